This design comes from an exercise in tuning for small area, a short achievable clock period and few clock cycles on the open sky130 flow, not from production work.
Where RTL was checked, it was by simulation tests only, not by an equivalence proof against the original.
Runs are listed by start time; runs that overlapped did not see each other's results, and the first one shown may already differ from the original design.
The series may have gaps, and a smaller design here may also do less where the tests do not look.
Only the layout flow was run in runs 1 to 4, 7 to 10, 12, 13, 15 to 18, 20 and 23; the RTL was not checked for function there.
Power and IR drop assume default switching activity.

**flow/config.mk**
```make
export PLATFORM = sky130hd
export DESIGN_NAME = frame_rx
export DESIGN_NICKNAME = frame_rx
export VERILOG_FILES = /design/flow/design.v
export SDC_FILE = /design/flow/constraint.sdc
export NUM_CORES = 4
export LEC_CHECK = 0
export CAP_MARGIN = 20
export CORE_MARGIN = 2
export CORE_UTILIZATION = 40
export PLACE_DENSITY = 0.6
export SLEW_MARGIN = 20
```
**flow/constraint.sdc**
```tcl
create_clock -name core_clock -period 8.0 [get_ports {clk}]
set_input_delay 1.6000 -clock core_clock [delete_from_list [all_inputs] [get_ports {clk}]]
set_output_delay 1.6000 -clock core_clock [all_outputs]
set_load 0.01 [all_outputs]
```
**flow/design.v**
```verilog
module frame_rx (
    input  wire        clk,
    input  wire        rst,
    input  wire        in_valid,
    input  wire [7:0]  in_data,
    output wire        in_ready,
    output wire        o_valid,
    input  wire        o_ready,
    output wire [1:0]  o_kind,    
    output wire [15:0] o_pn,
    output wire [7:0]  o_type,
    output wire [5:0]  o_len,
    output wire [31:0] o_sid,
    output wire [15:0] o_tf,
    output wire [15:0] o_fi,
    output wire [7:0]  o_data,
    output wire        o_last
);
    localparam HDR_SIZE    = 13;
    localparam MAX_PAYLOAD = 49;
    localparam S_IDLE   = 3'd0;
    localparam S_CHECK  = 3'd1;
    localparam S_CRC    = 3'd2;
    localparam S_DECIDE = 3'd3;
    localparam S_HDR    = 3'd4;
    localparam S_DATA   = 3'd5;
    localparam S_NACK   = 3'd6;
    reg [7:0]  ring [0:63];
    reg [5:0]  head;
    reg [6:0]  count;
    reg [2:0]  state;
    reg [6:0]  flen;       
    reg [6:0]  idx;        
    reg [15:0] crc;
    reg [15:0] rx_crc;
    reg [7:0]  hdr [0:12];
    wire [5:0]  ps_lo_ptr = head + 6'd3;
    wire [5:0]  ps_hi_ptr = head + 6'd4;
    wire [15:0] peek_ps   = {ring[ps_hi_ptr], ring[ps_lo_ptr]};
    wire [5:0]  rd_ptr  = head + idx[5:0];
    wire [7:0]  rd_byte = ring[rd_ptr];
    wire [5:0]  pl_ptr  = head + 6'd13 + idx[5:0];
    wire [7:0]  pl_byte = ring[pl_ptr];
    wire [5:0]  wr_ptr  = head + count[5:0];
    wire [5:0]  hdr_len = hdr[3][5:0];
    function [15:0] crc_byte;
        input [15:0] c_in;
        input [7:0]  b;
        integer k;
        reg [15:0] c;
        begin
            c = c_in ^ {b, 8'h00};
            for (k = 0; k < 8; k = k + 1)
                c = c[15] ? ((c << 1) ^ 16'h1021) : (c << 1);
            crc_byte = c;
        end
    endfunction
    assign in_ready = (state == S_IDLE);
    assign o_valid = (state == S_HDR) || (state == S_DATA) || (state == S_NACK);
    assign o_kind  = (state == S_DATA) ? 2'd1 : (state == S_NACK) ? 2'd2 : 2'd0;
    assign o_pn    = {hdr[1], hdr[0]};
    assign o_type  = hdr[2];
    assign o_len   = hdr_len;
    assign o_sid   = {hdr[8], hdr[7], hdr[6], hdr[5]};
    assign o_tf    = {hdr[10], hdr[9]};
    assign o_fi    = {hdr[12], hdr[11]};
    assign o_data  = pl_byte;
    assign o_last  = (idx[5:0] == hdr_len - 6'd1);
    integer i;
    always @(posedge clk) begin
        if (state == S_IDLE && in_valid)
            ring[wr_ptr] <= in_data;
    end
    always @(posedge clk) begin
        if (rst) begin
            state  <= S_IDLE;
            head   <= 6'd0;
            count  <= 7'd0;
            flen   <= 7'd0;
            idx    <= 7'd0;
            crc    <= 16'hFFFF;
            rx_crc <= 16'h0000;
            for (i = 0; i < HDR_SIZE; i = i + 1)
                hdr[i] <= 8'h00;
        end else begin
            case (state)
                S_IDLE: begin
                    if (in_valid) begin
                        count <= count + 7'd1;
                        state <= S_CHECK;
                    end
                end
                S_CHECK: begin
                    if (count < HDR_SIZE) begin
                        state <= S_IDLE;
                    end else if (peek_ps > MAX_PAYLOAD) begin
                        head  <= head + 6'd1;
                        count <= count - 7'd1;
                    end else if (count < peek_ps[6:0] + 7'd15) begin
                        state <= S_IDLE;
                    end else begin
                        flen  <= peek_ps[6:0] + 7'd15;
                        idx   <= 7'd0;
                        crc   <= 16'hFFFF;
                        state <= S_CRC;
                    end
                end
                S_CRC: begin
                    if (idx < HDR_SIZE)
                        hdr[idx[3:0]] <= rd_byte;
                    if (idx < flen - 7'd2)
                        crc <= crc_byte(crc, rd_byte);
                    else if (idx == flen - 7'd2)
                        rx_crc[7:0] <= rd_byte;
                    else
                        rx_crc[15:8] <= rd_byte;
                    if (idx == flen - 7'd1)
                        state <= S_DECIDE;
                    else
                        idx <= idx + 7'd1;
                end
                S_DECIDE: begin
                    idx <= 7'd0;
                    if (crc == rx_crc) begin
                        if (hdr[2] <= 8'd4) begin
                            state <= S_HDR;
                        end else begin
                            head  <= head + 6'd1;
                            count <= count - 7'd1;
                            state <= S_CHECK;
                        end
                    end else if (hdr[2] <= 8'd1) begin
                        state <= S_NACK;
                    end else begin
                        head  <= head + 6'd1;
                        count <= count - 7'd1;
                        state <= S_CHECK;
                    end
                end
                S_HDR: begin
                    if (o_ready) begin
                        if (hdr_len == 6'd0) begin
                            head  <= head + flen[5:0];
                            count <= count - flen;
                            state <= S_CHECK;
                        end else begin
                            state <= S_DATA;
                        end
                    end
                end
                S_DATA: begin
                    if (o_ready) begin
                        if (o_last) begin
                            head  <= head + flen[5:0];
                            count <= count - flen;
                            state <= S_CHECK;
                        end else begin
                            idx <= idx + 7'd1;
                        end
                    end
                end
                S_NACK: begin
                    if (o_ready) begin
                        head  <= head + flen[5:0];
                        count <= count - flen;
                        state <= S_CHECK;
                    end
                end
                default: state <= S_IDLE;
            endcase
        end
    end
endmodule
```
**flow/run.sh**
```bash
#!/bin/bash
# synth_recipe.tcl (not shown) runs the flow's synth.tcl, then flattens the netlist and writes it again
# the make line also repeats each setting of config.mk as NAME=value (left out here)
make -C /OpenROAD-flow-scripts/flow DESIGN_CONFIG=/design/flow/config.mk WORK_HOME=/design/flow/orfs CLKGATE_MAP_FILE= SYNTH_SCRIPT=/design/flow/synth_recipe.tcl finish
```
==> results of run 1 <==
==> metrics by stage <==
step / cell area, um^2 / utilization / setup slack [ns]
4_1_cts: 44180 / 0.4589 / 0.9426
5_1_grt: 44180 / 0.4589 / 0.8444
3_5_place_dp: 41580 / 0.4318 / 1.320
3_3_place_gp: 41580 / 0.4318 / 1.408
2_1_floorplan: 38740 / - / 1.418
6_report: 44200 / 0.4591 / 0.8550
==> power by group through the flow <==
stage                     combinational [mW]  clock, mW  sequential, mW
final                                   6.24       3.64            4.04
after global routing                    6.36       3.82            4.05
after CTS                               6.07       3.68            4.04
after detailed placement                6.03          0            4.11
after global placement                  6.08          0            4.11
after floorplan                         3.80          0            4.06
==> per-layer routing <==
layer	global-route usage	vias up
li1	-	11110
met1	0.4087	14610
met2	0.4516	2255
met3	0.09157	420
met4	0.1509	16
met5	0.007253	-
==> path summary, 6_finish.rpt <==
| kind | endpoint | slack (ns) | start |
|---|---|---|---|
| setup / recovery | o_data[4] | 0.85 | head[2]$_SDFFE_PP0P_ |
| hold / removal | rx_crc[5]$_SDFFE_PP0P_ | 0.52 | rx_crc[5]$_SDFFE_PP0P_ |
| setup reg to reg | crc[12]$_SDFFE_PP1P_ | 1.23 | head[0]$_SDFFE_PP0P_ |
| hold reg to reg | rx_crc[5]$_SDFFE_PP0P_ | 0.52 | rx_crc[5]$_SDFFE_PP0P_ |
==> layout make-up <==
type                       count  share of cell area
tap                         1276             0.03612
timing repair buffer         202             0.04337
sequential                   668              0.4399
inverter                      41            0.003482
multi-input combinational   1760              0.4178
antenna                        9           0.0005095
clock buffer                  84             0.04413
clock inverter                53             0.01472
==> cells by family after synthesis <==
kind of cell | count (synthesis) | synth area share
buffers and inverters | 212 | 0.02613
DFF | 668 | 0.5017
adders and majority gates | 60 | 0.02054
and+or+nand+nor | 823 | 0.1058
xor gates and xnor gates | 103 | 0.02435
muxes | 495 | 0.2704
AOI/OAI and AO/OA | 279 | 0.05099
==> cell usage after synthesis (all sizes together) (54+ instances only) <==
library cell,n,share of area
clkbuf,75,0.0073
xnor2,58,0.014
dfxtp,62,0.032
nand2,199,0.019
nor2,149,0.014
buf,96,0.015
ha,54,0.017
nor2b,102,0.016
nand3,126,0.016
nor4,125,0.020
mux4,437,0.25
a21oi,63,0.0081
edfxtp,606,0.47
==> placed cells by master (no fill, tap or decap), drive strengths merged, types with 84 or more instances in the layout <==
master / Yosys / final
edfxtp: 606 / 606
mux4: 437 / 437
nand2: 199 / 199
nor2: 149 / 149
nand3: 126 / 126
nor4: 125 / 125
clkdlybuf4s50: 0 / 109
nor2b: 102 / 102
buf: 96 / 93
clkbuf: 75 / 84
==> sequential cells by signal (all words and copies together) (netlist names) <==
name	flops
ring	512
hdr	94
crc	16
rx_crc	16
count	7
flen	7
idx	7
head	6
state	3
==> worst register-to-register path, stage by stage, from the launching register on <==
cell and delay, ns:
dfxtp_4 0.36, buf_12 0.48, buf_4 0.90, mux4_2 0.67, mux4_1 0.53, mux2i_1 0.37, o221ai_1 0.37, o21ai_2 0.30
a31oi_1 0.08, xnor2_1 0.18, ha_1 0.32, nand4_1 0.13, o311ai_0 0.38, a31o_2 0.18, nand2_1 0.07, or3_1 0.61
a211oi_4 0.52, a22oi_1 0.16
==> impl_results.rst, run 1 <==
.. list-table::
   :header-rows: 1

   * - Metric
     - Value
   * - Routed metal-1 wire length
     - 57.23 mm
   * - Setup Buffers After CTS
     - 0
   * - Largest net degree at the start of global routing
     - 100
   * - Critical Path Slowest Stage Cell
     - dfxtp_2
   * - Number of cell rows
     - about 110
   * - Post-route antenna net violation count
     - 0
   * - Met3 routed WL
     - approximately 19 mm
   * - Combinational share of power
     - 0.448
   * - Depth of the worst hold-timing path
     - 2
   * - Type of element capturing the critical path
     - output port
   * - Synth cell types
     - 80
   * - RSZ-0062 raised after global routing
     - false
   * - Fraction of layout instances using a drive strength above 1
     - 0.2532
   * - Number of hold-repair buffers added at the cts stage
     - 0
   * - Grt ovf
     - 0
   * - Layout-stage area growth over the synthesis result
     - 14.09%
   * - Final period utilization
     - 0.8931
   * - Root buffer cell
     - clkbuf_16
   * - CP Class
     - reg -> out
   * - Fraction of registers with async set/reset
     - 0
   * - Starting density of the core
     - 0.4024
   * - Worst EP required
     - about 6.4 ns
   * - Buffers plus inverters on the worst setup path
     - 4
   * - Max-slew headroom at the worst pin
     - 0.1471
   * - Syn_area_per_cell
     - 14.68 um^2
   * - Flip-flop cell with the highest count after synthesis
     - edfxtp_1
   * - CTS H-Tree Depth
     - 3
   * - Leakage power summed over all cells
     - between 10 and 15 nW
   * - Result of the run
     - finished clean
   * - Initial drt markers
     - 4,287
   * - WP depth
     - 11
   * - Ordered cell list for the critical path
     - inv_1 -> ha_1 -> inv_1 -> ha_1 -> a21o_1 -> a21oi_1 -> xnor2_2 -> buf_4 -> mux4_2 -> mux4_2 -> clkdlybuf4s50_1
   * - Slew Viols, Final
     - 0
   * - Family with the most delay on the worst path
     - buffers and inverters
   * - Core region area
     - 96,280 um^2
   * - Total via count in the routed design
     - 28,410
   * - Count of input and output buffers
     - 118
   * - Clock Tree Buf Depth
     - 3
   * - Netlist area before placement
     - roughly 39,000 um^2
   * - Via-to-Cell Ratio
     - 6.941
   * - Portion of total power attributed to sequential cells
     - 0.290
   * - Final setup fails
     - 0
   * - Total Neg Setup Slack
     - 0 ns
   * - Net Switching
     - 5.353 mW
   * - Number of buffers added by the clock tree synthesis step
     - 75
   * - Routed wire length
     - 152.1 mm
   * - Int Pwr
     - 8.564 mW
   * - Number of violations of the max-capacitance limit
     - 0
   * - Register bit count reported by yosys
     - roughly 670
   * - TritonCTS clock tree
     - done
   * - Height of the chip
     - 315.2 um
   * - Crit Path Max Fanout
     - 32
   * - Total power
     - ~14 mW
   * - Area occupied by multi-input gates
     - 18,470 um^2
   * - PwrDens
     - 314.9 nW/um^2
   * - Average wire per standard cell
     - approximately 37 um
   * - Transition time at the pin with the least slew margin
     - 1.247 ns
   * - Minimum clock period
     - roughly 7.1 ns
   * - Clock share of power
     - 0.261
   * - Number of cells on the worst reg-to-reg path
     - 17
   * - Number of flops mapped to enable cells by yosys
     - 606
   * - Number of fillers in the final layout
     - 8,351
   * - Final nets
     - 2,820
   * - Initial antenna violation count
     - 15
   * - Wire length of the first global-routing pass
     - 214.2 mm
   * - Global-route usage over all layers
     - 0.3051
   * - Syn Inst Count
     - 2,640
   * - Pre-Repair DR Iteration Count
     - 6
   * - Hold Fails Final Rpt
     - 0
   * - Detail Placement HPWL
     - ~110 mm
   * - X dimension of the die
     - 315.2 um
   * - Fmax
     - 140.0 MHz
   * - Die area
     - 99,360 um^2
   * - Arrival time reported for the critical path endpoint
     - ~5.6 ns
   * - Sequential cell area
     - 19,440 um^2
   * - Fraction of the yosys area taken by sequential cells
     - 0.5017
   * - Number of ports placed on the die boundary
     - approximately 120
   * - Latest clock arrival within the worst-skew pair
     - 0.68 ns
   * - Hold slack
     - 0.5193 ns
   * - Slowest Stage Delay on Critical Path
     - 0.85 ns
   * - Number of remaining DRC errors
     - 0
   * - Class of the worst hold path
     - reg -> reg
   * - Quantity of gates resized following cts
     - 0
   * - Top Metal Used
     - met5
   * - Switching fraction of total power
     - 0.3846
   * - IR drop worst, VDD
     - 0.1738 mV
   * - Met2 Wirelength
     - 67.40 mm
   * - Number of global-route vias before repair
     - 27,300
   * - Critical Path Start Type
     - register
   * - Non-filler instance count after layout
     - about 4,100
   * - Placer congestion estimate
     - 1.027
   * - Cells after DPL
     - 3,947
   * - Sinks on Clock Net
     - ~670
   * - Register clock-pin slew on the reported worst setup and hold paths
     - 0.06 ns
   * - Final clock skew
     - 0.03264 ns
   * - Warning count from the yosys run
     - 1
==> inputs of run 2 (changes only) <==
==> flow/design.v (replaced) <==
module frame_rx (
    input  wire        clk,
    input  wire        rst,
    input  wire        in_valid,
    input  wire [7:0]  in_data,
    output wire        in_ready,
    output wire        o_valid,
    input  wire        o_ready,
    output wire [1:0]  o_kind,    
    output wire [15:0] o_pn,
    output wire [7:0]  o_type,
    output wire [5:0]  o_len,
    output wire [31:0] o_sid,
    output wire [15:0] o_tf,
    output wire [15:0] o_fi,
    output wire [7:0]  o_data,
    output wire        o_last
);
    function [15:0] crc_byte;
        input [15:0] c_in;
        input [7:0]  b;
        integer k;
        reg [15:0] c;
        begin
            c = c_in ^ {b, 8'h00};
            for (k = 0; k < 8; k = k + 1)
                c = c[15] ? ((c << 1) ^ 16'h1021) : (c << 1);
            crc_byte = c;
        end
    endfunction
    function [15:0] crc_drop;
        input [7:0] b;
        integer k;
        reg [15:0] c;
        begin
            c = crc_byte(16'h0000, b);
            for (k = 0; k < 13; k = k + 1)
                c = crc_byte(c, 8'h00);
            crc_drop = c;
        end
    endfunction
    localparam [15:0] ROLL_CONST = 16'h8166;
    reg [7:0]  ring [0:63];
    reg [6:0]  wp;         
    reg [6:0]  h;          
    reg [6:0]  r;          
    reg [5:0]  j;          
    reg        drop;       
    reg [7:0]  w [0:12];   
    reg [15:0] wcrc;       
    reg [15:0] ccrc;       
    reg        lo_ok;
    reg        ov;
    reg [1:0]  okind;
    reg [7:0]  odata;
    reg        olast;
    reg [6:0]  p;          
    reg [5:0]  pc;         
    integer i;
    wire [6:0] f       = (ov && okind != 2'd2) ? p : h;
    wire [6:0] used    = wp - f;
    assign in_ready    = ~used[6];
    wire       acc_in  = in_valid & ~used[6];
    wire [7:0] b       = ring[r[5:0]];
    wire       avail   = (r != wp);
    wire [7:0] pbyte   = ring[p[5:0]];
    wire       fire    = ov & o_ready;
    wire       last_ev = (okind == 2'd2) || (okind == 2'd0 && pc == 6'd0) ||
                         (okind == 2'd1 && olast);
    wire       can_job = ~ov | (o_ready & last_ev);
    wire       wfree   = ~(ov && okind != 2'd1) | o_ready;
    wire       ps_bad  = (w[4] != 8'd0) || (w[3] > 8'd49);
    wire [5:0] ps      = w[3][5:0];
    wire [5:0] jlo     = ps + 6'd13;     
    wire [5:0] jhi     = ps + 6'd14;     
    wire [15:0] cur    = (j == 6'd13) ? wcrc : ccrc;
    wire       crc_ok  = lo_ok && (b == ccrc[15:8]);
    wire       t_le4   = (w[2] <= 8'd4);
    wire       t_le1   = (w[2] <= 8'd1);
    wire       in_fill = (j < 6'd13);
    wire       do_fill = in_fill && avail && wfree;
    wire       do_slide = (j == 6'd13) && (drop || ps_bad) && avail;
    wire       in_cont = !in_fill && !((j == 6'd13) && (drop || ps_bad));
    wire       at_end  = in_cont && (j == jhi);
    wire       emit_h  = crc_ok && t_le4;
    wire       emit_n  = !crc_ok && t_le1;
    wire       do_cont = in_cont && avail && !at_end;
    wire       do_end  = at_end && avail && (!(emit_h || emit_n) || can_job);
    wire       do_emit = do_end && (emit_h || emit_n);
    wire [15:0] fill_crc = crc_byte((j == 6'd0) ? 16'hFFFF : wcrc, b);
    wire [15:0] roll_crc = crc_byte(wcrc, b) ^ crc_drop(w[0]) ^ ROLL_CONST;
    always @(posedge clk) begin
        if (acc_in)
            ring[wp[5:0]] <= in_data;
    end
    always @(posedge clk) begin
        if (do_fill || do_slide) begin
            for (i = 0; i < 12; i = i + 1)
                w[i] <= w[i+1];
            w[12] <= b;
        end
    end
    always @(posedge clk) begin
        if (rst) begin
            wp    <= 7'd0;
            h     <= 7'd0;
            r     <= 7'd0;
            j     <= 6'd0;
            drop  <= 1'b0;
            wcrc  <= 16'hFFFF;
            ccrc  <= 16'hFFFF;
            lo_ok <= 1'b0;
            ov    <= 1'b0;
            okind <= 2'd0;
            odata <= 8'd0;
            olast <= 1'b0;
            p     <= 7'd0;
            pc    <= 6'd0;
        end else begin
            if (acc_in)
                wp <= wp + 7'd1;
            if (do_fill) begin
                wcrc <= fill_crc;
                j    <= j + 6'd1;
                r    <= r + 7'd1;
            end
            if (do_slide) begin
                wcrc <= roll_crc;
                h    <= h + 7'd1;
                r    <= r + 7'd1;
                drop <= 1'b0;
            end
            if (do_cont) begin
                ccrc <= (j < jlo) ? crc_byte(cur, b) : cur;
                if (j == jlo)
                    lo_ok <= (b == cur[7:0]);
                j <= j + 6'd1;
                r <= r + 7'd1;
            end
            if (do_end) begin
                if (emit_h || emit_n) begin
                    h <= h + {1'b0, ps} + 7'd15;
                    r <= r + 7'd1;
                    j <= 6'd0;
                end else begin
                    drop <= 1'b1;
                    r    <= h + 7'd13;
                    j    <= 6'd13;
                end
            end
            if (fire) begin
                if (okind == 2'd1 && !olast || okind == 2'd0 && pc != 6'd0) begin
                    okind <= 2'd1;
                    odata <= pbyte;
                    olast <= (pc == 6'd1);
                    p     <= p + 7'd1;
                    pc    <= pc - 6'd1;
                end else begin
                    ov <= 1'b0;
                end
            end
            if (do_emit) begin
                ov    <= 1'b1;
                okind <= emit_h ? 2'd0 : 2'd2;
                p     <= h + 7'd13;
                pc    <= ps;
            end
        end
    end
    assign o_valid = ov;
    assign o_kind  = okind;
    assign o_pn    = {w[1], w[0]};
    assign o_type  = w[2];
    assign o_len   = w[3][5:0];
    assign o_sid   = {w[8], w[7], w[6], w[5]};
    assign o_tf    = {w[10], w[9]};
    assign o_fi    = {w[12], w[11]};
    assign o_data  = odata;
    assign o_last  = olast;
endmodule
==> run 2 against run 1 <==
  * Still clean
  * Critical path depth is 2 higher
  * Setup slack improved by 1.3 ns
  * Area after synthesis down 12%
  * Clock-buffer cell count up 6
  * Critical endpoint is now in_ready
  * Largest cell class unchanged
==> impl_results.rst, run 2 <==
.. list-table::
   :header-rows: 1

   * - Metric
     - Value
   * - Worst EP required
     - between 6 and 7 ns
   * - Setup ws final
     - roughly 2.1 ns
   * - Result of the run
     - finished clean
   * - Post-synth top area share
     - 0.5400
   * - Leading cell types in the layout, fill and taps excluded
     - edfxtp_1 (616), mux4_2 (287), nor2_1 (138)
   * - Fmax
     - 170.5 MHz
   * - Cell types occupying the most area after synthesis
     - edfxtp_1 (54%), mux4_2 (19%), dfxtp_1 (5.4%)
   * - Combinational share of power
     - 0.322
   * - Final nets
     - 2,310
   * - Layout-stage area growth over the synthesis result
     - 14.02%
   * - Placer congestion estimate
     - 0.8763
   * - Wire length of the first global-routing pass
     - 140.9 mm
   * - Number of flip-flops in the largest register
     - 512
   * - Cells after DPL
     - around 3,300
   * - Post-route cell area
     - about 39,000 um^2
   * - Detail Placement HPWL
     - roughly 63 mm
   * - Fraction of the yosys area taken by sequential cells
     - 0.5937
   * - Transition time at the pin with the least slew margin
     - 1.168 ns
   * - Total via count in the routed design
     - around 21,000
   * - RSZ-0062 raised after global routing
     - false
   * - Number of flops mapped to enable cells by yosys
     - just over 600
   * - Flip-flop cell with the highest count after synthesis
     - edfxtp_1
   * - Syn_area_per_cell
     - approximately 16 um^2
   * - Most frequent cell after synthesis
     - edfxtp_1
   * - Switching fraction of total power
     - 0.3254
   * - Non-filler instance count after layout
     - 3,468
   * - Max-slew headroom at the worst pin
     - 0.2185
   * - Number of violations of the max-capacitance limit
     - 0
   * - Register bit count reported by yosys
     - 708
   * - Critical Path Start Type
     - register
   * - Routed wire length
     - 95.66 mm
   * - Warning count from the yosys run
     - 2
   * - Hold slack
     - 0.4442 ns
   * - Initial drt markers
     - 2,387
   * - Clock Tree Buf Depth
     - 3
   * - Arrival time reported for the critical path endpoint
     - 4.26 ns
   * - Pre-Repair DR Iteration Count
     - 5
   * - Crit Path Max Fanout
     - 9
   * - Total Neg Setup Slack
     - 0 ns
   * - Final period utilization
     - 0.7330
   * - Latest clock arrival within the worst-skew pair
     - 0.64 ns
   * - Clock share of power
     - 0.286
   * - Leakage power summed over all cells
     - 12.40 nW
   * - CP Class
     - reg -> out
   * - Grt ovf
     - 0
   * - Type of element capturing the critical path
     - output port
   * - TritonCTS clock tree
     - done
   * - Class of the worst hold path
     - reg -> reg
   * - Slew Viols, Final
     - 0
   * - Post-route antenna net violation count
     - 0
   * - Fraction of layout instances using a drive strength above 1
     - 0.2212
   * - Number of global-route vias before repair
     - 20,510
   * - Number of hold-repair buffers added at the cts stage
     - 0
   * - Top post-synthesis cells by count
     - edfxtp_1 (616), mux4_2 (287), nor2_1 (151), nand2_1 (139), xnor2_1 (114)
   * - Count of input and output buffers
     - 118
   * - Average wire per standard cell
     - approximately 28 um
   * - Starting density of the core
     - 0.4030
   * - Number of buffers added by the clock tree synthesis step
     - 79
   * - Largest net degree at the start of global routing
     - 81
   * - Syn Inst Count
     - 2,176
   * - Global-route usage over all layers
     - 0.2196
   * - Fraction of registers with async set/reset
     - 0
   * - Int Pwr
     - 8.584 mW
   * - Via-to-Cell Ratio
     - 5.938
   * - IR drop worst, VDD
     - 0.3921 mV
   * - Number of fillers in the final layout
     - 7,247
   * - Height of the chip
     - 296.6 um
   * - Sequential cell area
     - 20,360 um^2
   * - Hold Fails Final Rpt
     - 0
   * - Portion of total power attributed to sequential cells
     - 0.392
   * - Number of cell rows
     - 107
   * - Final setup fails
     - 0
   * - Area occupied by multi-input gates
     - roughly 13,000 um^2
   * - Quantity of gates resized following cts
     - 0
   * - Number of diodes
     - 0
   * - Most area-hungry cell type in the Yosys netlist
     - edfxtp_1
   * - PwrDens
     - 325.8 nW/um^2
   * - Core region area
     - about 85,000 um^2
   * - Net Switching
     - 4.140 mW
   * - Setup Slack @ Placement
     - ~2.2 ns
   * - Initial antenna violation count
     - 1
   * - Number of ports placed on the die boundary
     - 119
   * - Setup Buffers After CTS
     - 0
   * - Netlist area before placement
     - 34,260 um^2
   * - Minimum clock period
     - 5.864 ns
   * - Root buffer cell
     - clkbuf_16
   * - Sinks on Clock Net
     - 708
   * - Standard cell area after detailed placement
     - around 36,000 um^2
   * - Number of remaining DRC errors
     - 0
   * - Synth cell types
     - 76
   * - CTS H-Tree Depth
     - 3
   * - Register clock-pin slew on the reported worst setup and hold paths
     - 0.06 ns
   * - Die area
     - 88,000 um^2
   * - X dimension of the die
     - ~300 um
   * - Final clock skew
     - a little under 0.03 ns
   * - Most frequent standard cell in the layout excluding fill and tap cells
     - edfxtp_1
## run 2: logic make-up after synthesis
family          count (synthesis)  synth area share
flops                         708            0.5937
simple gates                  443           0.05961
mux                           370            0.2138
compound gates                253           0.04869
buf+inv                       192           0.02608
xor+xnor                      172           0.04398
fa+ha+maj                      38           0.01410
## run 2: per-stage QoR
| stage | total power [mW] | utilization |
|---|---|---|
| after floorplan | 7.823 | - |
| after global placement | 9.115 | 0.4281 |
| after detailed placement | 9.166 | 0.4284 |
| after CTS | 12.82 | 0.4590 |
| after global routing | 13.35 | 0.4595 |
| final | 12.72 | 0.4595 |
## run 2: power by group through the flow
stage | registers (mW) | clock network (mW) | logic (mW)
floorplan | 4.97 | 0 | 2.85
global placement | 5.06 | 0 | 4.06
detailed placement | 5.07 | 0 | 4.09
CTS | 5.00 | 3.70 | 4.11
global route | 5.05 | 3.85 | 4.45
finish | 4.99 | 3.64 | 4.09
## run 2: final cells by class
| type | instances | share of cell area |
|---|---|---|
| inverters | 39 | 0.003748 |
| clock inverters | 55 | 0.01499 |
| clock buffers | 90 | 0.05167 |
| repair buffers | 156 | 0.03706 |
| flip-flops and latches | 708 | 0.5213 |
| well taps | 1144 | 0.03665 |
| multi-input cells | 1276 | 0.3346 |
## run 2: metal layers
| layer | vias up | track usage | part of all wire |
|---|---|---|---|
| met5 | - | 0 | 0.00011 |
| met4 | 2 | 0.07514 | 0.031 |
| met3 | 163 | 0.04565 | 0.090 |
| met2 | 1039 | 0.3425 | 0.47 |
| met1 | 10640 | 0.3071 | 0.41 |
| li1 | 8745 | - | - |
## run 2: path summary, 6_finish.rpt
kind,from,endpoint,slack [ns],cells past startpoint
worst max-delay path,okind[1]$_SDFFE_PP0P_,in_ready,2.14,13
worst min-delay path,w[11][4]$_DFFE_PP_,w[10][4]$_DFFE_PP_,0.44,0
worst min register to register,w[11][4]$_DFFE_PP_,w[10][4]$_DFFE_PP_,0.44,0
worst max register to register,register,h[4]$_SDFF_PP0_,2.71,13
## run 2: critical path: stages (launching register included)
cell and delay, ns:
dfxtp_1 0.43, inv_1 0.12, o21ai_1 0.60, mux2i_1 0.26
ha_1 0.26, inv_1 0.05, o21bai_1 0.06, a21oi_1 0.16
o21bai_1 0.07, a21o_1 0.17, a21oi_1 0.24, xor2_1 0.43
inv_2 0.21, clkdlybuf4s50_1 0.55
==> inputs of run 3 (changes only) <==
--- a/flow/design.v
+++ b/flow/design.v
@@ -18,2 +18,3 @@
 );
+    localparam RING = 52;
     function [15:0] crc_byte;
@@ -42,6 +43,30 @@
     localparam [15:0] ROLL_CONST = 16'h8166;
-    reg [7:0]  ring [0:63];
-    reg [6:0]  wp;         
-    reg [6:0]  h;          
-    reg [6:0]  r;          
+    function [5:0] inc;
+        input [5:0] x;
+        inc = (x == RING - 1) ? 6'd0 : x + 6'd1;
+    endfunction
+    function [5:0] addm;
+        input [5:0] x;
+        input [5:0] d;
+        reg [6:0] s;
+        begin
+            s = {1'b0, x} + {1'b0, d};
+            addm = (s >= RING) ? s - RING : s[5:0];
+        end
+    endfunction
+    function [5:0] subm;
+        input [5:0] a;
+        input [5:0] b;
+        reg [6:0] s;
+        begin
+            s = {1'b0, a} - {1'b0, b};
+            subm = s[6] ? s + RING : s[5:0];
+        end
+    endfunction
+    reg [7:0]  ring [0:RING-1];
+    reg [5:0]  wp;         
+    reg [5:0]  h;          
+    reg [5:0]  r;          
+    reg [7:0]  rb;         
+    reg        rbv;
     reg [5:0]  j;          
@@ -52,2 +77,3 @@
     reg        lo_ok;
+    reg        rdy;
     reg        ov;
@@ -56,12 +82,13 @@
     reg        olast;
-    reg [6:0]  p;          
+    reg [5:0]  p;          
     reg [5:0]  pc;         
     integer i;
-    wire [6:0] f       = (ov && okind != 2'd2) ? p : h;
-    wire [6:0] used    = wp - f;
-    assign in_ready    = ~used[6];
-    wire       acc_in  = in_valid & ~used[6];
-    wire [7:0] b       = ring[r[5:0]];
+    wire       job     = ov && okind != 2'd2;
+    wire [5:0] hj      = addm(h, (j < 6'd13) ? j : 6'd13);
+    wire [5:0] f       = job ? p : hj;
+    wire [5:0] used    = subm(wp, f);
+    assign in_ready    = rdy;
+    wire       acc_in  = in_valid & rdy;
     wire       avail   = (r != wp);
-    wire [7:0] pbyte   = ring[p[5:0]];
+    wire [7:0] pbyte   = ring[p];
     wire       fire    = ov & o_ready;
@@ -76,3 +103,3 @@
     wire [15:0] cur    = (j == 6'd13) ? wcrc : ccrc;
-    wire       crc_ok  = lo_ok && (b == ccrc[15:8]);
+    wire       crc_ok  = lo_ok && (rb == ccrc[15:8]);
     wire       t_le4   = (w[2] <= 8'd4);
@@ -80,5 +107,6 @@
     wire       in_fill = (j < 6'd13);
-    wire       do_fill = in_fill && avail && wfree;
-    wire       do_slide = (j == 6'd13) && (drop || ps_bad) && avail;
-    wire       in_cont = !in_fill && !((j == 6'd13) && (drop || ps_bad));
+    wire       sliding = (j == 6'd13) && (drop || ps_bad);
+    wire       do_fill = in_fill && rbv && wfree;
+    wire       do_slide = sliding && rbv;
+    wire       in_cont = !in_fill && !sliding;
     wire       at_end  = in_cont && (j == jhi);
@@ -86,10 +114,12 @@
     wire       emit_n  = !crc_ok && t_le1;
-    wire       do_cont = in_cont && avail && !at_end;
-    wire       do_end  = at_end && avail && (!(emit_h || emit_n) || can_job);
+    wire       do_cont = in_cont && rbv && !at_end;
+    wire       do_end  = at_end && rbv && (!(emit_h || emit_n) || can_job);
     wire       do_emit = do_end && (emit_h || emit_n);
-    wire [15:0] fill_crc = crc_byte((j == 6'd0) ? 16'hFFFF : wcrc, b);
-    wire [15:0] roll_crc = crc_byte(wcrc, b) ^ crc_drop(w[0]) ^ ROLL_CONST;
+    wire       rewind  = do_end && !(emit_h || emit_n);
+    wire       take    = do_fill || do_slide || do_cont || do_end;
+    wire [15:0] fill_crc = crc_byte((j == 6'd0) ? 16'hFFFF : wcrc, rb);
+    wire [15:0] roll_crc = crc_byte(wcrc, rb) ^ crc_drop(w[0]) ^ ROLL_CONST;
     always @(posedge clk) begin
         if (acc_in)
-            ring[wp[5:0]] <= in_data;
+            ring[wp] <= in_data;
     end
@@ -99,4 +129,8 @@
                 w[i] <= w[i+1];
-            w[12] <= b;
-        end
+            w[12] <= rb;
+        end
+    end
+    always @(posedge clk) begin
+        if ((take || !rbv) && avail && !rewind)
+            rb <= ring[r];
     end
@@ -104,5 +138,6 @@
         if (rst) begin
-            wp    <= 7'd0;
-            h     <= 7'd0;
-            r     <= 7'd0;
+            wp    <= 6'd0;
+            h     <= 6'd0;
+            r     <= 6'd0;
+            rbv   <= 1'b0;
             j     <= 6'd0;
@@ -112,2 +147,3 @@
             lo_ok <= 1'b0;
+            rdy   <= 1'b0;
             ov    <= 1'b0;
@@ -116,3 +152,3 @@
             olast <= 1'b0;
-            p     <= 7'd0;
+            p     <= 6'd0;
             pc    <= 6'd0;
@@ -120,3 +156,13 @@
             if (acc_in)
-                wp <= wp + 7'd1;
+                wp <= inc(wp);
+            rdy <= (used <= RING - 3) || (used == RING - 2 && !acc_in);
+            if (rewind) begin
+                r   <= addm(h, 6'd13);
+                rbv <= 1'b0;
+            end else if ((take || !rbv) && avail) begin
+                r   <= inc(r);
+                rbv <= 1'b1;
+            end else if (take) begin
+                rbv <= 1'b0;
+            end
             if (do_fill) begin
@@ -124,3 +170,2 @@
                 j    <= j + 6'd1;
-                r    <= r + 7'd1;
             end
@@ -128,4 +173,3 @@
                 wcrc <= roll_crc;
-                h    <= h + 7'd1;
-                r    <= r + 7'd1;
+                h    <= inc(h);
                 drop <= 1'b0;
@@ -133,12 +177,10 @@
             if (do_cont) begin
-                ccrc <= (j < jlo) ? crc_byte(cur, b) : cur;
+                ccrc <= (j < jlo) ? crc_byte(cur, rb) : cur;
                 if (j == jlo)
-                    lo_ok <= (b == cur[7:0]);
+                    lo_ok <= (rb == cur[7:0]);
                 j <= j + 6'd1;
-                r <= r + 7'd1;
             end
             if (do_end) begin
-                if (emit_h || emit_n) begin
-                    h <= h + {1'b0, ps} + 7'd15;
-                    r <= r + 7'd1;
+                if (do_emit) begin
+                    h <= r;
                     j <= 6'd0;
@@ -146,3 +188,2 @@
                     drop <= 1'b1;
-                    r    <= h + 7'd13;
                     j    <= 6'd13;
@@ -155,3 +196,3 @@
                     olast <= (pc == 6'd1);
-                    p     <= p + 7'd1;
+                    p     <= inc(p);
                     pc    <= pc - 6'd1;
@@ -164,3 +205,3 @@
                 okind <= emit_h ? 2'd0 : 2'd2;
-                p     <= h + 7'd13;
+                p     <= addm(h, 6'd13);
                 pc    <= ps;
==> run 3 against run 2 <==
  * Sequential cell count is 96 lower
  * Die area decreased by 12%
  * Combinational power down 29%
  * Clock-buffer cell count increased by 5
  * Register-to-register slack worse by 0.51 ns
  * Largest cell class unchanged
  * Critical path depth grew 7
  * Non-clock buffer count is the same
  * Global-route usage down 1.2 points
  * Highest routed layer is now met4
  * Fmax grew 1.2%
  * First-iteration DRC count decreased by 28%
==> impl_results.rst, run 3 <==
.. list-table::
   :header-rows: 1

   * - Metric
     - Value
   * - Number of flops mapped to enable cells by yosys
     - about 530
   * - Core region area
     - 74,570 um^2
   * - Slew Viols, Final
     - 0
   * - Layout-stage area growth over the synthesis result
     - 14.65%
   * - Sinks on Clock Net
     - 612
   * - CP Class
     - reg -> reg
   * - Cell types occupying the most area after synthesis
     - edfxtp_1 (53%), mux4_2 (20%), dfxtp_1 (5.6%)
   * - Quantity of gates resized following cts
     - 0
   * - Busiest grt layer
     - met2
   * - Total power
     - 10.29 mW
   * - Largest net degree at the start of global routing
     - 89
   * - Max-slew headroom at the worst pin
     - 0.2534
   * - Final period utilization
     - 0.7245
   * - Type of element capturing the critical path
     - register
   * - Number of remaining DRC errors
     - 0
   * - HP Start
     - w[9][5]$_DFFE_PP_
   * - Class of the worst hold path
     - reg -> reg
   * - Detail Placement HPWL
     - about 52 mm
   * - TritonCTS clock tree
     - done
   * - Flip-flop cell with the highest count after synthesis
     - edfxtp_1
   * - Area occupied by multi-input gates
     - about 12,000 um^2
   * - Post-synth top area share
     - 0.5257
   * - Root buffer cell
     - clkbuf_16
   * - Reg-to-reg setup timing slack
     - 2.20 ns
   * - Placer congestion estimate
     - 0.8706
   * - Via-to-Cell Ratio
     - 5.953
   * - Final nets
     - around 2,000
   * - Sequential cell area
     - 17,550 um^2
   * - Minimum clock period
     - 5.796 ns
   * - Height of the chip
     - approximately 280 um
   * - Most area-hungry cell type in the Yosys netlist
     - edfxtp_1
   * - Final setup fails
     - 0
   * - X dimension of the die
     - 278.6 um
   * - Syn_area_per_cell
     - 15.95 um^2
   * - Fmax
     - 172.5 MHz
   * - Most frequent cell after synthesis
     - edfxtp_1
   * - Critical Path Start Type
     - register
   * - Arrival time reported for the critical path endpoint
     - 6.33 ns
   * - Crit Path Max Fanout
     - 10
   * - Starting density of the core
     - 0.4044
   * - Fraction of the yosys area taken by sequential cells
     - 0.5815
   * - Final clock skew
     - 0.03039 ns
   * - Total via count in the routed design
     - 17,900
   * - PwrDens
     - 297.7 nW/um^2
   * - Hold Fails Final Rpt
     - 0
   * - Reg-to-reg startpoint
     - j[2]$_SDFFE_PP0P_
   * - Leading cell types in the layout, fill and taps excluded
     - edfxtp_1 (528), mux4_2 (272), clkdlybuf4s50_1 (109)
   * - Leakage power summed over all cells
     - 10.90 nW
   * - Result of the run
     - finished clean
   * - Number of violations of the max-capacitance limit
     - 0
   * - End of the worst register-to-register path
     - rdy$_SDFF_PP0_
   * - Top post-synthesis cells by count
     - edfxtp_1 (528), mux4_2 (272), nor2_1 (108), nand2_1 (106), xnor2_1 (105)
   * - Endpoint, Worst Hold
     - w[8][5]$_DFFE_PP_
   * - Fraction of registers with async set/reset
     - 0
   * - Post-route antenna net violation count
     - 0
   * - Warning count from the yosys run
     - 2
   * - Initial drt markers
     - 1,722
   * - Die area
     - 77,610 um^2
   * - Met3 Use GR
     - 0.03761
   * - Met1 routing resource usage after global routing
     - 0.2914
   * - Pre-Repair DR Iteration Count
     - 7
   * - GR met2 Demand/Resource
     - 0.3295
   * - Grt ovf
     - 0
   * - Latest clock arrival within the worst-skew pair
     - 0.64 ns
   * - Number of fillers in the final layout
     - roughly 6,400
   * - Number of ports placed on the die boundary
     - 119
   * - Worst EP required
     - 8.53 ns
   * - Fraction of layout instances using a drive strength above 1
     - 0.2243
   * - Initial antenna violation count
     - 1
   * - Average wire per standard cell
     - 26.62 um
   * - Crit path from
     - j[2]$_SDFFE_PP0P_
   * - Synth cell types
     - 80
   * - Register clock-pin slew on the reported worst setup and hold paths
     - 0.06 ns
   * - Routed wire length
     - roughly 80 mm
   * - Syn Inst Count
     - 1,891
   * - Depth of the worst hold-timing path
     - 0
   * - Transition time at the pin with the least slew margin
     - 1.114 ns
   * - Wire length of the first global-routing pass
     - 119.4 mm
   * - IR drop worst, VDD
     - 0.1598 mV
   * - Total Neg Setup Slack
     - 0 ns
   * - Number of cell rows
     - 100
   * - Count of input and output buffers
     - 118
   * - Number of buffers added by the clock tree synthesis step
     - 71
   * - Number of flip-flops in the largest register
     - 416
   * - Number of hold-repair buffers added at the cts stage
     - 0
   * - Most frequent standard cell in the layout excluding fill and tap cells
     - edfxtp_1
   * - Clock Tree Buf Depth
     - 3
   * - RSZ-0062 raised after global routing
     - false
   * - Register bit count reported by yosys
     - 612
   * - Netlist area before placement
     - 30,160 um^2
   * - Global-route usage over all layers
     - 0.2074
   * - Number of global-route vias before repair
     - roughly 18,000
   * - Number of cells on the worst reg-to-reg path
     - 20
   * - CTS H-Tree Depth
     - 3
   * - Setup Buffers After CTS
     - 0
run 3: cell types whose count changed in the layout (fill, tap and decap cells not counted), moves of 9 or more:
cell / change
edfxtp_1: -88
mux2i_1: -52
nand2_1: -31
nor2_1: -31
mux4_2: -15
nor2_2: -13
clkinv_1: -11
clkbuf_1: +10
nand4_1: -9
xnor2_1: -9
xnor3_1: +9
xor2_1: -9
run 3: logic make-up (layout without fill, tap and decap cells):
| kind of cell | count (synthesis) | after routing | share of synthesized area |
|---|---|---|---|
| adders and majority gates | 42 | 42 | 0.01792 |
| xor gates and xnor gates | 168 | 168 | 0.05514 |
| muxes | 293 | 293 | 0.2102 |
| and+or+nand+nor | 356 | 356 | 0.05646 |
| other | 1 | 3 | 0.0001243 |
| AOI/OAI and AO/OA | 245 | 245 | 0.05447 |
| DFF | 612 | 612 | 0.5815 |
| buffers and inverters | 174 | 319 | 0.02423 |
run 3: layer usage:
metal  vias to the layer above  wire length [um]  part of all wire
met5                         -                 0                 0
met4                         0              2098             0.026
met3                       107              5939             0.074
met2                       750             37890              0.47
met1                      9328             34120              0.43
li1                       7716                 -                 -
run 3: worst max-delay path by stage:
stage                endpoint  cells past startpoint
6_report       rdy$_SDFF_PP0_                     20
5_1_grt        rdy$_SDFF_PP0_                     20
4_1_cts        rdy$_SDFF_PP0_                     20
3_5_place_dp   rdy$_SDFF_PP0_                     20
3_3_place_gp   rdy$_SDFF_PP0_                     20
2_1_floorplan  rdy$_SDFF_PP0_                     25
run 3: cell type report:
cell class              count  area share
diodes                      1  0.00007237
clock buffers              95     0.05486
clock inverters            34     0.01169
inverters                  34    0.003763
multi-input cells        1106      0.3450
flip-flops and latches    612      0.5077
well taps                 969     0.03507
repair buffers            156     0.04183
run 3: stage by stage:
step / cell area [um^2] / hold slack (ns) / std cells / setup WS (ns) / util
6_report: 34580 / 0.4456 / 3007 / 2.204 / 0.4637
2_1_floorplan: 30160 / 0.4206 / 1892 / 3.013 / -
3_3_place_gp: 32260 / 0.4320 / 2877 / 2.518 / 0.4327
3_5_place_dp: 32270 / 0.4369 / 2877 / 2.305 / 0.4327
4_1_cts: 34570 / 0.4500 / 3006 / 2.248 / 0.4635
5_1_grt: 34570 / 0.4643 / 3006 / 1.708 / 0.4636
run 3: report_power, final:
| group | switching [mW] | total (mW) | internal, mW |
|---|---|---|---|
| clock | 1.34 | 3.20 | 1.85 |
| combinational | 1.46 | 2.91 | 1.45 |
| sequential | 0.364 | 4.19 | 3.82 |
| total | 3.16 | 10.3 | 7.13 |
run 3: critical path, stage by stage (launching register included):
cell,delay (ns)
dfxtp_1,0.43
nor3_1,0.85
inv_1,0.23
ha_1,0.35
a21oi_1,0.15
a21boi_0,0.15
or2_2,0.36
ha_1,0.20
nand3b_1,0.10
a211oi_1,0.08
a31oi_1,0.39
xnor2_1,0.17
mux2i_1,0.10
ha_1,0.33
nor2b_1,0.15
o21ai_0,0.21
a21oi_1,0.14
o21a_1,0.21
a2111oi_0,0.52
xnor3_1,0.41
a31oi_1,0.17
==> inputs of run 4 (changes only) <==
--- a/flow/config.mk
+++ b/flow/config.mk
@@ -7,2 +7,3 @@
 export LEC_CHECK = 0
+export ABC_CLOCK_PERIOD_IN_PS = 3500
 export CAP_MARGIN = 20
@@ -11,2 +12,3 @@
 export PLACE_DENSITY = 0.6
+export SETUP_SLACK_MARGIN = 4.5
 export SLEW_MARGIN = 20
==> run 4 against run 3 <==
  * Still clean on timing, DRC and antenna
  * Sequential power is essentially flat
  * Synthesized cell count is the same
  * Sequential share of layout area shrank 0.94 points
  * Register-to-register slack gained 1.1 ns
  * Fmax grew 25%
  * Combinational power grew 4%
  * Non-clock buffer count grew 30
  * Global-route usage grew 0.36 points
  * Cell area grew 2.0%
  * Critical path depth grew 5
  * Clock power grew 4%
  * Critical path type unchanged
  * Largest power group unchanged
==> impl_results.rst, run 4 <==
.. list-table::
   :header-rows: 1

   * - Metric
     - Value
   * - Result of the run
     - finished clean
   * - Portion of total power attributed to sequential cells
     - 0.397
   * - CP Class
     - reg -> reg
   * - X dimension of the die
     - 278.6 um
   * - Number of cell rows
     - 100
   * - Fraction of layout instances using a drive strength above 1
     - 0.2680
   * - Flip-flop cell with the highest count after synthesis
     - edfxtp_1
   * - Minimum clock period
     - 4.649 ns
   * - Routed wire length
     - around 82 mm
   * - Final nets
     - ~2,100
   * - Wire length of the first global-routing pass
     - between 100 and 150 mm
   * - Transition time at the pin with the least slew margin
     - roughly 1.1 ns
   * - Root buffer cell
     - clkbuf_16
   * - Average wire per standard cell
     - 27.02 um
   * - Total power
     - 10.51 mW
   * - Standard cell area after detailed placement
     - 32,310 um^2
   * - Critical Path Start Type
     - register
   * - Number of remaining DRC errors
     - 0
   * - Layout-stage area growth over the synthesis result
     - 16.91%
   * - Clock share of power
     - 0.315
   * - Post-synth top area share
     - 0.5257
   * - Latest clock arrival within the worst-skew pair
     - around 0.62 ns
   * - Clock Tree Buf Depth
     - 3
   * - Top post-synthesis cells by count
     - edfxtp_1 (528), mux4_2 (272), nor2_1 (108), nand2_1 (106), xnor2_1 (105)
   * - Starting density of the core
     - 0.4044
   * - PwrDens
     - 298.2 nW/um^2
   * - Most frequent standard cell in the layout excluding fill and tap cells
     - edfxtp_1
   * - Core Util, Final
     - 0.4728
   * - Post-route cell area
     - 35,260 um^2
   * - Post-route antenna net violation count
     - 0
   * - Worst EP required
     - 8.51 ns
   * - Most frequent cell after synthesis
     - edfxtp_1
   * - Total via count in the routed design
     - 18,110
   * - Non-filler instance count after layout
     - 3,037
   * - CTS H-Tree Depth
     - 3
   * - Final setup fails
     - 0
   * - RSZ-0062 raised after global routing
     - true
   * - Initial drt markers
     - 1,766
   * - Switching fraction of total power
     - 0.3038
   * - Fraction of the yosys area taken by sequential cells
     - 0.5815
   * - Class of the worst hold path
     - reg -> reg
   * - Fmax
     - 215.1 MHz
   * - Leading cell types in the layout, fill and taps excluded
     - edfxtp_1 (528), mux4_2 (272), clkdlybuf4s50_1 (109)
   * - Slew Viols, Final
     - 0
   * - Number of hold-repair buffers added at the cts stage
     - 0
   * - Cells after DPL
     - 2,874
   * - Syn Inst Count
     - 1,891
   * - Sinks on Clock Net
     - 612
   * - Largest net degree at the start of global routing
     - 85
   * - Die area
     - 77,610 um^2
   * - Cell types occupying the most area after synthesis
     - edfxtp_1 (53%), mux4_2 (20%), dfxtp_1 (5.6%)
   * - Fraction of registers with async set/reset
     - 0
   * - TritonCTS clock tree
     - done
   * - Detail Placement HPWL
     - around 53 mm
   * - Number of ports placed on the die boundary
     - 119
   * - Netlist area before placement
     - 30,160 um^2
   * - Synth cell types
     - 80
   * - Net Switching
     - 3.195 mW
   * - Warning count from the yosys run
     - 2
   * - Number of flops mapped to enable cells by yosys
     - about 530
   * - Type of element capturing the critical path
     - register
   * - Combinational share of power
     - 0.288
   * - Count of input and output buffers
     - 118
   * - Via-to-Cell Ratio
     - slightly below 6
   * - Int Pwr
     - 7.320 mW
   * - Global-route usage over all layers
     - 0.2110
   * - Final period utilization
     - 0.5812
   * - IR drop worst, VDD
     - 0.1643 mV
   * - Most area-hungry cell type in the Yosys netlist
     - edfxtp_1
   * - Number of buffers added by the clock tree synthesis step
     - 71
   * - Number of global-route vias before repair
     - between 15,000 and 20,000
   * - Register bit count reported by yosys
     - 612
   * - Hold Fails Final Rpt
     - 0
   * - Number of violations of the max-capacitance limit
     - 0
   * - Height of the chip
     - 278.6 um
   * - Pre-Repair DR Iteration Count
     - 5
   * - Placer congestion estimate
     - 0.8801
   * - Grt ovf
     - 0
   * - Arrival time reported for the critical path endpoint
     - 5.16 ns
   * - Initial antenna violation count
     - 5
   * - Leakage power summed over all cells
     - 11.18 nW
   * - Crit Path Max Fanout
     - 3
   * - Syn_area_per_cell
     - 15.95 um^2
   * - Number of flip-flops in the largest register
     - 416
   * - Total Neg Setup Slack
     - 0 ns
   * - Register clock-pin slew on the reported worst setup and hold paths
     - approximately 0.060 ns
   * - Final clock skew
     - 0.02913 ns
   * - Max-slew headroom at the worst pin
     - 0.2849
   * - Core region area
     - 74,570 um^2
[run 4: cell counts after synthesis]
Identical to the previous run, type by type.
[run 4: cell type report]
class,instances,area [um^2]
Clock inverter,43,494.2
Antenna cell,1,2.502
Timing Repair Buffer,186,1725
Multi-Input combinational cell,1106,12270
Tap cell,969,1212
Sequential cell,612,17570
Clock buffer,86,1854
Inverter,34,136.4
Fill cell,6326,39310
[run 4: logic make-up after synthesis]
logic type,count (synthesis),share of synthesized area
flops,612,0.5815
buf+inv,174,0.02423
simple gates,356,0.05646
mux,293,0.2102
other cells,1,0.0001243
fa+ha+maj,42,0.01792
compound gates,245,0.05447
xor+xnor,168,0.05514
[run 4: power groups by stage]
stage	Clock (mW)	Sequential [mW]	Combinational, mW
after floorplan	0	4.10	2.08
final	3.32	4.17	3.03
after global placement	0	4.27	2.90
after global routing	3.50	4.21	3.26
after CTS	3.38	4.19	2.99
after detailed placement	0	4.27	2.90
[run 4: critical path: stages (launching register included)]
cell and delay [ns]:
dfxtp_4 0.36, inv_4 0.04, ha_4 0.14, nand3b_1 0.19, and2_4 0.20, nand2_4 0.06, inv_1 0.04, ha_1 0.27
nand3_1 0.11, and3b_1 0.21, or2_4 0.25, ha_2 0.17, nand3b_1 0.10, a211oi_2 0.09, a31oi_2 0.27, buf_4 0.16
mux2i_1 0.16, mux2i_1 0.10, ha_1 0.43, o21ai_4 0.10, a21oi_2 0.16, buf_4 0.15, nor2_4 0.04, a2111oi_4 0.29
xnor3_1 0.26, a31oi_1 0.19
[run 4: metal layers]
metal | up-vias | wire length, um | global-route usage
met5 | - | 13 | 0
met4 | 2 | 2712 | 0.06907
met3 | 145 | 6629 | 0.04659
met2 | 807 | 38060 | 0.3283
met1 | 9360 | 34650 | 0.2956
li1 | 7799 | - | -
[run 4: timing repair]
item                                    in CTS  in global routing
gates resized for setup                     46                 35
endpoints found under the setup margin     229                307
setup buffers                               18                 15
pin swaps                                   17                 19
[run 4: metrics by stage]
stage / setup slack (ns) / hold slack, ns
CTS: 3.435 / 0.4478
floorplan: 3.681 / 0.4206
finish: 3.351 / 0.4352
global route: 3.162 / 0.4635
detailed placement: 3.060 / 0.4362
global placement: 3.322 / 0.4359
[run 4: path summary, 6_finish.rpt]
kind | from | to | slack [ns] | depth (start not counted)
max reg2reg | j[0]$_SDFFE_PP0P_ | rdy$_SDFF_PP0_ | 3.35 | 25
min | w[6][2]$_DFFE_PP_ | w[5][2]$_DFFE_PP_ | 0.44 | 0
max | j[0]$_SDFFE_PP0P_ | rdy$_SDFF_PP0_ | 3.35 | 25
min reg2reg | w[6][2]$_DFFE_PP_ | w[5][2]$_DFFE_PP_ | 0.44 | 0
==> inputs of run 5 (changes only) <==
--- a/flow/design.v
+++ b/flow/design.v
@@ -85,5 +85,4 @@
     integer i;
-    wire       job     = ov && okind != 2'd2;
-    wire [5:0] hj      = addm(h, (j < 6'd13) ? j : 6'd13);
-    wire [5:0] f       = job ? p : hj;
+    reg  [5:0] hj;         
+    reg  [5:0] f;          
     wire [5:0] used    = subm(wp, f);
@@ -121,2 +120,8 @@
     wire [15:0] roll_crc = crc_byte(wcrc, rb) ^ crc_drop(w[0]) ^ ROLL_CONST;
+    wire       pay_next = fire && (okind == 2'd1 && !olast || okind == 2'd0 && pc != 6'd0);
+    wire       job_next = do_emit ? emit_h :
+                          fire ? pay_next : (ov && okind != 2'd2);
+    wire [5:0] p_next   = do_emit ? addm(h, 6'd13) : pay_next ? inc(p) : p;
+    wire [5:0] hj_next  = (do_fill || do_slide) ? inc(hj) : do_emit ? r : hj;
+    wire [5:0] f_next   = job_next ? p_next : hj_next;
     always @(posedge clk) begin
@@ -140,2 +145,4 @@
             h     <= 6'd0;
+            hj    <= 6'd0;
+            f     <= 6'd0;
             r     <= 6'd0;
@@ -191,2 +198,4 @@
             end
+            hj <= hj_next;
+            f  <= f_next;
             if (fire) begin
--- a/flow/config.mk
+++ b/flow/config.mk
@@ -7,3 +7,2 @@
 export LEC_CHECK = 0
-export ABC_CLOCK_PERIOD_IN_PS = 3500
 export CAP_MARGIN = 20
==> run 5 against run 4 <==
  * Register-to-register slack better by 1.2 ns
  * Global-route usage decreased by 0.097 points
  * Power decreased by 0.20%
  * Largest power group unchanged
  * Still clean
  * Largest cell class unchanged
==> impl_results.rst, run 5 <==
.. list-table::
   :header-rows: 1

   * - Metric
     - Value
   * - HP Start
     - w[12][5]$_DFFE_PN_
   * - Grt ovf
     - 0
   * - Wire length of the first global-routing pass
     - 119.6 mm
   * - Fraction of layout instances using a drive strength above 1
     - 0.2383
   * - Total via count in the routed design
     - 17,960
   * - Leakage power summed over all cells
     - 10.83 nW
   * - Reg-to-reg startpoint
     - r[1]$_SDFFE_PP0P_
   * - Critical Path Start Type
     - input port
   * - Die area
     - 77,050 um^2
   * - Met3 Use GR
     - 0.03942
   * - IR drop worst, VDD
     - 0.1421 mV
   * - Routed wire length
     - 81.82 mm
   * - Share of synthesized area spent on multiplexers
     - 0.2124
   * - Xor and xnor fraction of the mapped netlist area
     - 0.04944
   * - Transition time at the pin with the least slew margin
     - approximately 1.2 ns
   * - Final period utilization
     - 0.4353
   * - Clock Tree Buf Depth
     - 3
   * - Via-to-Cell Ratio
     - 5.936
   * - Number of ports placed on the die boundary
     - roughly 120
   * - Syn_area_per_cell
     - 15.87 um^2
   * - Placer congestion estimate
     - 0.8384
   * - Register bit count reported by yosys
     - 624
   * - Starting density of the core
     - 0.4028
   * - Met1 routing resource usage after global routing
     - 0.2941
   * - Leading cell types in the layout, fill and taps excluded
     - edfxtp_1 (528), mux4_2 (272), nor2_1 (142)
   * - Number of flops mapped to enable cells by yosys
     - 528
   * - Fmax
     - around 290 MHz
   * - Simple-Gate Fraction of Synth Area
     - 0.05876
   * - Syn Inst Count
     - 1,886
   * - Area occupied by multi-input gates
     - 11,580 um^2
   * - Cell types occupying the most area after synthesis
     - edfxtp_1 (53%), mux4_2 (20%), dfxtp_1 (6.4%)
   * - Largest net degree at the start of global routing
     - 74
   * - CTS H-Tree Depth
     - 3
   * - Root buffer cell
     - clkbuf_16
   * - Ordered cell list for the critical path
     - clkdlybuf4s50_1 -> and3_1 -> nand2_1 -> nor2_1
   * - Crit Path Max Fanout
     - 8
   * - Pre-Repair DR Iteration Count
     - 5
   * - Warning count from the yosys run
     - 2
   * - Busiest grt layer
     - met2
   * - Sinks on Clock Net
     - between 600 and 700
   * - Latest clock arrival within the worst-skew pair
     - ~0.64 ns
   * - GR met2 Demand/Resource
     - 0.3343
   * - Average wire per standard cell
     - 27.05 um
   * - Post-synth top area share
     - 0.5296
   * - RSZ-0062 raised after global routing
     - true
   * - Most frequent standard cell in the layout excluding fill and tap cells
     - edfxtp_1
   * - Class of the worst hold path
     - reg -> reg
   * - TritonCTS clock tree
     - done
   * - Most area-hungry cell type in the Yosys netlist
     - edfxtp_1
   * - Number of flip-flops in the largest register
     - 416
   * - Setup ws final
     - 4.518 ns
   * - Slowest Stage Delay on Critical Path
     - 1.00 ns
   * - Max-slew headroom at the worst pin
     - 0.1880
   * - Minimum clock period
     - 3.482 ns
   * - Netlist area before placement
     - 29,940 um^2
   * - Number of violations of the max-capacitance limit
     - 0
   * - Sequential cell area
     - 17,790 um^2
   * - Crit path from
     - in_valid
   * - Critical Path Slowest Stage Cell
     - nor2_1
   * - Slew Viols, Final
     - 0
   * - Standard cell area after detailed placement
     - 32,020 um^2
   * - CP Class
     - in -> reg
   * - Hold Fails Final Rpt
     - 0
   * - Worst EP required
     - 8.22 ns
   * - Layout-stage area growth over the synthesis result
     - 16.16%
   * - Post-route antenna net violation count
     - 0
   * - Core region area
     - 74,320 um^2
   * - PwrDens
     - roughly 300 nW/um^2
   * - Final clock skew
     - 0.04314 ns
   * - Number of hold-repair buffers added at the cts stage
     - 0
   * - Total Neg Setup Slack
     - 0 ns
   * - Final nets
     - 2,043
   * - Register clock-pin slew on the reported worst setup and hold paths
     - ~0.060 ns
   * - Synthesized-area fraction occupied by adder cells
     - 0.01404
   * - Count of input and output buffers
     - roughly 120
   * - Number of remaining DRC errors
     - 0
   * - Setup Slack @ Placement
     - between 3 and 4 ns
   * - Number of buffers added by the clock tree synthesis step
     - 72
   * - Post-route cell area
     - 34,770 um^2
   * - Number of fillers in the final layout
     - 6,378
   * - Top post-synthesis cells by count
     - edfxtp_1 (528), mux4_2 (272), nor2_1 (154), xnor2_1 (124), nand2_1 (98)
   * - Initial drt markers
     - around 1,700
   * - Initial antenna violation count
     - 1
   * - Synthesized-area fraction occupied by ao, oa, aoi and oai cells
     - 0.04944
   * - Most frequent cell after synthesis
     - edfxtp_1
   * - Hold slack
     - 0.4346 ns
   * - X dimension of the die
     - 277.6 um
   * - Fraction of registers with async set/reset
     - 0
   * - Arrival time reported for the critical path endpoint
     - 3.71 ns
   * - Flip-flop cell with the highest count after synthesis
     - edfxtp_1
   * - Detail Placement HPWL
     - 51.95 mm
   * - Final setup fails
     - 0
   * - Number of cell rows
     - 100
   * - Height of the chip
     - roughly 280 um
   * - Synth cell types
     - 73
   * - Number of diodes
     - 0
   * - Fraction of the yosys area taken by sequential cells
     - 0.5938
   * - Type of element capturing the critical path
     - register
   * - Global-route usage over all layers
     - 0.2100
   * - Combinational family with the most area after synthesis
     - multiplexers
   * - Result of the run
     - finished clean
   * - Number of global-route vias before repair
     - 17,750
[run 5: per-layer routing]
metal / share of wire / vias up
li1: - / 7728
met1: 0.43 / 9379
met2: 0.47 / 728
met3: 0.069 / 120
met4: 0.029 / 2
met5: 0.00020 / -
[run 5: worst paths after layout]
kind	cells after the start	slack (ns)	to
max reg2reg	4	4.58	rb[5]$_DFFE_PP_
min reg2reg	0	0.43	w[11][5]$_DFFE_PN_
min	0	0.43	w[11][5]$_DFFE_PN_
max	4	4.52	ring[3][3]$_DFFE_PP_
[run 5: cell type report]
class | instances | share of cell area
Clock inverter | 34 | 0.009967
Inverter | 25 | 0.002806
Timing Repair Buffer | 173 | 0.04724
Multi-Input combinational cell | 1100 | 0.3331
Clock buffer | 98 | 0.05994
Timing Repair inverter | 2 | 0.0003598
Tap cell | 969 | 0.03486
Sequential cell | 624 | 0.5117
[run 5: logic make-up (layout without fill, tap and decap cells)]
group / after synthesis / count (layout)
xor gates and xnor gates: 169 / 169
DFF: 624 / 624
buffers and inverters: 162 / 332
and+or+nand+nor: 378 / 378
AOI/OAI and AO/OA: 225 / 225
adders and majority gates: 33 / 33
muxes: 295 / 295
[run 5: through the flow]
step / cells / utilization / power (mW)
3_5_place_dp: 2863 / 0.4308 / 7.121
5_1_grt: 3025 / 0.4679 / 10.95
3_3_place_gp: 2863 / 0.4306 / 7.113
6_report: 3025 / 0.4679 / 10.49
4_1_cts: 3009 / 0.4654 / 10.53
2_1_floorplan: 1886 / - / 6.200
[run 5: worst max-delay path: cells and delay by family]
kind	cells	cell delay [ns]
simple gates	3	1.56
buf+inv	1	0.53
[run 5: power by group]
group	leakage [nW]	total [mW]	switching [mW]	internal, mW
Combinational	4.07	2.96	1.52	1.44
Sequential	5.57	4.21	0.337	3.87
Clock	1.19	3.33	1.38	1.95
Total	10.8	10.5	3.24	7.25
[run 5: what timing repair did]
action,in CTS,in global routing
setup endpoints to repair,163,91
pin swaps,1,1
setup buffers,12,16
resized for setup,6,11
gates cloned,2,0
Testbench counts for the RTL of run 5, summed over its fixed seeds: cycles 50,804.
==> inputs of run 6 (changes only) <==
--- a/flow/config.mk
+++ b/flow/config.mk
@@ -11,3 +11,3 @@
 export PLACE_DENSITY = 0.6
-export SETUP_SLACK_MARGIN = 4.5
+export SETUP_SLACK_MARGIN = 5
 export SLEW_MARGIN = 20
==> run 6 against run 5 <==
  * Sequential cell count stayed put
  * Fmax is 16% higher
  * Sequential share of layout area is 1.6 points lower
  * Core utilization is 1.5 points higher
  * Critical path depth stayed put
  * Global-route usage is 0.48 points higher
  * Hold slack better by 0.0090 ns
  * Die area stayed put
  * Wire length is 2.2% higher
  * Critical path type unchanged
  * Largest power group unchanged
==> impl_results.rst, run 6 <==
.. list-table::
   :header-rows: 1

   * - Metric
     - Value
   * - Number of flops mapped to enable cells by yosys
     - 528
   * - Reg-to-reg setup timing slack
     - 5.00 ns
   * - Most frequent standard cell in the layout excluding fill and tap cells
     - edfxtp_1
   * - Most area-hungry cell type in the Yosys netlist
     - edfxtp_1
   * - Total Neg Setup Slack
     - 0 ns
   * - Clock Tree Buf Depth
     - 3
   * - Number of global-route vias before repair
     - about 18,000
   * - Core region area
     - 74,320 um^2
   * - TritonCTS clock tree
     - done
   * - Fraction of registers with async set/reset
     - 0
   * - Flip-flop cell with the highest count after synthesis
     - edfxtp_1
   * - Height of the chip
     - 277.6 um
   * - Final nets
     - 2,107
   * - Global-route usage over all layers
     - 0.2148
   * - Non-filler instance count after layout
     - slightly above 3,000
   * - IR drop worst, VDD
     - 0.1738 mV
   * - Initial antenna violation count
     - 1
   * - Latest clock arrival within the worst-skew pair
     - 0.64 ns
   * - Standard cell area after detailed placement
     - around 32,000 um^2
   * - Syn_area_per_cell
     - 15.87 um^2
   * - Detail Placement HPWL
     - roughly 51 mm
   * - Core Util, Final
     - 0.4830
   * - Post-synth top area share
     - 0.5296
   * - X dimension of the die
     - 277.6 um
   * - Netlist area before placement
     - 29,940 um^2
   * - Root buffer cell
     - clkbuf_16
   * - Post-route cell area
     - 35,900 um^2
   * - Synth cell types
     - 73
   * - Hold slack
     - 0.4436 ns
   * - Cell types occupying the most area after synthesis
     - edfxtp_1 (53%), mux4_2 (20%), dfxtp_1 (6.4%)
   * - Buffers plus inverters on the worst setup path
     - 1
   * - Fraction of the yosys area taken by sequential cells
     - 0.5938
   * - Most frequent cell after synthesis
     - edfxtp_1
   * - Family with the most delay on the worst path
     - simple AND/OR/NAND/NOR gates
   * - Max-slew headroom at the worst pin
     - 0.2680
   * - Number of flip-flops in the largest register
     - 416
   * - Warning count from the yosys run
     - 2
   * - Average wire per standard cell
     - between 20 and 30 um
   * - Sinks on Clock Net
     - 624
   * - Number of buffers added by the clock tree synthesis step
     - 71
   * - Starting density of the core
     - 0.4028
   * - Grt ovf
     - 0
   * - Arrival time reported for the critical path endpoint
     - between 3 and 4 ns
   * - Number of ports placed on the die boundary
     - 119
   * - Final period utilization
     - 0.3763
   * - RSZ-0062 raised after global routing
     - true
   * - Syn Inst Count
     - around 1,900
   * - Total via count in the routed design
     - around 18,000
   * - Setup Slack @ Placement
     - 3.529 ns
   * - Leakage power summed over all cells
     - 11.47 nW
   * - Minimum clock period
     - 3.011 ns
   * - Final clock skew
     - between 0.03 and 0.04 ns
   * - Crit Path Max Fanout
     - 8
   * - Hold Fails Final Rpt
     - 0
   * - Post-route antenna net violation count
     - 0
   * - Number of remaining DRC errors
     - 0
   * - Final setup fails
     - 0
   * - Via-to-Cell Ratio
     - a little under 6
   * - Fraction of layout instances using a drive strength above 1
     - 0.2968
   * - Critical Path Start Type
     - input port
   * - Ordered cell list for the critical path
     - dlygate4sd2_1 -> and3_1 -> nand2_1 -> nor2_2
   * - Number of violations of the max-capacitance limit
     - 0
   * - Pre-Repair DR Iteration Count
     - 5
   * - Register bit count reported by yosys
     - around 620
   * - Slowest Stage Delay on Critical Path
     - 0.62 ns
   * - Routed wire length
     - 83.59 mm
   * - Class of the worst hold path
     - reg -> reg
   * - Slew Viols, Final
     - 0
   * - Placer congestion estimate
     - 0.8266
   * - Layout-stage area growth over the synthesis result
     - 19.92%
   * - Result of the run
     - finished clean
   * - PwrDens
     - 292.0 nW/um^2
   * - Number of fillers in the final layout
     - 6,261
   * - Largest net degree at the start of global routing
     - 70
   * - Die area
     - 77,050 um^2
   * - Critical Path Slowest Stage Cell
     - nor2_2
   * - CP Class
     - in -> reg
   * - Count of input and output buffers
     - 118
   * - Number of cell rows
     - 100
   * - Cells after DPL
     - between 2,000 and 3,000
   * - Worst EP required
     - 8.25 ns
   * - Wire length of the first global-routing pass
     - 122.4 mm
   * - Register clock-pin slew on the reported worst setup and hold paths
     - 0.06 ns
   * - CTS H-Tree Depth
     - 3
   * - Total power
     - 10.48 mW
   * - Leading cell types in the layout, fill and taps excluded
     - edfxtp_1 (528), mux4_2 (272), xnor2_1 (121)
   * - Setup ws final
     - 4.989 ns
   * - Top post-synthesis cells by count
     - edfxtp_1 (528), mux4_2 (272), nor2_1 (154), xnor2_1 (124), nand2_1 (98)
   * - Transition time at the pin with the least slew margin
     - 1.098 ns
   * - Type of element capturing the critical path
     - register
   * - Initial drt markers
     - 1,810
   * - Fmax
     - about 330 MHz
-- run 6: cell counts after synthesis --
Identical to the previous run, type by type.
-- run 6: cell type report --
| type | instances | area (um^2) | share of cell area |
|---|---|---|---|
| sequential | 624 | 17800 | 0.4959 |
| antenna | 1 | 2.502 | 0.00006971 |
| clock buffer | 90 | 1899 | 0.05291 |
| tap | 969 | 1212 | 0.03377 |
| multi-input combinational | 1101 | 12100 | 0.3370 |
| timing repair buffer | 238 | 2385 | 0.06643 |
| clock inverter | 40 | 394.1 | 0.01098 |
| timing repair inverter | 1 | 5.005 | 0.0001394 |
| inverter | 25 | 100.1 | 0.002788 |
-- run 6: what timing repair did --
| item | in CTS | in global routing |
|---|---|---|
| gates resized for setup | 230 | 49 |
| setup endpoints to repair | 687 | 111 |
| cloned | 5 | 3 |
| hold buffers | 0 | 0 |
| setup buffers | 76 | 16 |
| pin swaps | 28 | 21 |
-- run 6: cell families after synthesis --
family          share of synthesized area
compound gates                    0.04944
xor+xnor                          0.04944
fa+ha+maj                         0.01404
buf+inv                           0.02211
flops                              0.5938
mux                                0.2124
simple gates                      0.05876
-- run 6: routing by layer --
layer / share of wire / GRT usage
met5: 0.00014 / 0.001876
met1: 0.41 / 0.2892
met3: 0.069 / 0.03462
met2: 0.48 / 0.3518
met4: 0.041 / 0.08191
-- run 6: worst register-to-register path: cells and delay by family, from the launching register on --
kind	cells	cell delay [ns]
buffers and inverters	4	0.50
AND/OR/NAND/NOR	5	1.37
adder cells (fa/ha/maj)	1	0.20
AO/OA/AOI/OAI	1	0.23
flip-flops	1	0.43
XOR/XNOR	1	0.12
-- run 6: path summary, 6_finish.rpt --
| check | startpoint | endpoint | cells after the start |
|---|---|---|---|
| setup / recovery | in_valid | ring[50][5]$_DFFE_PP_ | 4 |
| hold / removal | w[10][6]$_DFFE_PN_ | w[9][6]$_DFFE_PN_ | 0 |
| setup reg to reg | w[3][2]$_DFFE_PN_ | pc[1]$_SDFFE_PP0P_ | 12 |
| hold reg to reg | w[10][6]$_DFFE_PN_ | w[9][6]$_DFFE_PN_ | 0 |
-- run 6: power by group --
group,leakage (nW),switching (mW),internal (mW)
combinational,4.77,1.66,1.47
clock,1.13,1.35,1.89
sequential,5.57,0.261,3.86
==> inputs of run 7 (changes only) <==
--- a/flow/design.v
+++ b/flow/design.v
@@ -53,3 +53,7 @@
             s = {1'b0, x} + {1'b0, d};
-            addm = (s >= RING) ? s - RING : s[5:0];
+            if (s >= 2 * RING)
+                s = s - 2 * RING;
+            else if (s >= RING)
+                s = s - RING;
+            addm = s[5:0];
         end
@@ -77,3 +81,8 @@
     reg        lo_ok;
+    reg        pv_le;      
+    reg        fnd;        
+    reg [5:0]  fj;         
     reg        rdy;
+    reg [7:0]  ib;         
+    reg        ibv;
     reg        ov;
@@ -117,2 +126,15 @@
     wire       rewind  = do_end && !(emit_h || emit_n);
+    wire       le_prev = (j == 6'd13) ? (w[12] <= 8'd49) : pv_le;
+    wire       fnd_eff = (j != 6'd13) && fnd;
+    reg        early;
+    integer    e;
+    always @* begin
+        early = 1'b0;
+        for (e = 1; e <= 8; e = e + 1)
+            if (w[e+4] == 8'd0 && w[e+3] <= 8'd49)
+                early = 1'b1;
+    end
+    wire [5:0] tgt     = fnd_eff ? fj : ps + 6'd10;
+    wire       jump    = rewind && !early && (tgt > 6'd13);
+    wire [5:0] jpos    = addm(h, tgt);
     wire       take    = do_fill || do_slide || do_cont || do_end;
@@ -124,7 +146,9 @@
     wire [5:0] p_next   = do_emit ? addm(h, 6'd13) : pay_next ? inc(p) : p;
-    wire [5:0] hj_next  = (do_fill || do_slide) ? inc(hj) : do_emit ? r : hj;
+    wire [5:0] hj_next  = (do_fill || do_slide) ? inc(hj) : do_emit ? r :
+                          jump ? jpos : hj;
     wire [5:0] f_next   = job_next ? p_next : hj_next;
     always @(posedge clk) begin
-        if (acc_in)
-            ring[wp] <= in_data;
+        ib <= in_data;
+        if (ibv)
+            ring[wp] <= ib;
     end
@@ -148,3 +172,4 @@
             r     <= 6'd0;
-            rbv   <= 1'b0;
+ rbv   <= 1'b0;
+            ibv   <= 1'b0;
             j     <= 6'd0;
@@ -162,6 +187,10 @@
         end else begin
-            if (acc_in)
+            ibv <= acc_in;
+            if (ibv)
                 wp <= inc(wp);
-            rdy <= (used <= RING - 3) || (used == RING - 2 && !acc_in);
-            if (rewind) begin
+            rdy <= (used + ibv + acc_in <= RING - 2);
+            if (jump) begin
+                r   <= jpos;
+                rbv <= 1'b0;
+            end else if (rewind) begin
                 r   <= addm(h, 6'd13);
@@ -184,2 +213,9 @@
             if (do_cont) begin
+                pv_le <= (rb <= 8'd49);
+                if (!fnd_eff && le_prev && rb == 8'd0) begin
+                    fnd <= 1'b1;
+                    fj  <= j - 6'd4;
+                end else if (j == 6'd13) begin
+                    fnd <= 1'b0;
+                end
                 ccrc <= (j < jlo) ? crc_byte(cur, rb) : cur;
@@ -193,2 +229,5 @@
                     j <= 6'd0;
+                end else if (jump) begin
+                    h    <= jpos;
+                    j    <= 6'd0;
                 end else begin
--- a/flow/config.mk
+++ b/flow/config.mk
@@ -10,2 +10,3 @@
 export CORE_UTILIZATION = 40
+export CTS_BUF_LIST = sky130_fd_sc_hd__clkbuf_8
 export PLACE_DENSITY = 0.6
==> run 7 against run 6 <==
  * Synthesized cell count is 12% higher
  * Core utilization is 0.88 points higher
  * Sequential power is 6.3% higher
  * First-iteration DRC count is 7.8% higher
  * Via count is 14% higher
  * Area after synthesis is 6.4% higher
  * Clock power is about 10% lower
  * Critical endpoint is now f[3]$_SDFF_PP0_
  * Highest routed layer is now met4
==> impl_results.rst, run 7 <==
.. list-table::
   :header-rows: 1

   * - Metric
     - Value
   * - Class of the worst hold path
     - reg -> reg
   * - Number of cell rows
     - between 100 and 150
   * - Portion of total power attributed to sequential cells
     - 0.366
   * - Transition time at the pin with the least slew margin
     - 1.126 ns
   * - Int Pwr
     - 7.762 mW
   * - Reg-to-reg startpoint
     - j[1]$_SDFFE_PP0P_
   * - Most frequent standard cell in the layout excluding fill and tap cells
     - edfxtp_1
   * - Count of input and output buffers
     - ~120
   * - TritonCTS clock tree
     - done
   * - Via-to-Cell Ratio
     - 5.815
   * - Grt ovf
     - 0
   * - Number of violations of the max-capacitance limit
     - 0
   * - CP Class
     - reg -> reg
   * - Number of buffers added by the clock tree synthesis step
     - 108
   * - Placer congestion estimate
     - 0.8913
   * - Clock Tree Buf Depth
     - 3
   * - Height of the chip
     - 286.1 um
   * - Switching fraction of total power
     - 0.3512
   * - Minimum clock period
     - 3.719 ns
   * - Depth of the worst hold-timing path
     - 0
   * - Number of ports placed on the die boundary
     - about 120
   * - Arrival time reported for the critical path endpoint
     - 4.36 ns
   * - Most common cell type on the critical path
     - ha_4
   * - Final clock skew
     - about 0.07 ns
   * - Pre-Repair DR Iteration Count
     - 7
   * - Core Util, Final
     - 0.4918
   * - Number of cells on the worst reg-to-reg path
     - 18
   * - Register bit count reported by yosys
     - between 600 and 700
   * - Crit Path Max Fanout
     - 6
   * - Hold slack
     - roughly 0.45 ns
   * - Register clock-pin slew on the reported worst setup and hold paths
     - around 0.06 ns
   * - Largest net degree at the start of global routing
     - 67
   * - Number of fillers in the final layout
     - 6,708
   * - Core region area
     - ~80,000 um^2
   * - Sequential cell area
     - 18,270 um^2
   * - Die area
     - 81,870 um^2
   * - Buffers plus inverters on the worst setup path
     - 3
   * - Critical Path Start Type
     - register
   * - Post-route antenna net violation count
     - 0
   * - RSZ-0062 raised after global routing
     - true
   * - Worst EP required
     - 8.64 ns
   * - Number of global-route vias before repair
     - ~21,000
   * - Detail Placement HPWL
     - 56.00 mm
   * - Result of the run
     - finished clean
   * - Crit path from
     - j[1]$_SDFFE_PP0P_
   * - Area occupied by multi-input gates
     - around 14,000 um^2
   * - Syn Inst Count
     - 2,106
   * - Starting density of the core
     - 0.4037
   * - Post-synth top area share
     - 0.5055
   * - Syn_area_per_cell
     - 15.12 um^2
   * - Root buffer cell
     - clkbuf_8
   * - Flip-flop cell with the highest count after synthesis
     - edfxtp_1
   * - Hold Fails Final Rpt
     - 0
   * - Initial drt markers
     - 1,952
   * - Fraction of layout instances using a drive strength above 1
     - 0.3911
   * - Leading cell types in the layout, fill and taps excluded
     - edfxtp_1 (536), mux4_2 (272), buf_4 (180)
   * - Global-route usage over all layers
     - 0.2223
   * - Top post-synthesis cells by count
     - edfxtp_1 (536), mux4_2 (272), nor2_1 (146), xnor2_1 (134), nand2_1 (123)
   * - Fmax
     - 268.9 MHz
   * - X dimension of the die
     - around 290 um
   * - Final setup fails
     - 0
   * - Synth cell types
     - 86
   * - Sinks on Clock Net
     - 641
   * - Type of element capturing the critical path
     - register
   * - Slowest Stage Delay on Critical Path
     - approximately 0.40 ns
   * - Most frequent cell after synthesis
     - edfxtp_1
   * - Final nets
     - 2,488
   * - Reg-to-reg setup timing slack
     - 4.28 ns
   * - PwrDens
     - 308.4 nW/um^2
   * - Average wire per standard cell
     - 25.76 um
   * - Number of flops mapped to enable cells by yosys
     - 536
   * - Slew Viols, Final
     - 0
   * - Total via count in the routed design
     - 20,760
   * - Netlist area before placement
     - 31,840 um^2
   * - Family with the most delay on the worst path
     - compound AO/OA/AOI/OAI gates
   * - CTS H-Tree Depth
     - 3
   * - Most area-hungry cell type in the Yosys netlist
     - edfxtp_1
   * - Initial antenna violation count
     - 2
   * - Cell types occupying the most area after synthesis
     - edfxtp_1 (51%), mux4_2 (19%), dfxtp_1 (6.6%)
   * - Fraction of registers with async set/reset
     - 0
   * - HP Start
     - w[3][6]$_DFFE_PN_
   * - Number of remaining DRC errors
     - 0
   * - Ordered cell list for the critical path
     - inv_4 -> ha_4 -> nand4bb_4 -> buf_12 -> nand2_8 -> mux2_4 -> ha_4 -> fa_2 -> xor2_4 -> ha_4 -> nand2_1 -> o31a_1 -> o21a_2 -> buf_4 -> a211o_1 -> nand3_2 -> a21boi_2 -> o32ai_1
   * - IR drop worst, VDD
     - 0.1533 mV
   * - Max-slew headroom at the worst pin
     - 0.2463
   * - Combinational share of power
     - 0.392
   * - Warning count from the yosys run
     - 2
   * - Clock share of power
     - 0.243
   * - Total Neg Setup Slack
     - 0 ns
   * - Latest clock arrival within the worst-skew pair
     - 0.76 ns
   * - Wire length of the first global-routing pass
     - 135.3 mm
   * - Leakage power summed over all cells
     - 12.93 nW
   * - Number of flip-flops in the largest register
     - 416
   * - Endpoint, Worst Hold
     - w[2][6]$_DFFE_PN_
   * - Routed wire length
     - 91.94 mm
   * - Layout-stage area growth over the synthesis result
     - 21.83%
   * - Number of hold-repair buffers added at the cts stage
     - 0
   * - Critical Path Slowest Stage Cell
     - fa_2
   * - Total power
     - around 12 mW
   * - End of the worst register-to-register path
     - f[3]$_SDFF_PP0_
   * - Net Switching
     - 4.202 mW
   * - Final period utilization
     - 0.4649
   * - Fraction of the yosys area taken by sequential cells
     - 0.5716
[run 7: cell types whose count changed after synthesis, moves of 17 or more]
| cell | delta |
|---|---|
| nand2_1 | +25 |
| inv_1 | +23 |
| o211ai_1 | +21 |
| clkbuf_1 | +17 |
| nor3_1 | +34 |
| a21oi_1 | -17 |
| ha_1 | +20 |
[run 7: timing repair]
item / in CTS / in global routing
endpoints found under the hold margin: 0 / 0
setup buffers: 166 / 33
cloned: 7 / 0
pin swaps: 54 / 60
resized for setup: 534 / 137
setup endpoints to repair: 297 / 157
[run 7: worst reg2reg max path: stages, from the launching register on]
cell and delay [ns]:
dfxtp_4 0.35, inv_4 0.06, ha_4 0.14, nand4bb_4 0.12
buf_12 0.15, nand2_8 0.06, mux2_4 0.32, ha_4 0.18
fa_2 0.41, xor2_4 0.22, ha_4 0.16, nand2_1 0.06
o31a_1 0.28, o21a_2 0.25, buf_4 0.14, a211o_1 0.26
nand3_2 0.12, a21boi_2 0.07, o32ai_1 0.24
[run 7: through the flow]
step | setup WS [ns] | cell area [um^2] | std cells
floorplan | 3.669 | 32070 | 2106
CTS | 4.340 | 38020 | 3531
global placement | 3.416 | 34170 | 3153
finish | 4.281 | 38790 | 3569
detailed placement | 3.306 | 34170 | 3153
global route | 4.173 | 38780 | 3567
[run 7: final cells by class]
| class | count | area share |
|---|---|---|
| clock buffer | 114 | 0.04045 |
| sequential | 641 | 0.4710 |
| timing repair buffer | 350 | 0.07577 |
| multi-input combinational | 1272 | 0.3590 |
| antenna | 3 | 0.0001935 |
| tap | 1050 | 0.03387 |
| clock inverter | 91 | 0.01448 |
| inverter | 48 | 0.005290 |
[run 7: logic make-up after synthesis]
logic type                 synth area share
AOI/OAI and AO/OA                   0.05408
xor gates and xnor gates            0.05242
adders and majority gates           0.02232
buffers and inverters               0.02574
DFF                                  0.5716
muxes                                0.2044
and+or+nand+nor                     0.06948
[run 7: power groups by stage]
stage               Combinational [mW]  Sequential, mW  Clock, mW
finish                            4.69            4.38       2.90
global route                      4.99            4.41       3.11
CTS                               4.46            4.39       2.96
detailed placement                3.85            4.63          0
global placement                  3.83            4.63          0
floorplan                         2.79            4.41          0
[run 7: per-layer routing]
metal / GRT usage / share of wire / routed length, um / vias to the layer above
met2: 0.3746 / 0.50 / 45730 / 930
met5: 0 / 0 / 0 / -
met1: 0.2845 / 0.39 / 35680 / 10680
met3: 0.05087 / 0.085 / 7782 / 172
met4: 0.07277 / 0.030 / 2756 / 0
li1: - / - / - / 8971
[run 7: worst max-delay path by stage]
stage | endpoint | cells past startpoint | slack (ns)
2_1_floorplan | f[2]$_SDFF_PP0_ | 8 | 3.67
3_3_place_gp | w[0][1]$_DFFE_PN_ | 7 | 3.42
3_5_place_dp | w[0][1]$_DFFE_PN_ | 7 | 3.31
4_1_cts | f[4]$_SDFF_PP0_ | 20 | 4.34
5_1_grt | f[4]$_SDFF_PP0_ | 20 | 4.17
6_report | f[3]$_SDFF_PP0_ | 18 | 4.28
==> inputs of run 8 (changes only) <==
--- a/flow/design.v
+++ b/flow/design.v
@@ -172,3 +172,3 @@
             r     <= 6'd0;
- rbv   <= 1'b0;
+            rbv   <= 1'b0;
             ibv   <= 1'b0;
--- a/flow/config.mk
+++ b/flow/config.mk
@@ -10,3 +10,2 @@
 export CORE_UTILIZATION = 40
-export CTS_BUF_LIST = sky130_fd_sc_hd__clkbuf_8
 export PLACE_DENSITY = 0.6
==> run 8 against run 7 <==
  * Area after synthesis is the same
  * Hold slack got worse by 0.0056 ns
  * Critical endpoint unchanged
  * Wire length down 0.78%
  * Cell area grew 1.1%
  * Fmax down 0.16%
  * Critical path type unchanged
==> impl_results.rst, run 8 <==
.. list-table::
   :header-rows: 1

   * - Metric
     - Value
   * - IR drop worst, VDD
     - 0.1739 mV
   * - Final nets
     - about 2,400
   * - Total power
     - between 10 and 15 mW
   * - Warning count from the yosys run
     - 2
   * - Number of fillers in the final layout
     - 6,622
   * - Combinational share of power
     - 0.364
   * - Flip-flop cell with the highest count after synthesis
     - edfxtp_1
   * - Layout-stage area growth over the synthesis result
     - 23.12%
   * - Detail Placement HPWL
     - 56.00 mm
   * - Type of element capturing the critical path
     - register
   * - Switching fraction of total power
     - 0.3309
   * - Non-filler instance count after layout
     - 3,482
   * - Fraction of registers with async set/reset
     - 0
   * - Sinks on Clock Net
     - 641
   * - Number of cells on the worst reg-to-reg path
     - 18
   * - Clock Tree Buf Depth
     - 3
   * - Synth cell types
     - 86
   * - Die area
     - 81,870 um^2
   * - Number of flops mapped to enable cells by yosys
     - 536
   * - Net Switching
     - 4.139 mW
   * - Pre-Repair DR Iteration Count
     - 7
   * - Result of the run
     - finished clean
   * - Most frequent standard cell in the layout excluding fill and tap cells
     - edfxtp_1
   * - Fraction of layout instances using a drive strength above 1
     - 0.3278
   * - Netlist area before placement
     - 31,840 um^2
   * - Final clock skew
     - 0.03004 ns
   * - Reg-to-reg startpoint
     - j[1]$_SDFFE_PP0P_
   * - Fmax
     - 268.4 MHz
   * - Leading cell types in the layout, fill and taps excluded
     - edfxtp_1 (536), mux4_2 (272), buf_4 (158)
   * - Int Pwr
     - ~8.4 mW
   * - Slowest Stage Delay on Critical Path
     - 0.37 ns
   * - Height of the chip
     - 286.1 um
   * - Syn Inst Count
     - approximately 2,100
   * - Grt ovf
     - 0
   * - Total Neg Setup Slack
     - 0 ns
   * - Portion of total power attributed to sequential cells
     - 0.351
   * - Number of violations of the max-capacitance limit
     - 0
   * - Routed wire length
     - 91.23 mm
   * - Total via count in the routed design
     - 20,490
   * - Number of global-route vias before repair
     - 20,680
   * - Reg-to-reg setup timing slack
     - ~4.3 ns
   * - Cell types occupying the most area after synthesis
     - edfxtp_1 (51%), mux4_2 (19%), dfxtp_1 (6.6%)
   * - Clock share of power
     - 0.285
   * - Latest clock arrival within the worst-skew pair
     - roughly 0.65 ns
   * - Hold Fails Final Rpt
     - 0
   * - Ordered cell list for the critical path
     - inv_4 -> ha_4 -> nand4bb_4 -> buf_12 -> nand2_8 -> mux2_4 -> ha_4 -> fa_2 -> buf_4 -> xor2_4 -> ha_4 -> nand2_2 -> o31a_1 -> o21a_1 -> mux2i_1 -> nand3_2 -> a21boi_2 -> o32ai_1
   * - Wire length of the first global-routing pass
     - 134.7 mm
   * - Number of remaining DRC errors
     - 0
   * - Starting density of the core
     - 0.4037
   * - Final setup fails
     - 0
   * - Register bit count reported by yosys
     - between 600 and 700
   * - Syn_area_per_cell
     - 15.12 um^2
   * - Largest net degree at the start of global routing
     - 67
   * - Worst EP required
     - between 8 and 9 ns
   * - Top Metal Used
     - met4
   * - Root buffer cell
     - clkbuf_16
   * - Core Util, Final
     - 0.4970
   * - Leakage power summed over all cells
     - about 13 nW
   * - Minimum clock period
     - 3.725 ns
   * - Register clock-pin slew on the reported worst setup and hold paths
     - about 0.060 ns
   * - Transition time at the pin with the least slew margin
     - 1.163 ns
   * - Global-route usage over all layers
     - 0.2215
   * - Via-to-Cell Ratio
     - 5.885
   * - Most common cell type on the critical path
     - ha_4
   * - Critical Path Start Type
     - register
   * - Count of input and output buffers
     - between 100 and 150
   * - Most frequent cell after synthesis
     - edfxtp_1
   * - Cells after DPL
     - 3,153
   * - Final period utilization
     - 0.4657
   * - Initial antenna violation count
     - 1
   * - Post-synth top area share
     - 0.5055
   * - Core region area
     - 78,870 um^2
   * - End of the critical path
     - f[3]$_SDFF_PP0_
   * - Post-route antenna net violation count
     - 0
   * - Buffers plus inverters on the worst setup path
     - 3
   * - Number of buffers added by the clock tree synthesis step
     - 74
   * - Top post-synthesis cells by count
     - edfxtp_1 (536), mux4_2 (272), nor2_1 (146), xnor2_1 (134), nand2_1 (123)
   * - Slew Viols, Final
     - 0
   * - Met2 Wirelength
     - 45.16 mm
   * - Met3 routed WL
     - 7.439 mm
   * - Max-slew headroom at the worst pin
     - 0.2220
   * - CTS H-Tree Depth
     - 3
   * - Arrival time reported for the critical path endpoint
     - 4.21 ns
   * - Family with the most delay on the worst path
     - adder cells
   * - Number of flip-flops in the largest register
     - 416
   * - PwrDens
     - 319.1 nW/um^2
   * - Class of the worst hold path
     - reg -> reg
   * - Number of hold-repair buffers added at the cts stage
     - 0
   * - Most area-hungry cell type in the Yosys netlist
     - edfxtp_1
   * - RSZ-0062 raised after global routing
     - true
   * - Placer congestion estimate
     - slightly below 0.9
   * - Number of cell rows
     - 103
   * - Crit path from
     - j[1]$_SDFFE_PP0P_
   * - X dimension of the die
     - between 200 and 300 um
   * - WP depth
     - 18
   * - TritonCTS clock tree
     - done
   * - Average wire per standard cell
     - 26.20 um
   * - Initial drt markers
     - 1,998
   * - Critical Path Slowest Stage Cell
     - fa_2
   * - Routed metal-1 wire length
     - 35.53 mm
   * - Number of ports placed on the die boundary
     - about 120
   * - Crit Path Max Fanout
     - 6
   * - Fraction of the yosys area taken by sequential cells
     - 0.5716
   * - CP Class
     - reg -> reg
   * - End of the worst register-to-register path
     - f[3]$_SDFF_PP0_
-- run 8: metrics by stage --
| step | hold slack [ns] | setup slack, ns | instance area [um^2] |
|---|---|---|---|
| 6_report | 0.4467 | 4.275 | 39200 |
| 5_1_grt | 0.4557 | 4.136 | 39200 |
| 4_1_cts | 0.4502 | 4.350 | 38390 |
| 3_5_place_dp | 0.4370 | 3.306 | 34170 |
| 3_3_place_gp | 0.4385 | 3.416 | 34170 |
| 2_1_floorplan | 0.4244 | 3.669 | 32070 |
-- run 8: layout make-up --
cell class                      instances  area [um^2]  share of cell area
Inverter                               48        200.2            0.005107
Clock inverter                         42        595.6             0.01519
Multi-Input combinational cell       1272        13750              0.3508
Sequential cell                       641        18250              0.4656
Tap cell                             1050         1314             0.03352
Antenna cell                            1        2.502          0.00006384
Timing Repair Buffer                  335         3132             0.07990
Clock buffer                           93         1954             0.04986
-- run 8: worst min-delay path by stage --
stage | startpoint | endpoint | slack, ns | depth (start not counted)
floorplan | rb[0]$_DFFE_PP_ | w[12][0]$_DFFE_PN_ | 0.42 | 0
global placement | w[3][6]$_DFFE_PN_ | w[2][6]$_DFFE_PN_ | 0.44 | 0
detailed placement | w[3][6]$_DFFE_PN_ | w[2][6]$_DFFE_PN_ | 0.44 | 0
CTS | w[4][3]$_DFFE_PN_ | w[3][3]$_DFFE_PN_ | 0.45 | 0
global route | w[3][6]$_DFFE_PN_ | w[2][6]$_DFFE_PN_ | 0.46 | 0
finish | w[1][0]$_DFFE_PN_ | w[0][0]$_DFFE_PN_ | 0.45 | 0
-- run 8: timing repair --
item	4_1_cts	5_1_grt
endpoints found under the setup margin	306	202
gates cloned	6	1
setup buffers	138	47
resized for setup	259	109
pin swaps	44	45
-- run 8: routing by layer --
| layer | global-route usage | up-vias |
|---|---|---|
| li1 | - | 8854 |
| met1 | 0.2878 | 10520 |
| met2 | 0.3698 | 940 |
| met3 | 0.04658 | 183 |
| met4 | 0.07657 | 0 |
| met5 | 0 | - |
-- run 8: power by group through the flow --
stage / Combinational (mW) / Clock, mW / Sequential, mW
6_report: 4.55 / 3.56 / 4.39
5_1_grt: 4.85 / 3.75 / 4.43
4_1_cts: 4.34 / 3.61 / 4.41
3_5_place_dp: 3.85 / 0 / 4.63
3_3_place_gp: 3.83 / 0 / 4.63
2_1_floorplan: 2.79 / 0 / 4.41
-- run 8: kinds of logic after synthesis --
kind of cell    after synthesis  synth area share
mux                         309            0.2044
compound gates              255           0.05408
fa+ha+maj                    55           0.02232
xor+xnor                    189           0.05242
simple gates                460           0.06948
flops                       641            0.5716
buf+inv                     197           0.02574
==> inputs of run 9 (changes only) <==
--- a/flow/design.v
+++ b/flow/design.v
@@ -176,12 +176,4 @@
             drop  <= 1'b0;
-            wcrc  <= 16'hFFFF;
-            ccrc  <= 16'hFFFF;
-            lo_ok <= 1'b0;
             rdy   <= 1'b0;
             ov    <= 1'b0;
-            okind <= 2'd0;
-            odata <= 8'd0;
-            olast <= 1'b0;
-            p     <= 6'd0;
-            pc    <= 6'd0;
         end else begin
==> run 9 against run 8 <==
  * Synthesized cell count shrank 4.0%
  * Power up 2.2%
  * Sequential power up 3%
  * Fmax shrank 4.1%
  * Critical path depth stayed put
  * Clock skew is 0.010 ns lower
  * Area after synthesis rose by 0.22%
==> impl_results.rst, run 9 <==
.. list-table::
   :header-rows: 1

   * - Metric
     - Value
   * - Flip-flop cell with the highest count after synthesis
     - edfxtp_1
   * - Clock share of power
     - 0.261
   * - Global-route usage over all layers
     - 0.2230
   * - Routed wire length
     - 92.19 mm
   * - Number of flops mapped to enable cells by yosys
     - 592
   * - CTS H-Tree Depth
     - 3
   * - Pre-Repair DR Iteration Count
     - 8
   * - Final setup fails
     - 0
   * - Top post-synthesis cells by count
     - edfxtp_1 (592), mux4_2 (272), nor2_1 (148), xnor2_1 (122), nand2_1 (99)
   * - Switching fraction of total power
     - 0.3338
   * - Grt ovf
     - 0
   * - RSZ-0062 raised after global routing
     - true
   * - Total via count in the routed design
     - 20,150
   * - Crit Path Max Fanout
     - 6
   * - Final clock skew
     - 0.01993 ns
   * - Class of the worst hold path
     - reg -> reg
   * - Type of element capturing the critical path
     - register
   * - Height of the chip
     - 286.4 um
   * - Post-route antenna net violation count
     - 0
   * - Arrival time reported for the critical path endpoint
     - 4.37 ns
   * - Hold slack
     - 0.4458 ns
   * - Final period utilization
     - 0.4857
   * - Slew Viols, Final
     - 0
   * - Placer congestion estimate
     - 0.8658
   * - Int Pwr
     - 8.519 mW
   * - Most frequent standard cell in the layout excluding fill and tap cells
     - edfxtp_1
   * - Starting density of the core
     - 0.4039
   * - Fraction of the yosys area taken by sequential cells
     - 0.5879
   * - Fraction of registers with async set/reset
     - 0
   * - CP Class
     - reg -> reg
   * - Reg-to-reg startpoint
     - j[1]$_SDFFE_PP0P_
   * - Count of input and output buffers
     - 118
   * - Post-synth top area share
     - 0.5571
   * - Average wire per standard cell
     - 27.14 um
   * - Initial drt markers
     - 2,068
   * - Core region area
     - 79,000 um^2
   * - Most frequent cell after synthesis
     - edfxtp_1
   * - Critical Path Start Type
     - register
   * - Number of diodes
     - 0
   * - Leakage power summed over all cells
     - 12.85 nW
   * - Netlist area before placement
     - 31,910 um^2
   * - Clock Tree Buf Depth
     - 3
   * - Layout-stage area growth over the synthesis result
     - 21.28%
   * - Number of buffers added by the clock tree synthesis step
     - between 70 and 80
   * - Portion of total power attributed to sequential cells
     - 0.353
   * - Fraction of layout instances using a drive strength above 1
     - 0.3234
   * - Number of ports placed on the die boundary
     - 119
   * - Via-to-Cell Ratio
     - 5.931
   * - Register clock-pin slew on the reported worst setup and hold paths
     - 0.06 ns
   * - Syn Inst Count
     - 2,021
   * - Non-filler instance count after layout
     - between 3,000 and 4,000
   * - Result of the run
     - finished clean
   * - PwrDens
     - around 330 nW/um^2
   * - Number of global-route vias before repair
     - 20,390
   * - Detail Placement HPWL
     - 57.06 mm
   * - Root buffer cell
     - clkbuf_16
   * - Most area-hungry cell type in the Yosys netlist
     - edfxtp_1
   * - Wire length of the first global-routing pass
     - between 100 and 150 mm
   * - Largest net degree at the start of global routing
     - 74
   * - Number of hold-repair buffers added at the cts stage
     - 0
   * - Fmax
     - 257.4 MHz
   * - Number of flip-flops in the largest register
     - 416
   * - Total Neg Setup Slack
     - 0 ns
   * - Cell types occupying the most area after synthesis
     - edfxtp_1 (56%), mux4_2 (19%), xnor2_1 (3.3%)
   * - Number of violations of the max-capacitance limit
     - 0
   * - Number of remaining DRC errors
     - 0
   * - Sinks on Clock Net
     - 641
   * - Net Switching
     - roughly 4.3 mW
   * - Register bit count reported by yosys
     - 641
   * - Cells after DPL
     - 3,086
   * - Syn_area_per_cell
     - 15.79 um^2
   * - Initial antenna violation count
     - 1
   * - Die area
     - 82,050 um^2
   * - Number of cell rows
     - 103
   * - Worst EP required
     - 8.49 ns
   * - TritonCTS clock tree
     - done
   * - Warning count from the yosys run
     - 2
   * - Total power
     - about 13 mW
   * - Crit path from
     - j[1]$_SDFFE_PP0P_
   * - Transition time at the pin with the least slew margin
     - 1.163 ns
   * - Minimum clock period
     - 3.886 ns
   * - Hold Fails Final Rpt
     - 0
   * - IR drop worst, VDD
     - 0.1976 mV
   * - X dimension of the die
     - approximately 290 um
   * - Synth cell types
     - 82
   * - HP Start
     - w[1][5]$_DFFE_PN_
   * - Leading cell types in the layout, fill and taps excluded
     - edfxtp_1 (592), mux4_2 (272), buf_4 (166)
   * - Final nets
     - 2,358
   * - Latest clock arrival within the worst-skew pair
     - 0.62 ns
   * - Max-slew headroom at the worst pin
     - 0.2220
   * - Combinational share of power
     - 0.386
==> run 9: cell count changes after synthesis, moves of 16 or more <==
cell      change
a21oi_1      +16
clkbuf_1     -24
dfxtp_1      -56
edfxtp_1     +56
nand2_1      -24
o211ai_1     -25
==> run 9: timing repair <==
action                                  4_1_cts  5_1_grt
cloned                                        5        4
setup buffers                               123       48
pin swaps                                    35       22
endpoints found under the hold margin         0        0
endpoints found under the setup margin      335      203
gates resized for setup                     276       88
==> run 9: layout make-up <==
| cell class | instances | area [um^2] |
|---|---|---|
| clock buffers | 90 | 1911 |
| clock inverters | 41 | 457.9 |
| fillers | 6573 | 40300 |
| inverters | 54 | 232.7 |
| multi-input cells | 1195 | 13060 |
| flip-flops and latches | 641 | 18810 |
| well taps | 1050 | 1314 |
| repair buffers | 323 | 2884 |
| repair inverters | 3 | 27.53 |
==> run 9: logic make-up (layout without fill, tap and decap cells) <==
kind of cell             Yosys count  after routing  share of synthesized area
flip-flops                       641            641                     0.5879
multiplexers                     317            318                     0.2064
XOR/XNOR                         173            173                    0.04815
AO/OA/AOI/OAI                    219            219                    0.04584
buffers and inverters            189            511                    0.02443
AND/OR/NAND/NOR                  427            430                    0.06502
adder cells (fa/ha/maj)           55             55                    0.02227
==> run 9: power by group through the flow <==
stage | Combinational (mW) | Clock (mW) | Sequential, mW
final | 4.93 | 3.34 | 4.52
after global routing | 5.29 | 3.52 | 4.55
after CTS | 4.76 | 3.40 | 4.53
after detailed placement | 4.14 | 0 | 4.79
after global placement | 4.08 | 0 | 4.78
after floorplan | 3.06 | 0 | 4.53
==> run 9: final timing paths <==
kind                                     endpoint  slack, ns  depth (start not counted)
worst max-delay path              f[4]$_SDFF_PP0_       4.11                         18
worst max register to register    f[4]$_SDFF_PP0_       4.11                         18
worst min register to register  w[0][5]$_DFFE_PN_       0.45                          0
worst min-delay path            w[0][5]$_DFFE_PN_       0.45                          0
==> run 9: stage by stage <==
step	area, um^2	setup slack, ns	utilization
after floorplan	32110	3.566	-
after detailed placement	34290	2.989	0.4341
after global placement	34270	2.999	0.4337
after CTS	38020	4.162	0.4813
final	38700	4.114	0.4899
after global routing	38700	3.955	0.4899
==> run 9: worst max-delay path: stages, from the launching register on <==
cell,delay [ns]
dfxtp_4,0.35
inv_4,0.06
ha_4,0.12
nand4bb_1,0.12
buf_6,0.16
nand2_8,0.08
mux2_4,0.31
ha_4,0.17
fa_2,0.37
a211oi_4,0.26
nor3b_2,0.11
nor2_4,0.18
inv_1,0.06
ha_2,0.20
a211oi_2,0.53
nand2_1,0.20
o311ai_4,0.13
and4_4,0.28
a21oi_1,0.06
==> run 9: routing by layer <==
layer / global-route usage / share of wire
met5: 0 / 0.000076
met4: 0.07474 / 0.036
met3: 0.03347 / 0.061
met2: 0.3970 / 0.52
met1: 0.2778 / 0.38
==> inputs of run 10 (changes only) <==
--- a/flow/design.v
+++ b/flow/design.v
@@ -83,3 +83,4 @@
     reg        fnd;        
-    reg [5:0]  fj;         
+    reg [5:0]  fjp;        
+    reg        fjfar;      
     reg        rdy;
@@ -97,2 +98,4 @@
     wire [5:0] used    = subm(wp, f);
+    wire       rdy0    = (used + ibv <= RING - 2);
+    wire       rdy1    = (used + ibv <= RING - 3);
     assign in_ready    = rdy;
@@ -136,5 +139,6 @@
     end
-    wire [5:0] tgt     = fnd_eff ? fj : ps + 6'd10;
-    wire       jump    = rewind && !early && (tgt > 6'd13);
-    wire [5:0] jpos    = addm(h, tgt);
+    wire [5:0] r5      = subm(r, 6'd5);
+    wire       jfar    = fnd_eff ? fjfar : (ps > 6'd3);
+    wire       jump    = rewind && !early && jfar;
+    wire [5:0] jpos    = fnd_eff ? fjp : r5;
     wire       take    = do_fill || do_slide || do_cont || do_end;
@@ -182,3 +186,3 @@
                 wp <= inc(wp);
-            rdy <= (used + ibv + acc_in <= RING - 2);
+            rdy <= acc_in ? rdy1 : rdy0;
             if (jump) begin
@@ -207,4 +211,5 @@
                 if (!fnd_eff && le_prev && rb == 8'd0) begin
-                    fnd <= 1'b1;
-                    fj  <= j - 6'd4;
+                    fnd   <= 1'b1;
+                    fjp   <= r5;
+                    fjfar <= (j > 6'd17);
                 end else if (j == 6'd13) begin
==> run 10 against run 9 <==
  * Die area fell by 1.3%
  * Global-route usage down 0.68 points
  * Power shrank 9.1%
  * Setup slack better by 0.91 ns
  * Combinational power down 22%
  * Cell count is 2.2% lower
  * Via count decreased by 2.7%
  * Hold slack barely moved
  * Critical endpoint unchanged
  * Largest cell class unchanged
==> impl_results.rst, run 10 <==
.. list-table::
   :header-rows: 1

   * - Metric
     - Value
   * - Total via count in the routed design
     - 19,600
   * - X dimension of the die
     - ~280 um
   * - Initial antenna violation count
     - 2
   * - Leakage power summed over all cells
     - 12.51 nW
   * - Cell types occupying the most area after synthesis
     - edfxtp_1 (57%), mux4_2 (18%), dfxtp_1 (3.1%)
   * - Number of ports placed on the die boundary
     - 119
   * - Transition time at the pin with the least slew margin
     - 1.172 ns
   * - Critical Path Slowest Stage Cell
     - or4_4
   * - Standard cell area after detailed placement
     - 33,810 um^2
   * - Post-route cell area
     - 37,990 um^2
   * - Arrival time reported for the critical path endpoint
     - about 3.5 ns
   * - Layout-stage area growth over the synthesis result
     - 20.63%
   * - Global-route usage over all layers
     - 0.2162
   * - Clock Tree Buf Depth
     - 3
   * - Flip-flop cell with the highest count after synthesis
     - edfxtp_1
   * - Slowest Stage Delay on Critical Path
     - 0.56 ns
   * - Syn Inst Count
     - ~2,000
   * - CTS H-Tree Depth
     - 3
   * - Ordered cell list for the critical path
     - or4_4 -> or3b_4 -> nor4_4 -> o21ba_4 -> nor3_4 -> buf_6 -> inv_12 -> buf_4 -> mux2_2 -> a22o_1
   * - Most frequent standard cell in the layout excluding fill and tap cells
     - edfxtp_1
   * - Number of violations of the max-capacitance limit
     - 0
   * - Result of the run
     - finished clean
   * - Non-filler instance count after layout
     - 3,322
   * - Final setup fails
     - 0
   * - Top Metal Used
     - met5
   * - Root buffer cell
     - clkbuf_16
   * - RSZ-0062 raised after global routing
     - true
   * - Hold Fails Final Rpt
     - 0
   * - Syn_area_per_cell
     - 15.78 um^2
   * - PwrDens
     - 306.1 nW/um^2
   * - Cells after DPL
     - 3,055
   * - Number of flops mapped to enable cells by yosys
     - 593
   * - Met3 routed WL
     - 6.792 mm
   * - Total Neg Setup Slack
     - 0 ns
   * - Pre-Repair DR Iteration Count
     - 5
   * - Final period utilization
     - 0.3723
   * - Height of the chip
     - 284.6 um
   * - Fraction of registers with async set/reset
     - 0
   * - Most area-hungry cell type in the Yosys netlist
     - edfxtp_1
   * - Die area
     - 80,990 um^2
   * - Netlist area before placement
     - 31,490 um^2
   * - Setup Slack @ Placement
     - between 3 and 4 ns
   * - Minimum clock period
     - 2.979 ns
   * - Routed metal-1 wire length
     - between 30 and 40 mm
   * - Placer congestion estimate
     - 0.8699
   * - Warning count from the yosys run
     - 2
   * - Synth cell types
     - 80
   * - Critical Path Start Type
     - register
   * - Register clock-pin slew on the reported worst setup and hold paths
     - 0.06 ns
   * - Slew Viols, Final
     - 0
   * - Setup ws final
     - 5.021 ns
   * - Class of the worst hold path
     - reg -> reg
   * - Number of flip-flops in the largest register
     - 416
   * - Latest clock arrival within the worst-skew pair
     - 0.64 ns
   * - Largest net degree at the start of global routing
     - 62
   * - Fmax
     - 335.7 MHz
   * - Final nets
     - 2,277
   * - Top post-synthesis cells by count
     - edfxtp_1 (593), mux4_2 (256), nor2_1 (150), xnor2_1 (107), nand2_1 (97)
   * - Wire length of the first global-routing pass
     - between 100 and 150 mm
   * - Final clock skew
     - around 0.029 ns
   * - TritonCTS clock tree
     - done
   * - Grt ovf
     - 0
   * - CP Class
     - reg -> reg
   * - Total power
     - 11.63 mW
   * - Detail Placement HPWL
     - about 55 mm
   * - Fraction of layout instances using a drive strength above 1
     - 0.3000
   * - Number of cell rows
     - 102
   * - Routed wire length
     - 89.05 mm
   * - Core region area
     - 77,720 um^2
   * - Starting density of the core
     - 0.4052
   * - Number of remaining DRC errors
     - 0
   * - Post-route antenna net violation count
     - 0
   * - Count of input and output buffers
     - 118
   * - Worst EP required
     - 8.50 ns
   * - Post-synth top area share
     - 0.5654
   * - Crit Path Max Fanout
     - 8
   * - Via-to-Cell Ratio
     - between 5 and 6
   * - Most frequent cell after synthesis
     - edfxtp_1
   * - Fraction of the yosys area taken by sequential cells
     - 0.5966
   * - IR drop worst, VDD
     - 0.1734 mV
   * - Sinks on Clock Net
     - 642
   * - Number of global-route vias before repair
     - around 20,000
   * - Met2 Wirelength
     - 43.43 mm
   * - Number of buffers added by the clock tree synthesis step
     - 70
   * - Leading cell types in the layout, fill and taps excluded
     - edfxtp_1 (593), mux4_2 (256), nor2_1 (129)
   * - Register bit count reported by yosys
     - 642
   * - Type of element capturing the critical path
     - register
   * - Max-slew headroom at the worst pin
     - 0.2160
   * - Initial drt markers
     - approximately 2,100
   * - Average wire per standard cell
     - 26.81 um
## run 10: layout make-up
type | count | area [um^2]
clock inverters | 42 | 521.8
diodes | 2 | 5.005
flip-flops and latches | 642 | 18820
fillers | 6514 | 39730
clock buffers | 85 | 1818
repair buffers | 283 | 2695
inverters | 39 | 162.7
multi-input cells | 1186 | 12640
well taps | 1040 | 1301
repair inverters | 3 | 23.77
## run 10: cells by family after synthesis
kind of cell / synth area share
compound gates: 0.05089
xor+xnor: 0.04815
fa+ha+maj: 0.01613
buf+inv: 0.02221
flops: 0.5966
mux: 0.2011
simple gates: 0.06492
## run 10: report_power, final
part	switching, mW	internal, mW
sequential	0.306	4.15
clock	1.37	1.93
combinational	2.07	1.79
## run 10: metal layers
metal	up-vias	global-route usage
li1	8407	-
met4	2	0.07237
met1	10160	0.2895
met2	869	0.3549
met5	-	0
met3	162	0.04125
## run 10: final timing paths
check	to	start	slack, ns	cells past startpoint
hold reg to reg	w[0][1]$_DFFE_PN_	w[1][1]$_DFFE_PN_	0.45	0
setup reg to reg	f[4]$_SDFF_PP0_	w[2][4]$_DFFE_PN_	5.02	10
setup / recovery	f[4]$_SDFF_PP0_	w[2][4]$_DFFE_PN_	5.02	10
hold / removal	w[0][1]$_DFFE_PN_	w[1][1]$_DFFE_PN_	0.45	0
## run 10: timing repair
item,in CTS,in global routing
setup buffers,95,31
pin swaps,24,23
hold buffers,0,0
gates resized for setup,231,75
setup endpoints to repair,334,183
cloned,9,3
## run 10: critical path, delay by kind of cell, from the launching register on
family / cells / cell delay [ns]
compound gates: 2 / 0.43
buf+inv: 3 / 0.34
flops: 1 / 0.40
mux: 1 / 0.26
simple gates: 4 / 1.42
## run 10: metrics by stage
stage	utilization	hold slack (ns)
5_1_grt	0.4887	0.4545
6_report	0.4888	0.4453
4_1_cts	0.4820	0.4511
2_1_floorplan	-	0.4244
3_3_place_gp	0.4344	0.4429
3_5_place_dp	0.4350	0.4342
==> inputs of run 11 (changes only) <==
==> flow/design.v: back to that of run 5 <==
--- a/flow/config.mk
+++ b/flow/config.mk
@@ -9,4 +9,4 @@
 export CORE_MARGIN = 2
-export CORE_UTILIZATION = 40
-export PLACE_DENSITY = 0.6
+export CORE_UTILIZATION = 60
+export PLACE_DENSITY = 0.75
 export SETUP_SLACK_MARGIN = 5
==> run 11 against run 10 <==
  * Wire length decreased by 4.9%
  * Hold slack worse by 0.0089 ns
  * Power down 12%
  * Setup slack got worse by 0.10 ns
  * Fmax shrank 3.4%
  * Clock skew is 0.0055 ns lower
  * Sequential cell count shrank 18
  * Cell count decreased by 16%
  * Non-clock buffer count fell by 36
  * First-iteration DRC count up 15%
  * Synthesized cell count decreased by 5.5%
==> impl_results.rst, run 11 <==
.. list-table::
   :header-rows: 1

   * - Metric
     - Value
   * - Register clock-pin slew on the reported worst setup and hold paths
     - 0.06 ns
   * - Minimum clock period
     - 3.082 ns
   * - Total via count in the routed design
     - 19,260
   * - Share of synthesized area spent on multiplexers
     - 0.2124
   * - Starting density of the core
     - 0.6103
   * - Number of cells on the worst reg-to-reg path
     - 11
   * - Fraction of the yosys area taken by sequential cells
     - 0.5938
   * - Number of flip-flops in the largest register
     - 416
   * - Final nets
     - 2,115
   * - Register bit count reported by yosys
     - 624
   * - Global-route usage over all layers
     - 0.3281
   * - Busiest grt layer
     - met2
   * - Worst EP required
     - 8.46 ns
   * - Xor and xnor fraction of the mapped netlist area
     - 0.04944
   * - Pre-Repair DR Iteration Count
     - 7
   * - GR met2 Demand/Resource
     - 0.5464
   * - Syn_area_per_cell
     - 15.87 um^2
   * - Type of element capturing the critical path
     - register
   * - Initial drt markers
     - 2,422
   * - Result of the run
     - finished clean
   * - Via-to-Cell Ratio
     - 6.916
   * - Total Neg Setup Slack
     - 0 ns
   * - End of the worst register-to-register path
     - lo_ok$_SDFFE_PP0P_
   * - Largest net degree at the start of global routing
     - 84
   * - TritonCTS clock tree
     - done
   * - Transition time at the pin with the least slew margin
     - 1.056 ns
   * - Leakage power summed over all cells
     - 11.50 nW
   * - Latest clock arrival within the worst-skew pair
     - between 0.6 and 0.7 ns
   * - Crit Path Max Fanout
     - 4
   * - Reg-to-reg startpoint
     - w[3][0]$_DFFE_PN_
   * - Post-route antenna net violation count
     - 0
   * - IR drop worst, VDD
     - 0.2425 mV
   * - Most frequent cell after synthesis
     - edfxtp_1
   * - End of the critical path
     - lo_ok$_SDFFE_PP0P_
   * - Crit path from
     - w[3][0]$_DFFE_PN_
   * - Syn Inst Count
     - approximately 1,900
   * - Slew Viols, Final
     - 0
   * - RSZ-0062 raised after global routing
     - true
   * - Simple-Gate Fraction of Synth Area
     - 0.05876
   * - CTS H-Tree Depth
     - 3
   * - Arrival time reported for the critical path endpoint
     - 3.54 ns
   * - Leading cell types in the layout, fill and taps excluded
     - edfxtp_1 (528), mux4_2 (272), xnor2_1 (122)
   * - Height of the chip
     - 227.4 um
   * - Placer congestion estimate
     - 0.8935
   * - Fraction of layout instances using a drive strength above 1
     - 0.3013
   * - Cell types occupying the most area after synthesis
     - edfxtp_1 (53%), mux4_2 (20%), dfxtp_1 (6.4%)
   * - Synthesized-area fraction occupied by adder cells
     - 0.01404
   * - Top post-synthesis cells by count
     - edfxtp_1 (528), mux4_2 (272), nor2_1 (154), xnor2_1 (124), nand2_1 (98)
   * - Fraction of registers with async set/reset
     - 0
   * - Number of diodes
     - 0
   * - Critical Path Slowest Stage Cell
     - nor3_1
   * - Slowest Stage Delay on Critical Path
     - 0.60 ns
   * - Most frequent standard cell in the layout excluding fill and tap cells
     - edfxtp_1
   * - Count of input and output buffers
     - between 100 and 150
   * - Grt ovf
     - 0
   * - Routed wire length
     - 84.71 mm
   * - Met3 Use GR
     - 0.06737
   * - Warning count from the yosys run
     - 2
   * - Detail Placement HPWL
     - around 49 mm
   * - Number of flops mapped to enable cells by yosys
     - around 530
   * - Final clock skew
     - 0.02393 ns
   * - Number of violations of the max-capacitance limit
     - 0
   * - Hold Fails Final Rpt
     - 0
   * - Number of ports placed on the die boundary
     - 119
   * - Sinks on Clock Net
     - 624
   * - Most area-hungry cell type in the Yosys netlist
     - edfxtp_1
   * - CP Class
     - reg -> reg
   * - Die area
     - 51,700 um^2
   * - Met1 routing resource usage after global routing
     - 0.4246
   * - Fmax
     - 324.4 MHz
   * - Reg-to-reg setup timing slack
     - 4.92 ns
   * - Final setup fails
     - 0
   * - Class of the worst hold path
     - reg -> reg
   * - Number of fillers in the final layout
     - between 2,000 and 3,000
   * - Number of cell rows
     - 81
   * - Synth cell types
     - 73
   * - Ordered cell list for the critical path
     - buf_4 -> inv_1 -> ha_1 -> nor2_1 -> o311a_1 -> o21ai_1 -> o211ai_1 -> buf_4 -> nor3_1 -> mux2i_1 -> nor2_1
   * - Number of global-route vias before repair
     - 18,600
   * - Initial antenna violation count
     - 4
   * - Clock Tree Buf Depth
     - 3
   * - Layout-stage area growth over the synthesis result
     - 19.25%
   * - Netlist area before placement
     - roughly 30,000 um^2
   * - Number of remaining DRC errors
     - 0
   * - Max-slew headroom at the worst pin
     - 0.2957
   * - Flip-flop cell with the highest count after synthesis
     - edfxtp_1
   * - Wire length of the first global-routing pass
     - 121.8 mm
   * - Standard cell area after detailed placement
     - 31,590 um^2
   * - Core region area
     - 49,050 um^2
   * - Average wire per standard cell
     - 30.42 um
   * - Hold slack
     - 0.4364 ns
   * - Number of buffers added by the clock tree synthesis step
     - 67
   * - PwrDens
     - 287.7 nW/um^2
   * - Final period utilization
     - 0.3853
   * - X dimension of the die
     - 227.4 um
   * - Post-synth top area share
     - 0.5296
   * - Synthesized-area fraction occupied by ao, oa, aoi and oai cells
     - 0.04944
   * - Combinational family with the most area after synthesis
     - multiplexers
   * - Critical Path Start Type
     - register
   * - Post-route cell area
     - 35,700 um^2
   * - Root buffer cell
     - clkbuf_16
-- run 11: changes by cell type in the layout (fill, tap and decap cells not counted), sizes merged, moves of 27 or more --
| cell | previous run | this run |
|---|---|---|
| nor3 | 46 | 19 |
| edfxtp | 593 | 528 |
| clkdlybuf4s15 | 27 | 0 |
| dfxtp | 49 | 96 |
| buf | 164 | 136 |
| dlygate4sd2 | 75 | 108 |
-- run 11: kinds of logic after synthesis --
family / count (synthesis)
simple gates: 378
buf+inv: 162
compound gates: 225
xor+xnor: 169
flops: 624
mux: 295
fa+ha+maj: 33
-- run 11: worst max-delay path: cells and delay by family, from the launching register on --
family | cells | cell delay, ns
AO/OA/AOI/OAI | 3 | 0.97
adder cells (fa/ha/maj) | 1 | 0.14
buffers and inverters | 3 | 0.46
flip-flops | 1 | 0.39
multiplexers | 1 | 0.26
AND/OR/NAND/NOR | 3 | 0.71
-- run 11: worst min path at each step --
stage | end | slack [ns] | depth (start not counted) | startpoint
finish | w[11][1]$_DFFE_PN_ | 0.44 | 0 | w[12][1]$_DFFE_PN_
global route | w[11][1]$_DFFE_PN_ | 0.44 | 0 | w[12][1]$_DFFE_PN_
CTS | w[11][1]$_DFFE_PN_ | 0.43 | 0 | w[12][1]$_DFFE_PN_
detailed placement | w[8][1]$_DFFE_PN_ | 0.43 | 0 | w[9][1]$_DFFE_PN_
global placement | w[11][1]$_DFFE_PN_ | 0.43 | 0 | w[12][1]$_DFFE_PN_
floorplan | w[12][0]$_DFFE_PN_ | 0.42 | 0 | rb[0]$_DFFE_PP_
-- run 11: cell type report --
class,instances,area (um^2),area share
flip-flops and latches,624,17800,0.4987
well taps,664,830.8,0.02327
clock buffers,93,1898,0.05317
clock inverters,27,240.2,0.006730
inverters,25,106.4,0.002979
repair inverters,2,12.51,0.0003505
repair buffers,247,2574,0.07210
multi-input cells,1103,12230,0.3427
-- run 11: repair_timing --
action | 4_1_cts | 5_1_grt
setup buffers | 64 | 45
hold buffers | 0 | 0
setup endpoints to repair | 707 | 388
cloned | 5 | 2
pin swaps | 27 | 37
resized for setup | 244 | 54
-- run 11: stage by stage --
step	cells	setup WS (ns)	power, mW	util
after floorplan	1886	3.512	6.209	-
after global placement	2548	3.642	6.984	0.6440
after detailed placement	2548	3.571	7.021	0.6440
after CTS	2737	4.838	10.13	0.7125
after global routing	2785	4.842	10.64	0.7278
final	2785	4.918	10.27	0.7278
-- run 11: per-layer routing --
| layer | share of wire | routed length, um |
|---|---|---|
| met1 | 0.35 | 29510 |
| met2 | 0.50 | 42290 |
| met3 | 0.10 | 8615 |
| met4 | 0.050 | 4267 |
| met5 | 0.00030 | 25 |
-- run 11: where the power goes --
group          internal [mW]  switching, mW  leakage [nW]
Clock                   1.76           1.29          1.06
Sequential              3.86          0.274          5.57
Combinational           1.48           1.59          4.87
Total                   7.11           3.16          11.5
Testbench counts for the RTL of run 11, summed over its fixed seeds: cycles 50,804.
==> inputs of run 12 (changes only) <==
--- a/flow/design.v
+++ b/flow/design.v
@@ -84,2 +84,7 @@
     reg [5:0]  pc;         
+    reg [7:0]  oh [0:12];  
+    reg        qv;         
+    reg        qn;         
+    reg [5:0]  qp;
+    reg [5:0]  qps;
     integer i;
@@ -95,4 +100,4 @@
                          (okind == 2'd1 && olast);
-    wire       can_job = ~ov | (o_ready & last_ev);
-    wire       wfree   = ~(ov && okind != 2'd1) | o_ready;
+    wire       can_job = ~qv & (~(ov && okind != 2'd1) | o_ready);
+    wire       wfree   = 1'b1;
     wire       ps_bad  = (w[4] != 8'd0) || (w[3] > 8'd49);
@@ -121,7 +126,41 @@
     wire       pay_next = fire && (okind == 2'd1 && !olast || okind == 2'd0 && pc != 6'd0);
-    wire       job_next = do_emit ? emit_h :
-                          fire ? pay_next : (ov && okind != 2'd2);
-    wire [5:0] p_next   = do_emit ? addm(h, 6'd13) : pay_next ? inc(p) : p;
+    wire       ending   = fire && !pay_next;       
+    wire       direct   = do_emit && (!ov || ending) && !qv;
+    reg        ov_n, qv_n, qn_n;
+    reg  [1:0] okind_n;
+    reg  [5:0] p_n, pc_n, qp_n, qps_n;
+    always @* begin
+        ov_n = ov; okind_n = okind; p_n = p; pc_n = pc;
+        qv_n = qv; qn_n = qn; qp_n = qp; qps_n = qps;
+        if (pay_next) begin
+            okind_n = 2'd1;
+            p_n     = inc(p);
+            pc_n    = pc - 6'd1;
+        end else if (ending) begin
+            if (qv) begin
+                okind_n = qn ? 2'd2 : 2'd0;
+                p_n     = qp;
+                pc_n    = qps;
+                qv_n    = 1'b0;
+            end else begin
+                ov_n = 1'b0;
+            end
+        end
+        if (do_emit) begin
+            if (direct) begin
+                ov_n    = 1'b1;
+                okind_n = emit_h ? 2'd0 : 2'd2;
+                p_n     = addm(h, 6'd13);
+                pc_n    = ps;
+            end else begin
+                qv_n  = 1'b1;
+                qn_n  = !emit_h;
+                qp_n  = addm(h, 6'd13);
+                qps_n = ps;
+            end
+        end
+    end
     wire [5:0] hj_next  = (do_fill || do_slide) ? inc(hj) : do_emit ? r : hj;
-    wire [5:0] f_next   = job_next ? p_next : hj_next;
+    wire [5:0] f_next   = (ov_n && okind_n != 2'd2) ? p_n :
+                          (qv_n && !qn_n) ? qp_n : hj_next;
     always @(posedge clk) begin
@@ -156,2 +195,3 @@
             ov    <= 1'b0;
+            qv    <= 1'b0;
             okind <= 2'd0;
@@ -200,18 +240,13 @@
             f  <= f_next;
-            if (fire) begin
-                if (okind == 2'd1 && !olast || okind == 2'd0 && pc != 6'd0) begin
-                    okind <= 2'd1;
-                    odata <= pbyte;
-                    olast <= (pc == 6'd1);
-                    p     <= inc(p);
-                    pc    <= pc - 6'd1;
-                end else begin
-                    ov <= 1'b0;
-                end
-            end
-            if (do_emit) begin
-                ov    <= 1'b1;
-                okind <= emit_h ? 2'd0 : 2'd2;
-                p     <= addm(h, 6'd13);
-                pc    <= ps;
+            ov    <= ov_n;
+            okind <= okind_n;
+            p     <= p_n;
+            pc    <= pc_n;
+            qv    <= qv_n;
+            qn    <= qn_n;
+            qp    <= qp_n;
+            qps   <= qps_n;
+            if (pay_next) begin
+                odata <= pbyte;
+                olast <= (pc == 6'd1);
             end
@@ -221,8 +256,13 @@
     assign o_kind  = okind;
-    assign o_pn    = {w[1], w[0]};
-    assign o_type  = w[2];
-    assign o_len   = w[3][5:0];
-    assign o_sid   = {w[8], w[7], w[6], w[5]};
-    assign o_tf    = {w[10], w[9]};
-    assign o_fi    = {w[12], w[11]};
+    always @(posedge clk) begin
+        if (do_emit)
+            for (i = 0; i < 13; i = i + 1)
+                oh[i] <= w[i];
+    end
+    assign o_pn    = {oh[1], oh[0]};
+    assign o_type  = oh[2];
+    assign o_len   = oh[3][5:0];
+    assign o_sid   = {oh[8], oh[7], oh[6], oh[5]};
+    assign o_tf    = {oh[10], oh[9]};
+    assign o_fi    = {oh[12], oh[11]};
     assign o_data  = odata;
--- a/flow/config.mk
+++ b/flow/config.mk
@@ -9,4 +9,4 @@
 export CORE_MARGIN = 2
-export CORE_UTILIZATION = 60
-export PLACE_DENSITY = 0.75
+export CORE_UTILIZATION = 40
+export PLACE_DENSITY = 0.6
 export SETUP_SLACK_MARGIN = 5
==> run 12 against run 11 <==
  * Still clean
  * Clock skew increased by 0.0052 ns
  * Clock-buffer cell count increased by 12
  * Non-clock buffer count increased by 35
  * Setup slack got worse by 0.18 ns
  * Critical path type unchanged
==> impl_results.rst, run 12 <==
.. list-table::
   :header-rows: 1

   * - Metric
     - Value
   * - Result of the run
     - finished clean
   * - Root buffer cell
     - clkbuf_16
   * - Syn_area_per_cell
     - 15.90 um^2
   * - RSZ-0062 raised after global routing
     - true
   * - Total Neg Setup Slack
     - 0 ns
   * - Leading cell types in the layout, fill and taps excluded
     - edfxtp_1 (635), mux4_2 (248), nor2_1 (110)
   * - Warning count from the yosys run
     - 3
   * - Total via count in the routed design
     - roughly 20,000
   * - Fmax
     - 307.0 MHz
   * - Layout-stage area growth over the synthesis result
     - 22.34%
   * - Top post-synthesis cells by count
     - edfxtp_1 (635), mux4_2 (248), nor2_1 (152), xnor2_1 (111), nand2_1 (109)
   * - Fraction of layout instances using a drive strength above 1
     - 0.2983
   * - Number of flip-flops in the largest register
     - 416
   * - Core region area
     - 83,420 um^2
   * - Grt ovf
     - 0
   * - Transition time at the pin with the least slew margin
     - 1.102 ns
   * - Final nets
     - 2,393
   * - Latest clock arrival within the worst-skew pair
     - approximately 0.65 ns
   * - TritonCTS clock tree
     - done
   * - Ordered cell list for the critical path
     - inv_2 -> ha_4 -> xnor2_2 -> or4_4 -> or4b_4 -> nor4_4 -> o21ai_4 -> or4_4 -> o31ai_2
   * - Int Pwr
     - roughly 8.2 mW
   * - Most area-hungry cell type in the Yosys netlist
     - edfxtp_1
   * - Leakage power summed over all cells
     - around 13 nW
   * - Detail Placement HPWL
     - 58.08 mm
   * - Clock share of power
     - 0.321
   * - Type of element capturing the critical path
     - register
   * - Number of cells on the worst reg-to-reg path
     - 9
   * - Number of buffers added by the clock tree synthesis step
     - 81
   * - Clock Tree Buf Depth
     - 3
   * - Max-slew headroom at the worst pin
     - 0.2651
   * - Hold Fails Final Rpt
     - 0
   * - Most common cell type on the critical path
     - or4_4
   * - Fraction of the yosys area taken by sequential cells
     - 0.6248
   * - Post-synth top area share
     - 0.5670
   * - Syn Inst Count
     - 2,115
   * - Pre-Repair DR Iteration Count
     - 7
   * - Placer congestion estimate
     - 0.8363
   * - Post-route antenna net violation count
     - 0
   * - Height of the chip
     - 293.9 um
   * - Total power
     - roughly 12 mW
   * - Starting density of the core
     - 0.4031
   * - Net Switching
     - 3.547 mW
   * - Global-route usage over all layers
     - 0.2195
   * - Portion of total power attributed to sequential cells
     - 0.421
   * - Sinks on Clock Net
     - 732
   * - Number of global-route vias before repair
     - 20,820
   * - Switching fraction of total power
     - 0.3030
   * - Number of flops mapped to enable cells by yosys
     - between 600 and 700
   * - Final period utilization
     - 0.4072
   * - Critical Path Start Type
     - register
   * - Number of remaining DRC errors
     - 0
   * - Flip-flop cell with the highest count after synthesis
     - edfxtp_1
   * - CP Class
     - reg -> reg
   * - Register clock-pin slew on the reported worst setup and hold paths
     - 0.06 ns
   * - Hold slack
     - between 0.4 and 0.5 ns
   * - Number of fillers in the final layout
     - slightly below 7,000
   * - Count of input and output buffers
     - 118
   * - Arrival time reported for the critical path endpoint
     - 3.81 ns
   * - Average wire per standard cell
     - between 20 and 30 um
   * - PwrDens
     - 284.6 nW/um^2
   * - Most frequent cell after synthesis
     - edfxtp_1
   * - Number of ports placed on the die boundary
     - about 120
   * - Wire length of the first global-routing pass
     - 138.9 mm
   * - Combinational share of power
     - 0.258
   * - Synth cell types
     - 80
   * - Netlist area before placement
     - between 30,000 and 40,000 um^2
   * - Cell types occupying the most area after synthesis
     - edfxtp_1 (57%), mux4_2 (17%), dfxtp_1 (5.8%)
   * - Most frequent standard cell in the layout excluding fill and tap cells
     - edfxtp_1
   * - Initial drt markers
     - 2,161
   * - Initial antenna violation count
     - 10
   * - Largest net degree at the start of global routing
     - 76
   * - IR drop worst, VDD
     - 0.1861 mV
   * - Number of cell rows
     - around 110
   * - Final clock skew
     - about 0.029 ns
   * - Register bit count reported by yosys
     - 732
   * - Core Util, Final
     - 0.4931
   * - Via-to-Cell Ratio
     - 5.854
   * - Crit Path Max Fanout
     - 6
   * - Fraction of registers with async set/reset
     - 0
   * - X dimension of the die
     - roughly 300 um
   * - CTS H-Tree Depth
     - 3
   * - Critical Path Slowest Stage Cell
     - or4b_4
   * - Slowest Stage Delay on Critical Path
     - 0.66 ns
   * - Minimum clock period
     - 3.258 ns
   * - Depth of the worst hold-timing path
     - 0
   * - Routed wire length
     - ~95 mm
   * - Number of violations of the max-capacitance limit
     - 0
   * - Die area
     - 86,400 um^2
   * - Worst EP required
     - around 8.6 ns
   * - Class of the worst hold path
     - reg -> reg
   * - Final setup fails
     - 0
   * - Slew Viols, Final
     - 0
## run 12: layout make-up
type,count,area [um^2],area share
timing repair inverter,3,20.02,0.0004866
antenna,3,7.507,0.0001825
clock inverter,44,528.0,0.01283
multi-input combinational,1218,12830,0.3119
sequential,732,21040,0.5114
timing repair buffer,282,3045,0.07403
tap,1080,1351,0.03285
inverter,30,138.9,0.003376
clock buffer,105,2178,0.05295
## run 12: stage by stage
step | area, um^2 | worst slack [ns] | cells
floorplan | 33770 | 3.846 | 2115
global route | 41130 | 4.654 | 3494
CTS | 40230 | 4.810 | 3456
global placement | 36030 | 3.372 | 3218
detailed placement | 36030 | 3.279 | 3218
finish | 41140 | 4.742 | 3497
## run 12: power by group through the flow
| stage | Sequential (mW) | Clock, mW | Combinational, mW |
|---|---|---|---|
| after global routing | 4.96 | 3.98 | 3.27 |
| after CTS | 4.92 | 3.83 | 2.98 |
| final | 4.93 | 3.76 | 3.02 |
| after floorplan | 4.80 | 0 | 2.16 |
| after detailed placement | 5.06 | 0 | 2.68 |
| after global placement | 5.06 | 0 | 2.65 |
## run 12: path summary, 6_finish.rpt
kind                   endpoint  slack [ns]         startpoint
max             f[5]$_SDFF_PP0_        4.74  w[3][1]$_DFFE_PN_
max reg2reg     f[5]$_SDFF_PP0_        4.74  w[3][1]$_DFFE_PN_
min reg2reg  oh[8][7]$_DFFE_PP_        0.44  w[8][7]$_DFFE_PN_
min          oh[8][7]$_DFFE_PP_        0.44  w[8][7]$_DFFE_PN_
## run 12: what timing repair did
item,4_1_cts,5_1_grt
hold buffers,0,0
setup buffers,80,25
endpoints found under the setup margin,680,359
cloned,9,13
pin swaps,46,24
resized for setup,287,95
## run 12: metal layers
layer	part of all wire	wire, um	track usage
met5	0.0013	120	0.003403
met3	0.084	7971	0.05491
met2	0.47	45120	0.3485
met1	0.40	37780	0.2890
met4	0.044	4146	0.08960
## run 12: cell families (layout without fill, tap and decap cells)
kind of cell / Yosys count / after routing / share of synthesized area
simple gates: 419 / 419 / 0.05935
other cells: 0 / 3 / 0
fa+ha+maj: 33 / 33 / 0.01250
buf+inv: 165 / 464 / 0.01927
compound gates: 291 / 291 / 0.05615
mux: 307 / 307 / 0.1842
xor+xnor: 168 / 168 / 0.04376
flops: 732 / 732 / 0.6248
## run 12: worst max-delay path: cells and delay by family, from the launching register on
family / cells / cell delay [ns]
xor+xnor: 1 / 0.13
simple gates: 4 / 2.10
compound gates: 2 / 0.16
buf+inv: 1 / 0.13
fa+ha+maj: 1 / 0.21
flops: 1 / 0.45
==> inputs of run 13 (changes only) <==
--- a/flow/design.v
+++ b/flow/design.v
@@ -77,2 +77,6 @@
     reg        lo_ok;
+    reg        pv_le;      
+    reg        fnd;        
+    reg [5:0]  fjp;        
+    reg        fjfar;      
     reg        rdy;
@@ -84,7 +88,2 @@
     reg [5:0]  pc;         
-    reg [7:0]  oh [0:12];  
-    reg        qv;         
-    reg        qn;         
-    reg [5:0]  qp;
-    reg [5:0]  qps;
     integer i;
@@ -100,4 +99,4 @@
                          (okind == 2'd1 && olast);
-    wire       can_job = ~qv & (~(ov && okind != 2'd1) | o_ready);
-    wire       wfree   = 1'b1;
+    wire       can_job = ~ov | (o_ready & last_ev);
+    wire       wfree   = ~(ov && okind != 2'd1) | o_ready;
     wire       ps_bad  = (w[4] != 8'd0) || (w[3] > 8'd49);
@@ -122,2 +121,16 @@
     wire       rewind  = do_end && !(emit_h || emit_n);
+    wire       le_prev = (j == 6'd13) ? (w[12] <= 8'd49) : pv_le;
+    wire       fnd_eff = (j != 6'd13) && fnd;
+    reg        early;
+    integer    e;
+    always @* begin
+        early = 1'b0;
+        for (e = 1; e <= 8; e = e + 1)
+            if (w[e+4] == 8'd0 && w[e+3] <= 8'd49)
+                early = 1'b1;
+    end
+    wire [5:0] r5      = subm(r, 6'd5);
+    wire       jfar    = fnd_eff ? fjfar : (ps > 6'd3);
+    wire       jump    = rewind && !early && jfar;
+    wire [5:0] jpos    = fnd_eff ? fjp : r5;
     wire       take    = do_fill || do_slide || do_cont || do_end;
@@ -126,41 +139,8 @@
     wire       pay_next = fire && (okind == 2'd1 && !olast || okind == 2'd0 && pc != 6'd0);
-    wire       ending   = fire && !pay_next;       
-    wire       direct   = do_emit && (!ov || ending) && !qv;
-    reg        ov_n, qv_n, qn_n;
-    reg  [1:0] okind_n;
-    reg  [5:0] p_n, pc_n, qp_n, qps_n;
-    always @* begin
-        ov_n = ov; okind_n = okind; p_n = p; pc_n = pc;
-        qv_n = qv; qn_n = qn; qp_n = qp; qps_n = qps;
-        if (pay_next) begin
-            okind_n = 2'd1;
-            p_n     = inc(p);
-            pc_n    = pc - 6'd1;
-        end else if (ending) begin
-            if (qv) begin
-                okind_n = qn ? 2'd2 : 2'd0;
-                p_n     = qp;
-                pc_n    = qps;
-                qv_n    = 1'b0;
-            end else begin
-                ov_n = 1'b0;
-            end
-        end
-        if (do_emit) begin
-            if (direct) begin
-                ov_n    = 1'b1;
-                okind_n = emit_h ? 2'd0 : 2'd2;
-                p_n     = addm(h, 6'd13);
-                pc_n    = ps;
-            end else begin
-                qv_n  = 1'b1;
-                qn_n  = !emit_h;
-                qp_n  = addm(h, 6'd13);
-                qps_n = ps;
-            end
-        end
-    end
-    wire [5:0] hj_next  = (do_fill || do_slide) ? inc(hj) : do_emit ? r : hj;
-    wire [5:0] f_next   = (ov_n && okind_n != 2'd2) ? p_n :
-                          (qv_n && !qn_n) ? qp_n : hj_next;
+    wire       job_next = do_emit ? emit_h :
+                          fire ? pay_next : (ov && okind != 2'd2);
+    wire [5:0] p_next   = do_emit ? addm(h, 6'd13) : pay_next ? inc(p) : p;
+    wire [5:0] hj_next  = (do_fill || do_slide) ? inc(hj) : do_emit ? r :
+                          jump ? jpos : hj;
+    wire [5:0] f_next   = job_next ? p_next : hj_next;
     always @(posedge clk) begin
@@ -195,3 +175,2 @@
             ov    <= 1'b0;
-            qv    <= 1'b0;
             okind <= 2'd0;
@@ -205,3 +184,6 @@
             rdy <= (used <= RING - 3) || (used == RING - 2 && !acc_in);
-            if (rewind) begin
+            if (jump) begin
+                r   <= jpos;
+                rbv <= 1'b0;
+            end else if (rewind) begin
                 r   <= addm(h, 6'd13);
@@ -224,2 +206,10 @@
             if (do_cont) begin
+                pv_le <= (rb <= 8'd49);
+                if (!fnd_eff && le_prev && rb == 8'd0) begin
+                    fnd   <= 1'b1;
+                    fjp   <= r5;
+                    fjfar <= (j > 6'd17);
+                end else if (j == 6'd13) begin
+                    fnd <= 1'b0;
+                end
                 ccrc <= (j < jlo) ? crc_byte(cur, rb) : cur;
@@ -233,2 +223,5 @@
                     j <= 6'd0;
+                end else if (jump) begin
+                    h    <= jpos;
+                    j    <= 6'd0;
                 end else begin
@@ -240,13 +233,18 @@
             f  <= f_next;
-            ov    <= ov_n;
-            okind <= okind_n;
-            p     <= p_n;
-            pc    <= pc_n;
-            qv    <= qv_n;
-            qn    <= qn_n;
-            qp    <= qp_n;
-            qps   <= qps_n;
-            if (pay_next) begin
-                odata <= pbyte;
-                olast <= (pc == 6'd1);
+            if (fire) begin
+                if (okind == 2'd1 && !olast || okind == 2'd0 && pc != 6'd0) begin
+                    okind <= 2'd1;
+                    odata <= pbyte;
+                    olast <= (pc == 6'd1);
+                    p     <= inc(p);
+                    pc    <= pc - 6'd1;
+                end else begin
+                    ov <= 1'b0;
+                end
+            end
+            if (do_emit) begin
+                ov    <= 1'b1;
+                okind <= emit_h ? 2'd0 : 2'd2;
+                p     <= addm(h, 6'd13);
+                pc    <= ps;
             end
@@ -256,13 +254,8 @@
     assign o_kind  = okind;
-    always @(posedge clk) begin
-        if (do_emit)
-            for (i = 0; i < 13; i = i + 1)
-                oh[i] <= w[i];
-    end
-    assign o_pn    = {oh[1], oh[0]};
-    assign o_type  = oh[2];
-    assign o_len   = oh[3][5:0];
-    assign o_sid   = {oh[8], oh[7], oh[6], oh[5]};
-    assign o_tf    = {oh[10], oh[9]};
-    assign o_fi    = {oh[12], oh[11]};
+    assign o_pn    = {w[1], w[0]};
+    assign o_type  = w[2];
+    assign o_len   = w[3][5:0];
+    assign o_sid   = {w[8], w[7], w[6], w[5]};
+    assign o_tf    = {w[10], w[9]};
+    assign o_fi    = {w[12], w[11]};
     assign o_data  = odata;
==> run 13 against run 12 <==
  * Non-clock buffer count grew 9
  * Core utilization shrank 0.075 points
  * Cell count shrank 3.3%
  * Still clean on timing, DRC and antenna
  * Wire length shrank 4.9%
  * Area after synthesis shrank 7.4%
  * Critical path depth shrank 2
  * Register-to-register slack gained 0.20 ns
  * Cell area shrank 7.6%
  * Sequential power shrank 13%
  * Setup slack gained 0.20 ns
  * Fmax grew 6.5%
  * Global-route usage grew 0.27 points
==> impl_results.rst, run 13 <==
.. list-table::
   :header-rows: 1

   * - Metric
     - Value
   * - Result of the run
     - finished clean
   * - Post-route antenna net violation count
     - 0
   * - TritonCTS clock tree
     - done
   * - Height of the chip
     - 283 um
   * - Class of the worst hold path
     - reg -> reg
   * - Total Neg Setup Slack
     - 0 ns
   * - Family with the most delay on the worst path
     - multiplexers
   * - IR drop worst, VDD
     - about 0.22 mV
   * - Post-route cell area
     - roughly 38,000 um^2
   * - Share of synthesized area spent on multiplexers
     - 0.2023
   * - Minimum clock period
     - 3.059 ns
   * - Worst EP required
     - 8.32 ns
   * - Sinks on Clock Net
     - 633
   * - Count of input and output buffers
     - around 120
   * - Number of buffers added by the clock tree synthesis step
     - 72
   * - Number of cells on the worst reg-to-reg path
     - 7
   * - Depth of the worst hold-timing path
     - 0
   * - Root buffer cell
     - clkbuf_16
   * - PwrDens
     - 301.4 nW/um^2
   * - Fraction of registers with async set/reset
     - 0
   * - Arrival time reported for the critical path endpoint
     - 3.38 ns
   * - Most area-hungry cell type in the Yosys netlist
     - edfxtp_1
   * - Post-synth top area share
     - 0.5179
   * - Flip-flop cell with the highest count after synthesis
     - edfxtp_1
   * - Die area
     - 80,090 um^2
   * - Simple-Gate Fraction of Synth Area
     - 0.07141
   * - Latest clock arrival within the worst-skew pair
     - 0.63 ns
   * - Register clock-pin slew on the reported worst setup and hold paths
     - 0.06 ns
   * - Number of hold-repair buffers added at the cts stage
     - 0
   * - Number of global-route vias before repair
     - about 20,000
   * - CTS H-Tree Depth
     - 3
   * - Most frequent standard cell in the layout excluding fill and tap cells
     - edfxtp_1
   * - Final clock skew
     - ~0.021 ns
   * - Type of element capturing the critical path
     - register
   * - Leading cell types in the layout, fill and taps excluded
     - edfxtp_1 (537), mux4_2 (256), buf_4 (131)
   * - Number of violations of the max-capacitance limit
     - 0
   * - Number of flops mapped to enable cells by yosys
     - 537
   * - Transition time at the pin with the least slew margin
     - 1.069 ns
   * - Critical Path Slowest Stage Cell
     - mux4_2
   * - Netlist area before placement
     - approximately 31,000 um^2
   * - Number of remaining DRC errors
     - 0
   * - Final period utilization
     - 0.3824
   * - Clock Tree Buf Depth
     - 3
   * - Crit Path Max Fanout
     - 11
   * - Initial drt markers
     - 1,956
   * - Standard cell area after detailed placement
     - 33,260 um^2
   * - Ordered cell list for the critical path
     - buf_4 -> buf_16 -> mux4_2 -> mux4_2 -> and2_1 -> a211oi_1 -> a31oi_1
   * - Combinational family with the most area after synthesis
     - multiplexers
   * - Starting density of the core
     - 0.4033
   * - Endpoint, Worst Hold
     - w[0][4]$_DFFE_PN_
   * - Fraction of layout instances using a drive strength above 1
     - 0.3198
   * - Placer congestion estimate
     - 0.8553
   * - RSZ-0062 raised after global routing
     - true
   * - Register bit count reported by yosys
     - approximately 630
   * - CP Class
     - reg -> reg
   * - Initial antenna violation count
     - 3
   * - Syn_area_per_cell
     - 15.09 um^2
   * - Layout-stage area growth over the synthesis result
     - 22.11%
   * - Slowest Stage Delay on Critical Path
     - 0.56 ns
   * - Most common cell type on the critical path
     - mux4_2
   * - Area occupied by multi-input gates
     - 13,250 um^2
   * - Wire length of the first global-routing pass
     - 133.0 mm
   * - Cell types occupying the most area after synthesis
     - edfxtp_1 (52%), mux4_2 (19%), dfxtp_1 (6.2%)
   * - Hold Fails Final Rpt
     - 0
   * - Fraction of the yosys area taken by sequential cells
     - 0.5796
   * - Most frequent cell after synthesis
     - edfxtp_1
   * - Core Util, Final
     - 0.4924
   * - Largest net degree at the start of global routing
     - 73
   * - Routed wire length
     - 90.43 mm
   * - Pre-Repair DR Iteration Count
     - 5
   * - Fmax
     - between 300 and 400 MHz
   * - Max-slew headroom at the worst pin
     - 0.2876
   * - Detail Placement HPWL
     - ~57 mm
   * - Number of cell rows
     - slightly above 100
   * - Synthesized-area fraction occupied by adder cells
     - 0.01431
   * - Slew Viols, Final
     - 0
   * - Reg-to-reg startpoint
     - r[0]$_SDFFE_PP0P_
   * - HP Start
     - w[1][4]$_DFFE_PN_
   * - Warning count from the yosys run
     - 2
   * - Syn Inst Count
     - between 2,000 and 2,500
   * - Synthesized-area fraction occupied by ao, oa, aoi and oai cells
     - 0.06020
   * - Top post-synthesis cells by count
     - edfxtp_1 (537), mux4_2 (256), nor2_1 (149), nand2_1 (112), xnor2_1 (109)
   * - Number of fillers in the final layout
     - 6,475
   * - Number of ports placed on the die boundary
     - 119
   * - Via-to-Cell Ratio
     - 5.939
   * - Total via count in the routed design
     - 20,070
   * - End of the worst register-to-register path
     - rb[0]$_DFFE_PP_
   * - Synth cell types
     - 84
   * - Xor and xnor fraction of the mapped netlist area
     - 0.04810
   * - Number of flip-flops in the largest register
     - 416
   * - Average wire per standard cell
     - 26.75 um
   * - Buffers plus inverters on the worst setup path
     - 2
   * - X dimension of the die
     - 283 um
   * - Grt ovf
     - 0
   * - Leakage power summed over all cells
     - 12.35 nW
   * - Core region area
     - 77,210 um^2
   * - Critical Path Start Type
     - register
   * - Final setup fails
     - 0
   * - Reg-to-reg setup timing slack
     - 4.94 ns
   * - Global-route usage over all layers
     - 0.2222
   * - Sequential cell area
     - 18,090 um^2
   * - Final nets
     - 2,335
run 13: cell count changes in the layout (fill, tap and decap cells not counted), sizes merged, moves of 7 or more:
cell / change
mux2i: -22
o211ai: -7
mux4: +8
inv: +8
o21ai: -19
clkbuf: -18
buf: +19
nor3: +22
a31oi: +11
mux2: +13
edfxtp: -98
dlygate4sd2: -7
run 13: cells by family after synthesis:
group | after synthesis
mux | 306
compound gates | 281
flops | 633
fa+ha+maj | 35
buf+inv | 180
xor+xnor | 171
simple gates | 457
run 13: per-stage QoR:
stage | power (mW) | setup slack, ns | cells | hold WS (ns)
final | 11.46 | 4.941 | 3380 | 0.4520
after global routing | 11.95 | 4.894 | 3380 | 0.4590
after CTS | 11.39 | 4.910 | 3347 | 0.4507
after detailed placement | 7.835 | 2.875 | 3100 | 0.4395
after global placement | 7.809 | 2.997 | 3100 | 0.4360
after floorplan | 6.708 | 3.724 | 2063 | 0.4206
run 13: worst register-to-register path, delay by kind of cell (launching register included):
kind,cells,cell delay (ns)
DFF,1,0.55
muxes,2,1.04
buffers and inverters,2,0.39
AOI/OAI and AO/OA,2,0.61
and+or+nand+nor,1,0.17
run 13: cell type report:
cell class | instances | share of cell area
Timing Repair inverter | 3 | 0.0005924
Timing Repair Buffer | 291 | 0.07526
Clock buffer | 92 | 0.05183
Antenna cell | 1 | 0.00006582
Multi-Input combinational cell | 1250 | 0.3485
Sequential cell | 633 | 0.4758
Inverter | 37 | 0.004180
Tap cell | 1040 | 0.03423
Clock inverter | 33 | 0.009478
run 13: repair_timing:
item	4_1_cts	5_1_grt
pin swaps	33	22
setup endpoints to repair	726	163
resized for setup	309	81
setup buffers	117	28
cloned	5	3
run 13: worst max path at each step:
| stage | start | endpoint | slack (ns) | depth (start not counted) |
|---|---|---|---|---|
| 3_5_place_dp | o_ready | w[6][2]$_DFFE_PN_ | 2.88 | 7 |
| 4_1_cts | rb[1]$_DFFE_PP_ | f[1]$_SDFF_PP0_ | 4.91 | 8 |
| 6_report | r[0]$_SDFFE_PP0P_ | rb[0]$_DFFE_PP_ | 4.94 | 7 |
| 3_3_place_gp | o_ready | w[5][2]$_DFFE_PN_ | 3.00 | 7 |
| 2_1_floorplan | o_ready | f[1]$_SDFF_PP0_ | 3.72 | 8 |
| 5_1_grt | j[1]$_SDFFE_PP0P_ | f[2]$_SDFF_PP0_ | 4.89 | 11 |
run 13: where the power goes:
group	switching, mW	internal, mW	total (mW)
combinational	2.06	1.81	3.87
clock	1.35	1.94	3.30
sequential	0.315	3.98	4.29
total	3.73	7.73	11.5
run 13: per-layer routing:
metal	track usage	vias to the layer above	wire length, um
met5	0	-	26
li1	-	8633	-
met2	0.3602	971	43540
met4	0.07872	4	3284
met3	0.04130	172	6837
met1	0.3005	10290	36740
==> inputs of run 14 (changes only) <==
--- a/flow/design.v
+++ b/flow/design.v
@@ -77,6 +77,2 @@
     reg        lo_ok;
-    reg        pv_le;      
-    reg        fnd;        
-    reg [5:0]  fjp;        
-    reg        fjfar;      
     reg        rdy;
@@ -121,16 +117,2 @@
     wire       rewind  = do_end && !(emit_h || emit_n);
-    wire       le_prev = (j == 6'd13) ? (w[12] <= 8'd49) : pv_le;
-    wire       fnd_eff = (j != 6'd13) && fnd;
-    reg        early;
-    integer    e;
-    always @* begin
-        early = 1'b0;
-        for (e = 1; e <= 8; e = e + 1)
-            if (w[e+4] == 8'd0 && w[e+3] <= 8'd49)
-                early = 1'b1;
-    end
-    wire [5:0] r5      = subm(r, 6'd5);
-    wire       jfar    = fnd_eff ? fjfar : (ps > 6'd3);
-    wire       jump    = rewind && !early && jfar;
-    wire [5:0] jpos    = fnd_eff ? fjp : r5;
     wire       take    = do_fill || do_slide || do_cont || do_end;
@@ -142,4 +124,3 @@
     wire [5:0] p_next   = do_emit ? addm(h, 6'd13) : pay_next ? inc(p) : p;
-    wire [5:0] hj_next  = (do_fill || do_slide) ? inc(hj) : do_emit ? r :
-                          jump ? jpos : hj;
+    wire [5:0] hj_next  = (do_fill || do_slide) ? inc(hj) : do_emit ? r : hj;
     wire [5:0] f_next   = job_next ? p_next : hj_next;
@@ -184,6 +165,3 @@
             rdy <= (used <= RING - 3) || (used == RING - 2 && !acc_in);
-            if (jump) begin
-                r   <= jpos;
-                rbv <= 1'b0;
-            end else if (rewind) begin
+            if (rewind) begin
                 r   <= addm(h, 6'd13);
@@ -206,10 +184,2 @@
             if (do_cont) begin
-                pv_le <= (rb <= 8'd49);
-                if (!fnd_eff && le_prev && rb == 8'd0) begin
-                    fnd   <= 1'b1;
-                    fjp   <= r5;
-                    fjfar <= (j > 6'd17);
-                end else if (j == 6'd13) begin
-                    fnd <= 1'b0;
-                end
                 ccrc <= (j < jlo) ? crc_byte(cur, rb) : cur;
@@ -223,5 +193,2 @@
                     j <= 6'd0;
-                end else if (jump) begin
-                    h    <= jpos;
-                    j    <= 6'd0;
                 end else begin
==> flow/flow/run.sh (new file) <==
#!/bin/bash
set -euo pipefail
MARGIN=5.4
grep -v '^export SETUP_SLACK_MARGIN' config.mk > config.mk.new
echo "export SETUP_SLACK_MARGIN = $MARGIN" >> config.mk.new
mv config.mk.new config.mk
bash standard.sh > orfs_flow.log 2>&1
==> flow/standard.sh (new file) <==
#!/bin/bash
# synth_recipe.tcl (not shown) runs the flow's synth.tcl, then flattens the netlist and writes it again
# the make line also repeats each setting of config.mk as NAME=value (left out here)
make -C /OpenROAD-flow-scripts/flow DESIGN_CONFIG=/design/flow/config.mk WORK_HOME=/design/flow/orfs CLKGATE_MAP_FILE= SYNTH_SCRIPT=/design/flow/synth_recipe.tcl "${@:-finish}"
--- a/flow/config.mk
+++ b/flow/config.mk
@@ -11,3 +11,3 @@
 export PLACE_DENSITY = 0.6
-export SETUP_SLACK_MARGIN = 5
 export SLEW_MARGIN = 20
+export SETUP_SLACK_MARGIN = 5.4
removed: flow/run.sh
==> run 14 against run 13 <==
  * Global-route usage grew 1.6 points
  * First-iteration DRC count is 8.5% higher
  * Die area decreased by 3.8%
  * Core utilization grew 2.3 points
  * Still clean on timing, DRC and antenna
  * Cell count shrank 4.0%
==> impl_results.rst, run 14 <==
.. list-table::
   :header-rows: 1

   * - Metric
     - Value
   * - Class of the worst hold path
     - reg -> reg
   * - Flip-flop cell with the highest count after synthesis
     - edfxtp_1
   * - Register clock-pin slew on the reported worst setup and hold paths
     - around 0.060 ns
   * - Grt ovf
     - 0
   * - Syn Inst Count
     - 1,886
   * - Netlist area before placement
     - 29,940 um^2
   * - Sinks on Clock Net
     - 624
   * - TritonCTS clock tree
     - done
   * - Family with the most delay on the worst path
     - simple AND/OR/NAND/NOR gates
   * - Critical Path Start Type
     - register
   * - Register bit count reported by yosys
     - 624
   * - Ordered cell list for the critical path
     - buf_6 -> inv_6 -> ha_4 -> xnor2_2 -> or4_4 -> nor4b_4 -> and4_4 -> buf_6 -> o22ai_2 -> a211oi_2 -> o22ai_1
   * - Warning count from the yosys run
     - 2
   * - Core region area
     - approximately 74,000 um^2
   * - Most frequent cell after synthesis
     - edfxtp_1
   * - Total Neg Setup Slack
     - 0 ns
   * - Number of flip-flops in the largest register
     - ~420
   * - Post-route antenna net violation count
     - 0
   * - Arrival time reported for the critical path endpoint
     - 3.40 ns
   * - Transition time at the pin with the least slew margin
     - roughly 1.1 ns
   * - Detail Placement HPWL
     - 50.76 mm
   * - Most common cell type on the critical path
     - buf_6
   * - Latest clock arrival within the worst-skew pair
     - between 0.6 and 0.7 ns
   * - Buffers plus inverters on the worst setup path
     - 3
   * - Crit Path Max Fanout
     - 7
   * - Number of global-route vias before repair
     - a little under 20,000
   * - Via-to-Cell Ratio
     - 5.999
   * - Number of violations of the max-capacitance limit
     - 0
   * - Number of buffers added by the clock tree synthesis step
     - 72
   * - Fraction of registers with async set/reset
     - 0
   * - Slowest Stage Delay on Critical Path
     - 0.55 ns
   * - Placer congestion estimate
     - 0.8102
   * - Total power
     - between 10 and 15 mW
   * - X dimension of the die
     - ~280 um
   * - Most frequent standard cell in the layout excluding fill and tap cells
     - edfxtp_1
   * - Result of the run
     - finished clean
   * - Number of diodes
     - 0
   * - Number of flops mapped to enable cells by yosys
     - 528
   * - Total via count in the routed design
     - 19,460
   * - Wire length of the first global-routing pass
     - 133.2 mm
   * - Final clock skew
     - 0.02471 ns
   * - Top post-synthesis cells by count
     - edfxtp_1 (528), mux4_2 (272), nor2_1 (154), xnor2_1 (124), nand2_1 (98)
   * - Layout-stage area growth over the synthesis result
     - 28.03%
   * - Leading cell types in the layout, fill and taps excluded
     - edfxtp_1 (528), mux4_2 (272), buf_4 (173)
   * - RSZ-0062 raised after global routing
     - true
   * - Fraction of the yosys area taken by sequential cells
     - 0.5938
   * - CTS H-Tree Depth
     - 3
   * - Count of input and output buffers
     - 118
   * - Clock Tree Buf Depth
     - 3
   * - Number of hold-repair buffers added at the cts stage
     - 0
   * - Initial drt markers
     - 2,122
   * - Die area
     - 77,050 um^2
   * - Routed wire length
     - 93.12 mm
   * - Height of the chip
     - 277.6 um
   * - Type of element capturing the critical path
     - register
   * - Number of ports placed on the die boundary
     - ~120
   * - IR drop worst, VDD
     - 0.1986 mV
   * - Slew Viols, Final
     - 0
   * - Post-synth top area share
     - 0.5296
   * - Number of cell rows
     - 100
   * - Largest net degree at the start of global routing
     - 61
   * - Reg-to-reg setup timing slack
     - 5.11 ns
   * - Final period utilization
     - 0.3617
   * - Number of remaining DRC errors
     - 0
   * - Average wire per standard cell
     - ~29 um
   * - Fmax
     - approximately 350 MHz
   * - Max-slew headroom at the worst pin
     - 0.2739
   * - Most area-hungry cell type in the Yosys netlist
     - edfxtp_1
   * - Minimum clock period
     - 2.894 ns
   * - Leakage power summed over all cells
     - approximately 12 nW
   * - PwrDens
     - ~290 nW/um^2
   * - Hold Fails Final Rpt
     - 0
   * - CP Class
     - reg -> reg
   * - Fraction of layout instances using a drive strength above 1
     - 0.4343
   * - Pre-Repair DR Iteration Count
     - 5
   * - Starting density of the core
     - 0.4028
   * - Synth cell types
     - 73
   * - Syn_area_per_cell
     - 15.87 um^2
   * - Global-route usage over all layers
     - 0.2384
   * - Initial antenna violation count
     - 1
   * - Critical Path Slowest Stage Cell
     - or4_4
   * - Cell types occupying the most area after synthesis
     - edfxtp_1 (53%), mux4_2 (20%), dfxtp_1 (6.4%)
   * - Final nets
     - 2,264
   * - Worst EP required
     - 8.50 ns
   * - Root buffer cell
     - clkbuf_16
   * - Final setup fails
     - 0
## run 14: layout make-up
cell class | count | area, um^2
repair inverters | 1 | 7.507
fillers | 5970 | 35990
repair buffers | 391 | 4065
well taps | 969 | 1212
clock inverters | 38 | 416.7
clock buffers | 92 | 1897
inverters | 25 | 105.1
multi-input cells | 1104 | 12780
flip-flops and latches | 624 | 17840
## run 14: worst paths after layout
kind                           start                 to  depth (start not counted)
hold reg to reg   w[10][6]$_DFFE_PN_  w[9][6]$_DFFE_PN_                          0
setup / recovery   w[3][1]$_DFFE_PN_    f[5]$_SDFF_PP0_                         11
hold / removal    w[10][6]$_DFFE_PN_  w[9][6]$_DFFE_PN_                          0
setup reg to reg   w[3][1]$_DFFE_PN_    f[5]$_SDFF_PP0_                         11
## run 14: report_power, final
group	internal [mW]	switching (mW)	leakage, nW	total, mW
clock network	1.92	1.36	1.14	3.28
registers	3.86	0.246	5.58	4.11
logic	1.89	1.96	5.77	3.85
total	7.67	3.56	12.5	11.2
## run 14: cell families after synthesis
group / share of synthesized area
multiplexers: 0.2124
XOR/XNOR: 0.04944
AND/OR/NAND/NOR: 0.05876
flip-flops: 0.5938
buffers and inverters: 0.02211
AO/OA/AOI/OAI: 0.04944
adder cells (fa/ha/maj): 0.01404
## run 14: stage by stage
step	cell area [um^2]	utilization	setup WS [ns]	instances	hold slack, ns
floorplan	30500	-	3.512	1886	0.4244
global placement	32370	0.4356	3.110	2854	0.4345
detailed placement	32390	0.4359	3.382	2855	0.4350
CTS	37200	0.5006	5.103	3182	0.4478
global route	38330	0.5157	5.036	3244	0.4563
finish	38330	0.5157	5.106	3244	0.4423
## run 14: worst reg2reg max path: stages, from the launching register on
cell and delay, ns:
edfxtp_1 0.41, buf_6 0.16, inv_6 0.07, ha_4 0.21
xnor2_2 0.13, or4_4 0.55, nor4b_4 0.31, and4_4 0.39
buf_6 0.16, o22ai_2 0.07, a211oi_2 0.19, o22ai_1 0.12
## run 14: routing by layer
layer | vias to the layer above | wire length [um] | track usage
met5 | - | 0 | 0
met4 | 0 | 4181 | 0.1034
met3 | 185 | 6371 | 0.04186
met2 | 879 | 44950 | 0.3869
met1 | 10190 | 37620 | 0.3169
li1 | 8207 | - | -
## run 14: repair_timing
item	CTS	global route
gates cloned	29	3
endpoints found under the hold margin	0	0
setup buffers	168	58
gates resized for setup	654	130
pin swaps	62	61
setup endpoints to repair	736	278
Testbench counts for the RTL of run 14, summed over its fixed seeds: cycles 50,804.
==> inputs of run 15 (changes only) <==
--- a/flow/design.v
+++ b/flow/design.v
@@ -71,3 +71,5 @@
     reg        rbv;
-    reg [5:0]  j;          
+    reg [3:0]  j;          
+    reg        incont;     
+    reg [5:0]  left;       
     reg        drop;       
@@ -99,5 +101,6 @@
     wire [5:0] ps      = w[3][5:0];
-    wire [5:0] jlo     = ps + 6'd13;     
-    wire [5:0] jhi     = ps + 6'd14;     
-    wire [15:0] cur    = (j == 6'd13) ? wcrc : ccrc;
+    wire       is_end  = incont && (left == 6'd0);
+    wire       is_lo   = incont ? (left == 6'd1) : (ps == 6'd0);
+    wire       is_crc  = incont ? (left > 6'd1) : (ps != 6'd0);
+    wire [15:0] cur    = incont ? ccrc : wcrc;
     wire       crc_ok  = lo_ok && (rb == ccrc[15:8]);
@@ -105,4 +108,4 @@
     wire       t_le1   = (w[2] <= 8'd1);
-    wire       in_fill = (j < 6'd13);
-    wire       sliding = (j == 6'd13) && (drop || ps_bad);
+    wire       in_fill = (j != 4'd13);
+    wire       sliding = !in_fill && !incont && (drop || ps_bad);
     wire       do_fill = in_fill && rbv && wfree;
@@ -110,3 +113,3 @@
     wire       in_cont = !in_fill && !sliding;
-    wire       at_end  = in_cont && (j == jhi);
+    wire       at_end  = in_cont && is_end;
     wire       emit_h  = crc_ok && t_le4;
@@ -118,4 +121,5 @@
     wire       take    = do_fill || do_slide || do_cont || do_end;
-    wire [15:0] fill_crc = crc_byte((j == 6'd0) ? 16'hFFFF : wcrc, rb);
-    wire [15:0] roll_crc = crc_byte(wcrc, rb) ^ crc_drop(w[0]) ^ ROLL_CONST;
+    wire [15:0] crc_in   = (in_fill && j == 4'd0) ? 16'hFFFF : cur;
+    wire [15:0] crc_nx   = crc_byte(crc_in, rb);
+    wire [15:0] roll_crc = crc_nx ^ crc_drop(w[0]) ^ ROLL_CONST;
     wire       pay_next = fire && (okind == 2'd1 && !olast || okind == 2'd0 && pc != 6'd0);
@@ -149,14 +153,7 @@
             rbv   <= 1'b0;
-            j     <= 6'd0;
+            j     <= 4'd0;
+            incont <= 1'b0;
             drop  <= 1'b0;
-            wcrc  <= 16'hFFFF;
-            ccrc  <= 16'hFFFF;
-            lo_ok <= 1'b0;
             rdy   <= 1'b0;
             ov    <= 1'b0;
-            okind <= 2'd0;
-            odata <= 8'd0;
-            olast <= 1'b0;
-            p     <= 6'd0;
-            pc    <= 6'd0;
         end else begin
@@ -175,4 +172,4 @@
             if (do_fill) begin
-                wcrc <= fill_crc;
-                j    <= j + 6'd1;
+                wcrc <= crc_nx;
+                j    <= j + 4'd1;
             end
@@ -184,6 +181,7 @@
             if (do_cont) begin
-                ccrc <= (j < jlo) ? crc_byte(cur, rb) : cur;
-                if (j == jlo)
+                ccrc <= is_crc ? crc_nx : cur;
+                if (is_lo)
                     lo_ok <= (rb == cur[7:0]);
-                j <= j + 6'd1;
+                incont <= 1'b1;
+                left   <= incont ? left - 6'd1 : ps;
             end
@@ -192,7 +190,7 @@
                     h <= r;
-                    j <= 6'd0;
+                    j <= 4'd0;
                 end else begin
                     drop <= 1'b1;
-                    j    <= 6'd13;
                 end
+                incont <= 1'b0;
             end
==> flow/run.sh (new file) <==
#!/bin/bash
# synth_recipe.tcl (not shown) runs the flow's synth.tcl, then flattens the netlist and writes it again
# the make line also repeats each setting of config.mk as NAME=value (left out here)
make -C /OpenROAD-flow-scripts/flow DESIGN_CONFIG=/design/flow/config.mk WORK_HOME=/design/flow/orfs CLKGATE_MAP_FILE= SYNTH_SCRIPT=/design/flow/synth_recipe.tcl finish
--- a/flow/config.mk
+++ b/flow/config.mk
@@ -11,3 +11,3 @@
 export PLACE_DENSITY = 0.6
+export SETUP_SLACK_MARGIN = 5
 export SLEW_MARGIN = 20
-export SETUP_SLACK_MARGIN = 5.4
removed: flow/flow/run.sh
removed: flow/standard.sh
==> run 15 against run 14 <==
  * First-iteration DRC count down 17%
  * Highest routed layer is now met5
  * Power is 11% lower
  * Critical path depth shrank 10
  * Still clean
  * Clock skew grew 0.022 ns
  * Largest cell class unchanged
==> impl_results.rst, run 15 <==
.. list-table::
   :header-rows: 1

   * - Metric
     - Value
   * - Pre-Repair DR Iteration Count
     - 5
   * - Arrival time reported for the critical path endpoint
     - 1.38 ns
   * - PwrDens
     - 284.0 nW/um^2
   * - Register clock-pin slew on the reported worst setup and hold paths
     - around 0.06 ns
   * - Leakage power summed over all cells
     - 11.34 nW
   * - Average wire per standard cell
     - 26.95 um
   * - Type of element capturing the critical path
     - output port
   * - Core region area
     - 72,830 um^2
   * - Class of the worst hold path
     - reg -> reg
   * - Netlist area before placement
     - 29,400 um^2
   * - Net Switching
     - 2.926 mW
   * - IR drop worst, VDD
     - ~0.23 mV
   * - Number of hold-repair buffers added at the cts stage
     - 0
   * - Critical Path Slowest Stage Cell
     - edfxtp_1
   * - Final clock skew
     - 0.04631 ns
   * - Most frequent standard cell in the layout excluding fill and tap cells
     - edfxtp_1
   * - Result of the run
     - finished clean
   * - Syn_area_per_cell
     - 17.30 um^2
   * - Root buffer cell
     - clkbuf_16
   * - Cell types occupying the most area after synthesis
     - edfxtp_1 (60%), mux4_2 (21%), dfxtp_1 (2.7%)
   * - Total via count in the routed design
     - 16,840
   * - CP Class
     - reg -> out
   * - Final period utilization
     - 0.3724
   * - Slew Viols, Final
     - 0
   * - Cells after DPL
     - roughly 2,700
   * - Critical Path Start Type
     - register
   * - CTS H-Tree Depth
     - 3
   * - Largest net degree at the start of global routing
     - 89
   * - Placer congestion estimate
     - 0.8136
   * - Worst EP required
     - 6.40 ns
   * - Routed wire length
     - 77.81 mm
   * - Combinational share of power
     - 0.257
   * - Wire length of the first global-routing pass
     - 114.9 mm
   * - Top post-synthesis cells by count
     - edfxtp_1 (590), mux4_2 (272), nor2_1 (143), xnor2_1 (84), nand2_1 (77)
   * - Number of remaining DRC errors
     - 0
   * - Number of buffers added by the clock tree synthesis step
     - 70
   * - Initial antenna violation count
     - 3
   * - Number of cell rows
     - 99
   * - Most area-hungry cell type in the Yosys netlist
     - edfxtp_1
   * - Fmax
     - 335.7 MHz
   * - Grt ovf
     - 0
   * - Family with the most delay on the worst path
     - flip-flops
   * - Core Util, Final
     - 0.4835
   * - Die area
     - approximately 76,000 um^2
   * - Number of violations of the max-capacitance limit
     - 0
   * - Sinks on Clock Net
     - 629
   * - Latest clock arrival within the worst-skew pair
     - 0.63 ns
   * - Number of flops mapped to enable cells by yosys
     - 590
   * - Fraction of the yosys area taken by sequential cells
     - 0.6292
   * - Global-route usage over all layers
     - 0.2077
   * - Switching fraction of total power
     - 0.2925
   * - Slowest Stage Delay on Critical Path
     - 0.44 ns
   * - Starting density of the core
     - 0.4036
   * - Crit Path Max Fanout
     - 3
   * - Register bit count reported by yosys
     - roughly 630
   * - Fraction of registers with async set/reset
     - 0
   * - Int Pwr
     - 7.075 mW
   * - Synth cell types
     - 66
   * - Most frequent cell after synthesis
     - edfxtp_1
   * - Buffers plus inverters on the worst setup path
     - 1
   * - Total Neg Setup Slack
     - 0 ns
   * - RSZ-0062 raised after global routing
     - true
   * - Via-to-Cell Ratio
     - 5.833
   * - Flip-flop cell with the highest count after synthesis
     - edfxtp_1
   * - Count of input and output buffers
     - 118
   * - Number of global-route vias before repair
     - 17,060
   * - X dimension of the die
     - 275.1 um
   * - Max-slew headroom at the worst pin
     - 0.2914
   * - Hold Fails Final Rpt
     - 0
   * - Post-synth top area share
     - 0.6027
   * - TritonCTS clock tree
     - done
   * - Minimum clock period
     - roughly 3.0 ns
   * - Final setup fails
     - 0
   * - Height of the chip
     - 275.1 um
   * - Ordered cell list for the critical path
     - dlygate4sd2_1
   * - Fraction of layout instances using a drive strength above 1
     - 0.3006
   * - Initial drt markers
     - 1,753
   * - Portion of total power attributed to sequential cells
     - 0.418
   * - Leading cell types in the layout, fill and taps excluded
     - edfxtp_1 (590), mux4_2 (272), dlygate4sd2_1 (100)
   * - Transition time at the pin with the least slew margin
     - 1.063 ns
   * - Non-filler instance count after layout
     - 2,887
   * - Detail Placement HPWL
     - 49.91 mm
   * - Warning count from the yosys run
     - 2
   * - Post-route antenna net violation count
     - 0
   * - Layout-stage area growth over the synthesis result
     - 19.78%
   * - Number of ports placed on the die boundary
     - 119
   * - Clock share of power
     - 0.326
   * - Syn Inst Count
     - 1,699
   * - Final nets
     - 1,905
   * - Clock Tree Buf Depth
     - 3
   * - Number of flip-flops in the largest register
     - roughly 420
==> run 15: repair_timing <==
item | 4_1_cts | 5_1_grt
gates cloned | 6 | 0
pin swaps | 7 | 10
setup buffers | 47 | 15
gates resized for setup | 257 | 18
endpoints found under the setup margin | 690 | 131
==> run 15: power by group through the flow <==
stage          sequential [mW]  clock [mW]  combinational, mW
2_1_floorplan             4.20           0               1.67
3_3_place_gp              4.35           0               2.29
3_5_place_dp              4.36           0               2.32
4_1_cts                   4.19        3.33               2.53
5_1_grt                   4.20        3.45               2.77
6_report                  4.18        3.26               2.57
==> run 15: worst paths after layout <==
kind | start | end | slack, ns | cells past startpoint
worst min register to register | w[11][5]$_DFFE_PN_ | w[10][5]$_DFFE_PN_ | 0.44 | 0
worst max-delay path | w[2][7]$_DFFE_PN_ | o_type[7] | 5.02 | 1
worst max register to register | p[1]$_DFFE_PP_ | odata[3]$_DFFE_PP_ | 5.07 | 5
worst min-delay path | w[11][5]$_DFFE_PN_ | w[10][5]$_DFFE_PN_ | 0.44 | 0
==> run 15: final cells by class <==
cell class | instances | area (um^2)
repair inverters | 1 | 5.005
diodes | 2 | 5.005
inverters | 27 | 110.1
clock buffers | 79 | 1785
fillers | 6032 | 37620
clock inverters | 49 | 543.0
repair buffers | 209 | 2113
well taps | 959 | 1200
flip-flops and latches | 629 | 18510
multi-input cells | 932 | 10940
==> run 15: cell families after synthesis <==
logic type               after synthesis  synth area share
multiplexers                         306            0.2201
flip-flops                           629            0.6292
adder cells (fa/ha/maj)               23           0.01004
AND/OR/NAND/NOR                      351           0.05614
AO/OA/AOI/OAI                        123           0.02732
buffers and inverters                138           0.01877
XOR/XNOR                             129           0.03843
==> run 15: per-stage QoR <==
step,worst slack [ns],hold WS [ns],instance area (um^2),power [mW]
3_5_place_dp,3.457,0.4327,31580,6.680
5_1_grt,4.929,0.4586,35210,10.42
3_3_place_gp,3.538,0.4330,31570,6.645
6_report,5.021,0.4433,35210,10.00
2_1_floorplan,3.703,0.4244,29500,5.864
4_1_cts,5.002,0.4442,34910,10.05
==> run 15: metal layers <==
layer  vias to the layer above  global-route usage  part of all wire
met5                         -                   0           0.00015
li1                       7196                   -                 -
met3                       116             0.04966             0.085
met1                      8786              0.2837              0.41
met2                       739              0.3303              0.48
met4                         2             0.06472             0.024
==> inputs of run 16 (changes only) <==
--- a/flow/config.mk
+++ b/flow/config.mk
@@ -10,2 +10,4 @@
 export CORE_UTILIZATION = 40
+export CTS_CLUSTER_DIAMETER = 100
+export CTS_CLUSTER_SIZE = 30
 export PLACE_DENSITY = 0.6
==> run 16 against run 15 <==
  * Still clean
  * Fmax down 0.46%
  * Clock-buffer cell count down 52
  * Combinational power about the same
  * Power down 15%
  * Sequential power about the same
  * Non-clock buffer count down 2
  * Synthesized cell count unchanged
  * Cell area down 4.2%
  * Global-route usage down 0.67 points
  * Critical path depth up 4
  * Die area unchanged
  * Critical endpoint is now ring[48][4]$_DFFE_PP_
  * Largest cell class unchanged
  * Highest routed layer is now met4
==> impl_results.rst, run 16 <==
.. list-table::
   :header-rows: 1

   * - Metric
     - Value
   * - Worst EP required
     - 8.28 ns
   * - Synth cell types
     - 66
   * - Number of hold-repair buffers added at the cts stage
     - 0
   * - Max-slew headroom at the worst pin
     - 0.2609
   * - Top post-synthesis cells by count
     - edfxtp_1 (590), mux4_2 (272), nor2_1 (143), xnor2_1 (84), nand2_1 (77)
   * - Grt ovf
     - 0
   * - Number of buffers added by the clock tree synthesis step
     - 27
   * - CP Class
     - in -> reg
   * - Number of cells on the worst reg-to-reg path
     - 5
   * - Busiest grt layer
     - met2
   * - Combinational family with the most area after synthesis
     - multiplexers
   * - Type of element capturing the critical path
     - register
   * - Simple-Gate Fraction of Synth Area
     - 0.05614
   * - Average wire per standard cell
     - roughly 27 um
   * - Fraction of registers with async set/reset
     - 0
   * - End of the worst register-to-register path
     - odata[3]$_DFFE_PP_
   * - Final period utilization
     - 0.3741
   * - GR met2 Demand/Resource
     - 0.3301
   * - Class of the worst hold path
     - reg -> reg
   * - Netlist area before placement
     - 29,400 um^2
   * - Number of violations of the max-capacitance limit
     - 0
   * - Core region area
     - about 73,000 um^2
   * - Synthesized-area fraction occupied by ao, oa, aoi and oai cells
     - 0.02732
   * - Sinks on Clock Net
     - 629
   * - Crit Path Max Fanout
     - 8
   * - Detail Placement HPWL
     - about 50 mm
   * - Non-filler instance count after layout
     - 2,796
   * - Endpoint, Worst Hold
     - w[5][1]$_DFFE_PN_
   * - Synthesized-area fraction occupied by adder cells
     - 0.01004
   * - Post-synth top area share
     - 0.6027
   * - Standard cell area after detailed placement
     - 31,580 um^2
   * - Final setup fails
     - 0
   * - Routed wire length
     - 76.63 mm
   * - Clock Tree Buf Depth
     - 3
   * - Final nets
     - 1,860
   * - Hold Fails Final Rpt
     - 0
   * - Leakage power summed over all cells
     - between 10 and 15 nW
   * - Flip-flop cell with the highest count after synthesis
     - edfxtp_1
   * - Most area-hungry cell type in the Yosys netlist
     - edfxtp_1
   * - Critical Path Start Type
     - input port
   * - Hold slack
     - 0.4532 ns
   * - Fraction of the yosys area taken by sequential cells
     - 0.6292
   * - Post-route antenna net violation count
     - 0
   * - Slew Viols, Final
     - 0
   * - HP Start
     - w[6][1]$_DFFE_PN_
   * - Root buffer cell
     - clkbuf_16
   * - Number of global-route vias before repair
     - about 17,000
   * - Number of ports placed on the die boundary
     - 119
   * - Final clock skew
     - between 0.03 and 0.04 ns
   * - Transition time at the pin with the least slew margin
     - approximately 1.1 ns
   * - Latest clock arrival within the worst-skew pair
     - roughly 0.62 ns
   * - Number of remaining DRC errors
     - 0
   * - Fraction of layout instances using a drive strength above 1
     - 0.2817
   * - Warning count from the yosys run
     - 2
   * - Cells after DPL
     - 2,687
   * - PwrDens
     - ~250 nW/um^2
   * - Met3 Use GR
     - 0.02854
   * - Largest net degree at the start of global routing
     - 89
   * - Syn_area_per_cell
     - ~17 um^2
   * - Post-route cell area
     - 33,740 um^2
   * - Via-to-Cell Ratio
     - 5.887
   * - Met1 routing resource usage after global routing
     - 0.2876
   * - Register bit count reported by yosys
     - approximately 630
   * - Register clock-pin slew on the reported worst setup and hold paths
     - around 0.1 ns
   * - Reg-to-reg startpoint
     - p[1]$_DFFE_PP_
   * - Number of flops mapped to enable cells by yosys
     - 590
   * - Share of synthesized area spent on multiplexers
     - 0.2201
   * - Fmax
     - about 330 MHz
   * - Total power
     - ~8.5 mW
   * - Most frequent standard cell in the layout excluding fill and tap cells
     - edfxtp_1
   * - Global-route usage over all layers
     - 0.2010
   * - Total Neg Setup Slack
     - 0 ns
   * - Total via count in the routed design
     - approximately 16,000
   * - Number of fillers in the final layout
     - 6,162
   * - CTS H-Tree Depth
     - 1
   * - Pre-Repair DR Iteration Count
     - 5
   * - Count of input and output buffers
     - approximately 120
   * - Initial antenna violation count
     - 6
   * - Initial drt markers
     - 1,894
   * - Placer congestion estimate
     - approximately 0.81
   * - Wire length of the first global-routing pass
     - 112.2 mm
   * - Layout-stage area growth over the synthesis result
     - 14.79%
   * - Depth of the worst hold-timing path
     - 0
   * - Number of flip-flops in the largest register
     - 416
   * - Leading cell types in the layout, fill and taps excluded
     - edfxtp_1 (590), mux4_2 (272), dlygate4sd2_1 (95)
   * - Most frequent cell after synthesis
     - edfxtp_1
   * - Die area
     - 75,680 um^2
   * - Result of the run
     - finished clean
   * - Starting density of the core
     - 0.4036
   * - Number of cell rows
     - 99
   * - Xor and xnor fraction of the mapped netlist area
     - 0.03843
   * - Reg-to-reg setup timing slack
     - 5.05 ns
   * - Syn Inst Count
     - 1,699
   * - Height of the chip
     - 275.1 um
   * - Cell types occupying the most area after synthesis
     - edfxtp_1 (60%), mux4_2 (21%), dfxtp_1 (2.7%)
   * - Arrival time reported for the critical path endpoint
     - 3.27 ns
   * - IR drop worst, VDD
     - 0.2200 mV
   * - Minimum clock period
     - 2.993 ns
   * - RSZ-0062 raised after global routing
     - true
   * - TritonCTS clock tree
     - done
   * - X dimension of the die
     - around 280 um
==> run 16: changes by cell type in the layout (fill, tap and decap cells not counted), sizes merged <==
| cell | delta |
|---|---|
| clkinv | -26 |
| bufinv | -6 |
| dlygate4sd2 | -5 |
| buf | -3 |
| clkbuf | -51 |
| clkinvlp | -3 |
| clkdlybuf4s15 | +5 |
| inv | -2 |
==> run 16: routing by layer <==
layer	share of wire	wire, um
met1	0.42	32260
met2	0.49	37540
met3	0.070	5380
met4	0.019	1450
met5	0	0
==> run 16: worst max-delay path by stage <==
stage | start | end | slack (ns) | depth (start not counted)
4_1_cts | w[11][1]$_DFFE_PN_ | o_fi[1] | 5.00 | 1
2_1_floorplan | o_ready | f[3]$_SDFF_PP0_ | 3.70 | 7
6_report | in_valid | ring[48][4]$_DFFE_PP_ | 5.01 | 5
5_1_grt | in_valid | ring[48][4]$_DFFE_PP_ | 4.97 | 5
3_3_place_gp | o_ready | w[7][0]$_DFFE_PN_ | 3.54 | 6
3_5_place_dp | o_ready | w[9][0]$_DFFE_PN_ | 3.46 | 6
==> run 16: critical path, cell delays in order <==
cell and delay (ns):
dlygate4sd2_1 0.40, nand2_2 0.20, nor2_2 0.31, nand2_2 0.36, nor2_4 0.39
==> run 16: metrics by stage <==
step | util | setup WS [ns]
global route | 0.4632 | 4.965
detailed placement | 0.4335 | 3.457
finish | 0.4633 | 5.007
floorplan | - | 3.703
CTS | 0.4595 | 5.003
global placement | 0.4334 | 3.538
==> run 16: power by group <==
part / switching [mW] / total (mW) / internal [mW]
clock: 1.02 / 1.73 / 0.704
sequential: 0.192 / 4.17 / 3.97
combinational: 1.37 / 2.58 / 1.21
total: 2.58 / 8.47 / 5.89
==> run 16: area by class of cell <==
type / count / area, um^2 / area share
well taps: 959 / 1200 / 0.03556
clock inverters: 12 / 175.2 / 0.005191
clock buffers: 27 / 675.6 / 0.02002
repair buffers: 207 / 2127 / 0.06303
diodes: 2 / 5.005 / 0.0001483
inverters: 27 / 110.1 / 0.003263
flip-flops and latches: 629 / 18520 / 0.5487
repair inverters: 1 / 5.005 / 0.0001483
multi-input cells: 932 / 10930 / 0.3239
==> run 16: cells by family after synthesis <==
group / count (synthesis)
AO/OA/AOI/OAI: 123
adder cells (fa/ha/maj): 23
multiplexers: 306
buffers and inverters: 138
flip-flops: 629
AND/OR/NAND/NOR: 351
XOR/XNOR: 129
==> run 16: what timing repair did <==
item / CTS / global route
setup buffers: 50 / 11
resized for setup: 251 / 28
gates cloned: 6 / 1
endpoints found under the setup margin: 690 / 165
pin swaps: 10 / 6
hold endpoints to repair: 0 / 0
==> inputs of run 17 (changes only) <==
--- a/flow/design.v
+++ b/flow/design.v
@@ -67,3 +67,2 @@
     reg [5:0]  wp;         
-    reg [5:0]  h;          
     reg [5:0]  r;          
@@ -127,3 +126,3 @@
                           fire ? pay_next : (ov && okind != 2'd2);
-    wire [5:0] p_next   = do_emit ? addm(h, 6'd13) : pay_next ? inc(p) : p;
+    wire [5:0] p_next   = do_emit ? hj : pay_next ? inc(p) : p;
     wire [5:0] hj_next  = (do_fill || do_slide) ? inc(hj) : do_emit ? r : hj;
@@ -148,3 +147,2 @@
             wp    <= 6'd0;
-            h     <= 6'd0;
             hj    <= 6'd0;
@@ -163,3 +161,3 @@
             if (rewind) begin
-                r   <= addm(h, 6'd13);
+                r   <= hj;
                 rbv <= 1'b0;
@@ -177,3 +175,2 @@
                 wcrc <= roll_crc;
-                h    <= inc(h);
                 drop <= 1'b0;
@@ -189,3 +186,2 @@
                 if (do_emit) begin
-                    h <= r;
                     j <= 4'd0;
@@ -212,3 +208,3 @@
                 okind <= emit_h ? 2'd0 : 2'd2;
-                p     <= addm(h, 6'd13);
+                p     <= hj;
                 pc    <= ps;
--- a/flow/config.mk
+++ b/flow/config.mk
@@ -10,4 +10,2 @@
 export CORE_UTILIZATION = 40
-export CTS_CLUSTER_DIAMETER = 100
-export CTS_CLUSTER_SIZE = 30
 export PLACE_DENSITY = 0.6
==> run 17 against run 16 <==
  * Hold slack got worse by 0.018 ns
  * Non-clock buffer count fell by 3
  * Via count fell by 1.5%
  * Clock skew fell by 0.011 ns
  * Synthesized cell count fell by 6.1%
  * Sequential power rose by 3%
  * Area after synthesis fell by 2.3%
  * Critical endpoint is now o_data[2]
==> impl_results.rst, run 17 <==
.. list-table::
   :header-rows: 1

   * - Metric
     - Value
   * - Final clock skew
     - 0.02357 ns
   * - Warning count from the yosys run
     - 2
   * - CTS H-Tree Depth
     - 3
   * - Initial drt markers
     - 1,610
   * - Clock Tree Buf Depth
     - 3
   * - Number of hold-repair buffers added at the cts stage
     - 0
   * - Sinks on Clock Net
     - 623
   * - Layout-stage area growth over the synthesis result
     - 19.43%
   * - Fraction of registers with async set/reset
     - 0
   * - Register bit count reported by yosys
     - 623
   * - Synthesized-area fraction occupied by ao, oa, aoi and oai cells
     - 0.02134
   * - Most frequent standard cell in the layout excluding fill and tap cells
     - edfxtp_1
   * - Largest net degree at the start of global routing
     - 96
   * - Leading cell types in the layout, fill and taps excluded
     - edfxtp_1 (590), mux4_2 (272), dlygate4sd2_1 (97)
   * - Total Neg Setup Slack
     - 0 ns
   * - Number of global-route vias before repair
     - 16,770
   * - Placer congestion estimate
     - 0.8004
   * - Detail Placement HPWL
     - 48.33 mm
   * - Share of synthesized area spent on multiplexers
     - 0.2251
   * - Class of the worst hold path
     - reg -> reg
   * - Fmax
     - 335.9 MHz
   * - Buffers plus inverters on the worst setup path
     - 1
   * - Met3 routed WL
     - 5.037 mm
   * - Top post-synthesis cells by count
     - edfxtp_1 (590), mux4_2 (272), nor2_1 (106), nand2_1 (83), xnor2_1 (70)
   * - Transition time at the pin with the least slew margin
     - 1.072 ns
   * - Global-route usage over all layers
     - 0.2111
   * - Core Util, Final
     - 0.4809
   * - Combinational family with the most area after synthesis
     - multiplexers
   * - Number of cell rows
     - 98
   * - Number of remaining DRC errors
     - 0
   * - Slowest Stage Delay on Critical Path
     - around 0.48 ns
   * - Most frequent cell after synthesis
     - edfxtp_1
   * - Arrival time reported for the critical path endpoint
     - 1.38 ns
   * - Netlist area before placement
     - between 20,000 and 30,000 um^2
   * - Met2 Wirelength
     - ~38 mm
   * - Family with the most delay on the worst path
     - flip-flops
   * - Final setup fails
     - 0
   * - Starting density of the core
     - 0.4026
   * - Max-slew headroom at the worst pin
     - 0.2853
   * - Synthesized-area fraction occupied by adder cells
     - 0.008535
   * - Hold slack
     - ~0.43 ns
   * - Wire length of the first global-routing pass
     - between 100 and 150 mm
   * - Latest clock arrival within the worst-skew pair
     - 0.62 ns
   * - Critical Path Slowest Stage Cell
     - edfxtp_1
   * - Hold Fails Final Rpt
     - 0
   * - Routed wire length
     - 76.97 mm
   * - Pre-Repair DR Iteration Count
     - 5
   * - Final period utilization
     - 0.3722
   * - Number of flops mapped to enable cells by yosys
     - 590
   * - Ordered cell list for the critical path
     - clkdlybuf4s15_1
   * - Post-synth top area share
     - 0.6166
   * - RSZ-0062 raised after global routing
     - true
   * - Xor and xnor fraction of the mapped netlist area
     - 0.03810
   * - Grt ovf
     - 0
   * - TritonCTS clock tree
     - done
   * - CP Class
     - reg -> out
   * - Leakage power summed over all cells
     - between 10 and 15 nW
   * - Register clock-pin slew on the reported worst setup and hold paths
     - 0.06 ns
   * - Routed metal-1 wire length
     - 30.72 mm
   * - Syn_area_per_cell
     - ~18 um^2
   * - Via-to-Cell Ratio
     - ~6
   * - Initial antenna violation count
     - 2
   * - Synth cell types
     - 60
   * - Final nets
     - 1,800
   * - Number of fillers in the final layout
     - 5,968
   * - X dimension of the die
     - 272.0 um
   * - Fraction of layout instances using a drive strength above 1
     - 0.3134
   * - Count of input and output buffers
     - 118
   * - Core region area
     - 71,360 um^2
   * - Syn Inst Count
     - approximately 1,600
   * - Worst EP required
     - about 6.4 ns
   * - Slew Viols, Final
     - 0
   * - Cell types occupying the most area after synthesis
     - edfxtp_1 (62%), mux4_2 (21%), dfxtp_1 (2.3%)
   * - Height of the chip
     - 272.0 um
   * - Critical Path Start Type
     - register
   * - Top Metal Used
     - met4
   * - Number of buffers added by the clock tree synthesis step
     - 69
   * - IR drop worst, VDD
     - 0.2116 mV
   * - Number of ports placed on the die boundary
     - 119
   * - Number of violations of the max-capacitance limit
     - 0
   * - Root buffer cell
     - clkbuf_16
   * - Total power
     - 10.07 mW
   * - Most area-hungry cell type in the Yosys netlist
     - edfxtp_1
   * - Flip-flop cell with the highest count after synthesis
     - edfxtp_1
   * - Simple-Gate Fraction of Synth Area
     - 0.04829
   * - Post-route antenna net violation count
     - 0
   * - Type of element capturing the critical path
     - output port
   * - PwrDens
     - between 200 and 300 nW/um^2
   * - Crit Path Max Fanout
     - 1
   * - Result of the run
     - finished clean
   * - Average wire per standard cell
     - ~28 um
   * - Total via count in the routed design
     - 16,210
   * - Die area
     - roughly 74,000 um^2
   * - Minimum clock period
     - 2.978 ns
   * - Number of flip-flops in the largest register
     - about 420
   * - Fraction of the yosys area taken by sequential cells
     - 0.6396
## run 17: power by group
part	leakage (nW)	total, mW	internal, mW	switching, mW
clock	1.10	3.16	1.87	1.30
combinational	4.19	2.62	1.21	1.41
sequential	5.62	4.29	4.05	0.234
total	10.9	10.1	7.13	2.94
## run 17: routing by layer
layer | track usage | vias up
met5 | 0 | -
met4 | 0.08430 | 0
met3 | 0.03385 | 143
met2 | 0.3512 | 698
met1 | 0.2790 | 8550
li1 | - | 6822
## run 17: worst paths after layout
check | startpoint | to | slack, ns | cells past startpoint
hold / removal | w[9][7]$_DFFE_PN_ | w[8][7]$_DFFE_PN_ | 0.43 | 0
hold reg to reg | w[9][7]$_DFFE_PN_ | w[8][7]$_DFFE_PN_ | 0.43 | 0
setup reg to reg | p[1]$_DFFE_PP_ | odata[3]$_DFFE_PP_ | 5.04 | 5
setup / recovery | odata[2]$_DFFE_PP_ | o_data[2] | 5.02 | 1
## run 17: through the flow
| step | setup WS, ns | area, um^2 | std cells |
|---|---|---|---|
| 3_5_place_dp | 3.544 | 30940 | 2585 |
| 6_report | 5.022 | 34320 | 2771 |
| 2_1_floorplan | 3.660 | 28830 | 1596 |
| 5_1_grt | 4.938 | 34310 | 2769 |
| 4_1_cts | 4.850 | 34210 | 2764 |
| 3_3_place_gp | 3.686 | 30940 | 2585 |
## run 17: logic make-up after synthesis
kind of cell             Yosys count
flip-flops                       623
multiplexers                     306
AND/OR/NAND/NOR                  295
buffers and inverters            132
XOR/XNOR                         125
AO/OA/AOI/OAI                     96
adder cells (fa/ha/maj)           19
## run 17: layout make-up
cell class / count / area (um^2) / area share
Clock buffer: 82 / 1871 / 0.05451
Tap cell: 950 / 1189 / 0.03464
Sequential cell: 623 / 18390 / 0.5360
Multi-Input combinational cell: 842 / 10310 / 0.3004
Clock inverter: 39 / 367.9 / 0.01072
Antenna cell: 2 / 5.005 / 0.0001458
Inverter: 29 / 118.9 / 0.003464
Timing Repair Buffer: 204 / 2063 / 0.06013
## run 17: timing repair
action | CTS | global route
gates cloned | 5 | 0
setup endpoints to repair | 685 | 408
gates resized for setup | 246 | 12
setup buffers | 53 | 2
pin swaps | 15 | 2
==> inputs of run 18 (changes only) <==
--- a/flow/config.mk
+++ b/flow/config.mk
@@ -13 +13,2 @@
 export SLEW_MARGIN = 20
+export TNS_END_PERCENT = 0
==> run 18 against run 17 <==
  * Highest routed layer unchanged
  * Largest cell class unchanged
  * Critical path type unchanged
  * Hold slack better by 0.012 ns
  * Register-to-register slack worse by 0.27 ns
  * Die area stayed put
  * Clock-buffer cell count stayed put
  * Sequential share of layout area is 0.66 points higher
  * Synthesized cell count stayed put
  * Setup slack worse by 0.30 ns
  * Non-clock buffer count is 25 lower
==> impl_results.rst, run 18 <==
.. list-table::
   :header-rows: 1

   * - Metric
     - Value
   * - Total Neg Setup Slack
     - 0 ns
   * - Critical Path Slowest Stage Cell
     - clkdlybuf4s50_1
   * - Switching fraction of total power
     - 0.2936
   * - Number of fillers in the final layout
     - 5,959
   * - Global-route usage over all layers
     - 0.2057
   * - Flip-flop cell with the highest count after synthesis
     - edfxtp_1
   * - Pre-Repair DR Iteration Count
     - 7
   * - Placer congestion estimate
     - 0.8267
   * - Root buffer cell
     - clkbuf_16
   * - Arrival time reported for the critical path endpoint
     - between 1.5 and 2 ns
   * - Detail Placement HPWL
     - ~47 mm
   * - X dimension of the die
     - 272.0 um
   * - Latest clock arrival within the worst-skew pair
     - roughly 0.65 ns
   * - Transition time at the pin with the least slew margin
     - 1.138 ns
   * - Slew Viols, Final
     - 0
   * - Register bit count reported by yosys
     - ~620
   * - Top Metal Used
     - met4
   * - Clock share of power
     - 0.322
   * - Core region area
     - 71,360 um^2
   * - Most frequent standard cell in the layout excluding fill and tap cells
     - edfxtp_1
   * - Buffers plus inverters on the worst setup path
     - 1
   * - Cell types occupying the most area after synthesis
     - edfxtp_1 (62%), mux4_2 (21%), dfxtp_1 (2.3%)
   * - Clock Tree Buf Depth
     - 3
   * - Number of flip-flops in the largest register
     - 416
   * - Initial drt markers
     - 1,501
   * - Number of diodes
     - 0
   * - Height of the chip
     - around 270 um
   * - Wire length of the first global-routing pass
     - 111.2 mm
   * - Layout-stage area growth over the synthesis result
     - 17.94%
   * - Net Switching
     - 2.995 mW
   * - Initial antenna violation count
     - 1
   * - Number of cell rows
     - 98
   * - Result of the run
     - finished clean
   * - Via-to-Cell Ratio
     - 5.749
   * - Count of input and output buffers
     - around 120
   * - Post-route antenna net violation count
     - 0
   * - Critical Path Start Type
     - register
   * - Final nets
     - ~1,800
   * - Syn_area_per_cell
     - 18.00 um^2
   * - Int Pwr
     - 7.206 mW
   * - PwrDens
     - 301.0 nW/um^2
   * - Die area
     - 73,990 um^2
   * - Max-slew headroom at the worst pin
     - 0.2414
   * - Largest net degree at the start of global routing
     - 112
   * - Number of ports placed on the die boundary
     - 119
   * - Routed metal-1 wire length
     - 32.10 mm
   * - Final setup fails
     - 0
   * - Most frequent cell after synthesis
     - edfxtp_1
   * - Fraction of the yosys area taken by sequential cells
     - 0.6396
   * - Class of the worst hold path
     - reg -> reg
   * - Fmax
     - approximately 300 MHz
   * - Number of remaining DRC errors
     - 0
   * - Starting density of the core
     - 0.4026
   * - Total power
     - just over 10 mW
   * - Total via count in the routed design
     - 15,820
   * - TritonCTS clock tree
     - done
   * - Type of element capturing the critical path
     - output port
   * - Grt ovf
     - 0
   * - Combinational share of power
     - 0.257
   * - Met3 routed WL
     - 4.432 mm
   * - Final clock skew
     - 0.03644 ns
   * - Fraction of registers with async set/reset
     - 0
   * - Hold Fails Final Rpt
     - 0
   * - Minimum clock period
     - between 3 and 4 ns
   * - Ordered cell list for the critical path
     - clkdlybuf4s50_1
   * - Family with the most delay on the worst path
     - buffers and inverters
   * - Synth cell types
     - 60
   * - Slowest Stage Delay on Critical Path
     - around 0.6 ns
   * - Number of global-route vias before repair
     - about 16,000
   * - Number of violations of the max-capacitance limit
     - 0
   * - IR drop worst, VDD
     - between 0.2 and 0.25 mV
   * - Top post-synthesis cells by count
     - edfxtp_1 (590), mux4_2 (272), nor2_1 (106), nand2_1 (83), xnor2_1 (70)
   * - Number of flops mapped to enable cells by yosys
     - 590
   * - Register clock-pin slew on the reported worst setup and hold paths
     - 0.06 ns
   * - CTS H-Tree Depth
     - 3
   * - Met2 Wirelength
     - 37.45 mm
   * - Post-synth top area share
     - 0.6166
   * - Netlist area before placement
     - 28,730 um^2
   * - Sinks on Clock Net
     - 623
   * - Leakage power summed over all cells
     - 10.55 nW
   * - CP Class
     - reg -> out
   * - Most area-hungry cell type in the Yosys netlist
     - edfxtp_1
   * - Crit Path Max Fanout
     - 1
   * - Warning count from the yosys run
     - 2
   * - Final period utilization
     - 0.4099
   * - Fraction of layout instances using a drive strength above 1
     - 0.2836
   * - Average wire per standard cell
     - 27.47 um
   * - Portion of total power attributed to sequential cells
     - 0.421
   * - Leading cell types in the layout, fill and taps excluded
     - edfxtp_1 (590), mux4_2 (272), clkdlybuf4s50_1 (108)
   * - RSZ-0062 raised after global routing
     - true
   * - Number of buffers added by the clock tree synthesis step
     - 71
   * - Syn Inst Count
     - 1,596
   * - Routed wire length
     - 75.60 mm
   * - Worst EP required
     - roughly 6.4 ns
[run 18: worst paths after layout]
| path | start | to | slack [ns] | depth (start not counted) |
|---|---|---|---|---|
| worst max-delay path | odata[1]$_DFFE_PP_ | o_data[1] | 4.72 | 1 |
| worst max register to register | r[1]$_SDFFE_PP0P_ | rb[2]$_DFFE_PP_ | 4.77 | 4 |
| worst min-delay path | w[6][1]$_DFFE_PN_ | w[5][1]$_DFFE_PN_ | 0.45 | 0 |
| worst min register to register | w[6][1]$_DFFE_PN_ | w[5][1]$_DFFE_PN_ | 0.45 | 0 |
[run 18: stage by stage]
step,setup slack (ns),instances,hold WS (ns),util,area [um^2]
2_1_floorplan,3.658,1596,0.4244,-,28770
3_3_place_gp,2.994,2594,0.4324,0.4337,30950
3_5_place_dp,3.218,2594,0.4307,0.4338,30950
4_1_cts,4.694,2745,0.4481,0.4719,33680
5_1_grt,4.660,2752,0.4601,0.4749,33890
6_report,4.721,2752,0.4469,0.4749,33890
[run 18: layout make-up]
type                            count  area, um^2  share of cell area
Timing Repair inverter              1       7.507           0.0002215
Clock inverter                     47       466.7             0.01377
Sequential cell                   623       18390              0.5426
Timing Repair Buffer              179        1739             0.05132
Tap cell                          950        1189             0.03508
Multi-Input combinational cell    841       10100              0.2980
Clock buffer                       82        1881             0.05549
Inverter                           29       116.4            0.003434
[run 18: cell families after synthesis]
kind of cell / share of synthesized area
compound gates: 0.02134
xor+xnor: 0.03810
fa+ha+maj: 0.008535
buf+inv: 0.01907
flops: 0.6396
mux: 0.2251
simple gates: 0.04829
[run 18: routing by layer]
layer	vias up	track usage
li1	6766	-
met1	8409	0.2822
met2	544	0.3421
met3	102	0.03385
met4	0	0.05552
met5	-	0
[run 18: repair_timing]
item,in CTS,in global routing
gates cloned,2,0
setup endpoints to repair,572,596
hold buffers,0,0
pin swaps,0,5
resized for setup,53,27
setup buffers,20,7
[run 18: power by group through the flow]
stage / Sequential (mW) / Clock, mW / Combinational [mW]
2_1_floorplan: 4.33 / 0 / 1.71
3_3_place_gp: 4.43 / 0 / 2.44
3_5_place_dp: 4.44 / 0 / 2.47
4_1_cts: 4.30 / 3.34 / 2.63
5_1_grt: 4.33 / 3.47 / 2.84
6_report: 4.30 / 3.28 / 2.62
==> inputs of run 19 (changes only) <==
--- a/flow/design.v
+++ b/flow/design.v
@@ -87,3 +87,3 @@
     reg  [5:0] hj;         
-    reg  [5:0] f;          
+    wire [5:0] f       = (ov && okind != 2'd2) ? p : hj;
     wire [5:0] used    = subm(wp, f);
@@ -124,7 +124,4 @@
     wire       pay_next = fire && (okind == 2'd1 && !olast || okind == 2'd0 && pc != 6'd0);
-    wire       job_next = do_emit ? emit_h :
-                          fire ? pay_next : (ov && okind != 2'd2);
     wire [5:0] p_next   = do_emit ? hj : pay_next ? inc(p) : p;
     wire [5:0] hj_next  = (do_fill || do_slide) ? inc(hj) : do_emit ? r : hj;
-    wire [5:0] f_next   = job_next ? p_next : hj_next;
     always @(posedge clk) begin
@@ -148,3 +145,2 @@
             hj    <= 6'd0;
-            f     <= 6'd0;
             r     <= 6'd0;
@@ -193,3 +189,2 @@
             hj <= hj_next;
-            f  <= f_next;
             if (fire) begin
--- a/flow/config.mk
+++ b/flow/config.mk
@@ -10,2 +10,4 @@
 export CORE_UTILIZATION = 40
+export CTS_CLUSTER_DIAMETER = 80
+export CTS_CLUSTER_SIZE = 25
 export PLACE_DENSITY = 0.6
@@ -13,2 +15 @@
 export SLEW_MARGIN = 20
-export TNS_END_PERCENT = 0
==> run 19 against run 18 <==
  * Still clean
  * Hold slack worse by 0.015 ns
  * Fmax is 8.3% higher
  * Die area is 0.88% lower
  * Sequential power is 5.1% lower
  * Via count is 0.99% lower
  * Setup slack better by 0.25 ns
  * Cell area is 2.7% lower
  * Largest power group unchanged
  * Critical endpoint is now odata[3]$_DFFE_PP_
  * Core utilization is 0.55 points lower
  * Combinational power is 3% lower
  * Power is 14% lower
  * Sequential share of layout area is 1.1 points higher
==> impl_results.rst, run 19 <==
.. list-table::
   :header-rows: 1

   * - Metric
     - Value
   * - Post-route antenna net violation count
     - 0
   * - Number of hold-repair buffers added at the cts stage
     - 0
   * - Number of buffers added by the clock tree synthesis step
     - 37
   * - Routed wire length
     - approximately 74 mm
   * - Result of the run
     - finished clean
   * - Simple-Gate Fraction of Synth Area
     - 0.04829
   * - Die area
     - 73,340 um^2
   * - Max-slew headroom at the worst pin
     - 0.2704
   * - Initial drt markers
     - 1,701
   * - Flip-flop cell with the highest count after synthesis
     - edfxtp_1
   * - Height of the chip
     - 270.8 um
   * - Warning count from the yosys run
     - 2
   * - Core region area
     - 70,270 um^2
   * - Placer congestion estimate
     - 0.8258
   * - Register clock-pin slew on the reported worst setup and hold paths
     - 0.09 ns
   * - Minimum clock period
     - 3.029 ns
   * - Number of violations of the max-capacitance limit
     - 0
   * - Synthesized-area fraction occupied by ao, oa, aoi and oai cells
     - 0.02109
   * - Reg-to-reg setup timing slack
     - 4.97 ns
   * - Layout-stage area growth over the synthesis result
     - 15.82%
   * - Total Neg Setup Slack
     - 0 ns
   * - Most common cell type on the critical path
     - mux4_2
   * - Fraction of registers with async set/reset
     - 0
   * - Grt ovf
     - 0
   * - Final setup fails
     - 0
   * - Number of flops mapped to enable cells by yosys
     - 590
   * - Number of fillers in the final layout
     - 5,953
   * - Register bit count reported by yosys
     - 617
   * - Final clock skew
     - about 0.032 ns
   * - CTS H-Tree Depth
     - 2
   * - Wire length of the first global-routing pass
     - 108.5 mm
   * - TritonCTS clock tree
     - done
   * - Clock Tree Buf Depth
     - 3
   * - Ordered cell list for the critical path
     - buf_6 -> buf_16 -> mux4_2 -> mux4_2 -> mux4_2
   * - Starting density of the core
     - 0.4052
   * - Syn_area_per_cell
     - 18.17 um^2
   * - Sinks on Clock Net
     - about 600
   * - X dimension of the die
     - roughly 270 um
   * - Type of element capturing the critical path
     - register
   * - Critical Path Slowest Stage Cell
     - mux4_2
   * - Top post-synthesis cells by count
     - edfxtp_1 (590), mux4_2 (272), nor2_1 (109), nand2_1 (83), xnor2_1 (79)
   * - Slew Viols, Final
     - 0
   * - Synth cell types
     - 59
   * - Core Util, Final
     - 0.4693
   * - Average wire per standard cell
     - 27.70 um
   * - Share of synthesized area spent on multiplexers
     - 0.2240
   * - Number of ports placed on the die boundary
     - 119
   * - Fraction of layout instances using a drive strength above 1
     - 0.2995
   * - Number of flip-flops in the largest register
     - approximately 420
   * - Latest clock arrival within the worst-skew pair
     - 0.60 ns
   * - Most frequent cell after synthesis
     - edfxtp_1
   * - Most area-hungry cell type in the Yosys netlist
     - edfxtp_1
   * - Leading cell types in the layout, fill and taps excluded
     - edfxtp_1 (590), mux4_2 (272), dlygate4sd2_1 (100)
   * - Synthesized-area fraction occupied by adder cells
     - 0.008612
   * - Final nets
     - 1,742
   * - Final period utilization
     - 0.3786
   * - Fmax
     - between 300 and 400 MHz
   * - Global-route usage over all layers
     - 0.2017
   * - Syn Inst Count
     - 1,567
   * - IR drop worst, VDD
     - 0.2308 mV
   * - Number of diodes
     - 0
   * - Number of cell rows
     - 97
   * - Netlist area before placement
     - 28,480 um^2
   * - Number of remaining DRC errors
     - 0
   * - Transition time at the pin with the least slew margin
     - approximately 1.1 ns
   * - Fraction of the yosys area taken by sequential cells
     - 0.6412
   * - Combinational family with the most area after synthesis
     - multiplexers
   * - Total via count in the routed design
     - 15,670
   * - Detail Placement HPWL
     - 47.21 mm
   * - Leakage power summed over all cells
     - slightly above 10 nW
   * - CP Class
     - reg -> reg
   * - Class of the worst hold path
     - reg -> reg
   * - Initial antenna violation count
     - 1
   * - Xor and xnor fraction of the mapped netlist area
     - 0.03875
   * - RSZ-0062 raised after global routing
     - true
   * - Pre-Repair DR Iteration Count
     - 7
   * - Hold Fails Final Rpt
     - 0
   * - Count of input and output buffers
     - 118
   * - Most frequent standard cell in the layout excluding fill and tap cells
     - edfxtp_1
   * - PwrDens
     - ~270 nW/um^2
   * - Post-synth top area share
     - 0.6222
   * - Number of global-route vias before repair
     - 15,820
   * - Largest net degree at the start of global routing
     - 76
   * - Crit Path Max Fanout
     - 66
   * - Via-to-Cell Ratio
     - 5.854
   * - Root buffer cell
     - clkbuf_16
   * - Worst EP required
     - 8.32 ns
   * - Cell types occupying the most area after synthesis
     - edfxtp_1 (62%), mux4_2 (22%), xnor2_1 (2.4%)
   * - Slowest Stage Delay on Critical Path
     - 0.53 ns
   * - Arrival time reported for the critical path endpoint
     - 3.35 ns
   * - Critical Path Start Type
     - register
## run 19: cell types whose count changed in the layout (fill, tap and decap cells not counted), sizes merged, moves of 8 or more
cell	delta
clkdlybuf4s50	-107
clkbuf	-39
mux2i	-9
buf	+28
xnor2	+9
xor2	-8
and3	+8
dlygate4sd2	+97
clkinv	-30
## run 19: final cells by class
type / instances / area, um^2 / share of cell area
well taps: 940 / 1176 / 0.03566
clock buffers: 42 / 965.9 / 0.02929
clock inverters: 22 / 302.8 / 0.009181
inverters: 16 / 63.81 / 0.001935
repair inverters: 1 / 7.507 / 0.0002276
repair buffers: 203 / 2003 / 0.06074
multi-input cells: 835 / 10190 / 0.3089
flip-flops and latches: 617 / 18270 / 0.5541
## run 19: path summary, 6_finish.rpt
check	from	cells past startpoint	to
worst max register to register	p[1]$_DFFE_PP_	5	odata[3]$_DFFE_PP_
worst min-delay path	w[10][5]$_DFFE_PN_	0	w[9][5]$_DFFE_PN_
worst max-delay path	p[1]$_DFFE_PP_	5	odata[3]$_DFFE_PP_
worst min register to register	w[10][5]$_DFFE_PN_	0	w[9][5]$_DFFE_PN_
## run 19: metrics by stage
step                      hold WS [ns]  instance area [um^2]  total power [mW]  instances  worst slack [ns]
after detailed placement        0.4304                 30630             6.577       2547             3.392
final                           0.4315                 32980             8.778       2676             4.972
after floorplan                 0.4206                 28600             5.817       1567             3.529
after global routing            0.4466                 32980             9.161       2676             4.872
after global placement          0.4306                 30630             6.543       2547             3.502
after CTS                       0.4318                 32790             8.820       2659             4.913
## run 19: kinds of logic (layout without fill, tap and decap cells)
logic type               after synthesis  after routing
XOR/XNOR                             126            126
AND/OR/NAND/NOR                      297            297
multiplexers                         297            297
adder cells (fa/ha/maj)               19             19
flip-flops                           617            617
buffers and inverters                115            284
AO/OA/AOI/OAI                         96             96
## run 19: what timing repair did
item | 4_1_cts | 5_1_grt
endpoints found under the setup margin | 676 | 267
setup buffers | 45 | 17
pin swaps | 10 | 5
gates cloned | 3 | 0
gates resized for setup | 235 | 17
## run 19: layer usage
| layer | global-route usage | wire [um] | up-vias |
|---|---|---|---|
| met5 | 0 | 11 | - |
| met4 | 0.06557 | 2539 | 2 |
| met3 | 0.02858 | 4628 | 120 |
| met2 | 0.3302 | 36020 | 621 |
| met1 | 0.2794 | 30910 | 8267 |
| li1 | - | - | 6655 |
## run 19: critical path: cells and delay by family (launching register included)
kind     cells  cell delay (ns)
flops        1             0.35
buf+inv      2             0.82
mux          3             1.49
## run 19: where the power goes
group | total (mW) | internal [mW] | switching [mW] | leakage, nW
sequential | 4.08 | 3.91 | 0.176 | 5.56
combinational | 2.55 | 1.20 | 1.35 | 4.06
clock | 2.15 | 0.994 | 1.16 | 0.605
total | 8.78 | 6.10 | 2.68 | 10.2
Testbench counts for the RTL of run 19, summed over its fixed seeds: cycles 50,804.
==> inputs of run 20 (changes only) <==
--- a/flow/design.v
+++ b/flow/design.v
@@ -79,2 +79,4 @@
     reg        rdy;
+    reg [7:0]  ib;         
+    reg        ibv;
     reg        ov;
@@ -127,4 +129,5 @@
     always @(posedge clk) begin
-        if (acc_in)
-            ring[wp] <= in_data;
+        ib <= in_data;
+        if (ibv)
+            ring[wp] <= ib;
     end
@@ -151,7 +154,9 @@
             rdy   <= 1'b0;
+            ibv   <= 1'b0;
             ov    <= 1'b0;
         end else begin
-            if (acc_in)
+            ibv <= acc_in;
+            if (ibv)
                 wp <= inc(wp);
-            rdy <= (used <= RING - 3) || (used == RING - 2 && !acc_in);
+            rdy <= acc_in ? (used + ibv <= RING - 3) : (used + ibv <= RING - 2);
             if (rewind) begin
==> run 20 against run 19 <==
  * Still clean on timing, DRC and antenna
  * Cell area grew 0.50%
  * Clock skew grew 0.017 ns
  * Non-clock buffer count grew 12
  * Hold slack gained 0.018 ns
  * Cell count grew 2.4%
  * Via count grew 2.5%
  * Clock power is essentially flat
  * Critical path depth grew 10
  * Clock-buffer cell count grew 2
  * Sequential power grew 2%
  * Area after synthesis grew 1.7%
  * Highest routed layer is now met4
==> impl_results.rst, run 20 <==
.. list-table::
   :header-rows: 1

   * - Metric
     - Value
   * - Result of the run
     - finished clean
   * - Sinks on Clock Net
     - approximately 630
   * - Transition time at the pin with the least slew margin
     - 1.168 ns
   * - Placer congestion estimate
     - between 0.7 and 0.8
   * - Number of fillers in the final layout
     - 6,139
   * - Post-route antenna net violation count
     - 0
   * - Most area-hungry cell type in the Yosys netlist
     - edfxtp_1
   * - Most frequent standard cell in the layout excluding fill and tap cells
     - edfxtp_1
   * - Leading cell types in the layout, fill and taps excluded
     - edfxtp_1 (590), mux4_2 (273), nor2_1 (115)
   * - Slowest Stage Delay on Critical Path
     - 0.50 ns
   * - Height of the chip
     - 273.0 um
   * - Cells after DPL
     - roughly 2,600
   * - Clock Tree Buf Depth
     - 3
   * - Worst EP required
     - ~8.5 ns
   * - Latest clock arrival within the worst-skew pair
     - roughly 0.6 ns
   * - PwrDens
     - 260.6 nW/um^2
   * - X dimension of the die
     - 273.0 um
   * - IR drop worst, VDD
     - 0.1816 mV
   * - Post-synth top area share
     - 0.6120
   * - Minimum clock period
     - around 3.3 ns
   * - Most frequent cell after synthesis
     - edfxtp_1
   * - Number of diodes
     - 0
   * - Final nets
     - 1,800
   * - Number of flip-flops in the largest register
     - 416
   * - Standard cell area after detailed placement
     - 31,200 um^2
   * - Initial drt markers
     - 1,777
   * - Type of element capturing the critical path
     - register
   * - Final setup fails
     - 0
   * - Number of global-route vias before repair
     - 16,300
   * - Number of buffers added by the clock tree synthesis step
     - 37
   * - Via-to-Cell Ratio
     - a little under 6
   * - TritonCTS clock tree
     - done
   * - Buffers plus inverters on the worst setup path
     - 2
   * - Non-filler instance count after layout
     - 2,741
   * - Max-slew headroom at the worst pin
     - 0.2185
   * - Starting density of the core
     - 0.4043
   * - Detail Placement HPWL
     - around 46 mm
   * - Root buffer cell
     - clkbuf_16
   * - Initial antenna violation count
     - 2
   * - Arrival time reported for the critical path endpoint
     - 3.77 ns
   * - Ordered cell list for the critical path
     - nand2b_4 -> nand2_8 -> mux2_4 -> ha_4 -> inv_2 -> fa_2 -> xnor2_2 -> inv_2 -> ha_4 -> or3_1 -> mux4_2 -> nand4_1 -> o221ai_2 -> nand3_1 -> o211ai_1
   * - CTS H-Tree Depth
     - 2
   * - CP Class
     - reg -> reg
   * - Largest net degree at the start of global routing
     - 67
   * - Final clock skew
     - 0.04909 ns
   * - Syn Inst Count
     - 1,617
   * - Core Util, Final
     - 0.4629
   * - Crit Path Max Fanout
     - 4
   * - Flip-flop cell with the highest count after synthesis
     - edfxtp_1
   * - Layout-stage area growth over the synthesis result
     - 14.50%
   * - Synth cell types
     - 64
   * - Class of the worst hold path
     - reg -> reg
   * - Fraction of registers with async set/reset
     - 0
   * - Post-route cell area
     - 33,150 um^2
   * - Total via count in the routed design
     - 16,060
   * - RSZ-0062 raised after global routing
     - true
   * - Count of input and output buffers
     - approximately 120
   * - Total Neg Setup Slack
     - 0 ns
   * - Register bit count reported by yosys
     - 626
   * - Number of cell rows
     - 98
   * - Fraction of layout instances using a drive strength above 1
     - 0.2730
   * - Pre-Repair DR Iteration Count
     - 9
   * - Slew Viols, Final
     - 0
   * - Number of flops mapped to enable cells by yosys
     - 590
   * - Wire length of the first global-routing pass
     - around 110 mm
   * - Warning count from the yosys run
     - 2
   * - Number of violations of the max-capacitance limit
     - 0
   * - Fmax
     - 300.6 MHz
   * - Core region area
     - 71,610 um^2
   * - Critical Path Slowest Stage Cell
     - mux4_2
   * - Number of hold-repair buffers added at the cts stage
     - 0
   * - Number of ports placed on the die boundary
     - 119
   * - Top post-synthesis cells by count
     - edfxtp_1 (590), mux4_2 (273), nor2_1 (127), nand2_1 (69), xnor2_1 (66)
   * - Hold Fails Final Rpt
     - 0
   * - Routed wire length
     - around 75 mm
   * - Fraction of the yosys area taken by sequential cells
     - 0.6369
   * - Netlist area before placement
     - 28,950 um^2
   * - Die area
     - 74,540 um^2
   * - Number of remaining DRC errors
     - 0
   * - Cell types occupying the most area after synthesis
     - edfxtp_1 (61%), mux4_2 (21%), dfxtp_1 (2.5%)
   * - Family with the most delay on the worst path
     - simple AND/OR/NAND/NOR gates
   * - Global-route usage over all layers
     - 0.2023
   * - Final period utilization
     - 0.4158
   * - Syn_area_per_cell
     - between 15 and 20 um^2
   * - Register clock-pin slew on the reported worst setup and hold paths
     - roughly 0.09 ns
   * - Critical Path Start Type
     - register
   * - Leakage power summed over all cells
     - just over 10 nW
   * - Average wire per standard cell
     - about 27 um
   * - Grt ovf
     - 0
[run 20: cell types whose count changed in the layout (fill, tap and decap cells not counted), sizes merged, moves of 7 or more]
cell           delta
nor2             +17
nand2b           +15
nand2            -14
xnor2            -13
clkdlybuf4s50    +10
a21oi             +9
and3              -9
dfxtp             +9
o21ai             -7
[run 20: through the flow]
step / total power, mW / setup slack, ns / hold slack, ns
final: 8.639 / 4.673 / 0.4492
after global routing: 9.021 / 4.578 / 0.4575
after CTS: 8.681 / 4.794 / 0.4511
after detailed placement: 6.455 / 3.405 / 0.4307
after global placement: 6.420 / 3.498 / 0.4342
after floorplan: 5.738 / 3.847 / 0.4244
[run 20: final cells by class]
cell class	count	area [um^2]	area share
sequential	626	18450	0.5566
clock inverter	19	246.5	0.007436
clock buffer	44	973.4	0.02937
inverter	21	82.58	0.002491
multi-input combinational	864	10190	0.3074
timing repair buffer	215	2002	0.06040
tap	950	1189	0.03586
timing repair inverter	2	15.01	0.0004530
[run 20: cell families (layout without fill, tap and decap cells)]
group / Yosys count / after routing / synth area share
flops: 626 / 626 / 0.6369
simple gates: 310 / 310 / 0.04987
mux: 305 / 305 / 0.2237
buf+inv: 128 / 301 / 0.02001
xor+xnor: 117 / 117 / 0.03540
compound gates: 110 / 111 / 0.02481
fa+ha+maj: 21 / 21 / 0.009335
[run 20: routing by layer]
| metal | routed length (um) | part of all wire | GRT usage |
|---|---|---|---|
| met5 | 0 | 0 | 0 |
| met1 | 29960 | 0.40 | 0.2666 |
| met2 | 37450 | 0.50 | 0.3414 |
| met3 | 5434 | 0.072 | 0.03567 |
| met4 | 2490 | 0.033 | 0.06601 |
[run 20: where the power goes]
group | internal, mW | total (mW) | switching, mW
clock network | 0.984 | 2.14 | 1.16
logic | 1.13 | 2.35 | 1.21
registers | 3.95 | 4.15 | 0.201
total | 6.07 | 8.64 | 2.57
[run 20: final timing paths]
check	startpoint	depth (start not counted)	endpoint	slack, ns
setup / recovery	okind[1]$_SDFFCE_PN0P_	15	rdy$_SDFF_PP0_	4.67
hold / removal	w[9][7]$_DFFE_PN_	0	w[8][7]$_DFFE_PN_	0.45
setup reg to reg	okind[1]$_SDFFCE_PN0P_	15	rdy$_SDFF_PP0_	4.67
hold reg to reg	w[9][7]$_DFFE_PN_	0	w[8][7]$_DFFE_PN_	0.45
[run 20: repair_timing]
| item | 4_1_cts | 5_1_grt |
|---|---|---|
| pin swaps | 14 | 9 |
| setup buffers | 50 | 8 |
| cloned | 4 | 1 |
| gates resized for setup | 166 | 17 |
| endpoints found under the setup margin | 252 | 120 |
==> inputs of run 21 (changes only) <==
--- a/flow/design.v
+++ b/flow/design.v
@@ -79,4 +79,2 @@
     reg        rdy;
-    reg [7:0]  ib;         
-    reg        ibv;
     reg        ov;
@@ -129,5 +127,4 @@
     always @(posedge clk) begin
-        ib <= in_data;
-        if (ibv)
-            ring[wp] <= ib;
+        if (acc_in)
+            ring[wp] <= in_data;
     end
@@ -154,9 +151,7 @@
             rdy   <= 1'b0;
-            ibv   <= 1'b0;
             ov    <= 1'b0;
         end else begin
-            ibv <= acc_in;
-            if (ibv)
+            if (acc_in)
                 wp <= inc(wp);
-            rdy <= acc_in ? (used + ibv <= RING - 3) : (used + ibv <= RING - 2);
+            rdy <= (used <= RING - 3) || (used == RING - 2 && !acc_in);
             if (rewind) begin
--- a/flow/config.mk
+++ b/flow/config.mk
@@ -11,3 +11,3 @@
 export CTS_CLUSTER_DIAMETER = 80
-export CTS_CLUSTER_SIZE = 25
+export CTS_CLUSTER_SIZE = 30
 export PLACE_DENSITY = 0.6
==> run 21 against run 20 <==
  * Setup slack gained 0.30 ns
  * Sequential cell count shrank 9
  * Clock-buffer cell count shrank 6
  * First-iteration DRC count shrank 12%
  * Power grew 0.36%
  * Cell count shrank 2.3%
  * Wire length shrank 1.6%
  * Non-clock buffer count shrank 5
  * Combinational power grew 8.9%
  * Cell area shrank 0.66%
  * Area after synthesis shrank 1.6%
  * Largest power group unchanged
==> impl_results.rst, run 21 <==
.. list-table::
   :header-rows: 1

   * - Metric
     - Value
   * - PwrDens
     - 263.3 nW/um^2
   * - Minimum clock period
     - approximately 3.0 ns
   * - Sinks on Clock Net
     - 617
   * - Average wire per standard cell
     - 27.70 um
   * - Crit path from
     - in_valid
   * - Number of remaining DRC errors
     - 0
   * - Top post-synthesis cells by count
     - edfxtp_1 (590), mux4_2 (272), nor2_1 (109), nand2_1 (83), xnor2_1 (79)
   * - Number of buffers added by the clock tree synthesis step
     - 34
   * - Cell types occupying the most area after synthesis
     - edfxtp_1 (62%), mux4_2 (22%), xnor2_1 (2.4%)
   * - Count of input and output buffers
     - 118
   * - Final setup fails
     - 0
   * - Largest net degree at the start of global routing
     - 67
   * - End of the critical path
     - ring[37][3]$_DFFE_PP_
   * - HP Start
     - w[10][5]$_DFFE_PN_
   * - Reg-to-reg setup timing slack
     - 5.00 ns
   * - Clock Tree Buf Depth
     - 3
   * - Placer congestion estimate
     - slightly above 0.8
   * - Number of ports placed on the die boundary
     - 119
   * - CTS H-Tree Depth
     - 2
   * - Max-slew headroom at the worst pin
     - 0.2541
   * - Flip-flop cell with the highest count after synthesis
     - edfxtp_1
   * - Class of the worst hold path
     - reg -> reg
   * - Critical Path Start Type
     - input port
   * - Routed wire length
     - about 74 mm
   * - Leakage power summed over all cells
     - approximately 10 nW
   * - End of the worst register-to-register path
     - odata[3]$_DFFE_PP_
   * - Final clock skew
     - roughly 0.041 ns
   * - Hold slack
     - 0.4329 ns
   * - Reg-to-reg startpoint
     - p[1]$_DFFE_PP_
   * - Number of cells on the worst reg-to-reg path
     - 5
   * - RSZ-0062 raised after global routing
     - true
   * - Fraction of registers with async set/reset
     - 0
   * - Total Neg Setup Slack
     - 0 ns
   * - Register bit count reported by yosys
     - 617
   * - Grt ovf
     - 0
   * - Warning count from the yosys run
     - 2
   * - Transition time at the pin with the least slew margin
     - 1.119 ns
   * - Height of the chip
     - 270.8 um
   * - Number of flops mapped to enable cells by yosys
     - 590
   * - Crit Path Max Fanout
     - 8
   * - Detail Placement HPWL
     - 47.21 mm
   * - Non-filler instance count after layout
     - roughly 2,700
   * - Arrival time reported for the critical path endpoint
     - around 3.3 ns
   * - Starting density of the core
     - 0.4052
   * - Met1 routing resource usage after global routing
     - 0.2769
   * - Cells after DPL
     - 2,547
   * - Slew Viols, Final
     - 0
   * - Most frequent standard cell in the layout excluding fill and tap cells
     - edfxtp_1
   * - Final period utilization
     - 0.3783
   * - Netlist area before placement
     - approximately 28,000 um^2
   * - Result of the run
     - finished clean
   * - Most area-hungry cell type in the Yosys netlist
     - edfxtp_1
   * - Busiest grt layer
     - met2
   * - Total via count in the routed design
     - 15,570
   * - Number of flip-flops in the largest register
     - 416
   * - Leading cell types in the layout, fill and taps excluded
     - edfxtp_1 (590), mux4_2 (272), dlygate4sd2_1 (100)
   * - Pre-Repair DR Iteration Count
     - 5
   * - Syn_area_per_cell
     - 18.17 um^2
   * - Worst EP required
     - 8.24 ns
   * - Latest clock arrival within the worst-skew pair
     - between 0.6 and 0.7 ns
   * - Type of element capturing the critical path
     - register
   * - Number of violations of the max-capacitance limit
     - 0
   * - Total power
     - 8.670 mW
   * - Register clock-pin slew on the reported worst setup and hold paths
     - 0.10 ns
   * - Hold Fails Final Rpt
     - 0
   * - X dimension of the die
     - 270.8 um
   * - Most frequent cell after synthesis
     - edfxtp_1
   * - Synth cell types
     - between 50 and 60
   * - Met3 Use GR
     - 0.03151
   * - Core Util, Final
     - 0.4686
   * - TritonCTS clock tree
     - done
   * - Number of global-route vias before repair
     - 15,760
   * - Layout-stage area growth over the synthesis result
     - 15.64%
   * - Syn Inst Count
     - 1,567
   * - CP Class
     - in -> reg
   * - Die area
     - 73,340 um^2
   * - Fraction of the yosys area taken by sequential cells
     - 0.6412
   * - Final nets
     - 1,746
   * - Post-route antenna net violation count
     - 0
   * - Initial antenna violation count
     - 1
   * - IR drop worst, VDD
     - 0.1639 mV
   * - Number of cell rows
     - a little under 100
   * - Global-route usage over all layers
     - 0.2027
   * - Number of diodes
     - 0
   * - Initial drt markers
     - 1,555
   * - Fraction of layout instances using a drive strength above 1
     - 0.2980
   * - Via-to-Cell Ratio
     - 5.814
   * - Fmax
     - 330.4 MHz
   * - Root buffer cell
     - clkbuf_16
   * - Core region area
     - 70,270 um^2
   * - Post-synth top area share
     - 0.6222
   * - Wire length of the first global-routing pass
     - 108.7 mm
   * - GR met2 Demand/Resource
     - 0.3346
-- run 21: changes by cell type after synthesis, sizes merged, moves of 7 or more --
| cell | before | now |
|---|---|---|
| a21oi | 48 | 39 |
| dfxtp | 36 | 27 |
| xnor2 | 66 | 79 |
| o21ai | 15 | 22 |
| nand2 | 69 | 83 |
| nor2 | 127 | 110 |
| nand2b | 19 | 4 |
| and3 | 2 | 11 |
| clkbuf | 62 | 51 |
-- run 21: kinds of logic (layout without fill, tap and decap cells) --
group / count (synthesis) / in the layout / share of synthesized area
flops: 617 / 617 / 0.6412
mux: 297 / 297 / 0.2240
simple gates: 297 / 297 / 0.04829
xor+xnor: 126 / 126 / 0.03875
buf+inv: 115 / 286 / 0.01815
compound gates: 96 / 96 / 0.02109
fa+ha+maj: 19 / 19 / 0.008612
-- run 21: worst min-delay path by stage --
stage                     cells past startpoint                 end  slack (ns)
after floorplan                               0  w[12][7]$_DFFE_PN_        0.42
after global placement                        0  w[11][1]$_DFFE_PN_        0.43
after detailed placement                      0   w[5][7]$_DFFE_PN_        0.43
after CTS                                     0   w[9][5]$_DFFE_PN_        0.43
after global routing                          0   w[9][5]$_DFFE_PN_        0.45
final                                         0   w[9][5]$_DFFE_PN_        0.43
-- run 21: cell type report --
type	instances	area [um^2]
Clock buffer	38	887.1
Timing Repair inverter	1	7.507
Multi-Input combinational cell	835	10160
Inverter	16	63.81
Clock inverter	21	261.5
Timing Repair Buffer	210	2100
Tap cell	940	1176
Fill cell	5953	37340
Sequential cell	617	18270
-- run 21: routing by layer --
metal / routed length (um) / vias to the layer above / share of wire
met5: 11 / - / 0.00015
met4: 2244 / 2 / 0.030
met3: 4470 / 86 / 0.060
met2: 36630 / 573 / 0.49
met1: 30810 / 8257 / 0.42
li1: - / 6653 / -
-- run 21: worst max-delay path, cell delays in order --
cell and delay [ns]:
dlygate4sd2_1 0.34, and3_2 0.30, nand2_1 0.42, nor2_2 0.59
-- run 21: report_power, final --
| part | switching, mW | internal [mW] | leakage (nW) |
|---|---|---|---|
| logic | 1.35 | 1.22 | 4.11 |
| registers | 0.178 | 3.91 | 5.56 |
| clock network | 1.13 | 0.892 | 0.546 |
| total | 2.65 | 6.02 | 10.2 |
-- run 21: what timing repair did --
| item | in CTS | in global routing |
|---|---|---|
| resized for setup | 231 | 14 |
| setup buffers | 46 | 21 |
| cloned | 4 | 1 |
| pin swaps | 9 | 6 |
| setup endpoints to repair | 676 | 212 |
| endpoints found under the hold margin | 0 | 0 |
| hold buffers | 0 | 0 |
-- run 21: through the flow --
step	instance area, um^2	setup slack [ns]
floorplan	28600	3.529
global placement	30630	3.502
detailed placement	30630	3.392
CTS	32730	4.915
global route	32930	4.856
finish	32930	4.973
Testbench counts for the RTL of run 21, summed over its fixed seeds: cycles 50,804.
==> inputs of run 22 (changes only) <==
==> flow/flow/run.sh (new file) <==
#!/bin/bash
# The standard layout (bash standard.sh, which also runs the standard
# synthesis unchanged), except that the port buffers that global placement
# inserts on every input and output are sky130_fd_sc_hd__buf_2 cells instead
# of the delay-buffer cells buffer_ports picks by default.
set -euo pipefail
echo "export BUFFER_PORTS_ARGS = -buffer_cell sky130_fd_sc_hd__buf_2" >> config.mk
bash standard.sh > orfs_flow.log 2>&1
==> flow/standard.sh (new file) <==
#!/bin/bash
# synth_recipe.tcl (not shown) runs the flow's synth.tcl, then flattens the netlist and writes it again
# the make line also repeats each setting of config.mk as NAME=value (left out here)
make -C /OpenROAD-flow-scripts/flow DESIGN_CONFIG=/design/flow/config.mk WORK_HOME=/design/flow/orfs CLKGATE_MAP_FILE= SYNTH_SCRIPT=/design/flow/synth_recipe.tcl "${@:-finish}"
--- a/flow/config.mk
+++ b/flow/config.mk
@@ -11,3 +11,3 @@
 export CTS_CLUSTER_DIAMETER = 80
-export CTS_CLUSTER_SIZE = 30
+export CTS_CLUSTER_SIZE = 25
 export PLACE_DENSITY = 0.6
@@ -15 +15,2 @@
 export SLEW_MARGIN = 20
+export BUFFER_PORTS_ARGS = -buffer_cell sky130_fd_sc_hd__buf_2
removed: flow/run.sh
==> run 22 against run 21 <==
  * Non-clock buffer count fell by 34
  * Fmax fell by 0.86%
  * Sequential share of layout area rose by 1.7 points
  * Global-route usage rose by 0.087 points
  * Power fell by 0.88%
  * Via count rose by 1.6%
  * Sequential power rose by 1%
  * Synthesized cell count did not move
  * Area after synthesis did not move
  * Highest routed layer is now met4
  * Critical path depth rose by 1
  * Die area did not move
  * Wire length rose by 1.6%
==> impl_results.rst, run 22 <==
.. list-table::
   :header-rows: 1

   * - Metric
     - Value
   * - Sinks on Clock Net
     - 617
   * - Number of hold-repair buffers added at the cts stage
     - 0
   * - Global-route usage over all layers
     - 0.2036
   * - Average wire per standard cell
     - 28.47 um
   * - Syn Inst Count
     - 1,567
   * - Flip-flop cell with the highest count after synthesis
     - edfxtp_1
   * - Most frequent cell after synthesis
     - edfxtp_1
   * - Netlist area before placement
     - 28,480 um^2
   * - Number of flip-flops in the largest register
     - 416
   * - Class of the worst hold path
     - reg -> reg
   * - Standard cell area after detailed placement
     - ~30,000 um^2
   * - Setup ws final
     - 4.947 ns
   * - Worst EP required
     - 8.22 ns
   * - Fraction of registers with async set/reset
     - 0
   * - Simple-Gate Fraction of Synth Area
     - 0.04829
   * - Final clock skew
     - 0.03164 ns
   * - Synthesized-area fraction occupied by adder cells
     - 0.008612
   * - Top Metal Used
     - met4
   * - Total via count in the routed design
     - 15,820
   * - TritonCTS clock tree
     - done
   * - Top post-synthesis cells by count
     - edfxtp_1 (590), mux4_2 (272), nor2_1 (109), nand2_1 (83), xnor2_1 (79)
   * - Cell types occupying the most area after synthesis
     - edfxtp_1 (62%), mux4_2 (22%), xnor2_1 (2.4%)
   * - Register bit count reported by yosys
     - around 620
   * - Post-synth top area share
     - 0.6222
   * - Wire length of the first global-routing pass
     - 109.3 mm
   * - Initial antenna violation count
     - 2
   * - CP Class
     - in -> reg
   * - Total power
     - about 8.6 mW
   * - Core region area
     - 70,270 um^2
   * - Routed metal-1 wire length
     - 31.17 mm
   * - Routed wire length
     - 75.34 mm
   * - Register clock-pin slew on the reported worst setup and hold paths
     - around 0.09 ns
   * - CTS H-Tree Depth
     - 2
   * - Most area-hungry cell type in the Yosys netlist
     - edfxtp_1
   * - Combinational family with the most area after synthesis
     - multiplexers
   * - Synthesized-area fraction occupied by ao, oa, aoi and oai cells
     - 0.02109
   * - Fraction of the yosys area taken by sequential cells
     - 0.6412
   * - Height of the chip
     - 270.8 um
   * - Layout-stage area growth over the synthesis result
     - 12.14%
   * - Final nets
     - about 1,700
   * - Total Neg Setup Slack
     - 0 ns
   * - Met3 routed WL
     - about 4.5 mm
   * - Final setup fails
     - 0
   * - Post-route antenna net violation count
     - 0
   * - Number of global-route vias before repair
     - 15,830
   * - Hold slack
     - roughly 0.45 ns
   * - Number of ports placed on the die boundary
     - 119
   * - Detail Placement HPWL
     - 45.90 mm
   * - Cells after DPL
     - 2,548
   * - Minimum clock period
     - approximately 3.1 ns
   * - Number of cell rows
     - between 90 and 100
   * - Die area
     - 73,340 um^2
   * - Number of remaining DRC errors
     - 0
   * - Grt ovf
     - 0
   * - Non-filler instance count after layout
     - 2,646
   * - Number of buffers added by the clock tree synthesis step
     - 36
   * - Initial drt markers
     - 1,565
   * - Number of violations of the max-capacitance limit
     - 0
   * - Slew Viols, Final
     - 0
   * - Type of element capturing the critical path
     - register
   * - IR drop worst, VDD
     - roughly 0.21 mV
   * - Crit Path Max Fanout
     - 8
   * - Number of flops mapped to enable cells by yosys
     - 590
   * - Leakage power summed over all cells
     - 9.922 nW
   * - Count of input and output buffers
     - 118
   * - Critical Path Start Type
     - input port
   * - Final period utilization
     - 0.3816
   * - Largest net degree at the start of global routing
     - 85
   * - Clock Tree Buf Depth
     - 3
   * - Root buffer cell
     - clkbuf_16
   * - Starting density of the core
     - 0.4052
   * - Most frequent standard cell in the layout excluding fill and tap cells
     - edfxtp_1
   * - Result of the run
     - finished clean
   * - Post-route cell area
     - 31,930 um^2
   * - Fmax
     - roughly 330 MHz
   * - Setup Slack @ Placement
     - just under 4 ns
   * - Max-slew headroom at the worst pin
     - 0.2723
   * - Core Util, Final
     - 0.4544
   * - Leading cell types in the layout, fill and taps excluded
     - edfxtp_1 (590), mux4_2 (272), buf_2 (118)
   * - Transition time at the pin with the least slew margin
     - 1.087 ns
   * - Xor and xnor fraction of the mapped netlist area
     - 0.03875
   * - Via-to-Cell Ratio
     - 5.979
   * - Syn_area_per_cell
     - 18.17 um^2
   * - Arrival time reported for the critical path endpoint
     - approximately 3.3 ns
   * - X dimension of the die
     - roughly 270 um
   * - Met2 Wirelength
     - 37.03 mm
   * - Warning count from the yosys run
     - 2
   * - Synth cell types
     - just under 60
   * - PwrDens
     - roughly 270 nW/um^2
   * - Share of synthesized area spent on multiplexers
     - 0.2240
   * - Pre-Repair DR Iteration Count
     - 7
   * - Fraction of layout instances using a drive strength above 1
     - 0.3320
   * - Latest clock arrival within the worst-skew pair
     - 0.59 ns
   * - Placer congestion estimate
     - 0.8128
   * - Hold Fails Final Rpt
     - 0
   * - RSZ-0062 raised after global routing
     - true
[run 22: cell counts after synthesis]
Identical to the previous run, type by type.
[run 22: final cells by class]
type | instances | area [um^2]
antenna | 1 | 2.502
clock buffer | 39 | 954.7
clock inverter | 21 | 244.0
fill | 5970 | 38340
inverter | 16 | 63.81
multi-input combinational | 835 | 9936
sequential | 617 | 18270
tap | 940 | 1176
timing repair buffer | 176 | 1284
timing repair inverter | 1 | 5.005
[run 22: logic make-up after synthesis]
logic type,count (synthesis)
AOI/OAI and AO/OA,96
xor gates and xnor gates,126
adders and majority gates,19
buffers and inverters,115
DFF,617
muxes,297
and+or+nand+nor,297
[run 22: path summary, 6_finish.rpt]
kind                      startpoint                    end  slack (ns)  depth (start not counted)
setup / recovery            in_valid  ring[40][5]$_DFFE_PP_        4.95                          5
hold / removal    w[11][4]$_DFFE_PN_     w[10][4]$_DFFE_PN_        0.45                          0
setup reg to reg   r[0]$_SDFFE_PP0P_        rb[5]$_DFFE_PP_        5.07                          4
hold reg to reg   w[11][4]$_DFFE_PN_     w[10][4]$_DFFE_PN_        0.45                          0
[run 22: timing repair]
action / in CTS / in global routing
setup endpoints to repair: 221 / 306
gates cloned: 5 / 1
setup buffers: 13 / 17
pin swaps: 1 / 6
resized for setup: 26 / 30
[run 22: report_power, final]
| part | switching (mW) | internal [mW] |
|---|---|---|
| combinational | 1.25 | 1.12 |
| sequential | 0.231 | 3.91 |
| clock | 1.14 | 0.943 |
| total | 2.62 | 5.97 |
[run 22: worst max-delay path, stage by stage]
cell and delay [ns]:
buf_2 0.11, nand2_1 0.15, nor2_1 0.28, nand2_1 0.33, nor2_1 0.78
[run 22: layer usage]
metal / up-vias / track usage
met4: 0 / 0.07081
met3: 118 / 0.02530
met2: 625 / 0.3342
li1: 6592 / -
met5: - / 0
met1: 8485 / 0.2814
==> inputs of run 23 (changes only) <==
--- a/flow/design.v
+++ b/flow/design.v
@@ -66,2 +66,15 @@
     reg [7:0]  ring [0:RING-1];
+    function [7:0] ring_rd;
+        input [5:0] a;
+        integer g, k;
+        reg [7:0] grp [0:RING/4-1];
+        begin
+            for (g = 0; g < RING / 4; g = g + 1) begin
+                grp[g] = 8'd0;
+                for (k = 0; k < 4; k = k + 1)
+                    grp[g] = grp[g] | (ring[4*g+k] & {8{a[1:0] == k}});
+            end
+            ring_rd = grp[a[5:2]];
+        end
+    endfunction
     reg [5:0]  wp;         
@@ -92,3 +105,4 @@
     wire       avail   = (r != wp);
-    wire [7:0] pbyte   = ring[p];
+    wire [7:0] pbyte   = ring_rd(p);
+    wire [7:0] rbyte   = ring_rd(r);
     wire       fire    = ov & o_ready;
@@ -139,3 +153,3 @@
         if ((take || !rbv) && avail && !rewind)
-            rb <= ring[r];
+            rb <= rbyte;
     end
==> flow/run.sh (new file) <==
#!/bin/bash
# synth_recipe.tcl (not shown) runs the flow's synth.tcl, then flattens the netlist and writes it again
# the make line also repeats each setting of config.mk as NAME=value (left out here)
make -C /OpenROAD-flow-scripts/flow DESIGN_CONFIG=/design/flow/config.mk WORK_HOME=/design/flow/orfs CLKGATE_MAP_FILE= SYNTH_SCRIPT=/design/flow/synth_recipe.tcl finish
--- a/flow/config.mk
+++ b/flow/config.mk
@@ -15,2 +15 @@
 export SLEW_MARGIN = 20
-export BUFFER_PORTS_ARGS = -buffer_cell sky130_fd_sc_hd__buf_2
removed: flow/flow/run.sh
removed: flow/standard.sh
==> run 23 against run 22 <==
  * Hold slack improved by 0.00095 ns
  * Non-clock buffer count rose by 56
  * Clock skew increased by 0.018 ns
  * Global-route usage increased by 4.3 points
  * Wire length increased by 20%
  * Sequential cell count is the same
  * Sequential share of layout area decreased by 1.5 points
  * Via count up 26%
  * Core utilization up 2.5 points
  * Cell count up 15%
  * Sequential power hardly changed
  * Critical path type is now reg -> reg
  * Critical endpoint is now rb[3]$_DFFE_PP_
  * Highest routed layer is now met5
==> impl_results.rst, run 23 <==
.. list-table::
   :header-rows: 1

   * - Metric
     - Value
   * - Leakage power summed over all cells
     - 10.50 nW
   * - Number of flip-flops in the largest register
     - ~420
   * - TritonCTS clock tree
     - done
   * - PwrDens
     - 270.7 nW/um^2
   * - Pre-Repair DR Iteration Count
     - 6
   * - Clock Tree Buf Depth
     - 3
   * - Detail Placement HPWL
     - approximately 55 mm
   * - Post-route antenna net violation count
     - 0
   * - Syn_area_per_cell
     - between 10 and 15 um^2
   * - Fraction of the yosys area taken by sequential cells
     - 0.6645
   * - Most frequent standard cell in the layout excluding fill and tap cells
     - edfxtp_1
   * - Root buffer cell
     - clkbuf_16
   * - Final nets
     - 2,168
   * - Leading cell types in the layout, fill and taps excluded
     - edfxtp_1 (590), a22o_1 (160), a221oi_1 (121)
   * - Warning count from the yosys run
     - 4
   * - Max-slew headroom at the worst pin
     - 0.1448
   * - Via-to-Cell Ratio
     - 6.544
   * - Fraction of registers with async set/reset
     - 0
   * - X dimension of the die
     - 266.1 um
   * - Cell types occupying the most area after synthesis
     - edfxtp_1 (64%), a221oi_1 (5.1%), a22o_1 (5.1%)
   * - Count of input and output buffers
     - 118
   * - Routed wire length
     - between 90 and 100 mm
   * - IR drop worst, VDD
     - roughly 0.18 mV
   * - Simple-Gate Fraction of Synth Area
     - 0.06444
   * - Non-filler instance count after layout
     - 3,036
   * - Register clock-pin slew on the reported worst setup and hold paths
     - 0.09 ns
   * - CP Class
     - reg -> reg
   * - Total Neg Setup Slack
     - 0 ns
   * - Number of ports placed on the die boundary
     - about 120
   * - RSZ-0062 raised after global routing
     - true
   * - Register bit count reported by yosys
     - between 600 and 700
   * - Type of element capturing the critical path
     - register
   * - Final setup fails
     - 0
   * - Worst EP required
     - around 8.3 ns
   * - Minimum clock period
     - 3.097 ns
   * - Number of fillers in the final layout
     - 5,835
   * - Hold slack
     - approximately 0.45 ns
   * - Clock share of power
     - 0.234
   * - Share of synthesized area spent on multiplexers
     - 0.009473
   * - Net Switching
     - a little under 3 mW
   * - Syn Inst Count
     - around 2,000
   * - Largest net degree at the start of global routing
     - 65
   * - Final period utilization
     - 0.3871
   * - Total via count in the routed design
     - 19,870
   * - CTS H-Tree Depth
     - 2
   * - Latest clock arrival within the worst-skew pair
     - 0.62 ns
   * - Combinational family with the most area after synthesis
     - compound AO/OA/AOI/OAI gates
   * - Synth cell types
     - 68
   * - Arrival time reported for the critical path endpoint
     - 3.37 ns
   * - Die area
     - 70,800 um^2
   * - Global-route usage over all layers
     - 0.2465
   * - Final clock skew
     - 0.04946 ns
   * - Synthesized-area fraction occupied by ao, oa, aoi and oai cells
     - 0.1847
   * - Core region area
     - 68,350 um^2
   * - Sinks on Clock Net
     - roughly 620
   * - Average wire per standard cell
     - ~30 um
   * - Number of violations of the max-capacitance limit
     - 0
   * - Xor and xnor fraction of the mapped netlist area
     - 0.03971
   * - Crit Path Max Fanout
     - 50
   * - Number of hold-repair buffers added at the cts stage
     - 0
   * - Fmax
     - about 320 MHz
   * - Height of the chip
     - 266.1 um
   * - Result of the run
     - finished clean
   * - Class of the worst hold path
     - reg -> reg
   * - Int Pwr
     - 5.943 mW
   * - Critical Path Start Type
     - register
   * - Slew Viols, Final
     - 0
   * - Switching fraction of total power
     - 0.3301
   * - Synthesized-area fraction occupied by adder cells
     - 0.01166
   * - Most area-hungry cell type in the Yosys netlist
     - edfxtp_1
   * - Cells after DPL
     - 2,877
   * - Starting density of the core
     - 0.4020
   * - Transition time at the pin with the least slew margin
     - 1.279 ns
   * - Number of buffers added by the clock tree synthesis step
     - 35
   * - Number of remaining DRC errors
     - 0
   * - Initial antenna violation count
     - 3
   * - Post-synth top area share
     - 0.6449
   * - Number of global-route vias before repair
     - 18,880
   * - Grt ovf
     - 0
   * - Fraction of layout instances using a drive strength above 1
     - 0.1736
   * - Number of flops mapped to enable cells by yosys
     - just under 600
   * - Netlist area before placement
     - approximately 27,000 um^2
   * - Most frequent cell after synthesis
     - edfxtp_1
   * - Layout-stage area growth over the synthesis result
     - 19.31%
   * - Hold Fails Final Rpt
     - 0
   * - Number of diodes
     - 0
   * - Combinational share of power
     - 0.301
   * - Placer congestion estimate
     - 0.9799
   * - Wire length of the first global-routing pass
     - 128.6 mm
   * - Top post-synthesis cells by count
     - edfxtp_1 (590), a221oi_1 (161), a22o_1 (160), nor2_1 (128), nand2_1 (121)
   * - Flip-flop cell with the highest count after synthesis
     - edfxtp_1
   * - Number of cell rows
     - 96
   * - Portion of total power attributed to sequential cells
     - 0.465
   * - Initial drt markers
     - between 3,000 and 4,000
run 23: cell count changes after synthesis, moves of 17 or more:
cell,change
o22ai_1,+80
nor2_1,+19
xor2_1,+22
a21oi_1,+30
nand2_1,+38
clkbuf_1,+48
xnor2_1,-29
a22oi_1,+97
a221oi_1,+161
mux4_2,-272
nor3_1,+17
a22o_1,+160
run 23: layer usage:
metal,up-vias,wire (um),share of wire,global-route usage
met2,1292,41530,0.46,0.3876
met1,9951,35440,0.39,0.3267
li1,8367,-,-,-
met4,6,4541,0.050,0.1151
met5,-,49,0.00054,0
met3,252,9136,0.10,0.05323
run 23: kinds of logic (layout without fill, tap and decap cells):
| logic type | count (synthesis) | in the layout |
|---|---|---|
| AO/OA/AOI/OAI | 663 | 663 |
| flip-flops | 617 | 617 |
| AND/OR/NAND/NOR | 382 | 383 |
| buffers and inverters | 166 | 318 |
| XOR/XNOR | 122 | 122 |
| multiplexers | 26 | 26 |
| adder cells (fa/ha/maj) | 25 | 25 |
run 23: stage by stage:
stage	power [mW]	utilization	area [um^2]	worst slack (ns)
after global routing	9.195	0.4796	32780	4.895
after detailed placement	6.548	0.4301	29400	3.094
after floorplan	5.685	-	27510	3.708
after global placement	6.512	0.4301	29400	3.149
after CTS	8.729	0.4684	32010	4.794
final	8.872	0.4796	32780	4.903
run 23: power groups by stage:
stage / logic, mW / registers [mW] / clock network [mW]
global route: 2.84 / 4.15 / 2.21
global placement: 2.28 / 4.23 / 0
finish: 2.67 / 4.12 / 2.08
CTS: 2.51 / 4.12 / 2.10
floorplan: 1.51 / 4.18 / 0
detailed placement: 2.31 / 4.24 / 0
run 23: path summary, 6_finish.rpt:
path / slack (ns) / endpoint / startpoint / depth (start not counted)
hold reg to reg: 0.45 / w[7][1]$_DFFE_PN_ / w[8][1]$_DFFE_PN_ / 0
setup / recovery: 4.90 / rb[3]$_DFFE_PP_ / r[1]$_SDFFE_PP0P_ / 7
setup reg to reg: 4.90 / rb[3]$_DFFE_PP_ / r[1]$_SDFFE_PP0P_ / 7
hold / removal: 0.45 / w[7][1]$_DFFE_PN_ / w[8][1]$_DFFE_PN_ / 0
run 23: final cells by class:
class	instances	area, um^2	share of cell area
clock buffers	41	919.6	0.02806
clock inverters	19	239.0	0.007291
inverters	23	96.34	0.002939
multi-input cells	1219	9837	0.3001
flip-flops and latches	617	18270	0.5573
well taps	882	1104	0.03367
repair buffers	232	2295	0.07001
repair inverters	3	22.52	0.0006871
run 23: what timing repair did:
item,in CTS,in global routing
gates resized for setup,313,77
hold endpoints to repair,0,0
setup buffers,56,34
cloned,5,3
pin swaps,18,33
setup endpoints to repair,699,556
run 23: worst max-delay path, stage by stage, from the launching register on:
cell      delay, ns
dfxtp_2        0.48
inv_1          0.16
ha_4           0.35
buf_6          0.34
a221oi_1       0.47
o22ai_1        0.32
nor4_4         0.44
a31oi_1        0.16
==> inputs of run 24 (changes only) <==
--- a/flow/design.v
+++ b/flow/design.v
@@ -66,15 +66,2 @@
     reg [7:0]  ring [0:RING-1];
-    function [7:0] ring_rd;
-        input [5:0] a;
-        integer g, k;
-        reg [7:0] grp [0:RING/4-1];
-        begin
-            for (g = 0; g < RING / 4; g = g + 1) begin
-                grp[g] = 8'd0;
-                for (k = 0; k < 4; k = k + 1)
-                    grp[g] = grp[g] | (ring[4*g+k] & {8{a[1:0] == k}});
-            end
-            ring_rd = grp[a[5:2]];
-        end
-    endfunction
     reg [5:0]  wp;         
@@ -105,4 +92,3 @@
     wire       avail   = (r != wp);
-    wire [7:0] pbyte   = ring_rd(p);
-    wire [7:0] rbyte   = ring_rd(r);
+    wire [7:0] pbyte   = ring[p];
     wire       fire    = ov & o_ready;
@@ -153,3 +139,3 @@
         if ((take || !rbv) && avail && !rewind)
-            rb <= rbyte;
+            rb <= ring[r];
     end
--- a/flow/config.mk
+++ b/flow/config.mk
@@ -9,6 +9,6 @@
 export CORE_MARGIN = 2
-export CORE_UTILIZATION = 40
+export CORE_UTILIZATION = 45
 export CTS_CLUSTER_DIAMETER = 80
 export CTS_CLUSTER_SIZE = 25
-export PLACE_DENSITY = 0.6
+export PLACE_DENSITY = 0.7
 export SETUP_SLACK_MARGIN = 5
==> run 24 against run 23 <==
  * Cell area about the same
  * Power fell by 4.2%
  * Area after synthesis up 3.6%
  * Via count decreased by 19%
  * Hold slack got worse by 0.0097 ns
  * Wire length fell by 20%
  * Global-route usage is 2.7 points lower
  * Combinational power fell by 7.9%
  * Clock skew down 0.010 ns
  * Register-to-register slack improved by 0.13 ns
  * Die area shrank 7.8%
  * Cell count down 15%
  * Critical path type is now reg -> out
==> impl_results.rst, run 24 <==
.. list-table::
   :header-rows: 1

   * - Metric
     - Value
   * - Number of cell rows
     - 92
   * - Syn Inst Count
     - 1,567
   * - Cells after DPL
     - about 2,500
   * - Slowest Stage Delay on Critical Path
     - 0.43 ns
   * - Latest clock arrival within the worst-skew pair
     - around 0.6 ns
   * - Class of the worst hold path
     - reg -> reg
   * - Via-to-Cell Ratio
     - 6.215
   * - Warning count from the yosys run
     - 2
   * - Depth of the worst hold-timing path
     - 0
   * - Flip-flop cell with the highest count after synthesis
     - edfxtp_1
   * - Slew Viols, Final
     - 0
   * - TritonCTS clock tree
     - done
   * - Core region area
     - 62,850 um^2
   * - Die area
     - 65,310 um^2
   * - Count of input and output buffers
     - 118
   * - Number of flip-flops in the largest register
     - around 420
   * - CTS H-Tree Depth
     - 2
   * - Wire length of the first global-routing pass
     - 106.4 mm
   * - Non-filler instance count after layout
     - between 2,000 and 3,000
   * - Most common cell type on the critical path
     - buf_4
   * - Syn_area_per_cell
     - ~18 um^2
   * - Height of the chip
     - 255.6 um
   * - PwrDens
     - 259.4 nW/um^2
   * - CP Class
     - reg -> out
   * - Most area-hungry cell type in the Yosys netlist
     - edfxtp_1
   * - Top post-synthesis cells by count
     - edfxtp_1 (590), mux4_2 (272), nor2_1 (109), nand2_1 (83), xnor2_1 (79)
   * - Register clock-pin slew on the reported worst setup and hold paths
     - 0.10 ns
   * - Final period utilization
     - 0.3830
   * - Netlist area before placement
     - 28,480 um^2
   * - Pre-Repair DR Iteration Count
     - 5
   * - Cell types occupying the most area after synthesis
     - edfxtp_1 (62%), mux4_2 (22%), xnor2_1 (2.4%)
   * - Worst EP required
     - about 6.4 ns
   * - HP Start
     - w[6][3]$_DFFE_PN_
   * - Total Neg Setup Slack
     - 0 ns
   * - Hold Fails Final Rpt
     - 0
   * - Total via count in the routed design
     - ~16,000
   * - RSZ-0062 raised after global routing
     - true
   * - Number of flops mapped to enable cells by yosys
     - a little under 600
   * - Setup ws final
     - 4.936 ns
   * - Initial drt markers
     - between 1,500 and 2,000
   * - Critical Path Start Type
     - register
   * - Number of ports placed on the die boundary
     - ~120
   * - Post-route antenna net violation count
     - 0
   * - Fmax
     - 326.4 MHz
   * - Final nets
     - between 1,500 and 2,000
   * - Ordered cell list for the critical path
     - buf_4 -> buf_4 -> buf_2
   * - Leading cell types in the layout, fill and taps excluded
     - edfxtp_1 (590), mux4_2 (272), dlygate4sd2_1 (103)
   * - Arrival time reported for the critical path endpoint
     - 1.46 ns
   * - Routed wire length
     - about 72 mm
   * - Placer congestion estimate
     - between 0.8 and 0.9
   * - Setup Slack @ Placement
     - between 3 and 4 ns
   * - Crit Path Max Fanout
     - 3
   * - Grt ovf
     - 0
   * - Family with the most delay on the worst path
     - buffers and inverters
   * - Minimum clock period
     - 3.064 ns
   * - Total power
     - roughly 8.5 mW
   * - Number of buffers added by the clock tree synthesis step
     - 34
   * - Transition time at the pin with the least slew margin
     - 1.082 ns
   * - Root buffer cell
     - clkbuf_16
   * - End of the worst register-to-register path
     - rdy$_SDFF_PP0_
   * - Standard cell area after detailed placement
     - 30,550 um^2
   * - Largest net degree at the start of global routing
     - 57
   * - Number of diodes
     - 0
   * - Leakage power summed over all cells
     - 10.28 nW
   * - IR drop worst, VDD
     - ~0.23 mV
   * - Detail Placement HPWL
     - 44.14 mm
   * - Layout-stage area growth over the synthesis result
     - 15.12%
   * - X dimension of the die
     - 255.6 um
   * - Fraction of the yosys area taken by sequential cells
     - 0.6412
   * - Clock Tree Buf Depth
     - 3
   * - Post-route cell area
     - 32,780 um^2
   * - Final setup fails
     - 0
   * - Max-slew headroom at the worst pin
     - 0.2788
   * - Number of remaining DRC errors
     - 0
   * - Synth cell types
     - 59
   * - Initial antenna violation count
     - 1
   * - Critical Path Slowest Stage Cell
     - edfxtp_1
   * - Global-route usage over all layers
     - 0.2196
   * - Type of element capturing the critical path
     - output port
   * - Most frequent standard cell in the layout excluding fill and tap cells
     - edfxtp_1
   * - Average wire per standard cell
     - ~28 um
   * - Number of global-route vias before repair
     - approximately 16,000
   * - Buffers plus inverters on the worst setup path
     - 3
   * - Result of the run
     - finished clean
   * - Endpoint, Worst Hold
     - w[5][3]$_DFFE_PN_
   * - Register bit count reported by yosys
     - between 600 and 700
   * - Post-synth top area share
     - 0.6222
   * - Starting density of the core
     - 0.4531
   * - Fraction of layout instances using a drive strength above 1
     - 0.2898
   * - Number of violations of the max-capacitance limit
     - 0
   * - Final clock skew
     - 0.03936 ns
   * - Reg-to-reg setup timing slack
     - 5.03 ns
   * - Most frequent cell after synthesis
     - edfxtp_1
   * - Reg-to-reg startpoint
     - okind[0]$_SDFFCE_PN1P_
   * - Fraction of registers with async set/reset
     - 0
   * - Sinks on Clock Net
     - just over 600
   * - Number of cells on the worst reg-to-reg path
     - 12
==> run 24: cell types whose count changed in the layout (fill, tap and decap cells not counted), sizes merged, moves of 18 or more <==
cell | before | now
mux4 | 0 | 272
a221oi | 161 | 0
a22o | 160 | 0
a22oi | 97 | 0
o22ai | 80 | 0
nand2 | 121 | 83
a21oi | 71 | 39
xnor2 | 53 | 79
xor2 | 69 | 47
buf | 118 | 99
nor2 | 128 | 110
nor3 | 34 | 16
nor4 | 26 | 8
==> run 24: cell type report <==
class | instances | area (um^2)
flip-flops and latches | 617 | 18270
clock inverters | 13 | 170.2
clock buffers | 41 | 918.4
fillers | 4994 | 30070
inverters | 16 | 63.81
well taps | 846 | 1059
repair inverters | 3 | 22.52
multi-input cells | 835 | 10130
repair buffers | 214 | 2147
==> run 24: logic make-up after synthesis <==
logic type,synth area share
compound gates,0.02109
flops,0.6412
buf+inv,0.01815
mux,0.2240
xor+xnor,0.03875
simple gates,0.04829
fa+ha+maj,0.008612
==> run 24: worst max path at each step <==
stage                                 from                 end  cells past startpoint
CTS                 okind[0]$_SDFFCE_PN1P_      rdy$_SDFF_PP0_                     12
detailed placement                 o_ready   w[0][2]$_DFFE_PN_                      7
global route        okind[1]$_SDFFCE_PN0P_      rdy$_SDFF_PP0_                     14
floorplan                          o_ready  hj[3]$_SDFFE_PP0P_                      8
global placement                   o_ready   w[0][0]$_DFFE_PN_                      7
finish              okind[0]$_SDFFCE_PN1P_           o_kind[0]                      3
==> run 24: metrics by stage <==
step,hold WS [ns],utilization
final,0.4379,0.5216
after global routing,0.4673,0.5216
after CTS,0.4432,0.5176
after detailed placement,0.4326,0.4861
after global placement,0.4299,0.4861
after floorplan,0.4206,-
==> run 24: routing by layer <==
layer,global-route usage,up-vias,wire [um]
met4,0.08333,2,2981
met2,0.3570,833,35230
met1,0.2981,8416,27740
met5,0,-,12
li1,-,6667,-
met3,0.03912,149,6247
==> run 24: where the power goes <==
part	switching, mW	total (mW)	internal [mW]
combinational	1.28	2.46	1.18
clock	1.07	1.93	0.858
sequential	0.202	4.11	3.91
==> run 24: timing repair <==
| item | in CTS | in global routing |
|---|---|---|
| cloned | 8 | 0 |
| resized for setup | 205 | 24 |
| pin swaps | 16 | 5 |
| endpoints found under the setup margin | 606 | 178 |
| hold buffers | 0 | 0 |
| setup buffers | 50 | 15 |
==> run 24: worst reg2reg max path: stages, from the launching register on <==
cell and delay [ns]:
edfxtp_1 0.43, inv_2 0.11, nand2_1 0.12, nand2_4 0.15, mux2i_4 0.28, ha_1 0.25
nor2b_1 0.13, o21a_1 0.19, o21ai_2 0.14, or4b_2 0.61, o311ai_1 0.14, xor2_1 0.19
a31oi_1 0.10
Testbench counts for the RTL of run 24, summed over its fixed seeds: cycles 50,804.
==> inputs of run 25 (changes only) <==
==> flow/flow/run.sh (new file) <==
#!/bin/bash
# The standard layout (bash standard.sh, which also runs the standard
# synthesis unchanged), except that the port buffers that global placement
# inserts on every input and output are sky130_fd_sc_hd__buf_2 cells instead
# of the delay-buffer cells buffer_ports picks by default.
set -euo pipefail
echo "export BUFFER_PORTS_ARGS = -buffer_cell sky130_fd_sc_hd__buf_2" >> config.mk
bash standard.sh > orfs_flow.log 2>&1
==> flow/standard.sh (new file) <==
#!/bin/bash
# synth_recipe.tcl (not shown) runs the flow's synth.tcl, then flattens the netlist and writes it again
# the make line also repeats each setting of config.mk as NAME=value (left out here)
make -C /OpenROAD-flow-scripts/flow DESIGN_CONFIG=/design/flow/config.mk WORK_HOME=/design/flow/orfs CLKGATE_MAP_FILE= SYNTH_SCRIPT=/design/flow/synth_recipe.tcl "${@:-finish}"
--- a/flow/config.mk
+++ b/flow/config.mk
@@ -15 +15,2 @@
 export SLEW_MARGIN = 20
+export BUFFER_PORTS_ARGS = -buffer_cell sky130_fd_sc_hd__buf_2
removed: flow/run.sh
==> run 25 against run 24 <==
  * Core utilization decreased by 2.0 points
  * Global-route usage down 0.33 points
  * Cell count shrank 2.1%
  * Non-clock buffer count decreased by 52
  * Register-to-register slack got worse by 0.06 ns
  * Hold slack improved by 0.0013 ns
  * Clock power barely moved
  * Power shrank 1.7%
  * First-iteration DRC count up 8.9%
  * Highest routed layer unchanged
  * Combinational power fell by 7%
  * Cell area fell by 3.8%
  * Via count decreased by 2.9%
==> impl_results.rst, run 25 <==
.. list-table::
   :header-rows: 1

   * - Metric
     - Value
   * - Total power
     - 8.363 mW
   * - Post-route antenna net violation count
     - 0
   * - PwrDens
     - 265.3 nW/um^2
   * - Root buffer cell
     - clkbuf_16
   * - Syn_area_per_cell
     - 18.17 um^2
   * - Routed wire length
     - 70.54 mm
   * - TritonCTS clock tree
     - done
   * - Warning count from the yosys run
     - 2
   * - Number of violations of the max-capacitance limit
     - 0
   * - Type of element capturing the critical path
     - register
   * - Minimum clock period
     - between 3 and 4 ns
   * - Number of remaining DRC errors
     - 0
   * - Most frequent standard cell in the layout excluding fill and tap cells
     - edfxtp_1
   * - Post-synth top area share
     - 0.6222
   * - Ordered cell list for the critical path
     - buf_2 -> nand2_1 -> nor2_1 -> nand3_1 -> nor2_2
   * - Result of the run
     - finished clean
   * - Core region area
     - around 63,000 um^2
   * - Total via count in the routed design
     - between 15,000 and 20,000
   * - Sinks on Clock Net
     - 617
   * - Most frequent cell after synthesis
     - edfxtp_1
   * - Final nets
     - 1,698
   * - Hold slack
     - 0.4393 ns
   * - Total Neg Setup Slack
     - 0 ns
   * - Fraction of layout instances using a drive strength above 1
     - 0.3207
   * - Initial drt markers
     - between 1,500 and 2,000
   * - Worst EP required
     - about 8.2 ns
   * - Number of flip-flops in the largest register
     - 416
   * - Register clock-pin slew on the reported worst setup and hold paths
     - 0.09 ns
   * - Number of cell rows
     - 92
   * - Average wire per standard cell
     - roughly 28 um
   * - Hold Fails Final Rpt
     - 0
   * - Via-to-Cell Ratio
     - between 6 and 7
   * - Starting density of the core
     - 0.4531
   * - IR drop worst, VDD
     - 0.1738 mV
   * - Wire length of the first global-routing pass
     - 104.3 mm
   * - Cell types occupying the most area after synthesis
     - edfxtp_1 (62%), mux4_2 (22%), xnor2_1 (2.4%)
   * - Slowest Stage Delay on Critical Path
     - 0.71 ns
   * - Height of the chip
     - roughly 260 um
   * - Fraction of the yosys area taken by sequential cells
     - 0.6412
   * - Flip-flop cell with the highest count after synthesis
     - edfxtp_1
   * - Top post-synthesis cells by count
     - edfxtp_1 (590), mux4_2 (272), nor2_1 (109), nand2_1 (83), xnor2_1 (79)
   * - Detail Placement HPWL
     - 43.95 mm
   * - Syn Inst Count
     - 1,567
   * - Register bit count reported by yosys
     - 617
   * - Crit Path Max Fanout
     - 8
   * - Netlist area before placement
     - 28,480 um^2
   * - Latest clock arrival within the worst-skew pair
     - between 0.5 and 0.6 ns
   * - Transition time at the pin with the least slew margin
     - between 1 and 1.5 ns
   * - Pre-Repair DR Iteration Count
     - 5
   * - Synth cell types
     - 59
   * - Slew Viols, Final
     - 0
   * - Cells after DPL
     - 2,458
   * - Leakage power summed over all cells
     - 9.747 nW
   * - Number of diodes
     - 0
   * - Critical Path Start Type
     - input port
   * - Leading cell types in the layout, fill and taps excluded
     - edfxtp_1 (590), mux4_2 (272), buf_2 (118)
   * - Final setup fails
     - 0
   * - CTS H-Tree Depth
     - 2
   * - Core Util, Final
     - 0.5015
   * - Final period utilization
     - 0.3859
   * - Placer congestion estimate
     - 0.8278
   * - CP Class
     - in -> reg
   * - Die area
     - 65,310 um^2
   * - Fraction of registers with async set/reset
     - 0
   * - Initial antenna violation count
     - 3
   * - Class of the worst hold path
     - reg -> reg
   * - Number of ports placed on the die boundary
     - 119
   * - Layout-stage area growth over the synthesis result
     - 10.69%
   * - Largest net degree at the start of global routing
     - 71
   * - Number of buffers added by the clock tree synthesis step
     - 34
   * - Final clock skew
     - 0.03805 ns
   * - Number of global-route vias before repair
     - 15,550
   * - Grt ovf
     - 0
   * - Critical Path Slowest Stage Cell
     - nor2_2
   * - Arrival time reported for the critical path endpoint
     - 3.29 ns
   * - Global-route usage over all layers
     - 0.2163
   * - RSZ-0062 raised after global routing
     - true
   * - X dimension of the die
     - 255.6 um
   * - Number of flops mapped to enable cells by yosys
     - 590
   * - Max-slew headroom at the worst pin
     - 0.2813
   * - Non-filler instance count after layout
     - 2,530
   * - Count of input and output buffers
     - 118
   * - Most area-hungry cell type in the Yosys netlist
     - edfxtp_1
   * - Fmax
     - between 300 and 400 MHz
   * - Clock Tree Buf Depth
     - 3
## run 25: kinds of logic after synthesis
kind of cell | after synthesis | share of synthesized area
and+or+nand+nor | 297 | 0.04829
adders and majority gates | 19 | 0.008612
AOI/OAI and AO/OA | 96 | 0.02109
muxes | 297 | 0.2240
DFF | 617 | 0.6412
buffers and inverters | 115 | 0.01815
xor gates and xnor gates | 126 | 0.03875
## run 25: through the flow
| stage | setup slack [ns] | area (um^2) |
|---|---|---|
| after CTS | 4.807 | 31360 |
| final | 4.913 | 31520 |
| after detailed placement | 3.774 | 30000 |
| after global routing | 4.824 | 31520 |
| after global placement | 3.867 | 29970 |
| after floorplan | 3.529 | 28600 |
## run 25: layout make-up
type	instances	area, um^2
repair inverters	1	7.507
fillers	5083	31330
multi-input cells	835	9918
clock inverters	15	158.9
flip-flops and latches	617	18270
clock buffers	38	887.1
repair buffers	162	1157
inverters	16	63.81
well taps	846	1059
## run 25: power by group
part / switching (mW) / internal, mW / leakage [nW] / total [mW]
clock network: 1.08 / 0.838 / 0.508 / 1.91
logic: 1.19 / 1.10 / 3.68 / 2.29
registers: 0.248 / 3.91 / 5.56 / 4.16
## run 25: repair_timing
item / CTS / global route
setup endpoints to repair: 222 / 240
gates resized for setup: 35 / 22
pin swaps: 0 / 3
gates cloned: 3 / 0
hold buffers: 0 / 0
setup buffers: 6 / 10
## run 25: worst max-delay path: cells and delay by family
family / cells / cell delay [ns]
simple gates: 4 / 1.57
buf+inv: 1 / 0.12
## run 25: metal layers
metal | global-route usage | vias to the layer above | share of wire
met5 | 0 | - | 0.00023
met1 | 0.3077 | 8174 | 0.40
met3 | 0.03634 | 90 | 0.087
li1 | - | 6552 | -
met4 | 0.06140 | 2 | 0.027
met2 | 0.3478 | 791 | 0.48
## run 25: worst paths after layout
path	startpoint	end	slack [ns]	depth (start not counted)
max	in_valid	ring[51][3]$_DFFE_PP_	4.91	5
min	w[6][3]$_DFFE_PN_	w[5][3]$_DFFE_PN_	0.44	0
max reg2reg	okind[0]$_SDFFCE_PN1P_	rdy$_SDFF_PP0_	4.97	12
min reg2reg	w[6][3]$_DFFE_PN_	w[5][3]$_DFFE_PN_	0.44	0
==> inputs of run 26 (changes only) <==
==> flow/flow/run.sh (replaced) <==
#!/bin/bash
# The standard layout (bash standard.sh, which also runs the standard
# synthesis unchanged), except that the port buffers that global placement
# inserts on every input and output are sky130_fd_sc_hd__buf_1 cells instead
# of the delay-buffer cells buffer_ports picks by default.
set -euo pipefail
echo "export BUFFER_PORTS_ARGS = -buffer_cell sky130_fd_sc_hd__buf_1" >> config.mk
bash standard.sh > orfs_flow.log 2>&1
--- a/flow/config.mk
+++ b/flow/config.mk
@@ -15,2 +15,2 @@
 export SLEW_MARGIN = 20
-export BUFFER_PORTS_ARGS = -buffer_cell sky130_fd_sc_hd__buf_2
+export BUFFER_PORTS_ARGS = -buffer_cell sky130_fd_sc_hd__buf_1
==> run 26 against run 25 <==
  * Still clean on timing, DRC and antenna
  * Setup slack got worse by 0.079 ns
  * Cell area barely moved
  * Synthesized cell count stayed put
  * Largest power group unchanged
==> impl_results.rst, run 26 <==
.. list-table::
   :header-rows: 1

   * - Metric
     - Value
   * - Result of the run
     - finished clean
   * - Setup ws final
     - 4.833 ns
   * - Total power
     - 8.367 mW
   * - Number of remaining DRC errors
     - 0
   * - Transition time at the pin with the least slew margin
     - 1.078 ns
   * - Register bit count reported by yosys
     - between 600 and 700
   * - Placer congestion estimate
     - 0.8231
   * - Setup Slack @ Placement
     - 3.672 ns
   * - Final setup fails
     - 0
   * - Hold Fails Final Rpt
     - 0
   * - Height of the chip
     - 255.6 um
   * - Number of global-route vias before repair
     - 15,400
   * - Sinks on Clock Net
     - 617
   * - Minimum clock period
     - 3.167 ns
   * - Number of buffers added by the clock tree synthesis step
     - 34
   * - Final clock skew
     - 0.03708 ns
   * - Number of hold-repair buffers added at the cts stage
     - 0
   * - Via-to-Cell Ratio
     - 6.147
   * - Number of cell rows
     - 92
   * - Class of the worst hold path
     - reg -> reg
   * - Global-route usage over all layers
     - 0.2138
   * - Latest clock arrival within the worst-skew pair
     - 0.59 ns
   * - Flip-flop cell with the highest count after synthesis
     - edfxtp_1
   * - Clock Tree Buf Depth
     - 3
   * - Top post-synthesis cells by count
     - edfxtp_1 (590), mux4_2 (272), nor2_1 (109), nand2_1 (83), xnor2_1 (79)
   * - Fraction of the yosys area taken by sequential cells
     - 0.6412
   * - Final nets
     - between 1,500 and 2,000
   * - TritonCTS clock tree
     - done
   * - CTS H-Tree Depth
     - 2
   * - Pre-Repair DR Iteration Count
     - 5
   * - Syn Inst Count
     - 1,567
   * - Most frequent cell after synthesis
     - edfxtp_1
   * - Depth of the worst hold-timing path
     - 0
   * - Cell types occupying the most area after synthesis
     - edfxtp_1 (62%), mux4_2 (22%), xnor2_1 (2.4%)
   * - Root buffer cell
     - clkbuf_16
   * - Type of element capturing the critical path
     - register
   * - Starting density of the core
     - 0.4531
   * - Final period utilization
     - 0.3958
   * - Fmax
     - 315.8 MHz
   * - Warning count from the yosys run
     - 2
   * - HP Start
     - w[10][2]$_DFFE_PN_
   * - Worst EP required
     - between 8 and 9 ns
   * - Post-route antenna net violation count
     - 0
   * - Number of flip-flops in the largest register
     - 416
   * - Fraction of layout instances using a drive strength above 1
     - 0.2621
   * - Total via count in the routed design
     - 15,640
   * - Core region area
     - approximately 63,000 um^2
   * - Critical Path Start Type
     - input port
   * - Fraction of registers with async set/reset
     - 0
   * - Arrival time reported for the critical path endpoint
     - between 3 and 4 ns
   * - Initial antenna violation count
     - 2
   * - Number of diodes
     - 0
   * - CP Class
     - in -> reg
   * - Crit Path Max Fanout
     - 8
   * - Routed wire length
     - 70.60 mm
   * - Register clock-pin slew on the reported worst setup and hold paths
     - 0.09 ns
   * - Synth cell types
     - 59
   * - Netlist area before placement
     - between 20,000 and 30,000 um^2
   * - Max-slew headroom at the worst pin
     - 0.2790
   * - Leakage power summed over all cells
     - 9.510 nW
   * - Leading cell types in the layout, fill and taps excluded
     - edfxtp_1 (590), mux4_2 (272), buf_1 (110)
   * - Number of violations of the max-capacitance limit
     - 0
   * - Syn_area_per_cell
     - 18.17 um^2
   * - Reg-to-reg startpoint
     - p[0]$_DFFE_PP_
   * - Initial drt markers
     - roughly 2,100
   * - Total Neg Setup Slack
     - 0 ns
   * - Number of flops mapped to enable cells by yosys
     - 590
   * - Hold slack
     - 0.4590 ns
   * - Wire length of the first global-routing pass
     - 103.3 mm
   * - Most area-hungry cell type in the Yosys netlist
     - edfxtp_1
   * - Detail Placement HPWL
     - 43.97 mm
   * - Grt ovf
     - 0
   * - Die area
     - around 65,000 um^2
   * - X dimension of the die
     - approximately 260 um
   * - Post-synth top area share
     - 0.6222
   * - Most frequent standard cell in the layout excluding fill and tap cells
     - edfxtp_1
   * - RSZ-0062 raised after global routing
     - true
   * - Average wire per standard cell
     - around 28 um
   * - Number of cells on the worst reg-to-reg path
     - 5
   * - Layout-stage area growth over the synthesis result
     - 10.69%
   * - PwrDens
     - 265.4 nW/um^2
   * - Crit path from
     - in_valid
   * - Number of ports placed on the die boundary
     - ~120
   * - IR drop worst, VDD
     - 0.1853 mV
   * - Largest net degree at the start of global routing
     - 68
   * - Count of input and output buffers
     - 118
   * - Slew Viols, Final
     - 0
[run 26: stage by stage]
stage / instance area (um^2) / instances / util
2_1_floorplan: 28600 / 1567 / -
3_3_place_gp: 29830 / 2456 / 0.4746
3_5_place_dp: 29830 / 2456 / 0.4747
4_1_cts: 31190 / 2521 / 0.4962
5_1_grt: 31520 / 2544 / 0.5015
6_report: 31520 / 2544 / 0.5015
[run 26: cell families (layout without fill, tap and decap cells)]
logic type | Yosys count | count (layout) | share of synthesized area
XOR/XNOR | 126 | 126 | 0.03875
buffers and inverters | 115 | 246 | 0.01815
multiplexers | 297 | 297 | 0.2240
AND/OR/NAND/NOR | 297 | 297 | 0.04829
adder cells (fa/ha/maj) | 19 | 19 | 0.008612
flip-flops | 617 | 617 | 0.6412
AO/OA/AOI/OAI | 96 | 96 | 0.02109
[run 26: final timing paths]
kind              slack, ns                    end
hold / removal         0.46      w[9][2]$_DFFE_PN_
hold reg to reg        0.46      w[9][2]$_DFFE_PN_
setup reg to reg       5.07     odata[4]$_DFFE_PP_
setup / recovery       4.83  ring[11][6]$_DFFE_PP_
[run 26: cell type report]
cell class,count,area (um^2)
repair buffers,174,1110
flip-flops and latches,617,18270
well taps,846,1059
multi-input cells,835,9928
inverters,16,63.81
clock buffers,39,900.9
fillers,5110,31330
clock inverters,14,171.4
repair inverters,3,20.02
[run 26: what timing repair did]
action                                  CTS  global route
endpoints found under the setup margin  282           303
gates resized for setup                  28            32
pin swaps                                 0             7
cloned                                    4             2
hold endpoints to repair                  0             0
setup buffers                             8            19
[run 26: worst max-delay path, cell delays in order]
cell     delay, ns
buf_1         0.15
nand2_1       0.20
nor2_1        0.28
nand3_1       0.52
nor2_2        0.63
[run 26: routing by layer]
metal  vias to the layer above  routed length (um)  GRT usage
li1                       6574                   -          -
met5                         -                   0          0
met3                        96                5772    0.03030
met1                      8182               28590     0.3059
met4                         0                2056    0.06579
met2                       785               34180     0.3438
[run 26: where the power goes]
group	leakage, nW	switching [mW]	internal [mW]
Clock	0.508	1.07	0.873
Combinational	3.44	1.21	1.06
Sequential	5.56	0.246	3.91
Total	9.51	2.52	5.84
==> inputs of run 27 (changes only) <==
==> flow/flow/run.sh (replaced) <==
#!/bin/bash
# The standard layout (bash standard.sh, which also runs the standard
# synthesis unchanged), except that the port buffers that global placement
# inserts on every input and output are sky130_fd_sc_hd__buf_2 cells instead
# of the delay-buffer cells buffer_ports picks by default.
set -euo pipefail
echo "export BUFFER_PORTS_ARGS = -buffer_cell sky130_fd_sc_hd__buf_2" >> config.mk
bash standard.sh > orfs_flow.log 2>&1
--- a/flow/config.mk
+++ b/flow/config.mk
@@ -9,8 +9,8 @@
 export CORE_MARGIN = 2
-export CORE_UTILIZATION = 45
+export CORE_UTILIZATION = 50
 export CTS_CLUSTER_DIAMETER = 80
 export CTS_CLUSTER_SIZE = 25
-export PLACE_DENSITY = 0.7
+export PLACE_DENSITY = 0.75
 export SETUP_SLACK_MARGIN = 5
 export SLEW_MARGIN = 20
-export BUFFER_PORTS_ARGS = -buffer_cell sky130_fd_sc_hd__buf_1
+export BUFFER_PORTS_ARGS = -buffer_cell sky130_fd_sc_hd__buf_2
==> run 27 against run 26 <==
  * Still clean on timing, DRC and antenna
  * Cell area down 0.94%
  * First-iteration DRC count up 0.77%
  * Critical path depth up 4
  * Clock-buffer cell count unchanged
==> impl_results.rst, run 27 <==
.. list-table::
   :header-rows: 1

   * - Metric
     - Value
   * - Register clock-pin slew on the reported worst setup and hold paths
     - approximately 0.090 ns
   * - Total Neg Setup Slack
     - 0 ns
   * - Core Util, Final
     - 0.5537
   * - Slowest Stage Delay on Critical Path
     - 0.59 ns
   * - Slew Viols, Final
     - 0
   * - Final setup fails
     - 0
   * - Root buffer cell
     - clkbuf_16
   * - Final nets
     - 1,691
   * - TritonCTS clock tree
     - done
   * - Post-route antenna net violation count
     - 0
   * - CTS H-Tree Depth
     - 1
   * - Sinks on Clock Net
     - 617
   * - Transition time at the pin with the least slew margin
     - 1.108 ns
   * - Fraction of the yosys area taken by sequential cells
     - 0.6412
   * - Simple-Gate Fraction of Synth Area
     - 0.04829
   * - Starting density of the core
     - 0.5050
   * - Largest net degree at the start of global routing
     - 87
   * - Netlist area before placement
     - around 28,000 um^2
   * - Wire length of the first global-routing pass
     - 103.3 mm
   * - Via-to-Cell Ratio
     - between 6 and 7
   * - Synthesized-area fraction occupied by adder cells
     - 0.008612
   * - Syn_area_per_cell
     - 18.17 um^2
   * - Leakage power summed over all cells
     - 9.700 nW
   * - Top post-synthesis cells by count
     - edfxtp_1 (590), mux4_2 (272), nor2_1 (109), nand2_1 (83), xnor2_1 (79)
   * - Cell types occupying the most area after synthesis
     - edfxtp_1 (62%), mux4_2 (22%), xnor2_1 (2.4%)
   * - Leading cell types in the layout, fill and taps excluded
     - edfxtp_1 (590), mux4_2 (272), buf_2 (118)
   * - Worst EP required
     - 8.50 ns
   * - Warning count from the yosys run
     - 2
   * - X dimension of the die
     - 242.6 um
   * - CP Class
     - reg -> reg
   * - Number of ports placed on the die boundary
     - 119
   * - Most frequent cell after synthesis
     - edfxtp_1
   * - Minimum clock period
     - just over 3 ns
   * - Arrival time reported for the critical path endpoint
     - 3.55 ns
   * - Most area-hungry cell type in the Yosys netlist
     - edfxtp_1
   * - Fraction of registers with async set/reset
     - 0
   * - Crit Path Max Fanout
     - 31
   * - Ordered cell list for the critical path
     - buf_4 -> mux2i_1 -> ha_1 -> o21a_1 -> o21ai_1 -> or4b_2 -> o311ai_0 -> xor2_1 -> a31oi_1
   * - Synth cell types
     - 59
   * - Share of synthesized area spent on multiplexers
     - 0.2240
   * - Fraction of layout instances using a drive strength above 1
     - 0.3067
   * - Combinational family with the most area after synthesis
     - multiplexers
   * - Register bit count reported by yosys
     - 617
   * - Flip-flop cell with the highest count after synthesis
     - edfxtp_1
   * - RSZ-0062 raised after global routing
     - true
   * - Number of cell rows
     - 87
   * - Grt ovf
     - 0
   * - Post-synth top area share
     - 0.6222
   * - Hold Fails Final Rpt
     - 0
   * - Class of the worst hold path
     - reg -> reg
   * - Synthesized-area fraction occupied by ao, oa, aoi and oai cells
     - 0.02109
   * - Xor and xnor fraction of the mapped netlist area
     - 0.03875
   * - Number of global-route vias before repair
     - 15,720
   * - Placer congestion estimate
     - approximately 0.84
   * - Type of element capturing the critical path
     - register
   * - Detail Placement HPWL
     - 43.20 mm
   * - Core region area
     - 56,390 um^2
   * - Final period utilization
     - 0.3819
   * - Latest clock arrival within the worst-skew pair
     - 0.64 ns
   * - Average wire per standard cell
     - 28.89 um
   * - Most frequent standard cell in the layout excluding fill and tap cells
     - edfxtp_1
   * - Number of remaining DRC errors
     - 0
   * - Fmax
     - 327.3 MHz
   * - Die area
     - 58,880 um^2
   * - Count of input and output buffers
     - 118
   * - Pre-Repair DR Iteration Count
     - 7
   * - Number of flops mapped to enable cells by yosys
     - 590
   * - Routed wire length
     - 70.30 mm
   * - Clock Tree Buf Depth
     - 3
   * - Total via count in the routed design
     - 15,820
   * - Height of the chip
     - 242.6 um
   * - Number of flip-flops in the largest register
     - between 400 and 500
   * - Number of fillers in the final layout
     - roughly 4,300
   * - Final clock skew
     - 0.02247 ns
   * - Max-slew headroom at the worst pin
     - 0.2588
   * - Number of buffers added by the clock tree synthesis step
     - 31
   * - Global-route usage over all layers
     - 0.2364
   * - Layout-stage area growth over the synthesis result
     - 9.649%
   * - Number of hold-repair buffers added at the cts stage
     - 0
   * - Number of violations of the max-capacitance limit
     - 0
   * - Initial antenna violation count
     - 2
   * - Result of the run
     - finished clean
   * - Critical Path Slowest Stage Cell
     - or4b_2
   * - IR drop worst, VDD
     - between 0.2 and 0.25 mV
   * - Critical Path Start Type
     - register
   * - Initial drt markers
     - 2,086
   * - PwrDens
     - between 200 and 300 nW/um^2
   * - Syn Inst Count
     - between 1,500 and 2,000
run 27: cell counts after synthesis:
Identical to the previous run, type by type.
run 27: worst paths after layout:
check | start | to | slack, ns | cells past startpoint
worst min register to register | w[6][0]$_DFFE_PN_ | w[5][0]$_DFFE_PN_ | 0.45 | 0
worst max-delay path | p[2]$_DFFE_PP_ | rdy$_SDFF_PP0_ | 4.94 | 9
worst min-delay path | w[6][0]$_DFFE_PN_ | w[5][0]$_DFFE_PN_ | 0.45 | 0
worst max register to register | p[2]$_DFFE_PP_ | rdy$_SDFF_PP0_ | 4.94 | 9
run 27: layer usage:
| layer | share of wire | GRT usage | vias up | routed length, um |
|---|---|---|---|---|
| li1 | - | - | 6524 | - |
| met1 | 0.38 | 0.3265 | 8284 | 26680 |
| met2 | 0.50 | 0.3924 | 895 | 34960 |
| met3 | 0.093 | 0.03815 | 116 | 6549 |
| met4 | 0.030 | 0.06929 | 4 | 2086 |
| met5 | 0.00038 | 0 | - | 27 |
run 27: where the power goes:
group,leakage (nW),internal [mW],total [mW],switching (mW)
combinational,3.67,1.10,2.32,1.22
clock,0.464,0.784,1.82,1.04
sequential,5.56,3.91,4.14,0.232
run 27: kinds of logic (layout without fill, tap and decap cells):
| logic type | count (synthesis) | after routing |
|---|---|---|
| buf+inv | 115 | 224 |
| fa+ha+maj | 19 | 19 |
| xor+xnor | 126 | 126 |
| mux | 297 | 297 |
| compound gates | 96 | 96 |
| flops | 617 | 617 |
| other cells | 0 | 1 |
| simple gates | 297 | 297 |
run 27: metrics by stage:
step	power (mW)	hold slack (ns)	cells	worst slack [ns]	instance area [um^2]
after floorplan	5.817	0.4206	1567	3.529	28600
after global placement	6.373	0.4290	2360	4.057	29830
after detailed placement	6.427	0.4305	2360	3.995	29850
after CTS	8.300	0.4546	2423	4.996	31110
after global routing	8.605	0.4649	2432	4.870	31220
final	8.283	0.4522	2433	4.945	31220
run 27: area by class of cell:
class / count / area (um^2) / area share
well taps: 756 / 945.9 / 0.03029
repair inverters: 1 / 5.005 / 0.0001603
clock buffers: 39 / 827.0 / 0.02649
flip-flops and latches: 617 / 18270 / 0.5850
inverters: 16 / 63.81 / 0.002044
clock inverters: 10 / 127.6 / 0.004087
multi-input cells: 835 / 9866 / 0.3160
diodes: 1 / 2.502 / 0.00008014
repair buffers: 158 / 1120 / 0.03586
run 27: critical path, delay by kind of cell (launching register included):
family / cells / cell delay (ns)
and+or+nand+nor: 1 / 0.59
buffers and inverters: 1 / 0.52
muxes: 1 / 0.28
AOI/OAI and AO/OA: 4 / 0.60
xor gates and xnor gates: 1 / 0.19
adders and majority gates: 1 / 0.39
DFF: 1 / 0.34
run 27: repair_timing:
action                     in CTS  in global routing
cloned                          5                  1
setup buffers                   9                  7
pin swaps                       2                  0
setup endpoints to repair     133                157
resized for setup              13                 10
==> inputs of run 28 (changes only) <==
--- a/flow/config.mk
+++ b/flow/config.mk
@@ -9,6 +9,6 @@
 export CORE_MARGIN = 2
-export CORE_UTILIZATION = 50
+export CORE_UTILIZATION = 55
 export CTS_CLUSTER_DIAMETER = 80
 export CTS_CLUSTER_SIZE = 25
-export PLACE_DENSITY = 0.75
+export PLACE_DENSITY = 0.8
 export SETUP_SLACK_MARGIN = 5
==> run 28 against run 27 <==
  * Via count is 1.8% higher
  * Still clean on timing, DRC and antenna
  * Critical endpoint is now o_kind[1]
  * Cell count is 2.3% lower
  * Register-to-register slack better by 0.09 ns
  * Area after synthesis stayed put
  * Power is 0.63% higher
  * Global-route usage is 3.7 points higher
  * Die area is 8.9% lower
  * Wire length is 3.9% higher
  * Highest routed layer unchanged
  * Synthesized cell count stayed put
==> impl_results.rst, run 28 <==
.. list-table::
   :header-rows: 1

   * - Metric
     - Value
   * - Result of the run
     - finished clean
   * - Final period utilization
     - 0.3771
   * - Clock share of power
     - 0.222
   * - Grt ovf
     - 0
   * - Portion of total power attributed to sequential cells
     - 0.500
   * - TritonCTS clock tree
     - done
   * - Class of the worst hold path
     - reg -> reg
   * - Starting density of the core
     - 0.5551
   * - Most frequent standard cell in the layout excluding fill and tap cells
     - edfxtp_1
   * - Core region area
     - 51,300 um^2
   * - Type of element capturing the critical path
     - output port
   * - Initial drt markers
     - 2,230
   * - Total Neg Setup Slack
     - 0 ns
   * - Via-to-Cell Ratio
     - 6.779
   * - Most frequent cell after synthesis
     - edfxtp_1
   * - Syn Inst Count
     - 1,567
   * - Worst EP required
     - roughly 6.4 ns
   * - Cells after DPL
     - between 2,000 and 2,500
   * - Height of the chip
     - between 200 and 250 um
   * - RSZ-0062 raised after global routing
     - true
   * - Transition time at the pin with the least slew margin
     - ~1.1 ns
   * - Initial antenna violation count
     - 2
   * - Setup ws final
     - 4.984 ns
   * - Depth of the worst hold-timing path
     - 0
   * - Number of cells on the worst reg-to-reg path
     - 7
   * - Layout-stage area growth over the synthesis result
     - 10.02%
   * - Register bit count reported by yosys
     - 617
   * - Int Pwr
     - between 5 and 6 mW
   * - Critical Path Start Type
     - register
   * - WP depth
     - 2
   * - Wire length of the first global-routing pass
     - approximately 110 mm
   * - Count of input and output buffers
     - 118
   * - Fraction of layout instances using a drive strength above 1
     - 0.3251
   * - Non-filler instance count after layout
     - 2,376
   * - Cell types occupying the most area after synthesis
     - edfxtp_1 (62%), mux4_2 (22%), xnor2_1 (2.4%)
   * - Final nets
     - 1,708
   * - Netlist area before placement
     - 28,480 um^2
   * - Die area
     - ~54,000 um^2
   * - Fraction of registers with async set/reset
     - 0
   * - Slew Viols, Final
     - 0
   * - Max-slew headroom at the worst pin
     - 0.2598
   * - Number of global-route vias before repair
     - around 16,000
   * - Largest net degree at the start of global routing
     - 87
   * - Minimum clock period
     - 3.016 ns
   * - Leakage power summed over all cells
     - 9.788 nW
   * - Ordered cell list for the critical path
     - buf_4 -> buf_2
   * - Number of violations of the max-capacitance limit
     - 0
   * - Total via count in the routed design
     - 16,110
   * - Leading cell types in the layout, fill and taps excluded
     - edfxtp_1 (590), mux4_2 (272), buf_2 (118)
   * - Clock Tree Buf Depth
     - 3
   * - Warning count from the yosys run
     - 2
   * - Register clock-pin slew on the reported worst setup and hold paths
     - about 0.10 ns
   * - Root buffer cell
     - clkbuf_16
   * - Fmax
     - about 330 MHz
   * - Number of flops mapped to enable cells by yosys
     - 590
   * - Family with the most delay on the worst path
     - flip-flops
   * - Combinational share of power
     - 0.278
   * - Hold Fails Final Rpt
     - 0
   * - Routed wire length
     - 73.01 mm
   * - Number of buffers added by the clock tree synthesis step
     - 31
   * - IR drop worst, VDD
     - roughly 0.2 mV
   * - Area occupied by multi-input gates
     - 9930 um^2
   * - Average wire per standard cell
     - 30.73 um
   * - Fraction of the yosys area taken by sequential cells
     - 0.6412
   * - Sinks on Clock Net
     - roughly 620
   * - Number of hold-repair buffers added at the cts stage
     - 0
   * - Placer congestion estimate
     - 0.8466
   * - CP Class
     - reg -> out
   * - Post-route antenna net violation count
     - 0
   * - Arrival time reported for the critical path endpoint
     - around 1.4 ns
   * - X dimension of the die
     - 231.5 um
   * - Most area-hungry cell type in the Yosys netlist
     - edfxtp_1
   * - Number of cell rows
     - 83
   * - Latest clock arrival within the worst-skew pair
     - 0.64 ns
   * - Slowest Stage Delay on Critical Path
     - 0.47 ns
   * - Top post-synthesis cells by count
     - edfxtp_1 (590), mux4_2 (272), nor2_1 (109), nand2_1 (83), xnor2_1 (79)
   * - Pre-Repair DR Iteration Count
     - 6
   * - Flip-flop cell with the highest count after synthesis
     - edfxtp_1
   * - Net Switching
     - 2.511 mW
   * - Post-synth top area share
     - 0.6222
   * - Global-route usage over all layers
     - 0.2733
   * - Number of flip-flops in the largest register
     - 416
   * - Sequential cell area
     - 18,270 um^2
   * - Number of fillers in the final layout
     - 3,557
   * - Final setup fails
     - 0
   * - Number of ports placed on the die boundary
     - 119
   * - Critical Path Slowest Stage Cell
     - edfxtp_1
   * - Syn_area_per_cell
     - 18.17 um^2
   * - Crit Path Max Fanout
     - 4
   * - Number of remaining DRC errors
     - 0
   * - Switching fraction of total power
     - 0.3012
   * - Detail Placement HPWL
     - ~44 mm
   * - Synth cell types
     - 59
   * - CTS H-Tree Depth
     - 1
   * - Buffers plus inverters on the worst setup path
     - 2
   * - PwrDens
     - 266.1 nW/um^2
   * - Setup Slack @ Placement
     - 3.936 ns
   * - Final clock skew
     - a little under 0.03 ns
-- run 28: cell counts after synthesis --
No cell type changed its count.
-- run 28: final timing paths --
kind                          start                 end  slack (ns)
max          okind[1]$_SDFFCE_PN0P_           o_kind[1]        4.98
min              w[12][4]$_DFFE_PN_  w[11][4]$_DFFE_PN_        0.45
max reg2reg          p[5]$_DFFE_PP_      rdy$_SDFF_PP0_        5.03
min reg2reg      w[12][4]$_DFFE_PN_  w[11][4]$_DFFE_PN_        0.45
-- run 28: timing repair --
action | in CTS | in global routing
setup buffers | 8 | 15
pin swaps | 1 | 8
setup endpoints to repair | 185 | 213
gates resized for setup | 27 | 25
cloned | 3 | 1
-- run 28: metal layers --
layer  vias up  GRT usage  share of wire
li1       6563          -              -
met1      8266     0.3700           0.36
met2      1092     0.4455           0.48
met3       183    0.04970           0.11
met4         2     0.1084          0.051
met5         -          0        0.00018
-- run 28: per-stage QoR --
step	util	area (um^2)	total power [mW]	hold WS, ns
6_report	0.6107	31330	8.336	0.4534
3_5_place_dp	0.5816	29830	6.425	0.4288
5_1_grt	0.6107	31330	8.660	0.4639
4_1_cts	0.6060	31090	8.319	0.4519
2_1_floorplan	-	28600	5.817	0.4206
3_3_place_gp	0.5811	29810	6.356	0.4303
-- run 28: logic make-up after synthesis --
| logic type | count (synthesis) | share of synthesized area |
|---|---|---|
| xor+xnor | 126 | 0.03875 |
| mux | 297 | 0.2240 |
| buf+inv | 115 | 0.01815 |
| fa+ha+maj | 19 | 0.008612 |
| simple gates | 297 | 0.04829 |
| compound gates | 96 | 0.02109 |
| flops | 617 | 0.6412 |
-- run 28: power groups by stage --
stage / sequential, mW / clock (mW) / combinational [mW]
6_report: 4.17 / 1.85 / 2.32
3_3_place_gp: 4.31 / 0 / 2.05
5_1_grt: 4.19 / 1.97 / 2.50
2_1_floorplan: 4.13 / 0 / 1.68
4_1_cts: 4.19 / 1.87 / 2.25
3_5_place_dp: 4.32 / 0 / 2.10
-- run 28: layout make-up --
type	count	area share
inverter	16	0.002037
antenna	1	0.00007987
multi-input combinational	835	0.3169
clock inverter	12	0.004992
clock buffer	39	0.02640
timing repair buffer	175	0.03914
timing repair inverter	1	0.0002396
sequential	617	0.5830
tap	680	0.02716
-- run 28: worst register-to-register path: cells and delay by family, from the launching register on --
kind	cells	cell delay, ns
flops	1	0.99
simple gates	1	0.69
fa+ha+maj	1	0.42
compound gates	2	0.23
mux	1	0.20
xor+xnor	1	0.19
buf+inv	1	0.11
==> inputs of run 29 (changes only) <==
--- a/flow/config.mk
+++ b/flow/config.mk
@@ -9,6 +9,6 @@
 export CORE_MARGIN = 2
-export CORE_UTILIZATION = 55
+export CORE_UTILIZATION = 65
 export CTS_CLUSTER_DIAMETER = 80
 export CTS_CLUSTER_SIZE = 25
-export PLACE_DENSITY = 0.8
+export PLACE_DENSITY = 0.88
 export SETUP_SLACK_MARGIN = 5
==> run 29 against run 28 <==
  * Area after synthesis is the same
  * Critical endpoint is now ring[51][6]$_DFFE_PP_
  * Still clean
  * Sequential cell count did not move
  * Clock skew up 0.0035 ns
  * Sequential power about the same
  * Core utilization is 11 points higher
==> impl_results.rst, run 29 <==
.. list-table::
   :header-rows: 1

   * - Metric
     - Value
   * - Crit Path Max Fanout
     - 8
   * - Hold Fails Final Rpt
     - 0
   * - Register clock-pin slew on the reported worst setup and hold paths
     - 0.10 ns
   * - Routed wire length
     - ~74 mm
   * - Clock Tree Buf Depth
     - 3
   * - Latest clock arrival within the worst-skew pair
     - 0.65 ns
   * - Max-slew headroom at the worst pin
     - 0.2407
   * - Final clock skew
     - 0.03269 ns
   * - TritonCTS clock tree
     - done
   * - Cell types occupying the most area after synthesis
     - edfxtp_1 (62%), mux4_2 (22%), xnor2_1 (2.4%)
   * - Transition time at the pin with the least slew margin
     - 1.135 ns
   * - Fraction of the yosys area taken by sequential cells
     - 0.6412
   * - Arrival time reported for the critical path endpoint
     - ~3.4 ns
   * - Worst EP required
     - 8.28 ns
   * - Final setup fails
     - 0
   * - Placer congestion estimate
     - 0.8731
   * - Most frequent cell after synthesis
     - edfxtp_1
   * - Netlist area before placement
     - 28,480 um^2
   * - Crit path from
     - in_valid
   * - Number of cell rows
     - 76
   * - Wire length of the first global-routing pass
     - about 110 mm
   * - Most common cell type on the critical path
     - nor2_1
   * - Total Neg Setup Slack
     - 0 ns
   * - CTS H-Tree Depth
     - 1
   * - PwrDens
     - 268.8 nW/um^2
   * - Most frequent standard cell in the layout excluding fill and tap cells
     - edfxtp_1
   * - Root buffer cell
     - clkbuf_16
   * - Ordered cell list for the critical path
     - buf_2 -> nand2_1 -> nor2_1 -> nand3_1 -> nor2_1
   * - Xor and xnor fraction of the mapped netlist area
     - 0.03875
   * - Synth cell types
     - 59
   * - Flip-flop cell with the highest count after synthesis
     - edfxtp_1
   * - Detail Placement HPWL
     - 44.38 mm
   * - X dimension of the die
     - 213.3 um
   * - Reg-to-reg setup timing slack
     - 5.06 ns
   * - Syn Inst Count
     - 1,567
   * - Post-synth top area share
     - 0.6222
   * - Grt ovf
     - 0
   * - Slew Viols, Final
     - 0
   * - Number of flip-flops in the largest register
     - between 400 and 500
   * - Syn_area_per_cell
     - 18.17 um^2
   * - Synthesized-area fraction occupied by adder cells
     - 0.008612
   * - Number of cells on the worst reg-to-reg path
     - 4
   * - Largest net degree at the start of global routing
     - 83
   * - Fraction of layout instances using a drive strength above 1
     - 0.3215
   * - CP Class
     - in -> reg
   * - Count of input and output buffers
     - around 120
   * - Number of flops mapped to enable cells by yosys
     - 590
   * - Final nets
     - 1,701
   * - Post-route antenna net violation count
     - 0
   * - Initial antenna violation count
     - 1
   * - Fraction of registers with async set/reset
     - 0
   * - Hold slack
     - 0.4530 ns
   * - Most area-hungry cell type in the Yosys netlist
     - edfxtp_1
   * - Final period utilization
     - 0.3924
   * - Layout-stage area growth over the synthesis result
     - 9.627%
   * - Register bit count reported by yosys
     - between 600 and 700
   * - Leading cell types in the layout, fill and taps excluded
     - edfxtp_1 (590), mux4_2 (272), buf_2 (118)
   * - Leakage power summed over all cells
     - 9.771 nW
   * - Synthesized-area fraction occupied by ao, oa, aoi and oai cells
     - 0.02109
   * - Top post-synthesis cells by count
     - edfxtp_1 (590), mux4_2 (272), nor2_1 (109), nand2_1 (83), xnor2_1 (79)
   * - Minimum clock period
     - 3.139 ns
   * - Slowest Stage Delay on Critical Path
     - slightly below 0.9 ns
   * - Initial drt markers
     - slightly below 3,000
   * - Global-route usage over all layers
     - 0.3279
   * - Sinks on Clock Net
     - 617
   * - Type of element capturing the critical path
     - register
   * - Via-to-Cell Ratio
     - approximately 7.3
   * - Pre-Repair DR Iteration Count
     - 6
   * - Core region area
     - approximately 43,000 um^2
   * - RSZ-0062 raised after global routing
     - true
   * - Number of violations of the max-capacitance limit
     - 0
   * - Simple-Gate Fraction of Synth Area
     - 0.04829
   * - Starting density of the core
     - 0.6596
   * - Number of buffers added by the clock tree synthesis step
     - 31
   * - IR drop worst, VDD
     - 0.2146 mV
   * - Number of remaining DRC errors
     - 0
   * - Height of the chip
     - approximately 210 um
   * - End of the worst register-to-register path
     - rb[1]$_DFFE_PP_
   * - Class of the worst hold path
     - reg -> reg
   * - Critical Path Start Type
     - input port
   * - Total power
     - 8.392 mW
   * - Number of global-route vias before repair
     - 16,500
   * - Combinational family with the most area after synthesis
     - multiplexers
   * - Die area
     - 45,500 um^2
   * - Warning count from the yosys run
     - 2
   * - Critical Path Slowest Stage Cell
     - nor2_1
   * - Number of ports placed on the die boundary
     - between 100 and 150
   * - Result of the run
     - finished clean
   * - Average wire per standard cell
     - 32.62 um
   * - Reg-to-reg startpoint
     - r[1]$_SDFFE_PP0P_
   * - End of the critical path
     - ring[51][6]$_DFFE_PP_
   * - Share of synthesized area spent on multiplexers
     - 0.2240
   * - Fmax
     - between 300 and 400 MHz
   * - Total via count in the routed design
     - 16,560
==> run 29: cell type report <==
type                       instances  area [um^2]
clock buffer                      47        845.8
multi-input combinational        835         9930
tap                              585        732.0
fill                            2519        11950
clock inverter                    11        183.9
timing repair buffer             168         1182
timing repair inverter             1        7.507
antenna                            2        5.005
sequential                       617        18270
inverter                          16        63.81
==> run 29: worst min path at each step <==
stage | start | end | slack (ns) | cells after the start
2_1_floorplan | rb[7]$_DFFE_PP_ | w[12][7]$_DFFE_PN_ | 0.42 | 0
3_3_place_gp | w[12][7]$_DFFE_PN_ | w[11][7]$_DFFE_PN_ | 0.43 | 0
3_5_place_dp | w[10][5]$_DFFE_PN_ | w[9][5]$_DFFE_PN_ | 0.43 | 0
4_1_cts | w[9][6]$_DFFE_PN_ | w[8][6]$_DFFE_PN_ | 0.45 | 0
5_1_grt | w[9][6]$_DFFE_PN_ | w[8][6]$_DFFE_PN_ | 0.46 | 0
6_report | w[9][6]$_DFFE_PN_ | w[8][6]$_DFFE_PN_ | 0.45 | 0
==> run 29: worst max-delay path, delay by kind of cell <==
kind | cells | cell delay (ns)
AND/OR/NAND/NOR | 4 | 1.69
buffers and inverters | 1 | 0.12
==> run 29: logic make-up after synthesis <==
logic type / after synthesis
flip-flops: 617
multiplexers: 297
AND/OR/NAND/NOR: 297
XOR/XNOR: 126
buffers and inverters: 115
AO/OA/AOI/OAI: 96
adder cells (fa/ha/maj): 19
==> run 29: stage by stage <==
step	util	cell area (um^2)	std cells	setup WS, ns
6_report	0.7231	31220	2282	4.861
2_1_floorplan	-	28600	1567	3.529
3_3_place_gp	0.6870	29660	2196	4.096
3_5_place_dp	0.6875	29680	2197	3.983
5_1_grt	0.7230	31210	2281	4.810
4_1_cts	0.7168	30940	2265	4.983
==> run 29: repair_timing <==
item,4_1_cts,5_1_grt
endpoints found under the setup margin,146,289
hold buffers,0,0
pin swaps,2,4
cloned,4,3
resized for setup,19,34
setup buffers,6,12
hold endpoints to repair,0,0
==> run 29: power by group <==
group          switching [mW]  internal (mW)
combinational            1.25           1.10
clock                    1.04          0.855
sequential              0.234           3.91
==> run 29: routing by layer <==
metal / vias up / routed length, um / track usage
li1: 6562 / - / -
met1: 8337 / 24950 / 0.4447
met2: 1403 / 36010 / 0.5247
met3: 260 / 9233 / 0.06236
met4: 0 / 4242 / 0.1557
met5: - / 0 / 0
==> inputs of run 30 (changes only) <==
--- a/flow/config.mk
+++ b/flow/config.mk
@@ -9,6 +9,6 @@
 export CORE_MARGIN = 2
-export CORE_UTILIZATION = 65
-export CTS_CLUSTER_DIAMETER = 80
-export CTS_CLUSTER_SIZE = 25
-export PLACE_DENSITY = 0.88
+export CORE_UTILIZATION = 55
+export CTS_CLUSTER_DIAMETER = 90
+export CTS_CLUSTER_SIZE = 30
+export PLACE_DENSITY = 0.8
 export SETUP_SLACK_MARGIN = 5
==> run 30 against run 29 <==
  * Sequential power hardly changed
  * Critical path depth did not move
  * Cell area hardly changed
  * Combinational power is essentially flat
  * First-iteration DRC count shrank 24%
  * Critical path type unchanged
  * Still clean on timing, DRC and antenna
  * Synthesized cell count unchanged
  * Fmax is 0.77% higher
  * Core utilization shrank 11 points
  * Die area grew 18%
  * Largest cell class unchanged
  * Via count decreased by 3.5%
  * Non-clock buffer count rose by 15
  * Highest routed layer is now met5
  * Largest power group unchanged
==> impl_results.rst, run 30 <==
.. list-table::
   :header-rows: 1

   * - Metric
     - Value
   * - Area occupied by multi-input gates
     - slightly below 10,000 um^2
   * - Int Pwr
     - 5.686 mW
   * - Syn_area_per_cell
     - 18.17 um^2
   * - Register bit count reported by yosys
     - between 600 and 700
   * - Die area
     - 53,610 um^2
   * - Reg-to-reg setup timing slack
     - 5.07 ns
   * - Total via count in the routed design
     - 15,980
   * - Sinks on Clock Net
     - 617
   * - Average wire per standard cell
     - roughly 30 um
   * - CP Class
     - in -> reg
   * - Root buffer cell
     - clkbuf_16
   * - Sequential cell area
     - 18,270 um^2
   * - Netlist area before placement
     - between 20,000 and 30,000 um^2
   * - X dimension of the die
     - 231.5 um
   * - Final clock skew
     - 0.04428 ns
   * - Post-synth top area share
     - 0.6222
   * - Final period utilization
     - 0.3894
   * - TritonCTS clock tree
     - done
   * - Register clock-pin slew on the reported worst setup and hold paths
     - 0.11 ns
   * - Number of flip-flops in the largest register
     - 416
   * - Syn Inst Count
     - 1,567
   * - Detail Placement HPWL
     - around 44 mm
   * - Minimum clock period
     - 3.115 ns
   * - Leading cell types in the layout, fill and taps excluded
     - edfxtp_1 (590), mux4_2 (272), buf_2 (118)
   * - Switching fraction of total power
     - 0.3059
   * - HP Start
     - w[8][2]$_DFFE_PN_
   * - Global-route usage over all layers
     - 0.2694
   * - Fmax
     - around 320 MHz
   * - Placer congestion estimate
     - about 0.85
   * - End of the worst register-to-register path
     - odata[1]$_DFFE_PP_
   * - IR drop worst, VDD
     - 0.1841 mV
   * - Transition time at the pin with the least slew margin
     - around 1.2 ns
   * - Clock share of power
     - 0.205
   * - Top post-synthesis cells by count
     - edfxtp_1 (590), mux4_2 (272), nor2_1 (109), nand2_1 (83), xnor2_1 (79)
   * - Reg-to-reg startpoint
     - p[1]$_DFFE_PP_
   * - Initial drt markers
     - 2,201
   * - Fraction of layout instances using a drive strength above 1
     - 0.3253
   * - Wire length of the first global-routing pass
     - around 100 mm
   * - Pre-Repair DR Iteration Count
     - 7
   * - Warning count from the yosys run
     - 2
   * - Critical Path Start Type
     - input port
   * - Core Util, Final
     - 0.6087
   * - Most frequent cell after synthesis
     - edfxtp_1
   * - End of the critical path
     - ring[35][1]$_DFFE_PP_
   * - Combinational share of power
     - 0.290
   * - Largest net degree at the start of global routing
     - 87
   * - Post-route antenna net violation count
     - 0
   * - Leakage power summed over all cells
     - between 9 and 10 nW
   * - Initial antenna violation count
     - 4
   * - CTS H-Tree Depth
     - 1
   * - Cell types occupying the most area after synthesis
     - edfxtp_1 (62%), mux4_2 (22%), xnor2_1 (2.4%)
   * - Flip-flop cell with the highest count after synthesis
     - edfxtp_1
   * - Count of input and output buffers
     - 118
   * - Via-to-Cell Ratio
     - approximately 6.7
   * - Clock Tree Buf Depth
     - 3
   * - Fraction of registers with async set/reset
     - 0
   * - Crit path from
     - in_valid
   * - Class of the worst hold path
     - reg -> reg
   * - Net Switching
     - 2.505 mW
   * - Setup ws final
     - 4.885 ns
   * - Number of hold-repair buffers added at the cts stage
     - 0
   * - Number of cells on the worst reg-to-reg path
     - 5
   * - Number of ports placed on the die boundary
     - between 100 and 150
   * - Number of remaining DRC errors
     - 0
   * - Height of the chip
     - 231.5 um
   * - Latest clock arrival within the worst-skew pair
     - around 0.64 ns
   * - Number of violations of the max-capacitance limit
     - 0
   * - Max-slew headroom at the worst pin
     - 0.2245
   * - Arrival time reported for the critical path endpoint
     - ~3.4 ns
   * - Number of cell rows
     - 83
   * - Setup Slack @ Placement
     - 3.936 ns
   * - Worst EP required
     - 8.26 ns
   * - PwrDens
     - 262.3 nW/um^2
   * - Most area-hungry cell type in the Yosys netlist
     - edfxtp_1
   * - Hold Fails Final Rpt
     - 0
   * - Number of flops mapped to enable cells by yosys
     - a little under 600
   * - Number of fillers in the final layout
     - 3,564
   * - Portion of total power attributed to sequential cells
     - 0.505
   * - Most frequent standard cell in the layout excluding fill and tap cells
     - edfxtp_1
   * - Synth cell types
     - around 60
   * - Result of the run
     - finished clean
   * - Crit Path Max Fanout
     - 8
   * - Total Neg Setup Slack
     - 0 ns
   * - Slew Viols, Final
     - 0
   * - Type of element capturing the critical path
     - register
   * - RSZ-0062 raised after global routing
     - true
   * - Core region area
     - just over 50,000 um^2
   * - Hold slack
     - 0.4531 ns
   * - Fraction of the yosys area taken by sequential cells
     - 0.6412
   * - Routed wire length
     - just over 70 mm
   * - Starting density of the core
     - 0.5551
   * - Grt ovf
     - 0
   * - Number of global-route vias before repair
     - between 15,000 and 20,000
   * - Number of buffers added by the clock tree synthesis step
     - 27
   * - Final nets
     - 1,712
   * - Final setup fails
     - 0
   * - Layout-stage area growth over the synthesis result
     - 9.662%
   * - Total power
     - approximately 8 mW
run 30: cell counts after synthesis:
No cell type changed its count.
run 30: repair_timing:
item / 4_1_cts / 5_1_grt
resized for setup: 24 / 22
pin swaps: 1 / 7
cloned: 3 / 1
endpoints found under the setup margin: 220 / 232
setup buffers: 7 / 24
hold endpoints to repair: 0 / 0
run 30: power by group through the flow:
stage               clock, mW  combinational [mW]  sequential, mW
finish                   1.68                2.38            4.14
global route             1.80                2.56            4.16
CTS                      1.69                2.25            4.19
detailed placement          0                2.10            4.32
global placement            0                2.05            4.31
floorplan                   0                1.68            4.13
run 30: layout make-up:
cell class,instances,share of cell area
Sequential cell,617,0.5849
Timing Repair Buffer,183,0.04115
Multi-Input combinational cell,835,0.3175
Tap cell,680,0.02725
Antenna cell,1,0.00008013
Inverter,16,0.002043
Clock inverter,13,0.004528
Clock buffer,32,0.02224
Timing Repair inverter,1,0.0002404
run 30: worst min path at each step:
stage	to	slack, ns	cells past startpoint
after floorplan	w[12][7]$_DFFE_PN_	0.42	0
after global placement	w[10][6]$_DFFE_PN_	0.43	0
after detailed placement	w[11][5]$_DFFE_PN_	0.43	0
after CTS	w[11][5]$_DFFE_PN_	0.46	0
after global routing	w[11][4]$_DFFE_PN_	0.47	0
final	w[7][2]$_DFFE_PN_	0.45	0
run 30: cell families after synthesis:
logic type,share of synthesized area
xor gates and xnor gates,0.03875
DFF,0.6412
adders and majority gates,0.008612
and+or+nand+nor,0.04829
buffers and inverters,0.01815
muxes,0.2240
AOI/OAI and AO/OA,0.02109
run 30: metrics by stage:
stage               cell area [um^2]  std cells
floorplan                      28600       1567
global placement               29810       2296
detailed placement             29830       2297
CTS                            30930       2352
global route                   31220       2377
finish                         31230       2378
run 30: routing by layer:
metal  up-vias  share of wire  track usage
li1       6567              -            -
met2      1047           0.48       0.4419
met3       168           0.11      0.05536
met1      8196           0.36       0.3593
met4         6          0.045       0.1028
met5         -        0.00054            0
run 30: critical path, stage by stage:
cell and delay, ns:
buf_2 0.14, nand2_1 0.17, nor2_1 0.27, nand3_1 0.40
nor2_1 0.79
==> inputs of run 31 (changes only) <==
--- a/flow/config.mk
+++ b/flow/config.mk
@@ -9,5 +9,5 @@
 export CORE_MARGIN = 2
-export CORE_UTILIZATION = 55
-export CTS_CLUSTER_DIAMETER = 90
-export CTS_CLUSTER_SIZE = 30
+export CORE_UTILIZATION = 60
+export CTS_CLUSTER_DIAMETER = 80
+export CTS_CLUSTER_SIZE = 25
 export PLACE_DENSITY = 0.8
==> run 31 against run 30 <==
  * Global-route usage rose by 2.2 points
  * Sequential power barely moved
  * Area after synthesis did not move
  * Core utilization rose by 5.8 points
  * Critical path depth did not move
  * Combinational power fell by 4%
  * Still clean on timing, DRC and antenna
  * Cell count fell by 3.8%
  * Clock-buffer cell count rose by 11
  * Wire length fell by 1.6%
  * Non-clock buffer count fell by 29
  * Setup slack got worse by 0.048 ns
==> impl_results.rst, run 31 <==
.. list-table::
   :header-rows: 1

   * - Metric
     - Value
   * - Result of the run
     - finished clean
   * - Layout-stage area growth over the synthesis result
     - 9.214%
   * - Class of the worst hold path
     - reg -> reg
   * - Most area-hungry cell type in the Yosys netlist
     - edfxtp_1
   * - Number of remaining DRC errors
     - 0
   * - Global-route usage over all layers
     - 0.2914
   * - Largest net degree at the start of global routing
     - slightly below 90
   * - Area occupied by multi-input gates
     - 9913 um^2
   * - Transition time at the pin with the least slew margin
     - approximately 1.2 ns
   * - Grt ovf
     - 0
   * - Family with the most delay on the worst path
     - simple AND/OR/NAND/NOR gates
   * - Core region area
     - approximately 47,000 um^2
   * - Critical Path Slowest Stage Cell
     - nor2_1
   * - Fraction of layout instances using a drive strength above 1
     - 0.3167
   * - Initial drt markers
     - 1,827
   * - Final setup fails
     - 0
   * - Total Neg Setup Slack
     - 0 ns
   * - Ordered cell list for the critical path
     - buf_2 -> nand2_1 -> nor2_1 -> nand3_1 -> nor2_1
   * - Core Util, Final
     - 0.6666
   * - Most frequent cell after synthesis
     - edfxtp_1
   * - Minimum clock period
     - 3.163 ns
   * - Standard cell area after detailed placement
     - 29,640 um^2
   * - Fraction of registers with async set/reset
     - 0
   * - Final nets
     - 1,690
   * - Type of element capturing the critical path
     - register
   * - Critical Path Start Type
     - input port
   * - Post-synth top area share
     - 0.6222
   * - Register clock-pin slew on the reported worst setup and hold paths
     - 0.10 ns
   * - CP Class
     - in -> reg
   * - Buffers plus inverters on the worst setup path
     - 1
   * - Number of flip-flops in the largest register
     - between 400 and 500
   * - Slew Viols, Final
     - 0
   * - Crit Path Max Fanout
     - 8
   * - Setup Slack @ Placement
     - 4.000 ns
   * - Sequential cell area
     - 18,270 um^2
   * - Number of buffers added by the clock tree synthesis step
     - 34
   * - Syn Inst Count
     - 1,567
   * - Slowest Stage Delay on Critical Path
     - slightly below 0.9 ns
   * - X dimension of the die
     - around 220 um
   * - Fmax
     - 316.1 MHz
   * - Synth cell types
     - 59
   * - Worst EP required
     - 8.20 ns
   * - Most frequent standard cell in the layout excluding fill and tap cells
     - edfxtp_1
   * - Arrival time reported for the critical path endpoint
     - 3.36 ns
   * - Fraction of the yosys area taken by sequential cells
     - 0.6412
   * - Placer congestion estimate
     - 0.8598
   * - Routed wire length
     - approximately 71 mm
   * - Syn_area_per_cell
     - 18.17 um^2
   * - Count of input and output buffers
     - 118
   * - Pre-Repair DR Iteration Count
     - 5
   * - Leading cell types in the layout, fill and taps excluded
     - edfxtp_1 (590), mux4_2 (272), buf_2 (118)
   * - Flip-flop cell with the highest count after synthesis
     - edfxtp_1
   * - IR drop worst, VDD
     - 0.2007 mV
   * - Via-to-Cell Ratio
     - 6.989
   * - Latest clock arrival within the worst-skew pair
     - between 0.5 and 0.6 ns
   * - Detail Placement HPWL
     - approximately 44 mm
   * - Root buffer cell
     - clkbuf_16
   * - Number of ports placed on the die boundary
     - ~120
   * - Initial antenna violation count
     - 3
   * - Sinks on Clock Net
     - a little over 600
   * - Warning count from the yosys run
     - 2
   * - TritonCTS clock tree
     - done
   * - CTS H-Tree Depth
     - 2
   * - Number of violations of the max-capacitance limit
     - 0
   * - Final period utilization
     - 0.3954
   * - Post-route antenna net violation count
     - 0
   * - Number of flops mapped to enable cells by yosys
     - slightly below 600
   * - Setup ws final
     - 4.837 ns
   * - Final clock skew
     - 0.03230 ns
   * - Number of fillers in the final layout
     - 3,002
   * - Register bit count reported by yosys
     - 617
   * - Height of the chip
     - 221.9 um
   * - Clock Tree Buf Depth
     - 3
   * - Hold Fails Final Rpt
     - 0
   * - Most common cell type on the critical path
     - nor2_1
   * - Total via count in the routed design
     - ~16,000
   * - PwrDens
     - 269.1 nW/um^2
   * - Top post-synthesis cells by count
     - edfxtp_1 (590), mux4_2 (272), nor2_1 (109), nand2_1 (83), xnor2_1 (79)
   * - Number of cell rows
     - 79
   * - RSZ-0062 raised after global routing
     - true
   * - Die area
     - 49,220 um^2
   * - Average wire per standard cell
     - 30.94 um
   * - Cell types occupying the most area after synthesis
     - edfxtp_1 (62%), mux4_2 (22%), xnor2_1 (2.4%)
   * - Wire length of the first global-routing pass
     - 104.2 mm
   * - Leakage power summed over all cells
     - 9.679 nW
   * - Number of global-route vias before repair
     - 16,010
   * - Total power
     - 8.371 mW
   * - Post-route cell area
     - 31,100 um^2
   * - Max-slew headroom at the worst pin
     - 0.2208
   * - Netlist area before placement
     - between 20,000 and 30,000 um^2
   * - Starting density of the core
     - 0.6104
-- run 31: changes by cell type in the layout (fill, tap and decap cells not counted), sizes merged --
| cell | previous run | this run |
|---|---|---|
| clkbuf | 34 | 43 |
| bufinv | 0 | 1 |
| buf | 179 | 153 |
| clkinvlp | 3 | 4 |
| inv | 20 | 22 |
| bufbuf | 2 | 1 |
| clkinv | 7 | 4 |
-- run 31: final cells by class --
cell class	instances	share of cell area
Antenna cell	1	0.00008046
Clock inverter	14	0.005391
Sequential cell	617	0.5873
Clock buffer	43	0.02913
Multi-Input combinational cell	835	0.3188
Timing Repair inverter	1	0.0001609
Timing Repair Buffer	154	0.03267
Inverter	16	0.002052
Tap cell	607	0.02442
-- run 31: repair_timing --
item / CTS / global route
setup endpoints to repair: 200 / 267
setup buffers: 6 / 8
resized for setup: 27 / 20
hold buffers: 0 / 0
gates cloned: 3 / 0
pin swaps: 0 / 1
-- run 31: cell families after synthesis --
family	count (synthesis)	share of synthesized area
compound gates	96	0.02109
flops	617	0.6412
xor+xnor	126	0.03875
mux	297	0.2240
fa+ha+maj	19	0.008612
buf+inv	115	0.01815
simple gates	297	0.04829
-- run 31: worst register-to-register path: cells and delay by family, from the launching register on --
family,cells,cell delay (ns)
simple gates,4,1.00
xor+xnor,1,0.20
flops,1,0.42
compound gates,4,0.58
mux,1,0.28
buf+inv,1,0.12
fa+ha+maj,1,0.25
-- run 31: report_power, final --
part | total (mW) | switching, mW | internal [mW]
registers | 4.16 | 0.250 | 3.91
logic | 2.28 | 1.20 | 1.08
clock network | 1.93 | 1.06 | 0.873
-- run 31: layer usage --
layer | up-vias | track usage | share of wire
met2 | 1063 | 0.4787 | 0.50
met4 | 4 | 0.1306 | 0.047
met1 | 8208 | 0.3762 | 0.35
met5 | - | 0 | 0.00038
met3 | 178 | 0.06825 | 0.10
li1 | 6537 | - | -
-- run 31: per-stage QoR --
stage / cells / hold slack, ns
after detailed placement: 2212 / 0.4273
after floorplan: 1567 / 0.4206
final: 2288 / 0.4433
after global placement: 2211 / 0.4253
after CTS: 2278 / 0.4463
after global routing: 2288 / 0.4553
-- run 31: worst paths after layout --
check / depth (start not counted) / from / slack, ns / end
max: 5 / in_valid / 4.84 / ring[11][2]$_DFFE_PP_
min reg2reg: 0 / w[6][7]$_DFFE_PN_ / 0.44 / w[5][7]$_DFFE_PN_
min: 0 / w[6][7]$_DFFE_PN_ / 0.44 / w[5][7]$_DFFE_PN_
max reg2reg: 12 / okind[0]$_SDFFCE_PN1P_ / 5.03 / rdy$_SDFF_PP0_

[re-timing with driven ports]
No port has a modelled driver above. Below, the same layouts with a new extraction and two added sets of constraints. Step 1, drivers: a clkbuf_16 drives clk and a buf_2 each remaining input, both assumed. Step 2 also shifts input and output timing later by t, the mid clock arrival at the registers, as if the neighbouring blocks saw the same clock. a / b / c = ideal / step 1 / step 2; a / b = the first two.
run	t, ns	setup WS [ns]	clock arrival spread, ns	worst register clock-pin slew, ns
run 1	0.732	0.855 / 0.787 / 1.235	0.035 / 0.035	0.07 / 0.07
run 2	0.699	2.136 / 2.070 / 2.712	0.036 / 0.036	0.07 / 0.07
run 3	0.681	2.204 / 2.204 / 2.204	0.034 / 0.034	0.06 / 0.06
run 4	0.666	3.351 / 3.351 / 3.351	0.030 / 0.030	0.06 / 0.06
run 5	0.683	4.518 / 4.494 / 3.811	0.044 / 0.044	0.06 / 0.06
run 6	0.676	4.989 / 4.986 / 4.340	0.041 / 0.041	0.06 / 0.06
run 7	0.788	4.281 / 4.281 / 4.120	0.071 / 0.070	0.07 / 0.07
run 8	0.693	4.275 / 4.275 / 3.916	0.034 / 0.035	0.06 / 0.06
run 9	0.678	4.114 / 4.114 / 4.114	0.020 / 0.020	0.06 / 0.06
run 10	0.679	5.021 / 4.965 / 4.490	0.038 / 0.038	0.07 / 0.07
run 11	0.659	4.918 / 4.918 / 4.407	0.027 / 0.027	0.07 / 0.07
run 12	0.697	4.742 / 4.742 / 4.144	0.033 / 0.034	0.06 / 0.06
run 13	0.677	4.941 / 4.941 / 4.405	0.022 / 0.022	0.06 / 0.06
run 14	0.690	5.106 / 5.106 / 4.541	0.029 / 0.029	0.06 / 0.06
run 15	0.673	5.021 / 4.956 / 4.429	0.050 / 0.049	0.06 / 0.06
run 16	0.662	5.007 / 4.986 / 4.381	0.036 / 0.036	0.12 / 0.12
run 17	0.673	5.022 / 4.957 / 4.441	0.028 / 0.027	0.06 / 0.06
run 18	0.694	4.721 / 4.655 / 3.998	0.041 / 0.041	0.07 / 0.07
run 19	0.647	4.972 / 4.953 / 4.388	0.041 / 0.041	0.10 / 0.10
run 20	0.644	4.673 / 4.673 / 4.404	0.050 / 0.050	0.10 / 0.10
run 21	0.651	4.973 / 4.947 / 4.358	0.045 / 0.045	0.11 / 0.11
run 22	0.639	4.947 / 4.929 / 4.289	0.035 / 0.035	0.10 / 0.10
run 23	0.651	4.903 / 4.903 / 4.392	0.050 / 0.050	0.10 / 0.10
run 24	0.633	4.936 / 4.878 / 4.432	0.040 / 0.040	0.10 / 0.10
run 25	0.635	4.913 / 4.890 / 4.256	0.043 / 0.043	0.10 / 0.10
run 26	0.635	4.833 / 4.801 / 4.166	0.040 / 0.040	0.10 / 0.10
run 27	0.684	4.945 / 4.945 / 4.306	0.024 / 0.023	0.11 / 0.11
run 28	0.679	4.984 / 4.927 / 4.339	0.033 / 0.033	0.10 / 0.10
run 29	0.687	4.861 / 4.825 / 4.138	0.033 / 0.034	0.11 / 0.11
run 30	0.670	4.885 / 4.920 / 4.249	0.048 / 0.047	0.12 / 0.12
run 31	0.630	4.837 / 4.815 / 4.185	0.035 / 0.034	0.10 / 0.10
After both steps every run listed still meets setup and hold.
